This is an optimization exercise on Yosys and OpenROAD, whose aim is small area, a short achievable clock period and few clock cycles, not a production implementation.
Where RTL was checked, it was by simulation tests only, not by an equivalence proof against the original.
Order is by start time. A run may have started before the one above it ended, and the first run may already hold edits.
Some runs may be left out. An edit can pass the tests and still lose a function that they never use.
The RTL of runs 2 to 4, 6 to 10, 12, 13, 21, 24, 25 and 30 to 33 was laid out without a check of its function.

File: design.v
module frame_reader (
    input  wire       clk,
    input  wire       rst,
    input  wire       in_valid,
    output wire       in_ready,
    input  wire [7:0] in_data,
    output wire       out_valid,
    input  wire       out_ready,
    output wire [7:0] out_data,
    output wire       out_last,
    output wire       out_discard
);
    localparam [7:0] MAGIC0      = 8'h55;
    localparam [7:0] MAGIC1      = 8'hAA;
    localparam [7:0] MAX_PAYLOAD = 8'd57;
    reg [7:0]  frame_buf [0:63];
    reg [6:0]  count;           
    reg [7:0]  len;             
    reg [15:0] crc;             
    reg [7:0]  rx_crc_lo;       
    reg        draining;
    reg        drain_discard;
    reg [5:0]  rd_ptr;
    reg [5:0]  rd_last;
    wire take = in_valid && in_ready;
    wire give = out_valid && out_ready;
    assign in_ready    = !draining;
    assign out_valid   = draining;
    assign out_data    = frame_buf[rd_ptr];
    assign out_last    = (rd_ptr == rd_last);
    assign out_discard = drain_discard;
    reg [15:0] crc_base;
    reg [15:0] crc_next;
    integer    i;
    always @* begin
        crc_base = (count == 7'd4) ? 16'h0000 : crc;
        crc_next = crc_base ^ {8'h00, in_data};
        for (i = 0; i < 8; i = i + 1) begin
            if (crc_next[0])
                crc_next = (crc_next >> 1) ^ 16'h8408;
            else
                crc_next = crc_next >> 1;
        end
    end
    wire [8:0] end_payload = 9'd4 + {1'b0, len};    
    wire [8:0] pos_crc_lo  = 9'd5 + {1'b0, len};
    wire [8:0] pos_crc_hi  = 9'd6 + {1'b0, len};
    wire [8:0] pos         = {2'b00, count};
    always @(posedge clk) begin
        if (rst) begin
            count    <= 7'd0;
            draining <= 1'b0;
        end else begin
            if (give) begin
                if (out_last)
                    draining <= 1'b0;
                else
                    rd_ptr <= rd_ptr + 6'd1;
            end
            if (take) begin
                if (count == 7'd0) begin
                    if (in_data == MAGIC0) begin
                        frame_buf[0] <= in_data;
                        count        <= 7'd1;
                    end
                end else if (count == 7'd1) begin
                    if (in_data == MAGIC1) begin
                        frame_buf[1] <= in_data;
                        count        <= 7'd2;
                    end else if (in_data != MAGIC0) begin
                        count <= 7'd0;
                    end
                end else begin
                    frame_buf[count[5:0]] <= in_data;
                    if (count == 7'd4) begin
                        len <= in_data;
                        crc <= crc_next;
                        if (in_data > MAX_PAYLOAD) begin
                            count         <= 7'd0;
                            draining      <= 1'b1;
                            drain_discard <= 1'b1;
                            rd_ptr        <= 6'd0;
                            rd_last       <= 6'd4;
                        end else begin
                            count <= 7'd5;
                        end
                    end else if (count >= 7'd5 && pos <= end_payload) begin
                        crc   <= crc_next;
                        count <= count + 7'd1;
                    end else if (pos == pos_crc_lo) begin
                        rx_crc_lo <= in_data;
                        count     <= count + 7'd1;
                    end else if (pos == pos_crc_hi) begin
                        count    <= 7'd0;
                        draining <= 1'b1;
                        if ({in_data, rx_crc_lo} == crc) begin
                            drain_discard <= 1'b0;
                            rd_ptr        <= 6'd2;
                            rd_last       <= end_payload[5:0];
                        end else begin
                            drain_discard <= 1'b1;
                            rd_ptr        <= 6'd0;
                            rd_last       <= pos_crc_hi[5:0];
                        end
                    end else begin
                        count <= count + 7'd1;
                    end
                end
            end
        end
    end
endmodule
File: run.sh
#!/bin/bash
# synth_recipe.tcl (not shown) runs the flow's synth.tcl, then flattens the netlist and writes it again
# the make line also repeats each setting of config.mk as NAME=value (left out here)
make -C /OpenROAD-flow-scripts/flow DESIGN_CONFIG=/design/flow/config.mk WORK_HOME=/design/flow/orfs CLKGATE_MAP_FILE= SYNTH_SCRIPT=/design/flow/synth_recipe.tcl finish
File: config.mk
export PLATFORM = sky130hd
export DESIGN_NAME = frame_reader
export DESIGN_NICKNAME = frame_reader
export VERILOG_FILES = /design/flow/design.v
export SDC_FILE = /design/flow/constraint.sdc
export NUM_CORES = 4
export LEC_CHECK = 0
export CAP_MARGIN = 20
export CORE_MARGIN = 2
export CORE_UTILIZATION = 40
export PLACE_DENSITY = 0.6
export SLEW_MARGIN = 20
File: constraint.sdc
create_clock -name core_clock -period 6.0 [get_ports {clk}]
set_input_delay 1.2000 -clock core_clock [delete_from_list [all_inputs] [get_ports {clk}]]
set_output_delay 1.2000 -clock core_clock [all_outputs]
set_load 0.01 [all_outputs]
==> reports/qor.log, run 1 <==
INFO  sta            setup_violations=0
INFO  flow_run       timing.max_cap.violations=0
INFO  placed_design  dpl.cell_count=1949
INFO  routing        initialDrtViolationCount=1264
INFO  die            ioPinCount=24
INFO  clocking       clk_path_buf_depth=3
INFO  yosys          postSynthNetCount=1223
INFO  yosys          leading_cell_types_by_total_area_after_synthesis=sky130_fd_sc_hd__edfxtp_1, sky130_fd_sc_hd__mux4_2, sky130_fd_sc_hd__nor2_1
INFO  layout         final-instance-count-excl-fill=2055
INFO  yosys          synth.most_common_cell=sky130_fd_sc_hd__edfxtp_1
INFO  yosys          avgSynthCellArea=19.7um2
INFO  sta            rsz0062_at_grt=false
INFO  layout         fillers=4957
INFO  global_route   grt.overflow.total=0
INFO  layout         area.growth.synth_to_final=13.0%
INFO  setup_path     cp_data_arrival_time=3.95ns
INFO  setup_path     crit_required=4.80ns
INFO  global_route   grt_max_degree=70
INFO  placed_design  preCtsSetupSlack=1.38ns
INFO  sta            worst_clock_skew=0.0381ns
INFO  yosys          netlist.area_leader.share=0.711
INFO  routing        maxUsedRoutingLayer=met4
INFO  global_route   grt_antenna_before_repair=3
INFO  sta            fmax=194MHz
INFO  die            core=57900um2
INFO  placed_design  dp_hpwl=34300um
INFO  layout         drive_above_1_share=0.236
INFO  sta            finalSetupTns=0ns
INFO  routing        drt_pass1_iterations=5
INFO  clocking       cts_resized=0
INFO  routing        overall_via_count_from_detail_route=11700
INFO  yosys          synthesized_flop_and_latch_total=571
INFO  yosys          synth-main-ff-cell=sky130_fd_sc_hd__edfxtp_1
INFO  clocking       worst_skew_pair.late_latency=0.63ns
INFO  die            placement_row_count=88
INFO  placed_design  final_weighted_congestion_in_routability_driven_placement=0.775
INFO  yosys          syn-cell-area=23500um2
INFO  layout         stdcell_area=26600um2
INFO  layout         fin_nets=1272
INFO  sta            timing_max_transition_violations_final=0
INFO  routing        wl=55200um
INFO  clocking       clock_tree_root_driver_cell=sky130_fd_sc_hd__clkbuf_16
INFO  routing        drc=0
INFO  yosys          yosys_warnings=1
INFO  clocking       cts_made_buffers=58
INFO  placed_design  dpl-instance-area=24700um2
INFO  clocking       clk_transition_reported_paths=0.06ns
INFO  die            floorplan.die.width=247um
INFO  global_route   grt_first_pass_wirelength=81400um
INFO  clocking       postCtsHoldBufs=0
INFO  yosys          synthArstFlopShare=0
INFO  yosys          synth_area_leader_cell=sky130_fd_sc_hd__edfxtp_1
INFO  clocking       tritoncts=built
INFO  setup_path     cp-end-kind=output pin
INFO  setup_path     setup.worst_path.class=flip-flop to output pin
INFO  yosys          synthCells=1195
INFO  sta            hold_violations=0
INFO  clocking       htree_levels=2
INFO  routing        detail_route.wirelength.met1=23800um
INFO  yosys          synth.yosys.seq_area_share=0.723
INFO  sta            max-slew-margin-rel=0.245
INFO  yosys          synth_edf_count=557
INFO  layout         multi_input_area=6210um2
INFO  worst_hold_path hold_path_class=flip-flop to flip-flop
INFO  routing        wl_per_cell=26.9um
INFO  clocking       post_cts_buffers=0
INFO  sta            post-route-worst-setup-slack=0.853ns
INFO  die            die_h=247um
INFO  global_route   first_global_vias=11800
INFO  sta            transition_time_of_the_tightest_slew_check_pin=1.13ns
INFO  sta            layout_worst_path_cycle_share=0.858
INFO  sta            time_the_final_worst_path_needs_with_i_o_delays_and_setup=5.15ns
INFO  yosys          synth_top_cells_by_count=sky130_fd_sc_hd__edfxtp_1, sky130_fd_sc_hd__mux4_2, sky130_fd_sc_hd__nor2_1
INFO  clocking       clock_tree_sinks=571
INFO  run_status     status=complete, no violations
INFO  routing        dr_wl_met3=4110um
INFO  setup_path     critical_path_peak_fanout=33
INFO  die            design.die.area=60800um2
INFO  routing        routed_via_density=5.68
INFO  die            initial_utilization=0.406
INFO  global_route   total_routing_usage_gr=0.186
INFO  layout         layout.area.seq=17000um2
INFO  placed_design  placement.io_buffers=23
INFO  routing        ant_nets=0
INFO  yosys          yosys.cell_types.count=59
INFO  setup_path     kind_of_start_point_of_the_critical_path=flip-flop
INFO  routing        detailroute.wirelength.met2=26100um
## logic make-up after synthesis
kind of cell,after synthesis,share of synthesized area
muxes,171,0.162
xor gates and xnor gates,78,0.0290
AOI/OAI and AO/OA,62,0.0182
DFF,571,0.723
and+or+nand+nor,223,0.0462
buffers and inverters,74,0.0133
adders and majority gates,16,0.00851
## cells in the final DEF (no fill, tap or decap), types with 4 or more instances in the layout
cell type	count
sky130_fd_sc_hd__bufinv_16	7
sky130_fd_sc_hd__ha_1	16
sky130_fd_sc_hd__dfxtp_1	11
sky130_fd_sc_hd__o21ai_2	5
sky130_fd_sc_hd__nand2_1	35
sky130_fd_sc_hd__nor2_1	98
sky130_fd_sc_hd__nand2b_1	4
sky130_fd_sc_hd__inv_1	9
sky130_fd_sc_hd__clkinv_2	10
sky130_fd_sc_hd__buf_2	8
sky130_fd_sc_hd__clkinvlp_4	4
sky130_fd_sc_hd__nor4_1	7
sky130_fd_sc_hd__clkbuf_1	14
sky130_fd_sc_hd__nor2b_1	5
sky130_fd_sc_hd__or3_1	8
sky130_fd_sc_hd__nor3_1	12
sky130_fd_sc_hd__xnor2_1	36
sky130_fd_sc_hd__clkbuf_16	59
sky130_fd_sc_hd__nand4_1	8
sky130_fd_sc_hd__clkinv_1	7
sky130_fd_sc_hd__edfxtp_1	557
sky130_fd_sc_hd__buf_4	28
sky130_fd_sc_hd__clkdlybuf4s50_1	15
sky130_fd_sc_hd__nand4b_1	5
sky130_fd_sc_hd__xor2_1	42
sky130_fd_sc_hd__a21oi_1	19
sky130_fd_sc_hd__o21ai_0	11
sky130_fd_sc_hd__mux4_2	168
sky130_fd_sc_hd__nand3_1	20
## per-stage QoR
| step | util | hold WS [ns] |
|---|---|---|
| CTS | 0.459 | 0.640 |
| detailed placement | 0.426 | 0.628 |
| finish | 0.459 | 0.640 |
| floorplan | - | 0.569 |
| global route | 0.459 | 0.689 |
| global placement | 0.426 | 0.617 |
## cell type report
cell class | instances | share of cell area
sequential | 571 | 0.640
multi-input combinational | 550 | 0.234
clock buffer | 74 | 0.0580
tap | 765 | 0.0360
timing repair buffer | 54 | 0.0173
clock inverter | 30 | 0.0138
inverter | 9 | 0.00127
antenna | 2 | 0.000188
## flip-flops by register name, summed over array words and instances (netlist names), named ones only
name	count
drain_discard	1
draining	1
len	8
crc	16
count	7
frame_buf	512
rd_ptr	6
rd_last	6
rx_crc_lo	8
## per-layer routing
| layer | vias to the layer above | global-route usage |
|---|---|---|
| li1 | 4980 | - |
| met1 | 6211 | 0.266 |
| met2 | 395 | 0.289 |
| met3 | 81 | 0.0404 |
| met4 | 0 | 0.0468 |
| met5 | - | 0 |
## worst paths after layout
kind,startpoint,end,slack (ns),depth (start not counted)
worst max-delay path,flip-flop,out_data[2],0.85,5
worst min-delay path,count[6],count[6],0.64,2
worst max register to register,count[0],frame_buf[28][1],2.17,8
worst min register to register,count[6],count[6],0.64,2
## worst max-delay path: stages (launching register included)
cell	delay (ns)
sky130_fd_sc_hd__dfxtp_4	0.80
sky130_fd_sc_hd__buf_4	0.35
sky130_fd_sc_hd__mux4_2	0.60
sky130_fd_sc_hd__mux4_2	0.55
sky130_fd_sc_hd__mux4_2	0.55
sky130_fd_sc_hd__clkdlybuf4s50_1	0.51
Testbench counts, summed over its fixed seeds: cycles 60,454.
Power of run 1 is not shown: the default activity estimate is doubtful for this run.
==> inputs of run 2 (changes only) <==
==> design.v (replaced) <==
module frame_reader (
    input  wire       clk,
    input  wire       rst,
    input  wire       in_valid,
    output wire       in_ready,
    input  wire [7:0] in_data,
    output wire       out_valid,
    input  wire       out_ready,
    output wire [7:0] out_data,
    output wire       out_last,
    output wire       out_discard
);
    localparam [7:0] MAGIC0      = 8'h55;
    localparam [7:0] MAGIC1      = 8'hAA;
    localparam [7:0] MAX_PAYLOAD = 8'd57;
    localparam [2:0] S_IDLE = 3'd0,    
                     S_M1   = 3'd1,    
                     S_ID   = 3'd2,    
                     S_LS   = 3'd3,    
                     S_LEN  = 3'd4,    
                     S_BODY = 3'd5;    
    reg        in_rdy_r;
    reg        bv;                     
    reg  [7:0] b;
    assign in_ready = in_rdy_r;
    always @(posedge clk) begin
        b  <= in_data;
        bv <= in_valid && in_rdy_r && !rst;
    end
    reg  [7:0] ring [0:63];
    reg  [6:0] wptr;                   
    reg  [6:0] rptr;                   
    reg  [2:0] st;
    reg  [5:0] rem;                    
    reg [15:0] crc;                    
    reg        dec_v;                  
    reg        dec_bad;                
    wire store = bv && (st == S_ID || st == S_LS || st == S_LEN || st == S_BODY);
    reg [15:0] crc_next;
    integer    i;
    always @* begin
        crc_next = ((st == S_LEN) ? 16'h0000 : crc) ^ {8'h00, b};
        for (i = 0; i < 8; i = i + 1) begin
            if (crc_next[0])
                crc_next = (crc_next >> 1) ^ 16'h8408;
            else
                crc_next = crc_next >> 1;
        end
    end
    always @(posedge clk) begin
        if (store)
            ring[wptr[5:0]] <= b;
    end
    localparam integer QD = 4;
    reg  [6:0] q_ent [0:QD-1];
    reg  [1:0] q_wp, q_rp;
    reg  [2:0] q_cnt;
    wire       push      = dec_v;
    wire       push_disc = dec_bad || (crc != 16'h0000);
    wire [5:0] push_last = push_disc ? (wptr[5:0] - 6'd1) : (wptr[5:0] - 6'd3);
    always @(posedge clk) begin
        if (rst) begin
            st    <= S_IDLE;
            wptr  <= 7'd0;
            dec_v <= 1'b0;
        end else begin
            dec_v <= 1'b0;
            if (push && !push_disc)
                wptr <= wptr - 7'd2;           
            else if (store)
                wptr <= wptr + 7'd1;
            if (bv) begin
                case (st)
                    S_IDLE: if (b == MAGIC0) st <= S_M1;
                    S_M1:   if (b == MAGIC1) st <= S_ID;
                            else if (b != MAGIC0) st <= S_IDLE;
                    S_ID:   st <= S_LS;
                    S_LS:   st <= S_LEN;
                    S_LEN: begin
                        rem <= b[5:0];
                        crc <= crc_next;
                        if (b > MAX_PAYLOAD) begin
                            st      <= S_IDLE;
                            dec_v   <= 1'b1;
                            dec_bad <= 1'b1;
                        end else begin
                            st <= S_BODY;
                        end
                    end
                    S_BODY: begin
                        rem <= rem - 6'd1;
                        crc <= crc_next;
                        if (rem == 6'h3F) begin
                            st      <= S_IDLE;
                            dec_v   <= 1'b1;
                            dec_bad <= 1'b0;
                        end
                    end
                    default: st <= S_IDLE;
                endcase
            end
        end
    end
    reg        ov;
    reg  [7:0] od;
    reg        ol;
    reg        odisc;
    reg  [1:0] pre;                    
    assign out_valid   = ov;
    assign out_data    = od;
    assign out_last    = ol;
    assign out_discard = odisc;
    wire       have     = (q_cnt != 3'd0);
    wire [6:0] head     = q_ent[q_rp];
    wire       h_disc   = head[6];
    wire       in_pre   = h_disc && !pre[1];
    wire       h_last   = !in_pre && (rptr[5:0] == head[5:0]);
    wire       adv      = !ov || out_ready;
    wire       pop      = adv && have && h_last;
    always @(posedge clk) begin
        if (adv) begin
            od    <= in_pre ? (pre[0] ? MAGIC1 : MAGIC0) : ring[rptr[5:0]];
            ol    <= h_last;
            odisc <= h_disc;
        end
        if (push)
            q_ent[q_wp] <= {push_disc, push_last};
        if (rst) begin
            ov    <= 1'b0;
            pre   <= 2'd0;
            rptr  <= 7'd0;
            q_wp  <= 2'd0;
            q_rp  <= 2'd0;
            q_cnt <= 3'd0;
        end else begin
            if (adv)
                ov <= have;
            if (adv && have) begin
                if (in_pre)
                    pre <= pre + 2'd1;
                else
                    rptr <= rptr + 7'd1;
                if (h_last)
                    pre <= 2'd0;
            end
            if (push)
                q_wp <= q_wp + 2'd1;
            if (pop)
                q_rp <= q_rp + 2'd1;
            q_cnt <= q_cnt + {2'b00, push} - {2'b00, pop};
        end
    end
    wire [6:0] occ = wptr - rptr;
    always @(posedge clk) begin
        if (rst)
            in_rdy_r <= 1'b1;
        else
            in_rdy_r <= (occ <= 7'd61) && (q_cnt <= QD - 1);
    end
endmodule
==> run 2 against run 1 <==
Design area rose by 5.2%. Non-clock buffer count fell by 15. Worst hold slack worse by 0.11 ns. Final cell count rose by 6.2%. Critical endpoint is now q_cnt[1].
==> reports/qor.log, run 2 <==
INFO  run_status     status=complete, no violations
INFO  sta            layout_worst_path_cycle_share=0.605
INFO  layout         fin_nets=1383
INFO  yosys          yosys_warnings=1
INFO  yosys          synthCells=1297
INFO  setup_path     critical_path_peak_fanout=12
INFO  die            core=61500um2
INFO  yosys          yosys.cell_types.count=55
INFO  setup_path     setup.worst_path.class=input pin to flip-flop
INFO  clocking       tritoncts=built
INFO  clocking       clk_transition_reported_paths=0.06ns
INFO  worst_hold_path min_path_cells=2
INFO  sta            finalSetupTns=0ns
INFO  layout         utilization=0.455
INFO  clocking       htree_levels=3
INFO  die            ioPinCount=24
INFO  sta            max-slew-margin-rel=0.292
INFO  routing        drt_pass1_iterations=4
INFO  yosys          postSynthNetCount=1335
INFO  yosys          synth_area_leader_cell=sky130_fd_sc_hd__edfxtp_1
INFO  clocking       cts_resized=0
INFO  clocking       clk_path_buf_depth=3
INFO  die            design.die.area=64100um2
INFO  routing        initialDrtViolationCount=1083
INFO  worst_hold_path timing.hold.worst_endpoint=pre[1]
INFO  setup_path     cp-end-kind=flip-flop
INFO  global_route   grt_first_pass_wirelength=81400um
INFO  setup_path     critical_path.reg2reg.endpoint=od[7]
INFO  sta            rsz0062_at_grt=false
INFO  clocking       worst_skew_pair.late_latency=0.60ns
INFO  die            placement_row_count=91
INFO  routing        drc=0
INFO  die            floorplan.die.width=253um
INFO  setup_path     cp-startpoint=out_ready
INFO  yosys          synth.most_common_cell=sky130_fd_sc_hd__edfxtp_1
INFO  flow_run       timing.max_cap.violations=0
INFO  global_route   grt_max_degree=84
INFO  routing        wl_per_cell=24.8um
INFO  clocking       postCtsHoldBufs=0
INFO  layout         n_antenna_cell=0
INFO  clocking       cts_made_buffers=66
INFO  sta            timing_max_transition_violations_final=0
INFO  yosys          netlist.area_leader.share=0.693
INFO  setup_path     crit_required=6.47ns
INFO  global_route   grt.overflow.total=0
INFO  layout         fillers=5237
INFO  sta            fmax=275MHz
INFO  sta            time_the_final_worst_path_needs_with_i_o_delays_and_setup=3.63ns
INFO  layout         drive_above_1_share=0.196
INFO  placed_design  dp_hpwl=31700um
INFO  yosys          syn-cell-area=24800um2
INFO  clocking       post_cts_buffers=0
INFO  die            die_h=253um
INFO  setup_path     cp_data_arrival_time=4.10ns
INFO  routing        maxUsedRoutingLayer=met5
INFO  yosys          synth_edf_count=573
INFO  worst_hold_path hp-start=pre[1]
INFO  sta            transition_time_of_the_tightest_slew_check_pin=1.06ns
INFO  routing        overall_via_count_from_detail_route=12100
INFO  sta            worst_clock_skew=0.0222ns
INFO  sta            hold_violations=0
INFO  yosys          synth_top_cells_by_count=sky130_fd_sc_hd__edfxtp_1, sky130_fd_sc_hd__mux4_2, sky130_fd_sc_hd__nor2_1
INFO  layout         area.growth.synth_to_final=12.7%
INFO  clocking       clock_tree_sinks=619
INFO  setup_path     kind_of_start_point_of_the_critical_path=input pin
INFO  sta            setup_violations=0
INFO  routing        detailroute.wirelength.met2=26200um
INFO  worst_hold_path hold_path_class=flip-flop to flip-flop
INFO  setup_path     ff2ff_path_depth=6
INFO  yosys          leading_cell_types_by_total_area_after_synthesis=sky130_fd_sc_hd__edfxtp_1, sky130_fd_sc_hd__mux4_2, sky130_fd_sc_hd__dfxtp_1
INFO  yosys          avgSynthCellArea=19.1um2
INFO  placed_design  final_weighted_congestion_in_routability_driven_placement=0.809
INFO  routing        wl=54000um
INFO  routing        detail_route.wirelength.met1=23400um
INFO  placed_design  placement.io_buffers=23
INFO  layout         layout.cells.most_common=sky130_fd_sc_hd__edfxtp_1
INFO  yosys          synthesized_flop_and_latch_total=619
INFO  die            initial_utilization=0.404
INFO  routing        routed_via_density=5.55
INFO  global_route   grt_antenna_before_repair=1
INFO  yosys          synthArstFlopShare=0
INFO  yosys          synth.yosys.seq_area_share=0.730
INFO  global_route   first_global_vias=12600
INFO  yosys          synth-main-ff-cell=sky130_fd_sc_hd__edfxtp_1
INFO  global_route   total_routing_usage_gr=0.173
INFO  setup_path     reg2reg_setup_slack=2.62ns
INFO  routing        ant_nets=0
INFO  sta            fin_hold_ws=0.530ns
INFO  layout         flip_flop_count_of_the_largest_register_after_layout=512
INFO  clocking       clock_tree_root_driver_cell=sky130_fd_sc_hd__clkbuf_16
INFO  layout         most-common-layout-cells=sky130_fd_sc_hd__edfxtp_1, sky130_fd_sc_hd__mux4_2, sky130_fd_sc_hd__nor2_1, sky130_fd_sc_hd__clkbuf_16, sky130_fd_sc_hd__nand2_1
INFO  routing        dr_wl_met3=3020um
run 2: changes by cell type after synthesis, moves of 10 or more:
cell | before | now
sky130_fd_sc_hd__a211oi_1 | 1 | 19
sky130_fd_sc_hd__a21oi_1 | 19 | 7
sky130_fd_sc_hd__clkbuf_1 | 39 | 24
sky130_fd_sc_hd__dfxtp_1 | 14 | 46
sky130_fd_sc_hd__edfxtp_1 | 557 | 573
sky130_fd_sc_hd__inv_1 | 9 | 26
sky130_fd_sc_hd__mux2i_1 | 3 | 22
sky130_fd_sc_hd__mux4_2 | 168 | 146
sky130_fd_sc_hd__nand2_1 | 35 | 56
sky130_fd_sc_hd__nand3_1 | 20 | 3
sky130_fd_sc_hd__nor2_1 | 98 | 113
sky130_fd_sc_hd__nor2b_1 | 5 | 15
sky130_fd_sc_hd__xor2_1 | 42 | 25
run 2: worst max-delay path: stages:
cell and delay, ns:
sky130_fd_sc_hd__clkdlybuf4s50_1 0.45, sky130_fd_sc_hd__nand2b_1 0.67, sky130_fd_sc_hd__o31ai_1 0.44, sky130_fd_sc_hd__nor3_4 0.33, sky130_fd_sc_hd__ha_1 0.26, sky130_fd_sc_hd__inv_1 0.06
sky130_fd_sc_hd__ha_1 0.15, sky130_fd_sc_hd__fa_1 0.40, sky130_fd_sc_hd__nor2b_1 0.14
run 2: kinds of logic (layout without fill, tap and decap cells):
kind of cell,Yosys count,count (layout),synth area share
flops,619,619,0.730
simple gates,252,252,0.0475
mux,175,175,0.148
buf+inv,85,180,0.0162
compound gates,76,76,0.0218
xor+xnor,64,64,0.0226
fa+ha+maj,26,26,0.0140
run 2: per-stage QoR:
stage	setup slack, ns	cell area, um2	std cells
floorplan	2.83	24800	1297
global placement	1.84	25900	2067
detailed placement	1.77	25900	2067
CTS	2.42	28000	2182
global route	2.26	28000	2182
finish	2.37	28000	2182
run 2: cell type report:
| type | count | area, um2 | area share |
|---|---|---|---|
| clock buffer | 87 | 1910 | 0.0682 |
| sequential | 619 | 18100 | 0.649 |
| inverter | 26 | 97.6 | 0.00349 |
| multi-input combinational | 593 | 6300 | 0.225 |
| clock inverter | 28 | 164 | 0.00586 |
| tap | 790 | 988 | 0.0353 |
| timing repair buffer | 39 | 375 | 0.0134 |
run 2: per-layer routing:
metal	vias to the layer above	GRT usage
met4	2	0.0533
met2	362	0.277
met1	6370	0.239
met5	-	0
li1	5283	-
met3	99	0.0378
run 2: worst max path at each step:
stage / to / slack [ns] / cells after the start
floorplan: q_cnt[1] / 2.83 / 8
global placement: q_cnt[1] / 1.84 / 9
detailed placement: q_cnt[1] / 1.77 / 9
CTS: q_cnt[1] / 2.42 / 9
global route: q_cnt[1] / 2.26 / 9
finish: q_cnt[1] / 2.37 / 9
Power of run 2 is not shown: the default activity estimate is doubtful for this run.
==> inputs of run 3 (changes only) <==
--- a/config.mk
+++ b/config.mk
@@ -11,2 +11,4 @@
 export PLACE_DENSITY = 0.6
+export SETUP_SLACK_MARGIN = 3.8
 export SLEW_MARGIN = 20
+export TNS_END_PERCENT = 100
==> run 3 against run 2 <==
Final cell count grew 4.4%. Clock-buffer cell count grew 3. Core utilization grew 3.6 points. Still clean on timing, DRC and antenna. Critical path type is now flip-flop to flip-flop. Clock skew shrank 0.0057 ns. Worst hold slack gained 0.012 ns. Fmax grew 29%. Register-to-register slack gained 0.57 ns. Critical path depth grew 2. Design area grew 7.9%. Global-route usage grew 1.1 points.
==> reports/qor.log, run 3 <==
INFO  yosys          postSynthNetCount=1335
INFO  sta            fmax=355MHz
INFO  die            placement_row_count=91
INFO  clocking       worst_skew_pair.late_latency=0.63ns
INFO  setup_path     cp_data_arrival_time=3.32ns
INFO  sta            transition_time_of_the_tightest_slew_check_pin=0.827ns
INFO  setup_path     kind_of_start_point_of_the_critical_path=flip-flop
INFO  setup_path     crit_required=6.51ns
INFO  worst_hold_path hold_path_class=flip-flop to flip-flop
INFO  sta            setup_violations=0
INFO  run_status     status=complete, no violations
INFO  clocking       tritoncts=built
INFO  routing        wl=58100um
INFO  sta            finalSetupTns=0ns
INFO  global_route   grt_antenna_before_repair=0
INFO  placed_design  dpl-instance-area=25900um2
INFO  layout         layout.cells.most_common=sky130_fd_sc_hd__edfxtp_1
INFO  clocking       clk_transition_reported_paths=0.06ns
INFO  setup_path     cp-end-kind=flip-flop
INFO  die            ioPinCount=24
INFO  flow_run       timing.max_cap.violations=0
INFO  clocking       clk_path_buf_depth=3
INFO  global_route   grt_max_degree=72
INFO  routing        overall_via_count_from_detail_route=12600
INFO  global_route   grt.overflow.total=0
INFO  clocking       postCtsHoldBufs=0
INFO  yosys          synth_edf_count=573
INFO  routing        initialDrtViolationCount=1294
INFO  yosys          largest_family_of_logic_cells_by_synthesized_area=multiplexers
INFO  sta            layout_worst_path_cycle_share=0.469
INFO  layout         drive_above_1_share=0.352
INFO  setup_path     critical_path_peak_fanout=6
INFO  yosys          yosys.cell_types.count=55
INFO  layout         fin_nets=1476
INFO  global_route   first_global_vias=13000
INFO  setup_path     cpPeakStageDelay=0.55ns
INFO  die            core=61500um2
INFO  layout         area.growth.synth_to_final=21.6%
INFO  die            initial_utilization=0.404
INFO  layout         flip_flop_count_of_the_largest_register_after_layout=512
INFO  yosys          leading_cell_types_by_total_area_after_synthesis=sky130_fd_sc_hd__edfxtp_1, sky130_fd_sc_hd__mux4_2, sky130_fd_sc_hd__dfxtp_1
INFO  clocking       cts_made_buffers=61
INFO  global_route   total_routing_usage_gr=0.185
INFO  yosys          synth.mux.area_fraction=0.148
INFO  sta            timing_max_transition_violations_final=0
INFO  yosys          netlist.area_leader.share=0.693
INFO  sta            hold_violations=0
INFO  yosys          avgSynthCellArea=19.1um2
INFO  yosys          synthArstFlopShare=0
INFO  yosys          synthesized_flop_and_latch_total=619
INFO  yosys          synth.yosys.seq_area_share=0.730
INFO  yosys          synth_area_leader_cell=sky130_fd_sc_hd__edfxtp_1
INFO  sta            max-slew-margin-rel=0.448
INFO  routing        routed_via_density=5.52
INFO  routing        drt_pass1_iterations=5
INFO  yosys          post_synth_and_or_nand_nor_area_fraction=0.0475
INFO  layout         stdcell_area=30200um2
INFO  yosys          synthCells=1297
INFO  yosys          synthAdderAreaFrac=0.0140
INFO  placed_design  final_weighted_congestion_in_routability_driven_placement=0.778
INFO  layout         n_antenna_cell=0
INFO  yosys          syn-cell-area=24800um2
INFO  routing        wl_per_cell=25.5um
INFO  die            design.die.area=64100um2
INFO  clocking       clock_tree_root_driver_cell=sky130_fd_sc_hd__clkbuf_16
INFO  setup_path     setup.worst_path.class=flip-flop to flip-flop
INFO  setup_path     slowest_stage=sky130_fd_sc_hd__mux4_2
INFO  yosys          complex_gate_fraction_of_the_synthesized_area=0.0218
INFO  sta            time_the_final_worst_path_needs_with_i_o_delays_and_setup=2.81ns
INFO  sta            rsz0062_at_grt=true
INFO  yosys          yosys_warnings=1
INFO  routing        ant_nets=0
INFO  die            floorplan.die.width=253um
INFO  clocking       clock_tree_sinks=619
INFO  yosys          synth.most_common_cell=sky130_fd_sc_hd__edfxtp_1
INFO  clocking       htree_levels=2
INFO  global_route   grt_first_pass_wirelength=86400um
INFO  yosys          synth_top_cells_by_count=sky130_fd_sc_hd__edfxtp_1, sky130_fd_sc_hd__mux4_2, sky130_fd_sc_hd__nor2_1
INFO  sta            worst_clock_skew=0.0165ns
INFO  yosys          synth-main-ff-cell=sky130_fd_sc_hd__edfxtp_1
INFO  placed_design  placement.io_buffers=23
INFO  placed_design  dp_hpwl=31700um
INFO  setup_path     critical_path_cell_by_cell=mux4_2 > xnor2_2 > nor4_2 > buf_4 > nand2_4 > nor3_4 > ha_1 > inv_2 > ha_4 > fa_1 > nor2b_1
INFO  yosys          post_synthesis_share_of_cell_area_spent_on_xor_and_xnor_gates=0.0226
INFO  die            die_h=253um
INFO  routing        drc=0
INFO  layout         most-common-layout-cells=sky130_fd_sc_hd__edfxtp_1, sky130_fd_sc_hd__mux4_2, sky130_fd_sc_hd__clkbuf_16, sky130_fd_sc_hd__buf_4, sky130_fd_sc_hd__nor2_4
INFO  layout         utilization=0.491
[run 3: cell count changes in the layout (fill, tap and decap cells not counted), moves of 16 or more]
cell / previous run / this run
sky130_fd_sc_hd__buf_16: 0 / 18
sky130_fd_sc_hd__nor2_4: 0 / 61
sky130_fd_sc_hd__buf_12: 2 / 18
sky130_fd_sc_hd__nor2_1: 113 / 46
sky130_fd_sc_hd__buf_4: 14 / 62
[run 3: path summary, 6_finish.rpt]
check                           depth (start not counted)      start  slack [ns]        end
worst max-delay path                                   11  flip-flop        3.19   q_cnt[1]
worst min-delay path                                    2    q_rp[1]        0.54  flip-flop
worst max register to register                         11  flip-flop        3.19   q_cnt[1]
worst min register to register                          2    q_rp[1]        0.54  flip-flop
[run 3: cell type report]
class | count | area, um2
clock buffer | 90 | 1740
clock inverter | 23 | 238
fill | 4922 | 31300
inverter | 26 | 108
multi-input combinational | 594 | 7150
sequential | 619 | 18200
tap | 790 | 988
timing repair buffer | 136 | 1770
[run 3: logic make-up after synthesis]
logic type	after synthesis
adder cells (fa/ha/maj)	26
AND/OR/NAND/NOR	252
flip-flops	619
multiplexers	175
buffers and inverters	85
XOR/XNOR	64
AO/OA/AOI/OAI	76
[run 3: through the flow]
step | setup slack (ns) | hold slack [ns] | instances
3_3_place_gp | 2.52 | 0.501 | 2066
5_1_grt | 3.09 | 0.574 | 2278
2_1_floorplan | 3.17 | 0.485 | 1297
3_5_place_dp | 2.51 | 0.505 | 2066
4_1_cts | 3.18 | 0.540 | 2251
6_report | 3.19 | 0.542 | 2278
[run 3: routing by layer]
layer,track usage,part of all wire,wire (um)
met1,0.265,0.44,25700
met5,0,0,0
met4,0.0571,0.024,1410
met2,0.293,0.48,27900
met3,0.0275,0.054,3120
[run 3: worst max-delay path, delay by kind of cell (launching register included)]
family	cells	cell delay, ns
flops	1	0.39
mux	1	0.55
xor+xnor	1	0.16
buf+inv	2	0.24
fa+ha+maj	3	0.77
simple gates	4	0.58
[run 3: timing repair]
action                                  CTS  global route
setup buffers                            58            24
cloned                                   14             3
endpoints found under the hold margin     0             0
pin swaps                                31            13
gates resized for setup                 265            49
endpoints found under the setup margin  590           535
Power of run 3 is not shown: the default activity estimate is doubtful for this run.
==> inputs of run 4 (changes only) <==
--- a/config.mk
+++ b/config.mk
@@ -7,2 +7,3 @@
 export LEC_CHECK = 0
+export ABC_CLOCK_PERIOD_IN_PS = 2000
 export CAP_MARGIN = 20
==> run 4 against run 3 <==
Still clean on timing, DRC and antenna. Via count did not move. Core utilization did not move. Fmax did not move.
==> reports/qor.log, run 4 <==
INFO  die            design.die.area=64100um2
INFO  clocking       worst_skew_pair.late_latency=0.63ns
INFO  sta            time_the_final_worst_path_needs_with_i_o_delays_and_setup=2.81ns
INFO  sta            timing_max_transition_violations_final=0
INFO  global_route   total_routing_usage_gr=0.185
INFO  worst_hold_path hp-start=q_rp[1]
INFO  setup_path     critical_path_peak_fanout=6
INFO  global_route   grt.overflow.total=0
INFO  routing        maxUsedRoutingLayer=met4
INFO  yosys          syn-cell-area=24800um2
INFO  layout         utilization=0.491
INFO  yosys          synth.most_common_cell=sky130_fd_sc_hd__edfxtp_1
INFO  placed_design  dp_hpwl=31700um
INFO  routing        detailroute.wirelength.met2=27900um
INFO  die            die_h=253um
INFO  flow_run       timing.max_cap.violations=0
INFO  die            placement_row_count=91
INFO  clocking       clk_transition_reported_paths=0.06ns
INFO  die            floorplan.die.width=253um
INFO  setup_path     setup.worst_path.class=flip-flop to flip-flop
INFO  routing        drc=0
INFO  yosys          synth_area_leader_cell=sky130_fd_sc_hd__edfxtp_1
INFO  placed_design  preCtsSetupSlack=2.51ns
INFO  global_route   grt_antenna_before_repair=0
INFO  yosys          avgSynthCellArea=19.1um2
INFO  sta            fmax=355MHz
INFO  layout         fin_nets=1476
INFO  yosys          synth_edf_count=573
INFO  clocking       postCtsHoldBufs=0
INFO  yosys          synthesized_flop_and_latch_total=619
INFO  routing        detail_route.wirelength.met1=25700um
INFO  sta            worst_clock_skew=0.0165ns
INFO  sta            finalSetupTns=0ns
INFO  routing        dr_wl_met3=3120um
INFO  routing        initialDrtViolationCount=1294
INFO  setup_path     cp_data_arrival_time=3.32ns
INFO  yosys          yosys.cell_types.count=55
INFO  sta            layout_worst_path_cycle_share=0.469
INFO  yosys          synth-main-ff-cell=sky130_fd_sc_hd__edfxtp_1
INFO  sta            max-slew-margin-rel=0.448
INFO  die            core=61500um2
INFO  layout         n_antenna_cell=0
INFO  yosys          synth_top_cells_by_count=sky130_fd_sc_hd__edfxtp_1, sky130_fd_sc_hd__mux4_2, sky130_fd_sc_hd__nor2_1
INFO  run_status     status=complete, no violations
INFO  die            ioPinCount=24
INFO  clocking       tritoncts=built
INFO  placed_design  placement.io_buffers=23
INFO  routing        wl_per_cell=25.5um
INFO  yosys          yosys_warnings=1
INFO  setup_path     crit_required=6.51ns
INFO  global_route   first_global_vias=13000
INFO  routing        drt_pass1_iterations=5
INFO  setup_path     cp-end-kind=flip-flop
INFO  global_route   grt_first_pass_wirelength=86400um
INFO  setup_path     ff2ff_path_depth=11
INFO  layout         drive_above_1_share=0.352
INFO  sta            rsz0062_at_grt=true
INFO  yosys          synthCells=1297
INFO  layout         most-common-layout-cells=sky130_fd_sc_hd__edfxtp_1, sky130_fd_sc_hd__mux4_2, sky130_fd_sc_hd__clkbuf_16, sky130_fd_sc_hd__buf_4, sky130_fd_sc_hd__nor2_4
INFO  yosys          postSynthNetCount=1335
INFO  global_route   grt_max_degree=72
INFO  layout         area.growth.synth_to_final=21.6%
INFO  routing        wl=58100um
INFO  yosys          leading_cell_types_by_total_area_after_synthesis=sky130_fd_sc_hd__edfxtp_1, sky130_fd_sc_hd__mux4_2, sky130_fd_sc_hd__dfxtp_1
INFO  routing        ant_nets=0
INFO  routing        routed_via_density=5.52
INFO  clocking       clock_tree_root_driver_cell=sky130_fd_sc_hd__clkbuf_16
INFO  worst_hold_path min_path_cells=2
INFO  setup_path     critical_path.reg2reg.endpoint=q_cnt[1]
INFO  yosys          synth.yosys.seq_area_share=0.730
INFO  yosys          netlist.area_leader.share=0.693
INFO  clocking       clk_path_buf_depth=3
INFO  sta            hold_violations=0
INFO  clocking       clock_tree_sinks=619
INFO  sta            transition_time_of_the_tightest_slew_check_pin=0.827ns
INFO  setup_path     reg2reg_setup_slack=3.19ns
INFO  sta            setup_violations=0
INFO  clocking       cts_made_buffers=61
INFO  routing        overall_via_count_from_detail_route=12600
INFO  worst_hold_path hold_path_class=flip-flop to flip-flop
INFO  sta            post-route-worst-setup-slack=3.19ns
INFO  setup_path     kind_of_start_point_of_the_critical_path=flip-flop
INFO  layout         flip_flop_count_of_the_largest_register_after_layout=512
INFO  clocking       htree_levels=2
INFO  yosys          synthArstFlopShare=0
INFO  placed_design  final_weighted_congestion_in_routability_driven_placement=0.778
INFO  layout         layout.cells.most_common=sky130_fd_sc_hd__edfxtp_1
INFO  die            initial_utilization=0.404
-- run 4: kinds of logic after synthesis --
kind of cell | after synthesis | share of synthesized area
DFF | 619 | 0.730
xor gates and xnor gates | 64 | 0.0226
adders and majority gates | 26 | 0.0140
AOI/OAI and AO/OA | 76 | 0.0218
muxes | 175 | 0.148
buffers and inverters | 85 | 0.0162
and+or+nand+nor | 252 | 0.0475
-- run 4: final cells by class --
cell class	count	area (um2)
inverters	26	108
multi-input cells	594	7150
clock inverters	23	238
clock buffers	90	1740
repair buffers	136	1770
well taps	790	988
flip-flops and latches	619	18200
fillers	4922	31300
-- run 4: how the worst max path moves through the flow --
stage | startpoint | end | slack [ns]
2_1_floorplan | flip-flop | q_cnt[1] | 3.17
3_5_place_dp | out_ready | q_cnt[1] | 2.51
5_1_grt | flip-flop | q_cnt[1] | 3.09
3_3_place_gp | out_ready | q_cnt[1] | 2.52
4_1_cts | flip-flop | q_cnt[1] | 3.18
6_report | flip-flop | q_cnt[1] | 3.19
-- run 4: metal layers --
metal	track usage	vias to the layer above
met5	0	-
met4	0.0571	0
met3	0.0275	84
met2	0.293	332
met1	0.265	6675
li1	-	5494
-- run 4: repair_timing --
action | in CTS | in global routing
endpoints found under the hold margin | 0 | 0
pin swaps | 31 | 13
setup buffers | 58 | 24
gates resized for setup | 265 | 49
setup endpoints to repair | 590 | 535
cloned | 14 | 3
-- run 4: critical path, stage by stage, from the launching register on --
cell and delay [ns]:
sky130_fd_sc_hd__dfxtp_4 0.39, sky130_fd_sc_hd__mux4_2 0.55, sky130_fd_sc_hd__xnor2_2 0.16, sky130_fd_sc_hd__nor4_2 0.26, sky130_fd_sc_hd__buf_4 0.17, sky130_fd_sc_hd__nand2_4 0.05
sky130_fd_sc_hd__nor3_4 0.13, sky130_fd_sc_hd__ha_1 0.26, sky130_fd_sc_hd__inv_2 0.07, sky130_fd_sc_hd__ha_4 0.12, sky130_fd_sc_hd__fa_1 0.39, sky130_fd_sc_hd__nor2b_1 0.14
-- run 4: metrics by stage --
step / area [um2] / instances / hold slack (ns)
2_1_floorplan: 24900 / 1297 / 0.485
3_3_place_gp: 25900 / 2066 / 0.501
3_5_place_dp: 25900 / 2066 / 0.505
4_1_cts: 29700 / 2251 / 0.540
5_1_grt: 30200 / 2278 / 0.574
6_report: 30200 / 2278 / 0.542
Power of run 4 is not shown: the default activity estimate is doubtful for this run.
==> inputs of run 5 (changes only) <==
--- a/design.v
+++ b/design.v
@@ -53,6 +53,4 @@
     end
-    localparam integer QD = 4;
-    reg  [6:0] q_ent [0:QD-1];
-    reg  [1:0] q_wp, q_rp;
-    reg  [2:0] q_cnt;
+    reg  [6:0] q_ent [0:3];
+    reg  [2:0] q_wp, q_rp;             
     wire       push      = dec_v;
@@ -103,2 +101,10 @@
     end
+    always @(posedge clk) begin
+        if (push)
+            q_ent[q_wp[1:0]] <= {push_disc, push_last};
+        if (rst)
+            q_wp <= 3'd0;
+        else if (push)
+            q_wp <= q_wp + 3'd1;
+    end
     reg        ov;
@@ -107,3 +113,8 @@
     reg        odisc;
+    reg        cur_v;
+    reg        cur_disc;
+    reg  [5:0] cur_last;
     reg  [1:0] pre;                    
+    reg  [7:0] rsel_hi;
+    reg  [7:0] rsel_lo;
     assign out_valid   = ov;
@@ -112,43 +123,61 @@
     assign out_discard = odisc;
-    wire       have     = (q_cnt != 3'd0);
-    wire [6:0] head     = q_ent[q_rp];
-    wire       h_disc   = head[6];
-    wire       in_pre   = h_disc && !pre[1];
-    wire       h_last   = !in_pre && (rptr[5:0] == head[5:0]);
-    wire       adv      = !ov || out_ready;
-    wire       pop      = adv && have && h_last;
+    wire       have   = (q_wp != q_rp);
+    wire [6:0] head   = q_ent[q_rp[1:0]];
+    wire       in_pre = cur_disc && !pre[1];
+    wire       b_last = !in_pre && (rptr[5:0] == cur_last);
+    wire       adv    = !ov || out_ready;
+    wire       load   = !cur_v || b_last;    
+    reg  [7:0] rdata;
+    reg  [7:0] grp;
+    integer    g, k;
+    always @* begin
+        rdata = 8'h00;
+        for (g = 0; g < 8; g = g + 1) begin
+            grp = 8'h00;
+            for (k = 0; k < 8; k = k + 1)
+                grp = grp | (ring[8 * g + k] & {8{rsel_lo[k]}});
+            rdata = rdata | (grp & {8{rsel_hi[g]}});
+        end
+    end
     always @(posedge clk) begin
         if (adv) begin
-            od    <= in_pre ? (pre[0] ? MAGIC1 : MAGIC0) : ring[rptr[5:0]];
-            ol    <= h_last;
-            odisc <= h_disc;
+            od    <= in_pre ? (pre[0] ? MAGIC1 : MAGIC0) : rdata;
+            ol    <= b_last;
+            odisc <= cur_disc;
+            if (load) begin
+                cur_disc <= head[6];
+                cur_last <= head[5:0];
+            end
         end
-        if (push)
-            q_ent[q_wp] <= {push_disc, push_last};
         if (rst) begin
-            ov    <= 1'b0;
-            pre   <= 2'd0;
-            rptr  <= 7'd0;
-            q_wp  <= 2'd0;
-            q_rp  <= 2'd0;
-            q_cnt <= 3'd0;
-        end else begin
-            if (adv)
-                ov <= have;
-            if (adv && have) begin
-                if (in_pre)
+            ov      <= 1'b0;
+            cur_v   <= 1'b0;
+            pre     <= 2'd0;
+            rptr    <= 7'd0;
+            rsel_hi <= 8'h01;
+            rsel_lo <= 8'h01;
+            q_rp    <= 3'd0;
+        end else if (adv) begin
+            ov <= cur_v;
+            if (load) begin
+                cur_v <= have;
+                if (have)
+                    q_rp <= q_rp + 3'd1;
+            end
+            if (cur_v) begin
+                if (in_pre) begin
                     pre <= pre + 2'd1;
-                else
-                    rptr <= rptr + 7'd1;
-                if (h_last)
+                end else begin
+                    rptr    <= rptr + 7'd1;
+                    rsel_lo <= {rsel_lo[6:0], rsel_lo[7]};
+                    if (rsel_lo[7])
+                        rsel_hi <= {rsel_hi[6:0], rsel_hi[7]};
+                end
+                if (b_last)
                     pre <= 2'd0;
             end
-            if (push)
-                q_wp <= q_wp + 2'd1;
-            if (pop)
-                q_rp <= q_rp + 2'd1;
-            q_cnt <= q_cnt + {2'b00, push} - {2'b00, pop};
         end
     end
-    wire [6:0] occ = wptr - rptr;
+    wire [6:0] occ  = wptr - rptr;
+    wire [2:0] qcnt = q_wp - q_rp;
     always @(posedge clk) begin
@@ -157,3 +186,3 @@
         else
-            in_rdy_r <= (occ <= 7'd61) && (q_cnt <= QD - 1);
+            in_rdy_r <= (occ <= 7'd61) && (qcnt <= 3'd3);
     end
--- a/config.mk
+++ b/config.mk
@@ -7,3 +7,2 @@
 export LEC_CHECK = 0
-export ABC_CLOCK_PERIOD_IN_PS = 2000
 export CAP_MARGIN = 20
==> run 5 against run 4 <==
Register-to-register slack gained 0.60 ns. Fmax grew 14%. Core utilization grew 1.1 points. Worst hold slack lost 0.049 ns. Critical path type is now flip-flop to output pin. Setup slack gained 0.36 ns. Global-route usage grew 2.3 points.
==> reports/qor.log, run 5 <==
INFO  run_status     status=complete, no violations
INFO  yosys          synthCells=1536
INFO  sta            time_the_final_worst_path_needs_with_i_o_delays_and_setup=2.46ns
INFO  layout         area.growth.synth_to_final=24.1%
INFO  clocking       worst_skew_pair.late_latency=0.61ns
INFO  yosys          largest_family_of_logic_cells_by_synthesized_area=compound AO/OA/AOI/OAI gates
INFO  setup_path     critical_path_peak_fanout=1
INFO  clocking       htree_levels=3
INFO  flow_run       timing.max_cap.violations=0
INFO  die            design.die.area=63000um2
INFO  placed_design  final_weighted_congestion_in_routability_driven_placement=0.812
INFO  layout         flip_flop_count_of_the_largest_register_after_layout=512
INFO  clocking       cts_made_buffers=66
INFO  sta            transition_time_of_the_tightest_slew_check_pin=0.784ns
INFO  die            floorplan.die.width=251um
INFO  yosys          post_synthesis_share_of_cell_area_spent_on_xor_and_xnor_gates=0.0215
INFO  layout         drive_above_1_share=0.256
INFO  yosys          post_synth_and_or_nand_nor_area_fraction=0.0659
INFO  sta            finalSetupTns=0ns
INFO  yosys          synth_area_leader_cell=sky130_fd_sc_hd__edfxtp_1
INFO  yosys          synth.mux.area_fraction=0.0108
INFO  routing        drc=0
INFO  layout         fillers=4892
INFO  yosys          syn-cell-area=24400um2
INFO  global_route   total_routing_usage_gr=0.208
INFO  setup_path     kind_of_start_point_of_the_critical_path=flip-flop
INFO  yosys          synthesized_flop_and_latch_total=634
INFO  clocking       clk_transition_reported_paths=0.06ns
INFO  sta            timing_max_transition_violations_final=0
INFO  yosys          complex_gate_fraction_of_the_synthesized_area=0.109
INFO  layout         stdcell_area=30300um2
INFO  yosys          netlist.area_leader.share=0.714
INFO  layout         fin_nets=1742
INFO  placed_design  placement.io_buffers=23
INFO  placed_design  dpl-instance-area=25500um2
INFO  yosys          synth_edf_count=580
INFO  global_route   first_global_vias=14900
INFO  die            initial_utilization=0.404
INFO  sta            max-slew-margin-rel=0.477
INFO  clocking       clock_tree_root_driver_cell=sky130_fd_sc_hd__clkbuf_16
INFO  global_route   grt_first_pass_wirelength=96700um
INFO  routing        wl_per_cell=26.5um
INFO  setup_path     cp_data_arrival_time=1.26ns
INFO  routing        initialDrtViolationCount=2005
INFO  die            core=60400um2
INFO  sta            rsz0062_at_grt=true
INFO  sta            hold_violations=0
INFO  yosys          postSynthNetCount=1574
INFO  routing        ant_nets=0
INFO  sta            fin_hold_ws=0.493ns
INFO  clocking       clock_tree_sinks=634
INFO  setup_path     cp-end-kind=output pin
INFO  setup_path     critical_path_cell_by_cell=buf_6
INFO  yosys          yosys_warnings=1
INFO  sta            setup_violations=0
INFO  yosys          synth.most_common_cell=sky130_fd_sc_hd__edfxtp_1
INFO  yosys          synth_top_cells_by_count=sky130_fd_sc_hd__edfxtp_1, sky130_fd_sc_hd__a22oi_1, sky130_fd_sc_hd__nor2_1
INFO  sta            worst_clock_skew=0.0258ns
INFO  global_route   grt.overflow.total=0
INFO  die            ioPinCount=24
INFO  yosys          synth.yosys.seq_area_share=0.758
INFO  setup_path     crit_required=4.80ns
INFO  clocking       clk_path_buf_depth=3
INFO  sta            fmax=407MHz
INFO  sta            layout_worst_path_cycle_share=0.410
INFO  die            placement_row_count=90
INFO  layout         most-common-layout-cells=sky130_fd_sc_hd__edfxtp_1, sky130_fd_sc_hd__a22oi_1, sky130_fd_sc_hd__buf_4, sky130_fd_sc_hd__clkbuf_16, sky130_fd_sc_hd__nand4_1
INFO  yosys          synth-main-ff-cell=sky130_fd_sc_hd__edfxtp_1
INFO  setup_path     path_delay_family=flip-flops
INFO  yosys          yosys.cell_types.count=62
INFO  setup_path     critical_path.n_buffers_inverters=1
INFO  routing        wl=67300um
INFO  clocking       postCtsHoldBufs=0
INFO  clocking       tritoncts=built
INFO  layout         layout.cells.most_common=sky130_fd_sc_hd__edfxtp_1
INFO  placed_design  dp_hpwl=35800um
INFO  yosys          synthArstFlopShare=0
INFO  routing        drt_pass1_iterations=6
INFO  setup_path     cpPeakStageDelay=0.48ns
INFO  global_route   grt_antenna_before_repair=1
INFO  setup_path     setup.worst_path.class=flip-flop to output pin
INFO  worst_hold_path hold_path_class=flip-flop to flip-flop
INFO  yosys          leading_cell_types_by_total_area_after_synthesis=sky130_fd_sc_hd__edfxtp_1, sky130_fd_sc_hd__a22oi_1, sky130_fd_sc_hd__dfxtp_1
INFO  routing        overall_via_count_from_detail_route=15000
INFO  global_route   grt_max_degree=71
INFO  yosys          avgSynthCellArea=15.9um2
INFO  die            die_h=251um
INFO  setup_path     slowest_stage=sky130_fd_sc_hd__edfxtp_1
INFO  yosys          synthAdderAreaFrac=0.0143
INFO  routing        routed_via_density=5.93
## run 5: cells by family (layout without fill, tap and decap cells)
family	Yosys count	count (layout)
buf+inv	122	338
xor+xnor	59	59
flops	634	634
compound gates	364	364
other cells	0	2
fa+ha+maj	26	26
simple gates	314	314
mux	17	17
## run 5: area by class of cell
type / count / area, um2 / area share
Clock buffer: 83 / 1790 / 0.0591
Antenna cell: 2 / 5.00 / 0.000165
Clock inverter: 33 / 273 / 0.00901
Tap cell: 782 / 978 / 0.0323
Timing Repair Buffer: 195 / 2320 / 0.0765
Inverter: 27 / 120 / 0.00397
Multi-Input combinational cell: 780 / 6240 / 0.206
Sequential cell: 634 / 18600 / 0.613
## run 5: path summary, 6_finish.rpt
| kind | start | to | slack [ns] | cells past startpoint |
|---|---|---|---|---|
| worst max-delay path | od[0] | out_data[0] | 3.54 | 1 |
| worst min-delay path | in_rdy_r | bv | 0.49 | 2 |
| worst max register to register | crc[4] | q_ent[1][5] | 3.79 | 7 |
| worst min register to register | in_rdy_r | bv | 0.49 | 2 |
## run 5: routing by layer
| layer | vias to the layer above | routed length [um] | track usage |
|---|---|---|---|
| met4 | 0 | 2450 | 0.0813 |
| li1 | 6476 | - | - |
| met3 | 155 | 5960 | 0.0425 |
| met1 | 7611 | 26800 | 0.281 |
| met5 | - | 0 | 0 |
| met2 | 802 | 32100 | 0.332 |
## run 5: stage by stage
stage               std cells   util  worst slack (ns)
detailed placement       2271  0.422              2.89
finish                   2536  0.502              3.54
CTS                      2498  0.490              3.52
global placement         2271  0.422              2.85
global route             2534  0.502              3.52
floorplan                1536      -              3.18
## run 5: timing repair
| item | 4_1_cts | 5_1_grt |
|---|---|---|
| resized for setup | 246 | 69 |
| pin swaps | 56 | 25 |
| hold endpoints to repair | 0 | 0 |
| gates cloned | 4 | 8 |
| setup endpoints to repair | 565 | 443 |
| setup buffers | 107 | 28 |
Testbench counts for the RTL of run 5, summed over its fixed seeds: cycles 32,841.
Power of run 5 is not shown: the default activity estimate is doubtful for this run.
==> inputs of run 6 (changes only) <==
--- a/design.v
+++ b/design.v
@@ -37,2 +37,4 @@
     reg        dec_bad;                
+    reg  [5:0] dec_ld;                 
+    reg  [5:0] dec_la;                 
     wire store = bv && (st == S_ID || st == S_LS || st == S_LEN || st == S_BODY);
@@ -57,3 +59,3 @@
     wire       push_disc = dec_bad || (crc != 16'h0000);
-    wire [5:0] push_last = push_disc ? (wptr[5:0] - 6'd1) : (wptr[5:0] - 6'd3);
+    wire [5:0] push_last = push_disc ? dec_ld : dec_la;
     always @(posedge clk) begin
@@ -64,3 +66,3 @@
         end else begin
-            dec_v <= 1'b0;
+            dec_v  <= 1'b0;
             if (push && !push_disc)
@@ -102,2 +104,4 @@
     always @(posedge clk) begin
+        dec_ld <= wptr[5:0];
+        dec_la <= wptr[5:0] - 6'd2;
         if (push)
@@ -113,2 +117,5 @@
     reg        odisc;
+    reg  [7:0] h_od;
+    reg        h_ol;
+    reg        h_odisc;
     reg        cur_v;
@@ -141,7 +148,11 @@
     end
-    always @(posedge clk) begin
+    wire [7:0] nd = in_pre ? (pre[0] ? MAGIC1 : MAGIC0) : rdata;
+    always @(posedge clk) begin
+        od    <= adv ? nd : ~h_od;
+        ol    <= adv ? b_last : ~h_ol;
+        odisc <= adv ? cur_disc : ~h_odisc;
         if (adv) begin
-            od    <= in_pre ? (pre[0] ? MAGIC1 : MAGIC0) : rdata;
-            ol    <= b_last;
-            odisc <= cur_disc;
+            h_od    <= ~nd;
+            h_ol    <= ~b_last;
+            h_odisc <= ~cur_disc;
             if (load) begin
==> run 6 against run 5 <==
Via count shrank 0.13%. Critical path depth up 5. Sequential cell count rose by 21. Setup slack improved by 0.12 ns. Still clean. Die area increased by 2.4%. Area after synthesis increased by 2.4%. Clock-buffer cell count increased by 10. First-iteration DRC count decreased by 17%. Highest routed layer unchanged. Core utilization is 0.40 points lower.
==> reports/qor.log, run 6 <==
INFO  global_route   total_routing_usage_gr=0.215
INFO  routing        wl=69100um
INFO  yosys          postSynthNetCount=1590
INFO  yosys          synth_edf_count=580
INFO  sta            layout_worst_path_cycle_share=0.390
INFO  die            core=61700um2
INFO  yosys          synth.most_common_cell=sky130_fd_sc_hd__edfxtp_1
INFO  clocking       clock_tree_sinks=655
INFO  global_route   first_global_vias=14800
INFO  setup_path     critical_path.n_buffers_inverters=1
INFO  layout         flip_flop_count_of_the_largest_register_after_layout=512
INFO  routing        ant_nets=0
INFO  yosys          synth_top_cells_by_count=sky130_fd_sc_hd__edfxtp_1, sky130_fd_sc_hd__a22oi_1, sky130_fd_sc_hd__nor2_1
INFO  die            placement_row_count=91
INFO  placed_design  final_weighted_congestion_in_routability_driven_placement=0.828
INFO  clocking       htree_levels=3
INFO  yosys          avgSynthCellArea=16.1um2
INFO  sta            rsz0062_at_grt=true
INFO  run_status     status=complete, no violations
INFO  layout         most-common-layout-cells=sky130_fd_sc_hd__edfxtp_1, sky130_fd_sc_hd__a22oi_1, sky130_fd_sc_hd__clkbuf_16, sky130_fd_sc_hd__nor2_4, sky130_fd_sc_hd__nand2_1
INFO  setup_path     critical_path_cell_by_cell=buf_16 > a22oi_2 > nand4_1 > a222oi_1 > a32o_2 > mux2i_1
INFO  yosys          synth.yosys.seq_area_share=0.757
INFO  sta            finalSetupTns=0ns
INFO  yosys          synth_area_leader_cell=sky130_fd_sc_hd__edfxtp_1
INFO  setup_path     cp_data_arrival_time=2.83ns
INFO  layout         area.growth.synth_to_final=22.9%
INFO  routing        wl_per_cell=27.1um
INFO  worst_hold_path hold_path_class=flip-flop to flip-flop
INFO  die            die_h=254um
INFO  setup_path     slowest_stage=sky130_fd_sc_hd__a222oi_1
INFO  global_route   grt_first_pass_wirelength=101000um
INFO  sta            time_the_final_worst_path_needs_with_i_o_delays_and_setup=2.34ns
INFO  clocking       postCtsHoldBufs=0
INFO  yosys          synthArstFlopShare=0
INFO  global_route   grt_max_degree=72
INFO  sta            worst_clock_skew=0.0258ns
INFO  sta            transition_time_of_the_tightest_slew_check_pin=0.917ns
INFO  yosys          netlist.area_leader.share=0.697
INFO  die            initial_utilization=0.405
INFO  sta            hold_violations=0
INFO  routing        initialDrtViolationCount=1666
INFO  clocking       tritoncts=built
INFO  routing        overall_via_count_from_detail_route=15000
INFO  sta            fmax=427MHz
INFO  routing        drc=0
INFO  layout         fillers=5078
INFO  clocking       clock_tree_root_driver_cell=sky130_fd_sc_hd__clkbuf_16
INFO  setup_path     setup.worst_path.class=flip-flop to flip-flop
INFO  routing        drt_pass1_iterations=8
INFO  yosys          leading_cell_types_by_total_area_after_synthesis=sky130_fd_sc_hd__edfxtp_1, sky130_fd_sc_hd__a22oi_1, sky130_fd_sc_hd__dfxtp_1
INFO  setup_path     kind_of_start_point_of_the_critical_path=flip-flop
INFO  setup_path     cp-end-kind=flip-flop
INFO  global_route   grt.overflow.total=0
INFO  routing        routed_via_density=5.89
INFO  yosys          yosys.cell_types.count=73
INFO  die            ioPinCount=24
INFO  yosys          yosys_warnings=1
INFO  clocking       clk_path_buf_depth=3
INFO  setup_path     path_delay_family=compound AO/OA/AOI/OAI gates
INFO  placed_design  preCtsSetupSlack=2.36ns
INFO  sta            max-slew-margin-rel=0.388
INFO  die            floorplan.die.width=254um
INFO  flow_run       timing.max_cap.violations=0
INFO  global_route   grt_antenna_before_repair=0
INFO  setup_path     crit_required=6.49ns
INFO  sta            setup_violations=0
INFO  placed_design  dp_hpwl=36500um
INFO  layout         layout.cells.most_common=sky130_fd_sc_hd__edfxtp_1
INFO  yosys          syn-cell-area=25000um2
INFO  clocking       worst_skew_pair.late_latency=0.61ns
INFO  yosys          synth-main-ff-cell=sky130_fd_sc_hd__edfxtp_1
INFO  layout         drive_above_1_share=0.246
INFO  yosys          synthCells=1554
INFO  clocking       cts_made_buffers=68
INFO  yosys          synthesized_flop_and_latch_total=655
INFO  setup_path     critical_path_peak_fanout=6
INFO  sta            post-route-worst-setup-slack=3.66ns
INFO  die            design.die.area=64500um2
INFO  sta            timing_max_transition_violations_final=0
INFO  layout         fin_nets=1697
INFO  clocking       clk_transition_reported_paths=0.06ns
INFO  layout         utilization=0.498
INFO  placed_design  placement.io_buffers=23
INFO  setup_path     cpPeakStageDelay=0.77ns
INFO  layout         n_antenna_cell=0
-- run 6: layout make-up --
class                           count  area [um2]  share of cell area
Sequential cell                   655       19000               0.618
Multi-Input combinational cell    777        6470               0.211
Clock buffer                       93        1930              0.0629
Timing Repair Buffer              125        1850              0.0601
Tap cell                          837        1050              0.0341
Clock inverter                     29         264             0.00860
Inverter                           33         149             0.00485
Timing Repair inverter              1        8.76            0.000285
-- run 6: kinds of logic (layout without fill, tap and decap cells) --
group | after synthesis | in the layout | synth area share
flip-flops | 655 | 655 | 0.757
AO/OA/AOI/OAI | 378 | 378 | 0.113
AND/OR/NAND/NOR | 284 | 285 | 0.0576
buffers and inverters | 123 | 281 | 0.0214
XOR/XNOR | 60 | 60 | 0.0218
multiplexers | 30 | 30 | 0.0160
adder cells (fa/ha/maj) | 24 | 24 | 0.0126
-- run 6: repair_timing --
item | CTS | global route
pin swaps | 38 | 35
setup buffers | 44 | 18
endpoints found under the setup margin | 560 | 381
gates cloned | 16 | 3
endpoints found under the hold margin | 0 | 0
resized for setup | 322 | 42
-- run 6: stage by stage --
stage	instance area, um2	hold slack, ns	std cells
finish	30700	0.398	2550
global placement	26100	0.419	2347
global route	30700	0.428	2550
floorplan	25000	0.352	1554
detailed placement	26100	0.413	2347
CTS	30300	0.397	2529
-- run 6: per-layer routing --
layer	wire, um	up-vias	GRT usage
li1	-	6460	-
met1	27100	7683	0.283
met2	33400	737	0.350
met3	6340	145	0.0509
met4	2350	0	0.0743
met5	0	-	0
-- run 6: worst paths after layout --
check,end,depth (start not counted),slack [ns],start
worst max-delay path,od[1],6,3.66,rsel_lo[2]
worst min-delay path,od[0],1,0.40,h_od[0]
worst max register to register,od[1],6,3.66,rsel_lo[2]
worst min register to register,od[0],1,0.40,h_od[0]
Power of run 6 is not shown: the default activity estimate is doubtful for this run.
==> inputs of run 7 (changes only) <==
--- a/config.mk
+++ b/config.mk
@@ -10,4 +10,6 @@
 export CORE_UTILIZATION = 40
+export CTS_CLUSTER_DIAMETER = 100
+export CTS_CLUSTER_SIZE = 30
 export PLACE_DENSITY = 0.6
-export SETUP_SLACK_MARGIN = 3.8
+export SETUP_SLACK_MARGIN = 3.7
 export SLEW_MARGIN = 20
==> run 7 against run 6 <==
Clock skew up 0.016 ns. Critical path type unchanged. Via count fell by 5.0%. Worst hold slack better by 0.025 ns. Setup slack lost 0.14 ns. Global-route usage fell by 1.7 points. Final cell count shrank 4.0%. Still clean. Die area unchanged. Fmax down 5.5%. Core utilization fell by 3.5 points. Clock-buffer cell count fell by 48.
==> reports/qor.log, run 7 <==
INFO  sta            fmax=404MHz
INFO  yosys          synthesized_flop_and_latch_total=655
INFO  yosys          postSynthNetCount=1590
INFO  routing        wl_per_cell=26.3um
INFO  worst_hold_path hp-start=h_od[6]
INFO  placed_design  preCtsSetupSlack=2.46ns
INFO  routing        dr_wl_met3=4890um
INFO  sta            setup_violations=0
INFO  layout         drive_above_1_share=0.183
INFO  sta            timing_max_transition_violations_final=0
INFO  routing        maxUsedRoutingLayer=met4
INFO  sta            fin_hold_ws=0.423ns
INFO  global_route   grt.overflow.total=0
INFO  yosys          synthArstFlopShare=0
INFO  yosys          synth_edf_count=580
INFO  die            initial_utilization=0.405
INFO  routing        routed_via_density=5.83
INFO  setup_path     cp-end-kind=flip-flop
INFO  layout         n_antenna_cell=0
INFO  yosys          synthCells=1554
INFO  routing        overall_via_count_from_detail_route=14300
INFO  sta            time_the_final_worst_path_needs_with_i_o_delays_and_setup=2.48ns
INFO  clocking       clk_transition_reported_paths=0.11ns
INFO  die            design.die.area=64500um2
INFO  sta            rsz0062_at_grt=true
INFO  routing        drt_pass1_iterations=5
INFO  yosys          netlist.area_leader.share=0.697
INFO  sta            layout_worst_path_cycle_share=0.413
INFO  flow_run       timing.max_cap.violations=0
INFO  yosys          synth_top_cells_by_count=sky130_fd_sc_hd__edfxtp_1, sky130_fd_sc_hd__a22oi_1, sky130_fd_sc_hd__nor2_1
INFO  sta            worst_clock_skew=0.0418ns
INFO  worst_hold_path timing.hold.worst_endpoint=od[6]
INFO  clocking       clock_tree_root_driver_cell=sky130_fd_sc_hd__clkbuf_16
INFO  setup_path     kind_of_start_point_of_the_critical_path=flip-flop
INFO  yosys          synth_area_leader_cell=sky130_fd_sc_hd__edfxtp_1
INFO  sta            transition_time_of_the_tightest_slew_check_pin=0.901ns
INFO  yosys          leading_cell_types_by_total_area_after_synthesis=sky130_fd_sc_hd__edfxtp_1, sky130_fd_sc_hd__a22oi_1, sky130_fd_sc_hd__dfxtp_1
INFO  sta            finalSetupTns=0ns
INFO  global_route   grt_antenna_before_repair=0
INFO  setup_path     critical_path_peak_fanout=6
INFO  yosys          syn-cell-area=25000um2
INFO  placed_design  final_weighted_congestion_in_routability_driven_placement=0.821
INFO  yosys          yosys_warnings=1
INFO  clocking       htree_levels=1
INFO  layout         flip_flop_count_of_the_largest_register_after_layout=512
INFO  routing        detailroute.wirelength.met2=30800um
INFO  layout         most-common-layout-cells=sky130_fd_sc_hd__edfxtp_1, sky130_fd_sc_hd__a22oi_1, sky130_fd_sc_hd__nor2_4, sky130_fd_sc_hd__nand2_1, sky130_fd_sc_hd__dfxtp_1
INFO  yosys          avgSynthCellArea=16.1um2
INFO  run_status     status=complete, no violations
INFO  setup_path     critical_path.reg2reg.endpoint=od[5]
INFO  sta            max-slew-margin-rel=0.399
INFO  global_route   total_routing_usage_gr=0.198
INFO  clocking       worst_skew_pair.late_latency=0.63ns
INFO  routing        initialDrtViolationCount=1478
INFO  global_route   grt_max_degree=72
INFO  routing        wl=64500um
INFO  layout         area.growth.synth_to_final=14.3%
INFO  setup_path     crit_required=6.51ns
INFO  layout         utilization=0.463
INFO  die            floorplan.die.width=254um
INFO  yosys          synth.yosys.seq_area_share=0.757
INFO  setup_path     ff2ff_path_depth=7
INFO  clocking       clk_path_buf_depth=3
INFO  layout         fin_nets=1626
INFO  sta            post-route-worst-setup-slack=3.52ns
INFO  global_route   first_global_vias=13900
INFO  die            core=61700um2
INFO  routing        detail_route.wirelength.met1=26600um
INFO  yosys          synth-main-ff-cell=sky130_fd_sc_hd__edfxtp_1
INFO  die            placement_row_count=91
INFO  layout         layout.cells.most_common=sky130_fd_sc_hd__edfxtp_1
INFO  routing        ant_nets=0
INFO  setup_path     reg2reg_setup_slack=3.52ns
INFO  global_route   grt_first_pass_wirelength=93800um
INFO  placed_design  placement.io_buffers=23
INFO  clocking       tritoncts=built
INFO  routing        drc=0
INFO  clocking       cts_made_buffers=26
INFO  worst_hold_path hold_path_class=flip-flop to flip-flop
INFO  yosys          yosys.cell_types.count=73
INFO  yosys          synth.most_common_cell=sky130_fd_sc_hd__edfxtp_1
INFO  worst_hold_path min_path_cells=1
INFO  setup_path     cp_data_arrival_time=2.99ns
INFO  placed_design  dp_hpwl=35600um
INFO  clocking       clock_tree_sinks=655
INFO  die            die_h=254um
INFO  die            ioPinCount=24
INFO  setup_path     worst_r2r_startpoint=rsel_lo[1]
INFO  sta            hold_violations=0
INFO  setup_path     setup.worst_path.class=flip-flop to flip-flop
## run 7: worst max-delay path by stage
stage	from	end	slack, ns	cells past startpoint
final	rsel_lo[1]	od[5]	3.52	7
after floorplan	rst	dec_bad	3.58	4
after detailed placement	out_ready	rptr[5]	2.46	7
after global placement	out_ready	rptr[5]	2.46	7
after global routing	rsel_lo[1]	od[5]	3.57	7
after CTS	wptr[1]	ring[27][5]	3.44	3
## run 7: through the flow
stage	instance area, um2	instances
after CTS	28000	2432
after global placement	26000	2346
final	28600	2447
after global routing	28600	2447
after floorplan	25000	1554
after detailed placement	26000	2346
## run 7: cells by family (layout without fill, tap and decap cells)
logic type | Yosys count | in the layout | share of synthesized area
buffers and inverters | 123 | 179 | 0.0214
and+or+nand+nor | 284 | 284 | 0.0576
DFF | 655 | 655 | 0.757
adders and majority gates | 24 | 24 | 0.0126
muxes | 30 | 30 | 0.0160
xor gates and xnor gates | 60 | 60 | 0.0218
AOI/OAI and AO/OA | 378 | 378 | 0.113
## run 7: layout make-up
cell class	instances	area, um2
clock buffer	45	743
timing repair buffer	97	1290
tap	837	1050
clock inverter	3	40.0
multi-input combinational	776	6310
sequential	655	19000
inverter	33	135
fill	5350	33200
timing repair inverter	1	5.00
## run 7: routing by layer
metal,GRT usage,up-vias
li1,-,6248
met1,0.272,7353
met2,0.322,570
met3,0.0331,100
met4,0.0613,0
met5,0,-
## run 7: repair_timing
item	in CTS	in global routing
endpoints found under the setup margin	549	517
pin swaps	16	32
setup buffers	34	13
gates cloned	4	2
hold buffers	0	0
gates resized for setup	243	67
## run 7: worst max-delay path, stage by stage (launching register included)
cell	delay (ns)
sky130_fd_sc_hd__dfxtp_4	0.41
sky130_fd_sc_hd__buf_12	0.16
sky130_fd_sc_hd__buf_16	0.14
sky130_fd_sc_hd__a22oi_2	0.18
sky130_fd_sc_hd__nand4_1	0.21
sky130_fd_sc_hd__a222oi_1	0.82
sky130_fd_sc_hd__a32o_2	0.36
sky130_fd_sc_hd__mux2i_1	0.08
Power of run 7 is not shown: the default activity estimate is doubtful for this run.
==> inputs of run 8 (changes only) <==
--- a/config.mk
+++ b/config.mk
@@ -9,6 +9,4 @@
 export CORE_MARGIN = 2
-export CORE_UTILIZATION = 40
-export CTS_CLUSTER_DIAMETER = 100
-export CTS_CLUSTER_SIZE = 30
-export PLACE_DENSITY = 0.6
+export CORE_UTILIZATION = 55
+export PLACE_DENSITY = 0.7
 export SETUP_SLACK_MARGIN = 3.7
==> run 8 against run 7 <==
Still clean. Non-clock buffer count is 4 higher. Global-route usage increased by 7.4 points. Area after synthesis unchanged. Core utilization grew 19 points. Clock skew shrank 0.020 ns. Via count increased by 4.3%. Worst hold slack worse by 0.00077 ns. Final cell count down 6.6%. Critical path type unchanged.
==> reports/qor.log, run 8 <==
INFO  routing        overall_via_count_from_detail_route=14900
INFO  yosys          synthesized_flop_and_latch_total=655
INFO  die            die_h=217um
INFO  global_route   grt_antenna_before_repair=0
INFO  die            placement_row_count=78
INFO  global_route   met3_global_route_usage=0.0618
INFO  sta            finalSetupTns=0ns
INFO  layout         fin_nets=1671
INFO  clocking       clk_transition_reported_paths=0.06ns
INFO  sta            time_the_final_worst_path_needs_with_i_o_delays_and_setup=2.41ns
INFO  sta            transition_time_of_the_tightest_slew_check_pin=0.896ns
INFO  sta            layout_worst_path_cycle_share=0.401
INFO  setup_path     critical_path.n_buffers_inverters=2
INFO  yosys          synth-main-ff-cell=sky130_fd_sc_hd__edfxtp_1
INFO  layout         most-common-layout-cells=sky130_fd_sc_hd__edfxtp_1, sky130_fd_sc_hd__a22oi_1, sky130_fd_sc_hd__clkbuf_16, sky130_fd_sc_hd__nor2_4, sky130_fd_sc_hd__nand2_1
INFO  global_route   first_global_vias=14800
INFO  yosys          leading_cell_types_by_total_area_after_synthesis=sky130_fd_sc_hd__edfxtp_1, sky130_fd_sc_hd__a22oi_1, sky130_fd_sc_hd__dfxtp_1
INFO  yosys          synth.yosys.seq_area_share=0.757
INFO  clocking       htree_levels=3
INFO  routing        routed_via_density=6.51
INFO  yosys          yosys_warnings=1
INFO  layout         stdcell_area=29600um2
INFO  yosys          synthArstFlopShare=0
INFO  global_route   busiest_layer=met2
INFO  flow_run       timing.max_cap.violations=0
INFO  yosys          synth_edf_count=580
INFO  placed_design  dpl-instance-area=25800um2
INFO  setup_path     critical_path_cell_by_cell=buf_12 > buf_16 > a22oi_2 > nand4_1 > a222oi_1 > a32o_2 > mux2i_1
INFO  sta            post-route-worst-setup-slack=3.59ns
INFO  layout         drive_above_1_share=0.214
INFO  layout         flip_flop_count_of_the_largest_register_after_layout=512
INFO  yosys          yosys.cell_types.count=73
INFO  routing        drt_pass1_iterations=6
INFO  sta            fin_hold_ws=0.422ns
INFO  yosys          synthCells=1554
INFO  die            core=45100um2
INFO  yosys          synth.most_common_cell=sky130_fd_sc_hd__edfxtp_1
INFO  clocking       worst_skew_pair.late_latency=0.59ns
INFO  sta            max-slew-margin-rel=0.402
INFO  setup_path     cp_data_arrival_time=2.87ns
INFO  routing        drc=0
INFO  global_route   grt_util_met2=0.436
INFO  clocking       clock_tree_root_driver_cell=sky130_fd_sc_hd__clkbuf_16
INFO  yosys          avgSynthCellArea=16.1um2
INFO  die            design.die.area=47100um2
INFO  sta            timing_max_transition_violations_final=0
INFO  placed_design  dp_hpwl=34100um
INFO  setup_path     kind_of_start_point_of_the_critical_path=flip-flop
INFO  sta            setup_violations=0
INFO  clocking       clk_path_buf_depth=3
INFO  sta            hold_violations=0
INFO  yosys          postSynthNetCount=1590
INFO  die            initial_utilization=0.554
INFO  global_route   total_routing_usage_gr=0.272
INFO  setup_path     critical_path_peak_fanout=8
INFO  run_status     status=complete, no violations
INFO  placed_design  preCtsSetupSlack=2.51ns
INFO  setup_path     setup.worst_path.class=flip-flop to flip-flop
INFO  yosys          netlist.area_leader.share=0.697
INFO  yosys          synth_top_cells_by_count=sky130_fd_sc_hd__edfxtp_1, sky130_fd_sc_hd__a22oi_1, sky130_fd_sc_hd__nor2_1
INFO  routing        initialDrtViolationCount=1847
INFO  sta            rsz0062_at_grt=true
INFO  clocking       clock_tree_sinks=655
INFO  layout         layout.cells.most_common=sky130_fd_sc_hd__edfxtp_1
INFO  setup_path     crit_required=6.46ns
INFO  clocking       tritoncts=built
INFO  routing        wl_per_cell=28.0um
INFO  setup_path     path_delay_family=compound AO/OA/AOI/OAI gates
INFO  setup_path     cp-end-kind=flip-flop
INFO  layout         n_antenna_cell=0
INFO  global_route   grt.overflow.total=0
INFO  layout         fillers=3024
INFO  placed_design  final_weighted_congestion_in_routability_driven_placement=0.812
INFO  global_route   grt.met1_usage=0.365
INFO  clocking       postCtsHoldBufs=0
INFO  routing        ant_nets=0
INFO  sta            fmax=415MHz
INFO  setup_path     cpPeakStageDelay=0.83ns
INFO  routing        wl=64100um
INFO  layout         area.growth.synth_to_final=18.7%
INFO  worst_hold_path hold_path_class=flip-flop to flip-flop
INFO  global_route   grt_first_pass_wirelength=94100um
INFO  global_route   grt_max_degree=72
INFO  clocking       cts_made_buffers=67
INFO  setup_path     slowest_stage=sky130_fd_sc_hd__a222oi_1
INFO  sta            worst_clock_skew=0.0222ns
INFO  die            ioPinCount=24
INFO  yosys          syn-cell-area=25000um2
INFO  die            floorplan.die.width=217um
INFO  yosys          synth_area_leader_cell=sky130_fd_sc_hd__edfxtp_1
INFO  placed_design  placement.io_buffers=23
==> run 8: final timing paths <==
check / slack, ns / end / startpoint / cells after the start
max: 3.59 / od[1] / rsel_lo[3] / 7
min: 0.42 / ol / h_ol / 1
max reg2reg: 3.59 / od[1] / rsel_lo[3] / 7
min reg2reg: 0.42 / ol / h_ol / 1
==> run 8: cells by family (layout without fill, tap and decap cells) <==
kind of cell,after synthesis,in the layout,share of synthesized area
AO/OA/AOI/OAI,378,378,0.113
XOR/XNOR,60,60,0.0218
adder cells (fa/ha/maj),24,24,0.0126
buffers and inverters,123,255,0.0214
flip-flops,655,655,0.757
multiplexers,30,30,0.0160
AND/OR/NAND/NOR,284,284,0.0576
==> run 8: area by class of cell <==
type                            instances  area (um2)  area share
Timing Repair Buffer                  101        1300      0.0438
Clock inverter                         30         243     0.00819
Tap cell                              600         751      0.0253
Inverter                               33         129     0.00435
Multi-Input combinational cell        776        6300       0.212
Clock buffer                           90        1950      0.0658
Sequential cell                       655       19000       0.640
Timing Repair inverter                  1        5.00    0.000169
==> run 8: metal layers <==
metal / up-vias / part of all wire
met5: - / 0
met1: 7444 / 0.38
met2: 889 / 0.48
met3: 163 / 0.10
li1: 6393 / -
met4: 0 / 0.042
==> run 8: what timing repair did <==
action                                  in CTS  in global routing
endpoints found under the setup margin     574                526
gates cloned                                11                  0
setup buffers                               24                 17
pin swaps                                   11                 34
resized for setup                          199                 99
==> run 8: stage by stage <==
step | instances | utilization
finish | 2286 | 0.658
detailed placement | 2114 | 0.572
global route | 2286 | 0.658
CTS | 2269 | 0.644
global placement | 2114 | 0.572
floorplan | 1554 | -
==> run 8: worst register-to-register path: stages (launching register included) <==
cell                       delay (ns)
sky130_fd_sc_hd__dfxtp_4         0.39
sky130_fd_sc_hd__buf_12          0.18
sky130_fd_sc_hd__buf_16          0.17
sky130_fd_sc_hd__a22oi_2         0.15
sky130_fd_sc_hd__nand4_1         0.12
sky130_fd_sc_hd__a222oi_1        0.83
sky130_fd_sc_hd__a32o_2          0.36
sky130_fd_sc_hd__mux2i_1         0.09
Power of run 8 is not shown: the default activity estimate is doubtful for this run.
==> inputs of run 9 (changes only) <==
--- a/config.mk
+++ b/config.mk
@@ -10,2 +10,4 @@
 export CORE_UTILIZATION = 55
+export CTS_CLUSTER_DIAMETER = 60
+export CTS_CLUSTER_SIZE = 20
 export PLACE_DENSITY = 0.7
==> run 9 against run 8 <==
First-iteration DRC count is 8.9% higher. Largest cell class unchanged. Critical path type unchanged. Fmax is 1.6% lower. Worst hold slack worse by 0.012 ns. Non-clock buffer count is 7 higher. Still clean on timing, DRC and antenna. Global-route usage is 1.1 points lower.
==> reports/qor.log, run 9 <==
INFO  run_status     status=complete, no violations
INFO  layout         multi_input_area=6250um2
INFO  sta            post-route-worst-setup-slack=3.55ns
INFO  sta            max-slew-margin-rel=0.387
INFO  die            floorplan.die.width=217um
INFO  sta            setup_violations=0
INFO  clocking       postCtsHoldBufs=0
INFO  sta            timing_max_transition_violations_final=0
INFO  yosys          postSynthNetCount=1590
INFO  layout         n_antenna_cell=0
INFO  placed_design  dpl-instance-area=25800um2
INFO  layout         fillers=3133
INFO  die            ioPinCount=24
INFO  yosys          yosys.cell_types.count=73
INFO  routing        initialDrtViolationCount=2011
INFO  die            design.die.area=47100um2
INFO  yosys          synth_top_cells_by_count=sky130_fd_sc_hd__edfxtp_1, sky130_fd_sc_hd__a22oi_1, sky130_fd_sc_hd__nor2_1
INFO  routing        drc=0
INFO  sta            finalSetupTns=0ns
INFO  layout         layout.cells.most_common=sky130_fd_sc_hd__edfxtp_1
INFO  global_route   grt_util_met2=0.426
INFO  global_route   grt.met1_usage=0.360
INFO  yosys          yosys_warnings=1
INFO  layout         fin_nets=1655
INFO  die            placement_row_count=78
INFO  layout         layout.area.seq=19000um2
INFO  clocking       clk_transition_reported_paths=0.08ns
INFO  yosys          leading_cell_types_by_total_area_after_synthesis=sky130_fd_sc_hd__edfxtp_1, sky130_fd_sc_hd__a22oi_1, sky130_fd_sc_hd__dfxtp_1
INFO  routing        ant_nets=0
INFO  routing        wl=61600um
INFO  clocking       clock_tree_root_driver_cell=sky130_fd_sc_hd__clkbuf_16
INFO  setup_path     kind_of_start_point_of_the_critical_path=flip-flop
INFO  die            die_h=217um
INFO  clocking       htree_levels=2
INFO  routing        routed_via_density=6.48
INFO  yosys          synth_area_leader_cell=sky130_fd_sc_hd__edfxtp_1
INFO  placed_design  dp_hpwl=34100um
INFO  global_route   grt_max_degree=72
INFO  global_route   grt.overflow.total=0
INFO  global_route   met3_global_route_usage=0.0538
INFO  setup_path     setup.worst_path.class=flip-flop to flip-flop
INFO  placed_design  placement.io_buffers=23
INFO  layout         final-instance-count-excl-fill=2249
INFO  yosys          synth_edf_count=580
INFO  yosys          synthesized_flop_and_latch_total=655
INFO  clocking       cts_made_buffers=44
INFO  layout         flip_flop_count_of_the_largest_register_after_layout=512
INFO  layout         drive_above_1_share=0.200
INFO  setup_path     crit_required=6.48ns
INFO  routing        overall_via_count_from_detail_route=14600
INFO  sta            fmax=409MHz
INFO  setup_path     reg2reg_setup_slack=3.55ns
INFO  sta            transition_time_of_the_tightest_slew_check_pin=0.920ns
INFO  flow_run       timing.max_cap.violations=0
INFO  placed_design  final_weighted_congestion_in_routability_driven_placement=0.812
INFO  global_route   first_global_vias=14400
INFO  yosys          synth.most_common_cell=sky130_fd_sc_hd__edfxtp_1
INFO  clocking       tritoncts=built
INFO  yosys          synth-main-ff-cell=sky130_fd_sc_hd__edfxtp_1
INFO  setup_path     cp-startpoint=rsel_lo[3]
INFO  sta            layout_worst_path_cycle_share=0.408
INFO  placed_design  preCtsSetupSlack=2.51ns
INFO  placed_design  dpl.cell_count=2114
INFO  setup_path     cp-end-kind=flip-flop
INFO  layout         stdcell_area=28900um2
INFO  setup_path     cp_data_arrival_time=2.93ns
INFO  global_route   grt_first_pass_wirelength=91000um
INFO  yosys          netlist.area_leader.share=0.697
INFO  clocking       clk_path_buf_depth=3
INFO  setup_path     critical_path.reg2reg.endpoint=od[4]
INFO  sta            hold_violations=0
INFO  setup_path     ff2ff_path_depth=8
INFO  yosys          synthCells=1554
INFO  setup_path     worst_r2r_startpoint=rsel_lo[3]
INFO  yosys          synthArstFlopShare=0
INFO  yosys          synth.yosys.seq_area_share=0.757
INFO  global_route   busiest_layer=met2
INFO  setup_path     timing.critical_path.to=od[4]
INFO  die            initial_utilization=0.554
INFO  routing        wl_per_cell=27.4um
INFO  routing        drt_pass1_iterations=6
INFO  yosys          syn-cell-area=25000um2
INFO  yosys          avgSynthCellArea=16.1um2
INFO  die            core=45100um2
INFO  worst_hold_path hold_path_class=flip-flop to flip-flop
INFO  setup_path     critical_path_peak_fanout=7
INFO  clocking       worst_skew_pair.late_latency=0.60ns
INFO  sta            rsz0062_at_grt=true
INFO  sta            time_the_final_worst_path_needs_with_i_o_delays_and_setup=2.45ns
INFO  layout         most-common-layout-cells=sky130_fd_sc_hd__edfxtp_1, sky130_fd_sc_hd__a22oi_1, sky130_fd_sc_hd__nor2_4, sky130_fd_sc_hd__nand2_1, sky130_fd_sc_hd__dfxtp_1
INFO  clocking       clock_tree_sinks=655
INFO  sta            worst_clock_skew=0.0276ns
INFO  global_route   grt_antenna_before_repair=0
INFO  layout         area.growth.synth_to_final=15.7%
INFO  global_route   total_routing_usage_gr=0.261
run 9: cell counts after synthesis:
Identical to the previous run, type by type.
run 9: logic make-up after synthesis:
family,Yosys count,synth area share
multiplexers,30,0.0160
flip-flops,655,0.757
adder cells (fa/ha/maj),24,0.0126
buffers and inverters,123,0.0214
AO/OA/AOI/OAI,378,0.113
XOR/XNOR,60,0.0218
AND/OR/NAND/NOR,284,0.0576
run 9: timing repair:
action                     in CTS  in global routing
pin swaps                       9                 34
gates resized for setup       205                 85
setup endpoints to repair     574                530
gates cloned                    6                  1
setup buffers                  25                 27
run 9: critical path, cell delays in order, from the launching register on:
cell and delay [ns]:
sky130_fd_sc_hd__dfxtp_4 0.38, sky130_fd_sc_hd__buf_12 0.16, sky130_fd_sc_hd__buf_16 0.14, sky130_fd_sc_hd__buf_8 0.14, sky130_fd_sc_hd__a22oi_2 0.14, sky130_fd_sc_hd__nand4_1 0.14, sky130_fd_sc_hd__a222oi_1 0.81, sky130_fd_sc_hd__a32o_2 0.32
sky130_fd_sc_hd__mux2i_1 0.09
run 9: metrics by stage:
stage	util	hold slack, ns
2_1_floorplan	-	0.352
5_1_grt	0.641	0.447
3_3_place_gp	0.572	0.414
4_1_cts	0.626	0.417
6_report	0.641	0.411
3_5_place_dp	0.572	0.409
run 9: worst min-delay path by stage:
stage / from / end / slack, ns / cells after the start
after floorplan: wptr[3] / dec_ld[3] / 0.35 / 0
after global placement: h_od[5] / od[5] / 0.41 / 1
after detailed placement: h_ol / ol / 0.41 / 1
after CTS: h_ol / ol / 0.42 / 1
after global routing: h_od[3] / od[3] / 0.45 / 1
final: h_ol / ol / 0.41 / 1
run 9: final cells by class:
cell class                 instances  share of cell area
clock buffer                      54              0.0409
clock inverter                    22              0.0119
timing repair buffer             108              0.0444
timing repair inverter             1            0.000173
tap                              600              0.0260
multi-input combinational        776               0.216
inverter                          33             0.00446
sequential                       655               0.656
run 9: per-layer routing:
| layer | up-vias | routed length [um] |
|---|---|---|
| li1 | 6328 | - |
| met1 | 7388 | 24400 |
| met2 | 768 | 29900 |
| met3 | 87 | 5730 |
| met4 | 0 | 1590 |
| met5 | - | 0 |
Power of run 9 is not shown: the default activity estimate is doubtful for this run.
==> inputs of run 10 (changes only) <==
--- a/config.mk
+++ b/config.mk
@@ -9,7 +9,7 @@
 export CORE_MARGIN = 2
-export CORE_UTILIZATION = 55
-export CTS_CLUSTER_DIAMETER = 60
-export CTS_CLUSTER_SIZE = 20
-export PLACE_DENSITY = 0.7
-export SETUP_SLACK_MARGIN = 3.7
+export CORE_UTILIZATION = 40
+export CTS_CLUSTER_DIAMETER = 80
+export CTS_CLUSTER_SIZE = 24
+export PLACE_DENSITY = 0.6
+export SETUP_SLACK_MARGIN = 3.65
 export SLEW_MARGIN = 20
==> run 10 against run 9 <==
Final cell count increased by 9.2%. Sequential cell count unchanged. Critical path depth decreased by 2. Sequential share of layout area increased by 0.60 points. Clock skew decreased by 0.0070 ns. Design area decreased by 0.97%.
==> reports/qor.log, run 10 <==
INFO  yosys          synth_edf_count=580
INFO  setup_path     slowest_stage=sky130_fd_sc_hd__a222oi_1
INFO  setup_path     path_delay_family=compound AO/OA/AOI/OAI gates
INFO  yosys          leading_cell_types_by_total_area_after_synthesis=sky130_fd_sc_hd__edfxtp_1, sky130_fd_sc_hd__a22oi_1, sky130_fd_sc_hd__dfxtp_1
INFO  setup_path     critical_path_peak_fanout=8
INFO  routing        wl_per_cell=25.5um
INFO  sta            rsz0062_at_grt=true
INFO  setup_path     kind_of_start_point_of_the_critical_path=flip-flop
INFO  routing        initialDrtViolationCount=1372
INFO  clocking       worst_skew_pair.late_latency=0.58ns
INFO  clocking       clock_tree_sinks=655
INFO  routing        routed_via_density=5.79
INFO  clocking       clk_transition_reported_paths=0.09ns
INFO  die            design.die.area=64500um2
INFO  sta            time_the_final_worst_path_needs_with_i_o_delays_and_setup=2.39ns
INFO  worst_hold_path hold_path_class=flip-flop to flip-flop
INFO  routing        drt_pass1_iterations=5
INFO  yosys          synthCells=1554
INFO  setup_path     critical_path.n_buffers_inverters=1
INFO  layout         n_antenna_cell=0
INFO  setup_path     crit_cells=6
INFO  layout         layout.cells.most_common=sky130_fd_sc_hd__edfxtp_1
INFO  global_route   grt_max_degree=72
INFO  clocking       clock_tree_root_driver_cell=sky130_fd_sc_hd__clkbuf_16
INFO  flow_run       timing.max_cap.violations=0
INFO  yosys          synthArstFlopShare=0
INFO  yosys          synth-main-ff-cell=sky130_fd_sc_hd__edfxtp_1
INFO  setup_path     cp-end-kind=flip-flop
INFO  layout         flip_flop_count_of_the_largest_register_after_layout=512
INFO  sta            layout_worst_path_cycle_share=0.398
INFO  yosys          yosys.cell_types.count=73
INFO  clocking       htree_levels=2
INFO  yosys          synth_top_cells_by_count=sky130_fd_sc_hd__edfxtp_1, sky130_fd_sc_hd__a22oi_1, sky130_fd_sc_hd__nor2_1
INFO  yosys          synth.most_common_cell=sky130_fd_sc_hd__edfxtp_1
INFO  clocking       postCtsHoldBufs=0
INFO  routing        ant_nets=0
INFO  sta            fmax=419MHz
INFO  global_route   grt.overflow.total=0
INFO  layout         fillers=5334
INFO  clocking       clk_path_buf_depth=3
INFO  routing        overall_via_count_from_detail_route=14200
INFO  setup_path     crit_required=6.46ns
INFO  yosys          synthesized_flop_and_latch_total=655
INFO  layout         area.growth.synth_to_final=14.6%
INFO  layout         fin_nets=1636
INFO  worst_hold_path min_path_cells=1
INFO  routing        wl=62600um
INFO  sta            timing_max_transition_violations_final=0
INFO  die            placement_row_count=91
INFO  yosys          syn-cell-area=25000um2
INFO  yosys          synth.yosys.seq_area_share=0.757
INFO  sta            finalSetupTns=0ns
INFO  placed_design  placement.io_buffers=23
INFO  setup_path     cp_data_arrival_time=2.85ns
INFO  sta            transition_time_of_the_tightest_slew_check_pin=0.884ns
INFO  yosys          postSynthNetCount=1590
INFO  die            initial_utilization=0.405
INFO  global_route   grt_first_pass_wirelength=92100um
INFO  clocking       tritoncts=built
INFO  die            ioPinCount=24
INFO  run_status     status=complete, no violations
INFO  setup_path     cpPeakStageDelay=0.74ns
INFO  sta            max-slew-margin-rel=0.411
INFO  sta            worst_clock_skew=0.0206ns
INFO  layout         drive_above_1_share=0.179
INFO  routing        drc=0
INFO  die            floorplan.die.width=254um
INFO  setup_path     critical_path_cell_by_cell=buf_6 > a22oi_1 > nand4_1 > a222oi_1 > a32o_2 > mux2i_1
INFO  sta            fin_hold_ws=0.427ns
INFO  yosys          netlist.area_leader.share=0.697
INFO  yosys          avgSynthCellArea=16.1um2
INFO  layout         most-common-layout-cells=sky130_fd_sc_hd__edfxtp_1, sky130_fd_sc_hd__a22oi_1, sky130_fd_sc_hd__nor2_4, sky130_fd_sc_hd__nand2_1, sky130_fd_sc_hd__dfxtp_1
INFO  global_route   first_global_vias=14000
INFO  placed_design  final_weighted_congestion_in_routability_driven_placement=0.770
INFO  global_route   total_routing_usage_gr=0.194
INFO  die            die_h=254um
INFO  setup_path     ff2ff_path_depth=6
INFO  yosys          yosys_warnings=1
INFO  placed_design  dp_hpwl=35700um
INFO  clocking       cts_made_buffers=35
INFO  setup_path     setup.worst_path.class=flip-flop to flip-flop
INFO  die            core=61700um2
INFO  global_route   grt_antenna_before_repair=0
INFO  sta            hold_violations=0
INFO  sta            setup_violations=0
INFO  yosys          synth_area_leader_cell=sky130_fd_sc_hd__edfxtp_1
## run 10: cell counts after synthesis
No cell type changed its count.
## run 10: worst register-to-register path: stages (launching register included)
cell	delay [ns]
sky130_fd_sc_hd__dfxtp_4	0.40
sky130_fd_sc_hd__buf_6	0.19
sky130_fd_sc_hd__a22oi_1	0.22
sky130_fd_sc_hd__nand4_1	0.24
sky130_fd_sc_hd__a222oi_1	0.74
sky130_fd_sc_hd__a32o_2	0.39
sky130_fd_sc_hd__mux2i_1	0.10
## run 10: cell families (layout without fill, tap and decap cells)
group / Yosys count / count (layout) / synth area share
xor+xnor: 60 / 60 / 0.0218
buf+inv: 123 / 187 / 0.0214
compound gates: 378 / 378 / 0.113
simple gates: 284 / 284 / 0.0576
mux: 30 / 30 / 0.0160
fa+ha+maj: 24 / 24 / 0.0126
flops: 655 / 655 / 0.757
## run 10: stage by stage
step	area [um2]	worst slack [ns]	util	cells
finish	28600	3.61	0.464	2455
global route	28600	3.57	0.464	2455
CTS	27900	3.43	0.452	2426
detailed placement	26100	2.46	0.423	2353
global placement	26100	2.53	0.423	2353
floorplan	25000	3.58	-	1554
## run 10: final timing paths
kind / start / to / slack, ns
worst max-delay path: rsel_lo[2] / od[7] / 3.61
worst min-delay path: h_od[1] / od[1] / 0.43
worst max register to register: rsel_lo[2] / od[7] / 3.61
worst min register to register: h_od[1] / od[1] / 0.43
## run 10: final cells by class
cell class	instances	area (um2)	share of cell area
clock inverter	8	83.8	0.00293
tap	837	1050	0.0366
timing repair buffer	98	1200	0.0421
inverter	33	131	0.00459
clock buffer	47	963	0.0336
multi-input combinational	776	6240	0.218
timing repair inverter	1	5.00	0.000175
sequential	655	19000	0.662
## run 10: per-layer routing
metal,GRT usage,vias to the layer above,part of all wire
met4,0.0442,0,0.023
met1,0.265,7318,0.42
met2,0.327,542,0.49
li1,-,6275,-
met3,0.0282,89,0.064
met5,0,-,0
## run 10: timing repair
action	in CTS	in global routing
resized for setup	186	76
gates cloned	1	1
pin swaps	8	32
endpoints found under the setup margin	540	508
setup buffers	17	28
Power of run 10 is not shown: the default activity estimate is doubtful for this run.
==> inputs of run 11 (changes only) <==
--- a/design.v
+++ b/design.v
@@ -22,9 +22,5 @@
     reg        in_rdy_r;
-    reg        bv;                     
-    reg  [7:0] b;
     assign in_ready = in_rdy_r;
-    always @(posedge clk) begin
-        b  <= in_data;
-        bv <= in_valid && in_rdy_r && !rst;
-    end
+    wire       bv = in_valid && in_rdy_r;
+    wire [7:0] b  = in_data;
     reg  [7:0] ring [0:63];
@@ -197,3 +193,3 @@
         else
-            in_rdy_r <= (occ <= 7'd61) && (qcnt <= 3'd3);
+            in_rdy_r <= (occ <= 7'd62) && (qcnt <= 3'd3);
     end
==> run 11 against run 10 <==
Still clean. Core utilization fell by 0.34 points. First-iteration DRC count increased by 58%. Die area down 1.3%. Area after synthesis is 1.3% lower. Via count rose by 1.6%. Critical endpoint is now od[6]. Largest cell class unchanged. Highest routed layer unchanged.
==> reports/qor.log, run 11 <==
INFO  yosys          yosys_warnings=1
INFO  die            initial_utilization=0.402
INFO  routing        ant_nets=0
INFO  yosys          syn-cell-area=24600um2
INFO  clocking       clk_path_buf_depth=3
INFO  sta            max-slew-margin-rel=0.420
INFO  global_route   grt.overflow.total=0
INFO  setup_path     critical_path.reg2reg.endpoint=od[6]
INFO  setup_path     ff2ff_path_depth=6
INFO  setup_path     cp_data_arrival_time=2.79ns
INFO  setup_path     timing.critical_path.to=od[6]
INFO  setup_path     reg2reg_setup_slack=3.67ns
INFO  yosys          synth.yosys.seq_area_share=0.760
INFO  sta            time_the_final_worst_path_needs_with_i_o_delays_and_setup=2.33ns
INFO  sta            worst_clock_skew=0.0202ns
INFO  placed_design  final_weighted_congestion_in_routability_driven_placement=0.835
INFO  routing        drt_pass1_iterations=6
INFO  global_route   grt_max_degree=69
INFO  routing        initialDrtViolationCount=2164
INFO  yosys          synth_edf_count=580
INFO  sta            finalSetupTns=0ns
INFO  yosys          synthCells=1543
INFO  yosys          synth.most_common_cell=sky130_fd_sc_hd__edfxtp_1
INFO  sta            layout_worst_path_cycle_share=0.389
INFO  global_route   total_routing_usage_gr=0.205
INFO  die            floorplan.die.width=252um
INFO  clocking       cts_made_buffers=34
INFO  layout         drive_above_1_share=0.180
INFO  sta            hold_violations=0
INFO  yosys          synth_top_cells_by_count=sky130_fd_sc_hd__edfxtp_1, sky130_fd_sc_hd__a22oi_1, sky130_fd_sc_hd__nor2_1
INFO  layout         flip_flop_count_of_the_largest_register_after_layout=512
INFO  setup_path     cp-startpoint=rsel_lo[5]
INFO  die            placement_row_count=91
INFO  layout         most-common-layout-cells=sky130_fd_sc_hd__edfxtp_1, sky130_fd_sc_hd__a22oi_1, sky130_fd_sc_hd__nand2_1, sky130_fd_sc_hd__nor2_4, sky130_fd_sc_hd__buf_4
INFO  layout         fillers=5114
INFO  layout         fin_nets=1641
INFO  setup_path     kind_of_start_point_of_the_critical_path=flip-flop
INFO  setup_path     setup.worst_path.class=flip-flop to flip-flop
INFO  setup_path     worst_r2r_startpoint=rsel_lo[5]
INFO  yosys          synth_area_leader_cell=sky130_fd_sc_hd__edfxtp_1
INFO  die            design.die.area=63600um2
INFO  clocking       clock_tree_root_driver_cell=sky130_fd_sc_hd__clkbuf_16
INFO  setup_path     crit_cells=6
INFO  placed_design  placement.io_buffers=23
INFO  global_route   grt_antenna_before_repair=1
INFO  run_status     status=complete, no violations
INFO  setup_path     critical_path_peak_fanout=34
INFO  setup_path     cpPeakStageDelay=0.65ns
INFO  setup_path     cp-end-kind=flip-flop
INFO  worst_hold_path hold_path_class=flip-flop to flip-flop
INFO  routing        overall_via_count_from_detail_route=14500
INFO  sta            setup_violations=0
INFO  clocking       clock_tree_sinks=646
INFO  layout         layout.cells.most_common=sky130_fd_sc_hd__edfxtp_1
INFO  routing        drc=0
INFO  setup_path     path_delay_family=compound AO/OA/AOI/OAI gates
INFO  yosys          netlist.area_leader.share=0.707
INFO  clocking       worst_skew_pair.late_latency=0.58ns
INFO  sta            transition_time_of_the_tightest_slew_check_pin=0.870ns
INFO  clocking       clk_transition_reported_paths=0.10ns
INFO  yosys          avgSynthCellArea=16.0um2
INFO  yosys          synth-main-ff-cell=sky130_fd_sc_hd__edfxtp_1
INFO  setup_path     crit_required=6.46ns
INFO  yosys          synthArstFlopShare=0
INFO  setup_path     slowest_stage=sky130_fd_sc_hd__a222oi_1
INFO  flow_run       timing.max_cap.violations=0
INFO  layout         area.growth.synth_to_final=14.7%
INFO  setup_path     critical_path_cell_by_cell=buf_6 > a22oi_1 > nand4_1 > a222oi_1 > a32o_2 > mux2i_1
INFO  routing        wl=66000um
INFO  yosys          yosys.cell_types.count=63
INFO  sta            rsz0062_at_grt=true
INFO  routing        wl_per_cell=27.3um
INFO  yosys          synthesized_flop_and_latch_total=646
INFO  setup_path     critical_path.n_buffers_inverters=1
INFO  placed_design  dp_hpwl=39400um
INFO  die            core=61400um2
INFO  die            ioPinCount=24
INFO  layout         n_antenna_cell=0
INFO  sta            fmax=429MHz
INFO  sta            timing_max_transition_violations_final=0
INFO  die            die_h=252um
INFO  global_route   grt_first_pass_wirelength=95900um
INFO  yosys          leading_cell_types_by_total_area_after_synthesis=sky130_fd_sc_hd__edfxtp_1, sky130_fd_sc_hd__a22oi_1, sky130_fd_sc_hd__dfxtp_1
INFO  worst_hold_path hp-start=h_ol
INFO  global_route   first_global_vias=14000
INFO  yosys          postSynthNetCount=1579
INFO  clocking       tritoncts=built
INFO  routing        routed_via_density=5.99
INFO  clocking       htree_levels=2
INFO  sta            fin_hold_ws=0.420ns
==> run 11: cell types whose count changed after synthesis, moves of 3 or more <==
| cell | change |
|---|---|
| sky130_fd_sc_hd__o21ai_1 | +4 |
| sky130_fd_sc_hd__dfxtp_1 | -9 |
| sky130_fd_sc_hd__mux2_2 | -6 |
| sky130_fd_sc_hd__nor2_1 | +4 |
| sky130_fd_sc_hd__clkbuf_1 | +15 |
| sky130_fd_sc_hd__a21oi_1 | +5 |
| sky130_fd_sc_hd__mux2_1 | +4 |
| sky130_fd_sc_hd__nor4b_1 | +3 |
| sky130_fd_sc_hd__inv_1 | -3 |
| sky130_fd_sc_hd__buf_2 | -28 |
| sky130_fd_sc_hd__or3_1 | +3 |
| sky130_fd_sc_hd__nor4_2 | -3 |
| sky130_fd_sc_hd__nor4_1 | +4 |
| sky130_fd_sc_hd__buf_1 | +11 |
==> run 11: per-stage QoR <==
stage | cell area, um2 | setup WS (ns) | cells | utilization
2_1_floorplan | 25200 | 3.19 | 1543 | -
4_1_cts | 28000 | 3.60 | 2395 | 0.456
3_3_place_gp | 26300 | 2.38 | 2306 | 0.428
5_1_grt | 28300 | 3.52 | 2415 | 0.461
6_report | 28300 | 3.67 | 2415 | 0.461
3_5_place_dp | 26300 | 2.33 | 2306 | 0.428
==> run 11: layout make-up <==
cell class	instances	area, um2	share of cell area
Sequential cell	646	18800	0.664
Multi-Input combinational cell	780	6280	0.222
Timing Repair Buffer	110	1050	0.0371
Tap cell	790	988	0.0350
Clock buffer	50	932	0.0330
Inverter	32	134	0.00474
Clock inverter	6	88.8	0.00314
Timing Repair inverter	1	6.26	0.000221
==> run 11: worst register-to-register path: stages (launching register included) <==
cell and delay [ns]:
sky130_fd_sc_hd__dfxtp_4 0.42, sky130_fd_sc_hd__buf_6 0.23, sky130_fd_sc_hd__a22oi_1 0.26, sky130_fd_sc_hd__nand4_1 0.17, sky130_fd_sc_hd__a222oi_1 0.65, sky130_fd_sc_hd__a32o_2 0.37, sky130_fd_sc_hd__mux2i_1 0.09
==> run 11: kinds of logic after synthesis <==
family	count (synthesis)	synth area share
flip-flops	646	0.760
AND/OR/NAND/NOR	287	0.0569
multiplexers	28	0.0153
XOR/XNOR	62	0.0223
AO/OA/AOI/OAI	379	0.114
buffers and inverters	117	0.0187
adder cells (fa/ha/maj)	24	0.0128
==> run 11: how the worst min path moves through the flow <==
stage                endpoint  slack, ns  depth (start not counted)
floorplan           dec_ld[4]       0.35                          0
global placement        od[7]       0.42                          1
detailed placement         ol       0.42                          1
CTS                        ol       0.42                          1
global route               ol       0.44                          1
finish                     ol       0.42                          1
==> run 11: metal layers <==
metal  up-vias  wire, um  GRT usage
li1       6267         -          -
met1      7362     27500      0.289
met2       726     30900      0.324
met3       103      5180     0.0355
met4         0      2410     0.0698
met5         -         0          0
==> run 11: repair_timing <==
item | 4_1_cts | 5_1_grt
setup endpoints to repair | 550 | 305
gates cloned | 1 | 3
hold buffers | 0 | 0
gates resized for setup | 126 | 35
setup buffers | 32 | 17
pin swaps | 27 | 8
Testbench counts for the RTL of run 11, summed over its fixed seeds: cycles 32,718.
Power of run 11 is not shown: the default activity estimate is doubtful for this run.
==> inputs of run 12 (changes only) <==
--- a/design.v
+++ b/design.v
@@ -80,3 +80,2 @@
                             dec_v   <= 1'b1;
-                            dec_bad <= 1'b1;
                         end else begin
@@ -91,3 +90,2 @@
                             dec_v   <= 1'b1;
-                            dec_bad <= 1'b0;
                         end
@@ -100,4 +98,5 @@
     always @(posedge clk) begin
-        dec_ld <= wptr[5:0];
-        dec_la <= wptr[5:0] - 6'd2;
+        dec_bad <= (st == S_LEN);         
+        dec_ld  <= wptr[5:0];
+        dec_la  <= wptr[5:0] - 6'd2;
         if (push)
@@ -120,4 +119,4 @@
     reg  [1:0] pre;                    
-    reg  [7:0] rsel_hi;
-    reg  [7:0] rsel_lo;
+    reg  [3:0] rsel_hi;
+    reg  [15:0] rsel_lo;
     assign out_valid   = ov;
@@ -137,6 +136,6 @@
         rdata = 8'h00;
-        for (g = 0; g < 8; g = g + 1) begin
+        for (g = 0; g < 4; g = g + 1) begin
             grp = 8'h00;
-            for (k = 0; k < 8; k = k + 1)
-                grp = grp | (ring[8 * g + k] & {8{rsel_lo[k]}});
+            for (k = 0; k < 16; k = k + 1)
+                grp = grp | (ring[16 * g + k] & {8{rsel_lo[k]}});
             rdata = rdata | (grp & {8{rsel_hi[g]}});
@@ -163,4 +162,4 @@
             rptr    <= 7'd0;
-            rsel_hi <= 8'h01;
-            rsel_lo <= 8'h01;
+            rsel_hi <= 4'h1;
+            rsel_lo <= 16'h0001;
             q_rp    <= 3'd0;
@@ -178,5 +177,5 @@
                     rptr    <= rptr + 7'd1;
-                    rsel_lo <= {rsel_lo[6:0], rsel_lo[7]};
-                    if (rsel_lo[7])
-                        rsel_hi <= {rsel_hi[6:0], rsel_hi[7]};
+                    rsel_lo <= {rsel_lo[14:0], rsel_lo[15]};
+                    if (rsel_lo[15])
+                        rsel_hi <= {rsel_hi[2:0], rsel_hi[3]};
                 end
--- a/config.mk
+++ b/config.mk
@@ -13,3 +13,3 @@
 export PLACE_DENSITY = 0.6
-export SETUP_SLACK_MARGIN = 3.65
+export SETUP_SLACK_MARGIN = 3.8
 export SLEW_MARGIN = 20
==> run 12 against run 11 <==
Wire length grew 3.6%. Area after synthesis grew 0.25%. Global-route usage grew 0.59 points. Worst hold slack gained 0.012 ns. Critical path type unchanged.
==> reports/qor.log, run 12 <==
INFO  yosys          syn-cell-area=24700um2
INFO  sta            transition_time_of_the_tightest_slew_check_pin=1.06ns
INFO  die            placement_row_count=91
INFO  yosys          synthCells=1514
INFO  yosys          leading_cell_types_by_total_area_after_synthesis=sky130_fd_sc_hd__edfxtp_1, sky130_fd_sc_hd__dfxtp_1, sky130_fd_sc_hd__a221oi_1
INFO  layout         most-common-layout-cells=sky130_fd_sc_hd__edfxtp_1, sky130_fd_sc_hd__a22o_1, sky130_fd_sc_hd__nand2_1, sky130_fd_sc_hd__a221oi_1, sky130_fd_sc_hd__nor2_4
INFO  clocking       tritoncts=built
INFO  global_route   grt_first_pass_wirelength=97700um
INFO  clocking       cts_made_buffers=35
INFO  die            design.die.area=63800um2
INFO  layout         drive_above_1_share=0.241
INFO  routing        overall_via_count_from_detail_route=14400
INFO  die            die_h=253um
INFO  placed_design  placement.io_buffers=23
INFO  yosys          yosys.cell_types.count=58
INFO  clocking       clk_path_buf_depth=3
INFO  routing        wl_per_cell=28.6um
INFO  layout         fin_nets=1613
INFO  sta            rsz0062_at_grt=true
INFO  yosys          synth.yosys.seq_area_share=0.761
INFO  routing        routed_via_density=6.04
INFO  global_route   first_global_vias=13900
INFO  sta            time_the_final_worst_path_needs_with_i_o_delays_and_setup=2.49ns
INFO  layout         area.growth.synth_to_final=17.9%
INFO  routing        initialDrtViolationCount=1511
INFO  yosys          post_synth_and_or_nand_nor_area_fraction=0.0544
INFO  clocking       clk_transition_reported_paths=0.09ns
INFO  layout         flip_flop_count_of_the_largest_register_after_layout=512
INFO  routing        ant_nets=0
INFO  clocking       clock_tree_root_driver_cell=sky130_fd_sc_hd__clkbuf_16
INFO  yosys          postSynthNetCount=1550
INFO  placed_design  dp_hpwl=41700um
INFO  yosys          largest_family_of_logic_cells_by_synthesized_area=compound AO/OA/AOI/OAI gates
INFO  yosys          synthesized_flop_and_latch_total=650
INFO  layout         n_antenna_cell=0
INFO  yosys          synthAdderAreaFrac=0.0128
INFO  die            floorplan.die.width=253um
INFO  clocking       clock_tree_sinks=650
INFO  setup_path     kind_of_start_point_of_the_critical_path=flip-flop
INFO  setup_path     cp_data_arrival_time=2.95ns
INFO  yosys          yosys_warnings=1
INFO  yosys          post_synthesis_share_of_cell_area_spent_on_xor_and_xnor_gates=0.0238
INFO  placed_design  final_weighted_congestion_in_routability_driven_placement=0.842
INFO  flow_run       timing.max_cap.violations=0
INFO  sta            fin_hold_ws=0.432ns
INFO  yosys          synth_edf_count=579
INFO  yosys          synth.mux.area_fraction=0.0143
INFO  sta            setup_violations=0
INFO  global_route   total_routing_usage_gr=0.211
INFO  sta            worst_clock_skew=0.0248ns
INFO  setup_path     setup.worst_path.class=flip-flop to flip-flop
INFO  sta            finalSetupTns=0ns
INFO  global_route   grt.overflow.total=0
INFO  clocking       worst_skew_pair.late_latency=0.58ns
INFO  yosys          synth_area_leader_cell=sky130_fd_sc_hd__edfxtp_1
INFO  sta            max-slew-margin-rel=0.292
INFO  routing        wl=68400um
INFO  die            core=61400um2
INFO  setup_path     critical_path_peak_fanout=16
INFO  yosys          avgSynthCellArea=16.3um2
INFO  run_status     status=complete, no violations
INFO  yosys          complex_gate_fraction_of_the_synthesized_area=0.113
INFO  yosys          synth-main-ff-cell=sky130_fd_sc_hd__edfxtp_1
INFO  worst_hold_path hold_path_class=flip-flop to flip-flop
INFO  die            ioPinCount=24
INFO  yosys          synthArstFlopShare=0
INFO  setup_path     cp-end-kind=flip-flop
INFO  sta            layout_worst_path_cycle_share=0.414
INFO  layout         layout.cells.most_common=sky130_fd_sc_hd__edfxtp_1
INFO  clocking       htree_levels=2
INFO  sta            fmax=402MHz
INFO  setup_path     crit_required=6.47ns
INFO  yosys          netlist.area_leader.share=0.704
INFO  global_route   grt_max_degree=69
INFO  routing        drt_pass1_iterations=7
INFO  sta            hold_violations=0
INFO  sta            timing_max_transition_violations_final=0
INFO  yosys          synth_top_cells_by_count=sky130_fd_sc_hd__edfxtp_1, sky130_fd_sc_hd__a221oi_1, sky130_fd_sc_hd__a22o_1
INFO  global_route   grt_antenna_before_repair=1
INFO  routing        drc=0
INFO  die            initial_utilization=0.403
INFO  yosys          synth.most_common_cell=sky130_fd_sc_hd__edfxtp_1
## run 12: changes by cell type after synthesis, sizes merged, moves of 7 or more
cell and change:
a221oi +129, clkbuf +14, nand2 +11, a22o +130, a41oi -28, xor2 -8, nor2 +15, a22oi -246
nand4 -8, inv -7, buf -7, a32o -8, xnor2 +11
## run 12: logic make-up (layout without fill, tap and decap cells)
family,count (synthesis),in the layout
flip-flops,650,650
buffers and inverters,116,199
multiplexers,26,26
AND/OR/NAND/NOR,289,290
adder cells (fa/ha/maj),24,24
AO/OA/AOI/OAI,344,344
XOR/XNOR,65,65
## run 12: cell type report
| cell class | count | area, um2 |
|---|---|---|
| multi-input cells | 749 | 6810 |
| clock buffers | 49 | 971 |
| flip-flops and latches | 650 | 18900 |
| repair inverters | 1 | 6.26 |
| repair buffers | 116 | 1280 |
| well taps | 790 | 988 |
| fillers | 5106 | 32200 |
| inverters | 24 | 100 |
| clock inverters | 9 | 110 |
## run 12: routing by layer
metal | up-vias | share of wire | global-route usage
met3 | 132 | 0.086 | 0.0412
met2 | 699 | 0.48 | 0.343
met5 | - | 0.00013 | 0
met1 | 7402 | 0.40 | 0.285
met4 | 2 | 0.037 | 0.0734
li1 | 6183 | - | -
## run 12: worst paths after layout
path,start,to,slack (ns),depth (start not counted)
worst min register to register,h_od[6],od[6],0.43,1
worst max register to register,rsel_lo[13],od[1],3.51,7
worst max-delay path,rsel_lo[13],od[1],3.51,7
worst min-delay path,h_od[6],od[6],0.43,1
## run 12: repair_timing
item,4_1_cts,5_1_grt
resized for setup,270,40
hold buffers,0,0
endpoints found under the setup margin,657,208
gates cloned,3,3
setup buffers,41,19
pin swaps,51,23
## run 12: worst max-delay path, cell delays in order, from the launching register on
cell and delay, ns:
sky130_fd_sc_hd__dfxtp_4 0.38, sky130_fd_sc_hd__buf_8 0.17, sky130_fd_sc_hd__a22o_4 0.25, sky130_fd_sc_hd__a221oi_4 0.25, sky130_fd_sc_hd__nand4_1 0.25, sky130_fd_sc_hd__a222oi_1 0.71, sky130_fd_sc_hd__a31o_2 0.29, sky130_fd_sc_hd__mux2i_2 0.07
## run 12: stage by stage
step / cell area (um2) / util / setup slack, ns / std cells
2_1_floorplan: 25200 / - / 3.53 / 1514
3_3_place_gp: 26100 / 0.426 / 2.48 / 2264
3_5_place_dp: 26100 / 0.426 / 2.39 / 2264
4_1_cts: 28700 / 0.467 / 3.54 / 2366
5_1_grt: 29100 / 0.475 / 3.58 / 2388
6_report: 29100 / 0.475 / 3.51 / 2388
Power of run 12 is not shown: the default activity estimate is doubtful for this run.
==> inputs of run 13 (changes only) <==
--- a/config.mk
+++ b/config.mk
@@ -13,3 +13,3 @@
 export PLACE_DENSITY = 0.6
-export SETUP_SLACK_MARGIN = 3.8
+export SETUP_SLACK_MARGIN = 3.95
 export SLEW_MARGIN = 20
==> run 13 against run 12 <==
Still clean on timing, DRC and antenna. Wire length up 5.2%. Synthesized cell count unchanged. First-iteration DRC count up 26%. Die area unchanged. Clock-buffer cell count up 2. Critical path depth unchanged. Register-to-register slack worse by 0.06 ns. Sequential cell count unchanged. Highest routed layer is now met4.
==> reports/qor.log, run 13 <==
INFO  setup_path     setup.worst_path.class=flip-flop to flip-flop
INFO  yosys          yosys_warnings=1
INFO  die            core=61400um2
INFO  routing        drc=0
INFO  die            placement_row_count=91
INFO  yosys          synthCells=1514
INFO  setup_path     cp-startpoint=rsel_lo[12]
INFO  sta            timing_max_transition_violations_final=0
INFO  yosys          syn-cell-area=24700um2
INFO  global_route   first_global_vias=14100
INFO  flow_run       timing.max_cap.violations=0
INFO  clocking       clock_tree_sinks=650
INFO  setup_path     critical_path_cell_by_cell=buf_12 > a22o_1 > a221oi_2 > nand4_1 > a222oi_1 > a22o_1 > mux2i_1
INFO  yosys          leading_cell_types_by_total_area_after_synthesis=sky130_fd_sc_hd__edfxtp_1, sky130_fd_sc_hd__dfxtp_1, sky130_fd_sc_hd__a221oi_1
INFO  placed_design  final_weighted_congestion_in_routability_driven_placement=0.867
INFO  run_status     status=complete, no violations
INFO  setup_path     cpPeakStageDelay=0.73ns
INFO  yosys          synthArstFlopShare=0
INFO  die            initial_utilization=0.403
INFO  yosys          synth_edf_count=579
INFO  setup_path     reg2reg_setup_slack=3.46ns
INFO  routing        wl_per_cell=29.5um
INFO  worst_hold_path hold_path_class=flip-flop to flip-flop
INFO  layout         drive_above_1_share=0.282
INFO  yosys          postSynthNetCount=1550
INFO  clocking       clk_transition_reported_paths=0.09ns
INFO  clocking       htree_levels=2
INFO  setup_path     cp_common_cell=sky130_fd_sc_hd__a22o_1
INFO  clocking       clock_tree_root_driver_cell=sky130_fd_sc_hd__clkbuf_16
INFO  yosys          synth-main-ff-cell=sky130_fd_sc_hd__edfxtp_1
INFO  layout         multi_input_area=6920um2
INFO  placed_design  dp_hpwl=41500um
INFO  clocking       clk_path_buf_depth=3
INFO  layout         layout.cells.most_common=sky130_fd_sc_hd__edfxtp_1
INFO  clocking       tritoncts=built
INFO  die            design.die.area=63800um2
INFO  layout         area.growth.synth_to_final=20.7%
INFO  routing        drt_pass1_iterations=6
INFO  routing        ant_nets=0
INFO  global_route   grt_antenna_before_repair=1
INFO  routing        wl=72000um
INFO  yosys          synth_area_leader_cell=sky130_fd_sc_hd__edfxtp_1
INFO  global_route   grt_max_degree=72
INFO  setup_path     path_delay_family=compound AO/OA/AOI/OAI gates
INFO  layout         flip_flop_count_of_the_largest_register_after_layout=512
INFO  sta            rsz0062_at_grt=true
INFO  setup_path     cp_data_arrival_time=3.02ns
INFO  global_route   total_routing_usage_gr=0.217
INFO  yosys          synthesized_flop_and_latch_total=650
INFO  sta            setup_violations=0
INFO  die            die_h=253um
INFO  global_route   grt.overflow.total=0
INFO  yosys          synth.most_common_cell=sky130_fd_sc_hd__edfxtp_1
INFO  setup_path     crit_cells=7
INFO  setup_path     worst_r2r_startpoint=rsel_lo[12]
INFO  yosys          synth_top_cells_by_count=sky130_fd_sc_hd__edfxtp_1, sky130_fd_sc_hd__a221oi_1, sky130_fd_sc_hd__a22o_1
INFO  die            floorplan.die.width=253um
INFO  sta            transition_time_of_the_tightest_slew_check_pin=0.900ns
INFO  clocking       cts_made_buffers=34
INFO  sta            time_the_final_worst_path_needs_with_i_o_delays_and_setup=2.54ns
INFO  layout         fin_nets=1662
INFO  yosys          avgSynthCellArea=16.3um2
INFO  clocking       worst_skew_pair.late_latency=0.59ns
INFO  global_route   grt_first_pass_wirelength=100000um
INFO  routing        overall_via_count_from_detail_route=14800
INFO  layout         layout.area.seq=18900um2
INFO  setup_path     critical_path.n_buffers_inverters=1
INFO  sta            max-slew-margin-rel=0.400
INFO  sta            finalSetupTns=0ns
INFO  layout         fillers=5061
INFO  setup_path     crit_required=6.47ns
INFO  sta            worst_clock_skew=0.0200ns
INFO  yosys          yosys.cell_types.count=58
INFO  routing        initialDrtViolationCount=1904
INFO  sta            layout_worst_path_cycle_share=0.424
INFO  setup_path     ff2ff_path_depth=7
INFO  yosys          netlist.area_leader.share=0.704
INFO  yosys          synth.yosys.seq_area_share=0.761
INFO  die            ioPinCount=24
INFO  setup_path     critical_path.reg2reg.endpoint=od[6]
INFO  placed_design  placement.io_buffers=23
INFO  setup_path     slowest_stage=sky130_fd_sc_hd__a222oi_1
INFO  setup_path     critical_path_peak_fanout=16
INFO  setup_path     cp-end-kind=flip-flop
INFO  sta            hold_violations=0
INFO  layout         most-common-layout-cells=sky130_fd_sc_hd__edfxtp_1, sky130_fd_sc_hd__a22o_1, sky130_fd_sc_hd__buf_4, sky130_fd_sc_hd__nand2_1, sky130_fd_sc_hd__nor2_4
INFO  routing        routed_via_density=6.06
INFO  setup_path     kind_of_start_point_of_the_critical_path=flip-flop
INFO  worst_hold_path min_path_cells=1
INFO  setup_path     timing.critical_path.to=od[6]
INFO  sta            fmax=393MHz
==> run 13: changes by cell type in the layout (fill, tap and decap cells not counted), sizes merged <==
cell	before	now
buf	112	157
clkbuf	52	58
inv	29	27
and3	4	5
bufbuf	0	1
bufinv	1	0
clkinvlp	1	0
diode	0	1
dlygate4sd2	1	0
==> run 13: how the worst min path moves through the flow <==
stage,start,endpoint
2_1_floorplan,wptr[3],dec_ld[3]
6_report,h_od[1],od[1]
4_1_cts,h_od[1],od[1]
3_3_place_gp,h_od[1],od[1]
3_5_place_dp,h_od[1],od[1]
5_1_grt,h_od[3],od[3]
==> run 13: what timing repair did <==
action / 4_1_cts / 5_1_grt
pin swaps: 59 / 42
setup endpoints to repair: 769 / 393
cloned: 8 / 5
resized for setup: 256 / 70
hold buffers: 0 / 0
setup buffers: 58 / 39
==> run 13: per-stage QoR <==
step / utilization / cells / instance area, um2 / hold WS (ns) / setup slack, ns
after floorplan: - / 1514 / 25500 / 0.352 / 3.53
after global placement: 0.431 / 2270 / 26400 / 0.427 / 2.48
after detailed placement: 0.431 / 2270 / 26400 / 0.416 / 2.45
after CTS: 0.474 / 2392 / 29100 / 0.436 / 3.60
after global routing: 0.486 / 2436 / 29800 / 0.464 / 3.55
final: 0.486 / 2437 / 29800 / 0.436 / 3.46
==> run 13: layer usage <==
| layer | GRT usage | share of wire | vias up |
|---|---|---|---|
| met5 | 0 | 0 | - |
| met3 | 0.0384 | 0.089 | 122 |
| met1 | 0.299 | 0.40 | 7588 |
| met2 | 0.351 | 0.48 | 786 |
| li1 | - | - | 6277 |
| met4 | 0.0666 | 0.036 | 0 |
==> run 13: final cells by class <==
type | instances | share of cell area
antenna | 1 | 0.0000839
clock buffer | 51 | 0.0328
clock inverter | 5 | 0.00197
inverter | 24 | 0.00344
multi-input combinational | 750 | 0.232
sequential | 650 | 0.633
tap | 790 | 0.0331
timing repair buffer | 165 | 0.0632
timing repair inverter | 1 | 0.000210
==> run 13: cells by family (layout without fill, tap and decap cells) <==
kind of cell	count (synthesis)	after routing	synth area share
buf+inv	116	246	0.0204
simple gates	289	291	0.0544
flops	650	650	0.761
mux	26	26	0.0143
xor+xnor	65	65	0.0238
compound gates	344	344	0.113
other cells	0	1	0
fa+ha+maj	24	24	0.0128
Power of run 13 is not shown: the default activity estimate is doubtful for this run.
==> inputs of run 14 (changes only) <==
--- a/design.v
+++ b/design.v
@@ -80,2 +80,3 @@
                             dec_v   <= 1'b1;
+                            dec_bad <= 1'b1;
                         end else begin
@@ -90,2 +91,3 @@
                             dec_v   <= 1'b1;
+                            dec_bad <= 1'b0;
                         end
@@ -98,5 +100,4 @@
     always @(posedge clk) begin
-        dec_bad <= (st == S_LEN);         
-        dec_ld  <= wptr[5:0];
-        dec_la  <= wptr[5:0] - 6'd2;
+        dec_ld <= wptr[5:0];
+        dec_la <= wptr[5:0] - 6'd2;
         if (push)
@@ -119,4 +120,4 @@
     reg  [1:0] pre;                    
-    reg  [3:0] rsel_hi;
-    reg  [15:0] rsel_lo;
+    reg  [7:0] rsel_hi;
+    reg  [7:0] rsel_lo;
     assign out_valid   = ov;
@@ -136,6 +137,6 @@
         rdata = 8'h00;
-        for (g = 0; g < 4; g = g + 1) begin
+        for (g = 0; g < 8; g = g + 1) begin
             grp = 8'h00;
-            for (k = 0; k < 16; k = k + 1)
-                grp = grp | (ring[16 * g + k] & {8{rsel_lo[k]}});
+            for (k = 0; k < 8; k = k + 1)
+                grp = grp | (ring[8 * g + k] & {8{rsel_lo[k]}});
             rdata = rdata | (grp & {8{rsel_hi[g]}});
@@ -162,4 +163,4 @@
             rptr    <= 7'd0;
-            rsel_hi <= 4'h1;
-            rsel_lo <= 16'h0001;
+            rsel_hi <= 8'h01;
+            rsel_lo <= 8'h01;
             q_rp    <= 3'd0;
@@ -177,5 +178,5 @@
                     rptr    <= rptr + 7'd1;
-                    rsel_lo <= {rsel_lo[14:0], rsel_lo[15]};
-                    if (rsel_lo[15])
-                        rsel_hi <= {rsel_hi[2:0], rsel_hi[3]};
+                    rsel_lo <= {rsel_lo[6:0], rsel_lo[7]};
+                    if (rsel_lo[7])
+                        rsel_hi <= {rsel_hi[6:0], rsel_hi[7]};
                 end
--- a/config.mk
+++ b/config.mk
@@ -13,3 +13,3 @@
 export PLACE_DENSITY = 0.6
-export SETUP_SLACK_MARGIN = 3.95
+export SETUP_SLACK_MARGIN = 3.8
 export SLEW_MARGIN = 20
==> run 14 against run 13 <==
Still clean. Core utilization down 1.8 points. Sequential cell count down 4. Clock skew up 0.00060 ns. Synthesized cell count up 1.9%. Fmax up 12%. Highest routed layer unchanged.
==> reports/qor.log, run 14 <==
INFO  layout         n_antenna_cell=0
INFO  placed_design  dpl-instance-area=26400um2
INFO  sta            transition_time_of_the_tightest_slew_check_pin=0.920ns
INFO  setup_path     reg2reg_setup_slack=3.77ns
INFO  yosys          synth_area_leader_cell=sky130_fd_sc_hd__edfxtp_1
INFO  layout         layout.cells.most_common=sky130_fd_sc_hd__edfxtp_1
INFO  clocking       clock_tree_sinks=646
INFO  sta            finalSetupTns=0ns
INFO  yosys          synthCells=1543
INFO  placed_design  final_weighted_congestion_in_routability_driven_placement=0.881
INFO  yosys          synth-main-ff-cell=sky130_fd_sc_hd__edfxtp_1
INFO  setup_path     slowest_stage=sky130_fd_sc_hd__dfxtp_4
INFO  yosys          yosys_warnings=1
INFO  setup_path     kind_of_start_point_of_the_critical_path=flip-flop
INFO  setup_path     ff2ff_path_depth=7
INFO  routing        initialDrtViolationCount=1859
INFO  sta            rsz0062_at_grt=true
INFO  worst_hold_path timing.hold.worst_endpoint=ol
INFO  sta            fin_hold_ws=0.431ns
INFO  layout         stdcell_area=28700um2
INFO  sta            setup_violations=0
INFO  layout         most-common-layout-cells=sky130_fd_sc_hd__edfxtp_1, sky130_fd_sc_hd__a22oi_1, sky130_fd_sc_hd__nand2_1, sky130_fd_sc_hd__nor2_4, sky130_fd_sc_hd__buf_4
INFO  setup_path     critical_path_cell_by_cell=buf_6
INFO  global_route   grt_util_met2=0.337
INFO  global_route   grt_max_degree=69
INFO  setup_path     crit_required=4.80ns
INFO  run_status     status=complete, no violations
INFO  global_route   grt.met1_usage=0.297
INFO  yosys          synth.most_common_cell=sky130_fd_sc_hd__edfxtp_1
INFO  routing        wl=68600um
INFO  yosys          yosys.cell_types.count=63
INFO  setup_path     worst_r2r_startpoint=rsel_lo[2]
INFO  setup_path     cp_data_arrival_time=1.07ns
INFO  sta            worst_clock_skew=0.0206ns
INFO  flow_run       timing.max_cap.violations=0
INFO  yosys          postSynthNetCount=1579
INFO  clocking       clock_tree_root_driver_cell=sky130_fd_sc_hd__clkbuf_16
INFO  worst_hold_path hp-start=h_ol
INFO  global_route   first_global_vias=14300
INFO  setup_path     path_delay_family=flip-flops
INFO  global_route   met3_global_route_usage=0.0327
INFO  routing        overall_via_count_from_detail_route=14600
INFO  yosys          synthesized_flop_and_latch_total=646
INFO  global_route   total_routing_usage_gr=0.212
INFO  clocking       clk_path_buf_depth=3
INFO  layout         drive_above_1_share=0.203
INFO  die            floorplan.die.width=252um
INFO  yosys          avgSynthCellArea=16.0um2
INFO  placed_design  dp_hpwl=39700um
INFO  global_route   busiest_layer=met2
INFO  die            core=61400um2
INFO  yosys          synth_top_cells_by_count=sky130_fd_sc_hd__edfxtp_1, sky130_fd_sc_hd__a22oi_1, sky130_fd_sc_hd__nor2_1
INFO  sta            time_the_final_worst_path_needs_with_i_o_delays_and_setup=2.27ns
INFO  layout         final-instance-count-excl-fill=2422
INFO  die            initial_utilization=0.402
INFO  sta            fmax=440MHz
INFO  setup_path     critical_path.n_buffers_inverters=1
INFO  clocking       tritoncts=built
INFO  global_route   grt.overflow.total=0
INFO  yosys          synth.yosys.seq_area_share=0.760
INFO  setup_path     cpPeakStageDelay=0.37ns
INFO  worst_hold_path hold_path_class=flip-flop to flip-flop
INFO  setup_path     critical_path_peak_fanout=2
INFO  placed_design  dpl.cell_count=2306
INFO  setup_path     critical_path.reg2reg.endpoint=od[6]
INFO  placed_design  placement.io_buffers=23
INFO  layout         flip_flop_count_of_the_largest_register_after_layout=512
INFO  die            die_h=252um
INFO  yosys          netlist.area_leader.share=0.707
INFO  clocking       worst_skew_pair.late_latency=0.59ns
INFO  sta            max-slew-margin-rel=0.387
INFO  setup_path     setup.worst_path.class=flip-flop to output pin
INFO  sta            timing_max_transition_violations_final=0
INFO  die            placement_row_count=91
INFO  yosys          synth_edf_count=580
INFO  yosys          syn-cell-area=24600um2
INFO  sta            hold_violations=0
INFO  sta            layout_worst_path_cycle_share=0.379
INFO  layout         fin_nets=1647
INFO  worst_hold_path min_path_cells=1
INFO  clocking       cts_made_buffers=34
INFO  setup_path     cp-end-kind=output pin
INFO  global_route   grt_first_pass_wirelength=98200um
INFO  yosys          synthArstFlopShare=0
INFO  clocking       htree_levels=2
INFO  yosys          leading_cell_types_by_total_area_after_synthesis=sky130_fd_sc_hd__edfxtp_1, sky130_fd_sc_hd__a22oi_1, sky130_fd_sc_hd__dfxtp_1
INFO  routing        drc=0
INFO  global_route   grt_antenna_before_repair=0
INFO  die            design.die.area=63600um2
INFO  routing        ant_nets=0
INFO  die            ioPinCount=24
INFO  routing        wl_per_cell=28.3um
INFO  layout         area.growth.synth_to_final=16.5%
INFO  routing        routed_via_density=6.04
INFO  clocking       clk_transition_reported_paths=0.10ns
INFO  routing        drt_pass1_iterations=5
run 14: changes by cell type after synthesis, sizes merged, moves of 8 or more:
cell | before | now
a32o | 0 | 8
xor2 | 19 | 27
nand4 | 36 | 44
nand2 | 87 | 76
a41oi | 0 | 28
nor2 | 107 | 92
clkbuf | 59 | 45
a221oi | 130 | 1
a22oi | 10 | 256
a22o | 130 | 0
xnor2 | 46 | 35
run 14: cell type report:
class / count / area [um2]
clock buffers: 50 / 975
inverters: 32 / 134
well taps: 790 / 988
fillers: 5126 / 32600
clock inverters: 7 / 90.1
multi-input cells: 780 / 6440
flip-flops and latches: 646 / 18800
repair buffers: 116 / 1300
repair inverters: 1 / 6.26
run 14: metal layers:
metal  wire length [um]  up-vias
li1                   -     6293
met1              28000     7517
met2              32500      710
met3               5670      118
met4               2460        0
met5                  0        -
run 14: through the flow:
| step | utilization | setup WS, ns |
|---|---|---|
| finish | 0.468 | 3.73 |
| global route | 0.468 | 3.69 |
| CTS | 0.459 | 3.69 |
| detailed placement | 0.430 | 2.21 |
| global placement | 0.430 | 2.32 |
| floorplan | - | 3.19 |
run 14: worst max-delay path by stage:
stage / from / end / slack, ns / depth (start not counted)
6_report: in_rdy_r / in_ready / 3.73 / 1
4_1_cts: in_rdy_r / in_ready / 3.69 / 1
5_1_grt: in_rdy_r / in_ready / 3.69 / 1
3_3_place_gp: in_valid / ring[61][0] / 2.32 / 4
2_1_floorplan: rst / dec_bad / 3.19 / 3
3_5_place_dp: in_valid / ring[61][4] / 2.21 / 4
run 14: cells by family after synthesis:
group                      synth area share
AOI/OAI and AO/OA                     0.114
xor gates and xnor gates             0.0223
adders and majority gates            0.0128
buffers and inverters                0.0187
DFF                                   0.760
muxes                                0.0153
and+or+nand+nor                      0.0569
run 14: timing repair:
item                                    in CTS  in global routing
setup buffers                               35                 15
pin swaps                                   34                 31
endpoints found under the setup margin     621                113
hold buffers                                 0                  0
cloned                                       3                  6
gates resized for setup                    148                 52
Testbench counts for the RTL of run 14, summed over its fixed seeds: cycles 32,718.
Power of run 14 is not shown: the default activity estimate is doubtful for this run.
==> inputs of run 15 (changes only) <==
--- a/config.mk
+++ b/config.mk
@@ -9,6 +9,6 @@
 export CORE_MARGIN = 2
-export CORE_UTILIZATION = 40
+export CORE_UTILIZATION = 55
 export CTS_CLUSTER_DIAMETER = 80
 export CTS_CLUSTER_SIZE = 24
-export PLACE_DENSITY = 0.6
+export PLACE_DENSITY = 0.7
 export SETUP_SLACK_MARGIN = 3.8
==> run 15 against run 14 <==
Fmax decreased by 0.62%. Synthesized cell count unchanged. Area after synthesis is the same. Setup slack worse by 0.014 ns. Highest routed layer unchanged.
==> reports/qor.log, run 15 <==
INFO  yosys          yosys_warnings=1
INFO  die            initial_utilization=0.557
INFO  routing        drt_pass1_iterations=9
INFO  setup_path     path_delay_family=flip-flops
INFO  die            design.die.area=46500um2
INFO  routing        drc=0
INFO  routing        ant_nets=0
INFO  setup_path     cp-end-kind=output pin
INFO  setup_path     kind_of_start_point_of_the_critical_path=flip-flop
INFO  global_route   grt_max_degree=72
INFO  clocking       htree_levels=1
INFO  sta            finalSetupTns=0ns
INFO  clocking       cts_made_buffers=31
INFO  global_route   total_routing_usage_gr=0.266
INFO  clocking       tritoncts=built
INFO  sta            transition_time_of_the_tightest_slew_check_pin=0.785ns
INFO  layout         fillers=3115
INFO  clocking       clock_tree_sinks=646
INFO  setup_path     critical_path.reg2reg.endpoint=od[7]
INFO  yosys          synthCells=1543
INFO  global_route   grt.overflow.total=0
INFO  yosys          yosys.cell_types.count=63
INFO  routing        routed_via_density=6.56
INFO  setup_path     crit_required=4.80ns
INFO  layout         layout.cells.most_common=sky130_fd_sc_hd__edfxtp_1
INFO  sta            worst_clock_skew=0.0155ns
INFO  setup_path     critical_path.n_buffers_inverters=1
INFO  sta            layout_worst_path_cycle_share=0.381
INFO  clocking       clock_tree_root_driver_cell=sky130_fd_sc_hd__clkbuf_16
INFO  worst_hold_path hold_path_class=flip-flop to flip-flop
INFO  yosys          synthArstFlopShare=0
INFO  sta            rsz0062_at_grt=true
INFO  layout         drive_above_1_share=0.191
INFO  setup_path     cp_data_arrival_time=1.09ns
INFO  layout         utilization=0.636
INFO  sta            setup_violations=0
INFO  worst_hold_path hp-start=h_od[6]
INFO  placed_design  preCtsSetupSlack=2.22ns
INFO  yosys          synthesized_flop_and_latch_total=646
INFO  yosys          synth-main-ff-cell=sky130_fd_sc_hd__edfxtp_1
INFO  sta            max-slew-margin-rel=0.477
INFO  die            die_h=216um
INFO  global_route   grt_antenna_before_repair=0
INFO  yosys          leading_cell_types_by_total_area_after_synthesis=sky130_fd_sc_hd__edfxtp_1, sky130_fd_sc_hd__a22oi_1, sky130_fd_sc_hd__dfxtp_1
INFO  routing        wl=62400um
INFO  yosys          postSynthNetCount=1579
INFO  sta            fmax=437MHz
INFO  flow_run       timing.max_cap.violations=0
INFO  sta            time_the_final_worst_path_needs_with_i_o_delays_and_setup=2.29ns
INFO  routing        overall_via_count_from_detail_route=14500
INFO  setup_path     ff2ff_path_depth=7
INFO  routing        initialDrtViolationCount=1916
INFO  setup_path     reg2reg_setup_slack=3.75ns
INFO  yosys          synth_edf_count=580
INFO  run_status     status=complete, no violations
INFO  sta            hold_violations=0
INFO  sta            timing_max_transition_violations_final=0
INFO  setup_path     critical_path_peak_fanout=2
INFO  yosys          synth.most_common_cell=sky130_fd_sc_hd__edfxtp_1
INFO  setup_path     setup.worst_path.class=flip-flop to output pin
INFO  clocking       worst_skew_pair.late_latency=0.61ns
INFO  worst_hold_path timing.hold.worst_endpoint=od[6]
INFO  setup_path     critical_path_cell_by_cell=buf_6
INFO  yosys          synth.yosys.seq_area_share=0.760
INFO  layout         most-common-layout-cells=sky130_fd_sc_hd__edfxtp_1, sky130_fd_sc_hd__a22oi_1, sky130_fd_sc_hd__nand2_1, sky130_fd_sc_hd__nor2_4, sky130_fd_sc_hd__buf_4
INFO  setup_path     slowest_stage=sky130_fd_sc_hd__dfxtp_4
INFO  yosys          synth_area_leader_cell=sky130_fd_sc_hd__edfxtp_1
INFO  yosys          netlist.area_leader.share=0.707
INFO  yosys          syn-cell-area=24600um2
INFO  layout         flip_flop_count_of_the_largest_register_after_layout=512
INFO  die            floorplan.die.width=216um
INFO  clocking       clk_path_buf_depth=3
INFO  die            placement_row_count=77
INFO  yosys          avgSynthCellArea=16.0um2
INFO  placed_design  dp_hpwl=35800um
INFO  sta            post-route-worst-setup-slack=3.71ns
INFO  layout         n_antenna_cell=0
INFO  global_route   grt_first_pass_wirelength=91600um
INFO  setup_path     worst_r2r_startpoint=rsel_lo[1]
INFO  worst_hold_path min_path_cells=1
INFO  die            ioPinCount=24
INFO  global_route   first_global_vias=13900
INFO  placed_design  final_weighted_congestion_in_routability_driven_placement=0.859
INFO  setup_path     cpPeakStageDelay=0.37ns
INFO  yosys          synth_top_cells_by_count=sky130_fd_sc_hd__edfxtp_1, sky130_fd_sc_hd__a22oi_1, sky130_fd_sc_hd__nor2_1
INFO  clocking       clk_transition_reported_paths=0.09ns
INFO  routing        wl_per_cell=28.3um
INFO  layout         fin_nets=1628
INFO  layout         area.growth.synth_to_final=14.1%
INFO  die            core=44200um2
INFO  placed_design  placement.io_buffers=23
-- run 15: cell count changes in the layout (fill, tap and decap cells not counted), moves of 4 or more --
cell,change
sky130_fd_sc_hd__clkbuf_1,+8
sky130_fd_sc_hd__buf_6,-5
sky130_fd_sc_hd__a41oi_2,+4
sky130_fd_sc_hd__clkbuf_16,-12
sky130_fd_sc_hd__buf_4,-8
sky130_fd_sc_hd__buf_12,-5
sky130_fd_sc_hd__a41oi_1,-4
-- run 15: metrics by stage --
step | instances | instance area (um2) | hold slack, ns
6_report | 2208 | 28100 | 0.429
5_1_grt | 2208 | 28100 | 0.454
4_1_cts | 2204 | 27900 | 0.437
3_5_place_dp | 2103 | 26100 | 0.419
3_3_place_gp | 2102 | 26100 | 0.415
2_1_floorplan | 1543 | 25300 | 0.354
-- run 15: timing repair --
action	in CTS	in global routing
resized for setup	143	54
hold endpoints to repair	0	0
hold buffers	0	0
setup buffers	39	4
setup endpoints to repair	613	386
pin swaps	22	32
cloned	5	0
-- run 15: cell families after synthesis --
logic type                 synth area share
AOI/OAI and AO/OA                     0.114
xor gates and xnor gates             0.0223
and+or+nand+nor                      0.0569
DFF                                   0.760
muxes                                0.0153
buffers and inverters                0.0187
adders and majority gates            0.0128
-- run 15: area by class of cell --
class | count | area, um2 | area share
repair inverters | 1 | 6.26 | 0.000222
inverters | 32 | 134 | 0.00476
multi-input cells | 780 | 6450 | 0.229
flip-flops and latches | 646 | 18800 | 0.668
clock inverters | 4 | 31.3 | 0.00111
well taps | 592 | 741 | 0.0263
clock buffers | 53 | 868 | 0.0309
repair buffers | 100 | 1110 | 0.0394
-- run 15: how the worst max path moves through the flow --
| stage | endpoint | slack (ns) | from | depth (start not counted) |
|---|---|---|---|---|
| 6_report | in_ready | 3.71 | in_rdy_r | 1 |
| 5_1_grt | st[1] | 3.67 | in_data[1] | 7 |
| 4_1_cts | in_ready | 3.69 | in_rdy_r | 1 |
| 3_5_place_dp | ring[61][3] | 2.22 | in_valid | 4 |
| 3_3_place_gp | ring[61][3] | 2.28 | in_valid | 4 |
| 2_1_floorplan | dec_bad | 3.19 | rst | 3 |
-- run 15: per-layer routing --
metal / global-route usage / wire length (um) / up-vias
li1: - / - / 6256
met1: 0.393 / 24900 / 7299
met2: 0.417 / 29200 / 806
met3: 0.0374 / 6120 / 116
met4: 0.0821 / 2130 / 0
met5: 0 / 0 / -
Power of run 15 is not shown: the default activity estimate is doubtful for this run.
==> inputs of run 16 (changes only) <==
--- a/design.v
+++ b/design.v
@@ -80,3 +80,2 @@
                             dec_v   <= 1'b1;
-                            dec_bad <= 1'b1;
                         end else begin
@@ -91,3 +90,2 @@
                             dec_v   <= 1'b1;
-                            dec_bad <= 1'b0;
                         end
@@ -100,4 +98,5 @@
     always @(posedge clk) begin
-        dec_ld <= wptr[5:0];
-        dec_la <= wptr[5:0] - 6'd2;
+        dec_bad <= (st == S_LEN);         
+        dec_ld  <= wptr[5:0];
+        dec_la  <= wptr[5:0] - 6'd2;
         if (push)
--- a/config.mk
+++ b/config.mk
@@ -9,6 +9,6 @@
 export CORE_MARGIN = 2
-export CORE_UTILIZATION = 55
+export CORE_UTILIZATION = 40
 export CTS_CLUSTER_DIAMETER = 80
 export CTS_CLUSTER_SIZE = 24
-export PLACE_DENSITY = 0.7
+export PLACE_DENSITY = 0.6
 export SETUP_SLACK_MARGIN = 3.8
==> run 16 against run 15 <==
Critical path depth stayed put. Fmax is essentially flat. First-iteration DRC count fell by 2.9%. Global-route usage shrank 5.7 points. Design area rose by 0.96%. Worst hold slack worse by 0.013 ns. Via count grew 1.8%. Non-clock buffer count up 6. Final cell count up 9.6%. Sequential share of layout area fell by 0.66 points.
==> reports/qor.log, run 16 <==
INFO  setup_path     critical_path.n_buffers_inverters=1
INFO  layout         layout.cells.most_common=sky130_fd_sc_hd__edfxtp_1
INFO  yosys          synthCells=1550
INFO  die            floorplan.die.width=252um
INFO  die            placement_row_count=91
INFO  yosys          yosys_warnings=1
INFO  die            core=61400um2
INFO  setup_path     crit_required=4.80ns
INFO  placed_design  dp_hpwl=40900um
INFO  sta            timing_max_transition_violations_final=0
INFO  placed_design  final_weighted_congestion_in_routability_driven_placement=0.912
INFO  sta            hold_violations=0
INFO  yosys          synthArstFlopShare=0
INFO  routing        ant_nets=0
INFO  sta            finalSetupTns=0ns
INFO  routing        overall_via_count_from_detail_route=14700
INFO  sta            time_the_final_worst_path_needs_with_i_o_delays_and_setup=2.29ns
INFO  clocking       worst_skew_pair.late_latency=0.62ns
INFO  layout         area.growth.synth_to_final=15.1%
INFO  layout         fin_nets=1641
INFO  setup_path     path_delay_family=flip-flops
INFO  routing        routed_via_density=6.10
INFO  yosys          synth_area_leader_cell=sky130_fd_sc_hd__edfxtp_1
INFO  die            die_h=252um
INFO  setup_path     cp-startpoint=in_rdy_r
INFO  routing        drc=0
INFO  setup_path     cp_data_arrival_time=1.09ns
INFO  clocking       clk_transition_reported_paths=0.10ns
INFO  layout         fillers=5138
INFO  setup_path     kind_of_start_point_of_the_critical_path=flip-flop
INFO  global_route   first_global_vias=14100
INFO  yosys          netlist.area_leader.share=0.705
INFO  sta            layout_worst_path_cycle_share=0.381
INFO  clocking       tritoncts=built
INFO  global_route   grt.overflow.total=0
INFO  setup_path     setup.worst_path.class=flip-flop to output pin
INFO  clocking       htree_levels=1
INFO  yosys          synth_edf_count=579
INFO  setup_path     critical_path_cell_by_cell=buf_6
INFO  setup_path     crit_cells=1
INFO  layout         n_antenna_cell=0
INFO  yosys          yosys.cell_types.count=61
INFO  worst_hold_path timing.hold.worst_endpoint=od[0]
INFO  yosys          synth-main-ff-cell=sky130_fd_sc_hd__edfxtp_1
INFO  die            design.die.area=63700um2
INFO  die            initial_utilization=0.402
INFO  layout         drive_above_1_share=0.206
INFO  setup_path     cp-end-kind=output pin
INFO  yosys          syn-cell-area=24700um2
INFO  sta            rsz0062_at_grt=true
INFO  die            ioPinCount=24
INFO  run_status     status=complete, no violations
INFO  worst_hold_path hold_path_class=flip-flop to flip-flop
INFO  clocking       clock_tree_sinks=646
INFO  layout         final-instance-count-excl-fill=2419
INFO  layout         most-common-layout-cells=sky130_fd_sc_hd__edfxtp_1, sky130_fd_sc_hd__a22oi_1, sky130_fd_sc_hd__nand2_1, sky130_fd_sc_hd__nor2_4, sky130_fd_sc_hd__buf_4
INFO  sta            max-slew-margin-rel=0.399
INFO  setup_path     critical_path.reg2reg.endpoint=ring[43][2]
INFO  routing        wl_per_cell=28.7um
INFO  sta            fmax=437MHz
INFO  yosys          synth_top_cells_by_count=sky130_fd_sc_hd__edfxtp_1, sky130_fd_sc_hd__a22oi_1, sky130_fd_sc_hd__nor2_1
INFO  yosys          leading_cell_types_by_total_area_after_synthesis=sky130_fd_sc_hd__edfxtp_1, sky130_fd_sc_hd__a22oi_1, sky130_fd_sc_hd__dfxtp_1
INFO  clocking       cts_made_buffers=31
INFO  clocking       clk_path_buf_depth=3
INFO  worst_hold_path hp-start=h_od[0]
INFO  layout         multi_input_area=6480um2
INFO  global_route   grt_max_degree=70
INFO  setup_path     worst_r2r_startpoint=wptr[3]
INFO  yosys          avgSynthCellArea=15.9um2
INFO  routing        wl=69300um
INFO  sta            worst_clock_skew=0.0182ns
INFO  setup_path     ff2ff_path_depth=3
INFO  setup_path     reg2reg_setup_slack=3.81ns
INFO  worst_hold_path min_path_cells=1
INFO  placed_design  placement.io_buffers=23
INFO  sta            setup_violations=0
INFO  global_route   total_routing_usage_gr=0.210
INFO  flow_run       timing.max_cap.violations=0
INFO  setup_path     slowest_stage=sky130_fd_sc_hd__dfxtp_4
INFO  yosys          synthesized_flop_and_latch_total=646
INFO  global_route   grt_first_pass_wirelength=97700um
INFO  setup_path     critical_path_peak_fanout=2
INFO  layout         flip_flop_count_of_the_largest_register_after_layout=512
INFO  global_route   grt_antenna_before_repair=1
INFO  setup_path     cpPeakStageDelay=0.36ns
INFO  clocking       clock_tree_root_driver_cell=sky130_fd_sc_hd__clkbuf_16
INFO  yosys          synth.yosys.seq_area_share=0.759
INFO  yosys          postSynthNetCount=1586
INFO  routing        drt_pass1_iterations=6
INFO  layout         layout.area.seq=18800um2
INFO  placed_design  dpl.cell_count=2310
INFO  routing        initialDrtViolationCount=1861
INFO  sta            transition_time_of_the_tightest_slew_check_pin=0.902ns
INFO  yosys          synth.most_common_cell=sky130_fd_sc_hd__edfxtp_1
[run 16: kinds of logic (layout without fill, tap and decap cells)]
logic type | Yosys count | after routing | share of synthesized area
buf+inv | 119 | 197 | 0.0195
fa+ha+maj | 24 | 24 | 0.0128
mux | 29 | 29 | 0.0157
xor+xnor | 59 | 59 | 0.0213
simple gates | 292 | 293 | 0.0568
compound gates | 381 | 381 | 0.115
flops | 646 | 646 | 0.759
[run 16: metal layers]
metal	track usage	part of all wire	up-vias	wire length [um]
li1	-	-	6270	-
met1	0.291	0.40	7500	27700
met2	0.342	0.48	841	33100
met3	0.0289	0.088	133	6080
met4	0.0693	0.036	0	2470
met5	0	0	-	0
[run 16: timing repair]
action	in CTS	in global routing
gates cloned	2	4
gates resized for setup	197	56
hold buffers	0	0
pin swaps	18	20
setup buffers	18	28
setup endpoints to repair	623	267
[run 16: through the flow]
step | util | hold WS, ns | cell area (um2) | worst slack, ns
after global routing | 0.463 | 0.442 | 28400 | 3.68
final | 0.463 | 0.416 | 28400 | 3.71
after global placement | 0.426 | 0.417 | 26100 | 2.19
after CTS | 0.454 | 0.434 | 27800 | 3.68
after detailed placement | 0.426 | 0.420 | 26100 | 2.12
after floorplan | - | 0.354 | 25100 | 3.40
[run 16: how the worst max path moves through the flow]
stage / end
final: in_ready
after global routing: in_ready
after CTS: in_ready
after detailed placement: ring[39][0]
after global placement: ring[32][2]
after floorplan: ring[24][0]
[run 16: final cells by class]
cell class | instances | share of cell area
inverter | 33 | 0.00463
sequential | 646 | 0.661
timing repair buffer | 106 | 0.0392
clock inverter | 4 | 0.00110
multi-input combinational | 786 | 0.228
clock buffer | 53 | 0.0306
timing repair inverter | 1 | 0.000220
tap | 790 | 0.0348
Testbench counts for the RTL of run 16, summed over its fixed seeds: cycles 32,718.
Power of run 16 is not shown: the default activity estimate is doubtful for this run.
==> inputs of run 17 (changes only) <==
--- a/config.mk
+++ b/config.mk
@@ -9,6 +9,6 @@
 export CORE_MARGIN = 2
-export CORE_UTILIZATION = 40
+export CORE_UTILIZATION = 65
 export CTS_CLUSTER_DIAMETER = 80
 export CTS_CLUSTER_SIZE = 24
-export PLACE_DENSITY = 0.6
+export PLACE_DENSITY = 0.8
 export SETUP_SLACK_MARGIN = 3.8
==> run 17 against run 16 <==
Worst hold slack improved by 0.026 ns. Critical path depth increased by 5. Non-clock buffer count increased by 9. Fmax decreased by 11%. Design area decreased by 0.58%. Wire length decreased by 1.4%. Sequential cell count unchanged. Final cell count decreased by 11%. Synthesized cell count unchanged. First-iteration DRC count increased by 34%. Clock-buffer cell count increased by 2. Still clean.
==> reports/qor.log, run 17 <==
INFO  run_status     status=complete, no violations
INFO  routing        routed_via_density=7.21
INFO  yosys          postSynthNetCount=1586
INFO  setup_path     cpPeakStageDelay=0.80ns
INFO  global_route   busiest_layer=met2
INFO  routing        wl=68400um
INFO  yosys          synth_area_leader_cell=sky130_fd_sc_hd__edfxtp_1
INFO  global_route   grt.overflow.total=0
INFO  setup_path     cp_data_arrival_time=3.05ns
INFO  die            core=37500um2
INFO  setup_path     critical_path.reg2reg.endpoint=od[2]
INFO  yosys          synthArstFlopShare=0
INFO  clocking       htree_levels=1
INFO  global_route   grt_first_pass_wirelength=93000um
INFO  worst_hold_path hp-start=h_od[3]
INFO  clocking       cts_made_buffers=31
INFO  sta            transition_time_of_the_tightest_slew_check_pin=0.830ns
INFO  routing        ant_nets=0
INFO  layout         fillers=2129
INFO  layout         flip_flop_count_of_the_largest_register_after_layout=512
INFO  routing        wl_per_cell=31.8um
INFO  yosys          synth_edf_count=579
INFO  sta            setup_violations=0
INFO  yosys          leading_cell_types_by_total_area_after_synthesis=sky130_fd_sc_hd__edfxtp_1, sky130_fd_sc_hd__a22oi_1, sky130_fd_sc_hd__dfxtp_1
INFO  placed_design  dp_hpwl=36900um
INFO  global_route   first_global_vias=14300
INFO  placed_design  final_weighted_congestion_in_routability_driven_placement=0.932
INFO  setup_path     cp-end-kind=flip-flop
INFO  layout         most-common-layout-cells=sky130_fd_sc_hd__edfxtp_1, sky130_fd_sc_hd__a22oi_1, sky130_fd_sc_hd__nand2_1, sky130_fd_sc_hd__nor2_4, sky130_fd_sc_hd__buf_4
INFO  setup_path     kind_of_start_point_of_the_critical_path=flip-flop
INFO  layout         area.growth.synth_to_final=14.5%
INFO  clocking       clock_tree_sinks=646
INFO  clocking       worst_skew_pair.late_latency=0.62ns
INFO  worst_hold_path timing.hold.worst_endpoint=od[3]
INFO  clocking       postCtsHoldBufs=0
INFO  clocking       tritoncts=built
INFO  sta            rsz0062_at_grt=true
INFO  yosys          synth.yosys.seq_area_share=0.759
INFO  global_route   grt.met1_usage=0.455
INFO  sta            hold_violations=0
INFO  yosys          synth.most_common_cell=sky130_fd_sc_hd__edfxtp_1
INFO  sta            layout_worst_path_cycle_share=0.426
INFO  clocking       clock_tree_root_driver_cell=sky130_fd_sc_hd__clkbuf_16
INFO  die            design.die.area=39500um2
INFO  setup_path     critical_path_peak_fanout=6
INFO  sta            time_the_final_worst_path_needs_with_i_o_delays_and_setup=2.56ns
INFO  sta            max-slew-margin-rel=0.447
INFO  flow_run       timing.max_cap.violations=0
INFO  clocking       clk_path_buf_depth=3
INFO  die            ioPinCount=24
INFO  yosys          synth-main-ff-cell=sky130_fd_sc_hd__edfxtp_1
INFO  sta            timing_max_transition_violations_final=0
INFO  global_route   met3_global_route_usage=0.0631
INFO  global_route   grt_util_met2=0.510
INFO  layout         layout.cells.most_common=sky130_fd_sc_hd__edfxtp_1
INFO  layout         layout.area.seq=18800um2
INFO  layout         stdcell_area=28200um2
INFO  sta            fin_hold_ws=0.442ns
INFO  yosys          synthesized_flop_and_latch_total=646
INFO  placed_design  dpl-instance-area=25700um2
INFO  yosys          synth_top_cells_by_count=sky130_fd_sc_hd__edfxtp_1, sky130_fd_sc_hd__a22oi_1, sky130_fd_sc_hd__nor2_1
INFO  die            floorplan.die.width=199um
INFO  yosys          syn-cell-area=24700um2
INFO  setup_path     worst_r2r_startpoint=rsel_lo[4]
INFO  worst_hold_path min_path_cells=1
INFO  layout         n_antenna_cell=0
INFO  yosys          netlist.area_leader.share=0.705
INFO  setup_path     slowest_stage=sky130_fd_sc_hd__a222oi_1
INFO  setup_path     critical_path_cell_by_cell=buf_6 > a22oi_2 > nand4_1 > a222oi_1 > a32o_2 > mux2i_1
INFO  sta            fmax=391MHz
INFO  routing        drt_pass1_iterations=6
INFO  placed_design  dpl.cell_count=2022
INFO  routing        overall_via_count_from_detail_route=15500
INFO  setup_path     setup.worst_path.class=flip-flop to flip-flop
INFO  setup_path     ff2ff_path_depth=6
INFO  yosys          yosys_warnings=1
INFO  die            placement_row_count=71
INFO  layout         drive_above_1_share=0.205
INFO  routing        initialDrtViolationCount=2491
INFO  global_route   total_routing_usage_gr=0.328
INFO  setup_path     crit_required=6.49ns
INFO  global_route   grt_antenna_before_repair=0
INFO  layout         final-instance-count-excl-fill=2149
INFO  clocking       clk_transition_reported_paths=0.10ns
INFO  layout         multi_input_area=6370um2
INFO  die            initial_utilization=0.658
INFO  worst_hold_path hold_path_class=flip-flop to flip-flop
INFO  yosys          avgSynthCellArea=15.9um2
INFO  routing        drc=0
INFO  placed_design  placement.io_buffers=23
INFO  setup_path     reg2reg_setup_slack=3.44ns
INFO  sta            finalSetupTns=0ns
INFO  global_route   grt_max_degree=72
INFO  die            die_h=199um
INFO  yosys          yosys.cell_types.count=61
INFO  sta            worst_clock_skew=0.0193ns
INFO  layout         fin_nets=1650
INFO  yosys          synthCells=1550
==> run 17: cell counts after synthesis <==
No cell type changed its count.
==> run 17: critical path: cells and delay by family (launching register included) <==
| kind | cells | cell delay, ns |
|---|---|---|
| AND/OR/NAND/NOR | 1 | 0.23 |
| multiplexers | 1 | 0.14 |
| AO/OA/AOI/OAI | 3 | 1.48 |
| buffers and inverters | 1 | 0.16 |
| flip-flops | 1 | 0.41 |
==> run 17: per-layer routing <==
metal  up-vias  share of wire
met5         -              0
met4         0          0.064
met2      1411           0.46
met1      7490           0.34
met3       303           0.14
li1       6295              -
==> run 17: timing repair <==
item / in CTS / in global routing
endpoints found under the setup margin: 626 / 334
setup buffers: 30 / 24
pin swaps: 19 / 30
cloned: 2 / 14
gates resized for setup: 172 / 69
==> run 17: area by class of cell <==
class	count	area share
Timing Repair inverter	1	0.000222
Clock inverter	2	0.000886
Sequential cell	646	0.665
Inverter	33	0.00465
Timing Repair Buffer	115	0.0490
Clock buffer	55	0.0318
Multi-Input combinational cell	786	0.226
Tap cell	511	0.0226
==> run 17: cells by family (layout without fill, tap and decap cells) <==
| kind of cell | Yosys count | count (layout) | share of synthesized area |
|---|---|---|---|
| flops | 646 | 646 | 0.759 |
| xor+xnor | 59 | 59 | 0.0213 |
| mux | 29 | 29 | 0.0157 |
| fa+ha+maj | 24 | 24 | 0.0128 |
| compound gates | 381 | 381 | 0.115 |
| buf+inv | 119 | 206 | 0.0195 |
| simple gates | 292 | 293 | 0.0568 |
==> run 17: worst max-delay path by stage <==
| stage | start | end | slack [ns] | cells after the start |
|---|---|---|---|---|
| final | rsel_lo[4] | od[2] | 3.44 | 6 |
| after global routing | rsel_lo[4] | od[2] | 3.51 | 6 |
| after CTS | in_rdy_r | in_ready | 3.72 | 1 |
| after detailed placement | in_valid | ring[59][4] | 2.11 | 5 |
| after global placement | in_valid | ring[60][2] | 2.25 | 5 |
| after floorplan | in_valid | ring[24][0] | 3.40 | 5 |
==> run 17: through the flow <==
stage / utilization / setup slack (ns)
floorplan: - / 3.40
global placement: 0.686 / 2.25
detailed placement: 0.686 / 2.11
CTS: 0.730 / 3.72
global route: 0.753 / 3.51
finish: 0.753 / 3.44
Power of run 17 is not shown: the default activity estimate is doubtful for this run.
==> inputs of run 18 (changes only) <==
--- a/config.mk
+++ b/config.mk
@@ -9,6 +9,6 @@
 export CORE_MARGIN = 2
-export CORE_UTILIZATION = 65
+export CORE_UTILIZATION = 55
 export CTS_CLUSTER_DIAMETER = 80
 export CTS_CLUSTER_SIZE = 24
-export PLACE_DENSITY = 0.8
+export PLACE_DENSITY = 0.7
 export SETUP_SLACK_MARGIN = 3.8
==> run 18 against run 17 <==
Register-to-register slack better by 0.36 ns. Design area fell by 1.2%. Via count fell by 3.8%. Global-route usage down 5.5 points. Worst hold slack got worse by 0.031 ns. Area after synthesis stayed put. Sequential cell count is the same. Highest routed layer unchanged. Final cell count rose by 2.7%. Setup slack gained 0.27 ns. Non-clock buffer count shrank 21. Core utilization fell by 12 points.
==> reports/qor.log, run 18 <==
INFO  routing        initialDrtViolationCount=2048
INFO  setup_path     reg2reg_setup_slack=3.80ns
INFO  run_status     status=complete, no violations
INFO  global_route   met3_global_route_usage=0.0436
INFO  clocking       cts_made_buffers=30
INFO  die            ioPinCount=24
INFO  sta            worst_clock_skew=0.0326ns
INFO  routing        wl=65300um
INFO  sta            max-slew-margin-rel=0.431
INFO  routing        drt_pass1_iterations=6
INFO  yosys          synth-main-ff-cell=sky130_fd_sc_hd__edfxtp_1
INFO  yosys          synth.yosys.seq_area_share=0.759
INFO  die            design.die.area=46600um2
INFO  global_route   first_global_vias=13900
INFO  routing        overall_via_count_from_detail_route=14900
INFO  yosys          synth_edf_count=579
INFO  layout         layout.cells.most_common=sky130_fd_sc_hd__edfxtp_1
INFO  routing        routed_via_density=6.75
INFO  yosys          yosys_warnings=1
INFO  clocking       clk_transition_reported_paths=0.09ns
INFO  yosys          yosys.cell_types.count=61
INFO  die            placement_row_count=77
INFO  worst_hold_path hold_path_class=flip-flop to flip-flop
INFO  clocking       tritoncts=built
INFO  yosys          postSynthNetCount=1586
INFO  setup_path     path_delay_family=flip-flops
INFO  yosys          synth.most_common_cell=sky130_fd_sc_hd__edfxtp_1
INFO  global_route   grt_max_degree=70
INFO  yosys          leading_cell_types_by_total_area_after_synthesis=sky130_fd_sc_hd__edfxtp_1, sky130_fd_sc_hd__a22oi_1, sky130_fd_sc_hd__dfxtp_1
INFO  clocking       htree_levels=1
INFO  setup_path     cp_data_arrival_time=1.09ns
INFO  setup_path     critical_path_cell_by_cell=buf_6
INFO  layout         stdcell_area=27900um2
INFO  setup_path     crit_required=4.80ns
INFO  setup_path     kind_of_start_point_of_the_critical_path=flip-flop
INFO  clocking       clock_tree_sinks=646
INFO  die            die_h=216um
INFO  yosys          avgSynthCellArea=15.9um2
INFO  setup_path     critical_path.reg2reg.endpoint=od[6]
INFO  worst_hold_path hp-start=h_ol
INFO  die            floorplan.die.width=216um
INFO  routing        drc=0
INFO  global_route   grt_antenna_before_repair=0
INFO  sta            setup_violations=0
INFO  setup_path     critical_path_peak_fanout=1
INFO  sta            hold_violations=0
INFO  setup_path     cp-end-kind=output pin
INFO  flow_run       timing.max_cap.violations=0
INFO  placed_design  dp_hpwl=38100um
INFO  layout         fillers=3112
INFO  setup_path     critical_path.n_buffers_inverters=1
INFO  yosys          synthArstFlopShare=0
INFO  die            core=44200um2
INFO  yosys          synth_top_cells_by_count=sky130_fd_sc_hd__edfxtp_1, sky130_fd_sc_hd__a22oi_1, sky130_fd_sc_hd__nor2_1
INFO  placed_design  placement.io_buffers=23
INFO  layout         fin_nets=1628
INFO  worst_hold_path min_path_cells=1
INFO  clocking       clk_path_buf_depth=3
INFO  layout         most-common-layout-cells=sky130_fd_sc_hd__edfxtp_1, sky130_fd_sc_hd__a22oi_1, sky130_fd_sc_hd__nor2_4, sky130_fd_sc_hd__nand2_1, sky130_fd_sc_hd__buf_4
INFO  placed_design  preCtsSetupSlack=2.24ns
INFO  clocking       clock_tree_root_driver_cell=sky130_fd_sc_hd__clkbuf_16
INFO  yosys          netlist.area_leader.share=0.705
INFO  sta            transition_time_of_the_tightest_slew_check_pin=0.853ns
INFO  placed_design  dpl-instance-area=25800um2
INFO  global_route   grt.met1_usage=0.395
INFO  routing        ant_nets=0
INFO  yosys          synthesized_flop_and_latch_total=646
INFO  global_route   grt.overflow.total=0
INFO  global_route   busiest_layer=met2
INFO  sta            layout_worst_path_cycle_share=0.382
INFO  global_route   total_routing_usage_gr=0.273
INFO  layout         drive_above_1_share=0.189
INFO  worst_hold_path timing.hold.worst_endpoint=ol
INFO  sta            fmax=437MHz
INFO  layout         flip_flop_count_of_the_largest_register_after_layout=512
INFO  placed_design  final_weighted_congestion_in_routability_driven_placement=0.934
INFO  global_route   grt_util_met2=0.425
INFO  die            initial_utilization=0.558
INFO  sta            post-route-worst-setup-slack=3.71ns
INFO  sta            fin_hold_ws=0.411ns
INFO  yosys          syn-cell-area=24700um2
INFO  layout         n_antenna_cell=0
INFO  setup_path     setup.worst_path.class=flip-flop to output pin
INFO  routing        wl_per_cell=29.6um
INFO  global_route   grt_first_pass_wirelength=93300um
INFO  sta            rsz0062_at_grt=true
INFO  setup_path     ff2ff_path_depth=6
INFO  clocking       worst_skew_pair.late_latency=0.63ns
INFO  yosys          synthCells=1550
INFO  setup_path     cpPeakStageDelay=0.34ns
INFO  layout         multi_input_area=6410um2
INFO  layout         layout.area.seq=18800um2
INFO  sta            time_the_final_worst_path_needs_with_i_o_delays_and_setup=2.29ns
INFO  sta            finalSetupTns=0ns
INFO  setup_path     worst_r2r_startpoint=rsel_lo[2]
INFO  sta            timing_max_transition_violations_final=0
INFO  setup_path     slowest_stage=sky130_fd_sc_hd__dfxtp_2
INFO  layout         area.growth.synth_to_final=13.1%
INFO  yosys          synth_area_leader_cell=sky130_fd_sc_hd__edfxtp_1
-- run 18: stage by stage --
stage,util,std cells
final,0.631,2208
after global routing,0.631,2208
after CTS,0.622,2178
after detailed placement,0.584,2103
after global placement,0.584,2103
after floorplan,-,1550
-- run 18: how the worst max path moves through the flow --
stage	startpoint	to	slack (ns)	cells past startpoint
after floorplan	in_valid	ring[24][0]	3.40	5
after global placement	in_valid	ring[38][0]	2.30	5
after detailed placement	in_valid	ring[39][7]	2.24	5
after CTS	in_rdy_r	in_ready	3.69	1
after global routing	od[1]	out_data[1]	3.69	1
final	od[1]	out_data[1]	3.71	1
-- run 18: cell type report --
cell class	count	share of cell area
Clock buffer	55	0.0306
Clock inverter	1	0.000583
Inverter	33	0.00489
Multi-Input combinational cell	786	0.230
Sequential cell	646	0.673
Tap cell	592	0.0266
Timing Repair Buffer	94	0.0338
Timing Repair inverter	1	0.000224
-- run 18: timing repair --
item	in CTS	in global routing
endpoints found under the setup margin	619	455
pin swaps	24	19
cloned	1	2
resized for setup	198	34
setup buffers	18	28
hold buffers	0	0
-- run 18: kinds of logic (layout without fill, tap and decap cells) --
family | after synthesis | in the layout | synth area share
buffers and inverters | 119 | 184 | 0.0195
DFF | 646 | 646 | 0.759
AOI/OAI and AO/OA | 381 | 381 | 0.115
adders and majority gates | 24 | 24 | 0.0128
muxes | 29 | 29 | 0.0157
xor gates and xnor gates | 59 | 59 | 0.0213
and+or+nand+nor | 292 | 293 | 0.0568
-- run 18: layer usage --
layer | share of wire | wire length, um
met1 | 0.39 | 25200
met2 | 0.47 | 30400
met3 | 0.11 | 7160
met4 | 0.038 | 2510
met5 | 0 | 0
Power of run 18 is not shown: the default activity estimate is doubtful for this run.
==> inputs of run 19 (changes only) <==
--- a/config.mk
+++ b/config.mk
@@ -13,3 +13,3 @@
 export PLACE_DENSITY = 0.7
-export SETUP_SLACK_MARGIN = 3.8
+export SETUP_SLACK_MARGIN = 3.75
 export SLEW_MARGIN = 20
==> run 19 against run 18 <==
Still clean on timing, DRC and antenna. First-iteration DRC count grew 18%. Global-route usage grew 0.14 points. Clock-buffer cell count shrank 2. Worst hold slack gained 0.013 ns. Non-clock buffer count shrank 17. Register-to-register slack lost 0.07 ns. Synthesized cell count is the same. Final cell count shrank 0.59%. Critical path type is now flip-flop to flip-flop. Largest cell class unchanged.
==> reports/qor.log, run 19 <==
INFO  run_status     status=complete, no violations
INFO  setup_path     critical_path_peak_fanout=23
INFO  sta            rsz0062_at_grt=true
INFO  setup_path     crit_required=6.46ns
INFO  routing        routed_via_density=6.69
INFO  layout         n_antenna_cell=0
INFO  sta            time_the_final_worst_path_needs_with_i_o_delays_and_setup=2.27ns
INFO  setup_path     reg2reg_setup_slack=3.73ns
INFO  die            initial_utilization=0.558
INFO  sta            fmax=440MHz
INFO  setup_path     cp-end-kind=flip-flop
INFO  global_route   grt_antenna_before_repair=0
INFO  worst_hold_path hold_path_class=flip-flop to flip-flop
INFO  routing        wl=64900um
INFO  placed_design  placement.io_buffers=23
INFO  routing        maxUsedRoutingLayer=met4
INFO  die            die_h=216um
INFO  sta            worst_clock_skew=0.0218ns
INFO  yosys          netlist.area_leader.share=0.705
INFO  routing        overall_via_count_from_detail_route=14700
INFO  clocking       clock_tree_sinks=646
INFO  flow_run       timing.max_cap.violations=0
INFO  routing        ant_nets=0
INFO  yosys          postSynthNetCount=1586
INFO  routing        wl_per_cell=29.6um
INFO  clocking       htree_levels=2
INFO  sta            hold_violations=0
INFO  die            placement_row_count=77
INFO  yosys          yosys_warnings=1
INFO  sta            setup_violations=0
INFO  layout         flip_flop_count_of_the_largest_register_after_layout=512
INFO  die            core=44200um2
INFO  setup_path     cp_data_arrival_time=2.73ns
INFO  yosys          synth_top_cells_by_count=sky130_fd_sc_hd__edfxtp_1, sky130_fd_sc_hd__a22oi_1, sky130_fd_sc_hd__nor2_1
INFO  layout         drive_above_1_share=0.179
INFO  global_route   grt.overflow.total=0
INFO  routing        dr_wl_met3=7510um
INFO  yosys          synth.yosys.seq_area_share=0.759
INFO  clocking       worst_skew_pair.late_latency=0.58ns
INFO  die            design.die.area=46600um2
INFO  routing        detail_route.wirelength.met1=24100um
INFO  routing        detailroute.wirelength.met2=30100um
INFO  global_route   first_global_vias=14100
INFO  setup_path     critical_path_cell_by_cell=buf_6 > a22oi_1 > a41oi_2 > nor4_1 > a32o_1 > mux2i_1
INFO  global_route   total_routing_usage_gr=0.275
INFO  layout         fillers=3072
INFO  global_route   grt_first_pass_wirelength=93400um
INFO  sta            max-slew-margin-rel=0.329
INFO  clocking       tritoncts=built
INFO  sta            post-route-worst-setup-slack=3.73ns
INFO  clocking       clk_path_buf_depth=3
INFO  yosys          leading_cell_types_by_total_area_after_synthesis=sky130_fd_sc_hd__edfxtp_1, sky130_fd_sc_hd__a22oi_1, sky130_fd_sc_hd__dfxtp_1
INFO  routing        drt_pass1_iterations=8
INFO  setup_path     kind_of_start_point_of_the_critical_path=flip-flop
INFO  yosys          syn-cell-area=24700um2
INFO  clocking       clk_transition_reported_paths=0.09ns
INFO  layout         fin_nets=1615
INFO  layout         layout.cells.most_common=sky130_fd_sc_hd__edfxtp_1
INFO  yosys          synthesized_flop_and_latch_total=646
INFO  die            ioPinCount=24
INFO  yosys          synthCells=1550
INFO  yosys          synth.most_common_cell=sky130_fd_sc_hd__edfxtp_1
INFO  sta            timing_max_transition_violations_final=0
INFO  yosys          synth-main-ff-cell=sky130_fd_sc_hd__edfxtp_1
INFO  placed_design  dpl.cell_count=2102
INFO  die            floorplan.die.width=216um
INFO  placed_design  preCtsSetupSlack=2.26ns
INFO  yosys          yosys.cell_types.count=61
INFO  yosys          synthArstFlopShare=0
INFO  global_route   grt_max_degree=71
INFO  setup_path     critical_path.n_buffers_inverters=1
INFO  yosys          avgSynthCellArea=15.9um2
INFO  setup_path     slowest_stage=sky130_fd_sc_hd__dfxtp_4
INFO  setup_path     path_delay_family=compound AO/OA/AOI/OAI gates
INFO  yosys          synth_edf_count=579
INFO  sta            transition_time_of_the_tightest_slew_check_pin=1.01ns
INFO  layout         final-instance-count-excl-fill=2195
INFO  placed_design  dp_hpwl=38100um
INFO  sta            finalSetupTns=0ns
INFO  setup_path     cpPeakStageDelay=0.48ns
INFO  setup_path     setup.worst_path.class=flip-flop to flip-flop
INFO  sta            layout_worst_path_cycle_share=0.378
INFO  clocking       cts_made_buffers=34
INFO  placed_design  final_weighted_congestion_in_routability_driven_placement=0.916
INFO  routing        drc=0
INFO  yosys          synth_area_leader_cell=sky130_fd_sc_hd__edfxtp_1
INFO  layout         area.growth.synth_to_final=13.1%
INFO  layout         most-common-layout-cells=sky130_fd_sc_hd__edfxtp_1, sky130_fd_sc_hd__a22oi_1, sky130_fd_sc_hd__nand2_1, sky130_fd_sc_hd__nor2_4, sky130_fd_sc_hd__dfxtp_1
INFO  clocking       clock_tree_root_driver_cell=sky130_fd_sc_hd__clkbuf_16
INFO  routing        initialDrtViolationCount=2420
run 19: path summary, 6_finish.rpt:
check             cells past startpoint        from    end
setup reg to reg                      6  rsel_lo[0]  od[0]
hold reg to reg                       1     h_od[0]  od[0]
setup / recovery                      6  rsel_lo[0]  od[0]
hold / removal                        1     h_od[0]  od[0]
run 19: cells by family after synthesis:
kind of cell    after synthesis  synth area share
mux                          29            0.0157
simple gates                292            0.0568
fa+ha+maj                    24            0.0128
flops                       646             0.759
compound gates              381             0.115
buf+inv                     119            0.0195
xor+xnor                     59            0.0213
run 19: repair_timing:
action | CTS | global route
hold buffers | 0 | 0
pin swaps | 17 | 13
resized for setup | 183 | 25
cloned | 1 | 1
setup buffers | 21 | 10
setup endpoints to repair | 616 | 323
hold endpoints to repair | 0 | 0
run 19: per-stage QoR:
step	hold slack, ns	utilization	instance area [um2]
2_1_floorplan	0.354	-	25100
3_3_place_gp	0.414	0.584	25800
3_5_place_dp	0.415	0.584	25800
4_1_cts	0.438	0.625	27600
5_1_grt	0.446	0.631	27900
6_report	0.424	0.631	27900
run 19: per-layer routing:
| metal | vias up | GRT usage |
|---|---|---|
| li1 | 6229 | - |
| met1 | 7286 | 0.382 |
| met2 | 971 | 0.429 |
| met3 | 208 | 0.0612 |
| met4 | 0 | 0.104 |
| met5 | - | 0 |
run 19: area by class of cell:
type                       count  area [um2]  area share
inverter                      33         138     0.00494
timing repair inverter         1        6.26    0.000224
timing repair buffer          77         810      0.0290
clock buffer                  53        1010      0.0361
tap                          592         741      0.0266
clock inverter                 7        55.1     0.00197
sequential                   646       18800       0.673
multi-input combinational    786        6350       0.228
Power of run 19 is not shown: the default activity estimate is doubtful for this run.
==> inputs of run 20 (changes only) <==
--- a/config.mk
+++ b/config.mk
@@ -9,7 +9,7 @@
 export CORE_MARGIN = 2
-export CORE_UTILIZATION = 55
+export CORE_UTILIZATION = 50
 export CTS_CLUSTER_DIAMETER = 80
 export CTS_CLUSTER_SIZE = 24
-export PLACE_DENSITY = 0.7
-export SETUP_SLACK_MARGIN = 3.75
+export PLACE_DENSITY = 0.65
+export SETUP_SLACK_MARGIN = 3.8
 export SLEW_MARGIN = 20
==> run 20 against run 19 <==
Sequential share of layout area decreased by 0.85 points. Clock skew rose by 0.0021 ns. Register-to-register slack improved by 0.07 ns. Global-route usage down 1.5 points. Critical path depth down 5. Die area grew 9.8%. First-iteration DRC count down 14%. Sequential cell count unchanged. Non-clock buffer count rose by 27. Design area increased by 1.3%. Critical endpoint is now in_ready. Largest cell class unchanged. Highest routed layer unchanged.
==> reports/qor.log, run 20 <==
INFO  yosys          synth.yosys.seq_area_share=0.759
INFO  layout         flip_flop_count_of_the_largest_register_after_layout=512
INFO  global_route   total_routing_usage_gr=0.259
INFO  sta            fmax=446MHz
INFO  setup_path     slowest_stage=sky130_fd_sc_hd__dfxtp_4
INFO  clocking       worst_skew_pair.late_latency=0.58ns
INFO  setup_path     cp_data_arrival_time=1.04ns
INFO  setup_path     cpPeakStageDelay=0.36ns
INFO  global_route   grt_max_degree=71
INFO  clocking       clock_tree_sinks=646
INFO  setup_path     crit_cells=1
INFO  setup_path     critical_path.n_buffers_inverters=1
INFO  yosys          synth_area_leader_cell=sky130_fd_sc_hd__edfxtp_1
INFO  sta            setup_violations=0
INFO  clocking       clk_path_buf_depth=3
INFO  clocking       clock_tree_root_driver_cell=sky130_fd_sc_hd__clkbuf_16
INFO  sta            rsz0062_at_grt=true
INFO  clocking       tritoncts=built
INFO  yosys          synth-main-ff-cell=sky130_fd_sc_hd__edfxtp_1
INFO  setup_path     setup.worst_path.class=flip-flop to output pin
INFO  yosys          yosys.cell_types.count=61
INFO  clocking       clk_transition_reported_paths=0.09ns
INFO  layout         drive_above_1_share=0.193
INFO  global_route   grt_antenna_before_repair=0
INFO  setup_path     kind_of_start_point_of_the_critical_path=flip-flop
INFO  setup_path     ff2ff_path_depth=6
INFO  layout         fin_nets=1642
INFO  die            core=48800um2
INFO  run_status     status=complete, no violations
INFO  die            initial_utilization=0.505
INFO  die            ioPinCount=24
INFO  setup_path     crit_required=4.80ns
INFO  sta            hold_violations=0
INFO  clocking       postCtsHoldBufs=0
INFO  yosys          synth_edf_count=579
INFO  layout         area.growth.synth_to_final=14.5%
INFO  global_route   first_global_vias=14000
INFO  routing        initialDrtViolationCount=2073
INFO  setup_path     cp-startpoint=in_rdy_r
INFO  clocking       cts_made_buffers=34
INFO  setup_path     critical_path_cell_by_cell=buf_6
INFO  setup_path     critical_path.reg2reg.endpoint=od[4]
INFO  yosys          postSynthNetCount=1586
INFO  routing        drc=0
INFO  placed_design  final_weighted_congestion_in_routability_driven_placement=0.927
INFO  setup_path     critical_path_peak_fanout=2
INFO  clocking       htree_levels=2
INFO  yosys          synth_top_cells_by_count=sky130_fd_sc_hd__edfxtp_1, sky130_fd_sc_hd__a22oi_1, sky130_fd_sc_hd__nor2_1
INFO  yosys          synth.most_common_cell=sky130_fd_sc_hd__edfxtp_1
INFO  setup_path     cp-end-kind=output pin
INFO  layout         fillers=3845
INFO  layout         layout.area.seq=18800um2
INFO  sta            worst_clock_skew=0.0239ns
INFO  routing        wl=66100um
INFO  die            floorplan.die.width=226um
INFO  global_route   grt_first_pass_wirelength=94800um
INFO  layout         n_antenna_cell=0
INFO  yosys          leading_cell_types_by_total_area_after_synthesis=sky130_fd_sc_hd__edfxtp_1, sky130_fd_sc_hd__a22oi_1, sky130_fd_sc_hd__dfxtp_1
INFO  worst_hold_path hold_path_class=flip-flop to flip-flop
INFO  yosys          synthArstFlopShare=0
INFO  sta            timing_max_transition_violations_final=0
INFO  sta            layout_worst_path_cycle_share=0.373
INFO  yosys          netlist.area_leader.share=0.705
INFO  sta            time_the_final_worst_path_needs_with_i_o_delays_and_setup=2.24ns
INFO  die            design.die.area=51100um2
INFO  setup_path     path_delay_family=flip-flops
INFO  layout         most-common-layout-cells=sky130_fd_sc_hd__edfxtp_1, sky130_fd_sc_hd__a22oi_1, sky130_fd_sc_hd__nand2_1, sky130_fd_sc_hd__nor2_4, sky130_fd_sc_hd__buf_4
INFO  setup_path     reg2reg_setup_slack=3.80ns
INFO  setup_path     worst_r2r_startpoint=rsel_lo[3]
INFO  layout         layout.cells.most_common=sky130_fd_sc_hd__edfxtp_1
INFO  routing        routed_via_density=6.40
INFO  yosys          yosys_warnings=1
INFO  routing        drt_pass1_iterations=9
INFO  yosys          avgSynthCellArea=15.9um2
INFO  sta            transition_time_of_the_tightest_slew_check_pin=0.914ns
INFO  routing        wl_per_cell=28.8um
INFO  routing        overall_via_count_from_detail_route=14700
INFO  flow_run       timing.max_cap.violations=0
INFO  global_route   grt.overflow.total=0
INFO  setup_path     timing.critical_path.to=in_ready
INFO  placed_design  dp_hpwl=38700um
INFO  sta            finalSetupTns=0ns
INFO  routing        ant_nets=0
INFO  placed_design  placement.io_buffers=23
INFO  yosys          syn-cell-area=24700um2
INFO  layout         multi_input_area=6350um2
INFO  die            die_h=226um
INFO  yosys          synthesized_flop_and_latch_total=646
INFO  die            placement_row_count=81
INFO  sta            max-slew-margin-rel=0.391
INFO  yosys          synthCells=1550
[run 20: changes by cell type in the layout (fill, tap and decap cells not counted), sizes merged]
cell	delta
clkdlybuf4s50	+1
buf	+24
inv	+1
dlymetal6s2s	-1
[run 20: cell type report]
type | instances | area share
clock buffers | 50 | 0.0353
well taps | 664 | 0.0294
multi-input cells | 786 | 0.225
repair buffers | 104 | 0.0379
flip-flops and latches | 646 | 0.665
clock inverters | 8 | 0.00284
repair inverters | 1 | 0.000222
inverters | 33 | 0.00465
[run 20: routing by layer]
layer,global-route usage,wire length (um)
met5,0,0
met4,0.0989,2690
met3,0.0449,6310
met2,0.402,30400
met1,0.370,26800
[run 20: how the worst min path moves through the flow]
| stage | start | to | slack, ns | depth (start not counted) |
|---|---|---|---|---|
| 2_1_floorplan | wptr[5] | dec_ld[5] | 0.35 | 0 |
| 3_3_place_gp | h_od[2] | od[2] | 0.41 | 1 |
| 3_5_place_dp | h_ol | ol | 0.42 | 1 |
| 4_1_cts | h_od[3] | od[3] | 0.43 | 1 |
| 5_1_grt | h_ol | ol | 0.45 | 1 |
| 6_report | h_od[3] | od[3] | 0.42 | 1 |
[run 20: logic make-up (layout without fill, tap and decap cells)]
logic type	Yosys count	count (layout)	share of synthesized area
flops	646	646	0.759
compound gates	381	381	0.115
mux	29	29	0.0157
fa+ha+maj	24	24	0.0128
buf+inv	119	196	0.0195
xor+xnor	59	59	0.0213
simple gates	292	293	0.0568
[run 20: stage by stage]
stage	hold slack, ns	std cells	setup WS [ns]	utilization	instance area, um2
after detailed placement	0.420	2181	2.20	0.531	26000
after global routing	0.446	2292	3.73	0.578	28200
after CTS	0.432	2263	3.69	0.570	27900
after floorplan	0.354	1550	3.40	-	25100
after global placement	0.414	2181	2.23	0.531	26000
final	0.423	2292	3.76	0.578	28200
[run 20: repair_timing]
item / in CTS / in global routing
pin swaps: 21 / 19
setup buffers: 22 / 29
gates resized for setup: 181 / 34
setup endpoints to repair: 621 / 336
cloned: 2 / 0
Power of run 20 is not shown: the default activity estimate is doubtful for this run.
==> inputs of run 21 (changes only) <==
--- a/design.v
+++ b/design.v
@@ -25,5 +25,5 @@
     wire [7:0] b  = in_data;
-    reg  [7:0] ring [0:63];
-    reg  [6:0] wptr;                   
-    reg  [6:0] rptr;                   
+    reg  [7:0] line [0:63];
+    reg  [6:0] unread;                 
+    reg  [5:0] cnt;                    
     reg  [2:0] st;
@@ -47,5 +47,9 @@
     end
-    always @(posedge clk) begin
-        if (store)
-            ring[wptr[5:0]] <= b;
+    integer j;
+    always @(posedge clk) begin
+        if (store) begin
+            line[0] <= b;
+            for (j = 1; j < 64; j = j + 1)
+                line[j] <= line[j - 1];
+        end
     end
@@ -59,10 +63,9 @@
             st    <= S_IDLE;
-            wptr  <= 7'd0;
             dec_v <= 1'b0;
         end else begin
-            dec_v  <= 1'b0;
-            if (push && !push_disc)
-                wptr <= wptr - 7'd2;           
+            dec_v <= 1'b0;
+            if (st == S_M1)
+                cnt <= 6'd0;
             else if (store)
-                wptr <= wptr + 7'd1;
+                cnt <= cnt + 6'd1;
             if (bv) begin
@@ -99,4 +102,4 @@
         dec_bad <= (st == S_LEN);         
-        dec_ld  <= wptr[5:0];
-        dec_la  <= wptr[5:0] - 6'd2;
+        dec_ld  <= cnt;
+        dec_la  <= cnt - 6'd2;
         if (push)
@@ -117,3 +120,3 @@
     reg        cur_disc;
-    reg  [5:0] cur_last;
+    reg  [5:0] cur_rem;                
     reg  [1:0] pre;                    
@@ -128,5 +131,7 @@
     wire       in_pre = cur_disc && !pre[1];
-    wire       b_last = !in_pre && (rptr[5:0] == cur_last);
+    wire       b_last = !in_pre && (cur_rem == 6'd0);
     wire       adv    = !ov || out_ready;
     wire       load   = !cur_v || b_last;    
+    wire       rd     = adv && cur_v && !in_pre;
+    wire       rd3    = rd && b_last && !cur_disc;
     reg  [7:0] rdata;
@@ -139,3 +144,3 @@
             for (k = 0; k < 8; k = k + 1)
-                grp = grp | (ring[8 * g + k] & {8{rsel_lo[k]}});
+                grp = grp | (line[8 * g + k] & {8{rsel_lo[k]}});
             rdata = rdata | (grp & {8{rsel_hi[g]}});
@@ -144,2 +149,26 @@
     wire [7:0] nd = in_pre ? (pre[0] ? MAGIC1 : MAGIC0) : rdata;
+    reg  [7:0] lo_n, hi_n;
+    always @* begin
+        lo_n = rsel_lo;
+        hi_n = rsel_hi;
+        case ({store, rd, rd3})
+            3'b100: begin                                    
+                lo_n = {rsel_lo[6:0], rsel_lo[7]};
+                if (rsel_lo[7]) hi_n = {rsel_hi[6:0], rsel_hi[7]};
+            end
+            3'b010: begin                                    
+                lo_n = {rsel_lo[0], rsel_lo[7:1]};
+                if (rsel_lo[0]) hi_n = {rsel_hi[0], rsel_hi[7:1]};
+            end
+            3'b111: begin                                    
+                lo_n = {rsel_lo[1:0], rsel_lo[7:2]};
+                if (|rsel_lo[1:0]) hi_n = {rsel_hi[0], rsel_hi[7:1]};
+            end
+            3'b011: begin                                    
+                lo_n = {rsel_lo[2:0], rsel_lo[7:3]};
+                if (|rsel_lo[2:0]) hi_n = {rsel_hi[0], rsel_hi[7:1]};
+            end
+            default: ;                                       
+        endcase
+    end
     always @(posedge clk) begin
@@ -154,3 +183,5 @@
                 cur_disc <= head[6];
-                cur_last <= head[5:0];
+                cur_rem  <= head[5:0];
+            end else if (rd) begin
+                cur_rem  <= cur_rem - 6'd1;
             end
@@ -161,28 +192,26 @@
             pre     <= 2'd0;
-            rptr    <= 7'd0;
-            rsel_hi <= 8'h01;
-            rsel_lo <= 8'h01;
+            unread  <= 7'd0;
+            rsel_hi <= 8'h80;                                
+            rsel_lo <= 8'h80;
             q_rp    <= 3'd0;
-        end else if (adv) begin
-            ov <= cur_v;
-            if (load) begin
-                cur_v <= have;
-                if (have)
-                    q_rp <= q_rp + 3'd1;
-            end
-            if (cur_v) begin
-                if (in_pre) begin
-                    pre <= pre + 2'd1;
-                end else begin
-                    rptr    <= rptr + 7'd1;
-                    rsel_lo <= {rsel_lo[6:0], rsel_lo[7]};
-                    if (rsel_lo[7])
-                        rsel_hi <= {rsel_hi[6:0], rsel_hi[7]};
+        end else begin
+            unread  <= unread + {6'd0, store} - (rd3 ? 7'd3 : {6'd0, rd});
+            rsel_hi <= hi_n;
+            rsel_lo <= lo_n;
+            if (adv) begin
+                ov <= cur_v;
+                if (load) begin
+                    cur_v <= have;
+                    if (have)
+                        q_rp <= q_rp + 3'd1;
                 end
-                if (b_last)
-                    pre <= 2'd0;
-            end
-        end
-    end
-    wire [6:0] occ  = wptr - rptr;
+                if (cur_v) begin
+                    if (in_pre)
+                        pre <= pre + 2'd1;
+                    if (b_last)
+                        pre <= 2'd0;
+                end
+            end
+        end
+    end
     wire [2:0] qcnt = q_wp - q_rp;
@@ -192,3 +221,3 @@
         else
-            in_rdy_r <= (occ <= 7'd62) && (qcnt <= 3'd3);
+            in_rdy_r <= (unread <= 7'd62) && (qcnt <= 3'd3);
     end
==> run 21 against run 20 <==
Clock-buffer cell count is 8 lower. Largest cell class unchanged. Global-route usage is 4.0 points lower. Critical path depth is 13 higher. Via count is 2.4% lower.
==> reports/qor.log, run 21 <==
INFO  global_route   grt.overflow.total=0
INFO  yosys          leading_cell_types_by_total_area_after_synthesis=sky130_fd_sc_hd__edfxtp_1, sky130_fd_sc_hd__a22oi_1, sky130_fd_sc_hd__dfxtp_1
INFO  sta            timing_max_transition_violations_final=0
INFO  yosys          yosys_warnings=2
INFO  sta            finalSetupTns=0ns
INFO  die            core=48800um2
INFO  sta            setup_violations=0
INFO  sta            layout_worst_path_cycle_share=0.474
INFO  clocking       clock_tree_sinks=647
INFO  layout         fillers=3712
INFO  run_status     status=complete, no violations
INFO  clocking       clock_tree_root_driver_cell=sky130_fd_sc_hd__clkbuf_16
INFO  routing        drc=0
INFO  setup_path     crit_required=6.47ns
INFO  clocking       clk_transition_reported_paths=0.09ns
INFO  clocking       htree_levels=2
INFO  sta            rsz0062_at_grt=true
INFO  routing        initialDrtViolationCount=1742
INFO  sta            hold_violations=0
INFO  yosys          postSynthNetCount=1549
INFO  yosys          synth-main-ff-cell=sky130_fd_sc_hd__edfxtp_1
INFO  die            ioPinCount=24
INFO  global_route   grt_max_degree=102
INFO  sta            transition_time_of_the_tightest_slew_check_pin=0.822ns
INFO  yosys          synth_area_leader_cell=sky130_fd_sc_hd__edfxtp_1
INFO  yosys          yosys.cell_types.count=69
INFO  routing        overall_via_count_from_detail_route=14300
INFO  yosys          synth_edf_count=585
INFO  placed_design  final_weighted_congestion_in_routability_driven_placement=0.809
INFO  routing        wl=57500um
INFO  clocking       tritoncts=built
INFO  flow_run       timing.max_cap.violations=0
INFO  placed_design  placement.io_buffers=23
INFO  die            die_h=226um
INFO  setup_path     cp-end-kind=flip-flop
INFO  layout         flip_flop_count_of_the_largest_register_after_layout=512
INFO  clocking       clk_path_buf_depth=3
INFO  die            initial_utilization=0.505
INFO  layout         n_antenna_cell=0
INFO  sta            fmax=352MHz
INFO  yosys          synth.most_common_cell=sky130_fd_sc_hd__edfxtp_1
INFO  layout         fin_nets=1634
INFO  layout         most-common-layout-cells=sky130_fd_sc_hd__edfxtp_1, sky130_fd_sc_hd__a22oi_1, sky130_fd_sc_hd__buf_4, sky130_fd_sc_hd__nand2_1, sky130_fd_sc_hd__dfxtp_1
INFO  yosys          netlist.area_leader.share=0.712
INFO  routing        drt_pass1_iterations=6
INFO  die            floorplan.die.width=226um
INFO  setup_path     setup.worst_path.class=input pin to flip-flop
INFO  die            design.die.area=51200um2
INFO  routing        wl_per_cell=25.3um
INFO  setup_path     kind_of_start_point_of_the_critical_path=input pin
INFO  sta            worst_clock_skew=0.0199ns
INFO  placed_design  dp_hpwl=29500um
INFO  yosys          synthCells=1509
INFO  routing        ant_nets=0
INFO  routing        routed_via_density=6.29
INFO  sta            max-slew-margin-rel=0.451
INFO  setup_path     critical_path_peak_fanout=6
INFO  yosys          synth.yosys.seq_area_share=0.762
INFO  global_route   first_global_vias=14000
INFO  yosys          avgSynthCellArea=16.4um2
INFO  yosys          synthArstFlopShare=0
INFO  die            placement_row_count=81
INFO  yosys          syn-cell-area=24700um2
INFO  global_route   total_routing_usage_gr=0.220
INFO  sta            time_the_final_worst_path_needs_with_i_o_delays_and_setup=2.84ns
INFO  layout         layout.cells.most_common=sky130_fd_sc_hd__edfxtp_1
INFO  layout         area.growth.synth_to_final=15.3%
INFO  global_route   grt_first_pass_wirelength=84900um
INFO  yosys          synth_top_cells_by_count=sky130_fd_sc_hd__edfxtp_1, sky130_fd_sc_hd__a22oi_1, sky130_fd_sc_hd__clkbuf_1
INFO  layout         drive_above_1_share=0.194
INFO  setup_path     cp_data_arrival_time=3.32ns
INFO  yosys          synthesized_flop_and_latch_total=647
INFO  clocking       cts_made_buffers=35
INFO  global_route   grt_antenna_before_repair=1
INFO  clocking       worst_skew_pair.late_latency=0.59ns
INFO  worst_hold_path hold_path_class=flip-flop to flip-flop
-- run 21: cell count changes after synthesis, sizes merged, moves of 8 or more --
cell / before / now
nand2: 76 / 53
nor2: 99 / 48
o21ai: 15 / 33
clkbuf: 34 / 68
buf: 52 / 23
inv: 33 / 41
-- run 21: final timing paths --
path	from	to	slack, ns	depth (start not counted)
worst min register to register	h_od[3]	od[3]	0.43	1
worst max register to register	cur_rem[3]	unread[6]	3.20	13
worst max-delay path	in_valid	unread[6]	3.16	14
worst min-delay path	h_od[3]	od[3]	0.43	1
-- run 21: worst max-delay path: stages --
cell                       delay (ns)
sky130_fd_sc_hd__buf_8           0.09
sky130_fd_sc_hd__nand2_8         0.05
sky130_fd_sc_hd__or2_4           0.26
sky130_fd_sc_hd__ha_4            0.25
sky130_fd_sc_hd__inv_4           0.05
sky130_fd_sc_hd__ha_4            0.14
sky130_fd_sc_hd__inv_4           0.04
sky130_fd_sc_hd__fa_2            0.40
sky130_fd_sc_hd__nor2b_2         0.16
sky130_fd_sc_hd__o21ai_1         0.09
sky130_fd_sc_hd__nand2b_1        0.10
sky130_fd_sc_hd__a21o_1          0.14
sky130_fd_sc_hd__a21oi_2         0.06
sky130_fd_sc_hd__mux2_4          0.29
-- run 21: per-layer routing --
| metal | GRT usage | part of all wire | vias to the layer above |
|---|---|---|---|
| li1 | - | - | 6224 |
| met1 | 0.327 | 0.43 | 7323 |
| met2 | 0.341 | 0.47 | 662 |
| met3 | 0.0328 | 0.077 | 94 |
| met4 | 0.0594 | 0.022 | 0 |
| met5 | 0 | 0 | - |
-- run 21: area by class of cell --
| type | count | area (um2) | share of cell area |
|---|---|---|---|
| clock buffers | 42 | 923 | 0.0324 |
| clock inverters | 12 | 141 | 0.00497 |
| inverters | 41 | 196 | 0.00690 |
| multi-input cells | 731 | 5860 | 0.206 |
| flip-flops and latches | 647 | 18800 | 0.662 |
| well taps | 664 | 831 | 0.0292 |
| repair buffers | 134 | 1620 | 0.0570 |
| repair inverters | 4 | 42.5 | 0.00149 |
-- run 21: repair_timing --
item / 4_1_cts / 5_1_grt
hold buffers: 0 / 0
endpoints found under the hold margin: 0 / 0
setup buffers: 50 / 34
cloned: 9 / 2
pin swaps: 27 / 39
gates resized for setup: 180 / 81
setup endpoints to repair: 619 / 186
-- run 21: kinds of logic (layout without fill, tap and decap cells) --
logic type	after synthesis	count (layout)	synth area share
AO/OA/AOI/OAI	404	405	0.122
XOR/XNOR	56	56	0.0199
adder cells (fa/ha/maj)	28	28	0.0148
buffers and inverters	132	233	0.0214
flip-flops	647	647	0.762
multiplexers	22	22	0.0128
AND/OR/NAND/NOR	220	220	0.0472
-- run 21: stage by stage --
| step | utilization | std cells | area, um2 | hold slack [ns] | setup slack, ns |
|---|---|---|---|---|---|
| final | 0.583 | 2275 | 28500 | 0.426 | 3.16 |
| after global routing | 0.583 | 2275 | 28500 | 0.454 | 3.10 |
| after CTS | 0.568 | 2239 | 27800 | 0.432 | 3.28 |
| after detailed placement | 0.526 | 2126 | 25700 | 0.427 | 1.40 |
| after global placement | 0.526 | 2126 | 25700 | 0.428 | 1.43 |
| after floorplan | - | 1509 | 24800 | 0.346 | 2.43 |
Power of run 21 is not shown: the default activity estimate is doubtful for this run.
==> inputs of run 22 (changes only) <==
==> design.v: back to that of run 16 <==
--- a/config.mk
+++ b/config.mk
@@ -13,3 +13,3 @@
 export PLACE_DENSITY = 0.65
-export SETUP_SLACK_MARGIN = 3.8
+export SETUP_SLACK_MARGIN = 3.85
 export SLEW_MARGIN = 20
==> run 22 against run 21 <==
Area after synthesis hardly changed. Core utilization is 0.94 points higher. Still clean. Setup slack better by 0.61 ns. Highest routed layer unchanged. Non-clock buffer count is 6 lower. Sequential cell count is 1 lower.
==> reports/qor.log, run 22 <==
INFO  layout         layout.cells.most_common=sky130_fd_sc_hd__edfxtp_1
INFO  routing        ant_nets=0
INFO  yosys          synth.most_common_cell=sky130_fd_sc_hd__edfxtp_1
INFO  die            floorplan.die.width=226um
INFO  clocking       worst_skew_pair.late_latency=0.57ns
INFO  routing        initialDrtViolationCount=2290
INFO  setup_path     cp-startpoint=in_rdy_r
INFO  setup_path     critical_path_cell_by_cell=buf_6
INFO  clocking       cts_made_buffers=34
INFO  yosys          netlist.area_leader.share=0.705
INFO  clocking       clk_transition_reported_paths=0.09ns
INFO  sta            layout_worst_path_cycle_share=0.372
INFO  clocking       clk_path_buf_depth=3
INFO  yosys          synth-main-ff-cell=sky130_fd_sc_hd__edfxtp_1
INFO  sta            rsz0062_at_grt=true
INFO  sta            worst_clock_skew=0.0244ns
INFO  global_route   grt_antenna_before_repair=0
INFO  yosys          synthCells=1550
INFO  routing        drc=0
INFO  routing        wl=68800um
INFO  die            die_h=226um
INFO  clocking       htree_levels=2
INFO  sta            time_the_final_worst_path_needs_with_i_o_delays_and_setup=2.23ns
INFO  layout         drive_above_1_share=0.234
INFO  setup_path     slowest_stage=sky130_fd_sc_hd__dfxtp_4
INFO  setup_path     cp_data_arrival_time=1.03ns
INFO  yosys          yosys.cell_types.count=61
INFO  setup_path     cp-end-kind=output pin
INFO  routing        overall_via_count_from_detail_route=15000
INFO  yosys          yosys_warnings=1
INFO  routing        wl_per_cell=29.7um
INFO  setup_path     worst_r2r_startpoint=rsel_lo[7]
INFO  setup_path     crit_required=4.80ns
INFO  sta            finalSetupTns=0ns
INFO  clocking       clock_tree_root_driver_cell=sky130_fd_sc_hd__clkbuf_16
INFO  setup_path     setup.worst_path.class=flip-flop to output pin
INFO  sta            max-slew-margin-rel=0.345
INFO  layout         flip_flop_count_of_the_largest_register_after_layout=512
INFO  layout         n_antenna_cell=0
INFO  yosys          avgSynthCellArea=15.9um2
INFO  routing        routed_via_density=6.49
INFO  yosys          synth_area_leader_cell=sky130_fd_sc_hd__edfxtp_1
INFO  flow_run       timing.max_cap.violations=0
INFO  layout         fin_nets=1665
INFO  layout         most-common-layout-cells=sky130_fd_sc_hd__edfxtp_1, sky130_fd_sc_hd__a22oi_1, sky130_fd_sc_hd__buf_4, sky130_fd_sc_hd__nand2_1, sky130_fd_sc_hd__nor2_4
INFO  global_route   first_global_vias=14300
INFO  layout         area.growth.synth_to_final=17.3%
INFO  placed_design  placement.io_buffers=23
INFO  die            design.die.area=51100um2
INFO  die            ioPinCount=24
INFO  yosys          synth.yosys.seq_area_share=0.759
INFO  yosys          synth_edf_count=579
INFO  setup_path     critical_path.n_buffers_inverters=1
INFO  setup_path     reg2reg_setup_slack=3.77ns
INFO  yosys          postSynthNetCount=1586
INFO  die            core=48800um2
INFO  yosys          leading_cell_types_by_total_area_after_synthesis=sky130_fd_sc_hd__edfxtp_1, sky130_fd_sc_hd__a22oi_1, sky130_fd_sc_hd__dfxtp_1
INFO  clocking       tritoncts=built
INFO  global_route   grt.overflow.total=0
INFO  placed_design  final_weighted_congestion_in_routability_driven_placement=0.907
INFO  run_status     status=complete, no violations
INFO  worst_hold_path hp-start=h_od[5]
INFO  yosys          synthArstFlopShare=0
INFO  setup_path     kind_of_start_point_of_the_critical_path=flip-flop
INFO  setup_path     critical_path_peak_fanout=2
INFO  sta            setup_violations=0
INFO  die            placement_row_count=81
INFO  yosys          syn-cell-area=24700um2
INFO  yosys          synthesized_flop_and_latch_total=646
INFO  layout         fillers=3629
INFO  routing        drt_pass1_iterations=7
INFO  die            initial_utilization=0.505
INFO  sta            hold_violations=0
INFO  placed_design  dp_hpwl=38400um
INFO  global_route   grt_first_pass_wirelength=96300um
INFO  global_route   grt_max_degree=70
INFO  sta            transition_time_of_the_tightest_slew_check_pin=0.982ns
INFO  global_route   total_routing_usage_gr=0.264
INFO  sta            timing_max_transition_violations_final=0
INFO  setup_path     path_delay_family=flip-flops
INFO  worst_hold_path hold_path_class=flip-flop to flip-flop
INFO  setup_path     cpPeakStageDelay=0.36ns
INFO  yosys          synth_top_cells_by_count=sky130_fd_sc_hd__edfxtp_1, sky130_fd_sc_hd__a22oi_1, sky130_fd_sc_hd__nor2_1
INFO  clocking       clock_tree_sinks=646
INFO  sta            fmax=448MHz
-- run 22: final timing paths --
| path | cells after the start | endpoint |
|---|---|---|
| worst max-delay path | 1 | in_ready |
| worst max register to register | 7 | od[5] |
| worst min-delay path | 1 | od[5] |
| worst min register to register | 1 | od[5] |
-- run 22: logic make-up after synthesis --
group           synth area share
flops                      0.759
compound gates             0.115
simple gates              0.0568
buf+inv                   0.0195
xor+xnor                  0.0213
mux                       0.0157
fa+ha+maj                 0.0128
-- run 22: cell type report --
type                    instances  area [um2]  share of cell area
multi-input cells             785        6570               0.227
repair buffers                128        1560              0.0538
repair inverters                1        6.26            0.000216
flip-flops and latches        646       18800               0.650
clock buffers                  52         982              0.0340
clock inverters                 4        58.8             0.00203
inverters                      33         134             0.00463
well taps                     664         831              0.0287
-- run 22: per-layer routing --
metal | vias up | track usage | part of all wire
met2 | 974 | 0.418 | 0.47
met3 | 154 | 0.0535 | 0.11
met1 | 7542 | 0.361 | 0.39
li1 | 6335 | - | -
met4 | 0 | 0.103 | 0.039
met5 | - | 0 | 0
-- run 22: timing repair --
item,4_1_cts,5_1_grt
cloned,7,5
hold buffers,0,0
setup buffers,45,22
endpoints found under the setup margin,630,316
resized for setup,208,86
pin swaps,32,46
-- run 22: through the flow --
step	worst slack [ns]	area, um2	cells	util	hold WS, ns
after CTS	3.66	28200	2285	0.578	0.424
final	3.77	28900	2313	0.592	0.419
after global placement	2.24	25900	2177	0.531	0.415
after detailed placement	2.19	25900	2177	0.531	0.424
after floorplan	3.40	25100	1550	-	0.354
after global routing	3.74	28900	2313	0.592	0.438
Testbench counts for the RTL of run 22, summed over its fixed seeds: cycles 32,718.
Power of run 22 is not shown: the default activity estimate is doubtful for this run.
==> inputs of run 23 (changes only) <==
--- a/config.mk
+++ b/config.mk
@@ -10,6 +10,6 @@
 export CORE_UTILIZATION = 50
-export CTS_CLUSTER_DIAMETER = 80
-export CTS_CLUSTER_SIZE = 24
+export CTS_CLUSTER_DIAMETER = 70
+export CTS_CLUSTER_SIZE = 20
 export PLACE_DENSITY = 0.65
-export SETUP_SLACK_MARGIN = 3.85
+export SETUP_SLACK_MARGIN = 3.8
 export SLEW_MARGIN = 20
==> run 23 against run 22 <==
Via count decreased by 2.3%. Largest cell class unchanged. Fmax shrank 0.57%. Critical path depth stayed put. Wire length shrank 3.1%. Design area down 2.0%. Area after synthesis did not move. Clock-buffer cell count grew 5.
==> reports/qor.log, run 23 <==
INFO  die            initial_utilization=0.505
INFO  yosys          yosys.cell_types.count=61
INFO  yosys          synth-main-ff-cell=sky130_fd_sc_hd__edfxtp_1
INFO  die            design.die.area=51100um2
INFO  layout         area.growth.synth_to_final=14.9%
INFO  layout         fillers=3829
INFO  clocking       worst_skew_pair.late_latency=0.58ns
INFO  layout         fin_nets=1648
INFO  setup_path     cp_data_arrival_time=1.05ns
INFO  layout         layout.cells.most_common=sky130_fd_sc_hd__edfxtp_1
INFO  yosys          synth.yosys.seq_area_share=0.759
INFO  setup_path     crit_required=4.80ns
INFO  setup_path     critical_path_cell_by_cell=buf_6
INFO  setup_path     critical_path.n_buffers_inverters=1
INFO  routing        wl=66700um
INFO  sta            rsz0062_at_grt=true
INFO  sta            time_the_final_worst_path_needs_with_i_o_delays_and_setup=2.25ns
INFO  worst_hold_path hold_path_class=flip-flop to flip-flop
INFO  worst_hold_path min_path_cells=1
INFO  yosys          synthesized_flop_and_latch_total=646
INFO  setup_path     slowest_stage=sky130_fd_sc_hd__dfxtp_4
INFO  flow_run       timing.max_cap.violations=0
INFO  routing        drt_pass1_iterations=8
INFO  sta            transition_time_of_the_tightest_slew_check_pin=0.916ns
INFO  clocking       clk_path_buf_depth=3
INFO  global_route   first_global_vias=14000
INFO  yosys          netlist.area_leader.share=0.705
INFO  die            ioPinCount=24
INFO  routing        overall_via_count_from_detail_route=14700
INFO  sta            worst_clock_skew=0.0169ns
INFO  die            core=48800um2
INFO  setup_path     kind_of_start_point_of_the_critical_path=flip-flop
INFO  setup_path     critical_path_peak_fanout=2
INFO  clocking       tritoncts=built
INFO  clocking       clock_tree_sinks=646
INFO  setup_path     cpPeakStageDelay=0.35ns
INFO  yosys          synthCells=1550
INFO  global_route   grt_first_pass_wirelength=95300um
INFO  yosys          syn-cell-area=24700um2
INFO  layout         drive_above_1_share=0.196
INFO  clocking       clk_transition_reported_paths=0.08ns
INFO  setup_path     ff2ff_path_depth=7
INFO  global_route   grt_max_degree=71
INFO  clocking       htree_levels=2
INFO  layout         most-common-layout-cells=sky130_fd_sc_hd__edfxtp_1, sky130_fd_sc_hd__a22oi_1, sky130_fd_sc_hd__nand2_1, sky130_fd_sc_hd__nor2_4, sky130_fd_sc_hd__buf_4
INFO  setup_path     cp-end-kind=output pin
INFO  yosys          synth_top_cells_by_count=sky130_fd_sc_hd__edfxtp_1, sky130_fd_sc_hd__a22oi_1, sky130_fd_sc_hd__nor2_1
INFO  layout         flip_flop_count_of_the_largest_register_after_layout=512
INFO  routing        routed_via_density=6.38
INFO  yosys          synth_area_leader_cell=sky130_fd_sc_hd__edfxtp_1
INFO  yosys          synth.most_common_cell=sky130_fd_sc_hd__edfxtp_1
INFO  sta            finalSetupTns=0ns
INFO  setup_path     crit_cells=1
INFO  routing        initialDrtViolationCount=2347
INFO  yosys          synth_edf_count=579
INFO  run_status     status=complete, no violations
INFO  clocking       clock_tree_root_driver_cell=sky130_fd_sc_hd__clkbuf_16
INFO  die            die_h=226um
INFO  sta            fmax=445MHz
INFO  routing        ant_nets=0
INFO  yosys          avgSynthCellArea=15.9um2
INFO  layout         multi_input_area=6360um2
INFO  yosys          postSynthNetCount=1586
INFO  die            floorplan.die.width=226um
INFO  placed_design  final_weighted_congestion_in_routability_driven_placement=0.927
INFO  setup_path     path_delay_family=flip-flops
INFO  die            placement_row_count=81
INFO  layout         n_antenna_cell=0
INFO  sta            timing_max_transition_violations_final=0
INFO  placed_design  dp_hpwl=38700um
INFO  sta            hold_violations=0
INFO  routing        drc=0
INFO  global_route   grt_antenna_before_repair=0
INFO  global_route   grt.overflow.total=0
INFO  layout         layout.area.seq=18800um2
INFO  sta            layout_worst_path_cycle_share=0.374
INFO  yosys          synthArstFlopShare=0
INFO  yosys          leading_cell_types_by_total_area_after_synthesis=sky130_fd_sc_hd__edfxtp_1, sky130_fd_sc_hd__a22oi_1, sky130_fd_sc_hd__dfxtp_1
INFO  sta            setup_violations=0
INFO  global_route   total_routing_usage_gr=0.261
INFO  clocking       cts_made_buffers=40
INFO  yosys          yosys_warnings=1
INFO  routing        wl_per_cell=29.0um
INFO  setup_path     setup.worst_path.class=flip-flop to output pin
INFO  sta            max-slew-margin-rel=0.390
INFO  placed_design  placement.io_buffers=23
==> run 23: final cells by class <==
| cell class | instances | area share |
|---|---|---|
| well taps | 664 | 0.0293 |
| clock buffers | 57 | 0.0383 |
| clock inverters | 7 | 0.00234 |
| multi-input cells | 786 | 0.224 |
| flip-flops and latches | 646 | 0.663 |
| repair buffers | 104 | 0.0380 |
| inverters | 33 | 0.00464 |
| repair inverters | 1 | 0.000221 |
==> run 23: final timing paths <==
kind	start	to	slack (ns)
worst min register to register	h_od[3]	od[3]	0.42
worst max register to register	rsel_lo[5]	od[4]	3.81
worst min-delay path	h_od[3]	od[3]	0.42
worst max-delay path	in_rdy_r	in_ready	3.75
==> run 23: metal layers <==
layer,vias to the layer above,wire (um),track usage
met1,7332,26600,0.370
met2,885,31100,0.407
met3,135,6750,0.0557
met4,0,2250,0.0836
li1,6306,-,-
met5,-,0,0
==> run 23: stage by stage <==
stage          utilization  worst slack, ns  hold slack [ns]  instances  instance area [um2]
4_1_cts              0.571             3.68            0.429       2270                27900
3_3_place_gp         0.531             2.23            0.414       2181                26000
3_5_place_dp         0.531             2.20            0.420       2181                26000
2_1_floorplan            -             3.40            0.354       1550                25100
5_1_grt              0.580             3.69            0.450       2298                28300
6_report             0.580             3.75            0.422       2298                28300
==> run 23: logic make-up (layout without fill, tap and decap cells) <==
group           Yosys count  in the layout  synth area share
simple gates            292            293            0.0568
buf+inv                 119            202            0.0195
fa+ha+maj                24             24            0.0128
compound gates          381            381             0.115
mux                      29             29            0.0157
flops                   646            646             0.759
xor+xnor                 59             59            0.0213
==> run 23: what timing repair did <==
action | CTS | global route
pin swaps | 22 | 18
gates cloned | 2 | 0
setup endpoints to repair | 621 | 420
hold buffers | 0 | 0
resized for setup | 173 | 46
setup buffers | 23 | 28
Power of run 23 is not shown: the default activity estimate is doubtful for this run.
==> inputs of run 24 (changes only) <==
--- a/design.v
+++ b/design.v
@@ -33,4 +33,2 @@
     reg        dec_bad;                
-    reg  [5:0] dec_ld;                 
-    reg  [5:0] dec_la;                 
     wire store = bv && (st == S_ID || st == S_LS || st == S_LEN || st == S_BODY);
@@ -55,3 +53,3 @@
     wire       push_disc = dec_bad || (crc != 16'h0000);
-    wire [5:0] push_last = push_disc ? dec_ld : dec_la;
+    wire [5:0] push_last = wptr[5:0] - 6'd1;   
     always @(posedge clk) begin
@@ -99,4 +97,2 @@
         dec_bad <= (st == S_LEN);         
-        dec_ld  <= wptr[5:0];
-        dec_la  <= wptr[5:0] - 6'd2;
         if (push)
@@ -154,3 +150,3 @@
                 cur_disc <= head[6];
-                cur_last <= head[5:0];
+                cur_last <= head[6] ? head[5:0] : head[5:0] - 6'd2;
             end
--- a/config.mk
+++ b/config.mk
@@ -10,4 +10,4 @@
 export CORE_UTILIZATION = 50
-export CTS_CLUSTER_DIAMETER = 70
-export CTS_CLUSTER_SIZE = 20
+export CTS_CLUSTER_DIAMETER = 80
+export CTS_CLUSTER_SIZE = 24
 export PLACE_DENSITY = 0.65
==> run 24 against run 23 <==
Still clean. Global-route usage decreased by 1.0 points. First-iteration DRC count decreased by 24%. Design area decreased by 0.52%. Setup slack got worse by 0.044 ns. Synthesized cell count increased by 0.52%. Fmax decreased by 1.9%. Clock skew increased by 0.010 ns. Wire length decreased by 4.7%. Critical endpoint unchanged.
==> reports/qor.log, run 24 <==
INFO  flow_run       timing.max_cap.violations=0
INFO  routing        drc=0
INFO  global_route   grt.overflow.total=0
INFO  yosys          syn-cell-area=24600um2
INFO  die            floorplan.die.width=226um
INFO  yosys          synthesized_flop_and_latch_total=637
INFO  yosys          synthArstFlopShare=0
INFO  yosys          yosys_warnings=1
INFO  setup_path     critical_path_peak_fanout=2
INFO  yosys          leading_cell_types_by_total_area_after_synthesis=sky130_fd_sc_hd__edfxtp_1, sky130_fd_sc_hd__a22oi_1, sky130_fd_sc_hd__dfxtp_1
INFO  sta            setup_violations=0
INFO  clocking       clk_path_buf_depth=3
INFO  yosys          netlist.area_leader.share=0.707
INFO  routing        drt_pass1_iterations=7
INFO  sta            timing_max_transition_violations_final=0
INFO  layout         stdcell_area=28200um2
INFO  yosys          synth_area_leader_cell=sky130_fd_sc_hd__edfxtp_1
INFO  setup_path     setup.worst_path.class=flip-flop to output pin
INFO  clocking       clk_transition_reported_paths=0.09ns
INFO  die            initial_utilization=0.505
INFO  worst_hold_path hp-start=h_ol
INFO  sta            finalSetupTns=0ns
INFO  setup_path     kind_of_start_point_of_the_critical_path=flip-flop
INFO  setup_path     path_delay_family=flip-flops
INFO  global_route   grt_max_degree=70
INFO  clocking       cts_made_buffers=31
INFO  die            placement_row_count=81
INFO  routing        overall_via_count_from_detail_route=14400
INFO  clocking       clock_tree_sinks=637
INFO  placed_design  placement.io_buffers=23
INFO  layout         area.growth.synth_to_final=14.6%
INFO  yosys          yosys.cell_types.count=65
INFO  sta            max-slew-margin-rel=0.432
INFO  routing        wl=63500um
INFO  layout         drive_above_1_share=0.189
INFO  layout         layout.cells.most_common=sky130_fd_sc_hd__edfxtp_1
INFO  yosys          synth-main-ff-cell=sky130_fd_sc_hd__edfxtp_1
INFO  routing        ant_nets=0
INFO  yosys          synth_edf_count=579
INFO  global_route   grt_antenna_before_repair=0
INFO  global_route   total_routing_usage_gr=0.251
INFO  sta            layout_worst_path_cycle_share=0.382
INFO  sta            time_the_final_worst_path_needs_with_i_o_delays_and_setup=2.29ns
INFO  yosys          synth_top_cells_by_count=sky130_fd_sc_hd__edfxtp_1, sky130_fd_sc_hd__a22oi_1, sky130_fd_sc_hd__nor2_1
INFO  die            core=48700um2
INFO  sta            rsz0062_at_grt=true
INFO  setup_path     critical_path_cell_by_cell=buf_6
INFO  layout         flip_flop_count_of_the_largest_register_after_layout=512
INFO  clocking       clock_tree_root_driver_cell=sky130_fd_sc_hd__clkbuf_16
INFO  yosys          synth.yosys.seq_area_share=0.754
INFO  run_status     status=complete, no violations
INFO  placed_design  dp_hpwl=37200um
INFO  placed_design  dpl-instance-area=26000um2
INFO  setup_path     cp-end-kind=output pin
INFO  setup_path     slowest_stage=sky130_fd_sc_hd__dfxtp_4
INFO  sta            worst_clock_skew=0.0273ns
INFO  placed_design  final_weighted_congestion_in_routability_driven_placement=0.870
INFO  global_route   grt_first_pass_wirelength=93600um
INFO  sta            fmax=437MHz
INFO  yosys          synthCells=1558
INFO  sta            transition_time_of_the_tightest_slew_check_pin=0.853ns
INFO  worst_hold_path hold_path_class=flip-flop to flip-flop
INFO  setup_path     critical_path.n_buffers_inverters=1
INFO  clocking       worst_skew_pair.late_latency=0.65ns
INFO  yosys          postSynthNetCount=1596
INFO  setup_path     worst_r2r_startpoint=rsel_lo[2]
INFO  routing        routed_via_density=6.29
INFO  die            ioPinCount=24
INFO  global_route   first_global_vias=14200
INFO  layout         utilization=0.578
INFO  die            design.die.area=51000um2
INFO  layout         n_antenna_cell=0
INFO  layout         most-common-layout-cells=sky130_fd_sc_hd__edfxtp_1, sky130_fd_sc_hd__a22oi_1, sky130_fd_sc_hd__nand2_1, sky130_fd_sc_hd__nor2_4, sky130_fd_sc_hd__nand4_1
INFO  layout         fin_nets=1635
INFO  die            die_h=226um
INFO  setup_path     crit_required=4.80ns
INFO  clocking       tritoncts=built
INFO  routing        wl_per_cell=27.8um
INFO  setup_path     cpPeakStageDelay=0.36ns
INFO  yosys          synth.most_common_cell=sky130_fd_sc_hd__edfxtp_1
INFO  routing        initialDrtViolationCount=1774
INFO  sta            hold_violations=0
INFO  setup_path     cp-startpoint=in_rdy_r
INFO  clocking       htree_levels=1
INFO  setup_path     cp_data_arrival_time=1.09ns
INFO  yosys          avgSynthCellArea=15.8um2
-- run 24: changes by cell type after synthesis, sizes merged, moves of 3 or more --
cell	delta
xor2	+4
and2	+3
o21a	-6
a2111oi	-3
clkbuf	+10
a41oi	+3
dfxtp	-9
inv	+3
buf	-7
-- run 24: layout make-up --
class	instances	area, um2
fill	3760	20600
sequential	637	18600
multi-input combinational	797	6430
timing repair buffer	93	1200
clock buffer	53	911
tap	664	831
inverter	36	151
clock inverter	5	53.8
timing repair inverter	1	6.26
-- run 24: per-layer routing --
layer / global-route usage / vias up / share of wire
met5: 0 / - / 0
met1: 0.359 / 7301 / 0.41
met3: 0.0428 / 105 / 0.086
met4: 0.0686 / 0 / 0.033
met2: 0.400 / 701 / 0.47
li1: - / 6282 / -
-- run 24: worst paths after layout --
check                  end  slack (ns)  cells after the start
setup / recovery  in_ready        3.71                      1
hold / removal          ol        0.43                      1
setup reg to reg     od[7]        3.78                      6
hold reg to reg         ol        0.43                      1
-- run 24: cell families after synthesis --
logic type,count (synthesis),synth area share
XOR/XNOR,64,0.0231
adder cells (fa/ha/maj),26,0.0138
AO/OA/AOI/OAI,380,0.114
flip-flops,637,0.754
buffers and inverters,125,0.0199
multiplexers,27,0.0149
AND/OR/NAND/NOR,299,0.0600
-- run 24: repair_timing --
item,in CTS,in global routing
resized for setup,141,54
cloned,4,1
pin swaps,32,24
endpoints found under the setup margin,603,563
hold buffers,0,0
setup buffers,41,5
-- run 24: stage by stage --
step                      std cells  worst slack, ns  hold WS, ns
final                          2286             3.71        0.427
after global routing           2286             3.68        0.454
after CTS                      2280             3.68        0.429
after detailed placement       2177             1.87        0.419
after global placement         2177             2.06        0.416
after floorplan                1558             3.40        0.404
Power of run 24 is not shown: the default activity estimate is doubtful for this run.
==> inputs of run 25 (changes only) <==
--- a/config.mk
+++ b/config.mk
@@ -10,4 +10,4 @@
 export CORE_UTILIZATION = 50
-export CTS_CLUSTER_DIAMETER = 80
-export CTS_CLUSTER_SIZE = 24
+export CTS_CLUSTER_DIAMETER = 70
+export CTS_CLUSTER_SIZE = 20
 export PLACE_DENSITY = 0.65
==> run 25 against run 24 <==
Still clean on timing, DRC and antenna. Highest routed layer unchanged. Critical endpoint unchanged. Largest cell class unchanged. Global-route usage up 0.077 points. Clock skew about the same. Clock-buffer cell count up 6.
==> reports/qor.log, run 25 <==
INFO  run_status     status=complete, no violations
INFO  setup_path     kind_of_start_point_of_the_critical_path=flip-flop
INFO  clocking       tritoncts=built
INFO  clocking       cts_made_buffers=40
INFO  routing        ant_nets=0
INFO  routing        dr_wl_met3=5500um
INFO  sta            fmax=447MHz
INFO  yosys          synthCells=1558
INFO  layout         fillers=3684
INFO  placed_design  placement.io_buffers=23
INFO  yosys          synthesized_flop_and_latch_total=637
INFO  layout         layout.area.seq=18600um2
INFO  layout         flip_flop_count_of_the_largest_register_after_layout=512
INFO  clocking       clock_tree_root_driver_cell=sky130_fd_sc_hd__clkbuf_16
INFO  layout         n_antenna_cell=0
INFO  yosys          synthArstFlopShare=0
INFO  sta            layout_worst_path_cycle_share=0.373
INFO  layout         most-common-layout-cells=sky130_fd_sc_hd__edfxtp_1, sky130_fd_sc_hd__a22oi_1, sky130_fd_sc_hd__nand2_1, sky130_fd_sc_hd__nor2_4, sky130_fd_sc_hd__clkbuf_16
INFO  routing        initialDrtViolationCount=1717
INFO  setup_path     path_delay_family=flip-flops
INFO  yosys          yosys_warnings=1
INFO  layout         layout.cells.most_common=sky130_fd_sc_hd__edfxtp_1
INFO  layout         area.growth.synth_to_final=15.4%
INFO  global_route   grt_first_pass_wirelength=93200um
INFO  setup_path     crit_required=4.80ns
INFO  global_route   grt_max_degree=70
INFO  sta            transition_time_of_the_tightest_slew_check_pin=1.01ns
INFO  routing        wl=63100um
INFO  yosys          synth.most_common_cell=sky130_fd_sc_hd__edfxtp_1
INFO  global_route   grt_antenna_before_repair=1
INFO  sta            rsz0062_at_grt=true
INFO  routing        routed_via_density=6.29
INFO  yosys          syn-cell-area=24600um2
INFO  setup_path     cpPeakStageDelay=0.35ns
INFO  routing        drt_pass1_iterations=5
INFO  routing        detail_route.wirelength.met1=26200um
INFO  clocking       worst_skew_pair.late_latency=0.60ns
INFO  global_route   grt.overflow.total=0
INFO  layout         multi_input_area=6400um2
INFO  yosys          avgSynthCellArea=15.8um2
INFO  clocking       clk_path_buf_depth=3
INFO  placed_design  final_weighted_congestion_in_routability_driven_placement=0.870
INFO  worst_hold_path min_path_cells=1
INFO  routing        drc=0
INFO  setup_path     critical_path.n_buffers_inverters=1
INFO  worst_hold_path hold_path_class=flip-flop to flip-flop
INFO  layout         fin_nets=1636
INFO  die            core=48700um2
INFO  sta            timing_max_transition_violations_final=0
INFO  setup_path     critical_path_cell_by_cell=buf_6
INFO  clocking       clock_tree_sinks=637
INFO  clocking       clk_transition_reported_paths=0.08ns
INFO  global_route   first_global_vias=14200
INFO  yosys          synth-main-ff-cell=sky130_fd_sc_hd__edfxtp_1
INFO  sta            worst_clock_skew=0.0278ns
INFO  setup_path     setup.worst_path.class=flip-flop to output pin
INFO  routing        maxUsedRoutingLayer=met4
INFO  clocking       htree_levels=2
INFO  placed_design  preCtsSetupSlack=1.87ns
INFO  setup_path     cp_data_arrival_time=1.04ns
INFO  yosys          synth_top_cells_by_count=sky130_fd_sc_hd__edfxtp_1, sky130_fd_sc_hd__a22oi_1, sky130_fd_sc_hd__nor2_1
INFO  sta            max-slew-margin-rel=0.321
INFO  flow_run       timing.max_cap.violations=0
INFO  die            design.die.area=51000um2
INFO  die            ioPinCount=24
INFO  sta            finalSetupTns=0ns
INFO  placed_design  dp_hpwl=37200um
INFO  yosys          synth.yosys.seq_area_share=0.754
INFO  yosys          yosys.cell_types.count=65
INFO  die            floorplan.die.width=226um
INFO  die            placement_row_count=81
INFO  routing        overall_via_count_from_detail_route=14400
INFO  die            initial_utilization=0.505
INFO  sta            hold_violations=0
INFO  routing        wl_per_cell=27.6um
INFO  setup_path     crit_cells=1
INFO  die            die_h=226um
INFO  yosys          synth_edf_count=579
INFO  setup_path     ff2ff_path_depth=6
INFO  clocking       postCtsHoldBufs=0
INFO  global_route   total_routing_usage_gr=0.252
INFO  sta            time_the_final_worst_path_needs_with_i_o_delays_and_setup=2.24ns
INFO  setup_path     slowest_stage=sky130_fd_sc_hd__dfxtp_4
INFO  sta            post-route-worst-setup-slack=3.76ns
INFO  yosys          netlist.area_leader.share=0.707
INFO  yosys          leading_cell_types_by_total_area_after_synthesis=sky130_fd_sc_hd__edfxtp_1, sky130_fd_sc_hd__a22oi_1, sky130_fd_sc_hd__dfxtp_1
INFO  setup_path     cp-end-kind=output pin
INFO  yosys          postSynthNetCount=1596
INFO  setup_path     critical_path_peak_fanout=2
INFO  sta            setup_violations=0
INFO  layout         drive_above_1_share=0.193
INFO  yosys          synth_area_leader_cell=sky130_fd_sc_hd__edfxtp_1
INFO  routing        detailroute.wirelength.met2=29000um
-- run 25: cell types whose count changed in the layout (fill, tap and decap cells not counted), sizes merged --
cell           change
buf                -7
bufinv             +1
clkbuf             +7
clkdlybuf4s50      -1
clkinv             +1
clkinvlp           +4
dlygate4sd2        -1
dlymetal6s2s       +1
inv                -1
nor3               -1
-- run 25: cell type report --
type                            count  share of cell area
Timing Repair inverter              1            0.000220
Timing Repair Buffer               86              0.0395
Sequential cell                   637               0.655
Multi-Input combinational cell    796               0.226
Inverter                           36             0.00533
Clock inverter                     10             0.00401
Clock buffer                       59              0.0407
Tap cell                          664              0.0293
-- run 25: final timing paths --
kind	from	to	slack, ns
worst max-delay path	in_rdy_r	in_ready	3.76
worst min-delay path	h_ol	ol	0.42
worst max register to register	rsel_lo[4]	od[5]	3.80
worst min register to register	h_ol	ol	0.42
-- run 25: cells by family after synthesis --
family / count (synthesis) / share of synthesized area
XOR/XNOR: 64 / 0.0231
AO/OA/AOI/OAI: 380 / 0.114
buffers and inverters: 125 / 0.0199
adder cells (fa/ha/maj): 26 / 0.0138
flip-flops: 637 / 0.754
multiplexers: 27 / 0.0149
AND/OR/NAND/NOR: 299 / 0.0600
-- run 25: what timing repair did --
| item | 4_1_cts | 5_1_grt |
|---|---|---|
| setup endpoints to repair | 635 | 508 |
| pin swaps | 26 | 22 |
| resized for setup | 144 | 54 |
| setup buffers | 33 | 7 |
| gates cloned | 3 | 0 |
-- run 25: metal layers --
metal,up-vias,global-route usage
met5,-,0
met4,0,0.0863
met3,117,0.0470
met2,697,0.392
met1,7308,0.358
li1,6278,-
-- run 25: through the flow --
stage / util / cell area [um2] / std cells / hold WS [ns]
6_report: 0.582 / 28400 / 2289 / 0.423
3_3_place_gp: 0.533 / 26000 / 2177 / 0.416
4_1_cts: 0.576 / 28100 / 2282 / 0.427
2_1_floorplan: - / 25200 / 1558 / 0.404
3_5_place_dp: 0.533 / 26000 / 2177 / 0.419
5_1_grt: 0.582 / 28400 / 2289 / 0.452
Power of run 25 is not shown: the default activity estimate is doubtful for this run.
==> inputs of run 26 (changes only) <==
--- a/design.v
+++ b/design.v
@@ -33,2 +33,4 @@
     reg        dec_bad;                
+    reg  [5:0] dec_ld;                 
+    reg  [5:0] dec_la;                 
     wire store = bv && (st == S_ID || st == S_LS || st == S_LEN || st == S_BODY);
@@ -53,3 +55,3 @@
     wire       push_disc = dec_bad || (crc != 16'h0000);
-    wire [5:0] push_last = wptr[5:0] - 6'd1;   
+    wire [5:0] push_last = push_disc ? dec_ld : dec_la;
     always @(posedge clk) begin
@@ -97,2 +99,4 @@
         dec_bad <= (st == S_LEN);         
+        dec_ld  <= wptr[5:0];
+        dec_la  <= wptr[5:0] - 6'd2;
         if (push)
@@ -150,3 +154,3 @@
                 cur_disc <= head[6];
-                cur_last <= head[6] ? head[5:0] : head[5:0] - 6'd2;
+                cur_last <= head[5:0];
             end
--- a/config.mk
+++ b/config.mk
@@ -10,4 +10,4 @@
 export CORE_UTILIZATION = 50
-export CTS_CLUSTER_DIAMETER = 70
-export CTS_CLUSTER_SIZE = 20
+export CTS_CLUSTER_DIAMETER = 80
+export CTS_CLUSTER_SIZE = 24
 export PLACE_DENSITY = 0.65
@@ -15,2 +15,2 @@
 export SLEW_MARGIN = 20
-export TNS_END_PERCENT = 100
+export TNS_END_PERCENT = 50
==> run 26 against run 25 <==
Design area fell by 1.6%. Clock skew rose by 0.0080 ns. Die area rose by 0.27%. Worst hold slack got worse by 0.0075 ns. Global-route usage rose by 0.060 points. Synthesized cell count fell by 0.51%. Register-to-register slack barely moved. Highest routed layer unchanged. Final cell count fell by 0.83%.
==> reports/qor.log, run 26 <==
INFO  run_status     status=complete, no violations
INFO  worst_hold_path hold_path_class=flip-flop to flip-flop
INFO  setup_path     crit_required=4.80ns
INFO  clocking       clock_tree_root_driver_cell=sky130_fd_sc_hd__clkbuf_16
INFO  sta            fmax=437MHz
INFO  clocking       clk_path_buf_depth=3
INFO  sta            max-slew-margin-rel=0.363
INFO  routing        wl_per_cell=29.1um
INFO  sta            hold_violations=0
INFO  yosys          synthArstFlopShare=0
INFO  clocking       clock_tree_sinks=646
INFO  layout         drive_above_1_share=0.182
INFO  sta            time_the_final_worst_path_needs_with_i_o_delays_and_setup=2.29ns
INFO  clocking       htree_levels=1
INFO  layout         n_antenna_cell=0
INFO  setup_path     setup.worst_path.class=flip-flop to output pin
INFO  layout         most-common-layout-cells=sky130_fd_sc_hd__edfxtp_1, sky130_fd_sc_hd__a22oi_1, sky130_fd_sc_hd__nor2_4, sky130_fd_sc_hd__nand2_1, sky130_fd_sc_hd__dfxtp_1
INFO  placed_design  placement.io_buffers=23
INFO  yosys          leading_cell_types_by_total_area_after_synthesis=sky130_fd_sc_hd__edfxtp_1, sky130_fd_sc_hd__a22oi_1, sky130_fd_sc_hd__dfxtp_1
INFO  die            initial_utilization=0.505
INFO  yosys          synthCells=1550
INFO  sta            layout_worst_path_cycle_share=0.382
INFO  layout         multi_input_area=6370um2
INFO  routing        ant_nets=0
INFO  placed_design  final_weighted_congestion_in_routability_driven_placement=0.913
INFO  layout         layout.cells.most_common=sky130_fd_sc_hd__edfxtp_1
INFO  routing        drt_pass1_iterations=8
INFO  clocking       worst_skew_pair.late_latency=0.63ns
INFO  yosys          synth-main-ff-cell=sky130_fd_sc_hd__edfxtp_1
INFO  sta            rsz0062_at_grt=true
INFO  setup_path     critical_path_cell_by_cell=buf_6
INFO  global_route   grt.overflow.total=0
INFO  layout         final-instance-count-excl-fill=2270
INFO  die            placement_row_count=81
INFO  die            ioPinCount=24
INFO  layout         fin_nets=1617
INFO  yosys          postSynthNetCount=1586
INFO  global_route   grt_antenna_before_repair=0
INFO  clocking       cts_made_buffers=31
INFO  global_route   first_global_vias=13900
INFO  setup_path     path_delay_family=flip-flops
INFO  yosys          synth.yosys.seq_area_share=0.759
INFO  sta            transition_time_of_the_tightest_slew_check_pin=0.955ns
INFO  die            die_h=226um
INFO  setup_path     cpPeakStageDelay=0.37ns
INFO  routing        wl=66100um
INFO  global_route   grt_max_degree=71
INFO  routing        overall_via_count_from_detail_route=14600
INFO  setup_path     cp-end-kind=output pin
INFO  placed_design  dpl.cell_count=2176
INFO  sta            timing_max_transition_violations_final=0
INFO  setup_path     critical_path_peak_fanout=2
INFO  placed_design  dp_hpwl=38300um
INFO  yosys          yosys_warnings=1
INFO  setup_path     kind_of_start_point_of_the_critical_path=flip-flop
INFO  layout         flip_flop_count_of_the_largest_register_after_layout=512
INFO  yosys          synthesized_flop_and_latch_total=646
INFO  die            core=48800um2
INFO  layout         layout.area.seq=18800um2
INFO  yosys          synth_edf_count=579
INFO  setup_path     critical_path.n_buffers_inverters=1
INFO  layout         area.growth.synth_to_final=13.3%
INFO  yosys          synth.most_common_cell=sky130_fd_sc_hd__edfxtp_1
INFO  die            floorplan.die.width=226um
INFO  clocking       tritoncts=built
INFO  setup_path     slowest_stage=sky130_fd_sc_hd__dfxtp_4
INFO  yosys          synth_top_cells_by_count=sky130_fd_sc_hd__edfxtp_1, sky130_fd_sc_hd__a22oi_1, sky130_fd_sc_hd__nor2_1
INFO  sta            finalSetupTns=0ns
INFO  yosys          netlist.area_leader.share=0.705
INFO  global_route   total_routing_usage_gr=0.252
INFO  routing        drc=0
INFO  setup_path     cp_data_arrival_time=1.09ns
INFO  routing        initialDrtViolationCount=2196
INFO  routing        routed_via_density=6.43
INFO  clocking       clk_transition_reported_paths=0.09ns
INFO  sta            setup_violations=0
INFO  global_route   grt_first_pass_wirelength=93300um
INFO  yosys          avgSynthCellArea=15.9um2
INFO  yosys          yosys.cell_types.count=61
INFO  flow_run       timing.max_cap.violations=0
INFO  yosys          synth_area_leader_cell=sky130_fd_sc_hd__edfxtp_1
INFO  sta            worst_clock_skew=0.0358ns
INFO  yosys          syn-cell-area=24700um2
INFO  die            design.die.area=51100um2
INFO  layout         fillers=3786
run 26: cell count changes after synthesis, sizes merged, moves of 4 or more:
cell / before / now
clkbuf: 44 / 34
dfxtp: 58 / 67
xor2: 29 / 25
buf: 45 / 52
o21a: 1 / 7
run 26: what timing repair did:
| item | in CTS | in global routing |
|---|---|---|
| gates resized for setup | 188 | 49 |
| setup endpoints to repair | 619 | 480 |
| gates cloned | 1 | 1 |
| hold buffers | 0 | 0 |
| setup buffers | 18 | 15 |
| endpoints found under the hold margin | 0 | 0 |
| pin swaps | 24 | 23 |
run 26: logic make-up (layout without fill, tap and decap cells):
family	Yosys count	after routing	share of synthesized area
AO/OA/AOI/OAI	381	381	0.115
XOR/XNOR	59	59	0.0213
adder cells (fa/ha/maj)	24	24	0.0128
buffers and inverters	119	175	0.0195
flip-flops	646	646	0.759
multiplexers	29	29	0.0157
AND/OR/NAND/NOR	292	292	0.0568
run 26: per-stage QoR:
step	worst slack, ns	hold WS, ns	utilization	cell area, um2
after CTS	3.68	0.417	0.563	27500
after global routing	3.67	0.434	0.572	27900
final	3.71	0.416	0.572	27900
after global placement	2.35	0.400	0.529	25900
after detailed placement	2.27	0.404	0.529	25900
after floorplan	3.40	0.354	-	25000
run 26: path summary, 6_finish.rpt:
kind / slack, ns / cells past startpoint / to / start
setup / recovery: 3.71 / 1 / in_ready / in_rdy_r
hold / removal: 0.42 / 0 / dec_ld[4] / wptr[4]
setup reg to reg: 3.81 / 6 / od[3] / rsel_lo[2]
hold reg to reg: 0.42 / 0 / dec_ld[4] / wptr[4]
run 26: layout make-up:
cell class | count | share of cell area
Clock inverter | 4 | 0.00112
Inverter | 33 | 0.00493
Timing Repair Buffer | 83 | 0.0316
Sequential cell | 646 | 0.672
Timing Repair inverter | 1 | 0.000224
Clock buffer | 54 | 0.0323
Tap cell | 664 | 0.0297
Multi-Input combinational cell | 785 | 0.228
run 26: per-layer routing:
layer	share of wire	track usage	vias up	wire (um)
li1	-	-	6232	-
met5	0	0	-	0
met2	0.45	0.390	879	30100
met3	0.11	0.0511	158	7020
met1	0.39	0.359	7331	26100
met4	0.044	0.0866	0	2930
Testbench counts for the RTL of run 26, summed over its fixed seeds: cycles 32,718.
Power of run 26 is not shown: the default activity estimate is doubtful for this run.
==> inputs of run 27 (changes only) <==
--- a/config.mk
+++ b/config.mk
@@ -15,2 +15,2 @@
 export SLEW_MARGIN = 20
-export TNS_END_PERCENT = 50
+export TNS_END_PERCENT = 20
==> run 27 against run 26 <==
Area after synthesis stayed put. Core utilization increased by 0.16 points. Clock skew is 0.015 ns lower. Sequential cell count unchanged. Still clean. Fmax shrank 1.4%. Largest cell class unchanged.
==> reports/qor.log, run 27 <==
INFO  run_status     status=complete, no violations
INFO  layout         area.growth.synth_to_final=13.6%
INFO  placed_design  dp_hpwl=38700um
INFO  yosys          synthesized_flop_and_latch_total=646
INFO  sta            time_the_final_worst_path_needs_with_i_o_delays_and_setup=2.32ns
INFO  routing        routed_via_density=6.36
INFO  die            design.die.area=51100um2
INFO  layout         flip_flop_count_of_the_largest_register_after_layout=512
INFO  yosys          yosys_warnings=1
INFO  clocking       clock_tree_sinks=646
INFO  yosys          synth-main-ff-cell=sky130_fd_sc_hd__edfxtp_1
INFO  sta            post-route-worst-setup-slack=3.68ns
INFO  setup_path     slowest_stage=sky130_fd_sc_hd__dfxtp_1
INFO  routing        drc=0
INFO  yosys          synth_top_cells_by_count=sky130_fd_sc_hd__edfxtp_1, sky130_fd_sc_hd__a22oi_1, sky130_fd_sc_hd__nor2_1
INFO  setup_path     cpPeakStageDelay=0.32ns
INFO  clocking       clock_tree_root_driver_cell=sky130_fd_sc_hd__clkbuf_16
INFO  clocking       tritoncts=built
INFO  setup_path     cp_data_arrival_time=1.12ns
INFO  global_route   grt.overflow.total=0
INFO  die            initial_utilization=0.505
INFO  layout         n_antenna_cell=0
INFO  die            placement_row_count=81
INFO  yosys          netlist.area_leader.share=0.705
INFO  yosys          synth_edf_count=579
INFO  yosys          postSynthNetCount=1586
INFO  clocking       postCtsHoldBufs=0
INFO  sta            hold_violations=0
INFO  clocking       worst_skew_pair.late_latency=0.58ns
INFO  yosys          synthCells=1550
INFO  clocking       htree_levels=2
INFO  clocking       cts_made_buffers=34
INFO  die            floorplan.die.width=226um
INFO  layout         fin_nets=1621
INFO  placed_design  placement.io_buffers=23
INFO  sta            timing_max_transition_violations_final=0
INFO  sta            layout_worst_path_cycle_share=0.387
INFO  yosys          synth.most_common_cell=sky130_fd_sc_hd__edfxtp_1
INFO  sta            max-slew-margin-rel=0.359
INFO  sta            rsz0062_at_grt=true
INFO  sta            transition_time_of_the_tightest_slew_check_pin=0.961ns
INFO  setup_path     ff2ff_path_depth=8
INFO  setup_path     reg2reg_setup_slack=3.77ns
INFO  placed_design  final_weighted_congestion_in_routability_driven_placement=0.920
INFO  worst_hold_path min_path_cells=1
INFO  die            die_h=226um
INFO  yosys          synthArstFlopShare=0
INFO  setup_path     critical_path_peak_fanout=1
INFO  setup_path     cp-end-kind=output pin
INFO  routing        wl=64400um
INFO  sta            setup_violations=0
INFO  yosys          syn-cell-area=24700um2
INFO  layout         most-common-layout-cells=sky130_fd_sc_hd__edfxtp_1, sky130_fd_sc_hd__a22oi_1, sky130_fd_sc_hd__nor2_4, sky130_fd_sc_hd__nand2_1, sky130_fd_sc_hd__dfxtp_1
INFO  clocking       clk_transition_reported_paths=0.09ns
INFO  global_route   grt_first_pass_wirelength=92100um
INFO  clocking       clk_path_buf_depth=3
INFO  routing        drt_pass1_iterations=8
INFO  yosys          synth.yosys.seq_area_share=0.759
INFO  setup_path     path_delay_family=flip-flops
INFO  sta            worst_clock_skew=0.0208ns
INFO  global_route   grt_antenna_before_repair=0
INFO  routing        ant_nets=0
INFO  sta            finalSetupTns=0ns
INFO  flow_run       timing.max_cap.violations=0
INFO  worst_hold_path hold_path_class=flip-flop to flip-flop
INFO  routing        initialDrtViolationCount=2164
INFO  sta            fmax=430MHz
INFO  global_route   first_global_vias=13700
INFO  yosys          leading_cell_types_by_total_area_after_synthesis=sky130_fd_sc_hd__edfxtp_1, sky130_fd_sc_hd__a22oi_1, sky130_fd_sc_hd__dfxtp_1
INFO  setup_path     crit_required=4.80ns
INFO  die            core=48800um2
INFO  die            ioPinCount=24
INFO  setup_path     crit_cells=1
INFO  yosys          yosys.cell_types.count=61
INFO  setup_path     critical_path.n_buffers_inverters=1
INFO  routing        overall_via_count_from_detail_route=14400
INFO  layout         drive_above_1_share=0.188
INFO  placed_design  preCtsSetupSlack=1.95ns
INFO  global_route   grt_max_degree=71
INFO  setup_path     setup.worst_path.class=flip-flop to output pin
INFO  setup_path     critical_path_cell_by_cell=clkdlybuf4s15_1
INFO  layout         layout.cells.most_common=sky130_fd_sc_hd__edfxtp_1
INFO  routing        wl_per_cell=28.4um
INFO  yosys          synth_area_leader_cell=sky130_fd_sc_hd__edfxtp_1
INFO  yosys          avgSynthCellArea=15.9um2
INFO  setup_path     kind_of_start_point_of_the_critical_path=flip-flop
INFO  global_route   total_routing_usage_gr=0.249
## run 27: cell counts after synthesis
No cell type changed its count.
## run 27: layer usage
layer	track usage	routed length (um)	part of all wire	vias up
met5	0	0	0	-
met4	0.0660	1850	0.029	0
met3	0.0446	5760	0.089	124
met2	0.397	30400	0.47	806
met1	0.357	26400	0.41	7281
li1	-	-	-	6230
## run 27: layout make-up
class,count,area [um2]
clock buffer,51,998
tap,664,831
sequential,646,18800
fill,3820,20800
timing repair inverter,1,6.26
clock inverter,5,56.3
inverter,33,138
multi-input combinational,786,6380
timing repair buffer,83,827
## run 27: logic make-up (layout without fill, tap and decap cells)
logic type,count (synthesis),count (layout),synth area share
compound gates,381,381,0.115
xor+xnor,59,59,0.0213
fa+ha+maj,24,24,0.0128
buf+inv,119,173,0.0195
flops,646,646,0.759
mux,29,29,0.0157
simple gates,292,293,0.0568
## run 27: per-stage QoR
| stage | hold WS [ns] | utilization | instances | instance area [um2] |
|---|---|---|---|---|
| final | 0.425 | 0.573 | 2269 | 28000 |
| after detailed placement | 0.414 | 0.528 | 2170 | 25800 |
| after CTS | 0.429 | 0.563 | 2238 | 27500 |
| after global routing | 0.437 | 0.573 | 2269 | 28000 |
| after global placement | 0.416 | 0.528 | 2170 | 25800 |
| after floorplan | 0.354 | - | 1550 | 25000 |
## run 27: path summary, 6_finish.rpt
path                 from          end
hold reg to reg      h_ol           ol
hold / removal       h_ol           ol
setup / recovery    od[4]  out_data[4]
setup reg to reg  rptr[0]     in_rdy_r
## run 27: repair_timing
action,4_1_cts,5_1_grt
pin swaps,8,20
resized for setup,156,85
setup buffers,10,31
cloned,2,0
setup endpoints to repair,631,457
Power of run 27 is not shown: the default activity estimate is doubtful for this run.
==> inputs of run 28 (changes only) <==
--- a/config.mk
+++ b/config.mk
@@ -7,3 +7,3 @@
 export LEC_CHECK = 0
-export CAP_MARGIN = 20
+export CAP_MARGIN = 5
 export CORE_MARGIN = 2
@@ -14,3 +14,3 @@
 export SETUP_SLACK_MARGIN = 3.8
-export SLEW_MARGIN = 20
-export TNS_END_PERCENT = 20
+export SLEW_MARGIN = 5
+export TNS_END_PERCENT = 100
==> run 28 against run 27 <==
Clock-buffer cell count shrank 1. Clock skew grew 0.0031 ns. Core utilization grew 0.46 points. Non-clock buffer count grew 21. Sequential cell count is the same. Synthesized cell count is the same. Die area is the same. Critical path depth is the same. Fmax grew 3.7%.
==> reports/qor.log, run 28 <==
INFO  die            initial_utilization=0.505
INFO  setup_path     setup.worst_path.class=flip-flop to output pin
INFO  sta            timing_max_transition_violations_final=0
INFO  yosys          yosys_warnings=1
INFO  routing        drc=0
INFO  layout         layout.cells.most_common=sky130_fd_sc_hd__edfxtp_1
INFO  yosys          synth_edf_count=579
INFO  routing        initialDrtViolationCount=2073
INFO  yosys          synthesized_flop_and_latch_total=646
INFO  die            design.die.area=51100um2
INFO  clocking       tritoncts=built
INFO  setup_path     path_delay_family=flip-flops
INFO  setup_path     critical_path_cell_by_cell=buf_6
INFO  setup_path     cpPeakStageDelay=0.36ns
INFO  sta            worst_clock_skew=0.0239ns
INFO  sta            layout_worst_path_cycle_share=0.373
INFO  yosys          netlist.area_leader.share=0.705
INFO  layout         fin_nets=1642
INFO  die            die_h=226um
INFO  layout         drive_above_1_share=0.193
INFO  clocking       clk_transition_reported_paths=0.09ns
INFO  flow_run       timing.max_cap.violations=0
INFO  yosys          synth_area_leader_cell=sky130_fd_sc_hd__edfxtp_1
INFO  layout         most-common-layout-cells=sky130_fd_sc_hd__edfxtp_1, sky130_fd_sc_hd__a22oi_1, sky130_fd_sc_hd__nand2_1, sky130_fd_sc_hd__nor2_4, sky130_fd_sc_hd__buf_4
INFO  yosys          synth_top_cells_by_count=sky130_fd_sc_hd__edfxtp_1, sky130_fd_sc_hd__a22oi_1, sky130_fd_sc_hd__nor2_1
INFO  layout         n_antenna_cell=0
INFO  layout         flip_flop_count_of_the_largest_register_after_layout=512
INFO  global_route   grt_max_degree=71
INFO  sta            time_the_final_worst_path_needs_with_i_o_delays_and_setup=2.24ns
INFO  global_route   total_routing_usage_gr=0.259
INFO  clocking       worst_skew_pair.late_latency=0.58ns
INFO  clocking       clock_tree_root_driver_cell=sky130_fd_sc_hd__clkbuf_16
INFO  global_route   grt_antenna_before_repair=0
INFO  yosys          synthCells=1550
INFO  setup_path     cp_data_arrival_time=1.04ns
INFO  die            placement_row_count=81
INFO  sta            hold_violations=0
INFO  setup_path     critical_path.n_buffers_inverters=1
INFO  yosys          synth.most_common_cell=sky130_fd_sc_hd__edfxtp_1
INFO  die            core=48800um2
INFO  yosys          synth-main-ff-cell=sky130_fd_sc_hd__edfxtp_1
INFO  die            ioPinCount=24
INFO  routing        drt_pass1_iterations=9
INFO  clocking       clk_path_buf_depth=3
INFO  clocking       htree_levels=2
INFO  placed_design  final_weighted_congestion_in_routability_driven_placement=0.927
INFO  routing        wl=66100um
INFO  yosys          yosys.cell_types.count=61
INFO  die            floorplan.die.width=226um
INFO  yosys          avgSynthCellArea=15.9um2
INFO  sta            setup_violations=0
INFO  routing        wl_per_cell=28.8um
INFO  clocking       clock_tree_sinks=646
INFO  routing        routed_via_density=6.40
INFO  global_route   first_global_vias=14000
INFO  sta            transition_time_of_the_tightest_slew_check_pin=0.914ns
INFO  sta            finalSetupTns=0ns
INFO  yosys          leading_cell_types_by_total_area_after_synthesis=sky130_fd_sc_hd__edfxtp_1, sky130_fd_sc_hd__a22oi_1, sky130_fd_sc_hd__dfxtp_1
INFO  placed_design  dp_hpwl=38700um
INFO  yosys          syn-cell-area=24700um2
INFO  yosys          synthArstFlopShare=0
INFO  sta            fmax=446MHz
INFO  setup_path     critical_path_peak_fanout=2
INFO  yosys          postSynthNetCount=1586
INFO  setup_path     kind_of_start_point_of_the_critical_path=flip-flop
INFO  layout         area.growth.synth_to_final=14.5%
INFO  run_status     status=complete, no violations
INFO  global_route   grt.overflow.total=0
INFO  setup_path     cp-end-kind=output pin
INFO  setup_path     crit_required=4.80ns
INFO  routing        overall_via_count_from_detail_route=14700
INFO  sta            rsz0062_at_grt=true
INFO  yosys          synth.yosys.seq_area_share=0.759
INFO  clocking       postCtsHoldBufs=0
INFO  placed_design  placement.io_buffers=23
INFO  sta            max-slew-margin-rel=0.391
INFO  worst_hold_path hold_path_class=flip-flop to flip-flop
INFO  routing        ant_nets=0
INFO  global_route   grt_first_pass_wirelength=94800um
INFO  setup_path     slowest_stage=sky130_fd_sc_hd__dfxtp_4
INFO  clocking       cts_made_buffers=34
run 28: cell counts after synthesis:
Identical to the previous run, type by type.
run 28: path summary, 6_finish.rpt:
kind,slack [ns],endpoint,cells past startpoint,startpoint
worst max register to register,3.80,od[4],6,rsel_lo[3]
worst min-delay path,0.42,od[3],1,h_od[3]
worst min register to register,0.42,od[3],1,h_od[3]
worst max-delay path,3.76,in_ready,1,in_rdy_r
run 28: timing repair:
action | CTS | global route
setup buffers | 22 | 29
gates resized for setup | 181 | 34
pin swaps | 21 | 19
setup endpoints to repair | 621 | 336
cloned | 2 | 0
run 28: through the flow:
stage / hold WS [ns] / worst slack [ns] / utilization / std cells / cell area, um2
floorplan: 0.354 / 3.40 / - / 1550 / 25100
global placement: 0.414 / 2.23 / 0.531 / 2181 / 26000
detailed placement: 0.420 / 2.20 / 0.531 / 2181 / 26000
CTS: 0.432 / 3.69 / 0.570 / 2263 / 27900
global route: 0.446 / 3.73 / 0.578 / 2292 / 28200
finish: 0.423 / 3.76 / 0.578 / 2292 / 28200
run 28: area by class of cell:
cell class | instances | area (um2)
Multi-Input combinational cell | 786 | 6350
Inverter | 33 | 131
Fill cell | 3845 | 20600
Clock buffer | 50 | 996
Tap cell | 664 | 831
Sequential cell | 646 | 18800
Clock inverter | 8 | 80.1
Timing Repair Buffer | 104 | 1070
Timing Repair inverter | 1 | 6.26
run 28: routing by layer:
layer	wire, um	track usage	up-vias
li1	-	-	6283
met1	26800	0.370	7334
met2	30400	0.402	890
met3	6310	0.0449	155
met4	2690	0.0989	0
met5	0	0	-
run 28: cell families (layout without fill, tap and decap cells):
logic type      Yosys count  count (layout)  synth area share
fa+ha+maj                24              24            0.0128
compound gates          381             381             0.115
xor+xnor                 59              59            0.0213
mux                      29              29            0.0157
buf+inv                 119             196            0.0195
flops                   646             646             0.759
simple gates            292             293            0.0568
Power of run 28 is not shown: the default activity estimate is doubtful for this run.
==> inputs of run 29 (changes only) <==
--- a/config.mk
+++ b/config.mk
@@ -7,3 +7,3 @@
 export LEC_CHECK = 0
-export CAP_MARGIN = 5
+export CAP_MARGIN = 10
 export CORE_MARGIN = 2
@@ -14,3 +14,3 @@
 export SETUP_SLACK_MARGIN = 3.8
-export SLEW_MARGIN = 5
+export SLEW_MARGIN = 10
 export TNS_END_PERCENT = 100
==> run 29 against run 28 <==
Still clean. Area after synthesis unchanged. Fmax is the same. Global-route usage did not move. Design area did not move. Non-clock buffer count unchanged. Setup slack unchanged. Sequential share of layout area is the same. Critical path depth unchanged. First-iteration DRC count unchanged. Core utilization unchanged. Worst hold slack stayed put. Clock skew is the same. Critical path type unchanged. Critical endpoint unchanged. Largest cell class unchanged.
==> reports/qor.log, run 29 <==
INFO  yosys          postSynthNetCount=1586
INFO  clocking       tritoncts=built
INFO  clocking       postCtsHoldBufs=0
INFO  clocking       clk_transition_reported_paths=0.09ns
INFO  yosys          yosys.cell_types.count=61
INFO  yosys          netlist.area_leader.share=0.705
INFO  clocking       cts_made_buffers=34
INFO  setup_path     worst_r2r_startpoint=rsel_lo[3]
INFO  yosys          synth-main-ff-cell=sky130_fd_sc_hd__edfxtp_1
INFO  setup_path     ff2ff_path_depth=6
INFO  flow_run       timing.max_cap.violations=0
INFO  yosys          synth_edf_count=579
INFO  yosys          synthesized_flop_and_latch_total=646
INFO  yosys          syn-cell-area=24700um2
INFO  setup_path     critical_path_peak_fanout=2
INFO  yosys          synth.most_common_cell=sky130_fd_sc_hd__edfxtp_1
INFO  worst_hold_path min_path_cells=1
INFO  setup_path     cpPeakStageDelay=0.36ns
INFO  sta            layout_worst_path_cycle_share=0.373
INFO  sta            timing_max_transition_violations_final=0
INFO  routing        wl=66100um
INFO  clocking       worst_skew_pair.late_latency=0.58ns
INFO  global_route   grt_max_degree=71
INFO  worst_hold_path hold_path_class=flip-flop to flip-flop
INFO  global_route   first_global_vias=14000
INFO  layout         area.growth.synth_to_final=14.5%
INFO  die            floorplan.die.width=226um
INFO  routing        ant_nets=0
INFO  clocking       htree_levels=2
INFO  placed_design  placement.io_buffers=23
INFO  setup_path     crit_required=4.80ns
INFO  global_route   grt_antenna_before_repair=0
INFO  routing        wl_per_cell=28.8um
INFO  routing        initialDrtViolationCount=2073
INFO  clocking       clock_tree_sinks=646
INFO  sta            transition_time_of_the_tightest_slew_check_pin=0.914ns
INFO  global_route   grt.overflow.total=0
INFO  yosys          synthArstFlopShare=0
INFO  die            placement_row_count=81
INFO  setup_path     cp-end-kind=output pin
INFO  die            die_h=226um
INFO  setup_path     critical_path_cell_by_cell=buf_6
INFO  layout         fin_nets=1642
INFO  sta            rsz0062_at_grt=true
INFO  sta            worst_clock_skew=0.0239ns
INFO  layout         n_antenna_cell=0
INFO  yosys          leading_cell_types_by_total_area_after_synthesis=sky130_fd_sc_hd__edfxtp_1, sky130_fd_sc_hd__a22oi_1, sky130_fd_sc_hd__dfxtp_1
INFO  yosys          synth_top_cells_by_count=sky130_fd_sc_hd__edfxtp_1, sky130_fd_sc_hd__a22oi_1, sky130_fd_sc_hd__nor2_1
INFO  setup_path     timing.critical_path.to=in_ready
INFO  yosys          yosys_warnings=1
INFO  setup_path     crit_cells=1
INFO  placed_design  final_weighted_congestion_in_routability_driven_placement=0.927
INFO  setup_path     path_delay_family=flip-flops
INFO  setup_path     setup.worst_path.class=flip-flop to output pin
INFO  setup_path     reg2reg_setup_slack=3.80ns
INFO  layout         layout.cells.most_common=sky130_fd_sc_hd__edfxtp_1
INFO  setup_path     critical_path.reg2reg.endpoint=od[4]
INFO  placed_design  dp_hpwl=38700um
INFO  clocking       clk_path_buf_depth=3
INFO  setup_path     slowest_stage=sky130_fd_sc_hd__dfxtp_4
INFO  yosys          avgSynthCellArea=15.9um2
INFO  routing        routed_via_density=6.40
INFO  sta            fmax=446MHz
INFO  die            design.die.area=51100um2
INFO  global_route   grt_first_pass_wirelength=94800um
INFO  layout         drive_above_1_share=0.193
INFO  routing        drt_pass1_iterations=9
INFO  yosys          synth.yosys.seq_area_share=0.759
INFO  routing        drc=0
INFO  setup_path     critical_path.n_buffers_inverters=1
INFO  sta            max-slew-margin-rel=0.391
INFO  run_status     status=complete, no violations
INFO  setup_path     cp_data_arrival_time=1.04ns
INFO  sta            finalSetupTns=0ns
INFO  yosys          synthCells=1550
INFO  die            core=48800um2
INFO  sta            setup_violations=0
INFO  setup_path     kind_of_start_point_of_the_critical_path=flip-flop
INFO  setup_path     cp-startpoint=in_rdy_r
INFO  routing        overall_via_count_from_detail_route=14700
INFO  yosys          synth_area_leader_cell=sky130_fd_sc_hd__edfxtp_1
INFO  sta            time_the_final_worst_path_needs_with_i_o_delays_and_setup=2.24ns
INFO  global_route   total_routing_usage_gr=0.259
INFO  sta            hold_violations=0
INFO  layout         flip_flop_count_of_the_largest_register_after_layout=512
INFO  die            initial_utilization=0.505
INFO  clocking       clock_tree_root_driver_cell=sky130_fd_sc_hd__clkbuf_16
INFO  layout         most-common-layout-cells=sky130_fd_sc_hd__edfxtp_1, sky130_fd_sc_hd__a22oi_1, sky130_fd_sc_hd__nand2_1, sky130_fd_sc_hd__nor2_4, sky130_fd_sc_hd__buf_4
INFO  die            ioPinCount=24
run 29: cell counts in the layout (fill, tap and decap cells not counted):
No cell type changed its count.
run 29: final cells by class:
class,count,area (um2)
Timing Repair inverter,1,6.26
Clock buffer,50,996
Fill cell,3845,20600
Sequential cell,646,18800
Multi-Input combinational cell,786,6350
Tap cell,664,831
Timing Repair Buffer,104,1070
Clock inverter,8,80.1
Inverter,33,131
run 29: per-layer routing:
layer | GRT usage | vias up | part of all wire
li1 | - | 6283 | -
met1 | 0.370 | 7334 | 0.40
met2 | 0.402 | 890 | 0.46
met3 | 0.0449 | 155 | 0.095
met4 | 0.0989 | 0 | 0.041
met5 | 0 | - | 0
run 29: cell families (layout without fill, tap and decap cells):
group / Yosys count / in the layout / share of synthesized area
AO/OA/AOI/OAI: 381 / 381 / 0.115
XOR/XNOR: 59 / 59 / 0.0213
adder cells (fa/ha/maj): 24 / 24 / 0.0128
buffers and inverters: 119 / 196 / 0.0195
flip-flops: 646 / 646 / 0.759
multiplexers: 29 / 29 / 0.0157
AND/OR/NAND/NOR: 292 / 293 / 0.0568
run 29: timing repair:
item	4_1_cts	5_1_grt
setup buffers	22	29
hold endpoints to repair	0	0
pin swaps	21	19
cloned	2	0
endpoints found under the setup margin	621	336
gates resized for setup	181	34
run 29: worst min path at each step:
stage	start	to	slack, ns
global placement	h_od[2]	od[2]	0.41
global route	h_ol	ol	0.45
floorplan	wptr[5]	dec_ld[5]	0.35
detailed placement	h_ol	ol	0.42
CTS	h_od[3]	od[3]	0.43
finish	h_od[3]	od[3]	0.42
run 29: per-stage QoR:
step / util / hold slack [ns] / std cells / worst slack (ns) / area, um2
2_1_floorplan: - / 0.354 / 1550 / 3.40 / 25100
3_3_place_gp: 0.531 / 0.414 / 2181 / 2.23 / 26000
3_5_place_dp: 0.531 / 0.420 / 2181 / 2.20 / 26000
4_1_cts: 0.570 / 0.432 / 2263 / 3.69 / 27900
5_1_grt: 0.578 / 0.446 / 2292 / 3.73 / 28200
6_report: 0.578 / 0.423 / 2292 / 3.76 / 28200
Power of run 29 is not shown: the default activity estimate is doubtful for this run.
==> inputs of run 30 (changes only) <==
--- a/design.v
+++ b/design.v
@@ -25,5 +25,6 @@
     wire [7:0] b  = in_data;
-    reg  [7:0] ring [0:63];
-    reg  [6:0] wptr;                   
-    reg  [6:0] rptr;                   
+    reg  [7:0] ring [0:61];
+    reg  [5:0] wptr;                   
+    reg  [5:0] rptr;                   
+    reg  [5:0] occ;                    
     reg  [2:0] st;
@@ -35,2 +36,3 @@
     reg  [5:0] dec_la;                 
+    wire [5:0] wm2 = (wptr < 6'd2) ? wptr + 6'd60 : wptr - 6'd2;
     wire store = bv && (st == S_ID || st == S_LS || st == S_LEN || st == S_BODY);
@@ -49,3 +51,3 @@
         if (store)
-            ring[wptr[5:0]] <= b;
+            ring[wptr] <= b;
     end
@@ -59,3 +61,3 @@
             st    <= S_IDLE;
-            wptr  <= 7'd0;
+            wptr  <= 6'd0;
             dec_v <= 1'b0;
@@ -64,5 +66,5 @@
             if (push && !push_disc)
-                wptr <= wptr - 7'd2;           
+                wptr <= wm2;                   
             else if (store)
-                wptr <= wptr + 7'd1;
+                wptr <= (wptr == 6'd61) ? 6'd0 : wptr + 6'd1;
             if (bv) begin
@@ -99,4 +101,4 @@
         dec_bad <= (st == S_LEN);         
-        dec_ld  <= wptr[5:0];
-        dec_la  <= wptr[5:0] - 6'd2;
+        dec_ld  <= wptr;
+        dec_la  <= wm2;
         if (push)
@@ -128,3 +130,3 @@
     wire       in_pre = cur_disc && !pre[1];
-    wire       b_last = !in_pre && (rptr[5:0] == cur_last);
+    wire       b_last = !in_pre && (rptr == cur_last);
     wire       adv    = !ov || out_ready;
@@ -139,3 +141,4 @@
             for (k = 0; k < 8; k = k + 1)
-                grp = grp | (ring[8 * g + k] & {8{rsel_lo[k]}});
+                if (8 * g + k < 62)
+                    grp = grp | (ring[8 * g + k] & {8{rsel_lo[k]}});
             rdata = rdata | (grp & {8{rsel_hi[g]}});
@@ -161,3 +164,3 @@
             pre     <= 2'd0;
-            rptr    <= 7'd0;
+            rptr    <= 6'd0;
             rsel_hi <= 8'h01;
@@ -176,6 +179,12 @@
                 end else begin
-                    rptr    <= rptr + 7'd1;
-                    rsel_lo <= {rsel_lo[6:0], rsel_lo[7]};
-                    if (rsel_lo[7])
-                        rsel_hi <= {rsel_hi[6:0], rsel_hi[7]};
+                    if (rptr == 6'd61) begin
+                        rptr    <= 6'd0;
+                        rsel_lo <= 8'h01;
+                        rsel_hi <= 8'h01;
+                    end else begin
+                        rptr    <= rptr + 6'd1;
+                        rsel_lo <= {rsel_lo[6:0], rsel_lo[7]};
+                        if (rsel_lo[7])
+                            rsel_hi <= {rsel_hi[6:0], rsel_hi[7]};
+                    end
                 end
@@ -186,9 +195,12 @@
     end
-    wire [6:0] occ  = wptr - rptr;
+    wire       rd   = adv && cur_v && !in_pre;   
     wire [2:0] qcnt = q_wp - q_rp;
     always @(posedge clk) begin
-        if (rst)
+        if (rst) begin
+            occ      <= 6'd0;
             in_rdy_r <= 1'b1;
-        else
-            in_rdy_r <= (occ <= 7'd62) && (qcnt <= 3'd3);
+        end else begin
+            occ      <= occ + {5'd0, store} - {5'd0, rd} - ((push && !push_disc) ? 6'd2 : 6'd0);
+            in_rdy_r <= (occ <= 6'd60) && (qcnt <= 3'd3);
+        end
     end
--- a/config.mk
+++ b/config.mk
@@ -7,10 +7,10 @@
 export LEC_CHECK = 0
-export CAP_MARGIN = 10
+export CAP_MARGIN = 20
 export CORE_MARGIN = 2
 export CORE_UTILIZATION = 50
-export CTS_CLUSTER_DIAMETER = 80
-export CTS_CLUSTER_SIZE = 24
+export CTS_CLUSTER_DIAMETER = 70
+export CTS_CLUSTER_SIZE = 20
 export PLACE_DENSITY = 0.65
 export SETUP_SLACK_MARGIN = 3.8
-export SLEW_MARGIN = 10
+export SLEW_MARGIN = 20
 export TNS_END_PERCENT = 100
==> run 30 against run 29 <==
Still clean on timing, DRC and antenna. Fmax shrank 23%. First-iteration DRC count is 14% lower. Setup slack worse by 0.67 ns. Clock skew shrank 0.0029 ns. Wire length fell by 3.5%. Non-clock buffer count is 24 higher. Core utilization increased by 3.0 points. Via count down 3.0%. Worst hold slack got worse by 0.0093 ns. Global-route usage fell by 0.74 points. Clock-buffer cell count is the same.
==> reports/qor.log, run 30 <==
INFO  run_status     status=complete, no violations
INFO  routing        initialDrtViolationCount=1774
INFO  setup_path     critical_path_peak_fanout=2
INFO  layout         area.growth.synth_to_final=19.6%
INFO  worst_hold_path hold_path_class=flip-flop to flip-flop
INFO  die            core=47900um2
INFO  yosys          synthArstFlopShare=0
INFO  global_route   grt_max_degree=68
INFO  sta            timing_max_transition_violations_final=0
INFO  layout         layout.cells.most_common=sky130_fd_sc_hd__edfxtp_1
INFO  clocking       tritoncts=built
INFO  layout         final-instance-count-excl-fill=2228
INFO  placed_design  dpl.cell_count=2083
INFO  yosys          yosys.cell_types.count=65
INFO  sta            setup_violations=0
INFO  placed_design  dp_hpwl=34000um
INFO  yosys          synth_area_leader_cell=sky130_fd_sc_hd__edfxtp_1
INFO  routing        drc=0
INFO  routing        routed_via_density=6.38
INFO  sta            worst_clock_skew=0.0210ns
INFO  clocking       clk_path_buf_depth=3
INFO  global_route   first_global_vias=13900
INFO  setup_path     critical_path_cell_by_cell=nor4_2 > and4_4 > and3_4 > inv_6 > fa_2 > ha_4 > fa_2 > a21o_1 > a21oi_2 > xnor2_1 > nor2_1
INFO  yosys          synth_top_cells_by_count=sky130_fd_sc_hd__edfxtp_1, sky130_fd_sc_hd__a22oi_1, sky130_fd_sc_hd__nor2_1
INFO  sta            time_the_final_worst_path_needs_with_i_o_delays_and_setup=2.91ns
INFO  setup_path     cpPeakStageDelay=0.45ns
INFO  layout         drive_above_1_share=0.284
INFO  yosys          synth_edf_count=563
INFO  clocking       clk_transition_reported_paths=0.09ns
INFO  sta            finalSetupTns=0ns
INFO  die            floorplan.die.width=225um
INFO  clocking       postCtsHoldBufs=0
INFO  routing        wl=63800um
INFO  sta            transition_time_of_the_tightest_slew_check_pin=0.685ns
INFO  layout         flip_flop_count_of_the_largest_register_after_layout=496
INFO  sta            hold_violations=0
INFO  setup_path     setup.worst_path.class=flip-flop to flip-flop
INFO  yosys          synth.yosys.seq_area_share=0.751
INFO  layout         multi_input_area=7040um2
INFO  clocking       cts_made_buffers=39
INFO  clocking       clock_tree_sinks=634
INFO  setup_path     cp_data_arrival_time=3.36ns
INFO  placed_design  final_weighted_congestion_in_routability_driven_placement=0.792
INFO  yosys          synthesized_flop_and_latch_total=634
INFO  setup_path     path_delay_family=adder cells
INFO  sta            max-slew-margin-rel=0.542
INFO  die            ioPinCount=24
INFO  routing        overall_via_count_from_detail_route=14200
INFO  yosys          synthCells=1511
INFO  global_route   grt.overflow.total=0
INFO  yosys          syn-cell-area=24400um2
INFO  setup_path     cp_common_cell=sky130_fd_sc_hd__fa_2
INFO  layout         fillers=3388
INFO  setup_path     crit_required=6.45ns
INFO  die            die_h=225um
INFO  global_route   grt_antenna_before_repair=3
INFO  yosys          leading_cell_types_by_total_area_after_synthesis=sky130_fd_sc_hd__edfxtp_1, sky130_fd_sc_hd__a22oi_1, sky130_fd_sc_hd__dfxtp_1
INFO  yosys          avgSynthCellArea=16.1um2
INFO  layout         fin_nets=1640
INFO  yosys          synth-main-ff-cell=sky130_fd_sc_hd__edfxtp_1
INFO  die            initial_utilization=0.509
INFO  setup_path     kind_of_start_point_of_the_critical_path=flip-flop
INFO  sta            layout_worst_path_cycle_share=0.485
INFO  setup_path     cp-end-kind=flip-flop
INFO  placed_design  placement.io_buffers=23
INFO  yosys          yosys_warnings=1
INFO  yosys          netlist.area_leader.share=0.693
INFO  yosys          synth.most_common_cell=sky130_fd_sc_hd__edfxtp_1
INFO  clocking       worst_skew_pair.late_latency=0.58ns
INFO  flow_run       timing.max_cap.violations=0
INFO  die            design.die.area=50600um2
INFO  layout         layout.area.seq=18400um2
INFO  global_route   grt_first_pass_wirelength=92100um
INFO  routing        drt_pass1_iterations=6
INFO  clocking       htree_levels=2
INFO  die            placement_row_count=80
INFO  global_route   total_routing_usage_gr=0.252
INFO  setup_path     critical_path.n_buffers_inverters=1
INFO  routing        wl_per_cell=28.6um
INFO  setup_path     slowest_stage=sky130_fd_sc_hd__fa_2
INFO  sta            fmax=344MHz
INFO  routing        ant_nets=0
INFO  clocking       clock_tree_root_driver_cell=sky130_fd_sc_hd__clkbuf_16
INFO  layout         most-common-layout-cells=sky130_fd_sc_hd__edfxtp_1, sky130_fd_sc_hd__a22oi_1, sky130_fd_sc_hd__a22oi_2, sky130_fd_sc_hd__nor2_4, sky130_fd_sc_hd__dfxtp_1
INFO  sta            rsz0062_at_grt=true
INFO  yosys          postSynthNetCount=1555
run 30: final timing paths:
path,from,endpoint,slack [ns],cells after the start
worst min register to register,h_ol,ol,0.41,1
worst min-delay path,h_ol,ol,0.41,1
worst max register to register,crc[4],occ[5],3.09,11
worst max-delay path,crc[4],occ[5],3.09,11
run 30: logic make-up after synthesis:
kind of cell	Yosys count	share of synthesized area
AOI/OAI and AO/OA	386	0.122
xor gates and xnor gates	57	0.0205
adders and majority gates	32	0.0173
buffers and inverters	121	0.0233
DFF	634	0.751
muxes	26	0.0146
and+or+nand+nor	255	0.0510
run 30: final cells by class:
type                       count  area share
sequential                   634       0.630
multi-input combinational    756       0.241
timing repair buffer         128      0.0568
clock buffer                  50      0.0371
tap                          615      0.0264
inverter                      36     0.00575
clock inverter                 7     0.00262
timing repair inverter         1    0.000215
antenna                        1   0.0000858
run 30: through the flow:
stage	cell area, um2	worst slack, ns	hold WS, ns	util
floorplan	25100	2.62	0.329	-
global placement	25700	1.53	0.414	0.537
detailed placement	25700	1.48	0.409	0.537
CTS	28300	3.10	0.420	0.591
global route	29200	2.96	0.422	0.608
finish	29200	3.09	0.414	0.608
run 30: timing repair:
item,CTS,global route
setup buffers,49,25
endpoints found under the setup margin,589,227
resized for setup,210,88
cloned,10,2
pin swaps,39,45
run 30: worst register-to-register path, cell delays in order (launching register included):
cell and delay, ns:
sky130_fd_sc_hd__edfxtp_1 0.44, sky130_fd_sc_hd__nor4_2 0.32, sky130_fd_sc_hd__and4_4 0.28, sky130_fd_sc_hd__and3_4 0.22
sky130_fd_sc_hd__inv_6 0.04, sky130_fd_sc_hd__fa_2 0.45, sky130_fd_sc_hd__ha_4 0.19, sky130_fd_sc_hd__fa_2 0.38
sky130_fd_sc_hd__a21o_1 0.17, sky130_fd_sc_hd__a21oi_2 0.13, sky130_fd_sc_hd__xnor2_1 0.12, sky130_fd_sc_hd__nor2_1 0.05
run 30: per-layer routing:
metal  GRT usage  routed length (um)  vias up
li1            -                   -     6198
met1       0.344               26000     7298
met2       0.402               30300      623
met3      0.0627                5580      100
met4      0.0771                1850        2
met5           0                  13        -
Power of run 30 is not shown: the default activity estimate is doubtful for this run.
==> inputs of run 31 (changes only) <==
--- a/config.mk
+++ b/config.mk
@@ -10,4 +10,4 @@
 export CORE_UTILIZATION = 50
-export CTS_CLUSTER_DIAMETER = 70
-export CTS_CLUSTER_SIZE = 20
+export CTS_CLUSTER_DIAMETER = 80
+export CTS_CLUSTER_SIZE = 24
 export PLACE_DENSITY = 0.65
==> run 31 against run 30 <==
Sequential share of layout area barely moved. Clock-buffer cell count fell by 12. Critical path depth stayed put. First-iteration DRC count fell by 9.0%. Via count grew 0.39%. Register-to-register slack lost 0.02 ns. Die area did not move. Worst hold slack improved by 0.00082 ns. Setup slack worse by 0.022 ns.
==> reports/qor.log, run 31 <==
INFO  setup_path     crit_required=6.44ns
INFO  setup_path     setup.worst_path.class=flip-flop to flip-flop
INFO  die            initial_utilization=0.509
INFO  yosys          yosys_warnings=1
INFO  sta            transition_time_of_the_tightest_slew_check_pin=0.672ns
INFO  clocking       clk_transition_reported_paths=0.09ns
INFO  worst_hold_path hp-start=h_od[2]
INFO  yosys          synth_edf_count=563
INFO  setup_path     cpPeakStageDelay=0.47ns
INFO  routing        routed_via_density=6.39
INFO  yosys          yosys.cell_types.count=65
INFO  placed_design  final_weighted_congestion_in_routability_driven_placement=0.792
INFO  setup_path     cp-end-kind=flip-flop
INFO  yosys          synthesized_flop_and_latch_total=634
INFO  sta            rsz0062_at_grt=true
INFO  sta            finalSetupTns=0ns
INFO  sta            timing_max_transition_violations_final=0
INFO  layout         drive_above_1_share=0.283
INFO  setup_path     critical_path_peak_fanout=2
INFO  sta            time_the_final_worst_path_needs_with_i_o_delays_and_setup=2.93ns
INFO  clocking       tritoncts=built
INFO  yosys          leading_cell_types_by_total_area_after_synthesis=sky130_fd_sc_hd__edfxtp_1, sky130_fd_sc_hd__a22oi_1, sky130_fd_sc_hd__dfxtp_1
INFO  die            core=47900um2
INFO  layout         area.growth.synth_to_final=19.6%
INFO  setup_path     reg2reg_setup_slack=3.07ns
INFO  global_route   grt_max_degree=68
INFO  worst_hold_path timing.hold.worst_endpoint=od[2]
INFO  sta            fmax=341MHz
INFO  global_route   total_routing_usage_gr=0.256
INFO  routing        ant_nets=0
INFO  setup_path     path_delay_family=adder cells
INFO  global_route   grt_first_pass_wirelength=92900um
INFO  die            ioPinCount=24
INFO  sta            setup_violations=0
INFO  yosys          synth.yosys.seq_area_share=0.751
INFO  worst_hold_path hold_path_class=flip-flop to flip-flop
INFO  setup_path     ff2ff_path_depth=11
INFO  setup_path     critical_path.n_buffers_inverters=1
INFO  layout         layout.cells.most_common=sky130_fd_sc_hd__edfxtp_1
INFO  yosys          postSynthNetCount=1555
INFO  sta            max-slew-margin-rel=0.551
INFO  clocking       worst_skew_pair.late_latency=0.59ns
INFO  clocking       clk_path_buf_depth=3
INFO  routing        wl=65300um
INFO  run_status     status=complete, no violations
INFO  clocking       htree_levels=2
INFO  global_route   grt.met1_usage=0.342
INFO  layout         layout.area.seq=18400um2
INFO  yosys          synthCells=1511
INFO  placed_design  placement.io_buffers=23
INFO  die            floorplan.die.width=225um
INFO  yosys          synth_top_cells_by_count=sky130_fd_sc_hd__edfxtp_1, sky130_fd_sc_hd__a22oi_1, sky130_fd_sc_hd__nor2_1
INFO  global_route   busiest_layer=met2
INFO  clocking       clock_tree_root_driver_cell=sky130_fd_sc_hd__clkbuf_16
INFO  clocking       clock_tree_sinks=634
INFO  sta            hold_violations=0
INFO  global_route   met3_global_route_usage=0.0784
INFO  global_route   first_global_vias=13900
INFO  die            placement_row_count=80
INFO  flow_run       timing.max_cap.violations=0
INFO  routing        drc=0
INFO  layout         flip_flop_count_of_the_largest_register_after_layout=496
INFO  routing        drt_pass1_iterations=6
INFO  global_route   grt.overflow.total=0
INFO  global_route   grt_util_met2=0.397
INFO  layout         fin_nets=1649
INFO  setup_path     slowest_stage=sky130_fd_sc_hd__fa_2
INFO  sta            layout_worst_path_cycle_share=0.488
INFO  clocking       postCtsHoldBufs=0
INFO  yosys          synth.most_common_cell=sky130_fd_sc_hd__edfxtp_1
INFO  layout         fillers=3378
INFO  worst_hold_path min_path_cells=1
INFO  layout         most-common-layout-cells=sky130_fd_sc_hd__edfxtp_1, sky130_fd_sc_hd__a22oi_1, sky130_fd_sc_hd__a22oi_2, sky130_fd_sc_hd__nor2_4
INFO  setup_path     critical_path_cell_by_cell=nor4_2 > and4_4 > and3_4 > inv_6 > fa_2 > ha_4 > fa_2 > a21o_1 > a21oi_2 > xnor2_1 > nor2_1
INFO  setup_path     kind_of_start_point_of_the_critical_path=flip-flop
INFO  setup_path     worst_r2r_startpoint=crc[4]
INFO  routing        wl_per_cell=29.2um
INFO  placed_design  dp_hpwl=34000um
INFO  yosys          synth_area_leader_cell=sky130_fd_sc_hd__edfxtp_1
INFO  yosys          syn-cell-area=24400um2
INFO  yosys          synthArstFlopShare=0
INFO  routing        overall_via_count_from_detail_route=14300
INFO  clocking       cts_made_buffers=34
INFO  setup_path     cp_data_arrival_time=3.37ns
INFO  die            die_h=225um
INFO  die            design.die.area=50600um2
INFO  routing        initialDrtViolationCount=1615
INFO  global_route   grt_antenna_before_repair=3
INFO  yosys          synth-main-ff-cell=sky130_fd_sc_hd__edfxtp_1
INFO  setup_path     critical_path.reg2reg.endpoint=occ[5]
INFO  yosys          netlist.area_leader.share=0.693
INFO  layout         multi_input_area=7010um2
INFO  sta            worst_clock_skew=0.0295ns
INFO  setup_path     cp_common_cell=sky130_fd_sc_hd__fa_2
INFO  yosys          avgSynthCellArea=16.1um2
[run 31: cell types whose count changed in the layout (fill, tap and decap cells not counted), sizes merged]
cell,previous run,this run
buf,124,139
clkinvlp,1,0
clkdlybuf4s15,1,0
inv,37,39
clkbuf,53,41
clkinv,5,9
[run 31: how the worst max path moves through the flow]
stage          depth (start not counted)  slack (ns)     end      start
2_1_floorplan                         14        2.62  occ[5]  out_ready
5_1_grt                               11        2.94  occ[5]     crc[4]
3_5_place_dp                          14        1.48  occ[5]  out_ready
6_report                              11        3.07  occ[5]     crc[4]
4_1_cts                               11        3.08  occ[5]     crc[0]
3_3_place_gp                          14        1.53  occ[5]  out_ready
[run 31: layout make-up]
| type | count | share of cell area |
|---|---|---|
| inverters | 36 | 0.00575 |
| flip-flops and latches | 634 | 0.629 |
| multi-input cells | 756 | 0.240 |
| well taps | 615 | 0.0264 |
| clock inverters | 12 | 0.00463 |
| diodes | 1 | 0.0000858 |
| repair buffers | 142 | 0.0636 |
| repair inverters | 1 | 0.000214 |
| clock buffers | 38 | 0.0297 |
[run 31: cells by family (layout without fill, tap and decap cells)]
| logic type | count (synthesis) | after routing | synth area share |
|---|---|---|---|
| other | 0 | 1 | 0 |
| adders and majority gates | 32 | 32 | 0.0173 |
| xor gates and xnor gates | 57 | 57 | 0.0205 |
| AOI/OAI and AO/OA | 386 | 386 | 0.122 |
| buffers and inverters | 121 | 229 | 0.0233 |
| DFF | 634 | 634 | 0.751 |
| muxes | 26 | 26 | 0.0146 |
| and+or+nand+nor | 255 | 255 | 0.0510 |
[run 31: what timing repair did]
action	4_1_cts	5_1_grt
gates resized for setup	230	71
setup endpoints to repair	589	242
pin swaps	59	56
gates cloned	11	3
setup buffers	69	17
[run 31: per-layer routing]
layer  vias up  wire (um)
met5         -         13
met4         2       2500
met3       127       6070
met2       617      30100
met1      7321      26600
li1       6210          -
[run 31: metrics by stage]
stage	worst slack, ns	cells	utilization	instance area [um2]	hold slack [ns]
5_1_grt	2.94	2234	0.609	29200	0.425
3_3_place_gp	1.53	2083	0.537	25700	0.414
6_report	3.07	2235	0.609	29200	0.415
3_5_place_dp	1.48	2083	0.537	25700	0.409
2_1_floorplan	2.62	1511	-	25100	0.329
4_1_cts	3.08	2213	0.596	28600	0.419
Power of run 31 is not shown: the default activity estimate is doubtful for this run.
==> inputs of run 32 (changes only) <==
--- a/design.v
+++ b/design.v
@@ -197,2 +197,4 @@
     wire [2:0] qcnt = q_wp - q_rp;
+    reg        occ_rw;
+    wire [5:0] occ_b = occ - {4'd0, occ_rw, 1'b0};
     always @(posedge clk) begin
@@ -200,5 +202,8 @@
             occ      <= 6'd0;
+            occ_rw   <= 1'b0;
             in_rdy_r <= 1'b1;
         end else begin
-            occ      <= occ + {5'd0, store} - {5'd0, rd} - ((push && !push_disc) ? 6'd2 : 6'd0);
+            occ_rw   <= push && !push_disc;
+            occ      <= (store && !rd) ? occ_b + 6'd1 :
+                        (rd && !store) ? occ_b - 6'd1 : occ_b;
             in_rdy_r <= (occ <= 6'd60) && (qcnt <= 3'd3);
==> run 32 against run 31 <==
Via count decreased by 1.1%. Critical path type is now flip-flop to output pin. Non-clock buffer count is 83 lower. Setup slack gained 0.64 ns. Register-to-register slack better by 0.71 ns. Global-route usage down 1.5 points. Wire length is 6.2% lower. Fmax is 28% higher. Design area down 6.7%. Area after synthesis about the same. Worst hold slack improved by 0.011 ns. Synthesized cell count is 4.5% higher. Die area hardly changed.
==> reports/qor.log, run 32 <==
INFO  run_status     status=complete, no violations
INFO  placed_design  placement.io_buffers=23
INFO  layout         most-common-layout-cells=sky130_fd_sc_hd__edfxtp_1, sky130_fd_sc_hd__a22oi_1, sky130_fd_sc_hd__nand2_1, sky130_fd_sc_hd__nor2_4, sky130_fd_sc_hd__nand4_1
INFO  layout         fin_nets=1620
INFO  die            floorplan.die.width=225um
INFO  sta            finalSetupTns=0ns
INFO  yosys          postSynthNetCount=1620
INFO  clocking       tritoncts=built
INFO  setup_path     crit_cells=1
INFO  layout         layout.cells.most_common=sky130_fd_sc_hd__edfxtp_1
INFO  sta            hold_violations=0
INFO  setup_path     critical_path.reg2reg.endpoint=occ[5]
INFO  die            placement_row_count=80
INFO  sta            setup_violations=0
INFO  sta            max-slew-margin-rel=0.317
INFO  die            initial_utilization=0.509
INFO  clocking       worst_skew_pair.late_latency=0.63ns
INFO  routing        routed_via_density=6.36
INFO  routing        drc=0
INFO  clocking       htree_levels=1
INFO  global_route   first_global_vias=13800
INFO  yosys          yosys.cell_types.count=57
INFO  sta            post-route-worst-setup-slack=3.71ns
INFO  sta            time_the_final_worst_path_needs_with_i_o_delays_and_setup=2.29ns
INFO  setup_path     setup.worst_path.class=flip-flop to output pin
INFO  yosys          synthesized_flop_and_latch_total=635
INFO  setup_path     crit_required=4.80ns
INFO  global_route   total_routing_usage_gr=0.241
INFO  setup_path     cp-end-kind=output pin
INFO  clocking       postCtsHoldBufs=0
INFO  yosys          synth-main-ff-cell=sky130_fd_sc_hd__edfxtp_1
INFO  clocking       clk_transition_reported_paths=0.09ns
INFO  layout         drive_above_1_share=0.171
INFO  yosys          synth.yosys.seq_area_share=0.752
INFO  routing        ant_nets=0
INFO  sta            layout_worst_path_cycle_share=0.382
INFO  setup_path     critical_path_peak_fanout=2
INFO  sta            fmax=436MHz
INFO  setup_path     worst_r2r_startpoint=occ[1]
INFO  die            die_h=225um
INFO  die            core=47900um2
INFO  yosys          synthCells=1579
INFO  layout         n_antenna_cell=0
INFO  placed_design  dp_hpwl=36900um
INFO  setup_path     cpPeakStageDelay=0.36ns
INFO  flow_run       timing.max_cap.violations=0
INFO  setup_path     slowest_stage=sky130_fd_sc_hd__dfxtp_4
INFO  yosys          synth.most_common_cell=sky130_fd_sc_hd__edfxtp_1
INFO  sta            worst_clock_skew=0.0224ns
INFO  setup_path     cp_data_arrival_time=1.09ns
INFO  sta            rsz0062_at_grt=true
INFO  yosys          netlist.area_leader.share=0.693
INFO  placed_design  final_weighted_congestion_in_routability_driven_placement=0.873
INFO  worst_hold_path hold_path_class=flip-flop to flip-flop
INFO  clocking       clock_tree_root_driver_cell=sky130_fd_sc_hd__clkbuf_16
INFO  die            ioPinCount=24
INFO  worst_hold_path min_path_cells=1
INFO  yosys          yosys_warnings=1
INFO  clocking       cts_made_buffers=31
INFO  setup_path     path_delay_family=flip-flops
INFO  global_route   grt_first_pass_wirelength=89000um
INFO  yosys          leading_cell_types_by_total_area_after_synthesis=sky130_fd_sc_hd__edfxtp_1, sky130_fd_sc_hd__a22oi_1, sky130_fd_sc_hd__dfxtp_1
INFO  routing        initialDrtViolationCount=1436
INFO  setup_path     critical_path_cell_by_cell=buf_6
INFO  worst_hold_path hp-start=h_od[1]
INFO  setup_path     kind_of_start_point_of_the_critical_path=flip-flop
INFO  layout         flip_flop_count_of_the_largest_register_after_layout=496
INFO  sta            transition_time_of_the_tightest_slew_check_pin=1.02ns
INFO  yosys          synth_area_leader_cell=sky130_fd_sc_hd__edfxtp_1
INFO  global_route   grt.overflow.total=0
INFO  setup_path     reg2reg_setup_slack=3.78ns
INFO  global_route   grt_antenna_before_repair=0
INFO  die            design.die.area=50500um2
INFO  layout         area.growth.synth_to_final=11.6%
INFO  yosys          synthArstFlopShare=0
INFO  routing        overall_via_count_from_detail_route=14100
INFO  yosys          syn-cell-area=24400um2
INFO  yosys          synth_edf_count=563
INFO  sta            timing_max_transition_violations_final=0
INFO  setup_path     ff2ff_path_depth=8
INFO  yosys          synth_top_cells_by_count=sky130_fd_sc_hd__edfxtp_1, sky130_fd_sc_hd__a22oi_1, sky130_fd_sc_hd__nor2_1
INFO  layout         stdcell_area=27200um2
INFO  clocking       clock_tree_sinks=635
INFO  routing        wl_per_cell=27.6um
INFO  placed_design  dpl-instance-area=25700um2
INFO  sta            fin_hold_ws=0.426ns
INFO  routing        drt_pass1_iterations=6
INFO  setup_path     critical_path.n_buffers_inverters=1
INFO  worst_hold_path timing.hold.worst_endpoint=od[1]
INFO  routing        wl=61200um
INFO  placed_design  preCtsSetupSlack=2.00ns
INFO  global_route   grt_max_degree=70
INFO  clocking       clk_path_buf_depth=3
INFO  yosys          avgSynthCellArea=15.4um2
[run 32: final cells by class]
class                           instances  area [um2]
Tap cell                              615         769
Timing Repair Buffer                   59         542
Clock buffer                           53         880
Multi-Input combinational cell        824        6460
Sequential cell                       635       18400
Fill cell                            3705       20700
Inverter                               28         125
Clock inverter                          5        51.3
[run 32: cells by family after synthesis]
kind of cell / after synthesis / share of synthesized area
flops: 635 / 0.752
fa+ha+maj: 29 / 0.0152
buf+inv: 120 / 0.0213
simple gates: 343 / 0.0676
mux: 23 / 0.0133
xor+xnor: 60 / 0.0219
compound gates: 369 / 0.108
[run 32: routing by layer]
layer / global-route usage / wire length [um] / up-vias
met5: 0 / 0 / -
met4: 0.0748 / 2050 / 0
met3: 0.0413 / 5160 / 106
met2: 0.394 / 29300 / 658
met1: 0.333 / 24700 / 7165
li1: - / - / 6190
[run 32: worst max path at each step]
stage | start | to | slack (ns)
floorplan | out_ready | occ[5] | 3.16
global placement | out_ready | occ[5] | 2.09
detailed placement | in_valid | ring[38][6] | 2.00
CTS | in_rdy_r | in_ready | 3.69
global route | out_ready | occ[5] | 3.65
finish | in_rdy_r | in_ready | 3.71
[run 32: through the flow]
step                      utilization  std cells
after floorplan                     -       1579
after global placement          0.536       2141
after detailed placement        0.536       2141
after CTS                       0.564       2214
after global routing            0.568       2219
final                           0.568       2219
[run 32: timing repair]
action                                  4_1_cts  5_1_grt
cloned                                        0        0
endpoints found under the setup margin      596      234
resized for setup                           148       27
pin swaps                                    11        7
setup buffers                                15        5
Power of run 32 is not shown: the default activity estimate is doubtful for this run.
==> inputs of run 33 (changes only) <==
--- a/design.v
+++ b/design.v
@@ -196,5 +196,10 @@
     wire       rd   = adv && cur_v && !in_pre;   
+    wire       rw   = push && !push_disc;         
     wire [2:0] qcnt = q_wp - q_rp;
-    reg        occ_rw;
-    wire [5:0] occ_b = occ - {4'd0, occ_rw, 1'b0};
+    wire [5:0] occ_p1 = occ + 6'd1;
+    wire [5:0] occ_m1 = occ - 6'd1;
+    wire [5:0] occ_m2 = occ - 6'd2;
+    wire [5:0] occ_m3 = occ - 6'd3;
+    wire [5:0] occ_n  = rw ? ((store && !rd) ? occ_m1 : (rd && !store) ? occ_m3 : occ_m2)
+                           : ((store && !rd) ? occ_p1 : (rd && !store) ? occ_m1 : occ);
     always @(posedge clk) begin
@@ -202,8 +207,5 @@
             occ      <= 6'd0;
-            occ_rw   <= 1'b0;
             in_rdy_r <= 1'b1;
         end else begin
-            occ_rw   <= push && !push_disc;
-            occ      <= (store && !rd) ? occ_b + 6'd1 :
-                        (rd && !store) ? occ_b - 6'd1 : occ_b;
+            occ      <= occ_n;
             in_rdy_r <= (occ <= 6'd60) && (qcnt <= 3'd3);
==> run 33 against run 32 <==
Register-to-register slack gained 0.03 ns. Highest routed layer unchanged. Area after synthesis grew 0.71%. Core utilization grew 0.81 points. Sequential cell count shrank 1. Non-clock buffer count grew 37. Critical path depth is the same. Clock skew grew 0.0048 ns. Still clean on timing, DRC and antenna.
==> reports/qor.log, run 33 <==
INFO  die            design.die.area=50900um2
INFO  routing        ant_nets=0
INFO  die            floorplan.die.width=226um
INFO  placed_design  preCtsSetupSlack=2.09ns
INFO  run_status     status=complete, no violations
INFO  sta            fmax=446MHz
INFO  layout         most-common-layout-cells=sky130_fd_sc_hd__edfxtp_1, sky130_fd_sc_hd__a22oi_1, sky130_fd_sc_hd__nand2_1, sky130_fd_sc_hd__nand4_1, sky130_fd_sc_hd__nor2_4
INFO  yosys          synth.yosys.seq_area_share=0.746
INFO  yosys          synth-main-ff-cell=sky130_fd_sc_hd__edfxtp_1
INFO  layout         utilization=0.576
INFO  sta            max-slew-margin-rel=0.410
INFO  layout         n_antenna_cell=0
INFO  global_route   grt_max_degree=70
INFO  setup_path     cp-end-kind=output pin
INFO  global_route   grt_antenna_before_repair=0
INFO  yosys          yosys.cell_types.count=61
INFO  die            core=48700um2
INFO  global_route   total_routing_usage_gr=0.250
INFO  yosys          leading_cell_types_by_total_area_after_synthesis=sky130_fd_sc_hd__edfxtp_1, sky130_fd_sc_hd__a22oi_1, sky130_fd_sc_hd__dfxtp_1
INFO  yosys          syn-cell-area=24600um2
INFO  yosys          postSynthNetCount=1660
INFO  routing        drt_pass1_iterations=5
INFO  layout         layout.cells.most_common=sky130_fd_sc_hd__edfxtp_1
INFO  global_route   first_global_vias=14000
INFO  routing        routed_via_density=6.27
INFO  sta            rsz0062_at_grt=true
INFO  die            placement_row_count=81
INFO  routing        initialDrtViolationCount=1912
INFO  sta            transition_time_of_the_tightest_slew_check_pin=0.885ns
INFO  clocking       htree_levels=2
INFO  setup_path     slowest_stage=sky130_fd_sc_hd__dfxtp_4
INFO  sta            layout_worst_path_cycle_share=0.373
INFO  yosys          netlist.area_leader.share=0.688
INFO  sta            hold_violations=0
INFO  layout         area.growth.synth_to_final=14.3%
INFO  placed_design  dp_hpwl=38400um
INFO  die            initial_utilization=0.504
INFO  setup_path     critical_path_peak_fanout=2
INFO  die            die_h=226um
INFO  setup_path     critical_path.n_buffers_inverters=1
INFO  sta            worst_clock_skew=0.0272ns
INFO  setup_path     setup.worst_path.class=flip-flop to output pin
INFO  sta            finalSetupTns=0ns
INFO  global_route   grt_first_pass_wirelength=92300um
INFO  setup_path     cpPeakStageDelay=0.36ns
INFO  layout         drive_above_1_share=0.191
INFO  clocking       clk_path_buf_depth=3
INFO  yosys          synthesized_flop_and_latch_total=634
INFO  clocking       cts_made_buffers=34
INFO  setup_path     path_delay_family=flip-flops
INFO  yosys          synth_top_cells_by_count=sky130_fd_sc_hd__edfxtp_1, sky130_fd_sc_hd__a22oi_1, sky130_fd_sc_hd__nor2_1
INFO  routing        wl=63700um
INFO  yosys          synthCells=1619
INFO  clocking       worst_skew_pair.late_latency=0.58ns
INFO  layout         flip_flop_count_of_the_largest_register_after_layout=496
INFO  yosys          synthArstFlopShare=0
INFO  sta            post-route-worst-setup-slack=3.76ns
INFO  placed_design  placement.io_buffers=23
INFO  routing        wl_per_cell=27.3um
INFO  setup_path     crit_required=4.80ns
INFO  worst_hold_path hold_path_class=flip-flop to flip-flop
INFO  layout         fin_nets=1696
INFO  setup_path     critical_path_cell_by_cell=buf_6
INFO  flow_run       timing.max_cap.violations=0
INFO  yosys          synth_edf_count=563
INFO  sta            setup_violations=0
INFO  setup_path     cp_data_arrival_time=1.04ns
INFO  yosys          avgSynthCellArea=15.2um2
INFO  setup_path     kind_of_start_point_of_the_critical_path=flip-flop
INFO  routing        overall_via_count_from_detail_route=14600
INFO  sta            time_the_final_worst_path_needs_with_i_o_delays_and_setup=2.24ns
INFO  routing        drc=0
INFO  clocking       clock_tree_sinks=634
INFO  clocking       tritoncts=built
INFO  global_route   grt.overflow.total=0
INFO  placed_design  final_weighted_congestion_in_routability_driven_placement=0.882
INFO  yosys          yosys_warnings=1
INFO  yosys          synth.most_common_cell=sky130_fd_sc_hd__edfxtp_1
INFO  sta            timing_max_transition_violations_final=0
INFO  yosys          synth_area_leader_cell=sky130_fd_sc_hd__edfxtp_1
INFO  clocking       clk_transition_reported_paths=0.09ns
INFO  die            ioPinCount=24
INFO  clocking       clock_tree_root_driver_cell=sky130_fd_sc_hd__clkbuf_16
## run 33: cell count changes after synthesis, moves of 4 or more
cell,change
sky130_fd_sc_hd__nor2b_1,+4
sky130_fd_sc_hd__o21ai_1,-10
sky130_fd_sc_hd__nand2_1,+9
sky130_fd_sc_hd__xor2_1,+5
sky130_fd_sc_hd__mux2i_1,+4
sky130_fd_sc_hd__buf_1,+11
sky130_fd_sc_hd__nor3_1,+4
sky130_fd_sc_hd__buf_2,-41
sky130_fd_sc_hd__a21oi_1,-6
sky130_fd_sc_hd__clkbuf_1,+36
sky130_fd_sc_hd__nor2_1,+4
sky130_fd_sc_hd__o21ai_0,+13
sky130_fd_sc_hd__a22oi_1,+4
## run 33: per-layer routing
layer,GRT usage,vias up,part of all wire
li1,-,6410,-
met1,0.359,7372,0.41
met2,0.386,748,0.47
met3,0.0520,113,0.090
met4,0.0752,0,0.033
met5,0,-,0
## run 33: what timing repair did
action	CTS	global route
gates resized for setup	141	47
setup buffers	30	23
gates cloned	2	0
hold buffers	0	0
pin swaps	27	21
setup endpoints to repair	635	568
## run 33: path summary, 6_finish.rpt
kind	start	endpoint	slack [ns]	cells after the start
worst min register to register	h_od[2]	od[2]	0.42	1
worst min-delay path	h_od[2]	od[2]	0.42	1
worst max register to register	rsel_lo[4]	od[2]	3.81	7
worst max-delay path	in_rdy_r	in_ready	3.76	1
## run 33: through the flow
stage / std cells / hold WS [ns] / cell area (um2)
finish: 2336 / 0.422 / 28100
global route: 2336 / 0.435 / 28100
CTS: 2313 / 0.423 / 27600
detailed placement: 2228 / 0.410 / 26000
global placement: 2228 / 0.419 / 26000
floorplan: 1619 / 0.353 / 25300
## run 33: cell type report
cell class	count	area, um2
tap	664	831
fill	3703	20700
multi-input combinational	863	6800
clock inverter	9	109
timing repair inverter	1	6.26
timing repair buffer	96	930
clock buffer	44	910
sequential	634	18400
inverter	25	101
## run 33: kinds of logic (layout without fill, tap and decap cells)
| kind of cell | after synthesis | in the layout | share of synthesized area |
|---|---|---|---|
| DFF | 634 | 634 | 0.746 |
| AOI/OAI and AO/OA | 377 | 377 | 0.110 |
| and+or+nand+nor | 365 | 366 | 0.0714 |
| buffers and inverters | 123 | 175 | 0.0193 |
| xor gates and xnor gates | 63 | 63 | 0.0225 |
| adders and majority gates | 29 | 29 | 0.0151 |
| muxes | 28 | 28 | 0.0153 |
Power of run 33 is not shown: the default activity estimate is doubtful for this run.
==> inputs of run 34 (changes only) <==
==> design.v: back to that of run 16 <==
--- a/config.mk
+++ b/config.mk
@@ -12,2 +12,3 @@
 export CTS_CLUSTER_SIZE = 24
+export GPL_TIMING_DRIVEN = 0
 export PLACE_DENSITY = 0.65
==> run 34 against run 33 <==
Still clean. Wire length grew 15%. Synthesized cell count shrank 4.3%. Via count grew 5.5%. Critical path type is now flip-flop to flip-flop. Sequential cell count grew 12.
==> reports/qor.log, run 34 <==
INFO  setup_path     cp_common_cell=sky130_fd_sc_hd__buf_12
INFO  yosys          syn-cell-area=24700um2
INFO  die            ioPinCount=24
INFO  yosys          postSynthNetCount=1586
INFO  setup_path     timing.critical_path.to=od[2]
INFO  yosys          synth-main-ff-cell=sky130_fd_sc_hd__edfxtp_1
INFO  die            floorplan.die.width=226um
INFO  sta            worst_clock_skew=0.0326ns
INFO  layout         fin_nets=1762
INFO  routing        drc=0
INFO  setup_path     critical_path_cell_by_cell=buf_12 > buf_8 > buf_12 > a22oi_2 > nand4_1 > a222oi_1 > a32o_2 > mux2i_1
INFO  global_route   total_routing_usage_gr=0.287
INFO  routing        wl=73000um
INFO  clocking       cts_made_buffers=31
INFO  placed_design  dpl-instance-area=26200um2
INFO  placed_design  dp_hpwl=43700um
INFO  yosys          synth_area_leader_cell=sky130_fd_sc_hd__edfxtp_1
INFO  yosys          synthArstFlopShare=0
INFO  yosys          leading_cell_types_by_total_area_after_synthesis=sky130_fd_sc_hd__edfxtp_1, sky130_fd_sc_hd__a22oi_1, sky130_fd_sc_hd__dfxtp_1
INFO  placed_design  placement.io_buffers=22
INFO  global_route   grt_first_pass_wirelength=104000um
INFO  clocking       worst_skew_pair.late_latency=0.62ns
INFO  setup_path     crit_required=6.50ns
INFO  sta            max-slew-margin-rel=0.394
INFO  setup_path     critical_path.reg2reg.endpoint=od[2]
INFO  layout         drive_above_1_share=0.253
INFO  sta            finalSetupTns=0ns
INFO  yosys          synth.most_common_cell=sky130_fd_sc_hd__edfxtp_1
INFO  global_route   grt.overflow.total=0
INFO  sta            time_the_final_worst_path_needs_with_i_o_delays_and_setup=2.53ns
INFO  placed_design  final_weighted_congestion_in_routability_driven_placement=0.899
INFO  clocking       tritoncts=built
INFO  setup_path     cp-startpoint=rsel_lo[3]
INFO  setup_path     worst_r2r_startpoint=rsel_lo[3]
INFO  yosys          synth_edf_count=579
INFO  sta            timing_max_transition_violations_final=0
INFO  placed_design  preCtsSetupSlack=2.03ns
INFO  routing        wl_per_cell=30.2um
INFO  worst_hold_path hold_path_class=flip-flop to flip-flop
INFO  sta            post-route-worst-setup-slack=3.47ns
INFO  clocking       clock_tree_root_driver_cell=sky130_fd_sc_hd__clkbuf_16
INFO  sta            transition_time_of_the_tightest_slew_check_pin=0.910ns
INFO  setup_path     cp-end-kind=flip-flop
INFO  routing        overall_via_count_from_detail_route=15500
INFO  yosys          synthesized_flop_and_latch_total=646
INFO  die            initial_utilization=0.505
INFO  die            design.die.area=51100um2
INFO  routing        ant_nets=0
INFO  setup_path     cp_data_arrival_time=3.03ns
INFO  global_route   grt_antenna_before_repair=0
INFO  setup_path     kind_of_start_point_of_the_critical_path=flip-flop
INFO  sta            hold_violations=0
INFO  layout         layout.cells.most_common=sky130_fd_sc_hd__edfxtp_1
INFO  yosys          yosys.cell_types.count=61
INFO  routing        drt_pass1_iterations=5
INFO  layout         most-common-layout-cells=sky130_fd_sc_hd__edfxtp_1, sky130_fd_sc_hd__a22oi_1, sky130_fd_sc_hd__buf_4, sky130_fd_sc_hd__nor2_4, sky130_fd_sc_hd__nand2_1
INFO  setup_path     slowest_stage=sky130_fd_sc_hd__a222oi_1
INFO  setup_path     ff2ff_path_depth=8
INFO  global_route   first_global_vias=15100
INFO  clocking       htree_levels=1
INFO  yosys          netlist.area_leader.share=0.705
INFO  die            die_h=226um
INFO  yosys          avgSynthCellArea=15.9um2
INFO  placed_design  dpl.cell_count=2238
INFO  layout         final-instance-count-excl-fill=2414
INFO  sta            rsz0062_at_grt=true
INFO  run_status     status=complete, no violations
INFO  clocking       clk_path_buf_depth=3
INFO  die            placement_row_count=81
INFO  yosys          synthCells=1550
INFO  die            core=48800um2
INFO  setup_path     setup.worst_path.class=flip-flop to flip-flop
INFO  setup_path     reg2reg_setup_slack=3.47ns
INFO  clocking       clock_tree_sinks=646
INFO  layout         stdcell_area=29800um2
INFO  routing        initialDrtViolationCount=2134
INFO  setup_path     cpPeakStageDelay=0.77ns
INFO  clocking       postCtsHoldBufs=0
INFO  setup_path     critical_path_peak_fanout=4
INFO  sta            layout_worst_path_cycle_share=0.421
INFO  sta            fmax=396MHz
INFO  clocking       clk_transition_reported_paths=0.10ns
INFO  sta            setup_violations=0
INFO  routing        routed_via_density=6.40
INFO  layout         area.growth.synth_to_final=20.6%
INFO  flow_run       timing.max_cap.violations=0
INFO  yosys          synth_top_cells_by_count=sky130_fd_sc_hd__edfxtp_1, sky130_fd_sc_hd__a22oi_1, sky130_fd_sc_hd__nor2_1
INFO  yosys          synth.yosys.seq_area_share=0.759
INFO  layout         flip_flop_count_of_the_largest_register_after_layout=512
INFO  yosys          yosys_warnings=1
INFO  layout         fillers=3586
INFO  layout         n_antenna_cell=0
INFO  global_route   grt_max_degree=70
==> run 34: critical path, delay by kind of cell (launching register included) <==
| kind | cells | cell delay [ns] |
|---|---|---|
| buffers and inverters | 3 | 0.38 |
| AND/OR/NAND/NOR | 1 | 0.34 |
| flip-flops | 1 | 0.37 |
| AO/OA/AOI/OAI | 3 | 1.23 |
| multiplexers | 1 | 0.08 |
==> run 34: kinds of logic after synthesis <==
logic type,share of synthesized area
buffers and inverters,0.0195
flip-flops,0.759
AO/OA/AOI/OAI,0.115
adder cells (fa/ha/maj),0.0128
AND/OR/NAND/NOR,0.0568
XOR/XNOR,0.0213
multiplexers,0.0157
==> run 34: how the worst min path moves through the flow <==
stage	startpoint	to	slack, ns	depth (start not counted)
3_3_place_gp	wptr[5]	dec_ld[5]	0.38	0
5_1_grt	wptr[5]	dec_ld[5]	0.41	0
6_report	wptr[5]	dec_ld[5]	0.40	0
4_1_cts	wptr[5]	dec_ld[5]	0.40	0
3_5_place_dp	wptr[5]	dec_ld[5]	0.38	0
2_1_floorplan	wptr[5]	dec_ld[5]	0.35	0
==> run 34: stage by stage <==
stage                util  hold slack (ns)
floorplan               -            0.354
global route        0.609            0.409
global placement    0.535            0.377
finish              0.609            0.398
detailed placement  0.536            0.379
CTS                 0.602            0.396
==> run 34: timing repair <==
item | 4_1_cts | 5_1_grt
pin swaps | 78 | 34
gates resized for setup | 421 | 57
cloned | 1 | 0
endpoints found under the hold margin | 0 | 0
setup buffers | 104 | 13
endpoints found under the setup margin | 620 | 448
==> run 34: area by class of cell <==
type                            count  area (um2)  share of cell area
Sequential cell                   646       18800               0.631
Multi-Input combinational cell    785        6540               0.220
Clock inverter                      3        30.0             0.00101
Inverter                           33         126             0.00425
Timing Repair Buffer              143        1690              0.0569
Buffer                             86         902              0.0303
Tap cell                          664         831              0.0279
Clock buffer                       54         862              0.0290
==> run 34: routing by layer <==
metal / vias up / global-route usage / share of wire
li1: 6501 / - / -
met1: 7831 / 0.392 / 0.38
met2: 931 / 0.453 / 0.46
met3: 187 / 0.0582 / 0.11
met5: - / 0 / 0
met4: 0 / 0.118 / 0.047
Testbench counts for the RTL of run 34, summed over its fixed seeds: cycles 32,718.
Power of run 34 is not shown: the default activity estimate is doubtful for this run.
==> inputs of run 35 (changes only) <==
--- a/config.mk
+++ b/config.mk
@@ -12,3 +12,3 @@
 export CTS_CLUSTER_SIZE = 24
-export GPL_TIMING_DRIVEN = 0
+export GPL_ROUTABILITY_DRIVEN = 0
 export PLACE_DENSITY = 0.65
==> run 35 against run 34 <==
Clock skew is 0.0056 ns lower. Critical path depth is 7 lower. Clock-buffer cell count is 5 lower. Fmax is 12% higher. Highest routed layer unchanged.
==> reports/qor.log, run 35 <==
INFO  setup_path     kind_of_start_point_of_the_critical_path=flip-flop
INFO  die            initial_utilization=0.505
INFO  die            placement_row_count=81
INFO  worst_hold_path hp-start=h_od[7]
INFO  layout         most-common-layout-cells=sky130_fd_sc_hd__edfxtp_1, sky130_fd_sc_hd__a22oi_1, sky130_fd_sc_hd__nand2_1, sky130_fd_sc_hd__nor2_4, sky130_fd_sc_hd__buf_4
INFO  layout         layout.area.seq=18800um2
INFO  run_status     status=complete, no violations
INFO  yosys          postSynthNetCount=1586
INFO  yosys          netlist.area_leader.share=0.705
INFO  routing        wl_per_cell=29.2um
INFO  sta            max-slew-margin-rel=0.476
INFO  sta            transition_time_of_the_tightest_slew_check_pin=0.783ns
INFO  global_route   grt_max_degree=71
INFO  global_route   grt.overflow.total=0
INFO  yosys          synth.yosys.seq_area_share=0.759
INFO  setup_path     slowest_stage=sky130_fd_sc_hd__dfxtp_4
INFO  clocking       worst_skew_pair.late_latency=0.59ns
INFO  setup_path     critical_path_cell_by_cell=buf_6
INFO  layout         flip_flop_count_of_the_largest_register_after_layout=512
INFO  setup_path     cp-end-kind=output pin
INFO  yosys          synthesized_flop_and_latch_total=646
INFO  sta            fmax=444MHz
INFO  die            die_h=226um
INFO  layout         drive_above_1_share=0.193
INFO  yosys          synthCells=1550
INFO  layout         fin_nets=1637
INFO  yosys          synth_area_leader_cell=sky130_fd_sc_hd__edfxtp_1
INFO  global_route   grt_antenna_before_repair=1
INFO  setup_path     ff2ff_path_depth=8
INFO  placed_design  dp_hpwl=39000um
INFO  yosys          yosys_warnings=1
INFO  layout         fillers=3758
INFO  worst_hold_path min_path_cells=1
INFO  clocking       clk_path_buf_depth=3
INFO  layout         multi_input_area=6350um2
INFO  routing        initialDrtViolationCount=1776
INFO  yosys          synth-main-ff-cell=sky130_fd_sc_hd__edfxtp_1
INFO  setup_path     critical_path_peak_fanout=2
INFO  setup_path     cp_data_arrival_time=1.05ns
INFO  placed_design  placement.io_buffers=23
INFO  sta            worst_clock_skew=0.0270ns
INFO  routing        overall_via_count_from_detail_route=14700
INFO  setup_path     critical_path.reg2reg.endpoint=od[6]
INFO  global_route   grt_first_pass_wirelength=96100um
INFO  sta            finalSetupTns=0ns
INFO  clocking       postCtsHoldBufs=0
INFO  die            design.die.area=51100um2
INFO  routing        routed_via_density=6.44
INFO  yosys          avgSynthCellArea=15.9um2
INFO  routing        wl=66700um
INFO  routing        drc=0
INFO  sta            layout_worst_path_cycle_share=0.375
INFO  sta            hold_violations=0
INFO  sta            time_the_final_worst_path_needs_with_i_o_delays_and_setup=2.25ns
INFO  clocking       clock_tree_sinks=646
INFO  yosys          synth_edf_count=579
INFO  setup_path     setup.worst_path.class=flip-flop to output pin
INFO  worst_hold_path hold_path_class=flip-flop to flip-flop
INFO  yosys          syn-cell-area=24700um2
INFO  sta            rsz0062_at_grt=true
INFO  clocking       htree_levels=2
INFO  die            ioPinCount=24
INFO  clocking       clk_transition_reported_paths=0.09ns
INFO  die            floorplan.die.width=226um
INFO  global_route   total_routing_usage_gr=0.261
INFO  setup_path     reg2reg_setup_slack=3.79ns
INFO  layout         area.growth.synth_to_final=14.4%
INFO  flow_run       timing.max_cap.violations=0
INFO  routing        ant_nets=0
INFO  routing        drt_pass1_iterations=6
INFO  layout         n_antenna_cell=0
INFO  yosys          synthArstFlopShare=0
INFO  setup_path     worst_r2r_startpoint=rsel_lo[5]
INFO  clocking       clock_tree_root_driver_cell=sky130_fd_sc_hd__clkbuf_16
INFO  clocking       cts_made_buffers=34
INFO  setup_path     critical_path.n_buffers_inverters=1
INFO  yosys          synth_top_cells_by_count=sky130_fd_sc_hd__edfxtp_1, sky130_fd_sc_hd__a22oi_1, sky130_fd_sc_hd__nor2_1
INFO  sta            timing_max_transition_violations_final=0
INFO  yosys          synth.most_common_cell=sky130_fd_sc_hd__edfxtp_1
INFO  setup_path     crit_required=4.80ns
INFO  sta            setup_violations=0
INFO  worst_hold_path timing.hold.worst_endpoint=od[7]
INFO  setup_path     cpPeakStageDelay=0.37ns
INFO  layout         layout.cells.most_common=sky130_fd_sc_hd__edfxtp_1
INFO  die            core=48800um2
INFO  yosys          yosys.cell_types.count=61
INFO  global_route   first_global_vias=14200
INFO  clocking       tritoncts=built
INFO  setup_path     path_delay_family=flip-flops
INFO  yosys          leading_cell_types_by_total_area_after_synthesis=sky130_fd_sc_hd__edfxtp_1, sky130_fd_sc_hd__a22oi_1, sky130_fd_sc_hd__dfxtp_1
==> run 35: cell counts after synthesis <==
No cell type changed its count.
==> run 35: how the worst max path moves through the flow <==
stage,start,end,depth (start not counted)
3_5_place_dp,in_valid,ring[38][6],5
5_1_grt,in_rdy_r,in_ready,1
3_3_place_gp,in_valid,ring[36][0],5
6_report,in_rdy_r,in_ready,1
2_1_floorplan,in_valid,ring[24][0],5
4_1_cts,wptr[1],ring[33][0],5
==> run 35: routing by layer <==
| metal | GRT usage | routed length, um |
|---|---|---|
| met3 | 0.0496 | 6070 |
| met1 | 0.366 | 26900 |
| met5 | 0 | 0 |
| met2 | 0.412 | 31300 |
| met4 | 0.0923 | 2480 |
==> run 35: metrics by stage <==
step           cells  worst slack [ns]  hold WS [ns]  area (um2)   util
3_5_place_dp    2178              2.16         0.418       25900  0.531
3_3_place_gp    2178              2.22         0.415       25900  0.531
4_1_cts         2260              3.68         0.430       27800  0.569
2_1_floorplan   1550              3.40         0.354       25100      -
6_report        2284              3.75         0.419       28200  0.578
5_1_grt         2284              3.72         0.429       28200  0.578
==> run 35: repair_timing <==
item,in CTS,in global routing
resized for setup,190,34
setup buffers,25,22
pin swaps,16,22
setup endpoints to repair,646,383
gates cloned,2,2
==> run 35: logic make-up after synthesis <==
family / synth area share
xor gates and xnor gates: 0.0213
adders and majority gates: 0.0128
muxes: 0.0157
buffers and inverters: 0.0195
DFF: 0.759
AOI/OAI and AO/OA: 0.115
and+or+nand+nor: 0.0568
==> run 35: cell type report <==
cell class / count / area share
multi-input combinational: 786 / 0.225
timing repair inverter: 1 / 0.000222
sequential: 646 / 0.666
timing repair buffer: 99 / 0.0378
inverter: 33 / 0.00474
clock buffer: 49 / 0.0348
clock inverter: 6 / 0.00208
tap: 664 / 0.0294
Power of run 35 is not shown: the default activity estimate is doubtful for this run.

-- port drivers added, routing unchanged --
The results above use ideal ports. As a check the final layouts listed here were re-extracted and re-timed, cells and wires unchanged.
Step 1 (the two cells are an assumption about what drives the block):
set clk [get_ports {clk}]
set_driving_cell -lib_cell sky130_fd_sc_hd__clkbuf_16 $clk
set_driving_cell -lib_cell sky130_fd_sc_hd__buf_2 [delete_from_list [all_inputs] $clk]
Step 2 adds t to the input delays and takes it off the output delays; t is the mean of the earliest and latest rising clock arrival at the registers after step 1. Input paths then give back, and output paths get back, about the clock's delay inside the block.
Slacks: no drivers / after step 1 / after step 2; pairs: no drivers / after step 1.
run | t (ns) | setup slack, ns | worst setup path at the end | worst register clock-pin slew, ns
run 1 | 0.660 | 0.853 / 0.800 / 1.402 | input to register | 0.06 / 0.06
run 2 | 0.645 | 2.369 / 2.403 / 1.759 | input to register | 0.06 / 0.06
run 3 | 0.679 | 3.186 / 3.186 / 2.747 | input to register | 0.07 / 0.07
run 4 | 0.679 | 3.186 / 3.186 / 2.747 | input to register | 0.07 / 0.07
run 5 | 0.655 | 3.541 / 3.485 / 3.330 | input to register | 0.06 / 0.06
run 6 | 0.653 | 3.661 / 3.660 / 3.315 | input to register | 0.07 / 0.07
run 7 | 0.666 | 3.525 / 3.525 / 3.103 | input to register | 0.12 / 0.12
run 8 | 0.635 | 3.592 / 3.592 / 3.165 | input to register | 0.07 / 0.07
run 9 | 0.647 | 3.552 / 3.552 / 3.173 | input to register | 0.08 / 0.08
run 10 | 0.631 | 3.614 / 3.614 / 3.045 | input to register | 0.10 / 0.10
run 11 | 0.633 | 3.669 / 3.652 / 3.097 | input to register | 0.11 / 0.11
run 12 | 0.629 | 3.513 / 3.513 / 3.265 | input to register | 0.10 / 0.10
run 13 | 0.639 | 3.455 / 3.455 / 3.310 | input to register | 0.10 / 0.10
run 14 | 0.635 | 3.727 / 3.668 / 3.203 | input to register | 0.11 / 0.11
run 15 | 0.661 | 3.713 / 3.656 / 3.206 | input to register | 0.10 / 0.10
run 16 | 0.669 | 3.713 / 3.652 / 3.190 | input to register | 0.10 / 0.10
run 17 | 0.673 | 3.442 / 3.442 / 3.170 | input to register | 0.10 / 0.10
run 18 | 0.679 | 3.711 / 3.651 / 3.187 | input to register | 0.10 / 0.10
run 19 | 0.625 | 3.729 / 3.714 / 3.171 | input to register | 0.09 / 0.09
run 20 | 0.621 | 3.760 / 3.704 / 3.210 | input to register | 0.10 / 0.10
run 21 | 0.639 | 3.155 / 3.167 / 2.527 | input to register | 0.10 / 0.10
run 22 | 0.620 | 3.767 / 3.712 / 3.264 | input to register | 0.10 / 0.10
run 23 | 0.631 | 3.755 / 3.694 / 3.216 | input to register | 0.08 / 0.08
run 24 | 0.687 | 3.711 / 3.651 / 3.172 | input to register | 0.10 / 0.10
run 25 | 0.639 | 3.764 / 3.704 / 3.253 | input to register | 0.09 / 0.09
run 26 | 0.674 | 3.709 / 3.651 / 3.191 | input to register | 0.10 / 0.10
run 27 | 0.629 | 3.677 / 3.614 / 3.189 | input to register | 0.10 / 0.10
run 28 | 0.621 | 3.760 / 3.704 / 3.210 | input to register | 0.10 / 0.10
run 29 | 0.621 | 3.760 / 3.704 / 3.210 | input to register | 0.10 / 0.10
run 30 | 0.631 | 3.093 / 3.093 / 2.518 | input to register | 0.09 / 0.09
run 31 | 0.636 | 3.070 / 3.070 / 2.503 | input to register | 0.10 / 0.10
run 32 | 0.674 | 3.707 / 3.652 / 3.060 | input to register | 0.10 / 0.10
run 33 | 0.623 | 3.760 / 3.704 / 3.211 | input to register | 0.09 / 0.09
run 34 | 0.662 | 3.472 / 3.472 / 3.160 | input to register | 0.10 / 0.10
run 35 | 0.635 | 3.750 / 3.688 / 3.222 | input to register | 0.10 / 0.10
After both steps every run listed still meets setup and hold. The setup slack of run 32, which loses most, moves by -0.055 ns with the drivers and by -0.647 ns with both steps.
